Source: an optimization exercise on an open RTL-to-GDS flow (aim: small area, a short achievable clock period and few clock cycles per item). Production flows keep margins and buffers that such runs may drop.
Function was checked by simulation only, so behaviour that the tests miss may differ from the original.
The runs stand in the order in which they began. Some may have run side by side, so a run need not build on the results above it, and the first need not be the original design.
Some runs may be left out. An edit can pass the tests and still lose a function that they never use.

==> design.v <==
module krc_cgen (
    input  wire        clk,
    input  wire        rst,
    input  wire        start,
    input  wire [31:0] seed,
    input  wire [15:0] density,
    input  wire [6:0]  k,
    input  wire [1:0]  field,
    output wire        ready,
    output wire        out_valid,
    output wire [5:0]  out_idx,
    output wire [7:0]  out_elem,
    output wire        done
);
    localparam integer K_MAX      = 64;
    localparam integer REROLL_MAX = 255;
    localparam [31:0] LCG_A = 32'd1664525;
    localparam [31:0] LCG_C = 32'd1013904223;
    localparam [2:0] S_IDLE   = 3'd0,
                     S_STEP_U = 3'd1,
                     S_STEP_W = 3'd2,
                     S_CHECK  = 3'd3,
                     S_MOD    = 3'd4,
                     S_EMIT   = 3'd5;
    reg [2:0]  state;
    reg [31:0] r_seed;
    reg [15:0] r_dens;
    reg [6:0]  r_k;
    reg [1:0]  r_field;
    reg [31:0] lcg_s;        
    reg [7:0]  att;          
    reg [6:0]  idx;          
    reg        nz;           
    reg        any_nz;       
    reg [7:0]  vbuf [0:K_MAX-1];
    reg        fallback;
    reg [5:0]  mod_cnt;
    reg [6:0]  rem;
    wire [31:0] lcg_next = lcg_s * LCG_A + LCG_C;
    wire [15:0] draw     = lcg_next[31:16];
    wire [15:0] w_mod15  = draw % 16'd15;
    wire [15:0] w_mod255 = draw % 16'd255;
    reg  [7:0]  elem_val;
    always @(*) begin
        case (r_field)
            2'd0:    elem_val = 8'd1;
            2'd1:    elem_val = 8'd1 + w_mod15[7:0];
            default: elem_val = 8'd1 + w_mod255[7:0];
        endcase
    end
    wire [7:0] rem_shift = {rem, r_seed[31 - mod_cnt[4:0]]};
    wire [7:0] rem_sub   = rem_shift - {1'b0, r_k};
    always @(posedge clk) begin
        if (rst) begin
            state <= S_IDLE;
        end else begin
            case (state)
                S_IDLE: begin
                    if (start) begin
                        r_seed   <= seed;
                        r_dens   <= density;
                        r_k      <= k;
                        r_field  <= field;
                        lcg_s    <= seed;
                        att      <= 8'd0;
                        idx      <= 7'd0;
                        any_nz   <= 1'b0;
                        fallback <= 1'b0;
                        state    <= S_STEP_U;
                    end
                end
                S_STEP_U: begin
                    lcg_s <= lcg_next;
                    nz    <= ({1'b0, draw} < {r_dens, 1'b0});
                    state <= S_STEP_W;
                end
                S_STEP_W: begin
                    lcg_s     <= lcg_next;
                    vbuf[idx[5:0]] <= nz ? elem_val : 8'd0;
                    any_nz    <= any_nz | nz;
                    if (idx == r_k - 7'd1) begin
                        state <= S_CHECK;
                    end else begin
                        idx   <= idx + 7'd1;
                        state <= S_STEP_U;
                    end
                end
                S_CHECK: begin
                    idx <= 7'd0;
                    if (any_nz) begin
                        state <= S_EMIT;
                    end else if (att == REROLL_MAX[7:0]) begin
                        fallback <= 1'b1;
                        mod_cnt  <= 6'd0;
                        rem      <= 7'd0;
                        state    <= S_MOD;
                    end else begin
                        att    <= att + 8'd1;
                        lcg_s  <= r_seed + {24'd0, att} + 32'd1;
                        any_nz <= 1'b0;
                        state  <= S_STEP_U;
                    end
                end
                S_MOD: begin
                    rem     <= (rem_shift >= {1'b0, r_k}) ? rem_sub[6:0] : rem_shift[6:0];
                    mod_cnt <= mod_cnt + 6'd1;
                    if (mod_cnt == 6'd31)
                        state <= S_EMIT;
                end
                S_EMIT: begin
                    idx <= idx + 7'd1;
                    if (idx == r_k - 7'd1)
                        state <= S_IDLE;
                end
                default: state <= S_IDLE;
            endcase
        end
    end
    assign ready     = (state == S_IDLE);
    assign out_valid = (state == S_EMIT);
    assign out_idx   = idx[5:0];
    assign out_elem  = fallback ? {7'd0, idx == rem} : vbuf[idx[5:0]];
    assign done      = (state == S_EMIT) && (idx == r_k - 7'd1);
endmodule
==> run.sh <==
#!/bin/bash
# synth_recipe.tcl (not shown) runs the flow's synth.tcl, then flattens the netlist and writes it again
# the make line also repeats each setting of config.mk as NAME=value (left out here)
make -C /OpenROAD-flow-scripts/flow DESIGN_CONFIG=/design/flow/config.mk WORK_HOME=/design/flow/orfs CLKGATE_MAP_FILE= SYNTH_SCRIPT=/design/flow/synth_recipe.tcl finish
==> config.mk <==
export PLATFORM = sky130hd
export DESIGN_NAME = krc_cgen
export DESIGN_NICKNAME = krc_cgen
export VERILOG_FILES = /design/flow/design.v
export SDC_FILE = /design/flow/constraint.sdc
export NUM_CORES = 4
export LEC_CHECK = 0
export CAP_MARGIN = 20
export CORE_MARGIN = 2
export CORE_UTILIZATION = 40
export SLEW_MARGIN = 20
==> constraint.sdc <==
create_clock -name core_clock -period 30.0 [get_ports {clk}]
set_input_delay 6.0000 -clock core_clock [delete_from_list [all_inputs] [get_ports {clk}]]
set_output_delay 6.0000 -clock core_clock [all_outputs]
set_load 0.01 [all_outputs]
==> results of run 1 <==
through the flow:
| stage | utilization | worst slack (ns) | area (um2) | hold slack [ns] | instances |
|---|---|---|---|---|---|
| 2_1_floorplan | - | 0.0186 | 39900 | 0.482 | 3053 |
| 3_3_place_gp | 0.432 | 0.0614 | 42600 | 0.540 | 4413 |
| 3_5_place_dp | 0.432 | -0.623 | 42600 | 0.525 | 4413 |
| 4_1_cts | 0.455 | 0.0398 | 44800 | 0.557 | 4542 |
| 5_1_grt | 0.459 | -0.179 | 45300 | 0.573 | 4557 |
| 6_report | 0.459 | 1.33 | 45300 | 0.558 | 4557 |
flip-flops by register name, summed over array words and instances (netlist names), 2 cells and up, named ones only:
register and flops:
vbuf 512, lcg_s 32, r_seed 32, r_dens 16, att 8, idx 7, r_k 7, rem 7
mod_cnt 6, state 3, r_field 2
worst paths after layout:
path	slack, ns	startpoint	endpoint
worst max-delay path	1.33	lcg_s[5]$_DFFE_PP_	vbuf[16][4]$_DFFE_PP_
worst min-delay path	0.56	r_dens[15]$_DFFE_PP_	nz$_DFFE_PP_
worst max register to register	1.33	lcg_s[5]$_DFFE_PP_	vbuf[16][4]$_DFFE_PP_
worst min register to register	0.56	r_dens[15]$_DFFE_PP_	nz$_DFFE_PP_
per-layer routing:
| layer | wire, um | track usage |
|---|---|---|
| met5 | 13 | 0 |
| met4 | 2790 | 0.0579 |
| met3 | 6640 | 0.0314 |
| met2 | 48700 | 0.322 |
| met1 | 46600 | 0.293 |
Yosys cell counts, types with 8 or more instances:
library cell | instances | area, um2
buf_1 | 22 | 82.6
o21a_1 | 17 | 128
o21ai_0 | 89 | 445
o31ai_1 | 10 | 75.1
nor3_1 | 39 | 195
dfxtp_1 | 9 | 180
buf_2 | 10 | 50.1
or2_2 | 13 | 81.3
inv_1 | 344 | 1290
xnor2_1 | 109 | 955
nand2b_1 | 19 | 119
o21ai_1 | 14 | 70.1
o211ai_1 | 16 | 120
nor4_1 | 14 | 87.6
nor2_1 | 203 | 762
xor2_1 | 55 | 482
edfxtp_1 | 632 | 19000
a211oi_1 | 12 | 90.1
or3_1 | 13 | 81.3
a22oi_1 | 31 | 233
a211o_1 | 11 | 96.3
and2_1 | 20 | 125
a21o_1 | 43 | 323
nor2b_1 | 31 | 194
nand2_1 | 170 | 638
nand4_1 | 22 | 138
o211a_1 | 8 | 80.1
clkbuf_1 | 53 | 199
a31oi_1 | 14 | 87.6
nor3b_1 | 9 | 67.6
buf_4 | 15 | 113
and3_1 | 23 | 144
a21oi_1 | 105 | 526
fa_1 | 139 | 2780
mux4_2 | 178 | 4010
ha_1 | 239 | 2990
nand3_1 | 52 | 260
mux2i_1 | 16 | 160
mux2_2 | 28 | 315
timing repair:
| item | CTS | global route |
|---|---|---|
| gates resized for setup | 12 | 75 |
| pin swaps | 3 | 17 |
| setup buffers | 3 | 13 |
| gates cloned | 0 | 1 |
| setup endpoints to repair | 512 | 512 |
| endpoints found under the hold margin | 0 | 0 |
kinds of logic after synthesis:
family / synth area share
fa+ha+maj: 0.146
compound gates: 0.0908
xor+xnor: 0.0381
flops: 0.481
simple gates: 0.0846
buf+inv: 0.0454
mux: 0.115
area by class of cell:
class / instances / area [um2] / share of cell area
well taps: 1287 / 1610 / 0.0356
flip-flops and latches: 641 / 19200 / 0.423
clock inverters: 35 / 332 / 0.00732
inverters: 347 / 1310 / 0.0288
repair buffers: 197 / 1760 / 0.0388
clock buffers: 91 / 1840 / 0.0406
multi-input cells: 1959 / 19300 / 0.426
worst max-delay path, delay by kind of cell, from the launching register on:
kind	cells	cell delay [ns]
buffers and inverters	16	1.64
adder cells (fa/ha/maj)	23	8.29
flip-flops	1	0.46
multiplexers	7	2.39
AO/OA/AOI/OAI	43	8.11
XOR/XNOR	3	0.55
AND/OR/NAND/NOR	34	6.92
==> flow_summary_export.csv, run 1 <==
group,metric,value,unit
final_layout,layout_commonest_cell,"edfxtp_1",
clock_tree,clock_latency,0.62,ns
final_layout,antenna_cells,0,
placed_design,gp_congestion,0.915,
global_route,globalRouteOverflowTotal,0,
sta,tightest_slew,1.12,ns
setup_path,critPathMostFrequentCell,"ha_1",
clock_tree,cts_sinks,641,
floorplanning,die_area,0.102,mm2
sta,finalCritPeriodShare,0.956,
sta,fmax,34.9,MHz
logic_synthesis,synth.avg_cell_area,13.0,um2
sta,tns,0,ns
logic_synthesis,yosysSeqAreaShare,0.481,
drt,routed_wl,105,mm
logic_synthesis,syn-cell-area,0.0398,mm2
clock_tree,cts_tree,"built",
global_route,grt_max_degree,65,
setup_path,crit_type,"reg2reg",
floorplanning,start_util,0.404,
logic_synthesis,yosysUniqueCellTypes,125,
drt,route.detailed.drc,0,
floorplanning,row_count,115,
floorplanning,core_area,0.0986,mm2
sta,finalClockSkew,0.0240,ns
floorplanning,chipWidth,320,um
drt,viasPerCell,5.61,
logic_synthesis,ys.flop_type,"edfxtp_1",
setup_path,worstPathRequired,30.34,ns
logic_synthesis,synth-seq-cells,641,
drt,ant_nets,0,
hold_path,holdPathStages,1,
final_layout,syn2layout_area_growth,13.7,%
final_layout,layout_common_cells,"632 x edfxtp_1, 340 x inv_1, 232 x ha_1, 192 x nor2_1, 178 x mux4_2",
floorplanning,die_h,320,um
final_layout,nets,3653,
outcome,status,"complete, no violations",
global_route,first_global_vias,25600,
setup_path,end_kind,"flop",
sta,slew_violations,0,
clock_tree,cts_buffer_depth,3,
setup_path,worstPathArrival,29.02,ns
final_layout,drive_gt1_frac,0.174,
global_route,grt_pass1_wl,158,mm
setup_path,slowest_stage,"or4b_2",
clock_tree,h-tree-depth,3,
setup_path,crit_fanout,32,
job,max_cap_viol_count,0,
drt,dr.first_iter.drc_count,2128,
logic_synthesis,async_flop_share,0,
sta,setup_viol,0,
clock_tree,holdBufCountCts,0,
clock_tree,clkTransAtPathRegs,0.06,ns
drt,first_pass_iters,5,
logic_synthesis,synth_cells,3053,
logic_synthesis,synth-edff-count,632,
final_layout,fill_cells,8762,
drt,wire_per_inst,23.0,um
floorplanning,io_pins,77,
setup_path,start_kind,"flop",
global_route,grt_antenna_before_repair,7,
clock_tree,numCtsBuffers,69,
hold_path,hold_path.class,"reg2reg",
clock_tree,root_buffer,"clkbuf_16",
placed_design,hpwl,75.6,mm
placed_design,portBuffers,76,
sta,maxSlewHeadroom,0.244,
logic_synthesis,yosysWarningCount,1,
drt,num_vias,25600,
logic_synthesis,synth_nets,3491,
setup_path,slowest_delay,0.69,ns
setup_path,reg2reg_depth,126,
sta,hold_viol_final,0,
global_route,grt_use_total,0.204,
sta,fin_crit,28.67,ns
Testbench counts, summed over its fixed seeds: cycles 32,804, items 320.
Power of run 1 is not shown: default switching activity piles up to over one toggle a cycle in this logic, so the estimate is an artifact.
==> run 2: changes to the inputs <==
==> design.v (replaced) <==
module krc_cgen (
    input  wire        clk,
    input  wire        rst,
    input  wire        start,
    input  wire [31:0] seed,
    input  wire [15:0] density,
    input  wire [6:0]  k,
    input  wire [1:0]  field,
    output wire        ready,
    output wire        out_valid,
    output wire [5:0]  out_idx,
    output wire [7:0]  out_elem,
    output wire        done
);
    localparam [31:0] LCG_A  = 32'd1664525;
    localparam [31:0] LCG_C  = 32'd1013904223;
    localparam [31:0] LCG_A2 = 32'h17385ca9;      
    localparam [31:0] LCG_C2 = 32'h47502932;      
    reg [31:0] r_seed;
    reg [15:0] r_dens;
    reg [5:0]  r_km1;        
    reg [1:0]  r_field;
    reg [31:0] s;            
    reg        gen;
    reg [5:0]  gidx;
    reg [7:0]  att;          
    reg        found;        
    reg [5:0]  first;        
    reg        p_valid;
    reg        p_nz;
    reg [5:0]  p_idx;
    reg        emit_on;
    reg        tail;
    reg        fb;
    reg        div;
    reg [5:0]  tidx;
    reg        rdy;
    reg        ov;
    reg        dn;
    reg [5:0]  oidx;
    reg [7:0]  oelem;
    wire [31:0] s1 = s * LCG_A + LCG_C;
    wire [31:0] s2 = s * LCG_A2 + LCG_C2;
    wire        nz = r_dens[15] | (s1[31:17] < r_dens[14:0]);
    wire        g_last = (gidx == r_km1);
    wire        g_fail = g_last & ~found & ~nz;
    wire [31:0] reseed = r_seed + {23'd0, {1'b0, att} + 9'd1};
    wire [15:0] w  = s[31:16];
    wire [8:0]  x  = {1'b0, w[15:8]} + {1'b0, w[7:0]};
    wire [7:0]  y  = x[7:0] + {7'd0, x[8]};
    wire [4:0]  z  = {1'b0, y[7:4]} + {1'b0, y[3:0]};
    wire [3:0]  z2 = z[3:0] + {3'd0, z[4]};
    wire [7:0]  e255 = (y + 8'd1) | {7'd0, y == 8'hff};
    wire [3:0]  e15  = (z2 + 4'd1) | {3'd0, z2 == 4'hf};
    reg  [7:0]  elem;
    always @(*) begin
        case (r_field)
            2'd0:    elem = 8'd1;
            2'd1:    elem = {4'd0, e15};
            default: elem = e255;
        endcase
    end
    wire        emit   = p_valid & (p_nz | emit_on);
    wire        p_last = emit & (p_idx == r_km1);
    wire [6:0]  rem_sh = {first, r_seed[31]};
    wire        rem_ge = rem_sh > {1'b0, r_km1};
    wire [6:0]  rem_sb = rem_sh - {1'b0, r_km1} - 7'd1;
    wire        t_last = fb ? (tidx == r_km1) : (tidx + 6'd1 == first);
    always @(posedge clk) begin
        if (rdy) begin
            r_seed  <= seed;
            r_dens  <= density;
            r_km1   <= k[5:0] - 6'd1;
            r_field <= field;
        end else if (div) begin
            r_seed  <= {r_seed[30:0], 1'b0};
        end
        if (rdy) begin
            s     <= seed;
            gidx  <= 6'd0;
            att   <= 8'd0;
            found <= 1'b0;
        end else if (gen) begin
            s     <= g_fail ? reseed : s2;
            gidx  <= g_last ? 6'd0 : gidx + 6'd1;
            found <= found | nz;
            if (nz & ~found)
                first <= gidx;
            if (g_fail)
                att <= att + 8'd1;
        end else if (div) begin
            att   <= att + 8'd1;
            first <= rem_ge ? rem_sb[5:0] : rem_sh[5:0];
        end
        p_nz  <= nz;
        p_idx <= gidx;
        if (rdy)
            emit_on <= 1'b0;
        else if (p_valid & p_nz)
            emit_on <= 1'b1;
        if (tail)
            tidx <= tidx + 6'd1;
        else
            tidx <= 6'd0;
        oidx  <= tail ? tidx : p_idx;
        oelem <= tail ? {7'd0, fb & (tidx == first)} : (p_nz ? elem : 8'd0);
        if (rst) begin
            rdy     <= 1'b1;
            gen     <= 1'b0;
            p_valid <= 1'b0;
            tail    <= 1'b0;
            div     <= 1'b0;
            fb      <= 1'b0;
            ov      <= 1'b0;
            dn      <= 1'b0;
        end else begin
            p_valid <= gen;
            ov      <= emit | tail;
            dn      <= 1'b0;
            if (rdy) begin
                fb <= 1'b0;
                if (start) begin
                    rdy <= 1'b0;
                    gen <= 1'b1;
                end
            end
            if (gen & g_last & (found | nz))
                gen <= 1'b0;
            if (gen & g_fail & (att == 8'd255)) begin
                gen   <= 1'b0;
                fb    <= 1'b1;
                if (r_km1 == 6'd0) begin
                    first <= 6'd0;
                    tail  <= 1'b1;
                end else begin
                    first <= 6'd0;
                    div   <= 1'b1;
                end
            end
            if (div & (att == 8'd31)) begin
                div  <= 1'b0;
                tail <= 1'b1;
            end
            if (p_last) begin
                if (first == 6'd0) begin
                    dn  <= 1'b1;
                    rdy <= 1'b1;
                end else begin
                    tail <= 1'b1;
                end
            end
            if (tail & t_last) begin
                tail <= 1'b0;
                dn   <= 1'b1;
                rdy  <= 1'b1;
            end
        end
    end
    assign ready     = rdy;
    assign out_valid = ov;
    assign out_idx   = oidx;
    assign out_elem  = oelem;
    assign done      = dn;
endmodule
==> flow_summary_export.csv, run 2 <==
group,metric,value,unit
outcome,status,"complete, no violations",
clock_tree,h-tree-depth,4,
global_route,grt_max_degree,81,
final_layout,fill_cells,5592,
sta,tns,0,ns
sta,rsz0062_at_grt,"false",
clock_tree,postCtsSetupBuffers,0,
setup_path,reg2reg_depth,29,
clock_tree,holdBufCountCts,0,
clock_tree,cts_buffer_depth,2,
floorplanning,die_area,0.0598,mm2
final_layout,drive_gt1_frac,0.0444,
hold_path,holdPathStages,0,
final_layout,regArea,0.00379,mm2
floorplanning,io_pins,77,
final_layout,syn2layout_area_growth,10.1,%
clock_tree,clock_latency,0.49,ns
logic_synthesis,synth.avg_cell_area,9.71,um2
setup_path,start_kind,"flop",
clock_tree,cts_sinks,145,
final_layout,layout_commonest_cell,"inv_1",
global_route,grt_pass1_wl,96.4,mm
setup_path,slowest_stage,"ha_1",
final_layout,antenna_cells,0,
drt,dr.first_iter.drc_count,971,
logic_synthesis,yosysUniqueCellTypes,82,
drt,route.detailed.drc,0,
logic_synthesis,synth-edff-count,88,
sta,tightest_slew,1.06,ns
final_layout,layout_common_cells,"620 x inv_1, 386 x ha_1, 309 x fa_1, 126 x xnor2_1, 88 x edfxtp_1",
logic_synthesis,synth_top_area_frac,0.267,
global_route,grt_use_total,0.210,
setup_path,crit_type,"reg2reg",
placed_design,hpwl,50.3,mm
placed_design,gp_congestion,0.959,
setup_path,worstPathRequired,30.33,ns
clock_tree,root_buffer,"clkbuf_16",
drt,ant_nets,0,
floorplanning,chipWidth,245,um
clock_tree,numCtsBuffers,17,
sta,maxSlewHeadroom,0.291,
clock_tree,cts_tree,"built",
sta,fin_crit,9.47,ns
sta,fin_hold_ws,0.439,ns
job,max_cap_viol_count,0,
logic_synthesis,synth.top_cells.by_count,"620 x inv_1, 386 x ha_1, 309 x fa_1",
final_layout,multi_input_area,0.0169,mm2
logic_synthesis,synth_cells,2384,
sta,fin_ws,20.53,ns
sta,setup_viol,0,
drt,routed_wl,59.9,mm
floorplanning,core_area,0.0575,mm2
global_route,grt_antenna_before_repair,0,
clock_tree,clkTransAtPathRegs,0.07,ns
logic_synthesis,ys.flop_type,"edfxtp_1",
placed_design,place_ws,20.59,ns
final_layout,nets,3222,
logic_synthesis,synth_largest_area_cell,"fa_1",
floorplanning,die_h,245,um
hold_path,hold_path.class,"reg2reg",
sta,hold_viol_final,0,
logic_synthesis,yosysWarningCount,1,
setup_path,end_kind,"flop",
logic_synthesis,async_flop_share,0,
logic_synthesis,syn-cell-area,0.0231,mm2
logic_synthesis,synth_area_leaders,"fa_1 27%, ha_1 21%, edfxtp_1 11%",
drt,viasPerCell,5.05,
sta,fmax,106,MHz
logic_synthesis,synth-seq-cells,145,
clock_tree,cts_resized,0,
sta,finalCritPeriodShare,0.316,
logic_synthesis,yosysMostFrequentCell,"inv_1",
logic_synthesis,yosysSeqAreaShare,0.163,
sta,finalClockSkew,0.0105,ns
drt,first_pass_iters,5,
floorplanning,row_count,88,
global_route,first_global_vias,17300,
drt,num_vias,16400,
drt,wire_per_inst,18.5,um
logic_synthesis,synth_nets,3139,
setup_path,slowest_delay,0.64,ns
placed_design,portBuffers,75,
sta,slew_violations,0,
global_route,globalRouteOverflowTotal,0,
floorplanning,start_util,0.403,
setup_path,worstPathArrival,9.80,ns
setup_path,crit_fanout,13,
setup_path,critPathMostFrequentCell,"fa_1",
==> run 2: cell count changes after synthesis, sizes merged, moves of 25 or more <==
| cell | delta |
|---|---|
| mux4 | -178 |
| edfxtp | -544 |
| buf | -43 |
| nand2 | -85 |
| dfxtp | +48 |
| ha | +147 |
| inv | +276 |
| a22oi | -25 |
| a21oi | -36 |
| nor2 | -128 |
| o21ai | -27 |
| fa | +170 |
| clkbuf | -28 |
==> run 2: area by class of cell <==
class / count / area share
clock buffers: 19 / 0.0187
flip-flops and latches: 145 / 0.149
clock inverters: 13 / 0.00520
well taps: 765 / 0.0376
inverters: 623 / 0.0918
repair buffers: 99 / 0.0365
multi-input cells: 1581 / 0.662
==> run 2: worst max-delay path, delay by kind of cell (launching register included) <==
kind	cells	cell delay, ns
AOI/OAI and AO/OA	9	2.26
and+or+nand+nor	5	1.68
adders and majority gates	9	4.09
xor gates and xnor gates	1	0.09
buffers and inverters	5	0.79
DFF	1	0.33
==> run 2: cell families after synthesis <==
logic type      after synthesis  share of synthesized area
fa+ha+maj                   695                      0.476
buf+inv                     658                      0.108
simple gates                373                     0.0825
compound gates              291                     0.0806
xor+xnor                    181                     0.0694
flops                       145                      0.163
mux                          41                     0.0199
==> run 2: final timing paths <==
kind,start,end,slack [ns]
hold reg to reg,gidx[3]$_SDFFE_PP0P_,p_idx[3]$_DFF_P_,0.44
setup reg to reg,s[2]$_DFFE_PP_,first[5]$_DFF_P_,20.53
hold / removal,gidx[3]$_SDFFE_PP0P_,p_idx[3]$_DFF_P_,0.44
setup / recovery,s[2]$_DFFE_PP_,first[5]$_DFF_P_,20.53
==> run 2: per-stage QoR <==
stage,instances,area (um2),util
CTS,3245,25500,0.443
global route,3245,25500,0.443
detailed placement,3213,24900,0.433
global placement,3213,24900,0.433
floorplan,2384,23100,-
finish,3245,25500,0.443
==> run 2: layer usage <==
layer	track usage	part of all wire	routed length, um
met1	0.279	0.45	27100
met2	0.357	0.48	28800
met3	0.0305	0.042	2530
met4	0.0551	0.025	1500
met5	0	0	0
Testbench counts for the RTL of run 2, summed over its fixed seeds: cycles 12,300, items 320.
Power of run 2 is left out for the same reason.
==> run 3: changes to the inputs <==
--- a/design.v
+++ b/design.v
@@ -12,10 +12,6 @@
     output wire [7:0]  out_elem,
     output wire        done
 );
-    localparam [31:0] LCG_A  = 32'd1664525;
-    localparam [31:0] LCG_C  = 32'd1013904223;
-    localparam [31:0] LCG_A2 = 32'h17385ca9;      
-    localparam [31:0] LCG_C2 = 32'h47502932;      
     reg [31:0] r_seed;
     reg [15:0] r_dens;
     reg [5:0]  r_km1;        
@@ -39,9 +35,11 @@
     reg        dn;
     reg [5:0]  oidx;
     reg [7:0]  oelem;
-    wire [31:0] s1 = s * LCG_A + LCG_C;
-    wire [31:0] s2 = s * LCG_A2 + LCG_C2;
-    wire        nz = r_dens[15] | (s1[31:17] < r_dens[14:0]);
+    wire [31:0] s2;
+    wire        nzt;
+    wire [15:0] negd = 16'd0 - {1'b0, r_dens[14:0]};
+    lcg_pair u_lcg (.s(s), .negd(negd), .nzt(nzt), .s2(s2));
+    wire        nz = r_dens[15] | nzt;
     wire        g_last = (gidx == r_km1);
     wire        g_fail = g_last & ~found & ~nz;
     wire [31:0] reseed = r_seed + {23'd0, {1'b0, att} + 9'd1};
@@ -162,3 +160,1474 @@
     assign out_elem  = oelem;
     assign done      = dn;
 endmodule
+module lcg_pair (
+    input  wire [31:0] s,
+    input  wire [15:0] negd,    
+    output wire        nzt,     
+    output wire [31:0] s2
+);
+    wire t1 = s[1] ^ s[0];
+    wire t2 = s[1] & s[0];
+    wire t3 = s[2] ^ s[1];
+    wire t4 = s[2] & s[1];
+    wire t5 = s[3] ^ s[2];
+    wire t6 = s[3] & s[2];
+    wire t7 = s[4] ^ s[3];
+    wire t8 = s[4] & s[3];
+    wire t9 = s[5] ^ s[4];
+    wire t10 = s[5] & s[4];
+    wire t11 = s[6] ^ s[5];
+    wire t12 = s[6] & s[5];
+    wire t13 = s[7] ^ s[6];
+    wire t14 = s[7] & s[6];
+    wire t15 = s[8] ^ s[7];
+    wire t16 = s[8] & s[7];
+    wire t17 = s[9] ^ s[8];
+    wire t18 = s[9] & s[8];
+    wire t19 = s[10] ^ s[9];
+    wire t20 = s[10] & s[9];
+    wire t21 = s[11] ^ s[10];
+    wire t22 = s[11] & s[10];
+    wire t23 = s[12] ^ s[11];
+    wire t24 = s[12] & s[11];
+    wire t25 = s[13] ^ s[12];
+    wire t26 = s[13] & s[12];
+    wire t27 = s[14] ^ s[13];
+    wire t28 = s[14] & s[13];
+    wire t29 = s[15] ^ s[14];
+    wire t30 = s[15] & s[14];
+    wire t31 = s[16] ^ s[15];
+    wire t32 = s[16] & s[15];
+    wire t33 = s[17] ^ s[16];
+    wire t34 = s[17] & s[16];
+    wire t35 = s[18] ^ s[17];
+    wire t36 = s[18] & s[17];
+    wire t37 = s[19] ^ s[18];
+    wire t38 = s[19] & s[18];
+    wire t39 = s[20] ^ s[19];
+    wire t40 = s[20] & s[19];
+    wire t41 = s[21] ^ s[20];
+    wire t42 = s[21] & s[20];
+    wire t43 = s[22] ^ s[21];
+    wire t44 = s[22] & s[21];
+    wire t45 = s[23] ^ s[22];
+    wire t46 = s[23] & s[22];
+    wire t47 = s[24] ^ s[23];
+    wire t48 = s[24] & s[23];
+    wire t49 = s[25] ^ s[24];
+    wire t50 = s[25] & s[24];
+    wire t51 = s[26] ^ s[25];
+    wire t52 = s[26] & s[25];
+    wire t53 = s[27] ^ s[26];
+    wire t54 = s[27] & s[26];
+    wire t55 = s[28] ^ s[27];
+    wire t56 = s[28] & s[27];
+    wire t57 = s[29] ^ s[28];
+    wire t58 = s[29] & s[28];
+    wire t59 = s[30] ^ s[29];
+    wire t60 = s[30] & s[29];
+    wire t61 = s[31] ^ s[30];
+    wire t62 = s[31] & s[30];
+    wire t63 = t1 & s[0];
+    wire t64 = t6 | (t5 & t4);
+    wire t65 = t5 & t3;
+    wire t66 = t10 | (t9 & t8);
+    wire t67 = t9 & t7;
+    wire t68 = t14 | (t13 & t12);
+    wire t69 = t13 & t11;
+    wire t70 = t18 | (t17 & t16);
+    wire t71 = t17 & t15;
+    wire t72 = t22 | (t21 & t20);
+    wire t73 = t21 & t19;
+    wire t74 = t26 | (t25 & t24);
+    wire t75 = t25 & t23;
+    wire t76 = t30 | (t29 & t28);
+    wire t77 = t29 & t27;
+    wire t78 = t34 | (t33 & t32);
+    wire t79 = t33 & t31;
+    wire t80 = t38 | (t37 & t36);
+    wire t81 = t37 & t35;
+    wire t82 = t42 | (t41 & t40);
+    wire t83 = t41 & t39;
+    wire t84 = t46 | (t45 & t44);
+    wire t85 = t45 & t43;
+    wire t86 = t50 | (t49 & t48);
+    wire t87 = t49 & t47;
+    wire t88 = t54 | (t53 & t52);
+    wire t89 = t53 & t51;
+    wire t90 = t58 | (t57 & t56);
+    wire t91 = t57 & t55;
+    wire t92 = t62 | (t61 & t60);
+    wire t93 = t61 & t59;
+    wire t94 = t4 | (t3 & t2);
+    wire t95 = t3 & t63;
+    wire t96 = t64 | (t65 & t2);
+    wire t97 = t65 & t63;
+    wire t98 = t12 | (t11 & t66);
+    wire t99 = t11 & t67;
+    wire t100 = t68 | (t69 & t66);
+    wire t101 = t69 & t67;
+    wire t102 = t20 | (t19 & t70);
+    wire t103 = t19 & t71;
+    wire t104 = t72 | (t73 & t70);
+    wire t105 = t73 & t71;
+    wire t106 = t28 | (t27 & t74);
+    wire t107 = t27 & t75;
+    wire t108 = t76 | (t77 & t74);
+    wire t109 = t77 & t75;
+    wire t110 = t36 | (t35 & t78);
+    wire t111 = t35 & t79;
+    wire t112 = t80 | (t81 & t78);
+    wire t113 = t81 & t79;
+    wire t114 = t44 | (t43 & t82);
+    wire t115 = t43 & t83;
+    wire t116 = t84 | (t85 & t82);
+    wire t117 = t85 & t83;
+    wire t118 = t52 | (t51 & t86);
+    wire t119 = t51 & t87;
+    wire t120 = t88 | (t89 & t86);
+    wire t121 = t89 & t87;
+    wire t122 = t60 | (t59 & t90);
+    wire t123 = t59 & t91;
+    wire t124 = t92 | (t93 & t90);
+    wire t125 = t93 & t91;
+    wire t126 = t8 | (t7 & t96);
+    wire t127 = t7 & t97;
+    wire t128 = t66 | (t67 & t96);
+    wire t129 = t67 & t97;
+    wire t130 = t98 | (t99 & t96);
+    wire t131 = t99 & t97;
+    wire t132 = t100 | (t101 & t96);
+    wire t133 = t101 & t97;
+    wire t134 = t24 | (t23 & t104);
+    wire t135 = t23 & t105;
+    wire t136 = t74 | (t75 & t104);
+    wire t137 = t75 & t105;
+    wire t138 = t106 | (t107 & t104);
+    wire t139 = t107 & t105;
+    wire t140 = t108 | (t109 & t104);
+    wire t141 = t109 & t105;
+    wire t142 = t40 | (t39 & t112);
+    wire t143 = t39 & t113;
+    wire t144 = t82 | (t83 & t112);
+    wire t145 = t83 & t113;
+    wire t146 = t114 | (t115 & t112);
+    wire t147 = t115 & t113;
+    wire t148 = t116 | (t117 & t112);
+    wire t149 = t117 & t113;
+    wire t150 = t56 | (t55 & t120);
+    wire t151 = t55 & t121;
+    wire t152 = t90 | (t91 & t120);
+    wire t153 = t91 & t121;
+    wire t154 = t122 | (t123 & t120);
+    wire t155 = t123 & t121;
+    wire t156 = t124 | (t125 & t120);
+    wire t157 = t125 & t121;
+    wire t158 = t16 | (t15 & t132);
+    wire t159 = t15 & t133;
+    wire t160 = t70 | (t71 & t132);
+    wire t161 = t71 & t133;
+    wire t162 = t102 | (t103 & t132);
+    wire t163 = t103 & t133;
+    wire t164 = t104 | (t105 & t132);
+    wire t165 = t105 & t133;
+    wire t166 = t134 | (t135 & t132);
+    wire t167 = t135 & t133;
+    wire t168 = t136 | (t137 & t132);
+    wire t169 = t137 & t133;
+    wire t170 = t138 | (t139 & t132);
+    wire t171 = t139 & t133;
+    wire t172 = t140 | (t141 & t132);
+    wire t173 = t141 & t133;
+    wire t174 = t48 | (t47 & t148);
+    wire t175 = t47 & t149;
+    wire t176 = t86 | (t87 & t148);
+    wire t177 = t87 & t149;
+    wire t178 = t118 | (t119 & t148);
+    wire t179 = t119 & t149;
+    wire t180 = t120 | (t121 & t148);
+    wire t181 = t121 & t149;
+    wire t182 = t150 | (t151 & t148);
+    wire t183 = t151 & t149;
+    wire t184 = t152 | (t153 & t148);
+    wire t185 = t153 & t149;
+    wire t186 = t154 | (t155 & t148);
+    wire t187 = t155 & t149;
+    wire t188 = t156 | (t157 & t148);
+    wire t189 = t157 & t149;
+    wire t190 = t32 | (t31 & t172);
+    wire t191 = t31 & t173;
+    wire t192 = t78 | (t79 & t172);
+    wire t193 = t79 & t173;
+    wire t194 = t110 | (t111 & t172);
+    wire t195 = t111 & t173;
+    wire t196 = t112 | (t113 & t172);
+    wire t197 = t113 & t173;
+    wire t198 = t142 | (t143 & t172);
+    wire t199 = t143 & t173;
+    wire t200 = t144 | (t145 & t172);
+    wire t201 = t145 & t173;
+    wire t202 = t146 | (t147 & t172);
+    wire t203 = t147 & t173;
+    wire t204 = t148 | (t149 & t172);
+    wire t205 = t149 & t173;
+    wire t206 = t174 | (t175 & t172);
+    wire t207 = t175 & t173;
+    wire t208 = t176 | (t177 & t172);
+    wire t209 = t177 & t173;
+    wire t210 = t178 | (t179 & t172);
+    wire t211 = t179 & t173;
+    wire t212 = t180 | (t181 & t172);
+    wire t213 = t181 & t173;
+    wire t214 = t182 | (t183 & t172);
+    wire t215 = t183 & t173;
+    wire t216 = t184 | (t185 & t172);
+    wire t217 = t185 & t173;
+    wire t218 = t186 | (t187 & t172);
+    wire t219 = t187 & t173;
+    wire t220 = t188 | (t189 & t172);
+    wire t221 = t189 & t173;
+    wire t222 = t1 ^ 1'b0;
+    wire t223 = t3 ^ t2;
+    wire t224 = t5 ^ t94;
+    wire t225 = t7 ^ t96;
+    wire t226 = t9 ^ t126;
+    wire t227 = t11 ^ t128;
+    wire t228 = t13 ^ t130;
+    wire t229 = t15 ^ t132;
+    wire t230 = t17 ^ t158;
+    wire t231 = t19 ^ t160;
+    wire t232 = t21 ^ t162;
+    wire t233 = t23 ^ t164;
+    wire t234 = t25 ^ t166;
+    wire t235 = t27 ^ t168;
+    wire t236 = t29 ^ t170;
+    wire t237 = t31 ^ t172;
+    wire t238 = t33 ^ t190;
+    wire t239 = t35 ^ t192;
+    wire t240 = t37 ^ t194;
+    wire t241 = t39 ^ t196;
+    wire t242 = t41 ^ t198;
+    wire t243 = t43 ^ t200;
+    wire t244 = t45 ^ t202;
+    wire t245 = t47 ^ t204;
+    wire t246 = t49 ^ t206;
+    wire t247 = t51 ^ t208;
+    wire t248 = t53 ^ t210;
+    wire t249 = t55 ^ t212;
+    wire t250 = t57 ^ t214;
+    wire t251 = t59 ^ t216;
+    wire t252 = t61 ^ t218;
+    wire t253 = s[2] ^ s[0];
+    wire t254 = s[2] & s[0];
+    wire t255 = s[3] ^ s[1];
+    wire t256 = s[3] & s[1];
+    wire t257 = s[4] ^ s[2];
+    wire t258 = s[4] & s[2];
+    wire t259 = s[5] ^ s[3];
+    wire t260 = s[5] & s[3];
+    wire t261 = s[6] ^ s[4];
+    wire t262 = s[6] & s[4];
+    wire t263 = s[7] ^ s[5];
+    wire t264 = s[7] & s[5];
+    wire t265 = s[8] ^ s[6];
+    wire t266 = s[8] & s[6];
+    wire t267 = s[9] ^ s[7];
+    wire t268 = s[9] & s[7];
+    wire t269 = s[10] ^ s[8];
+    wire t270 = s[10] & s[8];
+    wire t271 = s[11] ^ s[9];
+    wire t272 = s[11] & s[9];
+    wire t273 = s[12] ^ s[10];
+    wire t274 = s[12] & s[10];
+    wire t275 = s[13] ^ s[11];
+    wire t276 = s[13] & s[11];
+    wire t277 = s[14] ^ s[12];
+    wire t278 = s[14] & s[12];
+    wire t279 = s[15] ^ s[13];
+    wire t280 = s[15] & s[13];
+    wire t281 = s[16] ^ s[14];
+    wire t282 = s[16] & s[14];
+    wire t283 = s[17] ^ s[15];
+    wire t284 = s[17] & s[15];
+    wire t285 = s[18] ^ s[16];
+    wire t286 = s[18] & s[16];
+    wire t287 = s[19] ^ s[17];
+    wire t288 = s[19] & s[17];
+    wire t289 = s[20] ^ s[18];
+    wire t290 = s[20] & s[18];
+    wire t291 = s[21] ^ s[19];
+    wire t292 = s[21] & s[19];
+    wire t293 = s[22] ^ s[20];
+    wire t294 = s[22] & s[20];
+    wire t295 = s[23] ^ s[21];
+    wire t296 = s[23] & s[21];
+    wire t297 = s[24] ^ s[22];
+    wire t298 = s[24] & s[22];
+    wire t299 = s[25] ^ s[23];
+    wire t300 = s[25] & s[23];
+    wire t301 = s[26] ^ s[24];
+    wire t302 = s[26] & s[24];
+    wire t303 = s[27] ^ s[25];
+    wire t304 = s[27] & s[25];
+    wire t305 = s[28] ^ s[26];
+    wire t306 = s[28] & s[26];
+    wire t307 = s[29] ^ s[27];
+    wire t308 = s[29] & s[27];
+    wire t309 = s[30] ^ s[28];
+    wire t310 = s[30] & s[28];
+    wire t311 = s[31] ^ s[29];
+    wire t312 = s[31] & s[29];
+    wire t313 = s[1] & s[0];
+    wire t314 = t256 | (t255 & t254);
+    wire t315 = t255 & t253;
+    wire t316 = t260 | (t259 & t258);
+    wire t317 = t259 & t257;
+    wire t318 = t264 | (t263 & t262);
+    wire t319 = t263 & t261;
+    wire t320 = t268 | (t267 & t266);
+    wire t321 = t267 & t265;
+    wire t322 = t272 | (t271 & t270);
+    wire t323 = t271 & t269;
+    wire t324 = t276 | (t275 & t274);
+    wire t325 = t275 & t273;
+    wire t326 = t280 | (t279 & t278);
+    wire t327 = t279 & t277;
+    wire t328 = t284 | (t283 & t282);
+    wire t329 = t283 & t281;
+    wire t330 = t288 | (t287 & t286);
+    wire t331 = t287 & t285;
+    wire t332 = t292 | (t291 & t290);
+    wire t333 = t291 & t289;
+    wire t334 = t296 | (t295 & t294);
+    wire t335 = t295 & t293;
+    wire t336 = t300 | (t299 & t298);
+    wire t337 = t299 & t297;
+    wire t338 = t304 | (t303 & t302);
+    wire t339 = t303 & t301;
+    wire t340 = t308 | (t307 & t306);
+    wire t341 = t307 & t305;
+    wire t342 = t312 | (t311 & t310);
+    wire t343 = t311 & t309;
+    wire t344 = t253 & t313;
+    wire t345 = t315 & t313;
+    wire t346 = t262 | (t261 & t316);
+    wire t347 = t261 & t317;
+    wire t348 = t318 | (t319 & t316);
+    wire t349 = t319 & t317;
+    wire t350 = t270 | (t269 & t320);
+    wire t351 = t269 & t321;
+    wire t352 = t322 | (t323 & t320);
+    wire t353 = t323 & t321;
+    wire t354 = t278 | (t277 & t324);
+    wire t355 = t277 & t325;
+    wire t356 = t326 | (t327 & t324);
+    wire t357 = t327 & t325;
+    wire t358 = t286 | (t285 & t328);
+    wire t359 = t285 & t329;
+    wire t360 = t330 | (t331 & t328);
+    wire t361 = t331 & t329;
+    wire t362 = t294 | (t293 & t332);
+    wire t363 = t293 & t333;
+    wire t364 = t334 | (t335 & t332);
+    wire t365 = t335 & t333;
+    wire t366 = t302 | (t301 & t336);
+    wire t367 = t301 & t337;
+    wire t368 = t338 | (t339 & t336);
+    wire t369 = t339 & t337;
+    wire t370 = t310 | (t309 & t340);
+    wire t371 = t309 & t341;
+    wire t372 = t342 | (t343 & t340);
+    wire t373 = t343 & t341;
+    wire t374 = t258 | (t257 & t314);
+    wire t375 = t257 & t345;
+    wire t376 = t316 | (t317 & t314);
+    wire t377 = t317 & t345;
+    wire t378 = t346 | (t347 & t314);
+    wire t379 = t347 & t345;
+    wire t380 = t348 | (t349 & t314);
+    wire t381 = t349 & t345;
+    wire t382 = t274 | (t273 & t352);
+    wire t383 = t273 & t353;
+    wire t384 = t324 | (t325 & t352);
+    wire t385 = t325 & t353;
+    wire t386 = t354 | (t355 & t352);
+    wire t387 = t355 & t353;
+    wire t388 = t356 | (t357 & t352);
+    wire t389 = t357 & t353;
+    wire t390 = t290 | (t289 & t360);
+    wire t391 = t289 & t361;
+    wire t392 = t332 | (t333 & t360);
+    wire t393 = t333 & t361;
+    wire t394 = t362 | (t363 & t360);
+    wire t395 = t363 & t361;
+    wire t396 = t364 | (t365 & t360);
+    wire t397 = t365 & t361;
+    wire t398 = t306 | (t305 & t368);
+    wire t399 = t305 & t369;
+    wire t400 = t340 | (t341 & t368);
+    wire t401 = t341 & t369;
+    wire t402 = t370 | (t371 & t368);
+    wire t403 = t371 & t369;
+    wire t404 = t372 | (t373 & t368);
+    wire t405 = t373 & t369;
+    wire t406 = t266 | (t265 & t380);
+    wire t407 = t265 & t381;
+    wire t408 = t320 | (t321 & t380);
+    wire t409 = t321 & t381;
+    wire t410 = t350 | (t351 & t380);
+    wire t411 = t351 & t381;
+    wire t412 = t352 | (t353 & t380);
+    wire t413 = t353 & t381;
+    wire t414 = t382 | (t383 & t380);
+    wire t415 = t383 & t381;
+    wire t416 = t384 | (t385 & t380);
+    wire t417 = t385 & t381;
+    wire t418 = t386 | (t387 & t380);
+    wire t419 = t387 & t381;
+    wire t420 = t388 | (t389 & t380);
+    wire t421 = t389 & t381;
+    wire t422 = t298 | (t297 & t396);
+    wire t423 = t297 & t397;
+    wire t424 = t336 | (t337 & t396);
+    wire t425 = t337 & t397;
+    wire t426 = t366 | (t367 & t396);
+    wire t427 = t367 & t397;
+    wire t428 = t368 | (t369 & t396);
+    wire t429 = t369 & t397;
+    wire t430 = t398 | (t399 & t396);
+    wire t431 = t399 & t397;
+    wire t432 = t400 | (t401 & t396);
+    wire t433 = t401 & t397;
+    wire t434 = t402 | (t403 & t396);
+    wire t435 = t403 & t397;
+    wire t436 = t404 | (t405 & t396);
+    wire t437 = t405 & t397;
+    wire t438 = t282 | (t281 & t420);
+    wire t439 = t281 & t421;
+    wire t440 = t328 | (t329 & t420);
+    wire t441 = t329 & t421;
+    wire t442 = t358 | (t359 & t420);
+    wire t443 = t359 & t421;
+    wire t444 = t360 | (t361 & t420);
+    wire t445 = t361 & t421;
+    wire t446 = t390 | (t391 & t420);
+    wire t447 = t391 & t421;
+    wire t448 = t392 | (t393 & t420);
+    wire t449 = t393 & t421;
+    wire t450 = t394 | (t395 & t420);
+    wire t451 = t395 & t421;
+    wire t452 = t396 | (t397 & t420);
+    wire t453 = t397 & t421;
+    wire t454 = t422 | (t423 & t420);
+    wire t455 = t423 & t421;
+    wire t456 = t424 | (t425 & t420);
+    wire t457 = t425 & t421;
+    wire t458 = t426 | (t427 & t420);
+    wire t459 = t427 & t421;
+    wire t460 = t428 | (t429 & t420);
+    wire t461 = t429 & t421;
+    wire t462 = t430 | (t431 & t420);
+    wire t463 = t431 & t421;
+    wire t464 = t432 | (t433 & t420);
+    wire t465 = t433 & t421;
+    wire t466 = t434 | (t435 & t420);
+    wire t467 = t435 & t421;
+    wire t468 = t436 | (t437 & t420);
+    wire t469 = t437 & t421;
+    wire t470 = s[1] ^ 1'b0;
+    wire t471 = t253 ^ 1'b0;
+    wire t472 = t255 ^ t254;
+    wire t473 = t257 ^ t314;
+    wire t474 = t259 ^ t374;
+    wire t475 = t261 ^ t376;
+    wire t476 = t263 ^ t378;
+    wire t477 = t265 ^ t380;
+    wire t478 = t267 ^ t406;
+    wire t479 = t269 ^ t408;
+    wire t480 = t271 ^ t410;
+    wire t481 = t273 ^ t412;
+    wire t482 = t275 ^ t414;
+    wire t483 = t277 ^ t416;
+    wire t484 = t279 ^ t418;
+    wire t485 = t281 ^ t420;
+    wire t486 = t283 ^ t438;
+    wire t487 = t285 ^ t440;
+    wire t488 = t287 ^ t442;
+    wire t489 = t289 ^ t444;
+    wire t490 = t291 ^ t446;
+    wire t491 = t293 ^ t448;
+    wire t492 = t295 ^ t450;
+    wire t493 = t297 ^ t452;
+    wire t494 = t299 ^ t454;
+    wire t495 = t301 ^ t456;
+    wire t496 = t303 ^ t458;
+    wire t497 = t305 ^ t460;
+    wire t498 = t307 ^ t462;
+    wire t499 = t309 ^ t464;
+    wire t500 = t311 ^ t466;
+    wire t501 = s[19] ^ s[3];
+    wire t502 = s[19] & s[3];
+    wire t503 = s[20] ^ s[4];
+    wire t504 = s[20] & s[4];
+    wire t505, t506;
+    krc_fa ut505 (.a(s[21]), .b(s[5]), .c(t240), .s(t505), .co(t506));
+    wire t507, t508;
+    krc_fa ut507 (.a(s[22]), .b(s[6]), .c(t241), .s(t507), .co(t508));
+    wire t509 = s[23] ^ s[7];
+    wire t510 = s[23] & s[7];
+    wire t511 = s[24] ^ s[8];
+    wire t512 = s[24] & s[8];
+    wire t513 = s[25] ^ s[9];
+    wire t514 = s[25] & s[9];
+    wire t515, t516;
+    krc_fa ut515 (.a(s[26]), .b(s[10]), .c(t245), .s(t515), .co(t516));
+    wire t517, t518;
+    krc_fa ut517 (.a(s[27]), .b(s[11]), .c(t246), .s(t517), .co(t518));
+    wire t519, t520;
+    krc_fa ut519 (.a(s[28]), .b(s[12]), .c(t247), .s(t519), .co(t520));
+    wire t521, t522;
+    krc_fa ut521 (.a(s[29]), .b(s[13]), .c(t248), .s(t521), .co(t522));
+    wire t523 = s[30] ^ s[14];
+    wire t524 = s[30] & s[14];
+    wire t525 = s[31] ^ s[15];
+    wire t526 = s[31] & s[15];
+    wire t527 = s[13] ^ t232;
+    wire t528 = s[13] & t232;
+    wire t529, t530;
+    krc_fa ut529 (.a(s[14]), .b(t233), .c(t226), .s(t529), .co(t530));
+    wire t531, t532;
+    krc_fa ut531 (.a(s[15]), .b(t234), .c(t227), .s(t531), .co(t532));
+    wire t533, t534;
+    krc_fa ut533 (.a(s[16]), .b(s[0]), .c(t235), .s(t533), .co(t534));
+    wire t535, t536;
+    krc_fa ut535 (.a(s[17]), .b(s[1]), .c(t236), .s(t535), .co(t536));
+    wire t537 = t229 ^ t225;
+    wire t538 = t229 & t225;
+    wire t539, t540;
+    krc_fa ut539 (.a(s[18]), .b(s[2]), .c(t237), .s(t539), .co(t540));
+    wire t541 = ~(t230 ^ t226);
+    wire t542 = t230 | t226;
+    wire t543, t544;
+    krc_fa ut543 (.a(t238), .b(t231), .c(t227), .s(t543), .co(t544));
+    wire t545 = ~(s[0] ^ t501);
+    wire t546 = s[0] | t501;
+    wire t547, t548;
+    krc_fa ut547 (.a(t239), .b(t232), .c(t228), .s(t547), .co(t548));
+    wire t549, t550;
+    krc_fa ut549 (.a(t222), .b(t503), .c(t502), .s(t549), .co(t550));
+    wire t551, t552;
+    krc_fa ut551 (.a(t233), .b(t229), .c(t223), .s(t551), .co(t552));
+    wire t553 = ~(t505 ^ t504);
+    wire t554 = t505 | t504;
+    wire t555, t556;
+    krc_fa ut555 (.a(t234), .b(t230), .c(t224), .s(t555), .co(t556));
+    wire t557 = ~(t507 ^ t506);
+    wire t558 = t507 | t506;
+    wire t559, t560;
+    krc_fa ut559 (.a(t242), .b(t235), .c(t231), .s(t559), .co(t560));
+    wire t561, t562;
+    krc_fa ut561 (.a(t225), .b(t509), .c(t508), .s(t561), .co(t562));
+    wire t563, t564;
+    krc_fa ut563 (.a(t243), .b(t236), .c(t232), .s(t563), .co(t564));
+    wire t565, t566;
+    krc_fa ut565 (.a(t226), .b(t511), .c(t510), .s(t565), .co(t566));
+    wire t567, t568;
+    krc_fa ut567 (.a(t244), .b(t237), .c(t233), .s(t567), .co(t568));
+    wire t569, t570;
+    krc_fa ut569 (.a(t227), .b(t513), .c(t512), .s(t569), .co(t570));
+    wire t571, t572;
+    krc_fa ut571 (.a(t238), .b(t234), .c(t228), .s(t571), .co(t572));
+    wire t573 = ~(t515 ^ t514);
+    wire t574 = t515 | t514;
+    wire t575, t576;
+    krc_fa ut575 (.a(t239), .b(t235), .c(t229), .s(t575), .co(t576));
+    wire t577 = ~(t517 ^ t516);
+    wire t578 = t517 | t516;
+    wire t579, t580;
+    krc_fa ut579 (.a(t240), .b(t236), .c(t230), .s(t579), .co(t580));
+    wire t581 = ~(t519 ^ t518);
+    wire t582 = t519 | t518;
+    wire t583, t584;
+    krc_fa ut583 (.a(t241), .b(t237), .c(t231), .s(t583), .co(t584));
+    wire t585 = ~(t521 ^ t520);
+    wire t586 = t521 | t520;
+    wire t587, t588;
+    krc_fa ut587 (.a(t249), .b(t242), .c(t238), .s(t587), .co(t588));
+    wire t589, t590;
+    krc_fa ut589 (.a(t232), .b(t523), .c(t522), .s(t589), .co(t590));
+    wire t591, t592;
+    krc_fa ut591 (.a(t250), .b(t243), .c(t239), .s(t591), .co(t592));
+    wire t593, t594;
+    krc_fa ut593 (.a(t233), .b(t525), .c(t524), .s(t593), .co(t594));
+    wire t595, t596;
+    krc_fa ut595 (.a(s[16]), .b(t251), .c(t244), .s(t595), .co(t596));
+    wire t597, t598;
+    krc_fa ut597 (.a(t240), .b(t234), .c(t526), .s(t597), .co(t598));
+    wire t599 = s[9] ^ t228;
+    wire t600 = s[9] & t228;
+    wire t601 = s[10] ^ t229;
+    wire t602 = s[10] & t229;
+    wire t603 = s[11] ^ t230;
+    wire t604 = s[11] & t230;
+    wire t605, t606;
+    krc_fa ut605 (.a(s[12]), .b(t231), .c(t224), .s(t605), .co(t606));
+    wire t607 = ~(t225 ^ s[0]);
+    wire t608 = t225 | s[0];
+    wire t609 = ~(t222 ^ t529);
+    wire t610 = t222 | t529;
+    wire t611 = ~(t223 ^ t531);
+    wire t612 = t223 | t531;
+    wire t613, t614;
+    krc_fa ut613 (.a(t228), .b(t224), .c(t533), .s(t613), .co(t614));
+    wire t615 = ~(t535 ^ t537);
+    wire t616 = t535 | t537;
+    wire t617, t618;
+    krc_fa ut617 (.a(t539), .b(t541), .c(t536), .s(t617), .co(t618));
+    wire t619, t620;
+    krc_fa ut619 (.a(t543), .b(t545), .c(t540), .s(t619), .co(t620));
+    wire t621, t622;
+    krc_fa ut621 (.a(t547), .b(t549), .c(t544), .s(t621), .co(t622));
+    wire t623, t624;
+    krc_fa ut623 (.a(t551), .b(t553), .c(t548), .s(t623), .co(t624));
+    wire t625, t626;
+    krc_fa ut625 (.a(t555), .b(t557), .c(t552), .s(t625), .co(t626));
+    wire t627, t628;
+    krc_fa ut627 (.a(t559), .b(t561), .c(t556), .s(t627), .co(t628));
+    wire t629, t630;
+    krc_fa ut629 (.a(t563), .b(t565), .c(t560), .s(t629), .co(t630));
+    wire t631, t632;
+    krc_fa ut631 (.a(t567), .b(t569), .c(t564), .s(t631), .co(t632));
+    wire t633, t634;
+    krc_fa ut633 (.a(t571), .b(t573), .c(t568), .s(t633), .co(t634));
+    wire t635, t636;
+    krc_fa ut635 (.a(t575), .b(t577), .c(t572), .s(t635), .co(t636));
+    wire t637, t638;
+    krc_fa ut637 (.a(t579), .b(t581), .c(t576), .s(t637), .co(t638));
+    wire t639, t640;
+    krc_fa ut639 (.a(t583), .b(t585), .c(t580), .s(t639), .co(t640));
+    wire t641, t642;
+    krc_fa ut641 (.a(t587), .b(t589), .c(t584), .s(t641), .co(t642));
+    wire t643, t644;
+    krc_fa ut643 (.a(t591), .b(t593), .c(t588), .s(t643), .co(t644));
+    wire t645, t646;
+    krc_fa ut645 (.a(t595), .b(t597), .c(t592), .s(t645), .co(t646));
+    wire t647 = s[2] ^ s[0];
+    wire t648 = s[2] & s[0];
+    wire t649 = ~(s[3] ^ t222);
+    wire t650 = s[3] | t222;
+    wire t651 = ~(s[4] ^ t223);
+    wire t652 = s[4] | t223;
+    wire t653 = s[5] ^ t224;
+    wire t654 = s[5] & t224;
+    wire t655 = ~(s[6] ^ t225);
+    wire t656 = s[6] | t225;
+    wire t657 = s[7] ^ t226;
+    wire t658 = s[7] & t226;
+    wire t659 = ~(s[8] ^ t227);
+    wire t660 = s[8] | t227;
+    wire t661 = ~(s[0] ^ t599);
+    wire t662 = s[0] | t599;
+    wire t663, t664;
+    krc_fa ut663 (.a(t222), .b(t601), .c(t600), .s(t663), .co(t664));
+    wire t665, t666;
+    krc_fa ut665 (.a(t223), .b(t603), .c(t602), .s(t665), .co(t666));
+    wire t667 = ~(t605 ^ t604);
+    wire t668 = t605 | t604;
+    wire t669, t670;
+    krc_fa ut669 (.a(t527), .b(t607), .c(t606), .s(t669), .co(t670));
+    wire t671, t672;
+    krc_fa ut671 (.a(t528), .b(t609), .c(t608), .s(t671), .co(t672));
+    wire t673, t674;
+    krc_fa ut673 (.a(t530), .b(t611), .c(t610), .s(t673), .co(t674));
+    wire t675, t676;
+    krc_fa ut675 (.a(t532), .b(t613), .c(t612), .s(t675), .co(t676));
+    wire t677, t678;
+    krc_fa ut677 (.a(t534), .b(t615), .c(t614), .s(t677), .co(t678));
+    wire t679, t680;
+    krc_fa ut679 (.a(t538), .b(t617), .c(t616), .s(t679), .co(t680));
+    wire t681, t682;
+    krc_fa ut681 (.a(t542), .b(t619), .c(t618), .s(t681), .co(t682));
+    wire t683, t684;
+    krc_fa ut683 (.a(t546), .b(t621), .c(t620), .s(t683), .co(t684));
+    wire t685, t686;
+    krc_fa ut685 (.a(t550), .b(t623), .c(t622), .s(t685), .co(t686));
+    wire t687, t688;
+    krc_fa ut687 (.a(t554), .b(t625), .c(t624), .s(t687), .co(t688));
+    wire t689, t690;
+    krc_fa ut689 (.a(t558), .b(t627), .c(t626), .s(t689), .co(t690));
+    wire t691, t692;
+    krc_fa ut691 (.a(t562), .b(t629), .c(t628), .s(t691), .co(t692));
+    wire t693, t694;
+    krc_fa ut693 (.a(t566), .b(t631), .c(t630), .s(t693), .co(t694));
+    wire t695, t696;
+    krc_fa ut695 (.a(t570), .b(t633), .c(t632), .s(t695), .co(t696));
+    wire t697, t698;
+    krc_fa ut697 (.a(t574), .b(t635), .c(t634), .s(t697), .co(t698));
+    wire t699, t700;
+    krc_fa ut699 (.a(t578), .b(t637), .c(t636), .s(t699), .co(t700));
+    wire t701, t702;
+    krc_fa ut701 (.a(t582), .b(t639), .c(t638), .s(t701), .co(t702));
+    wire t703, t704;
+    krc_fa ut703 (.a(t586), .b(t641), .c(t640), .s(t703), .co(t704));
+    wire t705, t706;
+    krc_fa ut705 (.a(t590), .b(t643), .c(t642), .s(t705), .co(t706));
+    wire t707, t708;
+    krc_fa ut707 (.a(t594), .b(t645), .c(t644), .s(t707), .co(t708));
+    wire t709 = s[0] & 1'b1;
+    wire t710 = s[0] | 1'b1;
+    wire t711 = s[1] & 1'b1;
+    wire t712 = s[1] | 1'b1;
+    wire t713 = 1'b1 & t647;
+    wire t714 = 1'b1 | t647;
+    wire t715 = t649 & t648;
+    wire t716 = t649 | t648;
+    wire t717 = t651 & t650;
+    wire t718 = t651 | t650;
+    wire t719 = t653 & t652;
+    wire t720 = t653 | t652;
+    wire t721 = t655 & t654;
+    wire t722 = t655 | t654;
+    wire t723 = t657 & t656;
+    wire t724 = t657 | t656;
+    wire t725 = t659 & t658;
+    wire t726 = t659 | t658;
+    wire t727 = t661 & t660;
+    wire t728 = t661 | t660;
+    wire t729 = t663 & t662;
+    wire t730 = t663 | t662;
+    wire t731 = t665 & t664;
+    wire t732 = t665 | t664;
+    wire t733 = t667 & t666;
+    wire t734 = t667 | t666;
+    wire t735 = t669 & t668;
+    wire t736 = t669 | t668;
+    wire t737 = t671 & t670;
+    wire t738 = t671 | t670;
+    wire t739 = t673 & t672;
+    wire t740 = t673 | t672;
+    wire t741 = t675 & t674;
+    wire t742 = t675 | t674;
+    wire t743 = t711 | (t712 & t709);
+    wire t744 = t712 & t710;
+    wire t745 = t715 | (t716 & t713);
+    wire t746 = t716 & t714;
+    wire t747 = t719 | (t720 & t717);
+    wire t748 = t720 & t718;
+    wire t749 = t723 | (t724 & t721);
+    wire t750 = t724 & t722;
+    wire t751 = t727 | (t728 & t725);
+    wire t752 = t728 & t726;
+    wire t753 = t731 | (t732 & t729);
+    wire t754 = t732 & t730;
+    wire t755 = t735 | (t736 & t733);
+    wire t756 = t736 & t734;
+    wire t757 = t739 | (t740 & t737);
+    wire t758 = t740 & t738;
+    wire t759 = t745 | (t746 & t743);
+    wire t760 = t746 & t744;
+    wire t761 = t749 | (t750 & t747);
+    wire t762 = t750 & t748;
+    wire t763 = t753 | (t754 & t751);
+    wire t764 = t754 & t752;
+    wire t765 = t757 | (t758 & t755);
+    wire t766 = t758 & t756;
+    wire t767 = t761 | (t762 & t759);
+    wire t768 = t762 & t760;
+    wire t769 = t765 | (t766 & t763);
+    wire t770 = t766 & t764;
+    wire t771 = t769 | (t770 & t767);
+    wire t772 = t770 & t768;
+    wire t773 = t763 | (t764 & t767);
+    wire t774 = t764 & t768;
+    wire t775 = t747 | (t748 & t759);
+    wire t776 = t748 & t760;
+    wire t777 = t751 | (t752 & t767);
+    wire t778 = t752 & t768;
+    wire t779 = t755 | (t756 & t773);
+    wire t780 = t756 & t774;
+    wire t781 = t713 | (t714 & t743);
+    wire t782 = t714 & t744;
+    wire t783 = t717 | (t718 & t759);
+    wire t784 = t718 & t760;
+    wire t785 = t721 | (t722 & t775);
+    wire t786 = t722 & t776;
+    wire t787 = t725 | (t726 & t767);
+    wire t788 = t726 & t768;
+    wire t789 = t729 | (t730 & t777);
+    wire t790 = t730 & t778;
+    wire t791 = t733 | (t734 & t773);
+    wire t792 = t734 & t774;
+    wire t793 = t737 | (t738 & t779);
+    wire t794 = t738 & t780;
+    wire t795 = t741 | (t742 & t771);
+    wire t796 = t742 & t772;
+    wire t797 = t677 ^ t676;
+    wire t798 = t677 & t676;
+    wire t799 = t679 ^ t678;
+    wire t800 = t679 & t678;
+    wire t801 = t681 ^ t680;
+    wire t802 = t681 & t680;
+    wire t803 = t683 ^ t682;
+    wire t804 = t683 & t682;
+    wire t805 = t685 ^ t684;
+    wire t806 = t685 & t684;
+    wire t807 = t687 ^ t686;
+    wire t808 = t687 & t686;
+    wire t809 = t689 ^ t688;
+    wire t810 = t689 & t688;
+    wire t811 = t691 ^ t690;
+    wire t812 = t691 & t690;
+    wire t813 = t693 ^ t692;
+    wire t814 = t693 & t692;
+    wire t815 = t695 ^ t694;
+    wire t816 = t695 & t694;
+    wire t817 = t697 ^ t696;
+    wire t818 = t697 & t696;
+    wire t819 = t699 ^ t698;
+    wire t820 = t699 & t698;
+    wire t821 = t701 ^ t700;
+    wire t822 = t701 & t700;
+    wire t823 = t703 ^ t702;
+    wire t824 = t703 & t702;
+    wire t825 = t705 ^ t704;
+    wire t826 = t705 & t704;
+    wire t827 = t707 ^ t706;
+    wire t828 = t707 & t706;
+    wire t829 = t798 | (t797 & t795);
+    wire t830 = t800 | (t799 & t829);
+    wire t831 = t799 & t797;
+    wire t832 = t804 | (t803 & t802);
+    wire t833 = t803 & t801;
+    wire t834 = t808 | (t807 & t806);
+    wire t835 = t807 & t805;
+    wire t836 = t812 | (t811 & t810);
+    wire t837 = t811 & t809;
+    wire t838 = t816 | (t815 & t814);
+    wire t839 = t815 & t813;
+    wire t840 = t820 | (t819 & t818);
+    wire t841 = t819 & t817;
+    wire t842 = t824 | (t823 & t822);
+    wire t843 = t823 & t821;
+    wire t844 = t828 | (t827 & t826);
+    wire t845 = t827 & t825;
+    wire t846 = t832 | (t833 & t830);
+    wire t847 = t833 & t831;
+    wire t848 = t836 | (t837 & t834);
+    wire t849 = t837 & t835;
+    wire t850 = t840 | (t841 & t838);
+    wire t851 = t841 & t839;
+    wire t852 = t844 | (t845 & t842);
+    wire t853 = t845 & t843;
+    wire t854 = t848 | (t849 & t846);
+    wire t855 = t849 & t847;
+    wire t856 = t852 | (t853 & t850);
+    wire t857 = t853 & t851;
+    wire t858 = t856 | (t857 & t854);
+    wire t859 = t857 & t855;
+    wire t860 = t850 | (t851 & t854);
+    wire t861 = t851 & t855;
+    wire t862 = t834 | (t835 & t846);
+    wire t863 = t835 & t847;
+    wire t864 = t838 | (t839 & t854);
+    wire t865 = t839 & t855;
+    wire t866 = t842 | (t843 & t860);
+    wire t867 = t843 & t861;
+    wire t868 = t802 | (t801 & t830);
+    wire t869 = t801 & t831;
+    wire t870 = t806 | (t805 & t846);
+    wire t871 = t805 & t847;
+    wire t872 = t810 | (t809 & t862);
+    wire t873 = t809 & t863;
+    wire t874 = t814 | (t813 & t854);
+    wire t875 = t813 & t855;
+    wire t876 = t818 | (t817 & t864);
+    wire t877 = t817 & t865;
+    wire t878 = t822 | (t821 & t860);
+    wire t879 = t821 & t861;
+    wire t880 = t826 | (t825 & t866);
+    wire t881 = t825 & t867;
+    wire t882 = t827 ^ t880;
+    wire t883, t884;
+    krc_fa ut883 (.a(t677), .b(t676), .c(negd[0]), .s(t883), .co(t884));
+    wire t885, t886;
+    krc_fa ut885 (.a(t679), .b(t678), .c(negd[1]), .s(t885), .co(t886));
+    wire t887, t888;
+    krc_fa ut887 (.a(t681), .b(t680), .c(negd[2]), .s(t887), .co(t888));
+    wire t889, t890;
+    krc_fa ut889 (.a(t683), .b(t682), .c(negd[3]), .s(t889), .co(t890));
+    wire t891, t892;
+    krc_fa ut891 (.a(t685), .b(t684), .c(negd[4]), .s(t891), .co(t892));
+    wire t893, t894;
+    krc_fa ut893 (.a(t687), .b(t686), .c(negd[5]), .s(t893), .co(t894));
+    wire t895, t896;
+    krc_fa ut895 (.a(t689), .b(t688), .c(negd[6]), .s(t895), .co(t896));
+    wire t897, t898;
+    krc_fa ut897 (.a(t691), .b(t690), .c(negd[7]), .s(t897), .co(t898));
+    wire t899, t900;
+    krc_fa ut899 (.a(t693), .b(t692), .c(negd[8]), .s(t899), .co(t900));
+    wire t901, t902;
+    krc_fa ut901 (.a(t695), .b(t694), .c(negd[9]), .s(t901), .co(t902));
+    wire t903, t904;
+    krc_fa ut903 (.a(t697), .b(t696), .c(negd[10]), .s(t903), .co(t904));
+    wire t905, t906;
+    krc_fa ut905 (.a(t699), .b(t698), .c(negd[11]), .s(t905), .co(t906));
+    wire t907, t908;
+    krc_fa ut907 (.a(t701), .b(t700), .c(negd[12]), .s(t907), .co(t908));
+    wire t909, t910;
+    krc_fa ut909 (.a(t703), .b(t702), .c(negd[13]), .s(t909), .co(t910));
+    wire t911, t912;
+    krc_fa ut911 (.a(t705), .b(t704), .c(negd[14]), .s(t911), .co(t912));
+    wire t913, t914;
+    krc_fa ut913 (.a(t707), .b(t706), .c(negd[15]), .s(t913), .co(t914));
+    wire t915 = t885 ^ t884;
+    wire t916 = t885 & t884;
+    wire t917 = t887 ^ t886;
+    wire t918 = t887 & t886;
+    wire t919 = t889 ^ t888;
+    wire t920 = t889 & t888;
+    wire t921 = t891 ^ t890;
+    wire t922 = t891 & t890;
+    wire t923 = t893 ^ t892;
+    wire t924 = t893 & t892;
+    wire t925 = t895 ^ t894;
+    wire t926 = t895 & t894;
+    wire t927 = t897 ^ t896;
+    wire t928 = t897 & t896;
+    wire t929 = t899 ^ t898;
+    wire t930 = t899 & t898;
+    wire t931 = t901 ^ t900;
+    wire t932 = t901 & t900;
+    wire t933 = t903 ^ t902;
+    wire t934 = t903 & t902;
+    wire t935 = t905 ^ t904;
+    wire t936 = t905 & t904;
+    wire t937 = t907 ^ t906;
+    wire t938 = t907 & t906;
+    wire t939 = t909 ^ t908;
+    wire t940 = t909 & t908;
+    wire t941 = t911 ^ t910;
+    wire t942 = t911 & t910;
+    wire t943 = t913 ^ t912;
+    wire t944 = t913 & t912;
+    wire t945 = 1'b0 | (t883 & t795);
+    wire t946 = t916 | (t915 & t945);
+    wire t947 = t915 & t883;
+    wire t948 = t920 | (t919 & t918);
+    wire t949 = t919 & t917;
+    wire t950 = t924 | (t923 & t922);
+    wire t951 = t923 & t921;
+    wire t952 = t928 | (t927 & t926);
+    wire t953 = t927 & t925;
+    wire t954 = t932 | (t931 & t930);
+    wire t955 = t931 & t929;
+    wire t956 = t936 | (t935 & t934);
+    wire t957 = t935 & t933;
+    wire t958 = t940 | (t939 & t938);
+    wire t959 = t939 & t937;
+    wire t960 = t944 | (t943 & t942);
+    wire t961 = t943 & t941;
+    wire t962 = t948 | (t949 & t946);
+    wire t963 = t949 & t947;
+    wire t964 = t952 | (t953 & t950);
+    wire t965 = t953 & t951;
+    wire t966 = t956 | (t957 & t954);
+    wire t967 = t957 & t955;
+    wire t968 = t960 | (t961 & t958);
+    wire t969 = t961 & t959;
+    wire t970 = t964 | (t965 & t962);
+    wire t971 = t965 & t963;
+    wire t972 = t968 | (t969 & t966);
+    wire t973 = t969 & t967;
+    wire t974 = t972 | (t973 & t970);
+    wire t975 = t973 & t971;
+    wire t976 = t966 | (t967 & t970);
+    wire t977 = t967 & t971;
+    wire t978 = t950 | (t951 & t962);
+    wire t979 = t951 & t963;
+    wire t980 = t954 | (t955 & t970);
+    wire t981 = t955 & t971;
+    wire t982 = t958 | (t959 & t976);
+    wire t983 = t959 & t977;
+    wire t984 = t918 | (t917 & t946);
+    wire t985 = t917 & t947;
+    wire t986 = t922 | (t921 & t962);
+    wire t987 = t921 & t963;
+    wire t988 = t926 | (t925 & t978);
+    wire t989 = t925 & t979;
+    wire t990 = t930 | (t929 & t970);
+    wire t991 = t929 & t971;
+    wire t992 = t934 | (t933 & t980);
+    wire t993 = t933 & t981;
+    wire t994 = t938 | (t937 & t976);
+    wire t995 = t937 & t977;
+    wire t996 = t942 | (t941 & t982);
+    wire t997 = t941 & t983;
+    wire t998 = t943 ^ t996;
+    wire t999 = t998 ^ t882;
+    wire t1000 = s[26] ^ s[19];
+    wire t1001 = s[26] & s[19];
+    wire t1002 = s[27] ^ s[20];
+    wire t1003 = s[27] & s[20];
+    wire t1004 = s[28] ^ s[21];
+    wire t1005 = s[28] & s[21];
+    wire t1006 = s[29] ^ s[22];
+    wire t1007 = s[29] & s[22];
+    wire t1008, t1009;
+    krc_fa ut1008 (.a(s[30]), .b(s[23]), .c(s[10]), .s(t1008), .co(t1009));
+    wire t1010 = s[31] ^ s[24];
+    wire t1011 = s[31] & s[24];
+    wire t1012, t1013;
+    krc_fa ut1012 (.a(s[20]), .b(s[13]), .c(s[0]), .s(t1012), .co(t1013));
+    wire t1014, t1015;
+    krc_fa ut1014 (.a(s[21]), .b(s[14]), .c(s[1]), .s(t1014), .co(t1015));
+    wire t1016, t1017;
+    krc_fa ut1016 (.a(s[22]), .b(s[15]), .c(s[2]), .s(t1016), .co(t1017));
+    wire t1018 = t488 ^ t479;
+    wire t1019 = t488 & t479;
+    wire t1020, t1021;
+    krc_fa ut1020 (.a(s[23]), .b(s[16]), .c(s[3]), .s(t1020), .co(t1021));
+    wire t1022 = t489 ^ t480;
+    wire t1023 = t489 & t480;
+    wire t1024, t1025;
+    krc_fa ut1024 (.a(s[24]), .b(s[17]), .c(s[4]), .s(t1024), .co(t1025));
+    wire t1026, t1027;
+    krc_fa ut1026 (.a(t490), .b(t481), .c(t474), .s(t1026), .co(t1027));
+    wire t1028 = t235 ^ s[0];
+    wire t1029 = t235 & s[0];
+    wire t1030, t1031;
+    krc_fa ut1030 (.a(s[25]), .b(s[18]), .c(s[5]), .s(t1030), .co(t1031));
+    wire t1032, t1033;
+    krc_fa ut1032 (.a(t491), .b(t482), .c(t475), .s(t1032), .co(t1033));
+    wire t1034 = ~(t236 ^ t222);
+    wire t1035 = t236 | t222;
+    wire t1036, t1037;
+    krc_fa ut1036 (.a(s[6]), .b(t492), .c(t483), .s(t1036), .co(t1037));
+    wire t1038, t1039;
+    krc_fa ut1038 (.a(t476), .b(s[0]), .c(t237), .s(t1038), .co(t1039));
+    wire t1040 = ~(t223 ^ t1000);
+    wire t1041 = t223 | t1000;
+    wire t1042, t1043;
+    krc_fa ut1042 (.a(s[7]), .b(t493), .c(t484), .s(t1042), .co(t1043));
+    wire t1044, t1045;
+    krc_fa ut1044 (.a(t477), .b(t470), .c(t238), .s(t1044), .co(t1045));
+    wire t1046, t1047;
+    krc_fa ut1046 (.a(t224), .b(t1002), .c(t1001), .s(t1046), .co(t1047));
+    wire t1048, t1049;
+    krc_fa ut1048 (.a(s[8]), .b(t494), .c(t485), .s(t1048), .co(t1049));
+    wire t1050, t1051;
+    krc_fa ut1050 (.a(t478), .b(t471), .c(t239), .s(t1050), .co(t1051));
+    wire t1052, t1053;
+    krc_fa ut1052 (.a(t225), .b(t1004), .c(t1003), .s(t1052), .co(t1053));
+    wire t1054, t1055;
+    krc_fa ut1054 (.a(s[9]), .b(t495), .c(t486), .s(t1054), .co(t1055));
+    wire t1056, t1057;
+    krc_fa ut1056 (.a(t479), .b(t472), .c(t240), .s(t1056), .co(t1057));
+    wire t1058, t1059;
+    krc_fa ut1058 (.a(t226), .b(t1006), .c(t1005), .s(t1058), .co(t1059));
+    wire t1060, t1061;
+    krc_fa ut1060 (.a(t496), .b(t487), .c(t480), .s(t1060), .co(t1061));
+    wire t1062, t1063;
+    krc_fa ut1062 (.a(t473), .b(t241), .c(t227), .s(t1062), .co(t1063));
+    wire t1064 = ~(t1008 ^ t1007);
+    wire t1065 = t1008 | t1007;
+    wire t1066, t1067;
+    krc_fa ut1066 (.a(s[11]), .b(t497), .c(t488), .s(t1066), .co(t1067));
+    wire t1068, t1069;
+    krc_fa ut1068 (.a(t481), .b(t474), .c(t242), .s(t1068), .co(t1069));
+    wire t1070, t1071;
+    krc_fa ut1070 (.a(t228), .b(t1010), .c(t1009), .s(t1070), .co(t1071));
+    wire t1072 = s[11] ^ s[4];
+    wire t1073 = s[11] & s[4];
+    wire t1074, t1075;
+    krc_fa ut1074 (.a(s[12]), .b(s[5]), .c(t478), .s(t1074), .co(t1075));
+    wire t1076, t1077;
+    krc_fa ut1076 (.a(s[13]), .b(s[6]), .c(t479), .s(t1076), .co(t1077));
+    wire t1078 = t470 ^ t224;
+    wire t1079 = t470 & t224;
+    wire t1080, t1081;
+    krc_fa ut1080 (.a(s[14]), .b(s[7]), .c(t480), .s(t1080), .co(t1081));
+    wire t1082 = t471 ^ t225;
+    wire t1083 = t471 & t225;
+    wire t1084, t1085;
+    krc_fa ut1084 (.a(s[15]), .b(s[8]), .c(t481), .s(t1084), .co(t1085));
+    wire t1086 = t472 ^ t226;
+    wire t1087 = t472 & t226;
+    wire t1088, t1089;
+    krc_fa ut1088 (.a(s[16]), .b(s[9]), .c(t482), .s(t1088), .co(t1089));
+    wire t1090 = t473 ^ t227;
+    wire t1091 = t473 & t227;
+    wire t1092, t1093;
+    krc_fa ut1092 (.a(s[17]), .b(s[10]), .c(t483), .s(t1092), .co(t1093));
+    wire t1094 = t474 ^ t228;
+    wire t1095 = t474 & t228;
+    wire t1096, t1097;
+    krc_fa ut1096 (.a(s[18]), .b(s[11]), .c(t484), .s(t1096), .co(t1097));
+    wire t1098 = t475 ^ t229;
+    wire t1099 = t475 & t229;
+    wire t1100, t1101;
+    krc_fa ut1100 (.a(s[19]), .b(s[12]), .c(t485), .s(t1100), .co(t1101));
+    wire t1102, t1103;
+    krc_fa ut1102 (.a(t476), .b(s[0]), .c(t230), .s(t1102), .co(t1103));
+    wire t1104, t1105;
+    krc_fa ut1104 (.a(t486), .b(t477), .c(t470), .s(t1104), .co(t1105));
+    wire t1106 = ~(t231 ^ t1012);
+    wire t1107 = t231 | t1012;
+    wire t1108, t1109;
+    krc_fa ut1108 (.a(t487), .b(t478), .c(t471), .s(t1108), .co(t1109));
+    wire t1110, t1111;
+    krc_fa ut1110 (.a(t232), .b(t1014), .c(t1013), .s(t1110), .co(t1111));
+    wire t1112 = ~(t472 ^ t233);
+    wire t1113 = t472 | t233;
+    wire t1114, t1115;
+    krc_fa ut1114 (.a(t1016), .b(t1018), .c(t1015), .s(t1114), .co(t1115));
+    wire t1116, t1117;
+    krc_fa ut1116 (.a(t473), .b(t234), .c(t1020), .s(t1116), .co(t1117));
+    wire t1118, t1119;
+    krc_fa ut1118 (.a(t1022), .b(t1017), .c(t1019), .s(t1118), .co(t1119));
+    wire t1120 = ~(t1024 ^ t1026);
+    wire t1121 = t1024 | t1026;
+    wire t1122, t1123;
+    krc_fa ut1122 (.a(t1028), .b(t1021), .c(t1023), .s(t1122), .co(t1123));
+    wire t1124, t1125;
+    krc_fa ut1124 (.a(t1030), .b(t1032), .c(t1034), .s(t1124), .co(t1125));
+    wire t1126, t1127;
+    krc_fa ut1126 (.a(t1025), .b(t1027), .c(t1029), .s(t1126), .co(t1127));
+    wire t1128, t1129;
+    krc_fa ut1128 (.a(t1036), .b(t1038), .c(t1040), .s(t1128), .co(t1129));
+    wire t1130, t1131;
+    krc_fa ut1130 (.a(t1031), .b(t1033), .c(t1035), .s(t1130), .co(t1131));
+    wire t1132, t1133;
+    krc_fa ut1132 (.a(t1042), .b(t1044), .c(t1046), .s(t1132), .co(t1133));
+    wire t1134, t1135;
+    krc_fa ut1134 (.a(t1037), .b(t1039), .c(t1041), .s(t1134), .co(t1135));
+    wire t1136, t1137;
+    krc_fa ut1136 (.a(t1048), .b(t1050), .c(t1052), .s(t1136), .co(t1137));
+    wire t1138, t1139;
+    krc_fa ut1138 (.a(t1043), .b(t1045), .c(t1047), .s(t1138), .co(t1139));
+    wire t1140, t1141;
+    krc_fa ut1140 (.a(t1054), .b(t1056), .c(t1058), .s(t1140), .co(t1141));
+    wire t1142, t1143;
+    krc_fa ut1142 (.a(t1049), .b(t1051), .c(t1053), .s(t1142), .co(t1143));
+    wire t1144, t1145;
+    krc_fa ut1144 (.a(t1060), .b(t1062), .c(t1064), .s(t1144), .co(t1145));
+    wire t1146, t1147;
+    krc_fa ut1146 (.a(t1055), .b(t1057), .c(t1059), .s(t1146), .co(t1147));
+    wire t1148, t1149;
+    krc_fa ut1148 (.a(t1066), .b(t1068), .c(t1070), .s(t1148), .co(t1149));
+    wire t1150, t1151;
+    krc_fa ut1150 (.a(t1061), .b(t1063), .c(t1065), .s(t1150), .co(t1151));
+    wire t1152 = s[8] ^ s[1];
+    wire t1153 = s[8] & s[1];
+    wire t1154 = s[9] ^ s[2];
+    wire t1155 = s[9] & s[2];
+    wire t1156, t1157;
+    krc_fa ut1156 (.a(s[10]), .b(s[3]), .c(t476), .s(t1156), .co(t1157));
+    wire t1158 = ~(t477 ^ t222);
+    wire t1159 = t477 | t222;
+    wire t1160, t1161;
+    krc_fa ut1160 (.a(s[0]), .b(t223), .c(t1074), .s(t1160), .co(t1161));
+    wire t1162 = ~(t1076 ^ t1078);
+    wire t1163 = t1076 | t1078;
+    wire t1164, t1165;
+    krc_fa ut1164 (.a(t1080), .b(t1082), .c(t1077), .s(t1164), .co(t1165));
+    wire t1166, t1167;
+    krc_fa ut1166 (.a(t1084), .b(t1086), .c(t1081), .s(t1166), .co(t1167));
+    wire t1168, t1169;
+    krc_fa ut1168 (.a(t1088), .b(t1090), .c(t1085), .s(t1168), .co(t1169));
+    wire t1170, t1171;
+    krc_fa ut1170 (.a(t1092), .b(t1094), .c(t1089), .s(t1170), .co(t1171));
+    wire t1172, t1173;
+    krc_fa ut1172 (.a(t1096), .b(t1098), .c(t1093), .s(t1172), .co(t1173));
+    wire t1174, t1175;
+    krc_fa ut1174 (.a(t1100), .b(t1102), .c(t1097), .s(t1174), .co(t1175));
+    wire t1176, t1177;
+    krc_fa ut1176 (.a(t1104), .b(t1106), .c(t1101), .s(t1176), .co(t1177));
+    wire t1178, t1179;
+    krc_fa ut1178 (.a(t1108), .b(t1110), .c(t1105), .s(t1178), .co(t1179));
+    wire t1180, t1181;
+    krc_fa ut1180 (.a(t1112), .b(t1114), .c(t1109), .s(t1180), .co(t1181));
+    wire t1182, t1183;
+    krc_fa ut1182 (.a(t1116), .b(t1118), .c(t1113), .s(t1182), .co(t1183));
+    wire t1184, t1185;
+    krc_fa ut1184 (.a(t1120), .b(t1122), .c(t1117), .s(t1184), .co(t1185));
+    wire t1186, t1187;
+    krc_fa ut1186 (.a(t1124), .b(t1126), .c(t1121), .s(t1186), .co(t1187));
+    wire t1188, t1189;
+    krc_fa ut1188 (.a(t1128), .b(t1130), .c(t1125), .s(t1188), .co(t1189));
+    wire t1190, t1191;
+    krc_fa ut1190 (.a(t1132), .b(t1134), .c(t1129), .s(t1190), .co(t1191));
+    wire t1192, t1193;
+    krc_fa ut1192 (.a(t1136), .b(t1138), .c(t1133), .s(t1192), .co(t1193));
+    wire t1194, t1195;
+    krc_fa ut1194 (.a(t1140), .b(t1142), .c(t1137), .s(t1194), .co(t1195));
+    wire t1196, t1197;
+    krc_fa ut1196 (.a(t1144), .b(t1146), .c(t1141), .s(t1196), .co(t1197));
+    wire t1198, t1199;
+    krc_fa ut1198 (.a(t1148), .b(t1150), .c(t1145), .s(t1198), .co(t1199));
+    wire t1200 = s[4] ^ t470;
+    wire t1201 = s[4] & t470;
+    wire t1202 = ~(s[5] ^ t471);
+    wire t1203 = s[5] | t471;
+    wire t1204 = s[6] ^ t472;
+    wire t1205 = s[6] & t472;
+    wire t1206, t1207;
+    krc_fa ut1206 (.a(s[7]), .b(s[0]), .c(t473), .s(t1206), .co(t1207));
+    wire t1208 = ~(t474 ^ t1152);
+    wire t1209 = t474 | t1152;
+    wire t1210, t1211;
+    krc_fa ut1210 (.a(t475), .b(t1154), .c(t1153), .s(t1210), .co(t1211));
+    wire t1212, t1213;
+    krc_fa ut1212 (.a(s[0]), .b(t1156), .c(t1155), .s(t1212), .co(t1213));
+    wire t1214, t1215;
+    krc_fa ut1214 (.a(t1072), .b(t1158), .c(t1157), .s(t1214), .co(t1215));
+    wire t1216, t1217;
+    krc_fa ut1216 (.a(t1073), .b(t1160), .c(t1159), .s(t1216), .co(t1217));
+    wire t1218, t1219;
+    krc_fa ut1218 (.a(t1075), .b(t1162), .c(t1161), .s(t1218), .co(t1219));
+    wire t1220, t1221;
+    krc_fa ut1220 (.a(t1079), .b(t1164), .c(t1163), .s(t1220), .co(t1221));
+    wire t1222, t1223;
+    krc_fa ut1222 (.a(t1083), .b(t1166), .c(t1165), .s(t1222), .co(t1223));
+    wire t1224, t1225;
+    krc_fa ut1224 (.a(t1087), .b(t1168), .c(t1167), .s(t1224), .co(t1225));
+    wire t1226, t1227;
+    krc_fa ut1226 (.a(t1091), .b(t1170), .c(t1169), .s(t1226), .co(t1227));
+    wire t1228, t1229;
+    krc_fa ut1228 (.a(t1095), .b(t1172), .c(t1171), .s(t1228), .co(t1229));
+    wire t1230, t1231;
+    krc_fa ut1230 (.a(t1099), .b(t1174), .c(t1173), .s(t1230), .co(t1231));
+    wire t1232, t1233;
+    krc_fa ut1232 (.a(t1103), .b(t1176), .c(t1175), .s(t1232), .co(t1233));
+    wire t1234, t1235;
+    krc_fa ut1234 (.a(t1107), .b(t1178), .c(t1177), .s(t1234), .co(t1235));
+    wire t1236, t1237;
+    krc_fa ut1236 (.a(t1111), .b(t1180), .c(t1179), .s(t1236), .co(t1237));
+    wire t1238, t1239;
+    krc_fa ut1238 (.a(t1115), .b(t1182), .c(t1181), .s(t1238), .co(t1239));
+    wire t1240, t1241;
+    krc_fa ut1240 (.a(t1119), .b(t1184), .c(t1183), .s(t1240), .co(t1241));
+    wire t1242, t1243;
+    krc_fa ut1242 (.a(t1123), .b(t1186), .c(t1185), .s(t1242), .co(t1243));
+    wire t1244, t1245;
+    krc_fa ut1244 (.a(t1127), .b(t1188), .c(t1187), .s(t1244), .co(t1245));
+    wire t1246, t1247;
+    krc_fa ut1246 (.a(t1131), .b(t1190), .c(t1189), .s(t1246), .co(t1247));
+    wire t1248, t1249;
+    krc_fa ut1248 (.a(t1135), .b(t1192), .c(t1191), .s(t1248), .co(t1249));
+    wire t1250, t1251;
+    krc_fa ut1250 (.a(t1139), .b(t1194), .c(t1193), .s(t1250), .co(t1251));
+    wire t1252, t1253;
+    krc_fa ut1252 (.a(t1143), .b(t1196), .c(t1195), .s(t1252), .co(t1253));
+    wire t1254, t1255;
+    krc_fa ut1254 (.a(t1147), .b(t1198), .c(t1197), .s(t1254), .co(t1255));
+    wire t1256 = s[1] ^ 1'b1;
+    wire t1257 = s[1] & 1'b1;
+    wire t1258 = s[3] ^ s[0];
+    wire t1259 = s[3] & s[0];
+    wire t1260 = 1'b1 ^ t1200;
+    wire t1261 = 1'b1 & t1200;
+    wire t1262 = t1202 ^ t1201;
+    wire t1263 = t1202 & t1201;
+    wire t1264 = t1204 ^ t1203;
+    wire t1265 = t1204 & t1203;
+    wire t1266 = t1206 ^ t1205;
+    wire t1267 = t1206 & t1205;
+    wire t1268 = t1208 ^ t1207;
+    wire t1269 = t1208 & t1207;
+    wire t1270 = t1210 ^ t1209;
+    wire t1271 = t1210 & t1209;
+    wire t1272 = t1212 ^ t1211;
+    wire t1273 = t1212 & t1211;
+    wire t1274 = t1214 ^ t1213;
+    wire t1275 = t1214 & t1213;
+    wire t1276 = t1216 ^ t1215;
+    wire t1277 = t1216 & t1215;
+    wire t1278 = t1218 ^ t1217;
+    wire t1279 = t1218 & t1217;
+    wire t1280 = t1220 ^ t1219;
+    wire t1281 = t1220 & t1219;
+    wire t1282 = t1222 ^ t1221;
+    wire t1283 = t1222 & t1221;
+    wire t1284 = t1224 ^ t1223;
+    wire t1285 = t1224 & t1223;
+    wire t1286 = t1226 ^ t1225;
+    wire t1287 = t1226 & t1225;
+    wire t1288 = t1228 ^ t1227;
+    wire t1289 = t1228 & t1227;
+    wire t1290 = t1230 ^ t1229;
+    wire t1291 = t1230 & t1229;
+    wire t1292 = t1232 ^ t1231;
+    wire t1293 = t1232 & t1231;
+    wire t1294 = t1234 ^ t1233;
+    wire t1295 = t1234 & t1233;
+    wire t1296 = t1236 ^ t1235;
+    wire t1297 = t1236 & t1235;
+    wire t1298 = t1238 ^ t1237;
+    wire t1299 = t1238 & t1237;
+    wire t1300 = t1240 ^ t1239;
+    wire t1301 = t1240 & t1239;
+    wire t1302 = t1242 ^ t1241;
+    wire t1303 = t1242 & t1241;
+    wire t1304 = t1244 ^ t1243;
+    wire t1305 = t1244 & t1243;
+    wire t1306 = t1246 ^ t1245;
+    wire t1307 = t1246 & t1245;
+    wire t1308 = t1248 ^ t1247;
+    wire t1309 = t1248 & t1247;
+    wire t1310 = t1250 ^ t1249;
+    wire t1311 = t1250 & t1249;
+    wire t1312 = t1252 ^ t1251;
+    wire t1313 = t1252 & t1251;
+    wire t1314 = t1254 ^ t1253;
+    wire t1315 = t1254 & t1253;
+    wire t1316 = t1256 & s[0];
+    wire t1317 = t1258 & s[2];
+    wire t1318 = t1263 | (t1262 & t1261);
+    wire t1319 = t1262 & t1260;
+    wire t1320 = t1267 | (t1266 & t1265);
+    wire t1321 = t1266 & t1264;
+    wire t1322 = t1271 | (t1270 & t1269);
+    wire t1323 = t1270 & t1268;
+    wire t1324 = t1275 | (t1274 & t1273);
+    wire t1325 = t1274 & t1272;
+    wire t1326 = t1279 | (t1278 & t1277);
+    wire t1327 = t1278 & t1276;
+    wire t1328 = t1283 | (t1282 & t1281);
+    wire t1329 = t1282 & t1280;
+    wire t1330 = t1287 | (t1286 & t1285);
+    wire t1331 = t1286 & t1284;
+    wire t1332 = t1291 | (t1290 & t1289);
+    wire t1333 = t1290 & t1288;
+    wire t1334 = t1295 | (t1294 & t1293);
+    wire t1335 = t1294 & t1292;
+    wire t1336 = t1299 | (t1298 & t1297);
+    wire t1337 = t1298 & t1296;
+    wire t1338 = t1303 | (t1302 & t1301);
+    wire t1339 = t1302 & t1300;
+    wire t1340 = t1307 | (t1306 & t1305);
+    wire t1341 = t1306 & t1304;
+    wire t1342 = t1311 | (t1310 & t1309);
+    wire t1343 = t1310 & t1308;
+    wire t1344 = t1315 | (t1314 & t1313);
+    wire t1345 = t1314 & t1312;
+    wire t1346 = t1259 | (t1317 & t1257);
+    wire t1347 = t1317 & t1316;
+    wire t1348 = t1320 | (t1321 & t1318);
+    wire t1349 = t1321 & t1319;
+    wire t1350 = t1324 | (t1325 & t1322);
+    wire t1351 = t1325 & t1323;
+    wire t1352 = t1328 | (t1329 & t1326);
+    wire t1353 = t1329 & t1327;
+    wire t1354 = t1332 | (t1333 & t1330);
+    wire t1355 = t1333 & t1331;
+    wire t1356 = t1336 | (t1337 & t1334);
+    wire t1357 = t1337 & t1335;
+    wire t1358 = t1340 | (t1341 & t1338);
+    wire t1359 = t1341 & t1339;
+    wire t1360 = t1344 | (t1345 & t1342);
+    wire t1361 = t1345 & t1343;
+    wire t1362 = t1348 | (t1349 & t1346);
+    wire t1363 = t1349 & t1347;
+    wire t1364 = t1352 | (t1353 & t1350);
+    wire t1365 = t1353 & t1351;
+    wire t1366 = t1356 | (t1357 & t1354);
+    wire t1367 = t1357 & t1355;
+    wire t1368 = t1360 | (t1361 & t1358);
+    wire t1369 = t1361 & t1359;
+    wire t1370 = t1364 | (t1365 & t1362);
+    wire t1371 = t1365 & t1363;
+    wire t1372 = t1368 | (t1369 & t1366);
+    wire t1373 = t1369 & t1367;
+    wire t1374 = t1372 | (t1373 & t1370);
+    wire t1375 = t1373 & t1371;
+    wire t1376 = t1366 | (t1367 & t1370);
+    wire t1377 = t1367 & t1371;
+    wire t1378 = t1350 | (t1351 & t1362);
+    wire t1379 = t1351 & t1363;
+    wire t1380 = t1354 | (t1355 & t1370);
+    wire t1381 = t1355 & t1371;
+    wire t1382 = t1358 | (t1359 & t1376);
+    wire t1383 = t1359 & t1377;
+    wire t1384 = t1318 | (t1319 & t1346);
+    wire t1385 = t1319 & t1347;
+    wire t1386 = t1322 | (t1323 & t1362);
+    wire t1387 = t1323 & t1363;
+    wire t1388 = t1326 | (t1327 & t1378);
+    wire t1389 = t1327 & t1379;
+    wire t1390 = t1330 | (t1331 & t1370);
+    wire t1391 = t1331 & t1371;
+    wire t1392 = t1334 | (t1335 & t1380);
+    wire t1393 = t1335 & t1381;
+    wire t1394 = t1338 | (t1339 & t1376);
+    wire t1395 = t1339 & t1377;
+    wire t1396 = t1342 | (t1343 & t1382);
+    wire t1397 = t1343 & t1383;
+    wire t1398 = 1'b0 | (s[2] & t1257);
+    wire t1399 = s[2] & t1316;
+    wire t1400 = t1261 | (t1260 & t1346);
+    wire t1401 = t1260 & t1347;
+    wire t1402 = t1265 | (t1264 & t1384);
+    wire t1403 = t1264 & t1385;
+    wire t1404 = t1269 | (t1268 & t1362);
+    wire t1405 = t1268 & t1363;
+    wire t1406 = t1273 | (t1272 & t1386);
+    wire t1407 = t1272 & t1387;
+    wire t1408 = t1277 | (t1276 & t1378);
+    wire t1409 = t1276 & t1379;
+    wire t1410 = t1281 | (t1280 & t1388);
+    wire t1411 = t1280 & t1389;
+    wire t1412 = t1285 | (t1284 & t1370);
+    wire t1413 = t1284 & t1371;
+    wire t1414 = t1289 | (t1288 & t1390);
+    wire t1415 = t1288 & t1391;
+    wire t1416 = t1293 | (t1292 & t1380);
+    wire t1417 = t1292 & t1381;
+    wire t1418 = t1297 | (t1296 & t1392);
+    wire t1419 = t1296 & t1393;
+    wire t1420 = t1301 | (t1300 & t1376);
+    wire t1421 = t1300 & t1377;
+    wire t1422 = t1305 | (t1304 & t1394);
+    wire t1423 = t1304 & t1395;
+    wire t1424 = t1309 | (t1308 & t1382);
+    wire t1425 = t1308 & t1383;
+    wire t1426 = t1313 | (t1312 & t1396);
+    wire t1427 = t1312 & t1397;
+    wire t1428 = t1256 ^ 1'b0;
+    wire t1429 = s[2] ^ t1257;
+    wire t1430 = t1258 ^ t1398;
+    wire t1431 = t1260 ^ t1346;
+    wire t1432 = t1262 ^ t1400;
+    wire t1433 = t1264 ^ t1384;
+    wire t1434 = t1266 ^ t1402;
+    wire t1435 = t1268 ^ t1362;
+    wire t1436 = t1270 ^ t1404;
+    wire t1437 = t1272 ^ t1386;
+    wire t1438 = t1274 ^ t1406;
+    wire t1439 = t1276 ^ t1378;
+    wire t1440 = t1278 ^ t1408;
+    wire t1441 = t1280 ^ t1388;
+    wire t1442 = t1282 ^ t1410;
+    wire t1443 = t1284 ^ t1370;
+    wire t1444 = t1286 ^ t1412;
+    wire t1445 = t1288 ^ t1390;
+    wire t1446 = t1290 ^ t1414;
+    wire t1447 = t1292 ^ t1380;
+    wire t1448 = t1294 ^ t1416;
+    wire t1449 = t1296 ^ t1392;
+    wire t1450 = t1298 ^ t1418;
+    wire t1451 = t1300 ^ t1376;
+    wire t1452 = t1302 ^ t1420;
+    wire t1453 = t1304 ^ t1394;
+    wire t1454 = t1306 ^ t1422;
+    wire t1455 = t1308 ^ t1382;
+    wire t1456 = t1310 ^ t1424;
+    wire t1457 = t1312 ^ t1396;
+    wire t1458 = t1314 ^ t1426;
+    assign nzt = t999;
+    assign s2 = {t1458, t1457, t1456, t1455, t1454, t1453, t1452, t1451, t1450, t1449, t1448, t1447, t1446, t1445, t1444, t1443, t1442, t1441, t1440, t1439, t1438, t1437, t1436, t1435, t1434, t1433, t1432, t1431, t1430, t1429, t1428, s[0]};
+endmodule
+module krc_fa (input wire a, input wire b, input wire c, output wire s, output wire co);
+    assign s = a ^ b ^ c;
+    assign co = (a & b) | (a & c) | (b & c);
+endmodule
--- a/config.mk
+++ b/config.mk
@@ -9,3 +9,5 @@
 export CORE_MARGIN = 2
 export CORE_UTILIZATION = 40
 export SLEW_MARGIN = 20
+export SYNTH_HIERARCHICAL = 1
+export SYNTH_MINIMUM_KEEP_SIZE = 0
==> flow_summary_export.csv, run 3 <==
group,metric,value,unit
outcome,status,"complete, no violations",
drt,dr.first_iter.drc_count,873,
sta,rsz0062_at_grt,"false",
placed_design,portBuffers,75,
floorplanning,start_util,0.404,
clock_tree,clock_latency,0.49,ns
logic_synthesis,synth_area_leaders,"fa_1 24%, edfxtp_1 15%, ha_1 15%",
clock_tree,numCtsBuffers,17,
setup_path,reg2reg_depth,27,
sta,setup_viol,0,
setup_path,rrSetupSlack,20.48,ns
logic_synthesis,synth_cells,1755,
logic_synthesis,yosys.area_share.xor_xnor,0.0811,
setup_path,start_kind,"flop",
clock_tree,cts_resized,0,
floorplanning,io_pins,77,
drt,first_pass_iters,5,
clock_tree,root_buffer,"clkbuf_16",
global_route,first_global_vias,13500,
final_layout,antenna_cells,0,
logic_synthesis,ys.flop_type,"edfxtp_1",
clock_tree,clkTransAtPathRegs,0.09,ns
logic_synthesis,synthSimpleGateAreaFrac,0.113,
logic_synthesis,synth-compound-area-share,0.129,
logic_synthesis,synth_nets,2235,
clock_tree,cts_sinks,145,
sta,slew_violations,0,
setup_path,end_kind,"flop",
floorplanning,chipWidth,215,um
floorplanning,die_area,0.0463,mm2
clock_tree,postCtsSetupBuffers,0,
logic_synthesis,synth-edff-count,88,
setup_path,crit_fanout,35,
logic_synthesis,yosysUniqueCellTypes,85,
final_layout,layout_commonest_cell,"fa_1",
sta,tns,0,ns
hold_path,min_to,"p_idx[5]$_DFF_P_",
logic_synthesis,synth.area.mux_share,0.0193,
placed_design,gp_congestion,0.895,
clock_tree,holdBufCountCts,0,
logic_synthesis,yosysSeqAreaShare,0.212,
sta,fmax,105,MHz
placed_design,hpwl,37.1,mm
sta,tightest_slew,0.986,ns
global_route,grt_antenna_before_repair,0,
logic_synthesis,async_flop_share,0,
sta,finalClockSkew,0.0312,ns
drt,route.detailed.drc,0,
logic_synthesis,synth.avg_cell_area,10.2,um2
logic_synthesis,synth_top_area_frac,0.237,
clock_tree,cts_buffer_depth,2,
hold_path,min_from,"gidx[5]$_SDFFE_PP0P_",
global_route,grt_max_degree,87,
logic_synthesis,synth_largest_area_cell,"fa_1",
setup_path,reg2reg_to,"s[27]$_DFFE_PP_",
logic_synthesis,synth-seq-cells,145,
clock_tree,h-tree-depth,4,
logic_synthesis,yosysWarningCount,7,
sta,maxSlewHeadroom,0.338,
sta,fin_crit,9.52,ns
final_layout,finish.utilization,0.448,
drt,routed_wl,47.2,mm
hold_path,holdPathStages,0,
logic_synthesis,synth.top_cells.by_count,"211 x fa_1, 209 x ha_1, 193 x inv_1",
logic_synthesis,synth_adder_area_share,0.384,
sta,finalCritPeriodShare,0.317,
logic_synthesis,yosysMostFrequentCell,"fa_1",
sta,hold_viol_final,0,
floorplanning,die_h,215,um
setup_path,worstPathRequired,30.24,ns
clock_tree,cts_tree,"built",
job,max_cap_viol_count,0,
global_route,grt_use_total,0.212,
setup_path,worstPathArrival,9.76,ns
drt,viasPerCell,5.38,
final_layout,drive_gt1_frac,0.0523,
floorplanning,row_count,77,
drt,ant_nets,0,
floorplanning,core_area,0.0441,mm2
global_route,globalRouteOverflowTotal,0,
hold_path,hold_path.class,"reg2reg",
global_route,grt_pass1_wl,75.7,mm
setup_path,worstReg2RegStart,"s[2]$_DFFE_PP_",
final_layout,nets,2283,
logic_synthesis,synth_comb_area_leader,"adder cells",
drt,wire_per_inst,19.6,um
setup_path,crit_type,"reg2reg",
final_layout,syn2layout_area_growth,10.6,%
logic_synthesis,syn-cell-area,0.0178,mm2
final_layout,layout_common_cells,"211 x fa_1, 209 x ha_1, 193 x inv_1, 97 x nor2_1, 94 x xnor2_1",
drt,num_vias,13000,
run 3: cell types whose count changed in the layout (fill, tap and decap cells not counted), sizes merged, moves of 12 or more:
cell	delta
ha	-177
nor3	+13
xor2	+12
inv	-431
a21o	+21
xnor2	-31
nor2	+24
fa	-98
run 3: metrics by stage:
step           worst slack (ns)  hold WS (ns)  instance area (um2)  instances
3_5_place_dp              20.35         0.434                19100       2376
5_1_grt                   20.02         0.449                19700       2408
6_report                  20.48         0.439                19700       2408
2_1_floorplan             22.07         0.386                17800       1755
4_1_cts                   20.36         0.443                19700       2408
3_3_place_gp              20.56         0.437                19100       2376
run 3: final cells by class:
| class | instances | area [um2] |
|---|---|---|
| Fill cell | 4222 | 24400 |
| Clock buffer | 20 | 479 |
| Clock inverter | 12 | 141 |
| Timing Repair Buffer | 95 | 901 |
| Inverter | 193 | 724 |
| Sequential cell | 145 | 3790 |
| Tap cell | 592 | 741 |
| Multi-Input combinational cell | 1351 | 13000 |
run 3: worst max-delay path by stage:
stage	from	endpoint	slack, ns	cells after the start
finish	s[2]$_DFFE_PP_	s[27]$_DFFE_PP_	20.48	27
global route	s[2]$_DFFE_PP_	s[27]$_DFFE_PP_	20.02	27
CTS	s[2]$_DFFE_PP_	s[27]$_DFFE_PP_	20.36	27
detailed placement	s[2]$_DFFE_PP_	s[27]$_DFFE_PP_	20.35	27
global placement	s[2]$_DFFE_PP_	s[27]$_DFFE_PP_	20.56	27
floorplan	s[1]$_DFFE_PP_	s[26]$_DFFE_PP_	22.07	28
run 3: kinds of logic (layout without fill, tap and decap cells):
| group | count (synthesis) | count (layout) |
|---|---|---|
| flip-flops | 145 | 145 |
| buffers and inverters | 259 | 320 |
| AO/OA/AOI/OAI | 337 | 337 |
| multiplexers | 32 | 32 |
| adder cells (fa/ha/maj) | 422 | 422 |
| AND/OR/NAND/NOR | 398 | 398 |
| XOR/XNOR | 162 | 162 |
run 3: per-module statistics from Yosys, one instance, submodules excluded:
module    flops+latches  cells
krc_cgen            145    888
lcg_pair              0    681
krc_fa                0      1
run 3: critical path, stage by stage, from the launching register on:
cell and delay, ns:
edfxtp_1 0.73, ha_1 0.40, a21o_1 0.19, a21o_1 0.24, a2111oi_4 0.41, nor3_2 0.14, o32ai_4 0.46, o21bai_1 0.14
a21o_1 0.22, xor2_1 0.61, fa_1 0.55, fa_1 0.52, fa_1 0.60, ha_1 0.26, nor2b_1 0.13, o21ai_0 0.15
nand2b_1 0.07, a2111oi_0 0.75, o211ai_1 0.17, a31oi_1 0.27, a221oi_1 0.10, xnor3_1 0.55, or3_1 0.47, or3_1 0.38
buf_4 0.26, a211oi_1 0.27, mux2i_1 0.10, o311a_1 0.14
run 3: layer usage:
layer	vias to the layer above	track usage	routed length (um)
li1	6189	-	-
met1	6406	0.289	22200
met2	298	0.347	21900
met3	62	0.0355	2070
met4	0	0.0644	1110
met5	-	0	0
Testbench counts for the RTL of run 3, summed over its fixed seeds: cycles 12,300, items 320.
Power of run 3 is left out for the same reason.
--- run 4: outline of the changes from run 3 ---
design.v: 1633 -> 1945 lines; modules unchanged: 1
  krc_cgen: edited, 162 -> 163 lines
  lcg_pair: edited, 1467 -> 1778 lines, shown in part
==> module krc_cgen as of run 4 <==
module krc_cgen (
    input  wire        clk,
    input  wire        rst,
    input  wire        start,
    input  wire [31:0] seed,
    input  wire [15:0] density,
    input  wire [6:0]  k,
    input  wire [1:0]  field,
    output wire        ready,
    output wire        out_valid,
    output wire [5:0]  out_idx,
    output wire [7:0]  out_elem,
    output wire        done
);
    reg [31:0] r_seed;       
    reg [15:0] r_dens;
    reg [6:0]  r_k;
    reg [1:0]  r_field;
    reg [31:0] s;
    reg        gen;
    reg [5:0]  gidx;         
    reg [7:0]  att;          
    reg        found;        
    reg [5:0]  first;        
    reg        p_valid;
    reg        p_nz;
    reg        p_end;        
    reg [5:0]  p_idx;
    reg [15:0] w16;
    reg        emit_on;
    reg        tail;
    reg        fb;
    reg        div;
    reg        rdy;
    reg        ov;
    reg        dn;
    reg [5:0]  oidx;
    reg [7:0]  oelem;
    wire [31:0] s2;
    wire        nzt;
    lcg_pair u_lcg (.s(s), .dinv({1'b1, ~r_dens[14:0]}), .nzt(nzt), .s2(s2));
    wire        nz = r_dens[15] | nzt;
    wire [6:0]  g_inc  = {1'b0, gidx} + 7'd1;
    wire        g_last = (g_inc == r_k);
    wire        g_re   = gen & g_last & ~found;
    wire        g_fail = g_re & ~nz;
    wire [7:0]  att_inc = att + 8'd1;
    wire [31:0] reseed = r_seed + {24'd0, att_inc};
    wire [8:0]  x  = {1'b0, w16[15:8]} + {1'b0, w16[7:0]};
    wire [7:0]  y  = x[7:0] + {7'd0, x[8]};
    wire [4:0]  z  = {1'b0, y[7:4]} + {1'b0, y[3:0]};
    wire [3:0]  z2 = z[3:0] + {3'd0, z[4]};
    wire [7:0]  e255 = (y + 8'd1) | {7'd0, y == 8'hff};
    wire [3:0]  e15  = (z2 + 4'd1) | {3'd0, z2 == 4'hf};
    reg  [7:0]  elem;
    always @(*) begin
        case (r_field)
            2'd0:    elem = 8'd1;
            2'd1:    elem = {4'd0, e15};
            default: elem = e255;
        endcase
    end
    wire        emit   = p_valid & (p_nz | emit_on);
    wire        p_last = emit & p_end;
    wire [6:0]  rem_sh = {gidx, r_seed[31]};
    wire [7:0]  rem_df = {1'b0, rem_sh} - {1'b0, r_k};
    wire        t_last = fb ? g_last : (g_inc[5:0] == first);
    always @(posedge clk) begin
        if (rdy) begin
            r_seed  <= seed;
            r_dens  <= density;
            r_k     <= k;
            r_field <= field;
        end else if (div) begin
            r_seed  <= {r_seed[30:0], 1'b0};
        end
        s   <= rdy ? seed : (g_re ? reseed : s2);
        w16 <= s2[31:16];
        if (rdy) begin
            gidx  <= 6'd0;
            att   <= 8'd0;
            found <= 1'b0;
        end else if (gen) begin
            gidx  <= g_last ? 6'd0 : g_inc[5:0];
            found <= found | nz;
            if (nz & ~found)
                first <= gidx;
            if (g_fail)
                att <= att_inc;
        end else if (div) begin
            att  <= att_inc;
            gidx <= rem_df[7] ? rem_sh[5:0] : rem_df[5:0];
        end else if (tail) begin
            gidx <= g_inc[5:0];
        end
        p_nz  <= nz;
        p_idx <= gidx;
        p_end <= g_last;
        if (rdy)
            emit_on <= 1'b0;
        else if (p_valid & p_nz)
            emit_on <= 1'b1;
        oidx  <= tail ? gidx : p_idx;
        oelem <= tail ? {7'd0, fb & (gidx == first)} : (p_nz ? elem : 8'd0);
        if (rst) begin
            rdy     <= 1'b1;
            gen     <= 1'b0;
            p_valid <= 1'b0;
            tail    <= 1'b0;
            div     <= 1'b0;
            fb      <= 1'b0;
            ov      <= 1'b0;
            dn      <= 1'b0;
        end else begin
            p_valid <= gen;
            ov      <= emit | tail;
            dn      <= 1'b0;
            if (rdy) begin
                fb <= 1'b0;
                if (start) begin
                    rdy <= 1'b0;
                    gen <= 1'b1;
                end
            end
            if (gen & g_last & (found | nz))
                gen <= 1'b0;
            if (g_fail & (att == 8'd255)) begin
                gen <= 1'b0;
                fb  <= 1'b1;
                if (r_k == 7'd1) begin
                    first <= 6'd0;
                    tail  <= 1'b1;
                end else begin
                    div   <= 1'b1;
                end
            end
            if (div & (att == 8'd31)) begin
                div   <= 1'b0;
                tail  <= 1'b1;
                first <= rem_df[7] ? rem_sh[5:0] : rem_df[5:0];
                gidx  <= 6'd0;
            end
            if (p_last) begin
                if (first == 6'd0) begin
                    dn  <= 1'b1;
                    rdy <= 1'b1;
                end else begin
                    tail <= 1'b1;
                end
            end
            if (tail & t_last) begin
                tail <= 1'b0;
                dn   <= 1'b1;
                rdy  <= 1'b1;
            end
        end
    end
    assign ready     = rdy;
    assign out_valid = ov;
    assign out_idx   = oidx;
    assign out_elem  = oelem;
    assign done      = dn;
endmodule
==> module lcg_pair as of run 4, first 62 of 1778 lines <==
module lcg_pair (
    input  wire [31:0] s,
    input  wire [15:0] dinv,    
    output wire        nzt,     
    output wire [31:0] s2
);
    wire t1 = s[3] ^ s[0];
    wire t2 = s[3] & s[0];
    wire t3 = s[4] ^ s[1];
    wire t4 = s[4] & s[1];
    wire t5 = s[5] ^ s[2];
    wire t6 = s[5] & s[2];
    wire t7 = s[6] ^ s[3];
    wire t8 = s[6] & s[3];
    wire t9 = s[7] ^ s[4];
    wire t10 = s[7] & s[4];
    wire t11 = s[8] ^ s[5];
    wire t12 = s[8] & s[5];
    wire t13 = s[9] ^ s[6];
    wire t14 = s[9] & s[6];
    wire t15 = s[10] ^ s[7];
    wire t16 = s[10] & s[7];
    wire t17 = s[11] ^ s[8];
    wire t18 = s[11] & s[8];
    wire t19 = s[12] ^ s[9];
    wire t20 = s[12] & s[9];
    wire t21 = s[13] ^ s[10];
    wire t22 = s[13] & s[10];
    wire t23 = s[14] ^ s[11];
    wire t24 = s[14] & s[11];
    wire t25 = s[15] ^ s[12];
    wire t26 = s[15] & s[12];
    wire t27 = s[16] ^ s[13];
    wire t28 = s[16] & s[13];
    wire t29 = s[17] ^ s[14];
    wire t30 = s[17] & s[14];
    wire t31 = s[18] ^ s[15];
    wire t32 = s[18] & s[15];
    wire t33 = s[19] ^ s[16];
    wire t34 = s[19] & s[16];
    wire t35 = s[20] ^ s[17];
    wire t36 = s[20] & s[17];
    wire t37 = s[21] ^ s[18];
    wire t38 = s[21] & s[18];
    wire t39 = s[22] ^ s[19];
    wire t40 = s[22] & s[19];
    wire t41 = s[23] ^ s[20];
    wire t42 = s[23] & s[20];
    wire t43 = s[24] ^ s[21];
    wire t44 = s[24] & s[21];
    wire t45 = s[25] ^ s[22];
    wire t46 = s[25] & s[22];
    wire t47 = s[26] ^ s[23];
    wire t48 = s[26] & s[23];
    wire t49 = s[27] ^ s[24];
    wire t50 = s[27] & s[24];
    wire t51 = s[28] ^ s[25];
    wire t52 = s[28] & s[25];
    wire t53 = s[29] ^ s[26];
    wire t54 = s[29] & s[26];
    wire t55 = s[30] ^ s[27];
    wire t56 = s[30] & s[27];
==> flow_summary_export.csv, run 4 <==
group,metric,value,unit
logic_synthesis,synth_top_area_frac,0.393,
logic_synthesis,synth-edff-count,57,
sta,hold_viol_final,0,
logic_synthesis,syn-cell-area,0.0181,mm2
global_route,grt_max_degree,66,
setup_path,end_kind,"output pin",
hold_path,hold_path.class,"reg2reg",
sta,slew_violations,0,
logic_synthesis,yosysWarningCount,7,
final_layout,layout_common_cells,"356 x fa_1, 157 x inv_1, 146 x ha_1, 99 x dfxtp_1, 90 x nor2_1",
final_layout,layout_commonest_cell,"fa_1",
floorplanning,io_pins,77,
sta,tns,0,ns
drt,first_pass_iters,5,
drt,dr.first_iter.drc_count,860,
drt,routed_wl,42.3,mm
sta,setup_viol,0,
logic_synthesis,synth.avg_cell_area,11.5,um2
logic_synthesis,yosysUniqueCellTypes,82,
logic_synthesis,yosysSeqAreaShare,0.205,
placed_design,portBuffers,76,
setup_path,crit_fanout,56,
setup_path,start_kind,"flop",
global_route,first_global_vias,12700,
clock_tree,root_buffer,"clkbuf_16",
sta,tightest_slew,1.03,ns
hold_path,holdPathStages,0,
clock_tree,postCtsSetupBuffers,0,
final_layout,drive_gt1_frac,0.0633,
floorplanning,die_h,217,um
clock_tree,numCtsBuffers,17,
clock_tree,cts_tree,"built",
clock_tree,cts_sinks,157,
floorplanning,core_area,0.0451,mm2
logic_synthesis,yosysMostFrequentCell,"fa_1",
logic_synthesis,synth.top_cells.by_count,"356 x fa_1, 157 x inv_1, 146 x ha_1",
clock_tree,clock_latency,0.46,ns
logic_synthesis,async_flop_share,0,
clock_tree,clkTransAtPathRegs,0.07,ns
floorplanning,die_area,0.0470,mm2
drt,viasPerCell,5.17,
sta,finalCritPeriodShare,0.262,
logic_synthesis,synth-seq-cells,157,
sta,finalClockSkew,0.0105,ns
outcome,status,"complete, no violations",
sta,rsz0062_at_grt,"false",
drt,ant_nets,0,
sta,maxSlewHeadroom,0.316,
sta,fin_hold_ws,0.429,ns
drt,num_vias,11600,
setup_path,cp_top_family,"flip-flops",
clock_tree,cts_buffer_depth,2,
setup_path,worstPathCellList,"clkdlybuf4s50_1",
logic_synthesis,synth_largest_area_cell,"fa_1",
setup_path,slowest_delay,0.73,ns
sta,fin_crit,7.85,ns
clock_tree,h-tree-depth,4,
floorplanning,chipWidth,217,um
global_route,grt_antenna_before_repair,0,
logic_synthesis,ys.flop_type,"dfxtp_1",
final_layout,multi_input_area,0.0134,mm2
sta,fmax,127,MHz
clock_tree,holdBufCountCts,0,
final_layout,fill_cells,4214,
drt,route.detailed.drc,0,
job,max_cap_viol_count,0,
setup_path,cp.buffers_inverters,1,
logic_synthesis,synth_nets,2133,
setup_path,path_depth,1,
placed_design,place_area,0.0194,mm2
final_layout,antenna_cells,0,
global_route,globalRouteOverflowTotal,0,
global_route,grt_use_total,0.192,
final_layout,syn2layout_area_growth,10.4,%
logic_synthesis,synth_area_leaders,"fa_1 39%, dfxtp_1 11%, ha_1 10%",
setup_path,worstPathArrival,1.85,ns
drt,wire_per_inst,18.9,um
logic_synthesis,synth_cells,1571,
final_layout,regArea,0.00372,mm2
clock_tree,cts_resized,0,
placed_design,gp_congestion,0.858,
setup_path,crit_type,"reg2out",
setup_path,slowest_stage,"dfxtp_4",
placed_design,hpwl,33.0,mm
global_route,grt_pass1_wl,69.1,mm
final_layout,nets,2191,
setup_path,reg2reg_depth,20,
setup_path,worstPathRequired,24.00,ns
floorplanning,start_util,0.402,
floorplanning,row_count,78,
final_layout,fin_area,0.0200,mm2
-- run 4: cell families after synthesis --
logic type      Yosys count  share of synthesized area
buf+inv                 218                     0.0540
fa+ha+maj               504                      0.495
flops                   157                      0.205
xor+xnor                112                     0.0541
other cells               1                   0.000207
mux                      44                     0.0256
compound gates          239                     0.0872
simple gates            296                     0.0792
-- run 4: per-module statistics from Yosys, one instance, submodules excluded --
| module | cell area, um2 | cells inside | flops+latches | times used |
|---|---|---|---|---|
| krc_cgen | 7880 | 797 | 157 | 1 |
| krc_fa | 20.0 | 1 | 0 | 350 |
| lcg_pair | 3250 | 424 | 0 | 1 |
-- run 4: through the flow --
| stage | setup WS (ns) | util | instances |
|---|---|---|---|
| floorplan | 23.03 | - | 1571 |
| global placement | 22.47 | 0.431 | 2210 |
| detailed placement | 22.37 | 0.431 | 2210 |
| CTS | 22.10 | 0.444 | 2242 |
| global route | 22.05 | 0.444 | 2242 |
| finish | 22.15 | 0.444 | 2242 |
-- run 4: final timing paths --
kind	startpoint	to	slack [ns]
hold / removal	gidx[5]$_DFF_P_	p_idx[5]$_DFF_P_	0.43
setup / recovery	rdy$_SDFF_PP1_	ready	22.15
hold reg to reg	gidx[5]$_DFF_P_	p_idx[5]$_DFF_P_	0.43
setup reg to reg	s[20]$_DFF_P_	first[4]$_DFF_P_	23.04
-- run 4: cell type report --
type,instances,area share
multi-input cells,1196,0.672
clock inverters,15,0.00769
flip-flops and latches,157,0.186
clock buffers,17,0.0213
well taps,600,0.0375
inverters,158,0.0296
repair buffers,99,0.0466
-- run 4: metal layers --
layer,vias up,GRT usage,share of wire
met4,0,0.0509,0.020
li1,5349,-,-
met3,44,0.0338,0.042
met1,5966,0.263,0.45
met2,227,0.318,0.49
met5,-,0,0
Testbench counts for the RTL of run 4, summed over its fixed seeds: cycles 12,300, items 320.
Power of run 4 is left out for the same reason.
==> run 5: changes to the inputs <==
==> design.v (replaced) <==
module krc_cgen (
    input  wire        clk,
    input  wire        rst,
    input  wire        start,
    input  wire [31:0] seed,
    input  wire [15:0] density,
    input  wire [6:0]  k,
    input  wire [1:0]  field,
    output wire        ready,
    output wire        out_valid,
    output wire [5:0]  out_idx,
    output wire [7:0]  out_elem,
    output wire        done
);
    reg [31:0] r_seed;       
    reg [15:0] r_dens;
    reg [6:0]  r_k;
    reg [1:0]  r_field;
    reg [31:0] s;
    reg        gen;
    reg [5:0]  gidx;         
    reg [7:0]  att;          
    reg        found;        
    reg [5:0]  first;        
    reg        p_valid;
    reg        p_nz;
    reg        p_end;        
    reg [5:0]  p_idx;
    reg [15:0] w16;
    reg        emit_on;
    reg        tail;
    reg        fb;
    reg        div;
    reg        rdy;
    reg        ov;
    reg        dn;
    reg [5:0]  oidx;
    reg [7:0]  oelem;
    wire [31:0] s2;
    wire        nzt;
    lcg_pair u_lcg (.s(s), .dinv({1'b1, ~r_dens[14:0]}), .nzt(nzt), .s2(s2));
    wire        nz = r_dens[15] | nzt;
    wire [6:0]  g_inc  = {1'b0, gidx} + 7'd1;
    wire        g_last = (g_inc == r_k);
    wire        g_re   = gen & g_last & ~found;
    wire        g_fail = g_re & ~nz;
    wire [7:0]  att_inc = att + 8'd1;
    wire [31:0] reseed = r_seed + {24'd0, att_inc};
    wire [8:0]  x  = {1'b0, w16[15:8]} + {1'b0, w16[7:0]};
    wire [7:0]  y  = x[7:0] + {7'd0, x[8]};
    wire [4:0]  z  = {1'b0, y[7:4]} + {1'b0, y[3:0]};
    wire [3:0]  z2 = z[3:0] + {3'd0, z[4]};
    wire [7:0]  e255 = (y + 8'd1) | {7'd0, y == 8'hff};
    wire [3:0]  e15  = (z2 + 4'd1) | {3'd0, z2 == 4'hf};
    reg  [7:0]  elem;
    always @(*) begin
        case (r_field)
            2'd0:    elem = 8'd1;
            2'd1:    elem = {4'd0, e15};
            default: elem = e255;
        endcase
    end
    wire        emit   = p_valid & (p_nz | emit_on);
    wire        p_last = emit & p_end;
    wire [6:0]  rem_sh = {gidx, r_seed[31]};
    wire [7:0]  rem_df = {1'b0, rem_sh} - {1'b0, r_k};
    wire        t_last = fb ? g_last : (g_inc[5:0] == first);
    always @(posedge clk) begin
        if (rdy) begin
            r_seed  <= seed;
            r_dens  <= density;
            r_k     <= k;
            r_field <= field;
        end else if (div) begin
            r_seed  <= {r_seed[30:0], 1'b0};
        end
        s   <= rdy ? seed : (g_re ? reseed : s2);
        w16 <= s2[31:16];
        if (rdy) begin
            gidx  <= 6'd0;
            att   <= 8'd0;
            found <= 1'b0;
        end else if (gen) begin
            gidx  <= g_last ? 6'd0 : g_inc[5:0];
            found <= found | nz;
            if (nz & ~found)
                first <= gidx;
            if (g_fail)
                att <= att_inc;
        end else if (div) begin
            att  <= att_inc;
            gidx <= rem_df[7] ? rem_sh[5:0] : rem_df[5:0];
        end else if (tail) begin
            gidx <= g_inc[5:0];
        end
        p_nz  <= nz;
        p_idx <= gidx;
        p_end <= g_last;
        if (rdy)
            emit_on <= 1'b0;
        else if (p_valid & p_nz)
            emit_on <= 1'b1;
        oidx  <= tail ? gidx : p_idx;
        oelem <= tail ? {7'd0, fb & (gidx == first)} : (p_nz ? elem : 8'd0);
        if (rst) begin
            rdy     <= 1'b1;
            gen     <= 1'b0;
            p_valid <= 1'b0;
            tail    <= 1'b0;
            div     <= 1'b0;
            fb      <= 1'b0;
            ov      <= 1'b0;
            dn      <= 1'b0;
        end else begin
            p_valid <= gen;
            ov      <= emit | tail;
            dn      <= 1'b0;
            if (rdy) begin
                fb <= 1'b0;
                if (start) begin
                    rdy <= 1'b0;
                    gen <= 1'b1;
                end
            end
            if (gen & g_last & (found | nz))
                gen <= 1'b0;
            if (g_fail & (att == 8'd255)) begin
                gen <= 1'b0;
                fb  <= 1'b1;
                if (r_k == 7'd1) begin
                    first <= 6'd0;
                    tail  <= 1'b1;
                end else begin
                    div   <= 1'b1;
                end
            end
            if (div & (att == 8'd31)) begin
                div   <= 1'b0;
                tail  <= 1'b1;
                first <= rem_df[7] ? rem_sh[5:0] : rem_df[5:0];
                gidx  <= 6'd0;
            end
            if (p_last) begin
                if (first == 6'd0) begin
                    dn  <= 1'b1;
                    rdy <= 1'b1;
                end else begin
                    tail <= 1'b1;
                end
            end
            if (tail & t_last) begin
                tail <= 1'b0;
                dn   <= 1'b1;
                rdy  <= 1'b1;
            end
        end
    end
    assign ready     = rdy;
    assign out_valid = ov;
    assign out_idx   = oidx;
    assign out_elem  = oelem;
    assign done      = dn;
endmodule
module lcg_pair (
    input  wire [31:0] s,
    input  wire [15:0] dinv,    
    output wire        nzt,     
    output wire [31:0] s2
);
    wire t1 = s[3] ^ s[0];
    wire t2 = s[3] & s[0];
    wire t3 = s[4] ^ s[1];
    wire t4 = s[4] & s[1];
    wire t5 = s[5] ^ s[2];
    wire t6 = s[5] & s[2];
    wire t7 = s[6] ^ s[3];
    wire t8 = s[6] & s[3];
    wire t9 = s[7] ^ s[4];
    wire t10 = s[7] & s[4];
    wire t11 = s[8] ^ s[5];
    wire t12 = s[8] & s[5];
    wire t13 = s[9] ^ s[6];
    wire t14 = s[9] & s[6];
    wire t15 = s[10] ^ s[7];
    wire t16 = s[10] & s[7];
    wire t17 = s[11] ^ s[8];
    wire t18 = s[11] & s[8];
    wire t19 = s[12] ^ s[9];
    wire t20 = s[12] & s[9];
    wire t21 = s[13] ^ s[10];
    wire t22 = s[13] & s[10];
    wire t23 = s[14] ^ s[11];
    wire t24 = s[14] & s[11];
    wire t25 = s[15] ^ s[12];
    wire t26 = s[15] & s[12];
    wire t27 = s[16] ^ s[13];
    wire t28 = s[16] & s[13];
    wire t29 = s[17] ^ s[14];
    wire t30 = s[17] & s[14];
    wire t31 = s[18] ^ s[15];
    wire t32 = s[18] & s[15];
    wire t33 = s[19] ^ s[16];
    wire t34 = s[19] & s[16];
    wire t35 = s[20] ^ s[17];
    wire t36 = s[20] & s[17];
    wire t37 = s[21] ^ s[18];
    wire t38 = s[21] & s[18];
    wire t39 = s[22] ^ s[19];
    wire t40 = s[22] & s[19];
    wire t41 = s[23] ^ s[20];
    wire t42 = s[23] & s[20];
    wire t43 = s[24] ^ s[21];
    wire t44 = s[24] & s[21];
    wire t45 = s[25] ^ s[22];
    wire t46 = s[25] & s[22];
    wire t47 = s[26] ^ s[23];
    wire t48 = s[26] & s[23];
    wire t49 = s[27] ^ s[24];
    wire t50 = s[27] & s[24];
    wire t51 = s[28] ^ s[25];
    wire t52 = s[28] & s[25];
    wire t53 = s[29] ^ s[26];
    wire t54 = s[29] & s[26];
    wire t55 = s[30] ^ s[27];
    wire t56 = s[30] & s[27];
    wire t57 = s[31] ^ s[28];
    wire t58 = s[31] & s[28];
    wire t59 = t4 | (t3 & t2);
    wire t60 = t3 & t1;
    wire t61 = t8 | (t7 & t6);
    wire t62 = t7 & t5;
    wire t63 = t12 | (t11 & t10);
    wire t64 = t11 & t9;
    wire t65 = t16 | (t15 & t14);
    wire t66 = t15 & t13;
    wire t67 = t20 | (t19 & t18);
    wire t68 = t19 & t17;
    wire t69 = t24 | (t23 & t22);
    wire t70 = t23 & t21;
    wire t71 = t28 | (t27 & t26);
    wire t72 = t27 & t25;
    wire t73 = t32 | (t31 & t30);
    wire t74 = t31 & t29;
    wire t75 = t36 | (t35 & t34);
    wire t76 = t35 & t33;
    wire t77 = t40 | (t39 & t38);
    wire t78 = t39 & t37;
    wire t79 = t44 | (t43 & t42);
    wire t80 = t43 & t41;
    wire t81 = t48 | (t47 & t46);
    wire t82 = t47 & t45;
    wire t83 = t52 | (t51 & t50);
    wire t84 = t51 & t49;
    wire t85 = t56 | (t55 & t54);
    wire t86 = t55 & t53;
    wire t87 = t6 | (t5 & t59);
    wire t88 = t5 & t60;
    wire t89 = t61 | (t62 & t59);
    wire t90 = t62 & t60;
    wire t91 = t14 | (t13 & t63);
    wire t92 = t13 & t64;
    wire t93 = t65 | (t66 & t63);
    wire t94 = t66 & t64;
    wire t95 = t22 | (t21 & t67);
    wire t96 = t21 & t68;
    wire t97 = t69 | (t70 & t67);
    wire t98 = t70 & t68;
    wire t99 = t30 | (t29 & t71);
    wire t100 = t29 & t72;
    wire t101 = t73 | (t74 & t71);
    wire t102 = t74 & t72;
    wire t103 = t38 | (t37 & t75);
    wire t104 = t37 & t76;
    wire t105 = t77 | (t78 & t75);
    wire t106 = t78 & t76;
    wire t107 = t46 | (t45 & t79);
    wire t108 = t45 & t80;
    wire t109 = t81 | (t82 & t79);
    wire t110 = t82 & t80;
    wire t111 = t54 | (t53 & t83);
    wire t112 = t53 & t84;
    wire t113 = t85 | (t86 & t83);
    wire t114 = t86 & t84;
    wire t115 = t10 | (t9 & t89);
    wire t116 = t9 & t90;
    wire t117 = t63 | (t64 & t89);
    wire t118 = t64 & t90;
    wire t119 = t91 | (t92 & t89);
    wire t120 = t92 & t90;
    wire t121 = t93 | (t94 & t89);
    wire t122 = t94 & t90;
    wire t123 = t26 | (t25 & t97);
    wire t124 = t25 & t98;
    wire t125 = t71 | (t72 & t97);
    wire t126 = t72 & t98;
    wire t127 = t99 | (t100 & t97);
    wire t128 = t100 & t98;
    wire t129 = t101 | (t102 & t97);
    wire t130 = t102 & t98;
    wire t131 = t42 | (t41 & t105);
    wire t132 = t41 & t106;
    wire t133 = t79 | (t80 & t105);
    wire t134 = t80 & t106;
    wire t135 = t107 | (t108 & t105);
    wire t136 = t108 & t106;
    wire t137 = t109 | (t110 & t105);
    wire t138 = t110 & t106;
    wire t139 = t58 | (t57 & t113);
    wire t140 = t57 & t114;
    wire t141 = t18 | (t17 & t121);
    wire t142 = t17 & t122;
    wire t143 = t67 | (t68 & t121);
    wire t144 = t68 & t122;
    wire t145 = t95 | (t96 & t121);
    wire t146 = t96 & t122;
    wire t147 = t97 | (t98 & t121);
    wire t148 = t98 & t122;
    wire t149 = t123 | (t124 & t121);
    wire t150 = t124 & t122;
    wire t151 = t125 | (t126 & t121);
    wire t152 = t126 & t122;
    wire t153 = t127 | (t128 & t121);
    wire t154 = t128 & t122;
    wire t155 = t129 | (t130 & t121);
    wire t156 = t130 & t122;
    wire t157 = t50 | (t49 & t137);
    wire t158 = t49 & t138;
    wire t159 = t83 | (t84 & t137);
    wire t160 = t84 & t138;
    wire t161 = t111 | (t112 & t137);
    wire t162 = t112 & t138;
    wire t163 = t113 | (t114 & t137);
    wire t164 = t114 & t138;
    wire t165 = t139 | (t140 & t137);
    wire t166 = t140 & t138;
    wire t167 = t34 | (t33 & t155);
    wire t168 = t33 & t156;
    wire t169 = t75 | (t76 & t155);
    wire t170 = t76 & t156;
    wire t171 = t103 | (t104 & t155);
    wire t172 = t104 & t156;
    wire t173 = t105 | (t106 & t155);
    wire t174 = t106 & t156;
    wire t175 = t131 | (t132 & t155);
    wire t176 = t132 & t156;
    wire t177 = t133 | (t134 & t155);
    wire t178 = t134 & t156;
    wire t179 = t135 | (t136 & t155);
    wire t180 = t136 & t156;
    wire t181 = t137 | (t138 & t155);
    wire t182 = t138 & t156;
    wire t183 = t157 | (t158 & t155);
    wire t184 = t158 & t156;
    wire t185 = t159 | (t160 & t155);
    wire t186 = t160 & t156;
    wire t187 = t161 | (t162 & t155);
    wire t188 = t162 & t156;
    wire t189 = t163 | (t164 & t155);
    wire t190 = t164 & t156;
    wire t191 = t165 | (t166 & t155);
    wire t192 = t166 & t156;
    wire t193 = t3 ^ t2;
    wire t194 = t5 ^ t59;
    wire t195 = t7 ^ t87;
    wire t196 = t9 ^ t89;
    wire t197 = t11 ^ t115;
    wire t198 = t13 ^ t117;
    wire t199 = t15 ^ t119;
    wire t200 = t17 ^ t121;
    wire t201 = t19 ^ t141;
    wire t202 = t21 ^ t143;
    wire t203 = t23 ^ t145;
    wire t204 = t25 ^ t147;
    wire t205 = t27 ^ t149;
    wire t206 = t29 ^ t151;
    wire t207 = t31 ^ t153;
    wire t208 = t33 ^ t155;
    wire t209 = t35 ^ t167;
    wire t210 = t37 ^ t169;
    wire t211 = t39 ^ t171;
    wire t212 = t41 ^ t173;
    wire t213 = t43 ^ t175;
    wire t214 = t45 ^ t177;
    wire t215 = t47 ^ t179;
    wire t216 = t49 ^ t181;
    wire t217 = t51 ^ t183;
    wire t218 = t53 ^ t185;
    wire t219 = t55 ^ t187;
    wire t220 = t57 ^ t189;
    wire t221 = s[7] ^ s[0];
    wire t222 = s[7] & s[0];
    wire t223 = s[8] ^ s[1];
    wire t224 = s[8] & s[1];
    wire t225 = s[9] ^ s[2];
    wire t226 = s[9] & s[2];
    wire t227 = s[10] ^ s[3];
    wire t228 = s[10] & s[3];
    wire t229 = s[11] ^ s[4];
    wire t230 = s[11] & s[4];
    wire t231 = s[12] ^ s[5];
    wire t232 = s[12] & s[5];
    wire t233 = s[13] ^ s[6];
    wire t234 = s[13] & s[6];
    wire t235 = s[14] ^ s[7];
    wire t236 = s[14] & s[7];
    wire t237 = s[15] ^ s[8];
    wire t238 = s[15] & s[8];
    wire t239 = s[16] ^ s[9];
    wire t240 = s[16] & s[9];
    wire t241 = s[17] ^ s[10];
    wire t242 = s[17] & s[10];
    wire t243 = s[18] ^ s[11];
    wire t244 = s[18] & s[11];
    wire t245 = s[19] ^ s[12];
    wire t246 = s[19] & s[12];
    wire t247 = s[20] ^ s[13];
    wire t248 = s[20] & s[13];
    wire t249 = s[21] ^ s[14];
    wire t250 = s[21] & s[14];
    wire t251 = s[22] ^ s[15];
    wire t252 = s[22] & s[15];
    wire t253 = s[23] ^ s[16];
    wire t254 = s[23] & s[16];
    wire t255 = s[24] ^ s[17];
    wire t256 = s[24] & s[17];
    wire t257 = s[25] ^ s[18];
    wire t258 = s[25] & s[18];
    wire t259 = s[26] ^ s[19];
    wire t260 = s[26] & s[19];
    wire t261 = s[27] ^ s[20];
    wire t262 = s[27] & s[20];
    wire t263 = s[28] ^ s[21];
    wire t264 = s[28] & s[21];
    wire t265 = s[29] ^ s[22];
    wire t266 = s[29] & s[22];
    wire t267 = s[30] ^ s[23];
    wire t268 = s[30] & s[23];
    wire t269 = s[31] ^ s[24];
    wire t270 = s[31] & s[24];
    wire t271 = t224 | (t223 & t222);
    wire t272 = t223 & t221;
    wire t273 = t228 | (t227 & t226);
    wire t274 = t227 & t225;
    wire t275 = t232 | (t231 & t230);
    wire t276 = t231 & t229;
    wire t277 = t236 | (t235 & t234);
    wire t278 = t235 & t233;
    wire t279 = t240 | (t239 & t238);
    wire t280 = t239 & t237;
    wire t281 = t244 | (t243 & t242);
    wire t282 = t243 & t241;
    wire t283 = t248 | (t247 & t246);
    wire t284 = t247 & t245;
    wire t285 = t252 | (t251 & t250);
    wire t286 = t251 & t249;
    wire t287 = t256 | (t255 & t254);
    wire t288 = t255 & t253;
    wire t289 = t260 | (t259 & t258);
    wire t290 = t259 & t257;
    wire t291 = t264 | (t263 & t262);
    wire t292 = t263 & t261;
    wire t293 = t268 | (t267 & t266);
    wire t294 = t267 & t265;
    wire t295 = t226 | (t225 & t271);
    wire t296 = t225 & t272;
    wire t297 = t273 | (t274 & t271);
    wire t298 = t274 & t272;
    wire t299 = t234 | (t233 & t275);
    wire t300 = t233 & t276;
    wire t301 = t277 | (t278 & t275);
    wire t302 = t278 & t276;
    wire t303 = t242 | (t241 & t279);
    wire t304 = t241 & t280;
    wire t305 = t281 | (t282 & t279);
    wire t306 = t282 & t280;
    wire t307 = t250 | (t249 & t283);
    wire t308 = t249 & t284;
    wire t309 = t285 | (t286 & t283);
    wire t310 = t286 & t284;
    wire t311 = t258 | (t257 & t287);
    wire t312 = t257 & t288;
    wire t313 = t289 | (t290 & t287);
    wire t314 = t290 & t288;
    wire t315 = t266 | (t265 & t291);
    wire t316 = t265 & t292;
    wire t317 = t293 | (t294 & t291);
    wire t318 = t294 & t292;
    wire t319 = t230 | (t229 & t297);
    wire t320 = t229 & t298;
    wire t321 = t275 | (t276 & t297);
    wire t322 = t276 & t298;
    wire t323 = t299 | (t300 & t297);
    wire t324 = t300 & t298;
    wire t325 = t301 | (t302 & t297);
    wire t326 = t302 & t298;
    wire t327 = t246 | (t245 & t305);
    wire t328 = t245 & t306;
    wire t329 = t283 | (t284 & t305);
    wire t330 = t284 & t306;
    wire t331 = t307 | (t308 & t305);
    wire t332 = t308 & t306;
    wire t333 = t309 | (t310 & t305);
    wire t334 = t310 & t306;
    wire t335 = t262 | (t261 & t313);
    wire t336 = t261 & t314;
    wire t337 = t291 | (t292 & t313);
    wire t338 = t292 & t314;
    wire t339 = t315 | (t316 & t313);
    wire t340 = t316 & t314;
    wire t341 = t317 | (t318 & t313);
    wire t342 = t318 & t314;
    wire t343 = t238 | (t237 & t325);
    wire t344 = t237 & t326;
    wire t345 = t279 | (t280 & t325);
    wire t346 = t280 & t326;
    wire t347 = t303 | (t304 & t325);
    wire t348 = t304 & t326;
    wire t349 = t305 | (t306 & t325);
    wire t350 = t306 & t326;
    wire t351 = t327 | (t328 & t325);
    wire t352 = t328 & t326;
    wire t353 = t329 | (t330 & t325);
    wire t354 = t330 & t326;
    wire t355 = t331 | (t332 & t325);
    wire t356 = t332 & t326;
    wire t357 = t333 | (t334 & t325);
    wire t358 = t334 & t326;
    wire t359 = t270 | (t269 & t341);
    wire t360 = t269 & t342;
    wire t361 = t254 | (t253 & t357);
    wire t362 = t253 & t358;
    wire t363 = t287 | (t288 & t357);
    wire t364 = t288 & t358;
    wire t365 = t311 | (t312 & t357);
    wire t366 = t312 & t358;
    wire t367 = t313 | (t314 & t357);
    wire t368 = t314 & t358;
    wire t369 = t335 | (t336 & t357);
    wire t370 = t336 & t358;
    wire t371 = t337 | (t338 & t357);
    wire t372 = t338 & t358;
    wire t373 = t339 | (t340 & t357);
    wire t374 = t340 & t358;
    wire t375 = t341 | (t342 & t357);
    wire t376 = t342 & t358;
    wire t377 = t359 | (t360 & t357);
    wire t378 = t360 & t358;
    wire t379 = t223 ^ t222;
    wire t380 = t225 ^ t271;
    wire t381 = t227 ^ t295;
    wire t382 = t229 ^ t297;
    wire t383 = t231 ^ t319;
    wire t384 = t233 ^ t321;
    wire t385 = t235 ^ t323;
    wire t386 = t237 ^ t325;
    wire t387 = t239 ^ t343;
    wire t388 = t241 ^ t345;
    wire t389 = t243 ^ t347;
    wire t390 = t245 ^ t349;
    wire t391 = t247 ^ t351;
    wire t392 = t249 ^ t353;
    wire t393 = t251 ^ t355;
    wire t394 = t253 ^ t357;
    wire t395 = t255 ^ t361;
    wire t396 = t257 ^ t363;
    wire t397 = t259 ^ t365;
    wire t398 = t261 ^ t367;
    wire t399 = t263 ^ t369;
    wire t400 = t265 ^ t371;
    wire t401 = t267 ^ t373;
    wire t402 = t269 ^ t375;
    wire t403 = t210 ^ t390;
    wire t404 = t210 & t390;
    wire t405, t406;
    krc_fa ut405 (.a(t211), .b(t391), .c(t201), .s(t405), .co(t406));
    wire t407 = t212 ^ t392;
    wire t408 = t212 & t392;
    wire t409 = t213 ^ t393;
    wire t410 = t213 & t393;
    wire t411 = t214 ^ t394;
    wire t412 = t214 & t394;
    wire t413, t414;
    krc_fa ut413 (.a(t215), .b(t395), .c(t205), .s(t413), .co(t414));
    wire t415, t416;
    krc_fa ut415 (.a(t216), .b(t396), .c(t206), .s(t415), .co(t416));
    wire t417, t418;
    krc_fa ut417 (.a(t217), .b(t397), .c(t207), .s(t417), .co(t418));
    wire t419, t420;
    krc_fa ut419 (.a(t218), .b(t398), .c(t208), .s(t419), .co(t420));
    wire t421 = t219 ^ t399;
    wire t422 = t219 & t399;
    wire t423 = t220 ^ t400;
    wire t424 = t220 & t400;
    wire t425 = t203 ^ t383;
    wire t426 = t203 & t383;
    wire t427, t428;
    krc_fa ut427 (.a(t204), .b(t384), .c(t194), .s(t427), .co(t428));
    wire t429, t430;
    krc_fa ut429 (.a(t205), .b(t385), .c(t195), .s(t429), .co(t430));
    wire t431, t432;
    krc_fa ut431 (.a(t206), .b(t386), .c(t196), .s(t431), .co(t432));
    wire t433 = s[3] ^ s[1];
    wire t434 = s[3] & s[1];
    wire t435, t436;
    krc_fa ut435 (.a(t207), .b(t387), .c(t197), .s(t435), .co(t436));
    wire t437 = ~(s[4] ^ s[2]);
    wire t438 = s[4] | s[2];
    wire t439, t440;
    krc_fa ut439 (.a(t208), .b(t388), .c(t198), .s(t439), .co(t440));
    wire t441 = ~(s[5] ^ t1);
    wire t442 = s[5] | t1;
    wire t443, t444;
    krc_fa ut443 (.a(t209), .b(t389), .c(t199), .s(t443), .co(t444));
    wire t445, t446;
    krc_fa ut445 (.a(s[6]), .b(t193), .c(s[0]), .s(t445), .co(t446));
    wire t447, t448;
    krc_fa ut447 (.a(t200), .b(s[7]), .c(t194), .s(t447), .co(t448));
    wire t449 = ~(s[1] ^ t403);
    wire t450 = s[1] | t403;
    wire t451, t452;
    krc_fa ut451 (.a(s[8]), .b(t195), .c(s[2]), .s(t451), .co(t452));
    wire t453 = ~(t405 ^ t404);
    wire t454 = t405 | t404;
    wire t455, t456;
    krc_fa ut455 (.a(t202), .b(s[9]), .c(t196), .s(t455), .co(t456));
    wire t457, t458;
    krc_fa ut457 (.a(s[3]), .b(t407), .c(t406), .s(t457), .co(t458));
    wire t459, t460;
    krc_fa ut459 (.a(t203), .b(s[10]), .c(t197), .s(t459), .co(t460));
    wire t461, t462;
    krc_fa ut461 (.a(s[4]), .b(t409), .c(t408), .s(t461), .co(t462));
    wire t463, t464;
    krc_fa ut463 (.a(t204), .b(s[11]), .c(t198), .s(t463), .co(t464));
    wire t465, t466;
    krc_fa ut465 (.a(s[5]), .b(t411), .c(t410), .s(t465), .co(t466));
    wire t467, t468;
    krc_fa ut467 (.a(s[12]), .b(t199), .c(s[6]), .s(t467), .co(t468));
    wire t469 = ~(t413 ^ t412);
    wire t470 = t413 | t412;
    wire t471, t472;
    krc_fa ut471 (.a(s[13]), .b(t200), .c(s[7]), .s(t471), .co(t472));
    wire t473 = ~(t415 ^ t414);
    wire t474 = t415 | t414;
    wire t475, t476;
    krc_fa ut475 (.a(s[14]), .b(t201), .c(s[8]), .s(t475), .co(t476));
    wire t477 = ~(t417 ^ t416);
    wire t478 = t417 | t416;
    wire t479, t480;
    krc_fa ut479 (.a(s[15]), .b(t202), .c(s[9]), .s(t479), .co(t480));
    wire t481 = ~(t419 ^ t418);
    wire t482 = t419 | t418;
    wire t483, t484;
    krc_fa ut483 (.a(t209), .b(s[16]), .c(t203), .s(t483), .co(t484));
    wire t485, t486;
    krc_fa ut485 (.a(s[10]), .b(t421), .c(t420), .s(t485), .co(t486));
    wire t487, t488;
    krc_fa ut487 (.a(t210), .b(s[17]), .c(t204), .s(t487), .co(t488));
    wire t489, t490;
    krc_fa ut489 (.a(s[11]), .b(t423), .c(t422), .s(t489), .co(t490));
    wire t491, t492;
    krc_fa ut491 (.a(t401), .b(t211), .c(s[18]), .s(t491), .co(t492));
    wire t493, t494;
    krc_fa ut493 (.a(t205), .b(s[12]), .c(t424), .s(t493), .co(t494));
    wire t495 = t201 ^ t381;
    wire t496 = t201 & t381;
    wire t497, t498;
    krc_fa ut497 (.a(t202), .b(t382), .c(t1), .s(t497), .co(t498));
    wire t499 = ~(t193 ^ s[0]);
    wire t500 = t193 | s[0];
    wire t501 = ~(s[1] ^ t427);
    wire t502 = s[1] | t427;
    wire t503, t504;
    krc_fa ut503 (.a(s[2]), .b(s[0]), .c(t429), .s(t503), .co(t504));
    wire t505 = ~(t431 ^ t433);
    wire t506 = t431 | t433;
    wire t507, t508;
    krc_fa ut507 (.a(t435), .b(t437), .c(t432), .s(t507), .co(t508));
    wire t509, t510;
    krc_fa ut509 (.a(t439), .b(t441), .c(t436), .s(t509), .co(t510));
    wire t511, t512;
    krc_fa ut511 (.a(t443), .b(t445), .c(t440), .s(t511), .co(t512));
    wire t513, t514;
    krc_fa ut513 (.a(t447), .b(t449), .c(t444), .s(t513), .co(t514));
    wire t515, t516;
    krc_fa ut515 (.a(t451), .b(t453), .c(t448), .s(t515), .co(t516));
    wire t517, t518;
    krc_fa ut517 (.a(t455), .b(t457), .c(t452), .s(t517), .co(t518));
    wire t519, t520;
    krc_fa ut519 (.a(t459), .b(t461), .c(t456), .s(t519), .co(t520));
    wire t521, t522;
    krc_fa ut521 (.a(t463), .b(t465), .c(t460), .s(t521), .co(t522));
    wire t523, t524;
    krc_fa ut523 (.a(t467), .b(t469), .c(t464), .s(t523), .co(t524));
    wire t525, t526;
    krc_fa ut525 (.a(t471), .b(t473), .c(t468), .s(t525), .co(t526));
    wire t527, t528;
    krc_fa ut527 (.a(t475), .b(t477), .c(t472), .s(t527), .co(t528));
    wire t529, t530;
    krc_fa ut529 (.a(t479), .b(t481), .c(t476), .s(t529), .co(t530));
    wire t531, t532;
    krc_fa ut531 (.a(t483), .b(t485), .c(t480), .s(t531), .co(t532));
    wire t533, t534;
    krc_fa ut533 (.a(t487), .b(t489), .c(t484), .s(t533), .co(t534));
    wire t535, t536;
    krc_fa ut535 (.a(t491), .b(t493), .c(t488), .s(t535), .co(t536));
    wire t537 = s[2] ^ s[0];
    wire t538 = s[2] & s[0];
    wire t539 = ~(t1 ^ s[1]);
    wire t540 = t1 | s[1];
    wire t541 = ~(t193 ^ s[2]);
    wire t542 = t193 | s[2];
    wire t543 = t194 ^ s[3];
    wire t544 = t194 & s[3];
    wire t545 = ~(t195 ^ s[4]);
    wire t546 = t195 | s[4];
    wire t547 = t196 ^ s[5];
    wire t548 = t196 & s[5];
    wire t549 = ~(t197 ^ s[6]);
    wire t550 = t197 | s[6];
    wire t551 = ~(t198 ^ t221);
    wire t552 = t198 | t221;
    wire t553, t554;
    krc_fa ut553 (.a(t199), .b(t379), .c(s[0]), .s(t553), .co(t554));
    wire t555, t556;
    krc_fa ut555 (.a(t200), .b(t380), .c(s[1]), .s(t555), .co(t556));
    wire t557 = ~(s[2] ^ t495);
    wire t558 = s[2] | t495;
    wire t559 = ~(t497 ^ t496);
    wire t560 = t497 | t496;
    wire t561, t562;
    krc_fa ut561 (.a(t425), .b(t499), .c(t498), .s(t561), .co(t562));
    wire t563, t564;
    krc_fa ut563 (.a(t426), .b(t501), .c(t500), .s(t563), .co(t564));
    wire t565, t566;
    krc_fa ut565 (.a(t428), .b(t503), .c(t502), .s(t565), .co(t566));
    wire t567, t568;
    krc_fa ut567 (.a(t430), .b(t505), .c(t504), .s(t567), .co(t568));
    wire t569, t570;
    krc_fa ut569 (.a(t434), .b(t507), .c(t506), .s(t569), .co(t570));
    wire t571, t572;
    krc_fa ut571 (.a(t438), .b(t509), .c(t508), .s(t571), .co(t572));
    wire t573, t574;
    krc_fa ut573 (.a(t442), .b(t511), .c(t510), .s(t573), .co(t574));
    wire t575, t576;
    krc_fa ut575 (.a(t446), .b(t513), .c(t512), .s(t575), .co(t576));
    wire t577, t578;
    krc_fa ut577 (.a(t450), .b(t515), .c(t514), .s(t577), .co(t578));
    wire t579, t580;
    krc_fa ut579 (.a(t454), .b(t517), .c(t516), .s(t579), .co(t580));
    wire t581, t582;
    krc_fa ut581 (.a(t458), .b(t519), .c(t518), .s(t581), .co(t582));
    wire t583, t584;
    krc_fa ut583 (.a(t462), .b(t521), .c(t520), .s(t583), .co(t584));
    wire t585, t586;
    krc_fa ut585 (.a(t466), .b(t523), .c(t522), .s(t585), .co(t586));
    wire t587, t588;
    krc_fa ut587 (.a(t470), .b(t525), .c(t524), .s(t587), .co(t588));
    wire t589, t590;
    krc_fa ut589 (.a(t474), .b(t527), .c(t526), .s(t589), .co(t590));
    wire t591, t592;
    krc_fa ut591 (.a(t478), .b(t529), .c(t528), .s(t591), .co(t592));
    wire t593, t594;
    krc_fa ut593 (.a(t482), .b(t531), .c(t530), .s(t593), .co(t594));
    wire t595, t596;
    krc_fa ut595 (.a(t486), .b(t533), .c(t532), .s(t595), .co(t596));
    wire t597, t598;
    krc_fa ut597 (.a(t490), .b(t535), .c(t534), .s(t597), .co(t598));
    wire t599 = s[0] & 1'b1;
    wire t600 = s[0] | 1'b1;
    wire t601 = s[1] & 1'b1;
    wire t602 = s[1] | 1'b1;
    wire t603 = 1'b1 & t537;
    wire t604 = 1'b1 | t537;
    wire t605 = t539 & t538;
    wire t606 = t539 | t538;
    wire t607 = t541 & t540;
    wire t608 = t541 | t540;
    wire t609 = t543 & t542;
    wire t610 = t543 | t542;
    wire t611 = t545 & t544;
    wire t612 = t545 | t544;
    wire t613 = t547 & t546;
    wire t614 = t547 | t546;
    wire t615 = t549 & t548;
    wire t616 = t549 | t548;
    wire t617 = t551 & t550;
    wire t618 = t551 | t550;
    wire t619 = t553 & t552;
    wire t620 = t553 | t552;
    wire t621 = t555 & t554;
    wire t622 = t555 | t554;
    wire t623 = t557 & t556;
    wire t624 = t557 | t556;
    wire t625 = t559 & t558;
    wire t626 = t559 | t558;
    wire t627 = t561 & t560;
    wire t628 = t561 | t560;
    wire t629 = t563 & t562;
    wire t630 = t563 | t562;
    wire t631 = t565 & t564;
    wire t632 = t565 | t564;
    wire t633 = t601 | (t602 & t599);
    wire t634 = t602 & t600;
    wire t635 = t605 | (t606 & t603);
    wire t636 = t606 & t604;
    wire t637 = t609 | (t610 & t607);
    wire t638 = t610 & t608;
    wire t639 = t613 | (t614 & t611);
    wire t640 = t614 & t612;
    wire t641 = t617 | (t618 & t615);
    wire t642 = t618 & t616;
    wire t643 = t621 | (t622 & t619);
    wire t644 = t622 & t620;
    wire t645 = t625 | (t626 & t623);
    wire t646 = t626 & t624;
    wire t647 = t629 | (t630 & t627);
    wire t648 = t630 & t628;
    wire t649 = t603 | (t604 & t633);
    wire t650 = t604 & t634;
    wire t651 = t635 | (t636 & t633);
    wire t652 = t636 & t634;
    wire t653 = t611 | (t612 & t637);
    wire t654 = t612 & t638;
    wire t655 = t639 | (t640 & t637);
    wire t656 = t640 & t638;
    wire t657 = t619 | (t620 & t641);
    wire t658 = t620 & t642;
    wire t659 = t643 | (t644 & t641);
    wire t660 = t644 & t642;
    wire t661 = t627 | (t628 & t645);
    wire t662 = t628 & t646;
    wire t663 = t647 | (t648 & t645);
    wire t664 = t648 & t646;
    wire t665 = t607 | (t608 & t651);
    wire t666 = t608 & t652;
    wire t667 = t637 | (t638 & t651);
    wire t668 = t638 & t652;
    wire t669 = t653 | (t654 & t651);
    wire t670 = t654 & t652;
    wire t671 = t655 | (t656 & t651);
    wire t672 = t656 & t652;
    wire t673 = t623 | (t624 & t659);
    wire t674 = t624 & t660;
    wire t675 = t645 | (t646 & t659);
    wire t676 = t646 & t660;
    wire t677 = t661 | (t662 & t659);
    wire t678 = t662 & t660;
    wire t679 = t663 | (t664 & t659);
    wire t680 = t664 & t660;
    wire t681 = t615 | (t616 & t671);
    wire t682 = t616 & t672;
    wire t683 = t641 | (t642 & t671);
    wire t684 = t642 & t672;
    wire t685 = t657 | (t658 & t671);
    wire t686 = t658 & t672;
    wire t687 = t659 | (t660 & t671);
    wire t688 = t660 & t672;
    wire t689 = t673 | (t674 & t671);
    wire t690 = t674 & t672;
    wire t691 = t675 | (t676 & t671);
    wire t692 = t676 & t672;
    wire t693 = t677 | (t678 & t671);
    wire t694 = t678 & t672;
    wire t695 = t679 | (t680 & t671);
    wire t696 = t680 & t672;
    wire t697 = t631 | (t632 & t695);
    wire t698 = t632 & t696;
    wire t699 = t567 ^ t566;
    wire t700 = t567 & t566;
    wire t701 = t569 ^ t568;
    wire t702 = t569 & t568;
    wire t703 = t571 ^ t570;
    wire t704 = t571 & t570;
    wire t705 = t573 ^ t572;
    wire t706 = t573 & t572;
    wire t707 = t575 ^ t574;
    wire t708 = t575 & t574;
    wire t709 = t577 ^ t576;
    wire t710 = t577 & t576;
    wire t711 = t579 ^ t578;
    wire t712 = t579 & t578;
    wire t713 = t581 ^ t580;
    wire t714 = t581 & t580;
    wire t715 = t583 ^ t582;
    wire t716 = t583 & t582;
    wire t717 = t585 ^ t584;
    wire t718 = t585 & t584;
    wire t719 = t587 ^ t586;
    wire t720 = t587 & t586;
    wire t721 = t589 ^ t588;
    wire t722 = t589 & t588;
    wire t723 = t591 ^ t590;
    wire t724 = t591 & t590;
    wire t725 = t593 ^ t592;
    wire t726 = t593 & t592;
    wire t727 = t595 ^ t594;
    wire t728 = t595 & t594;
    wire t729 = t597 ^ t596;
    wire t730 = t597 & t596;
    wire t731 = t700 | (t699 & t697);
    wire t732 = t702 | (t701 & t731);
    wire t733 = t701 & t699;
    wire t734 = t706 | (t705 & t704);
    wire t735 = t705 & t703;
    wire t736 = t710 | (t709 & t708);
    wire t737 = t709 & t707;
    wire t738 = t714 | (t713 & t712);
    wire t739 = t713 & t711;
    wire t740 = t718 | (t717 & t716);
    wire t741 = t717 & t715;
    wire t742 = t722 | (t721 & t720);
    wire t743 = t721 & t719;
    wire t744 = t726 | (t725 & t724);
    wire t745 = t725 & t723;
    wire t746 = t730 | (t729 & t728);
    wire t747 = t729 & t727;
    wire t748 = t704 | (t703 & t732);
    wire t749 = t703 & t733;
    wire t750 = t734 | (t735 & t732);
    wire t751 = t735 & t733;
    wire t752 = t712 | (t711 & t736);
    wire t753 = t711 & t737;
    wire t754 = t738 | (t739 & t736);
    wire t755 = t739 & t737;
    wire t756 = t720 | (t719 & t740);
    wire t757 = t719 & t741;
    wire t758 = t742 | (t743 & t740);
    wire t759 = t743 & t741;
    wire t760 = t728 | (t727 & t744);
    wire t761 = t727 & t745;
    wire t762 = t746 | (t747 & t744);
    wire t763 = t747 & t745;
    wire t764 = t708 | (t707 & t750);
    wire t765 = t707 & t751;
    wire t766 = t736 | (t737 & t750);
    wire t767 = t737 & t751;
    wire t768 = t752 | (t753 & t750);
    wire t769 = t753 & t751;
    wire t770 = t754 | (t755 & t750);
    wire t771 = t755 & t751;
    wire t772 = t724 | (t723 & t758);
    wire t773 = t723 & t759;
    wire t774 = t744 | (t745 & t758);
    wire t775 = t745 & t759;
    wire t776 = t760 | (t761 & t758);
    wire t777 = t761 & t759;
    wire t778 = t762 | (t763 & t758);
    wire t779 = t763 & t759;
    wire t780 = t716 | (t715 & t770);
    wire t781 = t715 & t771;
    wire t782 = t740 | (t741 & t770);
    wire t783 = t741 & t771;
    wire t784 = t756 | (t757 & t770);
    wire t785 = t757 & t771;
    wire t786 = t758 | (t759 & t770);
    wire t787 = t759 & t771;
    wire t788 = t772 | (t773 & t770);
    wire t789 = t773 & t771;
    wire t790 = t774 | (t775 & t770);
    wire t791 = t775 & t771;
    wire t792 = t776 | (t777 & t770);
    wire t793 = t777 & t771;
    wire t794 = t778 | (t779 & t770);
    wire t795 = t779 & t771;
    wire t796 = t729 ^ t792;
    wire t797, t798;
    krc_fa ut797 (.a(t567), .b(t566), .c(dinv[0]), .s(t797), .co(t798));
    wire t799, t800;
    krc_fa ut799 (.a(t569), .b(t568), .c(dinv[1]), .s(t799), .co(t800));
    wire t801, t802;
    krc_fa ut801 (.a(t571), .b(t570), .c(dinv[2]), .s(t801), .co(t802));
    wire t803, t804;
    krc_fa ut803 (.a(t573), .b(t572), .c(dinv[3]), .s(t803), .co(t804));
    wire t805, t806;
    krc_fa ut805 (.a(t575), .b(t574), .c(dinv[4]), .s(t805), .co(t806));
    wire t807, t808;
    krc_fa ut807 (.a(t577), .b(t576), .c(dinv[5]), .s(t807), .co(t808));
    wire t809, t810;
    krc_fa ut809 (.a(t579), .b(t578), .c(dinv[6]), .s(t809), .co(t810));
    wire t811, t812;
    krc_fa ut811 (.a(t581), .b(t580), .c(dinv[7]), .s(t811), .co(t812));
    wire t813, t814;
    krc_fa ut813 (.a(t583), .b(t582), .c(dinv[8]), .s(t813), .co(t814));
    wire t815, t816;
    krc_fa ut815 (.a(t585), .b(t584), .c(dinv[9]), .s(t815), .co(t816));
    wire t817, t818;
    krc_fa ut817 (.a(t587), .b(t586), .c(dinv[10]), .s(t817), .co(t818));
    wire t819, t820;
    krc_fa ut819 (.a(t589), .b(t588), .c(dinv[11]), .s(t819), .co(t820));
    wire t821, t822;
    krc_fa ut821 (.a(t591), .b(t590), .c(dinv[12]), .s(t821), .co(t822));
    wire t823, t824;
    krc_fa ut823 (.a(t593), .b(t592), .c(dinv[13]), .s(t823), .co(t824));
    wire t825, t826;
    krc_fa ut825 (.a(t595), .b(t594), .c(dinv[14]), .s(t825), .co(t826));
    wire t827, t828;
    krc_fa ut827 (.a(t597), .b(t596), .c(dinv[15]), .s(t827), .co(t828));
    wire t829 = t797 ^ 1'b1;
    wire t830 = t797 & 1'b1;
    wire t831 = t799 ^ t798;
    wire t832 = t799 & t798;
    wire t833 = t801 ^ t800;
    wire t834 = t801 & t800;
    wire t835 = t803 ^ t802;
    wire t836 = t803 & t802;
    wire t837 = t805 ^ t804;
    wire t838 = t805 & t804;
    wire t839 = t807 ^ t806;
    wire t840 = t807 & t806;
    wire t841 = t809 ^ t808;
    wire t842 = t809 & t808;
    wire t843 = t811 ^ t810;
    wire t844 = t811 & t810;
    wire t845 = t813 ^ t812;
    wire t846 = t813 & t812;
    wire t847 = t815 ^ t814;
    wire t848 = t815 & t814;
    wire t849 = t817 ^ t816;
    wire t850 = t817 & t816;
    wire t851 = t819 ^ t818;
    wire t852 = t819 & t818;
    wire t853 = t821 ^ t820;
    wire t854 = t821 & t820;
    wire t855 = t823 ^ t822;
    wire t856 = t823 & t822;
    wire t857 = t825 ^ t824;
    wire t858 = t825 & t824;
    wire t859 = t827 ^ t826;
    wire t860 = t827 & t826;
    wire t861 = t830 | (t829 & t697);
    wire t862 = t832 | (t831 & t861);
    wire t863 = t831 & t829;
    wire t864 = t836 | (t835 & t834);
    wire t865 = t835 & t833;
    wire t866 = t840 | (t839 & t838);
    wire t867 = t839 & t837;
    wire t868 = t844 | (t843 & t842);
    wire t869 = t843 & t841;
    wire t870 = t848 | (t847 & t846);
    wire t871 = t847 & t845;
    wire t872 = t852 | (t851 & t850);
    wire t873 = t851 & t849;
    wire t874 = t856 | (t855 & t854);
    wire t875 = t855 & t853;
    wire t876 = t860 | (t859 & t858);
    wire t877 = t859 & t857;
    wire t878 = t834 | (t833 & t862);
    wire t879 = t833 & t863;
    wire t880 = t864 | (t865 & t862);
    wire t881 = t865 & t863;
    wire t882 = t842 | (t841 & t866);
    wire t883 = t841 & t867;
    wire t884 = t868 | (t869 & t866);
    wire t885 = t869 & t867;
    wire t886 = t850 | (t849 & t870);
    wire t887 = t849 & t871;
    wire t888 = t872 | (t873 & t870);
    wire t889 = t873 & t871;
    wire t890 = t858 | (t857 & t874);
    wire t891 = t857 & t875;
    wire t892 = t876 | (t877 & t874);
    wire t893 = t877 & t875;
    wire t894 = t838 | (t837 & t880);
    wire t895 = t837 & t881;
    wire t896 = t866 | (t867 & t880);
    wire t897 = t867 & t881;
    wire t898 = t882 | (t883 & t880);
    wire t899 = t883 & t881;
    wire t900 = t884 | (t885 & t880);
    wire t901 = t885 & t881;
    wire t902 = t854 | (t853 & t888);
    wire t903 = t853 & t889;
    wire t904 = t874 | (t875 & t888);
    wire t905 = t875 & t889;
    wire t906 = t890 | (t891 & t888);
    wire t907 = t891 & t889;
    wire t908 = t892 | (t893 & t888);
    wire t909 = t893 & t889;
    wire t910 = t846 | (t845 & t900);
    wire t911 = t845 & t901;
    wire t912 = t870 | (t871 & t900);
    wire t913 = t871 & t901;
    wire t914 = t886 | (t887 & t900);
    wire t915 = t887 & t901;
    wire t916 = t888 | (t889 & t900);
    wire t917 = t889 & t901;
    wire t918 = t902 | (t903 & t900);
    wire t919 = t903 & t901;
    wire t920 = t904 | (t905 & t900);
    wire t921 = t905 & t901;
    wire t922 = t906 | (t907 & t900);
    wire t923 = t907 & t901;
    wire t924 = t908 | (t909 & t900);
    wire t925 = t909 & t901;
    wire t926 = t859 ^ t922;
    wire t927 = t926 ^ t796;
    wire t928 = t209 ^ t386;
    wire t929 = t209 & t386;
    wire t930, t931;
    krc_fa ut930 (.a(t210), .b(t387), .c(t203), .s(t930), .co(t931));
    wire t932, t933;
    krc_fa ut932 (.a(t211), .b(t388), .c(t204), .s(t932), .co(t933));
    wire t934 = t200 ^ s[3];
    wire t935 = t200 & s[3];
    wire t936, t937;
    krc_fa ut936 (.a(t212), .b(t389), .c(t205), .s(t936), .co(t937));
    wire t938 = t201 ^ s[4];
    wire t939 = t201 & s[4];
    wire t940, t941;
    krc_fa ut940 (.a(t213), .b(t390), .c(t206), .s(t940), .co(t941));
    wire t942, t943;
    krc_fa ut942 (.a(t202), .b(s[5]), .c(s[4]), .s(t942), .co(t943));
    wire t944, t945;
    krc_fa ut944 (.a(t214), .b(t391), .c(t207), .s(t944), .co(t945));
    wire t946, t947;
    krc_fa ut946 (.a(t203), .b(s[6]), .c(s[5]), .s(t946), .co(t947));
    wire t948 = t193 ^ s[0];
    wire t949 = t193 & s[0];
    wire t950, t951;
    krc_fa ut950 (.a(t215), .b(t392), .c(t208), .s(t950), .co(t951));
    wire t952, t953;
    krc_fa ut952 (.a(t204), .b(t221), .c(s[6]), .s(t952), .co(t953));
    wire t954 = ~(t194 ^ s[1]);
    wire t955 = t194 | s[1];
    wire t956, t957;
    krc_fa ut956 (.a(t216), .b(t393), .c(t209), .s(t956), .co(t957));
    wire t958, t959;
    krc_fa ut958 (.a(t205), .b(t379), .c(s[7]), .s(t958), .co(t959));
    wire t960 = t195 ^ s[2];
    wire t961 = t195 & s[2];
    wire t962, t963;
    krc_fa ut962 (.a(t217), .b(t394), .c(t210), .s(t962), .co(t963));
    wire t964, t965;
    krc_fa ut964 (.a(t206), .b(t380), .c(s[8]), .s(t964), .co(t965));
    wire t966 = t196 ^ t1;
    wire t967 = t196 & t1;
    wire t968, t969;
    krc_fa ut968 (.a(t218), .b(t395), .c(t211), .s(t968), .co(t969));
    wire t970, t971;
    krc_fa ut970 (.a(t207), .b(t381), .c(s[9]), .s(t970), .co(t971));
    wire t972 = t197 ^ t193;
    wire t973 = t197 & t193;
    wire t974, t975;
    krc_fa ut974 (.a(t219), .b(t396), .c(t212), .s(t974), .co(t975));
    wire t976, t977;
    krc_fa ut976 (.a(t208), .b(t382), .c(s[10]), .s(t976), .co(t977));
    wire t978 = ~(t198 ^ t194);
    wire t979 = t198 | t194;
    wire t980, t981;
    krc_fa ut980 (.a(t220), .b(t397), .c(t213), .s(t980), .co(t981));
    wire t982, t983;
    krc_fa ut982 (.a(t209), .b(t383), .c(s[11]), .s(t982), .co(t983));
    wire t984 = t199 ^ t195;
    wire t985 = t199 & t195;
    wire t986 = t200 ^ s[6];
    wire t987 = t200 & s[6];
    wire t988 = t201 ^ t221;
    wire t989 = t201 & t221;
    wire t990, t991;
    krc_fa ut990 (.a(t202), .b(t379), .c(t195), .s(t990), .co(t991));
    wire t992 = t203 ^ t380;
    wire t993 = t203 & t380;
    wire t994 = t204 ^ t381;
    wire t995 = t204 & t381;
    wire t996 = t205 ^ t382;
    wire t997 = t205 & t382;
    wire t998 = t206 ^ t383;
    wire t999 = t206 & t383;
    wire t1000 = t207 ^ t384;
    wire t1001 = t207 & t384;
    wire t1002, t1003;
    krc_fa ut1002 (.a(t208), .b(t385), .c(t201), .s(t1002), .co(t1003));
    wire t1004, t1005;
    krc_fa ut1004 (.a(t202), .b(t198), .c(s[1]), .s(t1004), .co(t1005));
    wire t1006 = ~s[0];
    wire t1007, t1008;
    krc_fa ut1007 (.a(t199), .b(s[2]), .c(s[1]), .s(t1007), .co(t1008));
    wire t1009, t1010;
    krc_fa ut1009 (.a(s[0]), .b(t930), .c(t929), .s(t1009), .co(t1010));
    wire t1011 = ~(s[2] ^ s[1]);
    wire t1012 = s[2] | s[1];
    wire t1013, t1014;
    krc_fa ut1013 (.a(t932), .b(t934), .c(t931), .s(t1013), .co(t1014));
    wire t1015, t1016;
    krc_fa ut1015 (.a(s[3]), .b(s[2]), .c(t936), .s(t1015), .co(t1016));
    wire t1017, t1018;
    krc_fa ut1017 (.a(t938), .b(t933), .c(t935), .s(t1017), .co(t1018));
    wire t1019 = ~(t1 ^ t940);
    wire t1020 = t1 | t940;
    wire t1021, t1022;
    krc_fa ut1021 (.a(t942), .b(t937), .c(t939), .s(t1021), .co(t1022));
    wire t1023 = ~(t944 ^ t946);
    wire t1024 = t944 | t946;
    wire t1025, t1026;
    krc_fa ut1025 (.a(t948), .b(t941), .c(t943), .s(t1025), .co(t1026));
    wire t1027, t1028;
    krc_fa ut1027 (.a(t950), .b(t952), .c(t954), .s(t1027), .co(t1028));
    wire t1029, t1030;
    krc_fa ut1029 (.a(t945), .b(t947), .c(t949), .s(t1029), .co(t1030));
    wire t1031, t1032;
    krc_fa ut1031 (.a(t956), .b(t958), .c(t960), .s(t1031), .co(t1032));
    wire t1033, t1034;
    krc_fa ut1033 (.a(t951), .b(t953), .c(t955), .s(t1033), .co(t1034));
    wire t1035, t1036;
    krc_fa ut1035 (.a(t962), .b(t964), .c(t966), .s(t1035), .co(t1036));
    wire t1037, t1038;
    krc_fa ut1037 (.a(t957), .b(t959), .c(t961), .s(t1037), .co(t1038));
    wire t1039, t1040;
    krc_fa ut1039 (.a(t968), .b(t970), .c(t972), .s(t1039), .co(t1040));
    wire t1041, t1042;
    krc_fa ut1041 (.a(t963), .b(t965), .c(t967), .s(t1041), .co(t1042));
    wire t1043, t1044;
    krc_fa ut1043 (.a(t974), .b(t976), .c(t978), .s(t1043), .co(t1044));
    wire t1045, t1046;
    krc_fa ut1045 (.a(t969), .b(t971), .c(t973), .s(t1045), .co(t1046));
    wire t1047, t1048;
    krc_fa ut1047 (.a(t980), .b(t982), .c(t984), .s(t1047), .co(t1048));
    wire t1049, t1050;
    krc_fa ut1049 (.a(t975), .b(t977), .c(t979), .s(t1049), .co(t1050));
    wire t1051 = t197 ^ s[3];
    wire t1052 = t197 & s[3];
    wire t1053 = t198 ^ s[4];
    wire t1054 = t198 & s[4];
    wire t1055 = t199 ^ s[5];
    wire t1056 = t199 & s[5];
    wire t1057 = ~(t193 ^ s[0]);
    wire t1058 = t193 | s[0];
    wire t1059, t1060;
    krc_fa ut1059 (.a(t194), .b(s[1]), .c(t988), .s(t1059), .co(t1060));
    wire t1061 = ~(s[2] ^ t990);
    wire t1062 = s[2] | t990;
    wire t1063, t1064;
    krc_fa ut1063 (.a(t196), .b(t1), .c(t992), .s(t1063), .co(t1064));
    wire t1065, t1066;
    krc_fa ut1065 (.a(t197), .b(t193), .c(t994), .s(t1065), .co(t1066));
    wire t1067, t1068;
    krc_fa ut1067 (.a(t198), .b(t194), .c(t996), .s(t1067), .co(t1068));
    wire t1069, t1070;
    krc_fa ut1069 (.a(t199), .b(t195), .c(t998), .s(t1069), .co(t1070));
    wire t1071, t1072;
    krc_fa ut1071 (.a(t200), .b(t196), .c(t1000), .s(t1071), .co(t1072));
    wire t1073, t1074;
    krc_fa ut1073 (.a(t197), .b(s[0]), .c(t1002), .s(t1073), .co(t1074));
    wire t1075, t1076;
    krc_fa ut1075 (.a(t928), .b(t1004), .c(t1006), .s(t1075), .co(t1076));
    wire t1077, t1078;
    krc_fa ut1077 (.a(t1007), .b(t1009), .c(t1005), .s(t1077), .co(t1078));
    wire t1079, t1080;
    krc_fa ut1079 (.a(t1011), .b(t1013), .c(t1008), .s(t1079), .co(t1080));
    wire t1081, t1082;
    krc_fa ut1081 (.a(t1015), .b(t1017), .c(t1012), .s(t1081), .co(t1082));
    wire t1083, t1084;
    krc_fa ut1083 (.a(t1019), .b(t1021), .c(t1016), .s(t1083), .co(t1084));
    wire t1085, t1086;
    krc_fa ut1085 (.a(t1023), .b(t1025), .c(t1020), .s(t1085), .co(t1086));
    wire t1087, t1088;
    krc_fa ut1087 (.a(t1027), .b(t1029), .c(t1024), .s(t1087), .co(t1088));
    wire t1089, t1090;
    krc_fa ut1089 (.a(t1031), .b(t1033), .c(t1028), .s(t1089), .co(t1090));
    wire t1091, t1092;
    krc_fa ut1091 (.a(t1035), .b(t1037), .c(t1032), .s(t1091), .co(t1092));
    wire t1093, t1094;
    krc_fa ut1093 (.a(t1039), .b(t1041), .c(t1036), .s(t1093), .co(t1094));
    wire t1095, t1096;
    krc_fa ut1095 (.a(t1043), .b(t1045), .c(t1040), .s(t1095), .co(t1096));
    wire t1097, t1098;
    krc_fa ut1097 (.a(t1047), .b(t1049), .c(t1044), .s(t1097), .co(t1098));
    wire t1099 = t194 ^ s[0];
    wire t1100 = t194 & s[0];
    wire t1101 = t195 ^ s[1];
    wire t1102 = t195 & s[1];
    wire t1103, t1104;
    krc_fa ut1103 (.a(t196), .b(s[2]), .c(s[0]), .s(t1103), .co(t1104));
    wire t1105 = ~(s[1] ^ t1051);
    wire t1106 = s[1] | t1051;
    wire t1107, t1108;
    krc_fa ut1107 (.a(s[2]), .b(t1053), .c(t1052), .s(t1107), .co(t1108));
    wire t1109, t1110;
    krc_fa ut1109 (.a(t1), .b(t1055), .c(t1054), .s(t1109), .co(t1110));
    wire t1111, t1112;
    krc_fa ut1111 (.a(t986), .b(t1057), .c(t1056), .s(t1111), .co(t1112));
    wire t1113, t1114;
    krc_fa ut1113 (.a(t987), .b(t1059), .c(t1058), .s(t1113), .co(t1114));
    wire t1115, t1116;
    krc_fa ut1115 (.a(t989), .b(t1061), .c(t1060), .s(t1115), .co(t1116));
    wire t1117, t1118;
    krc_fa ut1117 (.a(t991), .b(t1063), .c(t1062), .s(t1117), .co(t1118));
    wire t1119, t1120;
    krc_fa ut1119 (.a(t993), .b(t1065), .c(t1064), .s(t1119), .co(t1120));
    wire t1121, t1122;
    krc_fa ut1121 (.a(t995), .b(t1067), .c(t1066), .s(t1121), .co(t1122));
    wire t1123, t1124;
    krc_fa ut1123 (.a(t997), .b(t1069), .c(t1068), .s(t1123), .co(t1124));
    wire t1125, t1126;
    krc_fa ut1125 (.a(t999), .b(t1071), .c(t1070), .s(t1125), .co(t1126));
    wire t1127, t1128;
    krc_fa ut1127 (.a(t1001), .b(t1073), .c(t1072), .s(t1127), .co(t1128));
    wire t1129, t1130;
    krc_fa ut1129 (.a(t1003), .b(t1075), .c(t1074), .s(t1129), .co(t1130));
    wire t1131, t1132;
    krc_fa ut1131 (.a(s[0]), .b(t1077), .c(t1076), .s(t1131), .co(t1132));
    wire t1133, t1134;
    krc_fa ut1133 (.a(t1010), .b(t1079), .c(t1078), .s(t1133), .co(t1134));
    wire t1135, t1136;
    krc_fa ut1135 (.a(t1014), .b(t1081), .c(t1080), .s(t1135), .co(t1136));
    wire t1137, t1138;
    krc_fa ut1137 (.a(t1018), .b(t1083), .c(t1082), .s(t1137), .co(t1138));
    wire t1139, t1140;
    krc_fa ut1139 (.a(t1022), .b(t1085), .c(t1084), .s(t1139), .co(t1140));
    wire t1141, t1142;
    krc_fa ut1141 (.a(t1026), .b(t1087), .c(t1086), .s(t1141), .co(t1142));
    wire t1143, t1144;
    krc_fa ut1143 (.a(t1030), .b(t1089), .c(t1088), .s(t1143), .co(t1144));
    wire t1145, t1146;
    krc_fa ut1145 (.a(t1034), .b(t1091), .c(t1090), .s(t1145), .co(t1146));
    wire t1147, t1148;
    krc_fa ut1147 (.a(t1038), .b(t1093), .c(t1092), .s(t1147), .co(t1148));
    wire t1149, t1150;
    krc_fa ut1149 (.a(t1042), .b(t1095), .c(t1094), .s(t1149), .co(t1150));
    wire t1151, t1152;
    krc_fa ut1151 (.a(t1046), .b(t1097), .c(t1096), .s(t1151), .co(t1152));
    wire t1153 = s[1] ^ 1'b1;
    wire t1154 = s[1] & 1'b1;
    wire t1155 = t193 ^ 1'b1;
    wire t1156 = t193 & 1'b1;
    wire t1157 = 1'b1 ^ t1099;
    wire t1158 = 1'b1 & t1099;
    wire t1159 = t1101 ^ t1100;
    wire t1160 = t1101 & t1100;
    wire t1161 = t1103 ^ t1102;
    wire t1162 = t1103 & t1102;
    wire t1163 = t1105 ^ t1104;
    wire t1164 = t1105 & t1104;
    wire t1165 = t1107 ^ t1106;
    wire t1166 = t1107 & t1106;
    wire t1167 = t1109 ^ t1108;
    wire t1168 = t1109 & t1108;
    wire t1169 = t1111 ^ t1110;
    wire t1170 = t1111 & t1110;
    wire t1171 = t1113 ^ t1112;
    wire t1172 = t1113 & t1112;
    wire t1173 = t1115 ^ t1114;
    wire t1174 = t1115 & t1114;
    wire t1175 = t1117 ^ t1116;
    wire t1176 = t1117 & t1116;
    wire t1177 = t1119 ^ t1118;
    wire t1178 = t1119 & t1118;
    wire t1179 = t1121 ^ t1120;
    wire t1180 = t1121 & t1120;
    wire t1181 = t1123 ^ t1122;
    wire t1182 = t1123 & t1122;
    wire t1183 = t1125 ^ t1124;
    wire t1184 = t1125 & t1124;
    wire t1185 = t1127 ^ t1126;
    wire t1186 = t1127 & t1126;
    wire t1187 = t1129 ^ t1128;
    wire t1188 = t1129 & t1128;
    wire t1189 = t1131 ^ t1130;
    wire t1190 = t1131 & t1130;
    wire t1191 = t1133 ^ t1132;
    wire t1192 = t1133 & t1132;
    wire t1193 = t1135 ^ t1134;
    wire t1194 = t1135 & t1134;
    wire t1195 = t1137 ^ t1136;
    wire t1196 = t1137 & t1136;
    wire t1197 = t1139 ^ t1138;
    wire t1198 = t1139 & t1138;
    wire t1199 = t1141 ^ t1140;
    wire t1200 = t1141 & t1140;
    wire t1201 = t1143 ^ t1142;
    wire t1202 = t1143 & t1142;
    wire t1203 = t1145 ^ t1144;
    wire t1204 = t1145 & t1144;
    wire t1205 = t1147 ^ t1146;
    wire t1206 = t1147 & t1146;
    wire t1207 = t1149 ^ t1148;
    wire t1208 = t1149 & t1148;
    wire t1209 = t1151 ^ t1150;
    wire t1210 = t1151 & t1150;
    wire t1211 = t1153 & s[0];
    wire t1212 = t1 & s[2];
    wire t1213 = t1158 | (t1157 & t1156);
    wire t1214 = t1157 & t1155;
    wire t1215 = t1162 | (t1161 & t1160);
    wire t1216 = t1161 & t1159;
    wire t1217 = t1166 | (t1165 & t1164);
    wire t1218 = t1165 & t1163;
    wire t1219 = t1170 | (t1169 & t1168);
    wire t1220 = t1169 & t1167;
    wire t1221 = t1174 | (t1173 & t1172);
    wire t1222 = t1173 & t1171;
    wire t1223 = t1178 | (t1177 & t1176);
    wire t1224 = t1177 & t1175;
    wire t1225 = t1182 | (t1181 & t1180);
    wire t1226 = t1181 & t1179;
    wire t1227 = t1186 | (t1185 & t1184);
    wire t1228 = t1185 & t1183;
    wire t1229 = t1190 | (t1189 & t1188);
    wire t1230 = t1189 & t1187;
    wire t1231 = t1194 | (t1193 & t1192);
    wire t1232 = t1193 & t1191;
    wire t1233 = t1198 | (t1197 & t1196);
    wire t1234 = t1197 & t1195;
    wire t1235 = t1202 | (t1201 & t1200);
    wire t1236 = t1201 & t1199;
    wire t1237 = t1206 | (t1205 & t1204);
    wire t1238 = t1205 & t1203;
    wire t1239 = t1210 | (t1209 & t1208);
    wire t1240 = t1209 & t1207;
    wire t1241 = 1'b0 | (s[2] & t1154);
    wire t1242 = s[2] & t1211;
    wire t1243 = 1'b0 | (t1212 & t1154);
    wire t1244 = t1212 & t1211;
    wire t1245 = t1160 | (t1159 & t1213);
    wire t1246 = t1159 & t1214;
    wire t1247 = t1215 | (t1216 & t1213);
    wire t1248 = t1216 & t1214;
    wire t1249 = t1168 | (t1167 & t1217);
    wire t1250 = t1167 & t1218;
    wire t1251 = t1219 | (t1220 & t1217);
    wire t1252 = t1220 & t1218;
    wire t1253 = t1176 | (t1175 & t1221);
    wire t1254 = t1175 & t1222;
    wire t1255 = t1223 | (t1224 & t1221);
    wire t1256 = t1224 & t1222;
    wire t1257 = t1184 | (t1183 & t1225);
    wire t1258 = t1183 & t1226;
    wire t1259 = t1227 | (t1228 & t1225);
    wire t1260 = t1228 & t1226;
    wire t1261 = t1192 | (t1191 & t1229);
    wire t1262 = t1191 & t1230;
    wire t1263 = t1231 | (t1232 & t1229);
    wire t1264 = t1232 & t1230;
    wire t1265 = t1200 | (t1199 & t1233);
    wire t1266 = t1199 & t1234;
    wire t1267 = t1235 | (t1236 & t1233);
    wire t1268 = t1236 & t1234;
    wire t1269 = t1208 | (t1207 & t1237);
    wire t1270 = t1207 & t1238;
    wire t1271 = t1239 | (t1240 & t1237);
    wire t1272 = t1240 & t1238;
    wire t1273 = t1156 | (t1155 & t1243);
    wire t1274 = t1155 & t1244;
    wire t1275 = t1213 | (t1214 & t1243);
    wire t1276 = t1214 & t1244;
    wire t1277 = t1245 | (t1246 & t1243);
    wire t1278 = t1246 & t1244;
    wire t1279 = t1247 | (t1248 & t1243);
    wire t1280 = t1248 & t1244;
    wire t1281 = t1172 | (t1171 & t1251);
    wire t1282 = t1171 & t1252;
    wire t1283 = t1221 | (t1222 & t1251);
    wire t1284 = t1222 & t1252;
    wire t1285 = t1253 | (t1254 & t1251);
    wire t1286 = t1254 & t1252;
    wire t1287 = t1255 | (t1256 & t1251);
    wire t1288 = t1256 & t1252;
    wire t1289 = t1188 | (t1187 & t1259);
    wire t1290 = t1187 & t1260;
    wire t1291 = t1229 | (t1230 & t1259);
    wire t1292 = t1230 & t1260;
    wire t1293 = t1261 | (t1262 & t1259);
    wire t1294 = t1262 & t1260;
    wire t1295 = t1263 | (t1264 & t1259);
    wire t1296 = t1264 & t1260;
    wire t1297 = t1204 | (t1203 & t1267);
    wire t1298 = t1203 & t1268;
    wire t1299 = t1237 | (t1238 & t1267);
    wire t1300 = t1238 & t1268;
    wire t1301 = t1269 | (t1270 & t1267);
    wire t1302 = t1270 & t1268;
    wire t1303 = t1271 | (t1272 & t1267);
    wire t1304 = t1272 & t1268;
    wire t1305 = t1164 | (t1163 & t1279);
    wire t1306 = t1163 & t1280;
    wire t1307 = t1217 | (t1218 & t1279);
    wire t1308 = t1218 & t1280;
    wire t1309 = t1249 | (t1250 & t1279);
    wire t1310 = t1250 & t1280;
    wire t1311 = t1251 | (t1252 & t1279);
    wire t1312 = t1252 & t1280;
    wire t1313 = t1281 | (t1282 & t1279);
    wire t1314 = t1282 & t1280;
    wire t1315 = t1283 | (t1284 & t1279);
    wire t1316 = t1284 & t1280;
    wire t1317 = t1285 | (t1286 & t1279);
    wire t1318 = t1286 & t1280;
    wire t1319 = t1287 | (t1288 & t1279);
    wire t1320 = t1288 & t1280;
    wire t1321 = t1196 | (t1195 & t1295);
    wire t1322 = t1195 & t1296;
    wire t1323 = t1233 | (t1234 & t1295);
    wire t1324 = t1234 & t1296;
    wire t1325 = t1265 | (t1266 & t1295);
    wire t1326 = t1266 & t1296;
    wire t1327 = t1267 | (t1268 & t1295);
    wire t1328 = t1268 & t1296;
    wire t1329 = t1297 | (t1298 & t1295);
    wire t1330 = t1298 & t1296;
    wire t1331 = t1299 | (t1300 & t1295);
    wire t1332 = t1300 & t1296;
    wire t1333 = t1301 | (t1302 & t1295);
    wire t1334 = t1302 & t1296;
    wire t1335 = t1303 | (t1304 & t1295);
    wire t1336 = t1304 & t1296;
    wire t1337 = t1180 | (t1179 & t1319);
    wire t1338 = t1179 & t1320;
    wire t1339 = t1225 | (t1226 & t1319);
    wire t1340 = t1226 & t1320;
    wire t1341 = t1257 | (t1258 & t1319);
    wire t1342 = t1258 & t1320;
    wire t1343 = t1259 | (t1260 & t1319);
    wire t1344 = t1260 & t1320;
    wire t1345 = t1289 | (t1290 & t1319);
    wire t1346 = t1290 & t1320;
    wire t1347 = t1291 | (t1292 & t1319);
    wire t1348 = t1292 & t1320;
    wire t1349 = t1293 | (t1294 & t1319);
    wire t1350 = t1294 & t1320;
    wire t1351 = t1295 | (t1296 & t1319);
    wire t1352 = t1296 & t1320;
    wire t1353 = t1321 | (t1322 & t1319);
    wire t1354 = t1322 & t1320;
    wire t1355 = t1323 | (t1324 & t1319);
    wire t1356 = t1324 & t1320;
    wire t1357 = t1325 | (t1326 & t1319);
    wire t1358 = t1326 & t1320;
    wire t1359 = t1327 | (t1328 & t1319);
    wire t1360 = t1328 & t1320;
    wire t1361 = t1329 | (t1330 & t1319);
    wire t1362 = t1330 & t1320;
    wire t1363 = t1331 | (t1332 & t1319);
    wire t1364 = t1332 & t1320;
    wire t1365 = t1333 | (t1334 & t1319);
    wire t1366 = t1334 & t1320;
    wire t1367 = t1335 | (t1336 & t1319);
    wire t1368 = t1336 & t1320;
    wire t1369 = t1153 ^ 1'b0;
    wire t1370 = s[2] ^ t1154;
    wire t1371 = t1 ^ t1241;
    wire t1372 = t1155 ^ t1243;
    wire t1373 = t1157 ^ t1273;
    wire t1374 = t1159 ^ t1275;
    wire t1375 = t1161 ^ t1277;
    wire t1376 = t1163 ^ t1279;
    wire t1377 = t1165 ^ t1305;
    wire t1378 = t1167 ^ t1307;
    wire t1379 = t1169 ^ t1309;
    wire t1380 = t1171 ^ t1311;
    wire t1381 = t1173 ^ t1313;
    wire t1382 = t1175 ^ t1315;
    wire t1383 = t1177 ^ t1317;
    wire t1384 = t1179 ^ t1319;
    wire t1385 = t1181 ^ t1337;
    wire t1386 = t1183 ^ t1339;
    wire t1387 = t1185 ^ t1341;
    wire t1388 = t1187 ^ t1343;
    wire t1389 = t1189 ^ t1345;
    wire t1390 = t1191 ^ t1347;
    wire t1391 = t1193 ^ t1349;
    wire t1392 = t1195 ^ t1351;
    wire t1393 = t1197 ^ t1353;
    wire t1394 = t1199 ^ t1355;
    wire t1395 = t1201 ^ t1357;
    wire t1396 = t1203 ^ t1359;
    wire t1397 = t1205 ^ t1361;
    wire t1398 = t1207 ^ t1363;
    wire t1399 = t1209 ^ t1365;
    assign nzt = t927;
    assign s2 = {t1399, t1398, t1397, t1396, t1395, t1394, t1393, t1392, t1391, t1390, t1389, t1388, t1387, t1386, t1385, t1384, t1383, t1382, t1381, t1380, t1379, t1378, t1377, t1376, t1375, t1374, t1373, t1372, t1371, t1370, t1369, s[0]};
endmodule
module krc_fa (input wire a, input wire b, input wire c, output wire s, output wire co);
    assign s = a ^ b ^ c;
    assign co = (a & b) | (a & c) | (b & c);
endmodule
==> flow_summary_export.csv, run 5 <==
group,metric,value,unit
sta,tightest_slew,1.06,ns
hold_path,holdPathStages,1,
logic_synthesis,synth_largest_area_cell,"fa_1",
global_route,grt_use_total,0.210,
clock_tree,numCtsBuffers,17,
logic_synthesis,yosysWarningCount,7,
placed_design,gp_congestion,0.928,
setup_path,worstPathArrival,9.19,ns
drt,dr.first_iter.drc_count,763,
logic_synthesis,yosysMostFrequentCell,"ha_1",
setup_path,slowest_stage,"dfxtp_1",
clock_tree,cts_buffer_depth,2,
hold_path,min_from,"p_idx[2]$_DFF_P_",
sta,setup_viol,0,
setup_path,end_kind,"flop",
floorplanning,core_area,0.0408,mm2
floorplanning,start_util,0.405,
final_layout,regArea,0.00372,mm2
logic_synthesis,synth.avg_cell_area,10.1,um2
floorplanning,io_pins,77,
setup_path,crit_type,"reg2reg",
logic_synthesis,async_flop_share,0,
clock_tree,cts_resized,0,
logic_synthesis,ys.flop_type,"dfxtp_1",
final_layout,layout_common_cells,"196 x ha_1, 184 x fa_1, 171 x inv_1, 104 x nor2_1, 99 x dfxtp_1",
clock_tree,root_buffer,"clkbuf_16",
floorplanning,row_count,74,
placed_design,place_area,0.0177,mm2
final_layout,syn2layout_area_growth,10.2,%
final_layout,drive_gt1_frac,0.0577,
clock_tree,holdBufCountCts,0,
sta,fin_crit,8.87,ns
clock_tree,postCtsSetupBuffers,0,
sta,finalCritPeriodShare,0.296,
setup_path,crit_fanout,11,
global_route,first_global_vias,12500,
clock_tree,clkTransAtPathRegs,0.07,ns
drt,wire_per_inst,19.6,um
floorplanning,die_h,207,um
setup_path,reg2reg_depth,30,
logic_synthesis,synth.top_cells.by_count,"196 x ha_1, 184 x fa_1, 171 x inv_1",
final_layout,layout_commonest_cell,"ha_1",
global_route,globalRouteOverflowTotal,0,
global_route,grt_antenna_before_repair,0,
floorplanning,die_area,0.0430,mm2
drt,routed_wl,43.8,mm
drt,viasPerCell,5.39,
sta,slew_violations,0,
final_layout,multi_input_area,0.0118,mm2
final_layout,nets,2125,
logic_synthesis,yosysSeqAreaShare,0.224,
final_layout,antenna_cells,0,
sta,tns,0,ns
hold_path,hold_path.class,"reg2reg",
setup_path,worstPathRequired,30.32,ns
logic_synthesis,synth-seq-cells,157,
final_layout,fin_area,0.0182,mm2
drt,first_pass_iters,5,
global_route,grt_max_degree,68,
sta,rsz0062_at_grt,"false",
placed_design,portBuffers,76,
logic_synthesis,yosysUniqueCellTypes,85,
logic_synthesis,syn-cell-area,0.0165,mm2
setup_path,rrSetupSlack,21.13,ns
final_layout,fill_cells,3890,
drt,ant_nets,0,
sta,maxSlewHeadroom,0.288,
setup_path,reg2reg_to,"first[2]$_DFF_P_",
sta,fmax,113,MHz
global_route,grt_pass1_wl,70.3,mm
logic_synthesis,synth_top_area_frac,0.223,
drt,num_vias,12000,
clock_tree,cts_sinks,157,
logic_synthesis,synth_area_leaders,"fa_1 22%, ha_1 15%, dfxtp_1 12%",
sta,finalClockSkew,0.0124,ns
setup_path,slowest_delay,0.70,ns
drt,route.detailed.drc,0,
floorplanning,chipWidth,207,um
placed_design,hpwl,35.9,mm
logic_synthesis,synth_cells,1639,
sta,hold_viol_final,0,
hold_path,min_to,"oidx[2]$_DFF_P_",
setup_path,start_kind,"flop",
clock_tree,cts_tree,"built",
logic_synthesis,synth_nets,2079,
job,max_cap_viol_count,0,
outcome,status,"complete, no violations",
final_layout,finalNonFillerCells,2230,
setup_path,critPathMostFrequentCell,"fa_1",
clock_tree,clock_latency,0.46,ns
clock_tree,h-tree-depth,4,
setup_path,worstReg2RegStart,"s[1]$_DFF_P_",
logic_synthesis,synth-edff-count,57,
placed_design,dp_cells,2198,
run 5: cell count changes after synthesis, sizes merged, moves of 23 or more:
cell and change:
ha +50, fa -172, a21o +23, xnor2 +24
run 5: layout make-up:
class,count,share of cell area
multi-input combinational,1250,0.648
sequential,157,0.204
timing repair buffer,87,0.0463
inverter,172,0.0354
clock inverter,14,0.00679
tap,532,0.0365
clock buffer,18,0.0235
run 5: cells by family after synthesis:
family / after synthesis / share of synthesized area
muxes: 44 / 0.0281
other: 1 / 0.000227
and+or+nand+nor: 368 / 0.110
DFF: 157 / 0.224
adders and majority gates: 381 / 0.371
buffers and inverters: 232 / 0.0623
xor gates and xnor gates: 151 / 0.0799
AOI/OAI and AO/OA: 305 / 0.123
run 5: worst max-delay path: cells and delay by family, from the launching register on:
family / cells / cell delay [ns]
AO/OA/AOI/OAI: 11 / 2.34
XOR/XNOR: 2 / 0.85
adder cells (fa/ha/maj): 7 / 3.06
buffers and inverters: 3 / 0.55
flip-flops: 1 / 0.70
AND/OR/NAND/NOR: 7 / 1.21
run 5: worst max-delay path by stage:
stage	from	end	slack [ns]	depth (start not counted)
floorplan	s[0]$_DFF_P_	first[0]$_DFF_P_	22.29	33
global placement	s[0]$_DFF_P_	first[5]$_DFF_P_	21.41	31
detailed placement	s[1]$_DFF_P_	first[2]$_DFF_P_	21.18	30
CTS	s[1]$_DFF_P_	first[2]$_DFF_P_	21.15	30
global route	s[1]$_DFF_P_	first[0]$_DFF_P_	20.47	30
finish	s[1]$_DFF_P_	first[2]$_DFF_P_	21.13	30
run 5: stage by stage:
step	setup slack (ns)	utilization	hold slack (ns)
2_1_floorplan	22.29	-	0.350
3_5_place_dp	21.18	0.433	0.444
5_1_grt	20.47	0.447	0.468
6_report	21.13	0.447	0.455
3_3_place_gp	21.41	0.433	0.437
4_1_cts	21.15	0.447	0.460
run 5: Yosys stat by module (local to each module, per instance):
module / times used / flops+latches / area (um2) / cells
lcg_pair: 1 / 0 / 5310 / 674
krc_fa: 168 / 0 / 20.0 / 1
krc_cgen: 1 / 157 / 7880 / 797
run 5: metal layers:
layer	wire length [um]	track usage	up-vias
met5	0	0	-
met4	1100	0.0650	0
met3	1830	0.0289	68
met2	20700	0.345	272
met1	20200	0.288	5966
li1	-	-	5704
Testbench counts for the RTL of run 5, summed over its fixed seeds: cycles 12,300, items 320.
Power of run 5 is left out for the same reason.
==> run 6: changes to the inputs <==
==> design.v (replaced) <==
module krc_cgen (
    input  wire        clk,
    input  wire        rst,
    input  wire        start,
    input  wire [31:0] seed,
    input  wire [15:0] density,
    input  wire [6:0]  k,
    input  wire [1:0]  field,
    output wire        ready,
    output wire        out_valid,
    output wire [5:0]  out_idx,
    output wire [7:0]  out_elem,
    output wire        done
);
    reg [31:0] r_seed;       
    reg [15:0] r_dens;
    reg [6:0]  r_k;
    reg [1:0]  r_field;
    reg [31:0] s;
    reg        gen;
    reg [5:0]  gidx;         
    reg [7:0]  att;          
    reg        found;        
    reg [5:0]  first;        
    reg        p_valid;
    reg        p_nz;
    reg        p_end;        
    reg [5:0]  p_idx;
    reg [15:0] w16;
    reg        emit_on;
    reg        tail;
    reg        fb;
    reg        div;
    reg        busy;
    reg        rdy;
    reg        ov;
    reg        dn;
    reg [5:0]  oidx;
    reg [7:0]  oelem;
    wire [31:0] s2;
    wire        nzt;
    lcg_pair u_lcg (.s(s), .dinv({1'b1, ~r_dens[14:0]}), .nzt(nzt), .s2(s2));
    wire        nz = r_dens[15] | nzt;
    wire [6:0]  g_inc  = {1'b0, gidx} + 7'd1;
    wire        g_last = (g_inc == r_k);
    wire        g_re   = gen & g_last & ~found;
    wire        g_fail = g_re & ~nz;
    wire [7:0]  att_inc = att + 8'd1;
    wire [31:0] reseed = r_seed + {24'd0, att_inc};
    wire [8:0]  x  = {1'b0, w16[15:8]} + {1'b0, w16[7:0]};
    wire [7:0]  y  = x[7:0] + {7'd0, x[8]};
    wire [4:0]  z  = {1'b0, y[7:4]} + {1'b0, y[3:0]};
    wire [3:0]  z2 = z[3:0] + {3'd0, z[4]};
    wire [7:0]  e255 = (y + 8'd1) | {7'd0, y == 8'hff};
    wire [3:0]  e15  = (z2 + 4'd1) | {3'd0, z2 == 4'hf};
    reg  [7:0]  elem;
    always @(*) begin
        case (r_field)
            2'd0:    elem = 8'd1;
            2'd1:    elem = {4'd0, e15};
            default: elem = e255;
        endcase
    end
    wire        emit   = p_valid & (p_nz | emit_on);
    wire        p_last = emit & p_end;
    wire [6:0]  rem_sh = {gidx, r_seed[31]};
    wire [7:0]  rem_df = {1'b0, rem_sh} - {1'b0, r_k};
    wire        t_last = fb ? g_last : (g_inc[5:0] == first);
    always @(posedge clk) begin
        if (~busy) begin
            r_seed  <= seed;
            r_dens  <= density;
            r_k     <= k;
            r_field <= field;
        end else if (div) begin
            r_seed  <= {r_seed[30:0], 1'b0};
        end
        s   <= busy ? (g_re ? reseed : s2) : seed;
        w16 <= s2[31:16];
        if (~busy) begin
            gidx  <= 6'd0;
            att   <= 8'd0;
            found <= 1'b0;
        end else if (gen) begin
            gidx  <= g_last ? 6'd0 : g_inc[5:0];
            found <= found | nz;
            if (nz & ~found)
                first <= gidx;
            if (g_fail)
                att <= att_inc;
        end else if (div) begin
            att  <= att_inc;
            gidx <= rem_df[7] ? rem_sh[5:0] : rem_df[5:0];
        end else if (tail) begin
            gidx <= g_inc[5:0];
        end
        p_nz  <= nz;
        p_idx <= gidx;
        p_end <= g_last;
        if (~busy)
            emit_on <= 1'b0;
        else if (p_valid & p_nz)
            emit_on <= 1'b1;
        oidx  <= tail ? gidx : p_idx;
        oelem <= tail ? {7'd0, fb & (gidx == first)} : (p_nz ? elem : 8'd0);
        if (rst) begin
            rdy     <= 1'b1;
            busy    <= 1'b0;
            gen     <= 1'b0;
            p_valid <= 1'b0;
            tail    <= 1'b0;
            div     <= 1'b0;
            fb      <= 1'b0;
            ov      <= 1'b0;
            dn      <= 1'b0;
        end else begin
            p_valid <= gen;
            ov      <= emit | tail;
            dn      <= 1'b0;
            if (~busy) begin
                fb <= 1'b0;
                if (start) begin
                    rdy  <= 1'b0;
                    busy <= 1'b1;
                    gen  <= 1'b1;
                end
            end
            if (gen & g_last & (found | nz))
                gen <= 1'b0;
            if (g_fail & (att == 8'd255)) begin
                gen <= 1'b0;
                fb  <= 1'b1;
                if (r_k == 7'd1) begin
                    first <= 6'd0;
                    tail  <= 1'b1;
                end else begin
                    div   <= 1'b1;
                end
            end
            if (div & (att == 8'd31)) begin
                div   <= 1'b0;
                tail  <= 1'b1;
                first <= rem_df[7] ? rem_sh[5:0] : rem_df[5:0];
                gidx  <= 6'd0;
            end
            if (p_last) begin
                if (first == 6'd0) begin
                    dn   <= 1'b1;
                    rdy  <= 1'b1;
                    busy <= 1'b0;
                end else begin
                    tail <= 1'b1;
                end
            end
            if (tail & t_last) begin
                tail <= 1'b0;
                dn   <= 1'b1;
                rdy  <= 1'b1;
                busy <= 1'b0;
            end
        end
    end
    assign ready     = rdy;
    assign out_valid = ov;
    assign out_idx   = oidx;
    assign out_elem  = oelem;
    assign done      = dn;
endmodule
module lcg_pair (
    input  wire [31:0] s,
    input  wire [15:0] dinv,    
    output wire        nzt,     
    output wire [31:0] s2
);
    wire t1 = s[19] ^ s[17];
    wire t2 = s[19] & s[17];
    wire t3, t4;
    krc_fa ut3 (.a(s[20]), .b(s[18]), .c(s[17]), .s(t3), .co(t4));
    wire t5, t6;
    krc_fa ut5 (.a(s[21]), .b(s[19]), .c(s[18]), .s(t5), .co(t6));
    wire t7 = s[12] ^ s[11];
    wire t8 = s[12] & s[11];
    wire t9, t10;
    krc_fa ut9 (.a(s[22]), .b(s[20]), .c(s[19]), .s(t9), .co(t10));
    wire t11, t12;
    krc_fa ut11 (.a(s[13]), .b(s[12]), .c(s[9]), .s(t11), .co(t12));
    wire t13, t14;
    krc_fa ut13 (.a(s[23]), .b(s[21]), .c(s[20]), .s(t13), .co(t14));
    wire t15 = s[14] ^ s[13];
    wire t16 = s[14] & s[13];
    wire t17, t18;
    krc_fa ut17 (.a(s[24]), .b(s[22]), .c(s[21]), .s(t17), .co(t18));
    wire t19 = s[15] ^ s[14];
    wire t20 = s[15] & s[14];
    wire t21, t22;
    krc_fa ut21 (.a(s[25]), .b(s[23]), .c(s[22]), .s(t21), .co(t22));
    wire t23 = s[16] ^ s[15];
    wire t24 = s[16] & s[15];
    wire t25, t26;
    krc_fa ut25 (.a(s[26]), .b(s[24]), .c(s[23]), .s(t25), .co(t26));
    wire t27, t28;
    krc_fa ut27 (.a(s[17]), .b(s[16]), .c(s[13]), .s(t27), .co(t28));
    wire t29, t30;
    krc_fa ut29 (.a(s[27]), .b(s[25]), .c(s[24]), .s(t29), .co(t30));
    wire t31, t32;
    krc_fa ut31 (.a(s[18]), .b(s[17]), .c(s[14]), .s(t31), .co(t32));
    wire t33, t34;
    krc_fa ut33 (.a(s[28]), .b(s[26]), .c(s[25]), .s(t33), .co(t34));
    wire t35, t36;
    krc_fa ut35 (.a(s[19]), .b(s[18]), .c(s[15]), .s(t35), .co(t36));
    wire t37, t38;
    krc_fa ut37 (.a(s[29]), .b(s[27]), .c(s[26]), .s(t37), .co(t38));
    wire t39, t40;
    krc_fa ut39 (.a(s[20]), .b(s[19]), .c(s[16]), .s(t39), .co(t40));
    wire t41, t42;
    krc_fa ut41 (.a(s[30]), .b(s[28]), .c(s[27]), .s(t41), .co(t42));
    wire t43 = s[21] ^ s[20];
    wire t44 = s[21] & s[20];
    wire t45, t46;
    krc_fa ut45 (.a(s[31]), .b(s[29]), .c(s[28]), .s(t45), .co(t46));
    wire t47 = s[22] ^ s[21];
    wire t48 = s[22] & s[21];
    wire t49, t50;
    krc_fa ut49 (.a(s[30]), .b(s[29]), .c(s[23]), .s(t49), .co(t50));
    wire t51 = s[13] ^ s[11];
    wire t52 = s[13] & s[11];
    wire t53, t54;
    krc_fa ut53 (.a(s[14]), .b(s[12]), .c(s[11]), .s(t53), .co(t54));
    wire t55 = s[5] ^ s[4];
    wire t56 = s[5] & s[4];
    wire t57, t58;
    krc_fa ut57 (.a(s[15]), .b(s[13]), .c(s[12]), .s(t57), .co(t58));
    wire t59, t60;
    krc_fa ut59 (.a(s[6]), .b(s[5]), .c(s[2]), .s(t59), .co(t60));
    wire t61, t62;
    krc_fa ut61 (.a(s[16]), .b(s[14]), .c(s[13]), .s(t61), .co(t62));
    wire t63, t64;
    krc_fa ut63 (.a(s[7]), .b(s[6]), .c(s[3]), .s(t63), .co(t64));
    wire t65, t66;
    krc_fa ut65 (.a(s[17]), .b(s[15]), .c(s[14]), .s(t65), .co(t66));
    wire t67, t68;
    krc_fa ut67 (.a(s[8]), .b(s[7]), .c(s[4]), .s(t67), .co(t68));
    wire t69 = s[3] ^ s[1];
    wire t70 = s[3] & s[1];
    wire t71, t72;
    krc_fa ut71 (.a(s[18]), .b(s[16]), .c(s[15]), .s(t71), .co(t72));
    wire t73, t74;
    krc_fa ut73 (.a(s[9]), .b(s[8]), .c(s[5]), .s(t73), .co(t74));
    wire t75 = ~(s[4] ^ s[2]);
    wire t76 = s[4] | s[2];
    wire t77, t78;
    krc_fa ut77 (.a(s[16]), .b(s[10]), .c(s[9]), .s(t77), .co(t78));
    wire t79, t80;
    krc_fa ut79 (.a(s[6]), .b(s[5]), .c(s[3]), .s(t79), .co(t80));
    wire t81 = ~(s[0] ^ t1);
    wire t82 = s[0] | t1;
    wire t83, t84;
    krc_fa ut83 (.a(s[11]), .b(s[10]), .c(s[7]), .s(t83), .co(t84));
    wire t85, t86;
    krc_fa ut85 (.a(s[6]), .b(s[4]), .c(s[1]), .s(t85), .co(t86));
    wire t87, t88;
    krc_fa ut87 (.a(s[0]), .b(t3), .c(t2), .s(t87), .co(t88));
    wire t89, t90;
    krc_fa ut89 (.a(s[8]), .b(s[7]), .c(s[5]), .s(t89), .co(t90));
    wire t91 = ~(s[2] ^ s[1]);
    wire t92 = s[2] | s[1];
    wire t93, t94;
    krc_fa ut93 (.a(t5), .b(t7), .c(t4), .s(t93), .co(t94));
    wire t95, t96;
    krc_fa ut95 (.a(s[8]), .b(s[6]), .c(s[3]), .s(t95), .co(t96));
    wire t97 = ~(s[2] ^ t9);
    wire t98 = s[2] | t9;
    wire t99, t100;
    krc_fa ut99 (.a(t11), .b(t6), .c(t8), .s(t99), .co(t100));
    wire t101, t102;
    krc_fa ut101 (.a(s[10]), .b(s[9]), .c(s[7]), .s(t101), .co(t102));
    wire t103, t104;
    krc_fa ut103 (.a(s[4]), .b(s[3]), .c(t13), .s(t103), .co(t104));
    wire t105, t106;
    krc_fa ut105 (.a(t15), .b(t10), .c(t12), .s(t105), .co(t106));
    wire t107, t108;
    krc_fa ut107 (.a(s[11]), .b(s[10]), .c(s[8]), .s(t107), .co(t108));
    wire t109, t110;
    krc_fa ut109 (.a(s[5]), .b(s[4]), .c(t17), .s(t109), .co(t110));
    wire t111, t112;
    krc_fa ut111 (.a(t19), .b(t14), .c(t16), .s(t111), .co(t112));
    wire t113, t114;
    krc_fa ut113 (.a(s[12]), .b(s[11]), .c(s[9]), .s(t113), .co(t114));
    wire t115, t116;
    krc_fa ut115 (.a(s[6]), .b(s[5]), .c(t21), .s(t115), .co(t116));
    wire t117, t118;
    krc_fa ut117 (.a(t23), .b(t18), .c(t20), .s(t117), .co(t118));
    wire t119, t120;
    krc_fa ut119 (.a(s[12]), .b(s[10]), .c(s[7]), .s(t119), .co(t120));
    wire t121 = ~(s[6] ^ t25);
    wire t122 = s[6] | t25;
    wire t123, t124;
    krc_fa ut123 (.a(t27), .b(t22), .c(t24), .s(t123), .co(t124));
    wire t125, t126;
    krc_fa ut125 (.a(s[13]), .b(s[11]), .c(s[8]), .s(t125), .co(t126));
    wire t127 = ~(s[7] ^ t29);
    wire t128 = s[7] | t29;
    wire t129, t130;
    krc_fa ut129 (.a(t31), .b(t26), .c(t28), .s(t129), .co(t130));
    wire t131, t132;
    krc_fa ut131 (.a(s[14]), .b(s[12]), .c(s[9]), .s(t131), .co(t132));
    wire t133 = ~(s[8] ^ t33);
    wire t134 = s[8] | t33;
    wire t135, t136;
    krc_fa ut135 (.a(t35), .b(t30), .c(t32), .s(t135), .co(t136));
    wire t137, t138;
    krc_fa ut137 (.a(s[15]), .b(s[13]), .c(s[10]), .s(t137), .co(t138));
    wire t139 = ~(s[9] ^ t37);
    wire t140 = s[9] | t37;
    wire t141, t142;
    krc_fa ut141 (.a(t39), .b(t34), .c(t36), .s(t141), .co(t142));
    wire t143, t144;
    krc_fa ut143 (.a(s[17]), .b(s[16]), .c(s[14]), .s(t143), .co(t144));
    wire t145, t146;
    krc_fa ut145 (.a(s[11]), .b(s[10]), .c(t41), .s(t145), .co(t146));
    wire t147, t148;
    krc_fa ut147 (.a(t43), .b(t38), .c(t40), .s(t147), .co(t148));
    wire t149, t150;
    krc_fa ut149 (.a(s[18]), .b(s[17]), .c(s[15]), .s(t149), .co(t150));
    wire t151, t152;
    krc_fa ut151 (.a(s[12]), .b(s[11]), .c(t45), .s(t151), .co(t152));
    wire t153, t154;
    krc_fa ut153 (.a(t47), .b(t42), .c(t44), .s(t153), .co(t154));
    wire t155, t156;
    krc_fa ut155 (.a(s[22]), .b(s[19]), .c(s[18]), .s(t155), .co(t156));
    wire t157, t158;
    krc_fa ut157 (.a(s[16]), .b(s[13]), .c(s[12]), .s(t157), .co(t158));
    wire t159, t160;
    krc_fa ut159 (.a(t49), .b(t46), .c(t48), .s(t159), .co(t160));
    wire t161 = s[9] ^ s[7];
    wire t162 = s[9] & s[7];
    wire t163, t164;
    krc_fa ut163 (.a(s[10]), .b(s[8]), .c(s[7]), .s(t163), .co(t164));
    wire t165, t166;
    krc_fa ut165 (.a(s[11]), .b(s[9]), .c(s[8]), .s(t165), .co(t166));
    wire t167, t168;
    krc_fa ut167 (.a(s[12]), .b(s[10]), .c(s[9]), .s(t167), .co(t168));
    wire t169 = s[3] ^ s[2];
    wire t170 = s[3] & s[2];
    wire t171, t172;
    krc_fa ut171 (.a(s[10]), .b(s[4]), .c(s[3]), .s(t171), .co(t172));
    wire t173 = ~(s[0] ^ t51);
    wire t174 = s[0] | t51;
    wire t175 = ~(s[1] ^ s[0]);
    wire t176 = s[1] | s[0];
    wire t177, t178;
    krc_fa ut177 (.a(t53), .b(t55), .c(t52), .s(t177), .co(t178));
    wire t179 = ~(s[1] ^ t57);
    wire t180 = s[1] | t57;
    wire t181, t182;
    krc_fa ut181 (.a(t59), .b(t54), .c(t56), .s(t181), .co(t182));
    wire t183, t184;
    krc_fa ut183 (.a(s[2]), .b(s[0]), .c(t61), .s(t183), .co(t184));
    wire t185, t186;
    krc_fa ut185 (.a(t63), .b(t58), .c(t60), .s(t185), .co(t186));
    wire t187 = ~(t65 ^ t67);
    wire t188 = t65 | t67;
    wire t189, t190;
    krc_fa ut189 (.a(t69), .b(t62), .c(t64), .s(t189), .co(t190));
    wire t191, t192;
    krc_fa ut191 (.a(t71), .b(t73), .c(t75), .s(t191), .co(t192));
    wire t193, t194;
    krc_fa ut193 (.a(t66), .b(t68), .c(t70), .s(t193), .co(t194));
    wire t195, t196;
    krc_fa ut195 (.a(t77), .b(t79), .c(t81), .s(t195), .co(t196));
    wire t197, t198;
    krc_fa ut197 (.a(t72), .b(t74), .c(t76), .s(t197), .co(t198));
    wire t199, t200;
    krc_fa ut199 (.a(t83), .b(t85), .c(t87), .s(t199), .co(t200));
    wire t201, t202;
    krc_fa ut201 (.a(t78), .b(t80), .c(t82), .s(t201), .co(t202));
    wire t203, t204;
    krc_fa ut203 (.a(t89), .b(t91), .c(t93), .s(t203), .co(t204));
    wire t205, t206;
    krc_fa ut205 (.a(t84), .b(t86), .c(t88), .s(t205), .co(t206));
    wire t207, t208;
    krc_fa ut207 (.a(t95), .b(t97), .c(t99), .s(t207), .co(t208));
    wire t209, t210;
    krc_fa ut209 (.a(t90), .b(t92), .c(t94), .s(t209), .co(t210));
    wire t211, t212;
    krc_fa ut211 (.a(t101), .b(t103), .c(t105), .s(t211), .co(t212));
    wire t213, t214;
    krc_fa ut213 (.a(t96), .b(t98), .c(t100), .s(t213), .co(t214));
    wire t215, t216;
    krc_fa ut215 (.a(t107), .b(t109), .c(t111), .s(t215), .co(t216));
    wire t217, t218;
    krc_fa ut217 (.a(t102), .b(t104), .c(t106), .s(t217), .co(t218));
    wire t219, t220;
    krc_fa ut219 (.a(t113), .b(t115), .c(t117), .s(t219), .co(t220));
    wire t221, t222;
    krc_fa ut221 (.a(t108), .b(t110), .c(t112), .s(t221), .co(t222));
    wire t223, t224;
    krc_fa ut223 (.a(t119), .b(t121), .c(t123), .s(t223), .co(t224));
    wire t225, t226;
    krc_fa ut225 (.a(t114), .b(t116), .c(t118), .s(t225), .co(t226));
    wire t227, t228;
    krc_fa ut227 (.a(t125), .b(t127), .c(t129), .s(t227), .co(t228));
    wire t229, t230;
    krc_fa ut229 (.a(t120), .b(t122), .c(t124), .s(t229), .co(t230));
    wire t231, t232;
    krc_fa ut231 (.a(t131), .b(t133), .c(t135), .s(t231), .co(t232));
    wire t233, t234;
    krc_fa ut233 (.a(t126), .b(t128), .c(t130), .s(t233), .co(t234));
    wire t235, t236;
    krc_fa ut235 (.a(t137), .b(t139), .c(t141), .s(t235), .co(t236));
    wire t237, t238;
    krc_fa ut237 (.a(t132), .b(t134), .c(t136), .s(t237), .co(t238));
    wire t239, t240;
    krc_fa ut239 (.a(t143), .b(t145), .c(t147), .s(t239), .co(t240));
    wire t241, t242;
    krc_fa ut241 (.a(t138), .b(t140), .c(t142), .s(t241), .co(t242));
    wire t243, t244;
    krc_fa ut243 (.a(t149), .b(t151), .c(t153), .s(t243), .co(t244));
    wire t245, t246;
    krc_fa ut245 (.a(t144), .b(t146), .c(t148), .s(t245), .co(t246));
    wire t247, t248;
    krc_fa ut247 (.a(t155), .b(t157), .c(t159), .s(t247), .co(t248));
    wire t249, t250;
    krc_fa ut249 (.a(t150), .b(t152), .c(t154), .s(t249), .co(t250));
    wire t251 = s[3] ^ s[1];
    wire t252 = s[3] & s[1];
    wire t253, t254;
    krc_fa ut253 (.a(s[4]), .b(s[2]), .c(s[1]), .s(t253), .co(t254));
    wire t255 = s[5] ^ s[3];
    wire t256 = s[5] & s[3];
    wire t257, t258;
    krc_fa ut257 (.a(s[6]), .b(s[4]), .c(s[3]), .s(t257), .co(t258));
    wire t259 = s[7] ^ s[5];
    wire t260 = s[7] & s[5];
    wire t261, t262;
    krc_fa ut261 (.a(s[8]), .b(s[6]), .c(s[5]), .s(t261), .co(t262));
    wire t263 = ~(s[6] ^ s[0]);
    wire t264 = s[6] | s[0];
    wire t265, t266;
    krc_fa ut265 (.a(s[1]), .b(s[0]), .c(t163), .s(t265), .co(t266));
    wire t267, t268;
    krc_fa ut267 (.a(s[2]), .b(s[1]), .c(t165), .s(t267), .co(t268));
    wire t269 = ~(t167 ^ t169);
    wire t270 = t167 | t169;
    wire t271, t272;
    krc_fa ut271 (.a(t171), .b(t173), .c(t168), .s(t271), .co(t272));
    wire t273, t274;
    krc_fa ut273 (.a(t175), .b(t177), .c(t172), .s(t273), .co(t274));
    wire t275, t276;
    krc_fa ut275 (.a(t179), .b(t181), .c(t176), .s(t275), .co(t276));
    wire t277, t278;
    krc_fa ut277 (.a(t183), .b(t185), .c(t180), .s(t277), .co(t278));
    wire t279, t280;
    krc_fa ut279 (.a(t187), .b(t189), .c(t184), .s(t279), .co(t280));
    wire t281, t282;
    krc_fa ut281 (.a(t191), .b(t193), .c(t188), .s(t281), .co(t282));
    wire t283, t284;
    krc_fa ut283 (.a(t195), .b(t197), .c(t192), .s(t283), .co(t284));
    wire t285, t286;
    krc_fa ut285 (.a(t199), .b(t201), .c(t196), .s(t285), .co(t286));
    wire t287, t288;
    krc_fa ut287 (.a(t203), .b(t205), .c(t200), .s(t287), .co(t288));
    wire t289, t290;
    krc_fa ut289 (.a(t207), .b(t209), .c(t204), .s(t289), .co(t290));
    wire t291, t292;
    krc_fa ut291 (.a(t211), .b(t213), .c(t208), .s(t291), .co(t292));
    wire t293, t294;
    krc_fa ut293 (.a(t215), .b(t217), .c(t212), .s(t293), .co(t294));
    wire t295, t296;
    krc_fa ut295 (.a(t219), .b(t221), .c(t216), .s(t295), .co(t296));
    wire t297, t298;
    krc_fa ut297 (.a(t223), .b(t225), .c(t220), .s(t297), .co(t298));
    wire t299, t300;
    krc_fa ut299 (.a(t227), .b(t229), .c(t224), .s(t299), .co(t300));
    wire t301, t302;
    krc_fa ut301 (.a(t231), .b(t233), .c(t228), .s(t301), .co(t302));
    wire t303, t304;
    krc_fa ut303 (.a(t235), .b(t237), .c(t232), .s(t303), .co(t304));
    wire t305, t306;
    krc_fa ut305 (.a(t239), .b(t241), .c(t236), .s(t305), .co(t306));
    wire t307, t308;
    krc_fa ut307 (.a(t243), .b(t245), .c(t240), .s(t307), .co(t308));
    wire t309, t310;
    krc_fa ut309 (.a(t247), .b(t249), .c(t244), .s(t309), .co(t310));
    wire t311 = s[2] ^ s[0];
    wire t312 = s[2] & s[0];
    wire t313 = ~(s[0] ^ t251);
    wire t314 = s[0] | t251;
    wire t315 = ~(t253 ^ t252);
    wire t316 = t253 | t252;
    wire t317, t318;
    krc_fa ut317 (.a(s[2]), .b(t255), .c(t254), .s(t317), .co(t318));
    wire t319 = ~(t257 ^ t256);
    wire t320 = t257 | t256;
    wire t321, t322;
    krc_fa ut321 (.a(s[4]), .b(t259), .c(t258), .s(t321), .co(t322));
    wire t323 = ~(t261 ^ t260);
    wire t324 = t261 | t260;
    wire t325, t326;
    krc_fa ut325 (.a(t161), .b(t263), .c(t262), .s(t325), .co(t326));
    wire t327, t328;
    krc_fa ut327 (.a(t162), .b(t265), .c(t264), .s(t327), .co(t328));
    wire t329, t330;
    krc_fa ut329 (.a(t164), .b(t267), .c(t266), .s(t329), .co(t330));
    wire t331, t332;
    krc_fa ut331 (.a(t166), .b(t269), .c(t268), .s(t331), .co(t332));
    wire t333, t334;
    krc_fa ut333 (.a(t170), .b(t271), .c(t270), .s(t333), .co(t334));
    wire t335, t336;
    krc_fa ut335 (.a(t174), .b(t273), .c(t272), .s(t335), .co(t336));
    wire t337, t338;
    krc_fa ut337 (.a(t178), .b(t275), .c(t274), .s(t337), .co(t338));
    wire t339, t340;
    krc_fa ut339 (.a(t182), .b(t277), .c(t276), .s(t339), .co(t340));
    wire t341, t342;
    krc_fa ut341 (.a(t186), .b(t279), .c(t278), .s(t341), .co(t342));
    wire t343, t344;
    krc_fa ut343 (.a(t190), .b(t281), .c(t280), .s(t343), .co(t344));
    wire t345, t346;
    krc_fa ut345 (.a(t194), .b(t283), .c(t282), .s(t345), .co(t346));
    wire t347, t348;
    krc_fa ut347 (.a(t198), .b(t285), .c(t284), .s(t347), .co(t348));
    wire t349, t350;
    krc_fa ut349 (.a(t202), .b(t287), .c(t286), .s(t349), .co(t350));
    wire t351, t352;
    krc_fa ut351 (.a(t206), .b(t289), .c(t288), .s(t351), .co(t352));
    wire t353, t354;
    krc_fa ut353 (.a(t210), .b(t291), .c(t290), .s(t353), .co(t354));
    wire t355, t356;
    krc_fa ut355 (.a(t214), .b(t293), .c(t292), .s(t355), .co(t356));
    wire t357, t358;
    krc_fa ut357 (.a(t218), .b(t295), .c(t294), .s(t357), .co(t358));
    wire t359, t360;
    krc_fa ut359 (.a(t222), .b(t297), .c(t296), .s(t359), .co(t360));
    wire t361, t362;
    krc_fa ut361 (.a(t226), .b(t299), .c(t298), .s(t361), .co(t362));
    wire t363, t364;
    krc_fa ut363 (.a(t230), .b(t301), .c(t300), .s(t363), .co(t364));
    wire t365, t366;
    krc_fa ut365 (.a(t234), .b(t303), .c(t302), .s(t365), .co(t366));
    wire t367, t368;
    krc_fa ut367 (.a(t238), .b(t305), .c(t304), .s(t367), .co(t368));
    wire t369, t370;
    krc_fa ut369 (.a(t242), .b(t307), .c(t306), .s(t369), .co(t370));
    wire t371, t372;
    krc_fa ut371 (.a(t246), .b(t309), .c(t308), .s(t371), .co(t372));
    wire t373 = s[0] & 1'b1;
    wire t374 = s[0] | 1'b1;
    wire t375 = s[1] & 1'b1;
    wire t376 = s[1] | 1'b1;
    wire t377 = 1'b1 & t311;
    wire t378 = 1'b1 | t311;
    wire t379 = t313 & t312;
    wire t380 = t313 | t312;
    wire t381 = t315 & t314;
    wire t382 = t315 | t314;
    wire t383 = t317 & t316;
    wire t384 = t317 | t316;
    wire t385 = t319 & t318;
    wire t386 = t319 | t318;
    wire t387 = t321 & t320;
    wire t388 = t321 | t320;
    wire t389 = t323 & t322;
    wire t390 = t323 | t322;
    wire t391 = t325 & t324;
    wire t392 = t325 | t324;
    wire t393 = t327 & t326;
    wire t394 = t327 | t326;
    wire t395 = t329 & t328;
    wire t396 = t329 | t328;
    wire t397 = t331 & t330;
    wire t398 = t331 | t330;
    wire t399 = t333 & t332;
    wire t400 = t333 | t332;
    wire t401 = t335 & t334;
    wire t402 = t335 | t334;
    wire t403 = t337 & t336;
    wire t404 = t337 | t336;
    wire t405 = t339 & t338;
    wire t406 = t339 | t338;
    wire t407 = t375 | (t376 & t373);
    wire t408 = t376 & t374;
    wire t409 = t379 | (t380 & t377);
    wire t410 = t380 & t378;
    wire t411 = t383 | (t384 & t381);
    wire t412 = t384 & t382;
    wire t413 = t387 | (t388 & t385);
    wire t414 = t388 & t386;
    wire t415 = t391 | (t392 & t389);
    wire t416 = t392 & t390;
    wire t417 = t395 | (t396 & t393);
    wire t418 = t396 & t394;
    wire t419 = t399 | (t400 & t397);
    wire t420 = t400 & t398;
    wire t421 = t403 | (t404 & t401);
    wire t422 = t404 & t402;
    wire t423 = t377 | (t378 & t407);
    wire t424 = t378 & t408;
    wire t425 = t409 | (t410 & t407);
    wire t426 = t410 & t408;
    wire t427 = t385 | (t386 & t411);
    wire t428 = t386 & t412;
    wire t429 = t413 | (t414 & t411);
    wire t430 = t414 & t412;
    wire t431 = t393 | (t394 & t415);
    wire t432 = t394 & t416;
    wire t433 = t417 | (t418 & t415);
    wire t434 = t418 & t416;
    wire t435 = t401 | (t402 & t419);
    wire t436 = t402 & t420;
    wire t437 = t421 | (t422 & t419);
    wire t438 = t422 & t420;
    wire t439 = t381 | (t382 & t425);
    wire t440 = t382 & t426;
    wire t441 = t411 | (t412 & t425);
    wire t442 = t412 & t426;
    wire t443 = t427 | (t428 & t425);
    wire t444 = t428 & t426;
    wire t445 = t429 | (t430 & t425);
    wire t446 = t430 & t426;
    wire t447 = t397 | (t398 & t433);
    wire t448 = t398 & t434;
    wire t449 = t419 | (t420 & t433);
    wire t450 = t420 & t434;
    wire t451 = t435 | (t436 & t433);
    wire t452 = t436 & t434;
    wire t453 = t437 | (t438 & t433);
    wire t454 = t438 & t434;
    wire t455 = t389 | (t390 & t445);
    wire t456 = t390 & t446;
    wire t457 = t415 | (t416 & t445);
    wire t458 = t416 & t446;
    wire t459 = t431 | (t432 & t445);
    wire t460 = t432 & t446;
    wire t461 = t433 | (t434 & t445);
    wire t462 = t434 & t446;
    wire t463 = t447 | (t448 & t445);
    wire t464 = t448 & t446;
    wire t465 = t449 | (t450 & t445);
    wire t466 = t450 & t446;
    wire t467 = t451 | (t452 & t445);
    wire t468 = t452 & t446;
    wire t469 = t453 | (t454 & t445);
    wire t470 = t454 & t446;
    wire t471 = t405 | (t406 & t469);
    wire t472 = t406 & t470;
    wire t473 = t341 ^ t340;
    wire t474 = t341 & t340;
    wire t475 = t343 ^ t342;
    wire t476 = t343 & t342;
    wire t477 = t345 ^ t344;
    wire t478 = t345 & t344;
    wire t479 = t347 ^ t346;
    wire t480 = t347 & t346;
    wire t481 = t349 ^ t348;
    wire t482 = t349 & t348;
    wire t483 = t351 ^ t350;
    wire t484 = t351 & t350;
    wire t485 = t353 ^ t352;
    wire t486 = t353 & t352;
    wire t487 = t355 ^ t354;
    wire t488 = t355 & t354;
    wire t489 = t357 ^ t356;
    wire t490 = t357 & t356;
    wire t491 = t359 ^ t358;
    wire t492 = t359 & t358;
    wire t493 = t361 ^ t360;
    wire t494 = t361 & t360;
    wire t495 = t363 ^ t362;
    wire t496 = t363 & t362;
    wire t497 = t365 ^ t364;
    wire t498 = t365 & t364;
    wire t499 = t367 ^ t366;
    wire t500 = t367 & t366;
    wire t501 = t369 ^ t368;
    wire t502 = t369 & t368;
    wire t503 = t371 ^ t370;
    wire t504 = t371 & t370;
    wire t505 = t474 | (t473 & t471);
    wire t506 = t476 | (t475 & t505);
    wire t507 = t475 & t473;
    wire t508 = t480 | (t479 & t478);
    wire t509 = t479 & t477;
    wire t510 = t484 | (t483 & t482);
    wire t511 = t483 & t481;
    wire t512 = t488 | (t487 & t486);
    wire t513 = t487 & t485;
    wire t514 = t492 | (t491 & t490);
    wire t515 = t491 & t489;
    wire t516 = t496 | (t495 & t494);
    wire t517 = t495 & t493;
    wire t518 = t500 | (t499 & t498);
    wire t519 = t499 & t497;
    wire t520 = t504 | (t503 & t502);
    wire t521 = t503 & t501;
    wire t522 = t478 | (t477 & t506);
    wire t523 = t477 & t507;
    wire t524 = t508 | (t509 & t506);
    wire t525 = t509 & t507;
    wire t526 = t486 | (t485 & t510);
    wire t527 = t485 & t511;
    wire t528 = t512 | (t513 & t510);
    wire t529 = t513 & t511;
    wire t530 = t494 | (t493 & t514);
    wire t531 = t493 & t515;
    wire t532 = t516 | (t517 & t514);
    wire t533 = t517 & t515;
    wire t534 = t502 | (t501 & t518);
    wire t535 = t501 & t519;
    wire t536 = t520 | (t521 & t518);
    wire t537 = t521 & t519;
    wire t538 = t482 | (t481 & t524);
    wire t539 = t481 & t525;
    wire t540 = t510 | (t511 & t524);
    wire t541 = t511 & t525;
    wire t542 = t526 | (t527 & t524);
    wire t543 = t527 & t525;
    wire t544 = t528 | (t529 & t524);
    wire t545 = t529 & t525;
    wire t546 = t498 | (t497 & t532);
    wire t547 = t497 & t533;
    wire t548 = t518 | (t519 & t532);
    wire t549 = t519 & t533;
    wire t550 = t534 | (t535 & t532);
    wire t551 = t535 & t533;
    wire t552 = t536 | (t537 & t532);
    wire t553 = t537 & t533;
    wire t554 = t490 | (t489 & t544);
    wire t555 = t489 & t545;
    wire t556 = t514 | (t515 & t544);
    wire t557 = t515 & t545;
    wire t558 = t530 | (t531 & t544);
    wire t559 = t531 & t545;
    wire t560 = t532 | (t533 & t544);
    wire t561 = t533 & t545;
    wire t562 = t546 | (t547 & t544);
    wire t563 = t547 & t545;
    wire t564 = t548 | (t549 & t544);
    wire t565 = t549 & t545;
    wire t566 = t550 | (t551 & t544);
    wire t567 = t551 & t545;
    wire t568 = t552 | (t553 & t544);
    wire t569 = t553 & t545;
    wire t570 = t503 ^ t566;
    wire t571, t572;
    krc_fa ut571 (.a(t341), .b(t340), .c(dinv[0]), .s(t571), .co(t572));
    wire t573, t574;
    krc_fa ut573 (.a(t343), .b(t342), .c(dinv[1]), .s(t573), .co(t574));
    wire t575, t576;
    krc_fa ut575 (.a(t345), .b(t344), .c(dinv[2]), .s(t575), .co(t576));
    wire t577, t578;
    krc_fa ut577 (.a(t347), .b(t346), .c(dinv[3]), .s(t577), .co(t578));
    wire t579, t580;
    krc_fa ut579 (.a(t349), .b(t348), .c(dinv[4]), .s(t579), .co(t580));
    wire t581, t582;
    krc_fa ut581 (.a(t351), .b(t350), .c(dinv[5]), .s(t581), .co(t582));
    wire t583, t584;
    krc_fa ut583 (.a(t353), .b(t352), .c(dinv[6]), .s(t583), .co(t584));
    wire t585, t586;
    krc_fa ut585 (.a(t355), .b(t354), .c(dinv[7]), .s(t585), .co(t586));
    wire t587, t588;
    krc_fa ut587 (.a(t357), .b(t356), .c(dinv[8]), .s(t587), .co(t588));
    wire t589, t590;
    krc_fa ut589 (.a(t359), .b(t358), .c(dinv[9]), .s(t589), .co(t590));
    wire t591, t592;
    krc_fa ut591 (.a(t361), .b(t360), .c(dinv[10]), .s(t591), .co(t592));
    wire t593, t594;
    krc_fa ut593 (.a(t363), .b(t362), .c(dinv[11]), .s(t593), .co(t594));
    wire t595, t596;
    krc_fa ut595 (.a(t365), .b(t364), .c(dinv[12]), .s(t595), .co(t596));
    wire t597, t598;
    krc_fa ut597 (.a(t367), .b(t366), .c(dinv[13]), .s(t597), .co(t598));
    wire t599, t600;
    krc_fa ut599 (.a(t369), .b(t368), .c(dinv[14]), .s(t599), .co(t600));
    wire t601, t602;
    krc_fa ut601 (.a(t371), .b(t370), .c(dinv[15]), .s(t601), .co(t602));
    wire t603 = t571 ^ 1'b1;
    wire t604 = t571 & 1'b1;
    wire t605 = t573 ^ t572;
    wire t606 = t573 & t572;
    wire t607 = t575 ^ t574;
    wire t608 = t575 & t574;
    wire t609 = t577 ^ t576;
    wire t610 = t577 & t576;
    wire t611 = t579 ^ t578;
    wire t612 = t579 & t578;
    wire t613 = t581 ^ t580;
    wire t614 = t581 & t580;
    wire t615 = t583 ^ t582;
    wire t616 = t583 & t582;
    wire t617 = t585 ^ t584;
    wire t618 = t585 & t584;
    wire t619 = t587 ^ t586;
    wire t620 = t587 & t586;
    wire t621 = t589 ^ t588;
    wire t622 = t589 & t588;
    wire t623 = t591 ^ t590;
    wire t624 = t591 & t590;
    wire t625 = t593 ^ t592;
    wire t626 = t593 & t592;
    wire t627 = t595 ^ t594;
    wire t628 = t595 & t594;
    wire t629 = t597 ^ t596;
    wire t630 = t597 & t596;
    wire t631 = t599 ^ t598;
    wire t632 = t599 & t598;
    wire t633 = t601 ^ t600;
    wire t634 = t601 & t600;
    wire t635 = t604 | (t603 & t471);
    wire t636 = t606 | (t605 & t635);
    wire t637 = t605 & t603;
    wire t638 = t610 | (t609 & t608);
    wire t639 = t609 & t607;
    wire t640 = t614 | (t613 & t612);
    wire t641 = t613 & t611;
    wire t642 = t618 | (t617 & t616);
    wire t643 = t617 & t615;
    wire t644 = t622 | (t621 & t620);
    wire t645 = t621 & t619;
    wire t646 = t626 | (t625 & t624);
    wire t647 = t625 & t623;
    wire t648 = t630 | (t629 & t628);
    wire t649 = t629 & t627;
    wire t650 = t634 | (t633 & t632);
    wire t651 = t633 & t631;
    wire t652 = t608 | (t607 & t636);
    wire t653 = t607 & t637;
    wire t654 = t638 | (t639 & t636);
    wire t655 = t639 & t637;
    wire t656 = t616 | (t615 & t640);
    wire t657 = t615 & t641;
    wire t658 = t642 | (t643 & t640);
    wire t659 = t643 & t641;
    wire t660 = t624 | (t623 & t644);
    wire t661 = t623 & t645;
    wire t662 = t646 | (t647 & t644);
    wire t663 = t647 & t645;
    wire t664 = t632 | (t631 & t648);
    wire t665 = t631 & t649;
    wire t666 = t650 | (t651 & t648);
    wire t667 = t651 & t649;
    wire t668 = t612 | (t611 & t654);
    wire t669 = t611 & t655;
    wire t670 = t640 | (t641 & t654);
    wire t671 = t641 & t655;
    wire t672 = t656 | (t657 & t654);
    wire t673 = t657 & t655;
    wire t674 = t658 | (t659 & t654);
    wire t675 = t659 & t655;
    wire t676 = t628 | (t627 & t662);
    wire t677 = t627 & t663;
    wire t678 = t648 | (t649 & t662);
    wire t679 = t649 & t663;
    wire t680 = t664 | (t665 & t662);
    wire t681 = t665 & t663;
    wire t682 = t666 | (t667 & t662);
    wire t683 = t667 & t663;
    wire t684 = t620 | (t619 & t674);
    wire t685 = t619 & t675;
    wire t686 = t644 | (t645 & t674);
    wire t687 = t645 & t675;
    wire t688 = t660 | (t661 & t674);
    wire t689 = t661 & t675;
    wire t690 = t662 | (t663 & t674);
    wire t691 = t663 & t675;
    wire t692 = t676 | (t677 & t674);
    wire t693 = t677 & t675;
    wire t694 = t678 | (t679 & t674);
    wire t695 = t679 & t675;
    wire t696 = t680 | (t681 & t674);
    wire t697 = t681 & t675;
    wire t698 = t682 | (t683 & t674);
    wire t699 = t683 & t675;
    wire t700 = t633 ^ t696;
    wire t701 = t700 ^ t570;
    wire t702 = s[22] ^ s[19];
    wire t703 = s[22] & s[19];
    wire t704 = s[23] ^ s[20];
    wire t705 = s[23] & s[20];
    wire t706, t707;
    krc_fa ut706 (.a(s[24]), .b(s[21]), .c(s[19]), .s(t706), .co(t707));
    wire t708, t709;
    krc_fa ut708 (.a(s[25]), .b(s[22]), .c(s[20]), .s(t708), .co(t709));
    wire t710, t711;
    krc_fa ut710 (.a(s[26]), .b(s[23]), .c(s[21]), .s(t710), .co(t711));
    wire t712, t713;
    krc_fa ut712 (.a(s[27]), .b(s[24]), .c(s[22]), .s(t712), .co(t713));
    wire t714, t715;
    krc_fa ut714 (.a(s[20]), .b(~s[17]), .c(s[14]), .s(t714), .co(t715));
    wire t716, t717;
    krc_fa ut716 (.a(s[28]), .b(s[25]), .c(s[23]), .s(t716), .co(t717));
    wire t718, t719;
    krc_fa ut718 (.a(s[21]), .b(~s[18]), .c(s[15]), .s(t718), .co(t719));
    wire t720 = s[14] ^ ~s[9];
    wire t721 = s[14] & ~s[9];
    wire t722, t723;
    krc_fa ut722 (.a(s[29]), .b(s[26]), .c(s[24]), .s(t722), .co(t723));
    wire t724, t725;
    krc_fa ut724 (.a(s[22]), .b(~s[19]), .c(s[16]), .s(t724), .co(t725));
    wire t726, t727;
    krc_fa ut726 (.a(s[15]), .b(~s[10]), .c(s[7]), .s(t726), .co(t727));
    wire t728, t729;
    krc_fa ut728 (.a(s[30]), .b(s[27]), .c(s[25]), .s(t728), .co(t729));
    wire t730, t731;
    krc_fa ut730 (.a(s[23]), .b(~s[20]), .c(s[17]), .s(t730), .co(t731));
    wire t732, t733;
    krc_fa ut732 (.a(s[16]), .b(~s[11]), .c(s[8]), .s(t732), .co(t733));
    wire t734 = ~s[6] ^ s[3];
    wire t735 = ~s[6] & s[3];
    wire t736, t737;
    krc_fa ut736 (.a(s[31]), .b(s[28]), .c(s[26]), .s(t736), .co(t737));
    wire t738, t739;
    krc_fa ut738 (.a(s[24]), .b(~s[21]), .c(s[18]), .s(t738), .co(t739));
    wire t740, t741;
    krc_fa ut740 (.a(s[17]), .b(~s[12]), .c(s[9]), .s(t740), .co(t741));
    wire t742 = ~s[7] ^ s[4];
    wire t743 = ~s[7] & s[4];
    wire t744 = s[13] ^ s[10];
    wire t745 = s[13] & s[10];
    wire t746, t747;
    krc_fa ut746 (.a(s[14]), .b(s[11]), .c(s[9]), .s(t746), .co(t747));
    wire t748, t749;
    krc_fa ut748 (.a(s[15]), .b(s[12]), .c(s[10]), .s(t748), .co(t749));
    wire t750, t751;
    krc_fa ut750 (.a(s[16]), .b(s[13]), .c(s[11]), .s(t750), .co(t751));
    wire t752, t753;
    krc_fa ut752 (.a(s[17]), .b(s[14]), .c(s[12]), .s(t752), .co(t753));
    wire t754, t755;
    krc_fa ut754 (.a(s[18]), .b(s[15]), .c(s[13]), .s(t754), .co(t755));
    wire t756, t757;
    krc_fa ut756 (.a(s[19]), .b(s[16]), .c(s[14]), .s(t756), .co(t757));
    wire t758, t759;
    krc_fa ut758 (.a(s[12]), .b(~s[9]), .c(s[6]), .s(t758), .co(t759));
    wire t760, t761;
    krc_fa ut760 (.a(s[20]), .b(s[17]), .c(s[15]), .s(t760), .co(t761));
    wire t762, t763;
    krc_fa ut762 (.a(s[13]), .b(~s[10]), .c(s[7]), .s(t762), .co(t763));
    wire t764 = s[6] ^ ~s[1];
    wire t765 = s[6] & ~s[1];
    wire t766, t767;
    krc_fa ut766 (.a(s[21]), .b(s[18]), .c(s[16]), .s(t766), .co(t767));
    wire t768, t769;
    krc_fa ut768 (.a(s[14]), .b(~s[11]), .c(s[8]), .s(t768), .co(t769));
    wire t770 = s[7] ^ ~s[2];
    wire t771 = s[7] & ~s[2];
    wire t772, t773;
    krc_fa ut772 (.a(s[17]), .b(s[15]), .c(~s[12]), .s(t772), .co(t773));
    wire t774, t775;
    krc_fa ut774 (.a(s[9]), .b(s[8]), .c(~s[3]), .s(t774), .co(t775));
    wire t776 = ~(s[0] ^ t702);
    wire t777 = s[0] | t702;
    wire t778, t779;
    krc_fa ut778 (.a(s[18]), .b(s[16]), .c(~s[13]), .s(t778), .co(t779));
    wire t780, t781;
    krc_fa ut780 (.a(s[10]), .b(s[9]), .c(~s[4]), .s(t780), .co(t781));
    wire t782, t783;
    krc_fa ut782 (.a(s[1]), .b(t704), .c(t703), .s(t782), .co(t783));
    wire t784, t785;
    krc_fa ut784 (.a(s[17]), .b(~s[14]), .c(s[11]), .s(t784), .co(t785));
    wire t786, t787;
    krc_fa ut786 (.a(s[10]), .b(~s[5]), .c(s[2]), .s(t786), .co(t787));
    wire t788, t789;
    krc_fa ut788 (.a(~s[0]), .b(t706), .c(t705), .s(t788), .co(t789));
    wire t790, t791;
    krc_fa ut790 (.a(s[18]), .b(~s[15]), .c(s[12]), .s(t790), .co(t791));
    wire t792, t793;
    krc_fa ut792 (.a(s[11]), .b(~s[6]), .c(s[3]), .s(t792), .co(t793));
    wire t794, t795;
    krc_fa ut794 (.a(~s[1]), .b(t708), .c(t707), .s(t794), .co(t795));
    wire t796, t797;
    krc_fa ut796 (.a(s[19]), .b(~s[16]), .c(s[13]), .s(t796), .co(t797));
    wire t798, t799;
    krc_fa ut798 (.a(s[12]), .b(~s[7]), .c(s[4]), .s(t798), .co(t799));
    wire t800, t801;
    krc_fa ut800 (.a(~s[2]), .b(t710), .c(t709), .s(t800), .co(t801));
    wire t802, t803;
    krc_fa ut802 (.a(s[13]), .b(~s[8]), .c(s[5]), .s(t802), .co(t803));
    wire t804 = ~(~s[3] ^ s[0]);
    wire t805 = ~s[3] | s[0];
    wire t806, t807;
    krc_fa ut806 (.a(t712), .b(t714), .c(t711), .s(t806), .co(t807));
    wire t808, t809;
    krc_fa ut808 (.a(s[6]), .b(~s[4]), .c(s[1]), .s(t808), .co(t809));
    wire t810, t811;
    krc_fa ut810 (.a(s[0]), .b(t716), .c(t718), .s(t810), .co(t811));
    wire t812, t813;
    krc_fa ut812 (.a(t720), .b(t713), .c(t715), .s(t812), .co(t813));
    wire t814, t815;
    krc_fa ut814 (.a(~s[5]), .b(s[2]), .c(s[1]), .s(t814), .co(t815));
    wire t816, t817;
    krc_fa ut816 (.a(t722), .b(t724), .c(t726), .s(t816), .co(t817));
    wire t818, t819;
    krc_fa ut818 (.a(t717), .b(t719), .c(t721), .s(t818), .co(t819));
    wire t820 = ~(s[2] ^ t728);
    wire t821 = s[2] | t728;
    wire t822, t823;
    krc_fa ut822 (.a(t730), .b(t732), .c(t734), .s(t822), .co(t823));
    wire t824, t825;
    krc_fa ut824 (.a(t723), .b(t725), .c(t727), .s(t824), .co(t825));
    wire t826, t827;
    krc_fa ut826 (.a(s[3]), .b(t736), .c(t738), .s(t826), .co(t827));
    wire t828, t829;
    krc_fa ut828 (.a(t740), .b(t742), .c(t729), .s(t828), .co(t829));
    wire t830, t831;
    krc_fa ut830 (.a(t731), .b(t733), .c(t735), .s(t830), .co(t831));
    wire t832 = s[8] ^ s[5];
    wire t833 = s[8] & s[5];
    wire t834 = s[9] ^ s[6];
    wire t835 = s[9] & s[6];
    wire t836, t837;
    krc_fa ut836 (.a(s[10]), .b(s[7]), .c(s[5]), .s(t836), .co(t837));
    wire t838 = s[3] ^ ~s[0];
    wire t839 = s[3] & ~s[0];
    wire t840, t841;
    krc_fa ut840 (.a(s[11]), .b(s[8]), .c(s[6]), .s(t840), .co(t841));
    wire t842 = ~(s[4] ^ ~s[1]);
    wire t843 = s[4] | ~s[1];
    wire t844, t845;
    krc_fa ut844 (.a(s[12]), .b(s[9]), .c(s[7]), .s(t844), .co(t845));
    wire t846 = s[5] ^ ~s[2];
    wire t847 = s[5] & ~s[2];
    wire t848, t849;
    krc_fa ut848 (.a(s[8]), .b(s[6]), .c(~s[3]), .s(t848), .co(t849));
    wire t850 = ~(s[0] ^ t744);
    wire t851 = s[0] | t744;
    wire t852, t853;
    krc_fa ut852 (.a(s[7]), .b(~s[4]), .c(s[1]), .s(t852), .co(t853));
    wire t854, t855;
    krc_fa ut854 (.a(s[0]), .b(t746), .c(t745), .s(t854), .co(t855));
    wire t856, t857;
    krc_fa ut856 (.a(s[8]), .b(~s[5]), .c(s[2]), .s(t856), .co(t857));
    wire t858, t859;
    krc_fa ut858 (.a(s[1]), .b(t748), .c(t747), .s(t858), .co(t859));
    wire t860, t861;
    krc_fa ut860 (.a(s[9]), .b(~s[6]), .c(s[3]), .s(t860), .co(t861));
    wire t862, t863;
    krc_fa ut862 (.a(s[2]), .b(t750), .c(t749), .s(t862), .co(t863));
    wire t864, t865;
    krc_fa ut864 (.a(s[10]), .b(~s[7]), .c(s[4]), .s(t864), .co(t865));
    wire t866, t867;
    krc_fa ut866 (.a(s[3]), .b(t752), .c(t751), .s(t866), .co(t867));
    wire t868, t869;
    krc_fa ut868 (.a(s[11]), .b(~s[8]), .c(s[5]), .s(t868), .co(t869));
    wire t870, t871;
    krc_fa ut870 (.a(s[4]), .b(t754), .c(t753), .s(t870), .co(t871));
    wire t872 = ~(s[5] ^ ~s[0]);
    wire t873 = s[5] | ~s[0];
    wire t874, t875;
    krc_fa ut874 (.a(t756), .b(t758), .c(t755), .s(t874), .co(t875));
    wire t876 = ~(t760 ^ t762);
    wire t877 = t760 | t762;
    wire t878, t879;
    krc_fa ut878 (.a(t764), .b(t757), .c(t759), .s(t878), .co(t879));
    wire t880, t881;
    krc_fa ut880 (.a(t766), .b(t768), .c(t770), .s(t880), .co(t881));
    wire t882, t883;
    krc_fa ut882 (.a(t761), .b(t763), .c(t765), .s(t882), .co(t883));
    wire t884, t885;
    krc_fa ut884 (.a(t772), .b(t774), .c(t776), .s(t884), .co(t885));
    wire t886, t887;
    krc_fa ut886 (.a(t767), .b(t769), .c(t771), .s(t886), .co(t887));
    wire t888, t889;
    krc_fa ut888 (.a(t778), .b(t780), .c(t782), .s(t888), .co(t889));
    wire t890, t891;
    krc_fa ut890 (.a(t773), .b(t775), .c(t777), .s(t890), .co(t891));
    wire t892, t893;
    krc_fa ut892 (.a(t784), .b(t786), .c(t788), .s(t892), .co(t893));
    wire t894, t895;
    krc_fa ut894 (.a(t779), .b(t781), .c(t783), .s(t894), .co(t895));
    wire t896, t897;
    krc_fa ut896 (.a(t790), .b(t792), .c(t794), .s(t896), .co(t897));
    wire t898, t899;
    krc_fa ut898 (.a(t785), .b(t787), .c(t789), .s(t898), .co(t899));
    wire t900, t901;
    krc_fa ut900 (.a(t796), .b(t798), .c(t800), .s(t900), .co(t901));
    wire t902, t903;
    krc_fa ut902 (.a(t791), .b(t793), .c(t795), .s(t902), .co(t903));
    wire t904, t905;
    krc_fa ut904 (.a(t802), .b(t804), .c(t806), .s(t904), .co(t905));
    wire t906, t907;
    krc_fa ut906 (.a(t797), .b(t799), .c(t801), .s(t906), .co(t907));
    wire t908, t909;
    krc_fa ut908 (.a(t808), .b(t810), .c(t812), .s(t908), .co(t909));
    wire t910, t911;
    krc_fa ut910 (.a(t803), .b(t805), .c(t807), .s(t910), .co(t911));
    wire t912, t913;
    krc_fa ut912 (.a(t814), .b(t816), .c(t818), .s(t912), .co(t913));
    wire t914, t915;
    krc_fa ut914 (.a(t809), .b(t811), .c(t813), .s(t914), .co(t915));
    wire t916, t917;
    krc_fa ut916 (.a(t820), .b(t822), .c(t824), .s(t916), .co(t917));
    wire t918, t919;
    krc_fa ut918 (.a(t815), .b(t817), .c(t819), .s(t918), .co(t919));
    wire t920, t921;
    krc_fa ut920 (.a(t826), .b(t828), .c(t830), .s(t920), .co(t921));
    wire t922, t923;
    krc_fa ut922 (.a(t821), .b(t823), .c(t825), .s(t922), .co(t923));
    wire t924 = s[5] ^ s[2];
    wire t925 = s[5] & s[2];
    wire t926 = s[6] ^ s[3];
    wire t927 = s[6] & s[3];
    wire t928, t929;
    krc_fa ut928 (.a(s[7]), .b(s[4]), .c(s[2]), .s(t928), .co(t929));
    wire t930 = ~(s[3] ^ s[1]);
    wire t931 = s[3] | s[1];
    wire t932, t933;
    krc_fa ut932 (.a(s[4]), .b(s[2]), .c(t834), .s(t932), .co(t933));
    wire t934 = ~(t836 ^ t838);
    wire t935 = t836 | t838;
    wire t936, t937;
    krc_fa ut936 (.a(t840), .b(t842), .c(t837), .s(t936), .co(t937));
    wire t938, t939;
    krc_fa ut938 (.a(t844), .b(t846), .c(t841), .s(t938), .co(t939));
    wire t940, t941;
    krc_fa ut940 (.a(t848), .b(t850), .c(t845), .s(t940), .co(t941));
    wire t942, t943;
    krc_fa ut942 (.a(t852), .b(t854), .c(t849), .s(t942), .co(t943));
    wire t944, t945;
    krc_fa ut944 (.a(t856), .b(t858), .c(t853), .s(t944), .co(t945));
    wire t946, t947;
    krc_fa ut946 (.a(t860), .b(t862), .c(t857), .s(t946), .co(t947));
    wire t948, t949;
    krc_fa ut948 (.a(t864), .b(t866), .c(t861), .s(t948), .co(t949));
    wire t950, t951;
    krc_fa ut950 (.a(t868), .b(t870), .c(t865), .s(t950), .co(t951));
    wire t952, t953;
    krc_fa ut952 (.a(t872), .b(t874), .c(t869), .s(t952), .co(t953));
    wire t954, t955;
    krc_fa ut954 (.a(t876), .b(t878), .c(t873), .s(t954), .co(t955));
    wire t956, t957;
    krc_fa ut956 (.a(t880), .b(t882), .c(t877), .s(t956), .co(t957));
    wire t958, t959;
    krc_fa ut958 (.a(t884), .b(t886), .c(t881), .s(t958), .co(t959));
    wire t960, t961;
    krc_fa ut960 (.a(t888), .b(t890), .c(t885), .s(t960), .co(t961));
    wire t962, t963;
    krc_fa ut962 (.a(t892), .b(t894), .c(t889), .s(t962), .co(t963));
    wire t964, t965;
    krc_fa ut964 (.a(t896), .b(t898), .c(t893), .s(t964), .co(t965));
    wire t966, t967;
    krc_fa ut966 (.a(t900), .b(t902), .c(t897), .s(t966), .co(t967));
    wire t968, t969;
    krc_fa ut968 (.a(t904), .b(t906), .c(t901), .s(t968), .co(t969));
    wire t970, t971;
    krc_fa ut970 (.a(t908), .b(t910), .c(t905), .s(t970), .co(t971));
    wire t972, t973;
    krc_fa ut972 (.a(t912), .b(t914), .c(t909), .s(t972), .co(t973));
    wire t974, t975;
    krc_fa ut974 (.a(t916), .b(t918), .c(t913), .s(t974), .co(t975));
    wire t976, t977;
    krc_fa ut976 (.a(t920), .b(t922), .c(t917), .s(t976), .co(t977));
    wire t978 = s[4] ^ s[1];
    wire t979 = s[4] & s[1];
    wire t980 = ~(s[0] ^ t924);
    wire t981 = s[0] | t924;
    wire t982, t983;
    krc_fa ut982 (.a(s[1]), .b(t926), .c(t925), .s(t982), .co(t983));
    wire t984, t985;
    krc_fa ut984 (.a(s[0]), .b(t928), .c(t927), .s(t984), .co(t985));
    wire t986, t987;
    krc_fa ut986 (.a(t832), .b(t930), .c(t929), .s(t986), .co(t987));
    wire t988, t989;
    krc_fa ut988 (.a(t833), .b(t932), .c(t931), .s(t988), .co(t989));
    wire t990, t991;
    krc_fa ut990 (.a(t835), .b(t934), .c(t933), .s(t990), .co(t991));
    wire t992, t993;
    krc_fa ut992 (.a(t839), .b(t936), .c(t935), .s(t992), .co(t993));
    wire t994, t995;
    krc_fa ut994 (.a(t843), .b(t938), .c(t937), .s(t994), .co(t995));
    wire t996, t997;
    krc_fa ut996 (.a(t847), .b(t940), .c(t939), .s(t996), .co(t997));
    wire t998, t999;
    krc_fa ut998 (.a(t851), .b(t942), .c(t941), .s(t998), .co(t999));
    wire t1000, t1001;
    krc_fa ut1000 (.a(t855), .b(t944), .c(t943), .s(t1000), .co(t1001));
    wire t1002, t1003;
    krc_fa ut1002 (.a(t859), .b(t946), .c(t945), .s(t1002), .co(t1003));
    wire t1004, t1005;
    krc_fa ut1004 (.a(t863), .b(t948), .c(t947), .s(t1004), .co(t1005));
    wire t1006, t1007;
    krc_fa ut1006 (.a(t867), .b(t950), .c(t949), .s(t1006), .co(t1007));
    wire t1008, t1009;
    krc_fa ut1008 (.a(t871), .b(t952), .c(t951), .s(t1008), .co(t1009));
    wire t1010, t1011;
    krc_fa ut1010 (.a(t875), .b(t954), .c(t953), .s(t1010), .co(t1011));
    wire t1012, t1013;
    krc_fa ut1012 (.a(t879), .b(t956), .c(t955), .s(t1012), .co(t1013));
    wire t1014, t1015;
    krc_fa ut1014 (.a(t883), .b(t958), .c(t957), .s(t1014), .co(t1015));
    wire t1016, t1017;
    krc_fa ut1016 (.a(t887), .b(t960), .c(t959), .s(t1016), .co(t1017));
    wire t1018, t1019;
    krc_fa ut1018 (.a(t891), .b(t962), .c(t961), .s(t1018), .co(t1019));
    wire t1020, t1021;
    krc_fa ut1020 (.a(t895), .b(t964), .c(t963), .s(t1020), .co(t1021));
    wire t1022, t1023;
    krc_fa ut1022 (.a(t899), .b(t966), .c(t965), .s(t1022), .co(t1023));
    wire t1024, t1025;
    krc_fa ut1024 (.a(t903), .b(t968), .c(t967), .s(t1024), .co(t1025));
    wire t1026, t1027;
    krc_fa ut1026 (.a(t907), .b(t970), .c(t969), .s(t1026), .co(t1027));
    wire t1028, t1029;
    krc_fa ut1028 (.a(t911), .b(t972), .c(t971), .s(t1028), .co(t1029));
    wire t1030, t1031;
    krc_fa ut1030 (.a(t915), .b(t974), .c(t973), .s(t1030), .co(t1031));
    wire t1032, t1033;
    krc_fa ut1032 (.a(t919), .b(t976), .c(t975), .s(t1032), .co(t1033));
    wire t1034 = s[1] ^ 1'b1;
    wire t1035 = s[1] & 1'b1;
    wire t1036 = s[3] ^ s[0];
    wire t1037 = s[3] & s[0];
    wire t1038 = 1'b1 ^ t978;
    wire t1039 = 1'b1 & t978;
    wire t1040 = t980 ^ t979;
    wire t1041 = t980 & t979;
    wire t1042 = t982 ^ t981;
    wire t1043 = t982 & t981;
    wire t1044 = t984 ^ t983;
    wire t1045 = t984 & t983;
    wire t1046 = t986 ^ t985;
    wire t1047 = t986 & t985;
    wire t1048 = t988 ^ t987;
    wire t1049 = t988 & t987;
    wire t1050 = t990 ^ t989;
    wire t1051 = t990 & t989;
    wire t1052 = t992 ^ t991;
    wire t1053 = t992 & t991;
    wire t1054 = t994 ^ t993;
    wire t1055 = t994 & t993;
    wire t1056 = t996 ^ t995;
    wire t1057 = t996 & t995;
    wire t1058 = t998 ^ t997;
    wire t1059 = t998 & t997;
    wire t1060 = t1000 ^ t999;
    wire t1061 = t1000 & t999;
    wire t1062 = t1002 ^ t1001;
    wire t1063 = t1002 & t1001;
    wire t1064 = t1004 ^ t1003;
    wire t1065 = t1004 & t1003;
    wire t1066 = t1006 ^ t1005;
    wire t1067 = t1006 & t1005;
    wire t1068 = t1008 ^ t1007;
    wire t1069 = t1008 & t1007;
    wire t1070 = t1010 ^ t1009;
    wire t1071 = t1010 & t1009;
    wire t1072 = t1012 ^ t1011;
    wire t1073 = t1012 & t1011;
    wire t1074 = t1014 ^ t1013;
    wire t1075 = t1014 & t1013;
    wire t1076 = t1016 ^ t1015;
    wire t1077 = t1016 & t1015;
    wire t1078 = t1018 ^ t1017;
    wire t1079 = t1018 & t1017;
    wire t1080 = t1020 ^ t1019;
    wire t1081 = t1020 & t1019;
    wire t1082 = t1022 ^ t1021;
    wire t1083 = t1022 & t1021;
    wire t1084 = t1024 ^ t1023;
    wire t1085 = t1024 & t1023;
    wire t1086 = t1026 ^ t1025;
    wire t1087 = t1026 & t1025;
    wire t1088 = t1028 ^ t1027;
    wire t1089 = t1028 & t1027;
    wire t1090 = t1030 ^ t1029;
    wire t1091 = t1030 & t1029;
    wire t1092 = t1032 ^ t1031;
    wire t1093 = t1032 & t1031;
    wire t1094 = t1034 & s[0];
    wire t1095 = t1036 & s[2];
    wire t1096 = t1041 | (t1040 & t1039);
    wire t1097 = t1040 & t1038;
    wire t1098 = t1045 | (t1044 & t1043);
    wire t1099 = t1044 & t1042;
    wire t1100 = t1049 | (t1048 & t1047);
    wire t1101 = t1048 & t1046;
    wire t1102 = t1053 | (t1052 & t1051);
    wire t1103 = t1052 & t1050;
    wire t1104 = t1057 | (t1056 & t1055);
    wire t1105 = t1056 & t1054;
    wire t1106 = t1061 | (t1060 & t1059);
    wire t1107 = t1060 & t1058;
    wire t1108 = t1065 | (t1064 & t1063);
    wire t1109 = t1064 & t1062;
    wire t1110 = t1069 | (t1068 & t1067);
    wire t1111 = t1068 & t1066;
    wire t1112 = t1073 | (t1072 & t1071);
    wire t1113 = t1072 & t1070;
    wire t1114 = t1077 | (t1076 & t1075);
    wire t1115 = t1076 & t1074;
    wire t1116 = t1081 | (t1080 & t1079);
    wire t1117 = t1080 & t1078;
    wire t1118 = t1085 | (t1084 & t1083);
    wire t1119 = t1084 & t1082;
    wire t1120 = t1089 | (t1088 & t1087);
    wire t1121 = t1088 & t1086;
    wire t1122 = t1093 | (t1092 & t1091);
    wire t1123 = t1092 & t1090;
    wire t1124 = 1'b0 | (s[2] & t1035);
    wire t1125 = s[2] & t1094;
    wire t1126 = t1037 | (t1095 & t1035);
    wire t1127 = t1095 & t1094;
    wire t1128 = t1043 | (t1042 & t1096);
    wire t1129 = t1042 & t1097;
    wire t1130 = t1098 | (t1099 & t1096);
    wire t1131 = t1099 & t1097;
    wire t1132 = t1051 | (t1050 & t1100);
    wire t1133 = t1050 & t1101;
    wire t1134 = t1102 | (t1103 & t1100);
    wire t1135 = t1103 & t1101;
    wire t1136 = t1059 | (t1058 & t1104);
    wire t1137 = t1058 & t1105;
    wire t1138 = t1106 | (t1107 & t1104);
    wire t1139 = t1107 & t1105;
    wire t1140 = t1067 | (t1066 & t1108);
    wire t1141 = t1066 & t1109;
    wire t1142 = t1110 | (t1111 & t1108);
    wire t1143 = t1111 & t1109;
    wire t1144 = t1075 | (t1074 & t1112);
    wire t1145 = t1074 & t1113;
    wire t1146 = t1114 | (t1115 & t1112);
    wire t1147 = t1115 & t1113;
    wire t1148 = t1083 | (t1082 & t1116);
    wire t1149 = t1082 & t1117;
    wire t1150 = t1118 | (t1119 & t1116);
    wire t1151 = t1119 & t1117;
    wire t1152 = t1091 | (t1090 & t1120);
    wire t1153 = t1090 & t1121;
    wire t1154 = t1122 | (t1123 & t1120);
    wire t1155 = t1123 & t1121;
    wire t1156 = t1039 | (t1038 & t1126);
    wire t1157 = t1038 & t1127;
    wire t1158 = t1096 | (t1097 & t1126);
    wire t1159 = t1097 & t1127;
    wire t1160 = t1128 | (t1129 & t1126);
    wire t1161 = t1129 & t1127;
    wire t1162 = t1130 | (t1131 & t1126);
    wire t1163 = t1131 & t1127;
    wire t1164 = t1055 | (t1054 & t1134);
    wire t1165 = t1054 & t1135;
    wire t1166 = t1104 | (t1105 & t1134);
    wire t1167 = t1105 & t1135;
    wire t1168 = t1136 | (t1137 & t1134);
    wire t1169 = t1137 & t1135;
    wire t1170 = t1138 | (t1139 & t1134);
    wire t1171 = t1139 & t1135;
    wire t1172 = t1071 | (t1070 & t1142);
    wire t1173 = t1070 & t1143;
    wire t1174 = t1112 | (t1113 & t1142);
    wire t1175 = t1113 & t1143;
    wire t1176 = t1144 | (t1145 & t1142);
    wire t1177 = t1145 & t1143;
    wire t1178 = t1146 | (t1147 & t1142);
    wire t1179 = t1147 & t1143;
    wire t1180 = t1087 | (t1086 & t1150);
    wire t1181 = t1086 & t1151;
    wire t1182 = t1120 | (t1121 & t1150);
    wire t1183 = t1121 & t1151;
    wire t1184 = t1152 | (t1153 & t1150);
    wire t1185 = t1153 & t1151;
    wire t1186 = t1154 | (t1155 & t1150);
    wire t1187 = t1155 & t1151;
    wire t1188 = t1047 | (t1046 & t1162);
    wire t1189 = t1046 & t1163;
    wire t1190 = t1100 | (t1101 & t1162);
    wire t1191 = t1101 & t1163;
    wire t1192 = t1132 | (t1133 & t1162);
    wire t1193 = t1133 & t1163;
    wire t1194 = t1134 | (t1135 & t1162);
    wire t1195 = t1135 & t1163;
    wire t1196 = t1164 | (t1165 & t1162);
    wire t1197 = t1165 & t1163;
    wire t1198 = t1166 | (t1167 & t1162);
    wire t1199 = t1167 & t1163;
    wire t1200 = t1168 | (t1169 & t1162);
    wire t1201 = t1169 & t1163;
    wire t1202 = t1170 | (t1171 & t1162);
    wire t1203 = t1171 & t1163;
    wire t1204 = t1079 | (t1078 & t1178);
    wire t1205 = t1078 & t1179;
    wire t1206 = t1116 | (t1117 & t1178);
    wire t1207 = t1117 & t1179;
    wire t1208 = t1148 | (t1149 & t1178);
    wire t1209 = t1149 & t1179;
    wire t1210 = t1150 | (t1151 & t1178);
    wire t1211 = t1151 & t1179;
    wire t1212 = t1180 | (t1181 & t1178);
    wire t1213 = t1181 & t1179;
    wire t1214 = t1182 | (t1183 & t1178);
    wire t1215 = t1183 & t1179;
    wire t1216 = t1184 | (t1185 & t1178);
    wire t1217 = t1185 & t1179;
    wire t1218 = t1186 | (t1187 & t1178);
    wire t1219 = t1187 & t1179;
    wire t1220 = t1063 | (t1062 & t1202);
    wire t1221 = t1062 & t1203;
    wire t1222 = t1108 | (t1109 & t1202);
    wire t1223 = t1109 & t1203;
    wire t1224 = t1140 | (t1141 & t1202);
    wire t1225 = t1141 & t1203;
    wire t1226 = t1142 | (t1143 & t1202);
    wire t1227 = t1143 & t1203;
    wire t1228 = t1172 | (t1173 & t1202);
    wire t1229 = t1173 & t1203;
    wire t1230 = t1174 | (t1175 & t1202);
    wire t1231 = t1175 & t1203;
    wire t1232 = t1176 | (t1177 & t1202);
    wire t1233 = t1177 & t1203;
    wire t1234 = t1178 | (t1179 & t1202);
    wire t1235 = t1179 & t1203;
    wire t1236 = t1204 | (t1205 & t1202);
    wire t1237 = t1205 & t1203;
    wire t1238 = t1206 | (t1207 & t1202);
    wire t1239 = t1207 & t1203;
    wire t1240 = t1208 | (t1209 & t1202);
    wire t1241 = t1209 & t1203;
    wire t1242 = t1210 | (t1211 & t1202);
    wire t1243 = t1211 & t1203;
    wire t1244 = t1212 | (t1213 & t1202);
    wire t1245 = t1213 & t1203;
    wire t1246 = t1214 | (t1215 & t1202);
    wire t1247 = t1215 & t1203;
    wire t1248 = t1216 | (t1217 & t1202);
    wire t1249 = t1217 & t1203;
    wire t1250 = t1218 | (t1219 & t1202);
    wire t1251 = t1219 & t1203;
    wire t1252 = t1034 ^ 1'b0;
    wire t1253 = s[2] ^ t1035;
    wire t1254 = t1036 ^ t1124;
    wire t1255 = t1038 ^ t1126;
    wire t1256 = t1040 ^ t1156;
    wire t1257 = t1042 ^ t1158;
    wire t1258 = t1044 ^ t1160;
    wire t1259 = t1046 ^ t1162;
    wire t1260 = t1048 ^ t1188;
    wire t1261 = t1050 ^ t1190;
    wire t1262 = t1052 ^ t1192;
    wire t1263 = t1054 ^ t1194;
    wire t1264 = t1056 ^ t1196;
    wire t1265 = t1058 ^ t1198;
    wire t1266 = t1060 ^ t1200;
    wire t1267 = t1062 ^ t1202;
    wire t1268 = t1064 ^ t1220;
    wire t1269 = t1066 ^ t1222;
    wire t1270 = t1068 ^ t1224;
    wire t1271 = t1070 ^ t1226;
    wire t1272 = t1072 ^ t1228;
    wire t1273 = t1074 ^ t1230;
    wire t1274 = t1076 ^ t1232;
    wire t1275 = t1078 ^ t1234;
    wire t1276 = t1080 ^ t1236;
    wire t1277 = t1082 ^ t1238;
    wire t1278 = t1084 ^ t1240;
    wire t1279 = t1086 ^ t1242;
    wire t1280 = t1088 ^ t1244;
    wire t1281 = t1090 ^ t1246;
    wire t1282 = t1092 ^ t1248;
    assign nzt = t701;
    assign s2 = {t1282, t1281, t1280, t1279, t1278, t1277, t1276, t1275, t1274, t1273, t1272, t1271, t1270, t1269, t1268, t1267, t1266, t1265, t1264, t1263, t1262, t1261, t1260, t1259, t1258, t1257, t1256, t1255, t1254, t1253, t1252, s[0]};
endmodule
module krc_fa (input wire a, input wire b, input wire c, output wire s, output wire co);
    assign s = a ^ b ^ c;
    assign co = (a & b) | (a & c) | (b & c);
endmodule
--- a/config.mk
+++ b/config.mk
@@ -7,7 +7,7 @@
 export LEC_CHECK = 0
 export CAP_MARGIN = 20
 export CORE_MARGIN = 2
-export CORE_UTILIZATION = 40
+export CORE_UTILIZATION = 65
 export SLEW_MARGIN = 20
 export SYNTH_HIERARCHICAL = 1
 export SYNTH_MINIMUM_KEEP_SIZE = 0
==> flow_summary_export.csv, run 6 <==
group,metric,value,unit
setup_path,cp_top_family,"buffers and inverters",
final_layout,syn2layout_area_growth,8.80,%
floorplanning,start_util,0.657,
global_route,grt_use_total,0.317,
sta,hold_viol_final,0,
clock_tree,h-tree-depth,4,
global_route,grt_pass1_wl,68.5,mm
sta,tightest_slew,0.924,ns
sta,fmax,137,MHz
sta,setup_viol,0,
clock_tree,cts_sinks,158,
clock_tree,cts_buffer_depth,2,
logic_synthesis,async_flop_share,0,
setup_path,worstPathCellList,"clkdlybuf4s50_1",
final_layout,layout_commonest_cell,"fa_1",
logic_synthesis,syn-cell-area,0.0176,mm2
placed_design,gp_congestion,0.883,
setup_path,end_kind,"output pin",
logic_synthesis,synth_cells,1570,
clock_tree,holdBufCountCts,0,
logic_synthesis,synth_area_leaders,"fa_1 36%, dfxtp_1 11%, ha_1 11%",
global_route,first_global_vias,12700,
floorplanning,chipWidth,169,um
sta,tns,0,ns
hold_path,min_from,"p_idx[4]$_DFF_P_",
drt,routed_wl,41.7,mm
setup_path,worstPathArrival,1.31,ns
drt,num_vias,11800,
drt,viasPerCell,5.99,
final_layout,nets,2146,
sta,finalCritPeriodShare,0.244,
drt,route.detailed.drc,0,
logic_synthesis,yosysMostFrequentCell,"fa_1",
setup_path,crit_type,"reg2out",
floorplanning,core_area,0.0268,mm2
logic_synthesis,synth.top_cells.by_count,"315 x fa_1, 149 x inv_1, 148 x ha_1",
clock_tree,cts_resized,0,
drt,wire_per_inst,21.1,um
floorplanning,row_count,60,
setup_path,rrSetupSlack,22.87,ns
final_layout,antenna_cells,0,
clock_tree,clock_latency,0.44,ns
setup_path,start_kind,"flop",
setup_path,worstPathRequired,24.00,ns
setup_path,reg2reg_depth,19,
setup_path,crit_fanout,2,
final_layout,fill_cells,2056,
logic_synthesis,synth_nets,2093,
global_route,globalRouteOverflowTotal,0,
final_layout,drive_gt1_frac,0.0709,
logic_synthesis,yosysWarningCount,7,
clock_tree,numCtsBuffers,17,
sta,finalClockSkew,0.0135,ns
placed_design,place_ws,22.39,ns
final_layout,finalNonFillerCells,1977,
logic_synthesis,synth.avg_cell_area,11.2,um2
logic_synthesis,synth-seq-cells,158,
clock_tree,postCtsSetupBuffers,0,
placed_design,dp_cells,1945,
setup_path,slowest_stage,"clkdlybuf4s50_1",
floorplanning,die_h,169,um
setup_path,worstReg2RegStart,"s[22]$_DFF_P_",
job,max_cap_viol_count,0,
outcome,status,"complete, no violations",
hold_path,min_to,"oidx[4]$_DFF_P_",
placed_design,hpwl,32.6,mm
hold_path,hold_path.class,"reg2reg",
logic_synthesis,ys.flop_type,"dfxtp_1",
global_route,grt_antenna_before_repair,0,
logic_synthesis,yosysUniqueCellTypes,91,
sta,fin_ws,22.69,ns
hold_path,holdPathStages,1,
floorplanning,die_area,0.0284,mm2
logic_synthesis,yosysSeqAreaShare,0.212,
clock_tree,cts_tree,"built",
setup_path,worstSetupStartpoint,"rdy$_SDFF_PP1_",
setup_path,reg2reg_to,"att[7]$_SDFFE_PN0P_",
sta,maxSlewHeadroom,0.384,
drt,first_pass_iters,5,
floorplanning,io_pins,77,
sta,rsz0062_at_grt,"false",
final_layout,regArea,0.00373,mm2
logic_synthesis,synth_top_area_frac,0.358,
placed_design,portBuffers,76,
final_layout,layout_common_cells,"315 x fa_1, 149 x inv_1, 148 x ha_1, 100 x nor2_1, 100 x dfxtp_1",
drt,dr.first_iter.drc_count,786,
drt,ant_nets,0,
final_layout,multi_input_area,0.0129,mm2
clock_tree,clkTransAtPathRegs,0.07,ns
setup_path,cp.buffers_inverters,1,
logic_synthesis,synth-edff-count,57,
sta,slew_violations,0,
setup_path,slowest_delay,0.54,ns
sta,fin_crit,7.31,ns
global_route,grt_max_degree,64,
clock_tree,root_buffer,"clkbuf_16",
logic_synthesis,synth_largest_area_cell,"fa_1",
==> run 6: cells by family after synthesis <==
group	after synthesis	synth area share
fa+ha+maj	465	0.465
simple gates	342	0.0925
compound gates	250	0.0999
buf+inv	216	0.0550
flops	158	0.212
xor+xnor	103	0.0540
mux	35	0.0215
other cells	1	0.000213
==> run 6: worst max-delay path by stage <==
stage	endpoint	slack [ns]	depth (start not counted)
finish	ready	22.69	1
global route	att[6]$_SDFFE_PN0P_	22.44	20
CTS	ready	22.67	1
detailed placement	gidx[4]$_DFF_P_	22.39	4
global placement	gidx[4]$_DFF_P_	22.42	4
floorplan	gidx[1]$_DFF_P_	22.92	5
==> run 6: per-module statistics from Yosys (local to each module, per instance) <==
module	area [um2]	copies in the design
krc_cgen	7970	1
krc_fa	20.0	309
lcg_pair	3440	1
==> run 6: metal layers <==
layer / GRT usage / share of wire / vias to the layer above
li1: - / - / 5398
met1: 0.455 / 0.44 / 5983
met2: 0.499 / 0.46 / 395
met3: 0.0664 / 0.069 / 70
met4: 0.0847 / 0.025 / 0
met5: 0 / 0 / -
==> run 6: through the flow <==
stage               cell area [um2]   util  hold WS (ns)
floorplan                     17600      -         0.353
global placement              18600  0.692         0.435
detailed placement            18600  0.692         0.442
CTS                           19100  0.714         0.460
global route                  19100  0.714         0.480
finish                        19100  0.714         0.458
==> run 6: layout make-up <==
cell class / count / share of cell area
multi-input cells: 1196 / 0.674
flip-flops and latches: 158 / 0.195
repair buffers: 99 / 0.0488
inverters: 151 / 0.0296
clock buffers: 18 / 0.0235
well taps: 341 / 0.0223
clock inverters: 14 / 0.00719
Testbench counts for the RTL of run 6, summed over its fixed seeds: cycles 12,300, items 320.
Power of run 6 is left out for the same reason.
==> run 7: changes to the inputs <==
--- a/config.mk
+++ b/config.mk
@@ -8,6 +8,8 @@
 export CAP_MARGIN = 20
 export CORE_MARGIN = 2
 export CORE_UTILIZATION = 65
+export CTS_BUF_LIST = sky130_fd_sc_hd__clkbuf_8 sky130_fd_sc_hd__clkbuf_4
+export CTS_CLUSTER_SIZE = 30
 export SLEW_MARGIN = 20
 export SYNTH_HIERARCHICAL = 1
 export SYNTH_MINIMUM_KEEP_SIZE = 0
==> flow_summary_export.csv, run 7 <==
group,metric,value,unit
sta,fmax,136,MHz
logic_synthesis,synth-seq-cells,158,
logic_synthesis,synth_largest_area_cell,"fa_1",
setup_path,cp.buffers_inverters,1,
floorplanning,core_area,0.0268,mm2
final_layout,fin_area,0.0190,mm2
sta,slew_violations,0,
sta,fin_hold_ws,0.466,ns
logic_synthesis,synth.top_cells.by_count,"315 x fa_1, 149 x inv_1, 148 x ha_1",
logic_synthesis,yosysUniqueCellTypes,91,
logic_synthesis,yosysSeqAreaShare,0.212,
setup_path,start_kind,"flop",
drt,ant_nets,0,
drt,dr.first_iter.drc_count,811,
logic_synthesis,synth_area_leaders,"fa_1 36%, dfxtp_1 11%, ha_1 11%",
sta,maxSlewHeadroom,0.388,
final_layout,drive_gt1_frac,0.0709,
clock_tree,numCtsBuffers,17,
hold_path,hold_path.class,"reg2reg",
logic_synthesis,synth_cells,1570,
drt,route.detailed.drc,0,
setup_path,crit_type,"reg2out",
placed_design,dp_cells,1945,
clock_tree,cts_tree,"built",
drt,viasPerCell,5.97,
sta,finalClockSkew,0.0171,ns
placed_design,gp_congestion,0.883,
final_layout,nets,2146,
final_layout,syn2layout_area_growth,7.74,%
sta,setup_viol,0,
clock_tree,holdBufCountCts,0,
sta,rsz0062_at_grt,"false",
logic_synthesis,ys.flop_type,"dfxtp_1",
global_route,grt_antenna_before_repair,0,
global_route,grt_max_degree,64,
floorplanning,start_util,0.657,
drt,wire_per_inst,21.0,um
floorplanning,die_area,0.0284,mm2
setup_path,end_kind,"output pin",
logic_synthesis,synth_nets,2093,
logic_synthesis,syn-cell-area,0.0176,mm2
drt,num_vias,11800,
sta,fin_crit,7.37,ns
sta,hold_viol_final,0,
clock_tree,clock_latency,0.48,ns
final_layout,finalNonFillerCells,1977,
clock_tree,cts_sinks,158,
setup_path,cp_top_family,"buffers and inverters",
logic_synthesis,yosysMostFrequentCell,"fa_1",
clock_tree,postCtsSetupBuffers,0,
sta,finalCritPeriodShare,0.246,
clock_tree,root_buffer,"clkbuf_8",
setup_path,worstPathArrival,1.37,ns
floorplanning,row_count,60,
floorplanning,io_pins,77,
logic_synthesis,synth_top_area_frac,0.358,
setup_path,crit_fanout,2,
setup_path,worstPathRequired,24.00,ns
logic_synthesis,async_flop_share,0,
final_layout,antenna_cells,0,
clock_tree,h-tree-depth,4,
clock_tree,clkTransAtPathRegs,0.11,ns
placed_design,place_area,0.0186,mm2
sta,tns,0,ns
drt,routed_wl,41.5,mm
sta,tightest_slew,0.919,ns
global_route,grt_use_total,0.316,
job,max_cap_viol_count,0,
setup_path,worstSetupStartpoint,"rdy$_SDFF_PP1_",
floorplanning,chipWidth,169,um
outcome,status,"complete, no violations",
global_route,globalRouteOverflowTotal,0,
setup_path,worstReg2RegStart,"s[22]$_DFF_P_",
clock_tree,cts_buffer_depth,2,
hold_path,min_from,"p_idx[4]$_DFF_P_",
placed_design,portBuffers,76,
final_layout,layout_commonest_cell,"fa_1",
logic_synthesis,synth.avg_cell_area,11.2,um2
clock_tree,cts_resized,0,
setup_path,slowest_stage,"clkdlybuf4s50_1",
global_route,first_global_vias,12600,
logic_synthesis,yosysWarningCount,7,
setup_path,worstPathCellList,"clkdlybuf4s50_1",
drt,first_pass_iters,5,
global_route,grt_pass1_wl,68.1,mm
placed_design,hpwl,32.6,mm
floorplanning,die_h,169,um
setup_path,slowest_delay,0.54,ns
logic_synthesis,synth-edff-count,57,
final_layout,layout_common_cells,"315 x fa_1, 149 x inv_1, 148 x ha_1, 100 x nor2_1, 100 x dfxtp_1",
==> run 7: cell counts after synthesis <==
Identical to the previous run, type by type.
==> run 7: final cells by class <==
cell class,instances,area (um2)
well taps,341,427
multi-input cells,1196,12900
flip-flops and latches,158,3730
clock inverters,15,168
clock buffers,17,234
inverters,151,567
repair buffers,99,933
fillers,2090,7840
==> run 7: logic make-up (layout without fill, tap and decap cells) <==
family | count (synthesis) | after routing | share of synthesized area
DFF | 158 | 158 | 0.212
other | 1 | 1 | 0.000213
buffers and inverters | 216 | 282 | 0.0550
muxes | 35 | 35 | 0.0215
adders and majority gates | 465 | 465 | 0.465
xor gates and xnor gates | 103 | 103 | 0.0540
and+or+nand+nor | 342 | 342 | 0.0925
AOI/OAI and AO/OA | 250 | 250 | 0.0999
==> run 7: layer usage <==
layer  GRT usage  vias up  wire, um
li1            -     5396         -
met1       0.454     5964     18600
met2       0.493      381     19100
met3      0.0678       60      2910
met4      0.0888        0       981
met5           0        -         0
==> run 7: per-stage QoR <==
stage / util / setup WS (ns)
after global routing: 0.707 / 22.44
after floorplan: - / 22.92
after CTS: 0.707 / 22.61
after detailed placement: 0.692 / 22.39
final: 0.707 / 22.63
after global placement: 0.692 / 22.42
==> run 7: worst paths after layout <==
path,cells after the start,slack [ns],endpoint
hold / removal,1,0.47,oidx[4]$_DFF_P_
hold reg to reg,1,0.47,oidx[4]$_DFF_P_
setup / recovery,1,22.63,ready
setup reg to reg,19,22.88,att[7]$_SDFFE_PN0P_
==> run 7: Yosys stat by module (local to each module, per instance) <==
module,flip-flops and latches,times used,cells inside
krc_cgen,158,1,815
lcg_pair,0,1,446
krc_fa,0,309,1
Power of run 7 is left out for the same reason.
==> run 8: changes to the inputs <==
--- a/config.mk
+++ b/config.mk
@@ -7,9 +7,10 @@
 export LEC_CHECK = 0
 export CAP_MARGIN = 20
 export CORE_MARGIN = 2
-export CORE_UTILIZATION = 65
+export CORE_UTILIZATION = 80
 export CTS_BUF_LIST = sky130_fd_sc_hd__clkbuf_8 sky130_fd_sc_hd__clkbuf_4
-export CTS_CLUSTER_SIZE = 30
+export CTS_CLUSTER_DIAMETER = 100
+export CTS_CLUSTER_SIZE = 50
 export SLEW_MARGIN = 20
 export SYNTH_HIERARCHICAL = 1
 export SYNTH_MINIMUM_KEEP_SIZE = 0
==> flow_summary_export.csv, run 8 <==
group,metric,value,unit
clock_tree,cts_tree,"built",
drt,route.detailed.drc,0,
sta,finalCritPeriodShare,0.245,
logic_synthesis,synth.top_cells.by_count,"315 x fa_1, 149 x inv_1, 148 x ha_1",
floorplanning,io_pins,77,
setup_path,reg2reg_depth,18,
drt,dr.first_iter.drc_count,1218,
sta,tns,0,ns
drt,routed_wl,45.1,mm
clock_tree,clock_latency,0.48,ns
clock_tree,cts_sinks,158,
floorplanning,start_util,0.811,
setup_path,cp.buffers_inverters,1,
hold_path,min_to,"oidx[5]$_DFF_P_",
setup_path,slowest_stage,"clkdlybuf4s50_1",
final_layout,syn2layout_area_growth,7.07,%
placed_design,place_area,0.0185,mm2
logic_synthesis,synth_cells,1570,
hold_path,hold_path.class,"reg2reg",
clock_tree,h-tree-depth,4,
drt,first_pass_iters,5,
sta,rsz0062_at_grt,"false",
setup_path,worstPathRequired,24.00,ns
logic_synthesis,synth_top_area_frac,0.358,
sta,fin_ws,22.64,ns
final_layout,finish.utilization,0.869,
sta,setup_viol,0,
setup_path,slowest_delay,0.56,ns
final_layout,regArea,0.00373,mm2
logic_synthesis,synth_nets,2093,
setup_path,rrSetupSlack,22.71,ns
clock_tree,cts_resized,0,
clock_tree,numCtsBuffers,17,
global_route,grt_max_degree,64,
placed_design,portBuffers,76,
logic_synthesis,syn-cell-area,0.0176,mm2
setup_path,worstPathArrival,1.36,ns
sta,slew_violations,0,
drt,wire_per_inst,23.5,um
clock_tree,cts_buffer_depth,2,
logic_synthesis,yosysUniqueCellTypes,91,
logic_synthesis,ys.flop_type,"dfxtp_1",
setup_path,cp_top_family,"buffers and inverters",
placed_design,place_ws,22.40,ns
setup_path,end_kind,"output pin",
drt,viasPerCell,6.59,
clock_tree,root_buffer,"clkbuf_8",
sta,tightest_slew,0.919,ns
drt,num_vias,12600,
logic_synthesis,synth_area_leaders,"fa_1 36%, dfxtp_1 11%, ha_1 11%",
logic_synthesis,yosysMostFrequentCell,"fa_1",
floorplanning,die_area,0.0232,mm2
floorplanning,die_h,152,um
outcome,status,"complete, no violations",
logic_synthesis,synth-edff-count,57,
final_layout,nets,2146,
sta,finalClockSkew,0.0220,ns
logic_synthesis,synth_largest_area_cell,"fa_1",
setup_path,worstPathCellList,"clkdlybuf4s50_1",
logic_synthesis,yosysWarningCount,7,
logic_synthesis,yosysSeqAreaShare,0.212,
global_route,grt_use_total,0.412,
sta,fin_crit,7.36,ns
floorplanning,chipWidth,152,um
logic_synthesis,synth.avg_cell_area,11.2,um2
final_layout,fin_area,0.0188,mm2
hold_path,min_from,"p_idx[5]$_DFF_P_",
floorplanning,core_area,0.0217,mm2
floorplanning,row_count,54,
global_route,grt_antenna_before_repair,0,
logic_synthesis,synth-seq-cells,158,
placed_design,gp_congestion,0.909,
clock_tree,holdBufCountCts,0,
final_layout,fill_cells,1080,
final_layout,antenna_cells,0,
final_layout,drive_gt1_frac,0.0709,
global_route,globalRouteOverflowTotal,0,
drt,ant_nets,0,
hold_path,holdPathStages,1,
sta,maxSlewHeadroom,0.379,
clock_tree,clkTransAtPathRegs,0.10,ns
placed_design,hpwl,34.7,mm
global_route,grt_pass1_wl,73.2,mm
setup_path,worstReg2RegStart,"s[20]$_DFF_P_",
setup_path,crit_type,"reg2out",
final_layout,layout_common_cells,"315 x fa_1, 149 x inv_1, 148 x ha_1, 100 x nor2_1, 100 x dfxtp_1",
global_route,first_global_vias,13700,
job,max_cap_viol_count,0,
final_layout,multi_input_area,0.0129,mm2
setup_path,start_kind,"flop",
logic_synthesis,async_flop_share,0,
setup_path,crit_fanout,1,
clock_tree,postCtsSetupBuffers,0,
final_layout,layout_commonest_cell,"fa_1",
sta,hold_viol_final,0,
sta,fmax,136,MHz
setup_path,reg2reg_to,"att[4]$_SDFFE_PN0P_",
## run 8: cell count changes in the layout (fill, tap and decap cells not counted), sizes merged
cell / previous run / this run
bufinv: 1 / 0
clkinvlp: 0 / 3
clkinv: 3 / 2
inv: 162 / 160
clkbuf: 17 / 18
## run 8: cells by family after synthesis
group | synth area share
muxes | 0.0215
AOI/OAI and AO/OA | 0.0999
xor gates and xnor gates | 0.0540
other | 0.000213
DFF | 0.212
buffers and inverters | 0.0550
and+or+nand+nor | 0.0925
adders and majority gates | 0.465
## run 8: Yosys stat by module, one instance, submodules excluded
module    copies in the design  area [um2]  flops+latches
krc_fa                     309        20.0              0
krc_cgen                     1        7970            158
lcg_pair                     1        3440              0
## run 8: worst max path at each step
stage	slack (ns)	cells past startpoint	end	from
4_1_cts	22.61	1	out_elem[3]	oelem[3]$_SDFF_PP0_
3_3_place_gp	22.46	4	gidx[5]$_DFF_P_	rst
5_1_grt	22.28	20	att[5]$_SDFFE_PN0P_	s[21]$_DFF_P_
2_1_floorplan	22.92	5	gidx[1]$_DFF_P_	rst
3_5_place_dp	22.40	4	gidx[5]$_DFF_P_	rst
6_report	22.64	1	out_elem[3]	oelem[3]$_SDFF_PP0_
## run 8: per-stage QoR
| step | hold slack (ns) | std cells |
|---|---|---|
| 6_report | 0.465 | 1916 |
| 5_1_grt | 0.475 | 1916 |
| 4_1_cts | 0.469 | 1916 |
| 3_5_place_dp | 0.442 | 1884 |
| 3_3_place_gp | 0.438 | 1884 |
| 2_1_floorplan | 0.353 | 1570 |
## run 8: final cells by class
cell class / count / share of cell area
multi-input cells: 1196 / 0.684
flip-flops and latches: 158 / 0.198
repair buffers: 99 / 0.0495
inverters: 151 / 0.0301
well taps: 280 / 0.0186
clock buffers: 18 / 0.0128
clock inverters: 14 / 0.00637
## run 8: metal layers
layer,track usage,wire (um)
met3,0.0970,4560
met1,0.540,16700
met2,0.651,21300
met4,0.214,2520
met5,0,0
Power of run 8 is left out for the same reason.
==> run 9: changes to the inputs <==
--- a/design.v
+++ b/design.v
@@ -12,7 +12,7 @@
     output wire [7:0]  out_elem,
     output wire        done
 );
-    reg [31:0] r_seed;       
+    reg [31:0] r_seed;
     reg [15:0] r_dens;
     reg [6:0]  r_k;
     reg [1:0]  r_field;
@@ -48,11 +48,11 @@
     wire [7:0]  att_inc = att + 8'd1;
     wire [31:0] reseed = r_seed + {24'd0, att_inc};
     wire [8:0]  x  = {1'b0, w16[15:8]} + {1'b0, w16[7:0]};
-    wire [7:0]  y  = x[7:0] + {7'd0, x[8]};
-    wire [4:0]  z  = {1'b0, y[7:4]} + {1'b0, y[3:0]};
-    wire [3:0]  z2 = z[3:0] + {3'd0, z[4]};
-    wire [7:0]  e255 = (y + 8'd1) | {7'd0, y == 8'hff};
-    wire [3:0]  e15  = (z2 + 4'd1) | {3'd0, z2 == 4'hf};
+    wire [8:0]  v  = {1'b0, x[7:0]} + {7'd0, x[8], ~x[8]};
+    wire [4:0]  z  = {1'b0, x[7:4]} + {1'b0, x[3:0]} + {4'd0, x[8]};
+    wire [4:0]  q  = {1'b0, z[3:0]} + {3'd0, z[4], ~z[4]};
+    wire [7:0]  e255 = v[7:0] | {7'd0, v[8]};
+    wire [3:0]  e15  = q[3:0] | {3'd0, q[4]};
     reg  [7:0]  elem;
     always @(*) begin
         case (r_field)
@@ -63,7 +63,7 @@
     end
     wire        emit   = p_valid & (p_nz | emit_on);
     wire        p_last = emit & p_end;
-    wire [6:0]  rem_sh = {gidx, r_seed[31]};
+    wire [6:0]  rem_sh = {gidx, r_seed[~att[4:0]]};
     wire [7:0]  rem_df = {1'b0, rem_sh} - {1'b0, r_k};
     wire        t_last = fb ? g_last : (g_inc[5:0] == first);
     always @(posedge clk) begin
@@ -72,8 +72,6 @@
             r_dens  <= density;
             r_k     <= k;
             r_field <= field;
-        end else if (div) begin
-            r_seed  <= {r_seed[30:0], 1'b0};
         end
         s   <= busy ? (g_re ? reseed : s2) : seed;
         w16 <= s2[31:16];
@@ -86,7 +84,7 @@
             found <= found | nz;
             if (nz & ~found)
                 first <= gidx;
-            if (g_fail)
+            if (g_re)
                 att <= att_inc;
         end else if (div) begin
             att  <= att_inc;
==> flow/run.sh (new file) <==
#!/bin/bash
# Standard layout, with plain buffers (sky130_fd_sc_hd__buf_2) on the ports
# instead of the delay buffers buffer_ports picks by default.
set -e
cp standard.sh standard.sh.log
export BUFFER_PORTS_ARGS="-buffer_cell sky130_fd_sc_hd__buf_2"
bash standard.sh > standard_flow.log 2>&1
==> standard.sh (new file) <==
#!/bin/bash
# synth_recipe.tcl (not shown) runs the flow's synth.tcl, then flattens the netlist and writes it again
# the make line also repeats each setting of config.mk as NAME=value (left out here)
make -C /OpenROAD-flow-scripts/flow DESIGN_CONFIG=/design/flow/config.mk WORK_HOME=/design/flow/orfs CLKGATE_MAP_FILE= SYNTH_SCRIPT=/design/flow/synth_recipe.tcl "${@:-finish}"
--- a/config.mk
+++ b/config.mk
@@ -7,10 +7,9 @@
 export LEC_CHECK = 0
 export CAP_MARGIN = 20
 export CORE_MARGIN = 2
-export CORE_UTILIZATION = 80
+export CORE_UTILIZATION = 65
 export CTS_BUF_LIST = sky130_fd_sc_hd__clkbuf_8 sky130_fd_sc_hd__clkbuf_4
-export CTS_CLUSTER_DIAMETER = 100
-export CTS_CLUSTER_SIZE = 50
+export CTS_CLUSTER_SIZE = 30
 export SLEW_MARGIN = 20
 export SYNTH_HIERARCHICAL = 1
 export SYNTH_MINIMUM_KEEP_SIZE = 0
removed: run.sh
==> flow_summary_export.csv, run 9 <==
group,metric,value,unit
setup_path,start_kind,"flop",
clock_tree,cts_tree,"built",
drt,ant_nets,0,
job,max_cap_viol_count,0,
logic_synthesis,yosysUniqueCellTypes,90,
drt,viasPerCell,6.04,
final_layout,drive_gt1_frac,0.112,
global_route,globalRouteOverflowTotal,0,
sta,fmax,132,MHz
logic_synthesis,yosysWarningCount,7,
final_layout,syn2layout_area_growth,5.73,%
logic_synthesis,synth_adder_area_share,0.465,
final_layout,nets,2127,
final_layout,layout_common_cells,"318 x fa_1, 152 x inv_1, 145 x ha_1, 100 x dfxtp_1, 76 x buf_2",
sta,maxSlewHeadroom,0.253,
sta,fin_crit,7.60,ns
floorplanning,die_h,169,um
setup_path,reg2reg_to,"first[4]$_DFF_P_",
sta,finalCritPeriodShare,0.253,
outcome,status,"complete, no violations",
clock_tree,cts_resized,0,
clock_tree,root_buffer,"clkbuf_8",
setup_path,reg2reg_depth,19,
sta,tightest_slew,1.11,ns
clock_tree,numCtsBuffers,17,
setup_path,worstReg2RegStart,"s[14]$_DFF_P_",
sta,hold_viol_final,0,
floorplanning,io_pins,77,
sta,tns,0,ns
drt,route.detailed.drc,0,
logic_synthesis,syn-cell-area,0.0177,mm2
setup_path,worstSetupStartpoint,"s[14]$_DFF_P_",
global_route,grt_max_degree,58,
clock_tree,clock_latency,0.47,ns
global_route,grt_use_total,0.328,
setup_path,rrSetupSlack,22.40,ns
clock_tree,postCtsSetupBuffers,0,
floorplanning,die_area,0.0285,mm2
logic_synthesis,synth_area_leaders,"fa_1 36%, dfxtp_1 11%, ha_1 10%",
placed_design,hpwl,34.0,mm
drt,wire_per_inst,22.1,um
placed_design,place_ws,22.49,ns
placed_design,place_area,0.0182,mm2
logic_synthesis,synth.avg_cell_area,11.3,um2
sta,setup_viol,0,
global_route,grt_pass1_wl,70.3,mm
sta,rsz0062_at_grt,"false",
logic_synthesis,synth-seq-cells,158,
setup_path,end_kind,"flop",
clock_tree,holdBufCountCts,0,
sta,fin_ws,22.40,ns
final_layout,antenna_cells,0,
drt,first_pass_iters,5,
logic_synthesis,yosysSeqAreaShare,0.211,
drt,num_vias,11800,
logic_synthesis,ys.flop_type,"dfxtp_1",
sta,finalClockSkew,0.0303,ns
placed_design,portBuffers,76,
sta,slew_violations,0,
logic_synthesis,yosys.area_share.xor_xnor,0.0474,
sta,fin_hold_ws,0.455,ns
final_layout,fin_area,0.0187,mm2
logic_synthesis,synth_top_area_frac,0.361,
logic_synthesis,async_flop_share,0,
logic_synthesis,synth_largest_area_cell,"fa_1",
logic_synthesis,synthSimpleGateAreaFrac,0.0950,
floorplanning,row_count,60,
setup_path,worstPathRequired,30.33,ns
global_route,grt_antenna_before_repair,0,
logic_synthesis,synth_cells,1559,
setup_path,crit_end,"first[4]$_DFF_P_",
hold_path,min_from,"p_idx[0]$_DFF_P_",
drt,routed_wl,43.2,mm
logic_synthesis,yosysMostFrequentCell,"fa_1",
setup_path,worstPathArrival,7.94,ns
setup_path,crit_type,"reg2reg",
logic_synthesis,synth.area.mux_share,0.0176,
clock_tree,cts_buffer_depth,2,
hold_path,hold_path.class,"reg2reg",
global_route,first_global_vias,12600,
setup_path,crit_fanout,15,
logic_synthesis,synth_comb_area_leader,"adder cells",
final_layout,layout_commonest_cell,"fa_1",
logic_synthesis,synth.top_cells.by_count,"318 x fa_1, 153 x inv_1, 145 x ha_1",
logic_synthesis,synth_nets,2082,
floorplanning,start_util,0.659,
clock_tree,clkTransAtPathRegs,0.11,ns
clock_tree,h-tree-depth,4,
drt,dr.first_iter.drc_count,819,
clock_tree,cts_sinks,158,
placed_design,gp_congestion,0.955,
floorplanning,core_area,0.0268,mm2
logic_synthesis,synth-edff-count,57,
logic_synthesis,synth-compound-area-share,0.107,
final_layout,fill_cells,2036,
floorplanning,chipWidth,169,um
==> run 9: cell count changes in the layout (fill, tap and decap cells not counted), moves of 14 or more <==
| cell | before | now |
|---|---|---|
| o21ai_0 | 54 | 34 |
| nand2_1 | 97 | 68 |
| clkdlybuf4s50_1 | 76 | 0 |
| nand3_1 | 26 | 59 |
| xnor2_1 | 66 | 48 |
| buf_2 | 0 | 76 |
| mux2_2 | 22 | 8 |
| nor2_1 | 100 | 63 |
==> run 9: layout make-up <==
| cell class | instances | area (um2) | share of cell area |
|---|---|---|---|
| Tap cell | 341 | 427 | 0.0229 |
| Sequential cell | 158 | 3730 | 0.200 |
| Inverter | 154 | 581 | 0.0311 |
| Clock buffer | 18 | 241 | 0.0129 |
| Timing Repair Buffer | 101 | 568 | 0.0304 |
| Multi-Input combinational cell | 1172 | 12900 | 0.692 |
| Clock inverter | 14 | 195 | 0.0105 |
==> run 9: kinds of logic (layout without fill, tap and decap cells) <==
kind of cell,count (synthesis),in the layout
xor gates and xnor gates,94,94
DFF,158,158
buffers and inverters,229,287
muxes,30,30
AOI/OAI and AO/OA,255,255
and+or+nand+nor,327,327
adders and majority gates,465,465
other,1,1
==> run 9: Yosys stat by module, one instance, submodules excluded <==
module	cells inside	area, um2
krc_cgen	804	8030
lcg_pair	446	3440
krc_fa	1	20.0
==> run 9: how the worst min path moves through the flow <==
| stage | end | slack [ns] | cells after the start |
|---|---|---|---|
| finish | oidx[0]$_DFF_P_ | 0.45 | 1 |
| global route | oidx[0]$_DFF_P_ | 0.48 | 1 |
| CTS | oidx[0]$_DFF_P_ | 0.46 | 1 |
| detailed placement | oidx[4]$_DFF_P_ | 0.45 | 1 |
| global placement | oidx[4]$_DFF_P_ | 0.43 | 1 |
| floorplan | p_idx[4]$_DFF_P_ | 0.35 | 0 |
==> run 9: per-stage QoR <==
stage | utilization | std cells
final | 0.696 | 1958
after global placement | 0.680 | 1926
after floorplan | - | 1559
after detailed placement | 0.680 | 1926
after global routing | 0.696 | 1958
after CTS | 0.696 | 1958
==> run 9: per-layer routing <==
metal,vias to the layer above,GRT usage,wire length [um]
li1,5415,-,-
met1,5916,0.482,19300
met2,435,0.487,19200
met3,56,0.0919,3780
met4,0,0.0843,941
met5,-,0,0
==> run 9: critical path: stages (launching register included) <==
cell and delay [ns]:
dfxtp_1 1.02, fa_1 0.59, fa_1 0.57, fa_1 0.44, fa_1 0.61, fa_1 0.50, fa_1 0.50, ha_1 0.31
a211oi_1 0.24, nor2_1 0.08, nor3_1 0.13, nor2_1 0.07, a311oi_1 0.27, xnor3_1 0.36, or3_1 0.39, nor4_1 0.44
and3_1 0.24, nand4_1 0.16, a21oi_1 0.42, o22ai_1 0.12
Testbench counts for the RTL of run 9, summed over its fixed seeds: cycles 12,300, items 320.
Power of run 9 is left out for the same reason.
==> run 10: changes to the inputs <==
==> run.sh (new file) <==
#!/bin/bash
# synth_recipe.tcl (not shown) runs the flow's synth.tcl, then flattens the netlist and writes it again
# the make line also repeats each setting of config.mk as NAME=value (left out here)
make -C /OpenROAD-flow-scripts/flow DESIGN_CONFIG=/design/flow/config.mk WORK_HOME=/design/flow/orfs CLKGATE_MAP_FILE= SYNTH_SCRIPT=/design/flow/synth_recipe.tcl finish
removed: flow/run.sh
removed: standard.sh
==> flow_summary_export.csv, run 10 <==
group,metric,value,unit
logic_synthesis,synth_nets,2082,
logic_synthesis,async_flop_share,0,
final_layout,drive_gt1_frac,0.0655,
setup_path,worstReg2RegStart,"s[17]$_DFF_P_",
job,max_cap_viol_count,0,
setup_path,slowest_delay,0.57,ns
setup_path,path_depth,21,
clock_tree,cts_tree,"built",
final_layout,nets,2129,
setup_path,worstPathCellList,"buf_4, fa_1, fa_1, fa_1, fa_1, fa_1, fa_1, ha_1, o21a_1, nor2_1, nor3_1, a21oi_1, o21ai_0, a311oi_1, xnor3_1, or3_1, nor4_1, and3_1, nand4_1, a21oi_1, o22ai_1",
floorplanning,chipWidth,169,um
clock_tree,numCtsBuffers,17,
setup_path,worstPathArrival,7.92,ns
setup_path,end_kind,"flop",
setup_path,critPathMostFrequentCell,"fa_1",
final_layout,fill_cells,1966,
placed_design,gp_congestion,0.941,
placed_design,portBuffers,76,
placed_design,place_area,0.0186,mm2
final_layout,layout_common_cells,"318 x fa_1, 152 x inv_1, 145 x ha_1, 100 x dfxtp_1, 76 x clkdlybuf4s50_1",
setup_path,worstPathRequired,30.34,ns
drt,wire_per_inst,22.4,um
drt,dr.first_iter.drc_count,1028,
clock_tree,clock_latency,0.48,ns
drt,met3_wirelength,4.09,mm
global_route,grt_use_total,0.332,
sta,maxSlewHeadroom,0.321,
clock_tree,clkTransAtPathRegs,0.12,ns
drt,route.detailed.drc,0,
final_layout,multi_input_area,0.0129,mm2
placed_design,hpwl,34.5,mm
setup_path,cp_top_family,"adder cells",
drt,dr_wl_met2,19.7,mm
sta,fmax,132,MHz
clock_tree,cts_resized,0,
sta,finalCritPeriodShare,0.253,
floorplanning,core_area,0.0268,mm2
clock_tree,cts_sinks,158,
logic_synthesis,synth_largest_area_cell,"fa_1",
logic_synthesis,synth-edff-count,57,
outcome,status,"complete, no violations",
final_layout,antenna_cells,0,
final_layout,syn2layout_area_growth,7.87,%
logic_synthesis,yosysUniqueCellTypes,90,
clock_tree,h-tree-depth,4,
floorplanning,io_pins,77,
setup_path,worstSetupStartpoint,"s[17]$_DFF_P_",
global_route,first_global_vias,12700,
hold_path,min_from,"p_idx[1]$_DFF_P_",
drt,routed_wl,44.0,mm
drt,viasPerCell,6.23,
global_route,grt_pass1_wl,71.2,mm
placed_design,dp_cells,1926,
final_layout,layout_commonest_cell,"fa_1",
drt,ant_nets,0,
sta,tightest_slew,1.02,ns
setup_path,crit_fanout,12,
logic_synthesis,ys.flop_type,"dfxtp_1",
sta,fin_crit,7.58,ns
drt,first_pass_iters,5,
setup_path,crit_type,"reg2reg",
drt,top_layer,"met4",
drt,wl_met1,19.2,mm
sta,setup_viol,0,
logic_synthesis,synth.avg_cell_area,11.3,um2
logic_synthesis,yosysWarningCount,7,
logic_synthesis,synth_cells,1559,
logic_synthesis,synth.top_cells.by_count,"318 x fa_1, 153 x inv_1, 145 x ha_1",
logic_synthesis,yosysSeqAreaShare,0.211,
hold_path,holdPathStages,1,
logic_synthesis,synth_top_area_frac,0.361,
sta,finalClockSkew,0.0214,ns
drt,num_vias,12200,
sta,tns,0,ns
logic_synthesis,synth-seq-cells,158,
logic_synthesis,synth_area_leaders,"fa_1 36%, dfxtp_1 11%, ha_1 10%",
hold_path,hold_path.class,"reg2reg",
setup_path,cp.buffers_inverters,1,
clock_tree,postCtsSetupBuffers,0,
global_route,grt_max_degree,62,
setup_path,start_kind,"flop",
floorplanning,row_count,60,
floorplanning,start_util,0.659,
sta,slew_violations,0,
clock_tree,root_buffer,"clkbuf_8",
logic_synthesis,yosysMostFrequentCell,"fa_1",
global_route,grt_antenna_before_repair,0,
logic_synthesis,syn-cell-area,0.0177,mm2
global_route,globalRouteOverflowTotal,0,
sta,rsz0062_at_grt,"false",
final_layout,regArea,0.00373,mm2
floorplanning,die_h,169,um
setup_path,slowest_stage,"fa_1",
floorplanning,die_area,0.0285,mm2
final_layout,finalNonFillerCells,1960,
setup_path,reg2reg_depth,21,
final_layout,fin_area,0.0190,mm2
clock_tree,holdBufCountCts,0,
sta,hold_viol_final,0,
clock_tree,cts_buffer_depth,2,
run 10: cell types whose count changed in the layout (fill, tap and decap cells not counted), sizes merged:
cell	before	now
bufinv	3	0
clkdlybuf4s50	0	76
buf	101	26
inv	163	160
clkinv	1	8
run 10: Yosys stat by module (local to each module, per instance):
module | cells | copies in the design
krc_fa | 1 | 309
krc_cgen | 804 | 1
lcg_pair | 446 | 1
run 10: final cells by class:
cell class / instances / share of cell area
clock buffers: 17 / 0.0123
clock inverters: 15 / 0.0101
inverters: 154 / 0.0305
multi-input cells: 1172 / 0.678
flip-flops and latches: 158 / 0.196
well taps: 341 / 0.0224
repair buffers: 103 / 0.0505
run 10: path summary, 6_finish.rpt:
check / endpoint / slack [ns]
max: first[1]$_DFF_P_ / 22.42
min: oidx[1]$_DFF_P_ / 0.47
max reg2reg: first[1]$_DFF_P_ / 22.42
min reg2reg: oidx[1]$_DFF_P_ / 0.47
run 10: metal layers:
layer,up-vias,global-route usage
li1,5418,-
met1,6199,0.490
met2,525,0.494
met3,61,0.0891
met4,0,0.0877
met5,-,0
run 10: stage by stage:
step / setup WS (ns) / hold slack, ns / util
4_1_cts: 22.51 / 0.469 / 0.710
6_report: 22.42 / 0.467 / 0.711
3_5_place_dp: 22.33 / 0.442 / 0.694
2_1_floorplan: 22.98 / 0.350 / -
5_1_grt: 22.02 / 0.479 / 0.711
3_3_place_gp: 22.40 / 0.436 / 0.694
run 10: logic make-up (layout without fill, tap and decap cells):
| group | count (synthesis) | after routing | share of synthesized area |
|---|---|---|---|
| AO/OA/AOI/OAI | 255 | 255 | 0.107 |
| flip-flops | 158 | 158 | 0.211 |
| multiplexers | 30 | 30 | 0.0176 |
| adder cells (fa/ha/maj) | 465 | 465 | 0.465 |
| XOR/XNOR | 94 | 94 | 0.0474 |
| buffers and inverters | 229 | 289 | 0.0570 |
| other | 1 | 1 | 0.000212 |
| AND/OR/NAND/NOR | 327 | 327 | 0.0950 |
Power of run 10 is left out for the same reason.
==> run 11: changes to the inputs <==
--- a/design.v
+++ b/design.v
@@ -29,6 +29,7 @@
     reg [15:0] w16;
     reg        emit_on;
     reg        tail;
+    reg        fbst;         
     reg        fb;
     reg        div;
     reg        busy;
@@ -82,8 +83,8 @@
         end else if (gen) begin
             gidx  <= g_last ? 6'd0 : g_inc[5:0];
             found <= found | nz;
-            if (nz & ~found)
-                first <= gidx;
+            if (~found)
+                first <= gidx;       
             if (g_re)
                 att <= att_inc;
         end else if (div) begin
@@ -105,6 +106,7 @@
             rdy     <= 1'b1;
             busy    <= 1'b0;
             gen     <= 1'b0;
+            fbst    <= 1'b0;
             p_valid <= 1'b0;
             tail    <= 1'b0;
             div     <= 1'b0;
@@ -113,6 +115,7 @@
             dn      <= 1'b0;
         end else begin
             p_valid <= gen;
+            fbst    <= g_fail & (att == 8'd255);
             ov      <= emit | tail;
             dn      <= 1'b0;
             if (~busy) begin
@@ -123,10 +126,9 @@
                     gen  <= 1'b1;
                 end
             end
-            if (gen & g_last & (found | nz))
-                gen <= 1'b0;
-            if (g_fail & (att == 8'd255)) begin
+            if (gen & g_last & (found | nz | (att == 8'd255)))
                 gen <= 1'b0;
+            if (fbst) begin
                 fb  <= 1'b1;
                 if (r_k == 7'd1) begin
                     first <= 6'd0;
==> flow/run.sh (new file) <==
#!/bin/bash
# Standard layout, with plain buffers (sky130_fd_sc_hd__buf_2) on the ports
# instead of the delay buffers buffer_ports picks by default.
set -e
cp standard.sh standard.sh.log
export BUFFER_PORTS_ARGS="-buffer_cell sky130_fd_sc_hd__buf_2"
bash standard.sh > standard_flow.log 2>&1
==> standard.sh (new file) <==
#!/bin/bash
# synth_recipe.tcl (not shown) runs the flow's synth.tcl, then flattens the netlist and writes it again
# the make line also repeats each setting of config.mk as NAME=value (left out here)
make -C /OpenROAD-flow-scripts/flow DESIGN_CONFIG=/design/flow/config.mk WORK_HOME=/design/flow/orfs CLKGATE_MAP_FILE= SYNTH_SCRIPT=/design/flow/synth_recipe.tcl "${@:-finish}"
removed: run.sh
==> flow_summary_export.csv, run 11 <==
group,metric,value,unit
setup_path,worstPathArrival,0.95,ns
logic_synthesis,synth_cells,1579,
clock_tree,clock_latency,0.50,ns
floorplanning,start_util,0.663,
setup_path,crit_type,"reg2out",
setup_path,cp_top_family,"flip-flops",
drt,routed_wl,44.2,mm
clock_tree,clkTransAtPathRegs,0.10,ns
sta,slew_violations,0,
setup_path,worstSetupStartpoint,"rdy$_SDFF_PP1_",
sta,fmax,144,MHz
setup_path,crit_end,"ready",
clock_tree,cts_resized,0,
drt,wire_per_inst,22.4,um
final_layout,finalNonFillerCells,1976,
final_layout,regArea,0.00375,mm2
logic_synthesis,synth_top_area_frac,0.356,
setup_path,worstPathCellList,"buf_2",
clock_tree,root_buffer,"clkbuf_8",
final_layout,layout_common_cells,"318 x fa_1, 162 x inv_1, 145 x ha_1, 101 x dfxtp_1, 83 x nor2_1",
logic_synthesis,async_flop_share,0,
sta,fin_hold_ws,0.438,ns
floorplanning,chipWidth,170,um
logic_synthesis,synth.avg_cell_area,11.3,um2
global_route,grt_antenna_before_repair,0,
hold_path,holdPathStages,2,
final_layout,syn2layout_area_growth,5.37,%
setup_path,rrSetupSlack,23.48,ns
drt,ant_nets,0,
global_route,grt_max_degree,63,
sta,finalCritPeriodShare,0.232,
floorplanning,die_h,170,um
placed_design,gp_congestion,0.901,
drt,num_vias,12400,
clock_tree,postCtsSetupBuffers,0,
sta,hold_viol_final,0,
sta,finalClockSkew,0.0296,ns
clock_tree,numCtsBuffers,17,
global_route,grt_use_total,0.332,
placed_design,dp_cells,1944,
sta,setup_viol,0,
sta,tns,0,ns
job,max_cap_viol_count,0,
drt,route.detailed.drc,0,
logic_synthesis,synth-seq-cells,159,
placed_design,portBuffers,76,
placed_design,place_ws,22.91,ns
setup_path,crit_fanout,2,
logic_synthesis,synth_largest_area_cell,"fa_1",
clock_tree,holdBufCountCts,0,
setup_path,cp.buffers_inverters,1,
setup_path,worstPathRequired,24.00,ns
clock_tree,cts_buffer_depth,2,
final_layout,layout_commonest_cell,"fa_1",
global_route,first_global_vias,12800,
global_route,busiest_layer,"met2",
setup_path,reg2reg_depth,18,
floorplanning,core_area,0.0270,mm2
logic_synthesis,ys.flop_type,"dfxtp_1",
final_layout,fill_cells,2034,
setup_path,start_kind,"flop",
clock_tree,h-tree-depth,4,
sta,tightest_slew,1.02,ns
global_route,grt_util_met2,0.508,
setup_path,reg2reg_to,"gen$_SDFFE_PP0P_",
global_route,globalRouteOverflowTotal,0,
drt,first_pass_iters,6,
sta,fin_ws,23.05,ns
final_layout,nets,2145,
logic_synthesis,synth_nets,2102,
placed_design,hpwl,33.8,mm
global_route,grt_pass1_wl,71.3,mm
final_layout,drive_gt1_frac,0.116,
floorplanning,io_pins,77,
setup_path,path_depth,1,
floorplanning,row_count,60,
global_route,met1_usage,0.485,
sta,maxSlewHeadroom,0.320,
logic_synthesis,syn-cell-area,0.0179,mm2
logic_synthesis,yosysUniqueCellTypes,93,
floorplanning,die_area,0.0289,mm2
logic_synthesis,yosysMostFrequentCell,"fa_1",
logic_synthesis,synth.top_cells.by_count,"318 x fa_1, 163 x inv_1, 145 x ha_1",
drt,dr.first_iter.drc_count,941,
setup_path,slowest_stage,"dfxtp_1",
final_layout,multi_input_area,0.0131,mm2
sta,fin_crit,6.95,ns
setup_path,slowest_delay,0.34,ns
logic_synthesis,synth_area_leaders,"fa_1 36%, dfxtp_1 11%, ha_1 10%",
setup_path,worstReg2RegStart,"s[22]$_DFF_P_",
clock_tree,cts_sinks,159,
outcome,status,"complete, no violations",
setup_path,end_kind,"output pin",
clock_tree,cts_tree,"built",
final_layout,antenna_cells,0,
drt,viasPerCell,6.26,
hold_path,hold_path.class,"reg2reg",
sta,rsz0062_at_grt,"false",
logic_synthesis,synth-edff-count,57,
logic_synthesis,yosysSeqAreaShare,0.210,
logic_synthesis,yosysWarningCount,7,
global_route,grt_util_met3,0.0658,
[run 11: changes by cell type after synthesis, moves of 6 or more]
cell and change:
o2111ai_1 -8, mux4_2 +7, xnor2_1 +12, a21oi_1 +11, inv_1 +10, xor2_1 -14
a211oi_1 +6, nand3_1 -18, o21a_1 +7, nor2_1 +20, nand2_1 -14, o311ai_1 -9
[run 11: layout make-up]
cell class	count	share of cell area
clock buffer	19	0.0139
clock inverter	13	0.00657
inverter	164	0.0327
multi-input combinational	1179	0.695
sequential	159	0.199
tap	341	0.0226
timing repair buffer	101	0.0301
[run 11: worst min path at each step]
stage,start,to,slack (ns)
after floorplan,gidx[2]$_DFF_P_,p_idx[2]$_DFF_P_,0.35
after global routing,p_idx[0]$_DFF_P_,oidx[0]$_DFF_P_,0.46
final,p_idx[0]$_DFF_P_,oidx[0]$_DFF_P_,0.44
after detailed placement,p_idx[0]$_DFF_P_,oidx[0]$_DFF_P_,0.43
after global placement,p_idx[0]$_DFF_P_,oidx[0]$_DFF_P_,0.42
after CTS,p_idx[0]$_DFF_P_,oidx[0]$_DFF_P_,0.45
[run 11: kinds of logic after synthesis]
| logic type | after synthesis | share of synthesized area |
|---|---|---|
| AO/OA/AOI/OAI | 274 | 0.113 |
| multiplexers | 35 | 0.0249 |
| adder cells (fa/ha/maj) | 465 | 0.458 |
| XOR/XNOR | 92 | 0.0458 |
| flip-flops | 159 | 0.210 |
| buffers and inverters | 241 | 0.0590 |
| other | 1 | 0.000209 |
| AND/OR/NAND/NOR | 312 | 0.0899 |
[run 11: Yosys stat by module, one instance, submodules excluded]
module / copies in the design / flip-flops and latches / cells / area [um2]
krc_cgen: 1 / 159 / 824 / 8280
krc_fa: 309 / 0 / 1 / 20.0
lcg_pair: 1 / 0 / 446 / 3440
[run 11: through the flow]
stage	util	area (um2)
after CTS	0.698	18900
final	0.698	18900
after global routing	0.698	18900
after detailed placement	0.683	18500
after global placement	0.683	18500
after floorplan	-	17900
[run 11: per-layer routing]
metal  up-vias  wire length [um]
met1      6296             19600
met5         -                 0
met3        80              3230
met4         0              1310
met2       504             20100
li1       5486                 -
Testbench counts for the RTL of run 11, summed over its fixed seeds: cycles 12,301, items 320.
Power of run 11 is left out for the same reason.
==> run 12: changes to the inputs <==
==> design.v: back to that of run 6 <==
==> flow_summary_export.csv, run 12 <==
group,metric,value,unit
placed_design,hpwl,33.0,mm
drt,route.detailed.drc,0,
sta,slew_violations,0,
setup_path,reg2reg_to,"att[7]$_SDFFE_PN0P_",
setup_path,cp.buffers_inverters,0,
logic_synthesis,yosysUniqueCellTypes,91,
logic_synthesis,synth_comb_area_leader,"adder cells",
setup_path,cp_top_family,"adder cells",
setup_path,reg2reg_depth,19,
hold_path,holdPathStages,1,
sta,fmax,137,MHz
setup_path,path_depth,19,
clock_tree,numCtsBuffers,17,
hold_path,hold_path.class,"reg2reg",
final_layout,drive_gt1_frac,0.117,
global_route,globalRouteOverflowTotal,0,
logic_synthesis,synthSimpleGateAreaFrac,0.0925,
sta,tns,0,ns
sta,maxSlewHeadroom,0.341,
clock_tree,holdBufCountCts,0,
sta,setup_viol,0,
global_route,first_global_vias,12300,
setup_path,rrSetupSlack,22.68,ns
placed_design,portBuffers,76,
sta,finalCritPeriodShare,0.244,
logic_synthesis,async_flop_share,0,
final_layout,regArea,0.00373,mm2
floorplanning,row_count,60,
floorplanning,start_util,0.657,
sta,hold_viol_final,0,
clock_tree,cts_sinks,158,
final_layout,antenna_cells,0,
setup_path,end_kind,"flop",
setup_path,worstReg2RegStart,"s[18]$_DFF_P_",
logic_synthesis,yosysSeqAreaShare,0.212,
floorplanning,core_area,0.0268,mm2
clock_tree,cts_tree,"built",
hold_path,min_from,"rdy$_SDFF_PP1_",
clock_tree,clock_latency,0.47,ns
clock_tree,cts_resized,0,
setup_path,start_kind,"flop",
setup_path,critPathMostFrequentCell,"fa_1",
drt,wire_per_inst,21.1,um
global_route,grt_max_degree,65,
logic_synthesis,yosysMostFrequentCell,"fa_1",
clock_tree,root_buffer,"clkbuf_8",
setup_path,crit_type,"reg2reg",
setup_path,worstPathCellList,"fa_1, fa_1, fa_1, fa_1, fa_1, fa_1, ha_1, and4_1, nand4_1, nor3_1, a21oi_1, o21ai_0, a311oi_1, xnor3_1, or2_2, nor2b_1, a41oi_1, or3_1, a21oi_1",
sta,rsz0062_at_grt,"false",
logic_synthesis,synth.top_cells.by_count,"315 x fa_1, 149 x inv_1, 148 x ha_1",
job,max_cap_viol_count,0,
logic_synthesis,synth.avg_cell_area,11.2,um2
drt,viasPerCell,5.94,
clock_tree,h-tree-depth,4,
drt,routed_wl,41.6,mm
setup_path,slowest_delay,0.98,ns
final_layout,layout_commonest_cell,"fa_1",
drt,first_pass_iters,6,
setup_path,worstPathArrival,7.73,ns
final_layout,fill_cells,2062,
logic_synthesis,synth_top_area_frac,0.358,
sta,finalClockSkew,0.0282,ns
logic_synthesis,synth.area.mux_share,0.0215,
floorplanning,die_h,169,um
drt,ant_nets,0,
logic_synthesis,synth_nets,2093,
setup_path,slowest_stage,"dfxtp_1",
logic_synthesis,synth_area_leaders,"fa_1 36%, dfxtp_1 11%, ha_1 11%",
placed_design,gp_congestion,0.865,
global_route,grt_use_total,0.315,
clock_tree,cts_buffer_depth,2,
floorplanning,die_area,0.0284,mm2
floorplanning,chipWidth,169,um
floorplanning,io_pins,77,
setup_path,worstPathRequired,30.41,ns
drt,dr.first_iter.drc_count,937,
clock_tree,postCtsSetupBuffers,0,
final_layout,syn2layout_area_growth,5.55,%
setup_path,crit_end,"att[7]$_SDFFE_PN0P_",
logic_synthesis,ys.flop_type,"dfxtp_1",
logic_synthesis,syn-cell-area,0.0176,mm2
logic_synthesis,synth_adder_area_share,0.465,
sta,tightest_slew,0.987,ns
setup_path,crit_fanout,13,
outcome,status,"complete, no violations",
logic_synthesis,synth-edff-count,57,
logic_synthesis,yosysWarningCount,7,
sta,fin_crit,7.32,ns
logic_synthesis,synth_largest_area_cell,"fa_1",
final_layout,layout_common_cells,"315 x fa_1, 149 x inv_1, 148 x ha_1, 100 x nor2_1, 100 x dfxtp_1",
clock_tree,clkTransAtPathRegs,0.11,ns
logic_synthesis,synth-seq-cells,158,
global_route,grt_antenna_before_repair,0,
drt,num_vias,11700,
final_layout,multi_input_area,0.0129,mm2
logic_synthesis,yosys.area_share.xor_xnor,0.0540,
logic_synthesis,synth_cells,1570,
final_layout,nets,2145,
global_route,grt_pass1_wl,67.9,mm
logic_synthesis,synth-compound-area-share,0.0999,
setup_path,worstSetupStartpoint,"s[18]$_DFF_P_",
-- run 12: cell count changes in the layout (fill, tap and decap cells not counted), moves of 9 or more --
| cell | delta |
|---|---|
| nand2_1 | +43 |
| o21ai_0 | +22 |
| a21oi_1 | -19 |
| nor2_1 | +17 |
| mux2_2 | +16 |
| nand3_1 | -15 |
| inv_1 | -13 |
| nor3_1 | +13 |
| nand4_1 | -11 |
| mux2i_1 | -9 |
-- run 12: metal layers --
layer / vias to the layer above / track usage / wire, um
met5: - / 0 / 0
met4: 0 / 0.0645 / 686
met3: 36 / 0.0531 / 2750
met2: 418 / 0.496 / 19300
met1: 5929 / 0.470 / 18900
li1: 5363 / - / -
-- run 12: how the worst min path moves through the flow --
stage,slack (ns),end
floorplan,0.35,p_idx[5]$_DFF_P_
global placement,0.43,rdy$_SDFF_PP1_
detailed placement,0.44,rdy$_SDFF_PP1_
CTS,0.46,rdy$_SDFF_PP1_
global route,0.48,oidx[0]$_DFF_P_
finish,0.46,rdy$_SDFF_PP1_
-- run 12: per-stage QoR --
stage	util	hold slack (ns)	setup WS [ns]	cells	area [um2]
global placement	0.678	0.433	22.80	1944	18200
finish	0.693	0.463	22.68	1976	18600
CTS	0.693	0.465	22.62	1976	18600
floorplan	-	0.353	22.92	1570	17600
global route	0.693	0.478	22.21	1976	18600
detailed placement	0.678	0.439	22.67	1944	18200
-- run 12: area by class of cell --
type                       count  area share
clock buffer                  17      0.0126
clock inverter                15     0.00923
inverter                     151      0.0305
multi-input combinational   1196       0.694
sequential                   158       0.201
tap                          341      0.0230
timing repair buffer          98      0.0294
-- run 12: cell families after synthesis --
logic type               Yosys count
adder cells (fa/ha/maj)          465
AND/OR/NAND/NOR                  342
AO/OA/AOI/OAI                    250
buffers and inverters            216
flip-flops                       158
XOR/XNOR                         103
multiplexers                      35
other                              1
-- run 12: worst reg2reg max path, cell delays in order, from the launching register on --
cell and delay [ns]:
dfxtp_1 0.98, fa_1 0.60, fa_1 0.57, fa_1 0.45, fa_1 0.58, fa_1 0.50
fa_1 0.52, ha_1 0.30, and4_1 0.21, nand4_1 0.11, nor3_1 0.08, a21oi_1 0.13
o21ai_0 0.10, a311oi_1 0.25, xnor3_1 0.29, or2_2 0.37, nor2b_1 0.23, a41oi_1 0.42
or3_1 0.46, a21oi_1 0.14
-- run 12: modules after synthesis, one instance, submodules excluded --
module | copies in the design | flip-flops and latches | cell area, um2
krc_cgen | 1 | 158 | 7970
lcg_pair | 1 | 0 | 3440
krc_fa | 309 | 0 | 20.0
Testbench counts for the RTL of run 12, summed over its fixed seeds: cycles 12,300, items 320.
Power of run 12 is left out for the same reason.
==> run 13: changes to the inputs <==
--- a/design.v
+++ b/design.v
@@ -12,7 +12,7 @@
     output wire [7:0]  out_elem,
     output wire        done
 );
-    reg [31:0] r_seed;       
+    reg [31:0] r_seed;
     reg [15:0] r_dens;
     reg [6:0]  r_k;
     reg [1:0]  r_field;
@@ -26,9 +26,9 @@
     reg        p_nz;
     reg        p_end;        
     reg [5:0]  p_idx;
-    reg [15:0] w16;
     reg        emit_on;
     reg        tail;
+    reg        fbst;         
     reg        fb;
     reg        div;
     reg        busy;
@@ -47,12 +47,12 @@
     wire        g_fail = g_re & ~nz;
     wire [7:0]  att_inc = att + 8'd1;
     wire [31:0] reseed = r_seed + {24'd0, att_inc};
-    wire [8:0]  x  = {1'b0, w16[15:8]} + {1'b0, w16[7:0]};
-    wire [7:0]  y  = x[7:0] + {7'd0, x[8]};
-    wire [4:0]  z  = {1'b0, y[7:4]} + {1'b0, y[3:0]};
-    wire [3:0]  z2 = z[3:0] + {3'd0, z[4]};
-    wire [7:0]  e255 = (y + 8'd1) | {7'd0, y == 8'hff};
-    wire [3:0]  e15  = (z2 + 4'd1) | {3'd0, z2 == 4'hf};
+    wire [8:0]  x  = {1'b0, s[31:24]} + {1'b0, s[23:16]};
+    wire [8:0]  v  = {1'b0, x[7:0]} + {7'd0, x[8], ~x[8]};
+    wire [4:0]  z  = {1'b0, x[7:4]} + {1'b0, x[3:0]} + {4'd0, x[8]};
+    wire [4:0]  q  = {1'b0, z[3:0]} + {3'd0, z[4], ~z[4]};
+    wire [7:0]  e255 = v[7:0] | {7'd0, v[8]};
+    wire [3:0]  e15  = q[3:0] | {3'd0, q[4]};
     reg  [7:0]  elem;
     always @(*) begin
         case (r_field)
@@ -63,7 +63,7 @@
     end
     wire        emit   = p_valid & (p_nz | emit_on);
     wire        p_last = emit & p_end;
-    wire [6:0]  rem_sh = {gidx, r_seed[31]};
+    wire [6:0]  rem_sh = {gidx, r_seed[~att[4:0]]};
     wire [7:0]  rem_df = {1'b0, rem_sh} - {1'b0, r_k};
     wire        t_last = fb ? g_last : (g_inc[5:0] == first);
     always @(posedge clk) begin
@@ -72,11 +72,8 @@
             r_dens  <= density;
             r_k     <= k;
             r_field <= field;
-        end else if (div) begin
-            r_seed  <= {r_seed[30:0], 1'b0};
         end
-        s   <= busy ? (g_re ? reseed : s2) : seed;
-        w16 <= s2[31:16];
+        s   <= busy ? (g_fail ? reseed : s2) : seed;
         if (~busy) begin
             gidx  <= 6'd0;
             att   <= 8'd0;
@@ -84,9 +81,9 @@
         end else if (gen) begin
             gidx  <= g_last ? 6'd0 : g_inc[5:0];
             found <= found | nz;
-            if (nz & ~found)
-                first <= gidx;
-            if (g_fail)
+            if (~found)
+                first <= gidx;       
+            if (g_re)
                 att <= att_inc;
         end else if (div) begin
             att  <= att_inc;
@@ -107,6 +104,7 @@
             rdy     <= 1'b1;
             busy    <= 1'b0;
             gen     <= 1'b0;
+            fbst    <= 1'b0;
             p_valid <= 1'b0;
             tail    <= 1'b0;
             div     <= 1'b0;
@@ -115,6 +113,7 @@
             dn      <= 1'b0;
         end else begin
             p_valid <= gen;
+            fbst    <= g_fail & (att == 8'd255);
             ov      <= emit | tail;
             dn      <= 1'b0;
             if (~busy) begin
@@ -125,10 +124,9 @@
                     gen  <= 1'b1;
                 end
             end
-            if (gen & g_last & (found | nz))
-                gen <= 1'b0;
-            if (g_fail & (att == 8'd255)) begin
+            if (gen & g_last & (found | nz | (att == 8'd255)))
                 gen <= 1'b0;
+            if (fbst) begin
                 fb  <= 1'b1;
                 if (r_k == 7'd1) begin
                     first <= 6'd0;
==> flow_summary_export.csv, run 13 <==
group,metric,value,unit
drt,first_pass_iters,16,
sta,hold_viol_final,0,
sta,tightest_slew,0.978,ns
clock_tree,clkTransAtPathRegs,0.11,ns
setup_path,start_kind,"flop",
sta,tns,0,ns
outcome,status,"complete, no violations",
logic_synthesis,yosysMostFrequentCell,"fa_1",
clock_tree,cts_sinks,143,
logic_synthesis,synth_adder_area_share,0.473,
logic_synthesis,yosysWarningCount,7,
setup_path,rrSetupSlack,22.60,ns
job,max_cap_viol_count,0,
setup_path,end_kind,"flop",
global_route,grt_max_degree,80,
logic_synthesis,yosysSeqAreaShare,0.198,
logic_synthesis,synth_top_area_frac,0.367,
sta,slew_violations,0,
global_route,globalRouteOverflowTotal,0,
final_layout,syn2layout_area_growth,5.88,%
global_route,grt_use_total,0.323,
clock_tree,cts_buffer_depth,2,
clock_tree,postCtsSetupBuffers,0,
logic_synthesis,synth.area.mux_share,0.0227,
setup_path,worstPathArrival,7.71,ns
clock_tree,holdBufCountCts,0,
final_layout,antenna_cells,0,
logic_synthesis,yosysUniqueCellTypes,93,
setup_path,slowest_stage,"dfxtp_1",
sta,maxSlewHeadroom,0.348,
final_layout,layout_commonest_cell,"fa_1",
logic_synthesis,synth_comb_area_leader,"adder cells",
setup_path,slowest_delay,0.83,ns
sta,fmax,135,MHz
sta,fin_crit,7.40,ns
placed_design,gp_congestion,0.881,
logic_synthesis,syn-cell-area,0.0173,mm2
sta,finalCritPeriodShare,0.247,
final_layout,drive_gt1_frac,0.118,
hold_path,holdPathStages,1,
setup_path,reg2reg_depth,19,
hold_path,min_to,"oidx[3]$_DFF_P_",
floorplanning,start_util,0.663,
clock_tree,numCtsBuffers,17,
sta,finalClockSkew,0.0280,ns
logic_synthesis,synth-edff-count,57,
final_layout,nets,2101,
floorplanning,chipWidth,167,um
placed_design,portBuffers,76,
logic_synthesis,synth-compound-area-share,0.109,
logic_synthesis,async_flop_share,0,
logic_synthesis,yosys.area_share.xor_xnor,0.0498,
floorplanning,die_area,0.0280,mm2
logic_synthesis,synth_nets,2050,
logic_synthesis,synth.top_cells.by_count,"318 x fa_1, 158 x inv_1, 145 x ha_1",
sta,rsz0062_at_grt,"false",
global_route,first_global_vias,12500,
setup_path,worstPathRequired,30.32,ns
global_route,grt_antenna_before_repair,0,
drt,ant_nets,0,
placed_design,hpwl,32.5,mm
drt,num_vias,11800,
sta,setup_viol,0,
logic_synthesis,synth-seq-cells,143,
clock_tree,clock_latency,0.46,ns
final_layout,layout_common_cells,"318 x fa_1, 158 x inv_1, 145 x ha_1, 85 x dfxtp_1, 76 x buf_2",
global_route,grt_pass1_wl,68.8,mm
hold_path,min_from,"p_idx[3]$_DFF_P_",
clock_tree,root_buffer,"clkbuf_8",
logic_synthesis,synth.avg_cell_area,11.3,um2
drt,route.detailed.drc,0,
logic_synthesis,synth_area_leaders,"fa_1 37%, ha_1 10%, dfxtp_1 9.9%",
logic_synthesis,ys.flop_type,"dfxtp_1",
drt,routed_wl,42.2,mm
clock_tree,cts_resized,0,
floorplanning,io_pins,77,
logic_synthesis,synth_largest_area_cell,"fa_1",
drt,dr.first_iter.drc_count,946,
logic_synthesis,synthSimpleGateAreaFrac,0.0888,
setup_path,crit_type,"reg2reg",
clock_tree,cts_tree,"built",
drt,wire_per_inst,21.9,um
setup_path,reg2reg_to,"s[23]$_DFF_P_",
floorplanning,core_area,0.0261,mm2
logic_synthesis,synth_cells,1527,
hold_path,hold_path.class,"reg2reg",
setup_path,worstReg2RegStart,"s[20]$_DFF_P_",
drt,viasPerCell,6.14,
final_layout,fill_cells,2031,
setup_path,critPathMostFrequentCell,"fa_1",
floorplanning,die_h,167,um
clock_tree,h-tree-depth,4,
floorplanning,row_count,59,
setup_path,crit_fanout,30,
setup_path,worstPathCellList,"fa_1, fa_1, fa_1, fa_1, fa_1, ha_1, nand2_1, or3_1, nor3_1, o211ai_1, a21oi_1, nor2_1, xnor3_1, or2_2, nor3_1, and4_1, buf_4, nand2_2, o21ai_0",
run 13: worst max-delay path by stage:
stage / cells after the start / startpoint / slack, ns / end
6_report: 19 / s[20]$_DFF_P_ / 22.60 / s[23]$_DFF_P_
5_1_grt: 19 / s[22]$_DFF_P_ / 22.25 / s[14]$_DFF_P_
4_1_cts: 18 / s[20]$_DFF_P_ / 22.66 / s[14]$_DFF_P_
3_5_place_dp: 18 / s[20]$_DFF_P_ / 22.67 / s[14]$_DFF_P_
3_3_place_gp: 17 / s[20]$_DFF_P_ / 22.33 / s[17]$_DFF_P_
2_1_floorplan: 5 / rst / 23.16 / gidx[5]$_DFF_P_
run 13: logic make-up after synthesis:
logic type / Yosys count
other cells: 1
compound gates: 256
flops: 143
mux: 27
xor+xnor: 97
simple gates: 308
buf+inv: 230
fa+ha+maj: 465
run 13: modules after synthesis (local to each module, per instance):
module    cells  flops+latches  cell area, um2  copies in the design
krc_cgen    772            143            7700                     1
lcg_pair    446              0            3440                     1
krc_fa        1              0            20.0                   309
run 13: critical path, delay by kind of cell, from the launching register on:
family                   cells  cell delay (ns)
flip-flops                   1             0.83
adder cells (fa/ha/maj)      6             2.92
AO/OA/AOI/OAI                3             0.78
AND/OR/NAND/NOR              8             1.97
buffers and inverters        1             0.33
XOR/XNOR                     1             0.40
run 13: layer usage:
metal,GRT usage,wire length [um],up-vias
met5,0,0,-
met4,0.0779,879,0
met3,0.0570,2670,59
met2,0.521,20100,418
met1,0.461,18600,6048
li1,-,-,5297
run 13: final cells by class:
class                           count  area (um2)  area share
Clock inverter                     13         174     0.00948
Tap cell                          335         419      0.0228
Sequential cell                   143        3430       0.187
Timing Repair Buffer              101         572      0.0312
Inverter                          161         607      0.0331
Multi-Input combinational cell   1154       12900       0.702
Clock buffer                       19         255      0.0139
run 13: per-stage QoR:
stage               instance area (um2)  setup slack [ns]  hold WS (ns)  cells   util
global placement                  17900             22.33         0.437   1893  0.685
finish                            18300             22.60         0.433   1926  0.702
floorplan                         17300             23.16         0.350   1527      -
global route                      18300             22.25         0.465   1926  0.702
detailed placement                17900             22.67         0.443   1894  0.686
CTS                               18300             22.66         0.445   1926  0.702
Testbench counts for the RTL of run 13, summed over its fixed seeds: cycles 12,301, items 320.
Power of run 13 is left out for the same reason.
==> run 14: changes to the inputs <==
--- a/config.mk
+++ b/config.mk
@@ -7,7 +7,7 @@
 export LEC_CHECK = 0
 export CAP_MARGIN = 20
 export CORE_MARGIN = 2
-export CORE_UTILIZATION = 65
+export CORE_UTILIZATION = 75
 export CTS_BUF_LIST = sky130_fd_sc_hd__clkbuf_8 sky130_fd_sc_hd__clkbuf_4
 export CTS_CLUSTER_SIZE = 30
 export SLEW_MARGIN = 20
==> flow_summary_export.csv, run 14 <==
group,metric,value,unit
outcome,status,"complete, no violations",
job,max_cap_viol_count,0,
final_layout,layout_commonest_cell,"fa_1",
floorplanning,core_area,0.0226,mm2
clock_tree,numCtsBuffers,17,
clock_tree,cts_sinks,143,
floorplanning,chipWidth,156,um
logic_synthesis,synth.avg_cell_area,11.3,um2
sta,fin_crit,7.48,ns
sta,tightest_slew,0.865,ns
logic_synthesis,synth-seq-cells,143,
logic_synthesis,synth_cells,1527,
logic_synthesis,yosysSeqAreaShare,0.198,
sta,tns,0,ns
drt,ant_nets,0,
final_layout,layout_common_cells,"318 x fa_1, 158 x inv_1, 145 x ha_1, 85 x dfxtp_1, 76 x buf_2",
setup_path,cp.buffers_inverters,1,
logic_synthesis,yosysMostFrequentCell,"fa_1",
logic_synthesis,synth.top_cells.by_count,"318 x fa_1, 158 x inv_1, 145 x ha_1",
drt,wire_per_inst,22.7,um
global_route,grt_use_total,0.379,
placed_design,gp_congestion,0.897,
global_route,first_global_vias,13200,
hold_path,min_to,"oidx[1]$_DFF_P_",
sta,fmax,134,MHz
logic_synthesis,synth-edff-count,57,
clock_tree,root_buffer,"clkbuf_8",
setup_path,crit_type,"reg2reg",
drt,viasPerCell,6.47,
clock_tree,cts_resized,0,
clock_tree,clkTransAtPathRegs,0.09,ns
final_layout,syn2layout_area_growth,5.54,%
drt,num_vias,12100,
setup_path,worstSetupStartpoint,"s[20]$_DFF_P_",
floorplanning,start_util,0.765,
final_layout,antenna_cells,0,
global_route,globalRouteOverflowTotal,0,
sta,fin_ws,22.52,ns
setup_path,start_kind,"flop",
hold_path,holdPathStages,1,
hold_path,hold_path.class,"reg2reg",
clock_tree,holdBufCountCts,0,
drt,dr.first_iter.drc_count,874,
final_layout,fill_cells,1412,
setup_path,slowest_delay,0.86,ns
setup_path,crit_fanout,13,
logic_synthesis,yosysWarningCount,7,
placed_design,portBuffers,76,
logic_synthesis,synth_top_area_frac,0.367,
final_layout,drive_gt1_frac,0.118,
sta,rsz0062_at_grt,"false",
logic_synthesis,ys.flop_type,"dfxtp_1",
clock_tree,cts_buffer_depth,2,
floorplanning,die_h,156,um
drt,routed_wl,42.6,mm
final_layout,regArea,0.00343,mm2
global_route,grt_antenna_before_repair,0,
clock_tree,cts_tree,"built",
setup_path,rrSetupSlack,22.52,ns
logic_synthesis,yosysUniqueCellTypes,93,
global_route,grt_pass1_wl,69.2,mm
sta,maxSlewHeadroom,0.423,
setup_path,reg2reg_depth,18,
sta,hold_viol_final,0,
setup_path,worstPathArrival,7.82,ns
setup_path,worstReg2RegStart,"s[20]$_DFF_P_",
placed_design,place_ws,22.48,ns
logic_synthesis,synth_nets,2050,
drt,first_pass_iters,7,
drt,route.detailed.drc,0,
logic_synthesis,async_flop_share,0,
logic_synthesis,syn-cell-area,0.0173,mm2
placed_design,hpwl,32.5,mm
logic_synthesis,synth_largest_area_cell,"fa_1",
sta,finalClockSkew,0.0270,ns
clock_tree,clock_latency,0.47,ns
sta,setup_viol,0,
floorplanning,row_count,55,
sta,finalCritPeriodShare,0.249,
floorplanning,die_area,0.0243,mm2
sta,slew_violations,0,
clock_tree,h-tree-depth,4,
floorplanning,io_pins,77,
setup_path,cp_top_family,"adder cells",
logic_synthesis,synth_area_leaders,"fa_1 37%, ha_1 10%, dfxtp_1 9.9%",
sta,fin_hold_ws,0.463,ns
setup_path,worstPathRequired,30.34,ns
hold_path,min_from,"p_idx[1]$_DFF_P_",
setup_path,end_kind,"flop",
final_layout,nets,2101,
final_layout,multi_input_area,0.0129,mm2
setup_path,worstPathCellList,"fa_1, fa_1, fa_1, fa_1, fa_1, ha_1, nand2_1, or3_1, nor3_1, o211ai_1, a21oi_1, nor2_1, xnor3_1, or2_2, nor3_1, nand4_1, buf_6, o311ai_0",
clock_tree,postCtsSetupBuffers,0,
setup_path,reg2reg_to,"s[17]$_DFF_P_",
setup_path,slowest_stage,"dfxtp_1",
global_route,grt_max_degree,102,
setup_path,critPathMostFrequentCell,"fa_1",
[run 14: cell counts after synthesis]
Identical to the previous run, type by type.
[run 14: layout make-up]
cell class | instances | share of cell area
multi-input cells | 1154 | 0.705
flip-flops and latches | 143 | 0.188
clock buffers | 19 | 0.0140
inverters | 161 | 0.0332
clock inverters | 13 | 0.00951
repair buffers | 101 | 0.0315
well taps | 285 | 0.0195
[run 14: worst max path at each step]
stage,endpoint,slack [ns],depth (start not counted)
3_5_place_dp,s[14]$_DFF_P_,22.48,18
4_1_cts,s[17]$_DFF_P_,22.45,18
3_3_place_gp,s[17]$_DFF_P_,22.37,17
6_report,s[17]$_DFF_P_,22.52,18
2_1_floorplan,gidx[5]$_DFF_P_,23.16,5
5_1_grt,s[17]$_DFF_P_,22.04,18
[run 14: Yosys stat by module (local to each module, per instance)]
| module | copies in the design | cells |
|---|---|---|
| krc_fa | 309 | 1 |
| krc_cgen | 1 | 772 |
| lcg_pair | 1 | 446 |
[run 14: routing by layer]
metal,up-vias,track usage,share of wire
met2,591,0.616,0.48
met4,0,0.146,0.038
met5,-,0,0
li1,5286,-,-
met3,107,0.0931,0.086
met1,6157,0.498,0.39
[run 14: stage by stage]
| stage | instance area [um2] | cells | utilization |
|---|---|---|---|
| 2_1_floorplan | 17300 | 1527 | - |
| 3_3_place_gp | 17800 | 1843 | 0.788 |
| 3_5_place_dp | 17900 | 1844 | 0.789 |
| 4_1_cts | 18300 | 1876 | 0.807 |
| 5_1_grt | 18300 | 1876 | 0.808 |
| 6_report | 18300 | 1876 | 0.808 |
[run 14: kinds of logic (layout without fill, tap and decap cells)]
family / after synthesis / in the layout / share of synthesized area
buf+inv: 230 / 294 / 0.0583
xor+xnor: 97 / 97 / 0.0498
other cells: 1 / 1 / 0.000216
simple gates: 308 / 308 / 0.0888
fa+ha+maj: 465 / 465 / 0.473
mux: 27 / 27 / 0.0227
flops: 143 / 143 / 0.198
compound gates: 256 / 256 / 0.109
Power of run 14 is left out for the same reason.
==> run 15: changes to the inputs <==
--- a/design.v
+++ b/design.v
@@ -26,6 +26,7 @@
     reg        p_nz;
     reg        p_end;        
     reg [5:0]  p_idx;
+    reg [8:0]  wx;
     reg        emit_on;
     reg        tail;
     reg        fbst;         
@@ -47,7 +48,7 @@
     wire        g_fail = g_re & ~nz;
     wire [7:0]  att_inc = att + 8'd1;
     wire [31:0] reseed = r_seed + {24'd0, att_inc};
-    wire [8:0]  x  = {1'b0, s[31:24]} + {1'b0, s[23:16]};
+    wire [8:0]  x  = wx;
     wire [8:0]  v  = {1'b0, x[7:0]} + {7'd0, x[8], ~x[8]};
     wire [4:0]  z  = {1'b0, x[7:4]} + {1'b0, x[3:0]} + {4'd0, x[8]};
     wire [4:0]  q  = {1'b0, z[3:0]} + {3'd0, z[4], ~z[4]};
@@ -73,7 +74,8 @@
             r_k     <= k;
             r_field <= field;
         end
-        s   <= busy ? (g_fail ? reseed : s2) : seed;
+        s   <= busy ? (g_re ? reseed : s2) : seed;
+        wx  <= {1'b0, s2[31:24]} + {1'b0, s2[23:16]};
         if (~busy) begin
             gidx  <= 6'd0;
             att   <= 8'd0;
--- a/config.mk
+++ b/config.mk
@@ -7,7 +7,7 @@
 export LEC_CHECK = 0
 export CAP_MARGIN = 20
 export CORE_MARGIN = 2
-export CORE_UTILIZATION = 75
+export CORE_UTILIZATION = 65
 export CTS_BUF_LIST = sky130_fd_sc_hd__clkbuf_8 sky130_fd_sc_hd__clkbuf_4
 export CTS_CLUSTER_SIZE = 30
 export SLEW_MARGIN = 20
==> flow_summary_export.csv, run 15 <==
group,metric,value,unit
sta,maxSlewHeadroom,0.339,
clock_tree,cts_tree,"built",
drt,first_pass_iters,5,
setup_path,slowest_stage,"dfxtp_1",
logic_synthesis,yosysMostFrequentCell,"fa_1",
logic_synthesis,synth.top_cells.by_count,"318 x fa_1, 168 x inv_1, 145 x ha_1",
logic_synthesis,ys.flop_type,"dfxtp_1",
logic_synthesis,synth_cells,1541,
logic_synthesis,synth.avg_cell_area,11.4,um2
clock_tree,cts_sinks,152,
drt,routed_wl,42.8,mm
sta,setup_viol,0,
floorplanning,row_count,60,
setup_path,end_kind,"output pin",
setup_path,crit_fanout,2,
final_layout,antenna_cells,0,
outcome,status,"complete, no violations",
final_layout,fill_cells,2102,
global_route,grt_antenna_before_repair,0,
logic_synthesis,syn-cell-area,0.0175,mm2
final_layout,fin_area,0.0185,mm2
sta,fin_crit,6.94,ns
clock_tree,h-tree-depth,4,
logic_synthesis,yosysWarningCount,7,
logic_synthesis,synth_top_area_frac,0.363,
logic_synthesis,synth_largest_area_cell,"fa_1",
setup_path,worstPathRequired,24.00,ns
setup_path,worstPathArrival,0.94,ns
clock_tree,clkTransAtPathRegs,0.10,ns
global_route,grt_pass1_wl,69.8,mm
final_layout,layout_common_cells,"318 x fa_1, 167 x inv_1, 145 x ha_1, 93 x dfxtp_1, 81 x nor2_1",
floorplanning,core_area,0.0267,mm2
floorplanning,io_pins,77,
logic_synthesis,synth_area_leaders,"fa_1 36%, dfxtp_1 11%, ha_1 10%",
sta,hold_viol_final,0,
final_layout,multi_input_area,0.0129,mm2
floorplanning,die_area,0.0283,mm2
sta,tns,0,ns
setup_path,crit_type,"reg2out",
final_layout,nets,2114,
final_layout,drive_gt1_frac,0.113,
clock_tree,root_buffer,"clkbuf_8",
sta,finalCritPeriodShare,0.231,
drt,route.detailed.drc,0,
sta,tightest_slew,0.992,ns
sta,rsz0062_at_grt,"false",
clock_tree,clock_latency,0.48,ns
logic_synthesis,synth-edff-count,57,
sta,finalClockSkew,0.0252,ns
drt,wire_per_inst,22.0,um
placed_design,gp_congestion,0.864,
logic_synthesis,synth-seq-cells,152,
setup_path,slowest_delay,0.34,ns
placed_design,portBuffers,76,
sta,fmax,144,MHz
drt,viasPerCell,6.13,
placed_design,place_area,0.0181,mm2
drt,num_vias,11900,
setup_path,cp_top_family,"flip-flops",
clock_tree,holdBufCountCts,0,
final_layout,regArea,0.00362,mm2
final_layout,layout_commonest_cell,"fa_1",
setup_path,cp.buffers_inverters,1,
job,max_cap_viol_count,0,
sta,slew_violations,0,
clock_tree,numCtsBuffers,17,
logic_synthesis,yosysUniqueCellTypes,89,
clock_tree,cts_resized,0,
logic_synthesis,yosysSeqAreaShare,0.206,
drt,ant_nets,0,
floorplanning,chipWidth,168,um
clock_tree,cts_buffer_depth,2,
floorplanning,die_h,168,um
floorplanning,start_util,0.656,
global_route,grt_use_total,0.327,
global_route,globalRouteOverflowTotal,0,
logic_synthesis,async_flop_share,0,
hold_path,hold_path.class,"reg2reg",
setup_path,start_kind,"flop",
global_route,grt_max_degree,71,
logic_synthesis,synth_nets,2064,
setup_path,worstPathCellList,"buf_2",
final_layout,syn2layout_area_growth,5.58,%
placed_design,hpwl,33.6,mm
drt,dr.first_iter.drc_count,982,
sta,fin_hold_ws,0.466,ns
clock_tree,postCtsSetupBuffers,0,
global_route,first_global_vias,12800,
## run 15: stage by stage
stage / std cells / utilization / setup slack, ns
5_1_grt: 1945 / 0.693 / 23.01
4_1_cts: 1945 / 0.693 / 23.03
3_3_place_gp: 1913 / 0.677 / 22.85
2_1_floorplan: 1541 / - / 23.03
6_report: 1945 / 0.693 / 23.06
3_5_place_dp: 1913 / 0.677 / 22.83
## run 15: Yosys stat by module, one instance, submodules excluded
module / area [um2] / times used
krc_cgen: 7910 / 1
krc_fa: 20.0 / 309
lcg_pair: 3440 / 1
## run 15: layout make-up
| class | count | area share |
|---|---|---|
| clock buffer | 17 | 0.0126 |
| timing repair buffer | 99 | 0.0299 |
| inverter | 169 | 0.0343 |
| clock inverter | 15 | 0.00967 |
| sequential | 152 | 0.195 |
| multi-input combinational | 1152 | 0.695 |
| tap | 341 | 0.0231 |
## run 15: routing by layer
layer	GRT usage	vias up	part of all wire
met3	0.0802	86	0.081
met4	0.0915	0	0.028
li1	-	5313	-
met2	0.503	461	0.46
met5	0	-	0
met1	0.468	6061	0.43
## run 15: worst paths after layout
path / start / end / slack, ns / cells past startpoint
setup / recovery: rdy$_SDFF_PP1_ / ready / 23.06 / 1
setup reg to reg: s[21]$_DFF_P_ / gen$_SDFFE_PP0P_ / 23.41 / 17
hold reg to reg: p_idx[1]$_DFF_P_ / oidx[1]$_DFF_P_ / 0.47 / 1
hold / removal: p_idx[1]$_DFF_P_ / oidx[1]$_DFF_P_ / 0.47 / 1
## run 15: logic make-up (layout without fill, tap and decap cells)
| family | after synthesis | after routing | synth area share |
|---|---|---|---|
| simple gates | 295 | 295 | 0.0847 |
| mux | 44 | 44 | 0.0272 |
| buf+inv | 237 | 300 | 0.0600 |
| xor+xnor | 99 | 99 | 0.0502 |
| fa+ha+maj | 465 | 465 | 0.468 |
| flops | 152 | 152 | 0.206 |
| other cells | 1 | 1 | 0.000214 |
| compound gates | 248 | 248 | 0.104 |
Testbench counts for the RTL of run 15, summed over its fixed seeds: cycles 12,301, items 320.
Power of run 15 is left out for the same reason.
==> run 16: changes to the inputs <==
--- a/config.mk
+++ b/config.mk
@@ -9,7 +9,7 @@
 export CORE_MARGIN = 2
 export CORE_UTILIZATION = 65
 export CTS_BUF_LIST = sky130_fd_sc_hd__clkbuf_8 sky130_fd_sc_hd__clkbuf_4
-export CTS_CLUSTER_SIZE = 30
+export CTS_CLUSTER_SIZE = 40
 export SLEW_MARGIN = 20
 export SYNTH_HIERARCHICAL = 1
 export SYNTH_MINIMUM_KEEP_SIZE = 0
==> flow_summary_export.csv, run 16 <==
group,metric,value,unit
outcome,status,"complete, no violations",
floorplanning,die_area,0.0283,mm2
final_layout,fin_area,0.0185,mm2
logic_synthesis,synth-seq-cells,152,
floorplanning,chipWidth,168,um
sta,tns,0,ns
clock_tree,cts_buffer_depth,2,
placed_design,gp_congestion,0.864,
setup_path,reg2reg_depth,17,
global_route,grt_use_total,0.327,
setup_path,start_kind,"flop",
logic_synthesis,yosysUniqueCellTypes,89,
drt,wire_per_inst,22.0,um
final_layout,finish.utilization,0.693,
floorplanning,row_count,60,
setup_path,end_kind,"output pin",
logic_synthesis,yosys.area_share.xor_xnor,0.0502,
hold_path,min_to,"oidx[1]$_DFF_P_",
setup_path,crit_fanout,2,
setup_path,slowest_delay,0.34,ns
logic_synthesis,synthSimpleGateAreaFrac,0.0847,
logic_synthesis,synth_nets,2064,
floorplanning,die_h,168,um
drt,first_pass_iters,5,
drt,viasPerCell,6.13,
floorplanning,core_area,0.0267,mm2
logic_synthesis,yosysSeqAreaShare,0.206,
clock_tree,clkTransAtPathRegs,0.10,ns
drt,routed_wl,42.8,mm
logic_synthesis,synth_cells,1541,
hold_path,hold_path.class,"reg2reg",
global_route,grt_antenna_before_repair,0,
setup_path,worstPathRequired,24.00,ns
logic_synthesis,synth.area.mux_share,0.0272,
setup_path,cp_top_family,"flip-flops",
clock_tree,cts_resized,0,
global_route,grt_max_degree,71,
drt,num_vias,11900,
logic_synthesis,synth_adder_area_share,0.468,
setup_path,reg2reg_to,"gen$_SDFFE_PP0P_",
sta,fin_hold_ws,0.466,ns
final_layout,layout_commonest_cell,"fa_1",
global_route,grt_pass1_wl,69.8,mm
setup_path,worstReg2RegStart,"s[21]$_DFF_P_",
placed_design,place_area,0.0181,mm2
sta,tightest_slew,0.992,ns
final_layout,nets,2114,
setup_path,worstPathCellList,"buf_2",
logic_synthesis,synth.top_cells.by_count,"318 x fa_1, 168 x inv_1, 145 x ha_1",
logic_synthesis,async_flop_share,0,
sta,fin_crit,6.94,ns
setup_path,cp.buffers_inverters,1,
floorplanning,io_pins,77,
drt,route.detailed.drc,0,
logic_synthesis,synth_area_leaders,"fa_1 36%, dfxtp_1 11%, ha_1 10%",
setup_path,slowest_stage,"dfxtp_1",
setup_path,worstPathArrival,0.94,ns
final_layout,antenna_cells,0,
global_route,globalRouteOverflowTotal,0,
clock_tree,numCtsBuffers,17,
hold_path,holdPathStages,1,
placed_design,hpwl,33.6,mm
logic_synthesis,synth_top_area_frac,0.363,
clock_tree,cts_tree,"built",
clock_tree,root_buffer,"clkbuf_8",
sta,maxSlewHeadroom,0.339,
clock_tree,cts_sinks,152,
final_layout,layout_common_cells,"318 x fa_1, 167 x inv_1, 145 x ha_1, 93 x dfxtp_1, 81 x nor2_1",
sta,rsz0062_at_grt,"false",
logic_synthesis,synth_largest_area_cell,"fa_1",
clock_tree,holdBufCountCts,0,
logic_synthesis,ys.flop_type,"dfxtp_1",
sta,fmax,144,MHz
placed_design,portBuffers,76,
sta,slew_violations,0,
clock_tree,postCtsSetupBuffers,0,
drt,ant_nets,0,
global_route,first_global_vias,12800,
job,max_cap_viol_count,0,
floorplanning,start_util,0.656,
sta,finalCritPeriodShare,0.231,
clock_tree,clock_latency,0.48,ns
drt,dr.first_iter.drc_count,982,
sta,finalClockSkew,0.0252,ns
hold_path,min_from,"p_idx[1]$_DFF_P_",
final_layout,syn2layout_area_growth,5.58,%
setup_path,crit_type,"reg2out",
setup_path,rrSetupSlack,23.41,ns
sta,setup_viol,0,
sta,hold_viol_final,0,
logic_synthesis,syn-cell-area,0.0175,mm2
logic_synthesis,yosysWarningCount,7,
logic_synthesis,yosysMostFrequentCell,"fa_1",
logic_synthesis,synth.avg_cell_area,11.4,um2
logic_synthesis,synth-edff-count,57,
final_layout,drive_gt1_frac,0.113,
setup_path,worstSetupStartpoint,"rdy$_SDFF_PP1_",
clock_tree,h-tree-depth,4,
logic_synthesis,synth-compound-area-share,0.104,
logic_synthesis,synth_comb_area_leader,"adder cells",
run 16: cell counts after synthesis:
Identical to the previous run, type by type.
run 16: worst max path at each step:
stage	slack [ns]	end	cells past startpoint
floorplan	23.03	gidx[0]$_DFF_P_	5
global placement	22.85	gidx[0]$_DFF_P_	5
detailed placement	22.83	gidx[0]$_DFF_P_	5
CTS	23.03	ready	1
global route	23.01	ready	1
finish	23.06	ready	1
run 16: metal layers:
metal / vias up / global-route usage / wire length [um]
met1: 6061 / 0.468 / 18600
met4: 0 / 0.0915 / 1200
li1: 5313 / - / -
met5: - / 0 / 0
met3: 86 / 0.0802 / 3480
met2: 461 / 0.503 / 19600
run 16: area by class of cell:
class,count,area (um2)
Tap cell,341,427
Clock inverter,15,179
Timing Repair Buffer,99,553
Multi-Input combinational cell,1152,12900
Sequential cell,152,3620
Inverter,169,636
Fill cell,2102,8220
Clock buffer,17,234
run 16: kinds of logic (layout without fill, tap and decap cells):
group / Yosys count / count (layout)
multiplexers: 44 / 44
other: 1 / 1
AO/OA/AOI/OAI: 248 / 248
buffers and inverters: 237 / 300
adder cells (fa/ha/maj): 465 / 465
XOR/XNOR: 99 / 99
AND/OR/NAND/NOR: 295 / 295
flip-flops: 152 / 152
run 16: modules after synthesis, one instance, submodules excluded:
module | cell area (um2) | flops+latches | times used
lcg_pair | 3440 | 0 | 1
krc_cgen | 7910 | 152 | 1
krc_fa | 20.0 | 0 | 309
run 16: worst register-to-register path, delay by kind of cell (launching register included):
| kind | cells | cell delay, ns |
|---|---|---|
| fa+ha+maj | 6 | 2.89 |
| compound gates | 3 | 0.63 |
| flops | 1 | 0.95 |
| xor+xnor | 1 | 0.37 |
| simple gates | 7 | 1.65 |
run 16: stage by stage:
stage	setup slack (ns)	instances
6_report	23.06	1945
5_1_grt	23.01	1945
4_1_cts	23.03	1945
3_5_place_dp	22.83	1913
3_3_place_gp	22.85	1913
2_1_floorplan	23.03	1541
Power of run 16 is left out for the same reason.

static timing again, ports no longer ideal:
No port has a modelled driver above. Below, the same layouts with a new extraction and two added sets of constraints. Step 1 assumes that a clkbuf_16 drives the clock port and a buf_2 every other input. Step 2 also shifts input and output timing later by t, the mid clock arrival at the registers, as if the neighbouring blocks saw the same clock. Slacks: ideal ports / drivers / drivers and shift; pairs: ideal ports / drivers.
| run | shift t [ns] | setup slack, ns | clock arrival spread, ns | slew at the worst register clock pin (ns) | worst data-port slew with drivers (ns) |
|---|---|---|---|---|---|
| run 1 | 0.667 | 1.327 / 1.327 / 1.327 | 0.024 / 0.024 | 0.06 / 0.06 | 0.11 |
| run 2 | 0.538 | 20.532 / 20.532 / 20.532 | 0.010 / 0.011 | 0.07 / 0.07 | 0.04 |
| run 3 | 0.532 | 20.481 / 20.481 / 20.481 | 0.031 / 0.031 | 0.09 / 0.09 | 0.04 |
| run 4 | 0.513 | 22.152 / 22.091 / 22.319 | 0.010 / 0.010 | 0.07 / 0.07 | 0.06 |
| run 5 | 0.502 | 21.134 / 21.134 / 21.134 | 0.014 / 0.013 | 0.07 / 0.07 | 0.05 |
| run 6 | 0.479 | 22.687 / 22.638 / 22.312 | 0.014 / 0.014 | 0.08 / 0.08 | 0.04 |
| run 7 | 0.520 | 22.630 / 22.586 / 22.352 | 0.018 / 0.018 | 0.11 / 0.11 | 0.04 |
| run 8 | 0.514 | 22.636 / 22.592 / 22.323 | 0.023 / 0.023 | 0.11 / 0.11 | 0.05 |
| run 9 | 0.508 | 22.395 / 22.395 / 22.395 | 0.032 / 0.031 | 0.12 / 0.12 | 0.04 |
| run 10 | 0.515 | 22.422 / 22.422 / 22.295 | 0.022 / 0.022 | 0.12 / 0.12 | 0.04 |
| run 11 | 0.527 | 23.048 / 23.003 / 22.903 | 0.030 / 0.030 | 0.11 / 0.11 | 0.04 |
| run 12 | 0.501 | 22.676 / 22.676 / 22.676 | 0.028 / 0.028 | 0.11 / 0.11 | 0.04 |
| run 13 | 0.495 | 22.604 / 22.604 / 22.604 | 0.029 / 0.028 | 0.11 / 0.11 | 0.04 |
| run 14 | 0.508 | 22.519 / 22.519 / 22.519 | 0.027 / 0.027 | 0.11 / 0.11 | 0.05 |
| run 15 | 0.511 | 23.057 / 23.011 / 22.837 | 0.026 / 0.026 | 0.11 / 0.11 | 0.03 |
| run 16 | 0.511 | 23.057 / 23.011 / 22.837 | 0.026 / 0.026 | 0.11 / 0.11 | 0.03 |
After both steps every run listed still meets setup and hold. For run 6, which loses most, drivers alone change the setup slack by -0.049 ns; drivers and shift together by -0.375 ns.
